This design comes from an exercise in tuning for small area, a short achievable clock period and few clock cycles on the open sky130 flow, not from production work.
Where RTL was checked, it was by simulation tests only, not by an equivalence proof against the original.
The runs stand in the order in which they began. Some may have run side by side, so a run need not build on the results above it, and the first need not be the original design.
Not every run is shown, and edits may drop behaviour that the tests do not exercise.
Only the layout flow was run in runs 2 to 24 and 26 to 31; the RTL was not checked for function there.
The flow treats the clock pin as an ideal source, which a real chip does not have.

==> flow/design.v <==
module crc16_table (
    input  wire [7:0]  idx,
    output reg  [15:0] val
);
    always @(*) begin
        case (idx)
            8'h00: val = 16'h0000;
            8'h01: val = 16'hC0C1;
            8'h02: val = 16'hC181;
            8'h03: val = 16'h0140;
            8'h04: val = 16'hC301;
            8'h05: val = 16'h03C0;
            8'h06: val = 16'h0280;
            8'h07: val = 16'hC241;
            8'h08: val = 16'hC601;
            8'h09: val = 16'h06C0;
            8'h0A: val = 16'h0780;
            8'h0B: val = 16'hC741;
            8'h0C: val = 16'h0500;
            8'h0D: val = 16'hC5C1;
            8'h0E: val = 16'hC481;
            8'h0F: val = 16'h0440;
            8'h10: val = 16'hCC01;
            8'h11: val = 16'h0CC0;
            8'h12: val = 16'h0D80;
            8'h13: val = 16'hCD41;
            8'h14: val = 16'h0F00;
            8'h15: val = 16'hCFC1;
            8'h16: val = 16'hCE81;
            8'h17: val = 16'h0E40;
            8'h18: val = 16'h0A00;
            8'h19: val = 16'hCAC1;
            8'h1A: val = 16'hCB81;
            8'h1B: val = 16'h0B40;
            8'h1C: val = 16'hC901;
            8'h1D: val = 16'h09C0;
            8'h1E: val = 16'h0880;
            8'h1F: val = 16'hC841;
            8'h20: val = 16'hD801;
            8'h21: val = 16'h18C0;
            8'h22: val = 16'h1980;
            8'h23: val = 16'hD941;
            8'h24: val = 16'h1B00;
            8'h25: val = 16'hDBC1;
            8'h26: val = 16'hDA81;
            8'h27: val = 16'h1A40;
            8'h28: val = 16'h1E00;
            8'h29: val = 16'hDEC1;
            8'h2A: val = 16'hDF81;
            8'h2B: val = 16'h1F40;
            8'h2C: val = 16'hDD01;
            8'h2D: val = 16'h1DC0;
            8'h2E: val = 16'h1C80;
            8'h2F: val = 16'hDC41;
            8'h30: val = 16'h1400;
            8'h31: val = 16'hD4C1;
            8'h32: val = 16'hD581;
            8'h33: val = 16'h1540;
            8'h34: val = 16'hD701;
            8'h35: val = 16'h17C0;
            8'h36: val = 16'h1680;
            8'h37: val = 16'hD641;
            8'h38: val = 16'hD201;
            8'h39: val = 16'h12C0;
            8'h3A: val = 16'h1380;
            8'h3B: val = 16'hD341;
            8'h3C: val = 16'h1100;
            8'h3D: val = 16'hD1C1;
            8'h3E: val = 16'hD081;
            8'h3F: val = 16'h1040;
            8'h40: val = 16'hF001;
            8'h41: val = 16'h30C0;
            8'h42: val = 16'h3180;
            8'h43: val = 16'hF141;
            8'h44: val = 16'h3300;
            8'h45: val = 16'hF3C1;
            8'h46: val = 16'hF281;
            8'h47: val = 16'h3240;
            8'h48: val = 16'h3600;
            8'h49: val = 16'hF6C1;
            8'h4A: val = 16'hF781;
            8'h4B: val = 16'h3740;
            8'h4C: val = 16'hF501;
            8'h4D: val = 16'h35C0;
            8'h4E: val = 16'h3480;
            8'h4F: val = 16'hF441;
            8'h50: val = 16'h3C00;
            8'h51: val = 16'hFCC1;
            8'h52: val = 16'hFD81;
            8'h53: val = 16'h3D40;
            8'h54: val = 16'hFF01;
            8'h55: val = 16'h3FC0;
            8'h56: val = 16'h3E80;
            8'h57: val = 16'hFE41;
            8'h58: val = 16'hFA01;
            8'h59: val = 16'h3AC0;
            8'h5A: val = 16'h3B80;
            8'h5B: val = 16'hFB41;
            8'h5C: val = 16'h3900;
            8'h5D: val = 16'hF9C1;
            8'h5E: val = 16'hF881;
            8'h5F: val = 16'h3840;
            8'h60: val = 16'h2800;
            8'h61: val = 16'hE8C1;
            8'h62: val = 16'hE981;
            8'h63: val = 16'h2940;
            8'h64: val = 16'hEB01;
            8'h65: val = 16'h2BC0;
            8'h66: val = 16'h2A80;
            8'h67: val = 16'hEA41;
            8'h68: val = 16'hEE01;
            8'h69: val = 16'h2EC0;
            8'h6A: val = 16'h2F80;
            8'h6B: val = 16'hEF41;
            8'h6C: val = 16'h2D00;
            8'h6D: val = 16'hEDC1;
            8'h6E: val = 16'hEC81;
            8'h6F: val = 16'h2C40;
            8'h70: val = 16'hE401;
            8'h71: val = 16'h24C0;
            8'h72: val = 16'h2580;
            8'h73: val = 16'hE541;
            8'h74: val = 16'h2700;
            8'h75: val = 16'hE7C1;
            8'h76: val = 16'hE681;
            8'h77: val = 16'h2640;
            8'h78: val = 16'h2200;
            8'h79: val = 16'hE2C1;
            8'h7A: val = 16'hE381;
            8'h7B: val = 16'h2340;
            8'h7C: val = 16'hE101;
            8'h7D: val = 16'h21C0;
            8'h7E: val = 16'h2080;
            8'h7F: val = 16'hE041;
            8'h80: val = 16'hA001;
            8'h81: val = 16'h60C0;
            8'h82: val = 16'h6180;
            8'h83: val = 16'hA141;
            8'h84: val = 16'h6300;
            8'h85: val = 16'hA3C1;
            8'h86: val = 16'hA281;
            8'h87: val = 16'h6240;
            8'h88: val = 16'h6600;
            8'h89: val = 16'hA6C1;
            8'h8A: val = 16'hA781;
            8'h8B: val = 16'h6740;
            8'h8C: val = 16'hA501;
            8'h8D: val = 16'h65C0;
            8'h8E: val = 16'h6480;
            8'h8F: val = 16'hA441;
            8'h90: val = 16'h6C00;
            8'h91: val = 16'hACC1;
            8'h92: val = 16'hAD81;
            8'h93: val = 16'h6D40;
            8'h94: val = 16'hAF01;
            8'h95: val = 16'h6FC0;
            8'h96: val = 16'h6E80;
            8'h97: val = 16'hAE41;
            8'h98: val = 16'hAA01;
            8'h99: val = 16'h6AC0;
            8'h9A: val = 16'h6B80;
            8'h9B: val = 16'hAB41;
            8'h9C: val = 16'h6900;
            8'h9D: val = 16'hA9C1;
            8'h9E: val = 16'hA881;
            8'h9F: val = 16'h6840;
            8'hA0: val = 16'h7800;
            8'hA1: val = 16'hB8C1;
            8'hA2: val = 16'hB981;
            8'hA3: val = 16'h7940;
            8'hA4: val = 16'hBB01;
            8'hA5: val = 16'h7BC0;
            8'hA6: val = 16'h7A80;
            8'hA7: val = 16'hBA41;
            8'hA8: val = 16'hBE01;
            8'hA9: val = 16'h7EC0;
            8'hAA: val = 16'h7F80;
            8'hAB: val = 16'hBF41;
            8'hAC: val = 16'h7D00;
            8'hAD: val = 16'hBDC1;
            8'hAE: val = 16'hBC81;
            8'hAF: val = 16'h7C40;
            8'hB0: val = 16'hB401;
            8'hB1: val = 16'h74C0;
            8'hB2: val = 16'h7580;
            8'hB3: val = 16'hB541;
            8'hB4: val = 16'h7700;
            8'hB5: val = 16'hB7C1;
            8'hB6: val = 16'hB681;
            8'hB7: val = 16'h7640;
            8'hB8: val = 16'h7200;
            8'hB9: val = 16'hB2C1;
            8'hBA: val = 16'hB381;
            8'hBB: val = 16'h7340;
            8'hBC: val = 16'hB101;
            8'hBD: val = 16'h71C0;
            8'hBE: val = 16'h7080;
            8'hBF: val = 16'hB041;
            8'hC0: val = 16'h5000;
            8'hC1: val = 16'h90C1;
            8'hC2: val = 16'h9181;
            8'hC3: val = 16'h5140;
            8'hC4: val = 16'h9301;
            8'hC5: val = 16'h53C0;
            8'hC6: val = 16'h5280;
            8'hC7: val = 16'h9241;
            8'hC8: val = 16'h9601;
            8'hC9: val = 16'h56C0;
            8'hCA: val = 16'h5780;
            8'hCB: val = 16'h9741;
            8'hCC: val = 16'h5500;
            8'hCD: val = 16'h95C1;
            8'hCE: val = 16'h9481;
            8'hCF: val = 16'h5440;
            8'hD0: val = 16'h9C01;
            8'hD1: val = 16'h5CC0;
            8'hD2: val = 16'h5D80;
            8'hD3: val = 16'h9D41;
            8'hD4: val = 16'h5F00;
            8'hD5: val = 16'h9FC1;
            8'hD6: val = 16'h9E81;
            8'hD7: val = 16'h5E40;
            8'hD8: val = 16'h5A00;
            8'hD9: val = 16'h9AC1;
            8'hDA: val = 16'h9B81;
            8'hDB: val = 16'h5B40;
            8'hDC: val = 16'h9901;
            8'hDD: val = 16'h59C0;
            8'hDE: val = 16'h5880;
            8'hDF: val = 16'h9841;
            8'hE0: val = 16'h8801;
            8'hE1: val = 16'h48C0;
            8'hE2: val = 16'h4980;
            8'hE3: val = 16'h8941;
            8'hE4: val = 16'h4B00;
            8'hE5: val = 16'h8BC1;
            8'hE6: val = 16'h8A81;
            8'hE7: val = 16'h4A40;
            8'hE8: val = 16'h4E00;
            8'hE9: val = 16'h8EC1;
            8'hEA: val = 16'h8F81;
            8'hEB: val = 16'h4F40;
            8'hEC: val = 16'h8D01;
            8'hED: val = 16'h4DC0;
            8'hEE: val = 16'h4C80;
            8'hEF: val = 16'h8C41;
            8'hF0: val = 16'h4400;
            8'hF1: val = 16'h84C1;
            8'hF2: val = 16'h8581;
            8'hF3: val = 16'h4540;
            8'hF4: val = 16'h8701;
            8'hF5: val = 16'h47C0;
            8'hF6: val = 16'h4680;
            8'hF7: val = 16'h8641;
            8'hF8: val = 16'h8201;
            8'hF9: val = 16'h42C0;
            8'hFA: val = 16'h4380;
            8'hFB: val = 16'h8341;
            8'hFC: val = 16'h4100;
            8'hFD: val = 16'h81C1;
            8'hFE: val = 16'h8081;
            8'hFF: val = 16'h4040;
            default: val = 16'h0000;
        endcase
    end
endmodule
module crc16mb (
    input  wire        clk,
    input  wire        rst,         
    input  wire        swap_en,     
    input  wire        zp_guard,    
    input  wire        cmd_valid,
    output wire        cmd_ready,
    input  wire [11:0] cmd,
    output reg         rsp_valid,
    output reg  [3:0]  rsp_st,
    output reg  [31:0] rsp_dout
);
    localparam [3:0] ST_OK       = 4'd0,
                     ST_CRCMIS   = 4'd1,
                     ST_BADVAL   = 4'd2,
                     ST_SHORT    = 4'd3,
                     ST_NOTVAL   = 4'd4,
                     ST_OVF      = 4'd5,
                     ST_NORD     = 4'd6,
                     ST_ILLEGAL  = 4'd7;
    localparam [3:0] OP_CRC_INIT = 4'h1,
                     OP_CRC_UPD  = 4'h2,
                     OP_CRC_FIN  = 4'h3,
                     OP_TBL      = 4'h4,
                     OP_QRY      = 4'h5,
                     OP_FRM_CLR  = 4'h6,
                     OP_FRM_PUSH = 4'h7,
                     OP_FRM_SFX  = 4'h8,
                     OP_FRM_VAL  = 4'h9,
                     OP_FRM_DEC  = 4'hA,
                     OP_RD       = 4'hB;
    localparam FRAME_CAP = 256;
    reg [15:0] crc;
    reg [15:0] crcout;
    reg [8:0]  len;
    reg        crcok, rvalid, ovf, divz;
    reg [15:0] volt, freq, pfac, alrt;
    reg [31:0] curr, powr, enrg;
    reg [7:0]  frame [0:FRAME_CAP-1];
    localparam S_IDLE = 1'b0, S_WALK = 1'b1;
    reg        state;
    reg        walk_is_val;    
    reg [8:0]  walk_idx;
    reg [8:0]  walk_n;
    assign cmd_ready = (state == S_IDLE);
    wire [3:0] op  = cmd[11:8];
    wire [7:0] arg = cmd[7:0];
    wire       accept = cmd_valid && cmd_ready;
    reg illegal;
    always @(*) begin
        case (op)
            OP_CRC_INIT, OP_CRC_FIN, OP_FRM_CLR,
            OP_FRM_SFX, OP_FRM_VAL, OP_FRM_DEC: illegal = (arg != 8'd0);
            OP_CRC_UPD, OP_TBL, OP_FRM_PUSH:    illegal = 1'b0;
            OP_QRY:                             illegal = (arg > 8'd7);
            OP_RD:                              illegal = (arg > 8'd10);
            default:                            illegal = 1'b1;
        endcase
    end
    wire [15:0] tbl_arg_val;
    wire [7:0]  upd_idx = (op == OP_TBL) ? arg : (crc[7:0] ^ arg);
    crc16_table u_tbl_cmd (.idx(upd_idx), .val(tbl_arg_val));
    wire [15:0] crc_upd = {8'h00, crc[15:8]} ^ tbl_arg_val;
    wire [7:0]  walk_byte = frame[walk_idx[7:0]];
    wire [15:0] tbl_walk_val;
    crc16_table u_tbl_walk (.idx(crc[7:0] ^ walk_byte), .val(tbl_walk_val));
    wire [15:0] crc_walk = {8'h00, crc[15:8]} ^ tbl_walk_val;
    reg [7:0] qry_byte;
    always @(*) begin
        case (arg[2:0])
            3'd0: qry_byte = 8'h01;
            3'd1: qry_byte = 8'h04;
            3'd2: qry_byte = 8'h00;
            3'd3: qry_byte = 8'h00;
            3'd4: qry_byte = 8'h00;
            3'd5: qry_byte = 8'h0A;
            3'd6: qry_byte = 8'h70;
            default: qry_byte = 8'h0D;
        endcase
    end
    wire [15:0] g_v  = {frame[3],  frame[4]};
    wire [15:0] g_i0 = {frame[5],  frame[6]};
    wire [15:0] g_i1 = {frame[7],  frame[8]};
    wire [15:0] g_p0 = {frame[9],  frame[10]};
    wire [15:0] g_p1 = {frame[11], frame[12]};
    wire [15:0] g_e0 = {frame[13], frame[14]};
    wire [15:0] g_e1 = {frame[15], frame[16]};
    wire [15:0] g_f  = {frame[17], frame[18]};
    wire [15:0] g_pf = {frame[19], frame[20]};
    wire [15:0] g_al = {frame[21], frame[22]};
    wire [31:0] dec_i = swap_en ? {g_i1, g_i0} : {g_i0, g_i1};
    wire [31:0] dec_p = swap_en ? {g_p1, g_p0} : {g_p0, g_p1};
    wire [31:0] dec_e = swap_en ? {g_e1, g_e0} : {g_e0, g_e1};
    wire [47:0] iv      = dec_i * g_v;
    wire [47:0] p_lo    = dec_p * 48'd500;
    wire [47:0] p_hi    = dec_p * 48'd1500;
    wire        gate_ok = (iv >= p_lo) && (iv <= p_hi);
    reg [31:0] rd_val;
    always @(*) begin
        case (arg[3:0])
            4'd0:    rd_val = {16'd0, crc};
            4'd1:    rd_val = {16'd0, crcout};
            4'd2:    rd_val = {23'd0, len};
            4'd3:    rd_val = {28'd0, divz, ovf, rvalid, crcok};
            4'd4:    rd_val = {16'd0, volt};
            4'd5:    rd_val = curr;
            4'd6:    rd_val = powr;
            4'd7:    rd_val = enrg;
            4'd8:    rd_val = {16'd0, freq};
            4'd9:    rd_val = {16'd0, pfac};
            default: rd_val = {16'd0, alrt};
        endcase
    end
    wire [15:0] walk_out = {crc_walk[7:0], crc_walk[15:8]};   
    wire [15:0] crc_sw   = {crc[7:0], crc[15:8]};
    always @(posedge clk) begin
        if (!rst) begin
            if (state == S_IDLE && accept && !illegal && op == OP_FRM_PUSH && len != FRAME_CAP)
                frame[len[7:0]] <= arg;
            if (state == S_WALK && walk_idx == walk_n && !walk_is_val) begin
                frame[len[7:0]]        <= crc[7:0];
                frame[len[7:0] + 8'd1] <= crc[15:8];
            end
        end
    end
    always @(posedge clk) begin
        if (!rst && state == S_IDLE && accept && !illegal && op == OP_FRM_DEC &&
            crcok && len >= 9'd25 && (dec_p == 32'd0 ? zp_guard : gate_ok)) begin
            volt <= g_v;
            curr <= dec_i;
            powr <= dec_p;
            enrg <= dec_e;
            freq <= g_f;
            pfac <= g_pf;
            alrt <= g_al;
        end
    end
    always @(posedge clk) begin
        if (rst) begin
            state       <= S_IDLE;
            walk_is_val <= 1'b0;
            walk_idx    <= 9'd0;
            walk_n      <= 9'd0;
            crc         <= 16'hFFFF;
            crcout      <= 16'hFFFF;
            len         <= 9'd0;
            crcok       <= 1'b0;
            rvalid      <= 1'b0;
            ovf         <= 1'b0;
            divz        <= 1'b0;
            rsp_valid   <= 1'b0;
            rsp_st      <= ST_OK;
            rsp_dout    <= 32'd0;
        end else begin
            rsp_valid <= 1'b0;
            if (state == S_WALK) begin
                if (walk_idx != walk_n) begin
                    crc      <= crc_walk;
                    walk_idx <= walk_idx + 9'd1;
                end else begin
                    state     <= S_IDLE;
                    crcout    <= crc_sw;
                    rsp_valid <= 1'b1;
                    rsp_dout  <= {16'd0, crc_sw};
                    if (walk_is_val) begin
                        if (frame[walk_n[7:0]] == crc[7:0] &&
                            frame[walk_n[7:0] + 8'd1] == crc[15:8]) begin
                            crcok  <= 1'b1;
                            rsp_st <= ST_OK;
                        end else begin
                            crcok  <= 1'b0;
                            rsp_st <= ST_CRCMIS;
                        end
                    end else begin
                        len    <= len + 9'd2;
                        rsp_st <= ST_OK;
                    end
                end
            end else if (accept) begin
                rsp_valid <= 1'b1;
                rsp_st    <= ST_OK;
                rsp_dout  <= 32'd0;
                if (illegal) begin
                    rsp_st <= ST_ILLEGAL;
                end else begin
                    case (op)
                        OP_CRC_INIT: begin
                            crc      <= 16'hFFFF;
                            rsp_dout <= 32'h0000FFFF;
                        end
                        OP_CRC_UPD: begin
                            crc      <= crc_upd;
                            rsp_dout <= {16'd0, crc_upd};
                        end
                        OP_CRC_FIN: begin
                            crcout   <= crc_sw;
                            rsp_dout <= {16'd0, crc_sw};
                        end
                        OP_TBL: begin
                            rsp_dout <= {16'd0, tbl_arg_val};
                        end
                        OP_QRY: begin
                            rsp_dout <= {24'd0, qry_byte};
                        end
                        OP_FRM_CLR: begin
                            len    <= 9'd0;
                            crcok  <= 1'b0;
                            rvalid <= 1'b0;
                            ovf    <= 1'b0;
                        end
                        OP_FRM_PUSH: begin
                            crcok  <= 1'b0;
                            rvalid <= 1'b0;
                            if (len == FRAME_CAP) begin
                                ovf      <= 1'b1;
                                rsp_st   <= ST_OVF;
                                rsp_dout <= {23'd0, len};
                            end else begin
                                len      <= len + 9'd1;
                                rsp_dout <= {23'd0, len + 9'd1};
                            end
                        end
                        OP_FRM_SFX: begin
                            crcok  <= 1'b0;
                            rvalid <= 1'b0;
                            if (ovf || len > FRAME_CAP - 2) begin
                                ovf       <= 1'b1;
                                rsp_st    <= ST_OVF;
                            end else begin
                                rsp_valid   <= 1'b0;
                                state       <= S_WALK;
                                walk_is_val <= 1'b0;
                                walk_idx    <= 9'd0;
                                walk_n      <= len;
                                crc         <= 16'hFFFF;
                            end
                        end
                        OP_FRM_VAL: begin
                            if (ovf) begin
                                crcok  <= 1'b0;
                                rsp_st <= ST_OVF;
                            end else if (len < 9'd2) begin
                                crcok  <= 1'b0;
                                rsp_st <= ST_SHORT;
                            end else begin
                                rsp_valid   <= 1'b0;
                                state       <= S_WALK;
                                walk_is_val <= 1'b1;
                                walk_idx    <= 9'd0;
                                walk_n      <= len - 9'd2;
                                crc         <= 16'hFFFF;
                            end
                        end
                        OP_FRM_DEC: begin
                            divz <= 1'b0;
                            if (!crcok) begin
                                rvalid <= 1'b0;
                                rsp_st <= ST_NOTVAL;
                            end else if (len < 9'd25) begin
                                rvalid <= 1'b0;
                                rsp_st <= ST_SHORT;
                            end else if (dec_p == 32'd0) begin
                                if (zp_guard) begin
                                    rvalid <= 1'b1;
                                end else begin
                                    divz   <= 1'b1;
                                    rvalid <= 1'b0;
                                    rsp_st <= ST_BADVAL;
                                end
                            end else if (gate_ok) begin
                                rvalid <= 1'b1;
                            end else begin
                                rvalid <= 1'b0;
                                rsp_st <= ST_BADVAL;
                            end
                        end
                        OP_RD: begin
                            if (arg >= 8'd4 && !rvalid) begin
                                rsp_st <= ST_NORD;
                            end else begin
                                rsp_dout <= rd_val;
                            end
                        end
                        default: ;
                    endcase
                end
            end
        end
    end
endmodule
==> flow/run.sh <==
#!/bin/bash
# synth_recipe.tcl (not shown) runs the flow's synth.tcl, then flattens the netlist and writes it again
# the make line also repeats each setting of config.mk as NAME=value (left out here)
make -C /OpenROAD-flow-scripts/flow DESIGN_CONFIG=/design/flow/config.mk WORK_HOME=/design/flow/orfs CLKGATE_MAP_FILE= SYNTH_SCRIPT=/design/flow/synth_recipe.tcl finish
==> flow/config.mk <==
export PLATFORM = sky130hd
export DESIGN_NAME = crc16mb
export DESIGN_NICKNAME = crc16mb
export VERILOG_FILES = /design/flow/design.v
export SDC_FILE = /design/flow/constraint.sdc
export NUM_CORES = 8
export LEC_CHECK = 0
export CAP_MARGIN = 20
export CORE_MARGIN = 2
export CORE_UTILIZATION = 40
export PLACE_DENSITY = 0.6
export SLEW_MARGIN = 20
==> flow/constraint.sdc <==
create_clock -name core_clock -period 13.0 [get_ports {clk}]
set_input_delay 2.6000 -clock core_clock [delete_from_list [all_inputs] [get_ports {clk}]]
set_output_delay 2.6000 -clock core_clock [all_outputs]
set_load 0.01 [all_outputs]
==> flow_summary.ini, run 1 <==
[floorplanning]
ioPinCount = 55
die_w_um = 669
die_h_um = 669
start_util_pct = 40.1
fp.dieArea_sq_um = 447000
core_area_sq_um = 441000
fp-row-count = 244

[setup_path]
crit_type = input pin to flip-flop
critPathMaxFanout = 44
max_stage_delay_ns = 0.55
r2r_start = frame[7][0]$_DFFE_PP_
cpMaxStageDelayCell = fa_1
critPathMostFrequentCell = fa_1
worstRegToRegCells = 42
cp-start-kind = input pin
r2r_setup_slack_ns = 2.35
r2r-end = curr[15]$_DFFE_PP_
critPathRequiredTime_ns = 13.54
end_kind = flip-flop
worst-endpoint-arrival_ns = 12.61

[yosys]
synth_top_area_cell = edfxtp_1
seq_area_frac_synth_pct = 38.8
yosysWarnings = 2
synth_edf_count = 2208
async_reset_ff_share_pct = 0
syn-instance-count = 15200
post_synth_num_cell_types = 78
syn_area_per_cell_sq_um = 11.6
synthTopCellsByArea = edfxtp_1, mux4_2, fa_1
netlist_area_sq_um = 177000
dominantRegCellSynth = edfxtp_1
synth_top_area_share_pct = 37.5
ys_ff_latch = 2325
syn_nets = 16200

[placed_design]
port_buffers = 53
place_area_sq_um = 184000
gp_congestion = 1.05
dp_hpwl_um = 517000

[detailed_routing]
drc_errors = 0
wl_per_cell_um = 36.0
firstDrtPassIters = 9
first_iter_violations = 26700
viasPerCell = 6.83
vias = 142000
routed_wl_um = 748000
ant_nets = 0

[timing]
fin_crit_sh_pct = 92.8
period_needed_ns = 12.07
max-slew-margin-rel_pct = 9.44
drv_slew = 0
rsz0062_at_grt = no
worst_pin_slew_ns = 1.36
setup_violations = 0
hold_viol_final = 0
max_freq_mhz = 82.9
fin_worst_skew_ns = 0.0515

[layout]
finalCoreUtilization_pct = 43.8
nets = 15600
seqCellArea_sq_um = 68700
fin_area_sq_um = 193000
fillers = 40400
area_delta_synth_final_pct = 9.12
multi_input_area_sq_um = 99300
final_cell_mix = a21oi_1, nor2_1, edfxtp_1
final_common_cell = a21oi_1
layout-drive-gt1-share_pct = 21.1

[clock_network]
post_cts_resized = 0
cts_setup_buffers = 0
clkTransAtPathRegs_ns = 0.06
cts_buffers = 268
cts_num_sinks = 2325
ctsHtreeMaxLevel = 5
cts_root_buf = clkbuf_16
holdBufCountCts = 0
clock_latency_ns = 0.92
clk_path_buf_depth = 4
cts_tree = done

[grt]
grt_use_total_pct = 32.8
grt_max_degree = 149
grt_pass1_wl_um = 1040000
grt_pass1_vias = 131000
gr-total-overflow = 0
antenna_found_initial = 99

[worst_hold_path]
hold_depth = 2
hold_path_startpoint = crcout[3]$_SDFFE_PP1P_
whs_endpoint = crcout[3]$_SDFFE_PP1P_
hold_path.class = flip-flop to flip-flop

[status]
status = complete, no violations

[run]
maxCapViolations = 0
## worst max-delay path, delay by kind of cell
| kind | cells | cell delay (ns) |
|---|---|---|
| muxes | 1 | 0.44 |
| AOI/OAI and AO/OA | 13 | 2.79 |
| xor gates and xnor gates | 1 | 0.20 |
| buffers and inverters | 9 | 1.41 |
| and+or+nand+nor | 7 | 1.36 |
| adders and majority gates | 8 | 3.70 |
## area by class of cell
class	instances	share of cell area, %
clock buffers	342	3.83
flip-flops and latches	2325	35.6
multi-input cells	10500	51.5
clock inverters	126	0.671
inverters	852	1.66
diodes	143	0.186
repair buffers	629	2.73
well taps	5904	3.83
## metal layers
layer,share of wire [%],global-route usage (%)
met1,35,42.4
met3,18,15.8
met4,6.3,16.8
met5,0.098,0.510
met2,41,45.2
## how the worst max path moves through the flow
stage            start                 end
6_report       swap_en  curr[15]$_DFFE_PP_
3_3_place_gp   swap_en   alrt[2]$_DFFE_PP_
3_5_place_dp   swap_en   freq[8]$_DFFE_PP_
5_1_grt        swap_en  curr[12]$_DFFE_PP_
2_1_floorplan  swap_en   alrt[0]$_DFFE_PP_
4_1_cts        swap_en  curr[15]$_DFFE_PP_
## sequential cells by signal, indices dropped and copies added, names as in the netlist, 32 cells and up, named ones only
register	count
frame	2048
curr	32
powr	32
enrg	32
rsp_dout	32
## cell usage after synthesis (all sizes together) (10+ instances only)
cell type / n
buf: 390
o31ai: 17
mux4: 1900
nor3b: 10
a21o: 75
nor2b: 50
mux2: 95
nand2b: 42
nor4: 11
dfxtp: 117
edfxtp: 2208
a21oi: 2250
and3: 16
and2: 232
o211ai: 22
nand4: 41
fa: 655
nand3: 82
or3: 10
xor2: 78
nor3: 60
o22ai: 19
a222oi: 25
or2: 16
ha: 393
a31oi: 32
o21a: 19
nor2: 2263
a211oi: 33
o21ai: 395
inv: 851
o21bai: 18
a22o: 31
mux2i: 168
xnor2: 136
a22oi: 100
nand2: 1051
a221oi: 43
clkbuf: 1132
## per-stage QoR
| stage | instances | hold WS [ns] | setup WS [ns] | TNS (ns) |
|---|---|---|---|---|
| 6_report | 20800 | 0.468 | 0.933 | 0 |
| 5_1_grt | 20700 | 0.509 | 0.402 | 0 |
| 4_1_cts | 20700 | 0.470 | 0.964 | 0 |
| 3_5_place_dp | 20200 | 0.456 | 0.0750 | 0 |
| 3_3_place_gp | 20200 | 0.450 | 0.151 | 0 |
| 2_1_floorplan | 15200 | 0.424 | -1.31 | -209.05 |
## cells by family (layout without fill, tap and decap cells)
logic type | count (synthesis) | count (layout) | synth area share (%)
simple gates | 3909 | 3909 | 9.08
compound gates | 3148 | 3148 | 9.73
buf+inv | 2374 | 1949 | 5.31
flops | 2325 | 2325 | 38.8
mux | 2163 | 2163 | 25.8
fa+ha+maj | 1048 | 1048 | 10.2
xor+xnor | 214 | 214 | 1.08
other cells | 1 | 144 | 0.00212
Testbench counts, summed over its fixed seeds: cycles 13,064.
Power of run 1 is not shown: the default activity estimate is doubtful for this run.
==> run 2, diff against run 1 <==
==> flow/design.v (replaced) <==
module crc16_step (
    input  wire [15:0] c,
    input  wire [7:0]  b,
    output reg  [15:0] r
);
    integer j;
    always @(*) begin
        r = c ^ {8'h00, b};
        for (j = 0; j < 8; j = j + 1)
            r = r[0] ? ((r >> 1) ^ 16'hA001) : (r >> 1);
    end
endmodule
module crc16mb (
    input  wire        clk,
    input  wire        rst,         
    input  wire        swap_en,     
    input  wire        zp_guard,    
    input  wire        cmd_valid,
    output wire        cmd_ready,
    input  wire [11:0] cmd,
    output reg         rsp_valid,
    output reg  [3:0]  rsp_st,
    output reg  [31:0] rsp_dout
);
    localparam [3:0] ST_OK       = 4'd0,
                     ST_CRCMIS   = 4'd1,
                     ST_BADVAL   = 4'd2,
                     ST_SHORT    = 4'd3,
                     ST_NOTVAL   = 4'd4,
                     ST_OVF      = 4'd5,
                     ST_NORD     = 4'd6,
                     ST_ILLEGAL  = 4'd7;
    localparam [3:0] OP_CRC_INIT = 4'h1,
                     OP_CRC_UPD  = 4'h2,
                     OP_CRC_FIN  = 4'h3,
                     OP_TBL      = 4'h4,
                     OP_QRY      = 4'h5,
                     OP_FRM_CLR  = 4'h6,
                     OP_FRM_PUSH = 4'h7,
                     OP_FRM_SFX  = 4'h8,
                     OP_FRM_VAL  = 4'h9,
                     OP_FRM_DEC  = 4'hA,
                     OP_RD       = 4'hB;
    reg [15:0] crc;
    reg [15:0] crcout;
    reg [8:0]  len;
    reg        crcok, rvalid, ovf, divz;
    reg [15:0] rcrc;               
    reg [7:0]  lb1, lb0;           
    reg [15:0] f_v, f_f, f_pf, f_al;
    reg [31:0] f_i, f_p, f_e;      
    reg        vq;
    reg [11:0] cq;
    reg        ready_r;
    reg [1:0]  sph;                
    assign cmd_ready = ready_r;
    wire [3:0] op  = cq[11:8];
    wire [7:0] arg = cq[7:0];
    reg illegal;
    always @(*) begin
        case (op)
            OP_CRC_INIT, OP_CRC_FIN, OP_FRM_CLR,
            OP_FRM_SFX, OP_FRM_VAL, OP_FRM_DEC: illegal = (arg != 8'd0);
            OP_CRC_UPD, OP_TBL, OP_FRM_PUSH:    illegal = 1'b0;
            OP_QRY:                             illegal = (arg > 8'd7);
            OP_RD:                              illegal = (arg > 8'd10);
            default:                            illegal = 1'b1;
        endcase
    end
    reg  [3:0]         gk;
    reg  signed [21:0] ga1, ga2;
    wire               gdone = gk[3];
    wire [3:0]  i_dig = f_i[{gk[2:0], 2'b00} +: 4];
    wire [3:0]  p_dig = f_p[{gk[2:0], 2'b00} +: 4];
    wire [19:0] g_mu  = f_v * i_dig;
    wire [12:0] g_lou = p_dig * 13'd500;
    wire [14:0] g_hiu = p_dig * 15'd1500;
    wire signed [21:0] g_m  = $signed({2'b00, g_mu});
    wire signed [21:0] g_lo = $signed({9'd0, g_lou});
    wire signed [21:0] g_hi = $signed({7'd0, g_hiu});
    wire signed [21:0] ga1_in = (gk[2:0] == 3'd0) ? 22'sd0 : (ga1 >>> 4);
    wire signed [21:0] ga2_in = (gk[2:0] == 3'd0) ? 22'sd0 : (ga2 >>> 4);
    wire        gate_ok = !ga1[21] && !ga2[21];
    wire        p_zero  = (f_p == 32'd0);
    always @(posedge clk) begin
        if (rst || len < 9'd13) begin
            gk <= 4'd0;
        end else if (!gdone) begin
            gk  <= gk + 4'd1;
            ga1 <= ga1_in + g_m - g_lo;
            ga2 <= ga2_in - g_m + g_hi;
        end
    end
    wire [15:0] upd_val;                    
    crc16_step u_upd (.c(op == OP_TBL ? 16'h0000 : crc), .b(arg), .r(upd_val));
    wire [15:0] buf_step;                   
    crc16_step u_buf (.c(rcrc), .b(lb1), .r(buf_step));
    wire exec_op  = vq && !illegal;
    wire is_push  = exec_op && op == OP_FRM_PUSH;
    wire is_sfx   = exec_op && op == OP_FRM_SFX;
    wire is_dec   = exec_op && op == OP_FRM_DEC;
    wire sfx_ok   = !ovf && len <= 9'd254;
    wire sfx_run  = is_sfx && (sfx_ok || sph != 2'd0);    
    wire dec_wait = is_dec && crcok && len >= 9'd25 && !p_zero && !gdone;
    wire stall    = (sfx_run && sph != 2'd2) || dec_wait;
    wire len_full = len[8];                 
    wire       push_wr = is_push && !len_full;
    wire       sfx_wr  = sfx_run && sph != 2'd0;
    wire       wr      = push_wr || sfx_wr;
    wire [15:0] sfx_c  = (len == 9'd0) ? rcrc : buf_step;    
    wire [7:0] wbyte   = push_wr ? arg : (sph == 2'd1 ? sfx_c[7:0] : lb0);
    wire       wlow  = wr && len[8:5] == 4'd0;
    wire [4:0] wpos  = len[4:0];
    always @(posedge clk) begin
        if (wlow) begin
            case (wpos)
                5'd3:  f_v[15:8]  <= wbyte;
                5'd4:  f_v[7:0]   <= wbyte;
                5'd17: f_f[15:8]  <= wbyte;
                5'd18: f_f[7:0]   <= wbyte;
                5'd19: f_pf[15:8] <= wbyte;
                5'd20: f_pf[7:0]  <= wbyte;
                5'd21: f_al[15:8] <= wbyte;
                5'd22: f_al[7:0]  <= wbyte;
                default: ;
            endcase
            if (wpos == (swap_en ? 5'd7 : 5'd5))   f_i[31:24] <= wbyte;
            if (wpos == (swap_en ? 5'd8 : 5'd6))   f_i[23:16] <= wbyte;
            if (wpos == (swap_en ? 5'd5 : 5'd7))   f_i[15:8]  <= wbyte;
            if (wpos == (swap_en ? 5'd6 : 5'd8))   f_i[7:0]   <= wbyte;
            if (wpos == (swap_en ? 5'd11 : 5'd9))  f_p[31:24] <= wbyte;
            if (wpos == (swap_en ? 5'd12 : 5'd10)) f_p[23:16] <= wbyte;
            if (wpos == (swap_en ? 5'd9 : 5'd11))  f_p[15:8]  <= wbyte;
            if (wpos == (swap_en ? 5'd10 : 5'd12)) f_p[7:0]   <= wbyte;
            if (wpos == (swap_en ? 5'd15 : 5'd13)) f_e[31:24] <= wbyte;
            if (wpos == (swap_en ? 5'd16 : 5'd14)) f_e[23:16] <= wbyte;
            if (wpos == (swap_en ? 5'd13 : 5'd15)) f_e[15:8]  <= wbyte;
            if (wpos == (swap_en ? 5'd14 : 5'd16)) f_e[7:0]   <= wbyte;
        end
    end
    reg [7:0] qry_byte;
    always @(*) begin
        case (arg[2:0])
            3'd0: qry_byte = 8'h01;
            3'd1: qry_byte = 8'h04;
            3'd2: qry_byte = 8'h00;
            3'd3: qry_byte = 8'h00;
            3'd4: qry_byte = 8'h00;
            3'd5: qry_byte = 8'h0A;
            3'd6: qry_byte = 8'h70;
            default: qry_byte = 8'h0D;
        endcase
    end
    reg [31:0] rd_val;
    always @(*) begin
        case (arg[3:0])
            4'd0:    rd_val = {16'd0, crc};
            4'd1:    rd_val = {16'd0, crcout};
            4'd2:    rd_val = {23'd0, len};
            4'd3:    rd_val = {28'd0, divz, ovf, rvalid, crcok};
            4'd4:    rd_val = {16'd0, f_v};
            4'd5:    rd_val = f_i;
            4'd6:    rd_val = f_p;
            4'd7:    rd_val = f_e;
            4'd8:    rd_val = {16'd0, f_f};
            4'd9:    rd_val = {16'd0, f_pf};
            default: rd_val = {16'd0, f_al};
        endcase
    end
    wire [15:0] crc_sw  = {crc[7:0], crc[15:8]};
    wire [15:0] rcrc_sw = {rcrc[7:0], rcrc[15:8]};
    wire        accept  = cmd_valid && ready_r;
    always @(posedge clk) begin
        if (rst) begin
            vq        <= 1'b0;
            ready_r   <= 1'b1;
            sph       <= 2'd0;
            crc       <= 16'hFFFF;
            crcout    <= 16'hFFFF;
            len       <= 9'd0;
            rcrc      <= 16'hFFFF;
            crcok     <= 1'b0;
            rvalid    <= 1'b0;
            ovf       <= 1'b0;
            divz      <= 1'b0;
            rsp_valid <= 1'b0;
            rsp_st    <= ST_OK;
            rsp_dout  <= 32'd0;
        end else begin
            if (accept) begin
                vq <= 1'b1;
                cq <= cmd;
            end else if (!stall) begin
                vq <= 1'b0;
            end
            ready_r <= !((accept && cmd[11:8] == OP_FRM_SFX) ||
                         (accept && cmd[11:8] == OP_FRM_DEC && !gdone) ||
                         (vq && stall && !(sfx_run && sph == 2'd1)));
            rsp_valid <= vq && !stall;
            rsp_st    <= ST_OK;
            rsp_dout  <= 32'd0;
            if (wr) begin
                len <= len + 9'd1;
            end
            if (vq && illegal) begin
                rsp_st <= ST_ILLEGAL;
            end else if (vq) begin
                case (op)
                    OP_CRC_INIT: begin
                        crc      <= 16'hFFFF;
                        rsp_dout <= 32'h0000FFFF;
                    end
                    OP_CRC_UPD: begin
                        crc      <= upd_val;
                        rsp_dout <= {16'd0, upd_val};
                    end
                    OP_CRC_FIN: begin
                        crcout   <= crc_sw;
                        rsp_dout <= {16'd0, crc_sw};
                    end
                    OP_TBL: begin
                        rsp_dout <= {16'd0, upd_val};
                    end
                    OP_QRY: begin
                        rsp_dout <= {24'd0, qry_byte};
                    end
                    OP_FRM_CLR: begin
                        len    <= 9'd0;
                        rcrc   <= 16'hFFFF;
                        crcok  <= 1'b0;
                        rvalid <= 1'b0;
                        ovf    <= 1'b0;
                    end
                    OP_FRM_PUSH: begin
                        crcok  <= 1'b0;
                        rvalid <= 1'b0;
                        if (len_full) begin
                            ovf      <= 1'b1;
                            rsp_st   <= ST_OVF;
                            rsp_dout <= 32'd256;
                        end else begin
                            if (len[8:1] != 8'd0)
                                rcrc <= buf_step;
                            lb1      <= lb0;
                            lb0      <= arg;
                            rsp_dout <= {23'd0, len + 9'd1};
                        end
                    end
                    OP_FRM_SFX: begin
                        crcok  <= 1'b0;
                        rvalid <= 1'b0;
                        if (!sfx_run) begin
                            ovf    <= 1'b1;
                            rsp_st <= ST_OVF;
                        end else begin
                            sph <= sph + 2'd1;
                            case (sph)
                                2'd0: begin
                                    if (len[8:1] != 8'd0)
                                        rcrc <= buf_step;
                                    lb1 <= lb0;
                                end
                                2'd1: begin
                                    rcrc   <= sfx_c;
                                    crc    <= sfx_c;
                                    crcout <= {sfx_c[7:0], sfx_c[15:8]};
                                    lb1    <= sfx_c[7:0];
                                    lb0    <= sfx_c[15:8];
                                end
                                default: begin
                                    sph      <= 2'd0;
                                    rsp_dout <= {16'd0, crcout};
                                end
                            endcase
                        end
                    end
                    OP_FRM_VAL: begin
                        if (ovf) begin
                            crcok  <= 1'b0;
                            rsp_st <= ST_OVF;
                        end else if (len < 9'd2) begin
                            crcok  <= 1'b0;
                            rsp_st <= ST_SHORT;
                        end else begin
                            crc      <= rcrc;
                            crcout   <= rcrc_sw;
                            rsp_dout <= {16'd0, rcrc_sw};
                            if (lb1 == rcrc[7:0] && lb0 == rcrc[15:8]) begin
                                crcok  <= 1'b1;
                            end else begin
                                crcok  <= 1'b0;
                                rsp_st <= ST_CRCMIS;
                            end
                        end
                    end
                    OP_FRM_DEC: begin
                        if (!dec_wait) begin
                            divz <= 1'b0;
                            if (!crcok) begin
                                rvalid <= 1'b0;
                                rsp_st <= ST_NOTVAL;
                            end else if (len < 9'd25) begin
                                rvalid <= 1'b0;
                                rsp_st <= ST_SHORT;
                            end else if (p_zero) begin
                                if (zp_guard) begin
                                    rvalid <= 1'b1;
                                end else begin
                                    divz   <= 1'b1;
                                    rvalid <= 1'b0;
                                    rsp_st <= ST_BADVAL;
                                end
                            end else if (gate_ok) begin
                                rvalid <= 1'b1;
                            end else begin
                                rvalid <= 1'b0;
                                rsp_st <= ST_BADVAL;
                            end
                        end
                    end
                    OP_RD: begin
                        if (arg[3:2] != 2'b00 && !rvalid) begin
                            rsp_st <= ST_NORD;
                        end else begin
                            rsp_dout <= rd_val;
                        end
                    end
                    default: ;
                endcase
            end
        end
    end
endmodule
==> run 2 against run 1 <==
Still clean. Worst hold slack better by 0.042 ns. Non-clock buffer count shrank 528. Area after synthesis fell by 88%. First-iteration DRC count down 93%. Core utilization increased by 1.5 points.
==> flow_summary.ini, run 2 <==
[status]
status = complete, no violations

[grt]
grt_pass1_wl_um = 98400
grt_pass1_vias = 16200
grt_use_total_pct = 23.8
grt_max_degree = 46
antenna_found_initial = 2
gr-total-overflow = 0

[timing]
hold_viol_final = 0
fin_crit_sh_pct = 63.6
drv_slew = 0
max_freq_mhz = 121
fin_setup_tns_ns = 0
rsz0062_at_grt = no
period_needed_ns = 8.27
fin_worst_skew_ns = 0.0206
max-slew-margin-rel_pct = 25.8
worst_pin_slew_ns = 1.10
setup_violations = 0

[setup_path]
r2r_start = gk[0]$_SDFFE_PP0N_
critPathTopFamily = compound AO/OA/AOI/OAI gates
worstRegToRegCells = 25
end_kind = flip-flop
cpMaxStageDelayCell = mux2i_2
path_buf_inv = 3
critPathRequiredTime_ns = 13.33
max_stage_delay_ns = 0.65
r2r_setup_slack_ns = 4.73
crit_type = flip-flop to flip-flop
critPathMaxFanout = 16
cp-start-kind = flip-flop
r2r-end = ga2[20]$_DFFE_PP_
worst-endpoint-arrival_ns = 8.60

[detailed_routing]
first_iter_violations = 1877
vias = 16600
ant_nets = 0
wl_per_cell_um = 22.9
routed_wl_um = 64500
viasPerCell = 5.88
firstDrtPassIters = 6
drc_errors = 0

[run]
maxCapViolations = 0

[yosys]
syn_area_per_cell_sq_um = 10.1
synthTopCellsByCount = edfxtp_1, nand2_1, nor2_1
syn-instance-count = 2083
synth_edf_count = 224
dominantRegCellSynth = edfxtp_1
synth_top_area_cell = edfxtp_1
ys_ff_latch = 329
synth_top_area_share_pct = 31.9
synthTopCellsByArea = edfxtp_1, dfxtp_1, ha_1
async_reset_ff_share_pct = 0
syn_nets = 2277
post_synth_num_cell_types = 83
yosysWarnings = 2
seq_area_frac_synth_pct = 41.9
synth.most_common_cell = edfxtp_1
netlist_area_sq_um = 21100

[layout]
final_common_cell = edfxtp_1
fillers = 4965
final_cell_mix = edfxtp_1, nand2_1, nor2_1
area_delta_synth_final_pct = 12.3
nets = 2295
antenna_cells = 0
layout-drive-gt1-share_pct = 8.36

[clock_network]
ctsHtreeMaxLevel = 2
cts_buffers = 39
clkTransAtPathRegs_ns = 0.06
post_cts_resized = 0
holdBufCountCts = 0
clk_path_buf_depth = 3
cts_tree = done
clock_latency_ns = 0.59
cts_root_buf = clkbuf_16
cts_setup_buffers = 0
cts_num_sinks = 329

[floorplanning]
core_area_sq_um = 52300
fp-row-count = 84
die_w_um = 234
start_util_pct = 40.3
die_h_um = 234
fp.dieArea_sq_um = 54500
ioPinCount = 55

[worst_hold_path]
whs_endpoint = divz$_SDFFE_PP0P_
hold_depth = 2
hold_path_startpoint = divz$_SDFFE_PP0P_
hold_path.class = flip-flop to flip-flop

[placed_design]
port_buffers = 53
gp_congestion = 0.938
dp_hpwl_um = 47600
==> run 2: worst max path at each step <==
stage / start / end / slack, ns / cells past startpoint
after detailed placement: gk[0]$_SDFFE_PP0N_ / ga2[20]$_DFFE_PP_ / 4.69 / 25
after CTS: gk[0]$_SDFFE_PP0N_ / ga2[20]$_DFFE_PP_ / 4.68 / 25
after global routing: gk[0]$_SDFFE_PP0N_ / ga1[20]$_DFFE_PP_ / 3.97 / 25
after global placement: gk[0]$_SDFFE_PP0N_ / ga2[20]$_DFFE_PP_ / 4.56 / 25
after floorplan: gk[0]$_SDFFE_PP0N_ / ga2[20]$_DFFE_PP_ / 5.33 / 27
final: gk[0]$_SDFFE_PP0N_ / ga2[20]$_DFFE_PP_ / 4.73 / 25
==> run 2: final cells by class <==
cell class	count	area, sq um	share of cell area [%]
flip-flops and latches	329	8830	37.3
multi-input cells	1476	11200	47.2
clock inverters	21	297	1.25
repair buffers	101	898	3.80
clock buffers	49	1040	4.41
well taps	688	861	3.64
inverters	154	578	2.44
==> run 2: cell families (layout without fill, tap and decap cells) <==
| group | after synthesis | count (layout) | synth area share [%] |
|---|---|---|---|
| mux | 57 | 57 | 3.76 |
| xor+xnor | 133 | 133 | 5.59 |
| other cells | 1 | 1 | 0.0178 |
| compound gates | 508 | 508 | 16.5 |
| fa+ha+maj | 177 | 177 | 12.7 |
| simple gates | 600 | 600 | 14.3 |
| buf+inv | 278 | 325 | 5.27 |
| flops | 329 | 329 | 41.9 |
==> run 2: per-layer routing <==
metal  up-vias  share of wire, %  track usage (%)
met3       154               7.9             3.86
met4         2               4.2             9.85
li1       7549                 -                -
met1      8094                42             32.1
met2       759                46             37.9
met5         -             0.020                0
==> run 2: worst min-delay path: stages (launching register included) <==
cell and delay (ns):
dfxtp_1 0.34, a21oi_1 0.07, nor2_1 0.07
==> run 2: stage by stage <==
step	hold slack, ns	area [sq um]	instances	setup WS [ns]	utilization (%)
floorplan	0.445	21100	2083	5.33	-
global placement	0.489	22300	2747	4.56	42.6
detailed placement	0.502	22300	2747	4.69	42.6
CTS	0.515	23600	2817	4.68	45.2
global route	0.533	23700	2818	3.97	45.2
finish	0.510	23700	2818	4.73	45.2
Power of run 2 is not shown: the default activity estimate is doubtful for this run.
==> run 3, diff against run 2 <==
--- a/flow/design.v
+++ b/flow/design.v
@@ -49,10 +49,12 @@
     reg [7:0]  lb1, lb0;           
     reg [15:0] f_v, f_f, f_pf, f_al;
     reg [31:0] f_i, f_p, f_e;      
-    reg        vq;
+    reg        swq, zpq;
+    reg        vq;                 
     reg [11:0] cq;
     reg        ready_r;
     reg [1:0]  sph;                
+    reg        dec_pend;           
     assign cmd_ready = ready_r;
     wire [3:0] op  = cq[11:8];
     wire [7:0] arg = cq[7:0];
@@ -67,29 +69,82 @@
             default:                            illegal = 1'b1;
         endcase
     end
-    reg  [3:0]         gk;
-    reg  signed [21:0] ga1, ga2;
-    wire               gdone = gk[3];
+    reg  [3:0]         gk;         
+    reg  [3:0]         gdi, gdp;   
+    reg  [19:0]        gm;         
+    reg  [3:0]         gdp2;       
+    reg                gfirst, gfirst2;
+    reg  [21:0]        ga1, ga2;
+    wire               gdone = (gk == 4'd10);
     wire [3:0]  i_dig = f_i[{gk[2:0], 2'b00} +: 4];
     wire [3:0]  p_dig = f_p[{gk[2:0], 2'b00} +: 4];
-    wire [19:0] g_mu  = f_v * i_dig;
-    wire [12:0] g_lou = p_dig * 13'd500;
-    wire [14:0] g_hiu = p_dig * 15'd1500;
-    wire signed [21:0] g_m  = $signed({2'b00, g_mu});
-    wire signed [21:0] g_lo = $signed({9'd0, g_lou});
-    wire signed [21:0] g_hi = $signed({7'd0, g_hiu});
-    wire signed [21:0] ga1_in = (gk[2:0] == 3'd0) ? 22'sd0 : (ga1 >>> 4);
-    wire signed [21:0] ga2_in = (gk[2:0] == 3'd0) ? 22'sd0 : (ga2 >>> 4);
+    wire [14:0] g_lou = (gdp2 == 4'd0) ? 15'd0 :
+                         (gdp2 == 4'd1) ? 15'd500 :
+                         (gdp2 == 4'd2) ? 15'd1000 :
+                         (gdp2 == 4'd3) ? 15'd1500 :
+                         (gdp2 == 4'd4) ? 15'd2000 :
+                         (gdp2 == 4'd5) ? 15'd2500 :
+                         (gdp2 == 4'd6) ? 15'd3000 :
+                         (gdp2 == 4'd7) ? 15'd3500 :
+                         (gdp2 == 4'd8) ? 15'd4000 :
+                         (gdp2 == 4'd9) ? 15'd4500 :
+                         (gdp2 == 4'd10) ? 15'd5000 :
+                         (gdp2 == 4'd11) ? 15'd5500 :
+                         (gdp2 == 4'd12) ? 15'd6000 :
+                         (gdp2 == 4'd13) ? 15'd6500 :
+                         (gdp2 == 4'd14) ? 15'd7000 : 15'd7500;
+    wire [14:0] g_hiu = (gdp2 == 4'd0) ? 15'd0 :
+                         (gdp2 == 4'd1) ? 15'd1500 :
+                         (gdp2 == 4'd2) ? 15'd3000 :
+                         (gdp2 == 4'd3) ? 15'd4500 :
+                         (gdp2 == 4'd4) ? 15'd6000 :
+                         (gdp2 == 4'd5) ? 15'd7500 :
+                         (gdp2 == 4'd6) ? 15'd9000 :
+                         (gdp2 == 4'd7) ? 15'd10500 :
+                         (gdp2 == 4'd8) ? 15'd12000 :
+                         (gdp2 == 4'd9) ? 15'd13500 :
+                         (gdp2 == 4'd10) ? 15'd15000 :
+                         (gdp2 == 4'd11) ? 15'd16500 :
+                         (gdp2 == 4'd12) ? 15'd18000 :
+                         (gdp2 == 4'd13) ? 15'd19500 :
+                         (gdp2 == 4'd14) ? 15'd21000 : 15'd22500;
+    wire [19:0] mr0 = {4'd0, f_v & {16{gdi[0]}}};
+    wire [19:0] mr1 = {3'd0, f_v & {16{gdi[1]}}, 1'b0};
+    wire [19:0] mr2 = {2'd0, f_v & {16{gdi[2]}}, 2'b0};
+    wire [19:0] mr3 = {1'd0, f_v & {16{gdi[3]}}, 3'b0};
+    wire [19:0] m1s = mr0 ^ mr1 ^ mr2;
+    wire [19:0] m1c = (mr0 & mr1) | (mr0 & mr2) | (mr1 & mr2);
+    wire [19:0] m1x = {m1c[18:0], 1'b0};
+    wire [19:0] m2s = m1s ^ m1x ^ mr3;
+    wire [19:0] m2c = (m1s & m1x) | (m1s & mr3) | (m1x & mr3);
+    wire [21:0] ga1_in = gfirst2 ? 22'd0 : {{4{ga1[21]}}, ga1[21:4]};
+    wire [21:0] ga2_in = gfirst2 ? 22'd0 : {{4{ga2[21]}}, ga2[21:4]};
+    wire [21:0] a1x = ga1_in, a1y = {2'b00, gm}, a1z = ~{7'd0, g_lou};
+    wire [21:0] a2x = ga2_in, a2y = ~{2'b00, gm}, a2z = {7'd0, g_hiu};
+    wire [21:0] a1s = a1x ^ a1y ^ a1z;
+    wire [21:0] a1c = (a1x & a1y) | (a1x & a1z) | (a1y & a1z);
+    wire [21:0] a2s = a2x ^ a2y ^ a2z;
+    wire [21:0] a2c = (a2x & a2y) | (a2x & a2z) | (a2y & a2z);
     wire        gate_ok = !ga1[21] && !ga2[21];
     wire        p_zero  = (f_p == 32'd0);
     always @(posedge clk) begin
-        if (rst || len < 9'd13) begin
+        if (rst || len < 9'd13)
             gk <= 4'd0;
-        end else if (!gdone) begin
-            gk  <= gk + 4'd1;
-            ga1 <= ga1_in + g_m - g_lo;
-            ga2 <= ga2_in - g_m + g_hi;
+        else if (!gdone)
+            gk <= gk + 4'd1;
+        gfirst  <= (gk == 4'd0);
+        gfirst2 <= gfirst;
+        if (gk[3]) begin
+            gdi <= 4'd0;
+            gdp <= 4'd0;
+        end else begin
+            gdi <= i_dig;
+            gdp <= p_dig;
         end
+        gm   <= m2s + {m2c[18:0], 1'b0};
+        gdp2 <= gdp;
+        ga1  <= a1s + {a1c[20:0], 1'b1};
+        ga2  <= a2s + {a2c[20:0], 1'b1};
     end
     wire [15:0] upd_val;                    
     crc16_step u_upd (.c(op == OP_TBL ? 16'h0000 : crc), .b(arg), .r(upd_val));
@@ -99,16 +154,17 @@
     wire is_push  = exec_op && op == OP_FRM_PUSH;
     wire is_sfx   = exec_op && op == OP_FRM_SFX;
     wire is_dec   = exec_op && op == OP_FRM_DEC;
-    wire sfx_ok   = !ovf && len <= 9'd254;
-    wire sfx_run  = is_sfx && (sfx_ok || sph != 2'd0);    
-    wire dec_wait = is_dec && crcok && len >= 9'd25 && !p_zero && !gdone;
-    wire stall    = (sfx_run && sph != 2'd2) || dec_wait;
     wire len_full = len[8];                 
+    wire len_ge2  = len[8:1] != 8'd0;
+    wire sfx_ok   = !ovf && !(len[8] || len[7:0] == 8'hFF);    
+    wire sfx_go   = is_sfx && sfx_ok;       
+    wire dec_need = crcok && len >= 9'd25 && !p_zero;
+    wire dec_new_wait = is_dec && dec_need && !gdone;
+    wire dec_exec = (is_dec && !dec_new_wait) || (dec_pend && gdone);
     wire       push_wr = is_push && !len_full;
-    wire       sfx_wr  = sfx_run && sph != 2'd0;
+    wire       sfx_wr  = sph[1];            
     wire       wr      = push_wr || sfx_wr;
-    wire [15:0] sfx_c  = (len == 9'd0) ? rcrc : buf_step;    
-    wire [7:0] wbyte   = push_wr ? arg : (sph == 2'd1 ? sfx_c[7:0] : lb0);
+    wire [7:0] wbyte   = push_wr ? arg : (sph[0] ? lb0 : lb1);
     wire       wlow  = wr && len[8:5] == 4'd0;
     wire [4:0] wpos  = len[4:0];
     always @(posedge clk) begin
@@ -124,18 +180,18 @@
                 5'd22: f_al[7:0]  <= wbyte;
                 default: ;
             endcase
-            if (wpos == (swap_en ? 5'd7 : 5'd5))   f_i[31:24] <= wbyte;
-            if (wpos == (swap_en ? 5'd8 : 5'd6))   f_i[23:16] <= wbyte;
-            if (wpos == (swap_en ? 5'd5 : 5'd7))   f_i[15:8]  <= wbyte;
-            if (wpos == (swap_en ? 5'd6 : 5'd8))   f_i[7:0]   <= wbyte;
-            if (wpos == (swap_en ? 5'd11 : 5'd9))  f_p[31:24] <= wbyte;
-            if (wpos == (swap_en ? 5'd12 : 5'd10)) f_p[23:16] <= wbyte;
-            if (wpos == (swap_en ? 5'd9 : 5'd11))  f_p[15:8]  <= wbyte;
-            if (wpos == (swap_en ? 5'd10 : 5'd12)) f_p[7:0]   <= wbyte;
-            if (wpos == (swap_en ? 5'd15 : 5'd13)) f_e[31:24] <= wbyte;
-            if (wpos == (swap_en ? 5'd16 : 5'd14)) f_e[23:16] <= wbyte;
-            if (wpos == (swap_en ? 5'd13 : 5'd15)) f_e[15:8]  <= wbyte;
-            if (wpos == (swap_en ? 5'd14 : 5'd16)) f_e[7:0]   <= wbyte;
+            if (wpos == (swq ? 5'd7 : 5'd5))   f_i[31:24] <= wbyte;
+            if (wpos == (swq ? 5'd8 : 5'd6))   f_i[23:16] <= wbyte;
+            if (wpos == (swq ? 5'd5 : 5'd7))   f_i[15:8]  <= wbyte;
+            if (wpos == (swq ? 5'd6 : 5'd8))   f_i[7:0]   <= wbyte;
+            if (wpos == (swq ? 5'd11 : 5'd9))  f_p[31:24] <= wbyte;
+            if (wpos == (swq ? 5'd12 : 5'd10)) f_p[23:16] <= wbyte;
+            if (wpos == (swq ? 5'd9 : 5'd11))  f_p[15:8]  <= wbyte;
+            if (wpos == (swq ? 5'd10 : 5'd12)) f_p[7:0]   <= wbyte;
+            if (wpos == (swq ? 5'd15 : 5'd13)) f_e[31:24] <= wbyte;
+            if (wpos == (swq ? 5'd16 : 5'd14)) f_e[23:16] <= wbyte;
+            if (wpos == (swq ? 5'd13 : 5'd15)) f_e[15:8]  <= wbyte;
+            if (wpos == (swq ? 5'd14 : 5'd16)) f_e[7:0]   <= wbyte;
         end
     end
     reg [7:0] qry_byte;
@@ -169,12 +225,18 @@
     end
     wire [15:0] crc_sw  = {crc[7:0], crc[15:8]};
     wire [15:0] rcrc_sw = {rcrc[7:0], rcrc[15:8]};
+    wire [15:0] sfx_c   = (len == 9'd0) ? rcrc : buf_step;    
     wire        accept  = cmd_valid && ready_r;
+    wire [3:0]  cmd_op  = cmd[11:8];
     always @(posedge clk) begin
+        swq <= swap_en;
+        zpq <= zp_guard;
+        cq  <= cmd;
         if (rst) begin
             vq        <= 1'b0;
             ready_r   <= 1'b1;
             sph       <= 2'd0;
+            dec_pend  <= 1'b0;
             crc       <= 16'hFFFF;
             crcout    <= 16'hFFFF;
             len       <= 9'd0;
@@ -187,20 +249,57 @@
             rsp_st    <= ST_OK;
             rsp_dout  <= 32'd0;
         end else begin
-            if (accept) begin
-                vq <= 1'b1;
-                cq <= cmd;
-            end else if (!stall) begin
-                vq <= 1'b0;
-            end
-            ready_r <= !((accept && cmd[11:8] == OP_FRM_SFX) ||
-                         (accept && cmd[11:8] == OP_FRM_DEC && !gdone) ||
-                         (vq && stall && !(sfx_run && sph == 2'd1)));
-            rsp_valid <= vq && !stall;
+            vq <= accept;
+            ready_r <= !((accept && cmd_op == OP_FRM_SFX) ||
+                         (accept && cmd_op == OP_FRM_DEC && !gdone) ||
+                         sfx_go || sph == 2'd1 ||
+                         dec_new_wait || (dec_pend && !gdone));
+            rsp_valid <= (vq && !sfx_go && !dec_new_wait) || sph == 2'd3 || (dec_pend && gdone);
             rsp_st    <= ST_OK;
             rsp_dout  <= 32'd0;
-            if (wr) begin
+            if (wr)
                 len <= len + 9'd1;
+            case (sph)
+                2'd1: begin
+                    rcrc   <= sfx_c;
+                    crc    <= sfx_c;
+                    crcout <= {sfx_c[7:0], sfx_c[15:8]};
+                    lb1    <= sfx_c[7:0];
+                    lb0    <= sfx_c[15:8];
+                    sph    <= 2'd2;
+                end
+                2'd2: sph <= 2'd3;             
+                2'd3: begin                    
+                    sph      <= 2'd0;
+                    rsp_dout <= {16'd0, crcout};
+                end
+                default: ;
+            endcase
+            if (dec_exec) begin
+                dec_pend <= 1'b0;
+                divz     <= 1'b0;
+                if (!crcok) begin
+                    rvalid <= 1'b0;
+                    rsp_st <= ST_NOTVAL;
+                end else if (len < 9'd25) begin
+                    rvalid <= 1'b0;
+                    rsp_st <= ST_SHORT;
+                end else if (p_zero) begin
+                    if (zpq) begin
+                        rvalid <= 1'b1;
+                    end else begin
+                        divz   <= 1'b1;
+                        rvalid <= 1'b0;
+                        rsp_st <= ST_BADVAL;
+                    end
+                end else if (gate_ok) begin
+                    rvalid <= 1'b1;
+                end else begin
+                    rvalid <= 1'b0;
+                    rsp_st <= ST_BADVAL;
+                end
+            end else if (dec_new_wait) begin
+                dec_pend <= 1'b1;
             end
             if (vq && illegal) begin
                 rsp_st <= ST_ILLEGAL;
@@ -239,7 +338,7 @@
                             rsp_st   <= ST_OVF;
                             rsp_dout <= 32'd256;
                         end else begin
-                            if (len[8:1] != 8'd0)
+                            if (len_ge2)
                                 rcrc <= buf_step;
                             lb1      <= lb0;
                             lb0      <= arg;
@@ -249,36 +348,21 @@
                     OP_FRM_SFX: begin
                         crcok  <= 1'b0;
                         rvalid <= 1'b0;
-                        if (!sfx_run) begin
+                        if (!sfx_ok) begin
                             ovf    <= 1'b1;
                             rsp_st <= ST_OVF;
                         end else begin
-                            sph <= sph + 2'd1;
-                            case (sph)
-                                2'd0: begin
-                                    if (len[8:1] != 8'd0)
-                                        rcrc <= buf_step;
-                                    lb1 <= lb0;
-                                end
-                                2'd1: begin
-                                    rcrc   <= sfx_c;
-                                    crc    <= sfx_c;
-                                    crcout <= {sfx_c[7:0], sfx_c[15:8]};
-                                    lb1    <= sfx_c[7:0];
-                                    lb0    <= sfx_c[15:8];
-                                end
-                                default: begin
-                                    sph      <= 2'd0;
-                                    rsp_dout <= {16'd0, crcout};
-                                end
-                            endcase
+                            if (len_ge2)
+                                rcrc <= buf_step;
+                            lb1 <= lb0;
+                            sph <= 2'd1;
                         end
                     end
                     OP_FRM_VAL: begin
                         if (ovf) begin
                             crcok  <= 1'b0;
                             rsp_st <= ST_OVF;
-                        end else if (len < 9'd2) begin
+                        end else if (!len_ge2) begin
                             crcok  <= 1'b0;
                             rsp_st <= ST_SHORT;
                         end else begin
@@ -293,31 +377,6 @@
                             end
                         end
                     end
-                    OP_FRM_DEC: begin
-                        if (!dec_wait) begin
-                            divz <= 1'b0;
-                            if (!crcok) begin
-                                rvalid <= 1'b0;
-                                rsp_st <= ST_NOTVAL;
-                            end else if (len < 9'd25) begin
-                                rvalid <= 1'b0;
-                                rsp_st <= ST_SHORT;
-                            end else if (p_zero) begin
-                                if (zp_guard) begin
-                                    rvalid <= 1'b1;
-                                end else begin
-                                    divz   <= 1'b1;
-                                    rvalid <= 1'b0;
-                                    rsp_st <= ST_BADVAL;
-                                end
-                            end else if (gate_ok) begin
-                                rvalid <= 1'b1;
-                            end else begin
-                                rvalid <= 1'b0;
-                                rsp_st <= ST_BADVAL;
-                            end
-                        end
-                    end
                     OP_RD: begin
                         if (arg[3:2] != 2'b00 && !rvalid) begin
                             rsp_st <= ST_NORD;
==> run 3 against run 2 <==
Still clean on timing, DRC and antenna. Synthesized cell count fell by 2.0%. Wire length increased by 4.6%. Sequential share of layout area grew 1.7 points. Global-route usage up 1.3 points. Critical path depth decreased by 18. Largest cell class unchanged.
==> flow_summary.ini, run 3 <==
[yosys]
syn-instance-count = 2042
yosysWarnings = 2
synthTopCellsByArea = edfxtp_1, dfxtp_1, ha_1
ys_ff_latch = 366
synth_top_area_share_pct = 25.6
synth_comb_area_leader = compound AO/OA/AOI/OAI gates
synth_simple_gate_area_share_pct = 15.8
synth-compound-area-share_pct = 17.6
syn_area_per_cell_sq_um = 10.1
synthAdderAreaFrac_pct = 10.8
synth.area.mux_share_pct = 2.93
netlist_area_sq_um = 20700
synth.most_common_cell = dfxtp_1
post_synth_num_cell_types = 95
synth_top_area_cell = edfxtp_1
syn_nets = 2204
synth_edf_count = 176
synth_xor_area_share_pct = 4.76
seq_area_frac_synth_pct = 44.0
async_reset_ff_share_pct = 0
dominantRegCellSynth = dfxtp_1
synthTopCellsByCount = dfxtp_1, edfxtp_1, nor2_1

[timing]
drv_slew = 0
max_freq_mhz = 242
rsz0062_at_grt = no
max-slew-margin-rel_pct = 22.0
period_needed_ns = 4.14
fin_crit_sh_pct = 31.8
hold_viol_final = 0
fin_setup_tns_ns = 0
fin_worst_skew_ns = 0.0190
hold_slack_ns = 0.329
setup_violations = 0
worst_pin_slew_ns = 1.17

[grt]
grt_use_total_pct = 25.1
gr-total-overflow = 0
grt_pass1_wl_um = 102000
grt_pass1_vias = 16300
grt_max_degree = 53
antenna_found_initial = 0

[clock_network]
clock_latency_ns = 0.58
cts_root_buf = clkbuf_16
post_cts_resized = 0
clk_path_buf_depth = 3
holdBufCountCts = 0
clkTransAtPathRegs_ns = 0.06
ctsHtreeMaxLevel = 2
cts_setup_buffers = 0
cts_num_sinks = 366
cts_buffers = 43
cts_tree = done

[setup_path]
cp_cell_sequence = or4_1, o311ai_2, o21ai_2, nor2_4, nand3b_1, nor2_1, a31oi_1
worst-endpoint-arrival_ns = 4.40
end_kind = flip-flop
r2r_start = cq[3]$_DFF_P_
critical_path_cell_count = 7
cpMaxStageDelayCell = nand3b_1
cp-start-kind = flip-flop
critPathLaunch = cq[3]$_DFF_P_
worstRegToRegCells = 7
max_stage_delay_ns = 0.84
r2r-end = lb1[7]$_DFFE_PN_
crit_type = flip-flop to flip-flop
critPathMaxFanout = 25
critPathTopFamily = simple AND/OR/NAND/NOR gates
critPathRequiredTime_ns = 13.27
r2r_setup_slack_ns = 8.86
crit_end = lb1[7]$_DFFE_PN_
path_buf_inv = 0

[layout]
layout-drive-gt1-share_pct = 8.05
antenna_cells = 0
area_delta_synth_final_pct = 12.6
final_cell_mix = dfxtp_1, edfxtp_1, nor2_1
nets = 2214
final_common_cell = dfxtp_1
fin_area_sq_um = 23300

[floorplanning]
ioPinCount = 55
fp-row-count = 83
start_util_pct = 40.4
die_w_um = 231
fp.dieArea_sq_um = 53500
die_h_um = 231
core_area_sq_um = 51200

[detailed_routing]
vias = 16600
ant_nets = 0
drc_errors = 0
routed_wl_um = 67400
viasPerCell = 6.02
wl_per_cell_um = 24.4
firstDrtPassIters = 7
first_iter_violations = 1748

[status]
status = complete, no violations

[placed_design]
port_buffers = 53
dp_hpwl_um = 48600
gp_congestion = 0.968
place_area_sq_um = 21900

[worst_hold_path]
hold_depth = 0
hold_path_startpoint = gfirst$_DFF_P_
hold_path.class = flip-flop to flip-flop

[run]
maxCapViolations = 0
[run 3: how the worst min path moves through the flow]
stage | end | slack, ns
final | gfirst2$_DFF_P_ | 0.33
after global routing | gfirst2$_DFF_P_ | 0.34
after CTS | gfirst2$_DFF_P_ | 0.33
after detailed placement | gfirst2$_DFF_P_ | 0.31
after global placement | gfirst2$_DFF_P_ | 0.31
after floorplan | gdp2[0]$_DFF_P_ | 0.31
[run 3: layout make-up]
cell class                 instances  area, sq um
clock buffer                      60         1230
clock inverter                    19          173
fill                            4784        27900
inverter                         102          383
multi-input combinational       1452        10800
sequential                       366         9090
tap                              680          851
timing repair buffer              87          781
[run 3: worst register-to-register path, cell delays in order, from the launching register on]
cell,delay [ns]
dfxtp_1,0.64
or4_1,0.75
o311ai_2,0.35
o21ai_2,0.20
nor2_4,0.69
nand3b_1,0.85
nor2_1,0.29
a31oi_1,0.07
[run 3: metrics by stage]
stage	worst slack [ns]	std cells	util, %
floorplan	9.05	2042	-
global placement	8.76	2687	42.7
detailed placement	8.79	2687	42.7
CTS	8.77	2766	45.5
global route	8.52	2766	45.5
finish	8.86	2766	45.5
[run 3: kinds of logic (layout without fill, tap and decap cells)]
family,after synthesis,after routing
xor gates and xnor gates,109,109
AOI/OAI and AO/OA,537,537
DFF,366,366
adders and majority gates,145,145
muxes,40,40
other,1,1
and+or+nand+nor,620,620
buffers and inverters,224,268
[run 3: routing by layer]
metal  track usage (%)  routed length [um]
met1              33.4               27700
met3              4.76                5850
met4              11.8                3170
met2              39.3               30700
met5                 0                   0
Power of run 3 is not shown: the default activity estimate is doubtful for this run.
==> run 4, diff against run 3 <==
--- a/flow/design.v
+++ b/flow/design.v
@@ -207,31 +207,81 @@
             default: qry_byte = 8'h0D;
         endcase
     end
-    reg [31:0] rd_val;
+    reg [31:0] fld_val;                     
     always @(*) begin
         case (arg[3:0])
-            4'd0:    rd_val = {16'd0, crc};
-            4'd1:    rd_val = {16'd0, crcout};
-            4'd2:    rd_val = {23'd0, len};
-            4'd3:    rd_val = {28'd0, divz, ovf, rvalid, crcok};
-            4'd4:    rd_val = {16'd0, f_v};
-            4'd5:    rd_val = f_i;
-            4'd6:    rd_val = f_p;
-            4'd7:    rd_val = f_e;
-            4'd8:    rd_val = {16'd0, f_f};
-            4'd9:    rd_val = {16'd0, f_pf};
-            default: rd_val = {16'd0, f_al};
+            4'd4:    fld_val = {16'd0, f_v};
+            4'd5:    fld_val = f_i;
+            4'd6:    fld_val = f_p;
+            4'd7:    fld_val = f_e;
+            4'd8:    fld_val = {16'd0, f_f};
+            4'd9:    fld_val = {16'd0, f_pf};
+            default: fld_val = {16'd0, f_al};
         endcase
     end
+    wire o_init = exec_op && op == OP_CRC_INIT;
+    wire o_upd  = exec_op && op == OP_CRC_UPD;
+    wire o_fin  = exec_op && op == OP_CRC_FIN;
+    wire o_tbl  = exec_op && op == OP_TBL;
+    wire o_qry  = exec_op && op == OP_QRY;
+    wire o_clr  = exec_op && op == OP_FRM_CLR;
+    wire o_val  = exec_op && op == OP_FRM_VAL;
+    wire o_rd   = exec_op && op == OP_RD;
+    wire val_ok = !ovf && len_ge2;
+    wire val_go = o_val && val_ok;
+    wire val_eq = lb1 == rcrc[7:0] && lb0 == rcrc[15:8];
+    wire sph1   = sph == 2'd1;
+    wire sph3   = sph == 2'd3;
     wire [15:0] crc_sw  = {crc[7:0], crc[15:8]};
     wire [15:0] rcrc_sw = {rcrc[7:0], rcrc[15:8]};
     wire [15:0] sfx_c   = (len == 9'd0) ? rcrc : buf_step;    
+    wire [15:0] sfx_csw = {sfx_c[7:0], sfx_c[15:8]};
+    wire [15:0] crc_d    = o_init ? 16'hFFFF : o_upd ? upd_val : sph1 ? sfx_c :
+                           val_go ? rcrc : crc;
+    wire [15:0] crcout_d = o_fin ? crc_sw : sph1 ? sfx_csw : val_go ? rcrc_sw : crcout;
+    wire [8:0]  len_d    = o_clr ? 9'd0 : wr ? len + 9'd1 : len;
+    wire sel_crc = o_init || o_upd || (o_rd && arg[3:0] == 4'd0);
+    wire sel_cro = o_fin || val_go || sph3 || (o_rd && arg[3:0] == 4'd1);
+    wire sel_len = is_push || (o_rd && arg[3:0] == 4'd2);
+    wire sel_flg = o_rd && arg[3:0] == 4'd3;
+    wire sel_fld = o_rd && arg[3:2] != 2'b00 && rvalid;
+    wire [31:0] dout_d = ({32{sel_crc}} & {16'd0, crc_d}) |
+                         ({32{sel_cro}} & {16'd0, crcout_d}) |
+                         ({32{sel_len}} & {23'd0, len_d}) |
+                         ({32{o_tbl}}   & {16'd0, upd_val}) |
+                         ({32{o_qry}}   & {24'd0, qry_byte}) |
+                         ({32{sel_flg}} & {28'd0, divz, ovf, rvalid, crcok}) |
+                         ({32{sel_fld}} & fld_val);
+    reg [3:0] st_d;
+    always @(*) begin
+        st_d = ST_OK;
+        if (vq && illegal)
+            st_d = ST_ILLEGAL;
+        else if ((is_push && len_full) || (is_sfx && !sfx_ok) || (o_val && ovf))
+            st_d = ST_OVF;
+        else if (o_val && !len_ge2)
+            st_d = ST_SHORT;
+        else if (o_val && !val_eq)
+            st_d = ST_CRCMIS;
+        else if (o_rd && arg[3:2] != 2'b00 && !rvalid)
+            st_d = ST_NORD;
+        else if (dec_exec) begin
+            if (!crcok)
+                st_d = ST_NOTVAL;
+            else if (len < 9'd25)
+                st_d = ST_SHORT;
+            else if (p_zero ? !zpq : !gate_ok)
+                st_d = ST_BADVAL;
+        end
+    end
     wire        accept  = cmd_valid && ready_r;
     wire [3:0]  cmd_op  = cmd[11:8];
     always @(posedge clk) begin
-        swq <= swap_en;
-        zpq <= zp_guard;
-        cq  <= cmd;
+        swq      <= swap_en;
+        zpq      <= zp_guard;
+        cq       <= cmd;
+        rsp_st   <= st_d;
+        rsp_dout <= dout_d;
         if (rst) begin
             vq        <= 1'b0;
             ready_r   <= 1'b1;
@@ -246,147 +296,65 @@
             ovf       <= 1'b0;
             divz      <= 1'b0;
             rsp_valid <= 1'b0;
-            rsp_st    <= ST_OK;
-            rsp_dout  <= 32'd0;
         end else begin
             vq <= accept;
             ready_r <= !((accept && cmd_op == OP_FRM_SFX) ||
                          (accept && cmd_op == OP_FRM_DEC && !gdone) ||
-                         sfx_go || sph == 2'd1 ||
+                         sfx_go || sph1 ||
                          dec_new_wait || (dec_pend && !gdone));
-            rsp_valid <= (vq && !sfx_go && !dec_new_wait) || sph == 2'd3 || (dec_pend && gdone);
-            rsp_st    <= ST_OK;
-            rsp_dout  <= 32'd0;
-            if (wr)
-                len <= len + 9'd1;
-            case (sph)
-                2'd1: begin
-                    rcrc   <= sfx_c;
-                    crc    <= sfx_c;
-                    crcout <= {sfx_c[7:0], sfx_c[15:8]};
-                    lb1    <= sfx_c[7:0];
-                    lb0    <= sfx_c[15:8];
-                    sph    <= 2'd2;
-                end
-                2'd2: sph <= 2'd3;             
-                2'd3: begin                    
-                    sph      <= 2'd0;
-                    rsp_dout <= {16'd0, crcout};
+            rsp_valid <= (vq && !sfx_go && !dec_new_wait) || sph3 || (dec_pend && gdone);
+            crc    <= crc_d;
+            crcout <= crcout_d;
+            len    <= len_d;
+            if (sfx_go) begin
+                if (len_ge2)
+                    rcrc <= buf_step;
+                lb1 <= lb0;
+                sph <= 2'd1;
+            end
+            if (sph1) begin
+                rcrc <= sfx_c;
+                lb1  <= sfx_c[7:0];
+                lb0  <= sfx_c[15:8];
+                sph  <= 2'd2;
+            end
+            if (sph == 2'd2)                
+                sph <= 2'd3;
+            if (sph3)                       
+                sph <= 2'd0;
+            if (o_clr) begin
+                rcrc   <= 16'hFFFF;
+                crcok  <= 1'b0;
+                rvalid <= 1'b0;
+                ovf    <= 1'b0;
+            end
+            if (is_push) begin
+                crcok  <= 1'b0;
+                rvalid <= 1'b0;
+                if (len_full) begin
+                    ovf <= 1'b1;
+                end else begin
+                    if (len_ge2)
+                        rcrc <= buf_step;
+                    lb1 <= lb0;
+                    lb0 <= arg;
                 end
-                default: ;
-            endcase
+            end
+            if (is_sfx) begin
+                crcok  <= 1'b0;
+                rvalid <= 1'b0;
+                if (!sfx_ok)
+                    ovf <= 1'b1;
+            end
+            if (o_val)
+                crcok <= val_go && val_eq;
             if (dec_exec) begin
                 dec_pend <= 1'b0;
-                divz     <= 1'b0;
-                if (!crcok) begin
-                    rvalid <= 1'b0;
-                    rsp_st <= ST_NOTVAL;
-                end else if (len < 9'd25) begin
-                    rvalid <= 1'b0;
-                    rsp_st <= ST_SHORT;
-                end else if (p_zero) begin
-                    if (zpq) begin
-                        rvalid <= 1'b1;
-                    end else begin
-                        divz   <= 1'b1;
-                        rvalid <= 1'b0;
-                        rsp_st <= ST_BADVAL;
-                    end
-                end else if (gate_ok) begin
-                    rvalid <= 1'b1;
-                end else begin
-                    rvalid <= 1'b0;
-                    rsp_st <= ST_BADVAL;
-                end
+                divz     <= crcok && len >= 9'd25 && p_zero && !zpq;
+                rvalid   <= crcok && len >= 9'd25 && (p_zero ? zpq : gate_ok);
             end else if (dec_new_wait) begin
                 dec_pend <= 1'b1;
             end
-            if (vq && illegal) begin
-                rsp_st <= ST_ILLEGAL;
-            end else if (vq) begin
-                case (op)
-                    OP_CRC_INIT: begin
-                        crc      <= 16'hFFFF;
-                        rsp_dout <= 32'h0000FFFF;
-                    end
-                    OP_CRC_UPD: begin
-                        crc      <= upd_val;
-                        rsp_dout <= {16'd0, upd_val};
-                    end
-                    OP_CRC_FIN: begin
-                        crcout   <= crc_sw;
-                        rsp_dout <= {16'd0, crc_sw};
-                    end
-                    OP_TBL: begin
-                        rsp_dout <= {16'd0, upd_val};
-                    end
-                    OP_QRY: begin
-                        rsp_dout <= {24'd0, qry_byte};
-                    end
-                    OP_FRM_CLR: begin
-                        len    <= 9'd0;
-                        rcrc   <= 16'hFFFF;
-                        crcok  <= 1'b0;
-                        rvalid <= 1'b0;
-                        ovf    <= 1'b0;
-                    end
-                    OP_FRM_PUSH: begin
-                        crcok  <= 1'b0;
-                        rvalid <= 1'b0;
-                        if (len_full) begin
-                            ovf      <= 1'b1;
-                            rsp_st   <= ST_OVF;
-                            rsp_dout <= 32'd256;
-                        end else begin
-                            if (len_ge2)
-                                rcrc <= buf_step;
-                            lb1      <= lb0;
-                            lb0      <= arg;
-                            rsp_dout <= {23'd0, len + 9'd1};
-                        end
-                    end
-                    OP_FRM_SFX: begin
-                        crcok  <= 1'b0;
-                        rvalid <= 1'b0;
-                        if (!sfx_ok) begin
-                            ovf    <= 1'b1;
-                            rsp_st <= ST_OVF;
-                        end else begin
-                            if (len_ge2)
-                                rcrc <= buf_step;
-                            lb1 <= lb0;
-                            sph <= 2'd1;
-                        end
-                    end
-                    OP_FRM_VAL: begin
-                        if (ovf) begin
-                            crcok  <= 1'b0;
-                            rsp_st <= ST_OVF;
-                        end else if (!len_ge2) begin
-                            crcok  <= 1'b0;
-                            rsp_st <= ST_SHORT;
-                        end else begin
-                            crc      <= rcrc;
-                            crcout   <= rcrc_sw;
-                            rsp_dout <= {16'd0, rcrc_sw};
-                            if (lb1 == rcrc[7:0] && lb0 == rcrc[15:8]) begin
-                                crcok  <= 1'b1;
-                            end else begin
-                                crcok  <= 1'b0;
-                                rsp_st <= ST_CRCMIS;
-                            end
-                        end
-                    end
-                    OP_RD: begin
-                        if (arg[3:2] != 2'b00 && !rvalid) begin
-                            rsp_st <= ST_NORD;
-                        end else begin
-                            rsp_dout <= rd_val;
-                        end
-                    end
-                    default: ;
-                endcase
-            end
         end
     end
 endmodule
==> run 4 against run 3 <==
Worst setup slack lost 0.22 ns. Design area shrank 2.9%. Sequential cell count is the same. Highest routed layer unchanged. Critical path type unchanged. Via count shrank 8.5%. Still clean. Wire length shrank 14%. Core utilization grew 0.50 points. Worst hold slack lost 0.0039 ns. Global-route usage shrank 2.3 points. Maximum frequency shrank 5.0%.
==> flow_summary.ini, run 4 <==
[yosys]
synthTopCellsByArea = edfxtp_1, dfxtp_1, ha_1
ys_ff_latch = 366
syn-instance-count = 1908
async_reset_ff_share_pct = 0
netlist_area_sq_um = 20000
synth_edf_count = 176
synth_top_area_cell = edfxtp_1
synth_top_area_share_pct = 26.4
dominantRegCellSynth = dfxtp_1
yosysWarnings = 2
post_synth_num_cell_types = 98
syn_nets = 2070
syn_area_per_cell_sq_um = 10.5
synthTopCellsByCount = dfxtp_1, nor2_1, edfxtp_1
seq_area_frac_synth_pct = 45.4

[setup_path]
worst-endpoint-arrival_ns = 4.79
path_buf_inv = 1
crit_type = flip-flop to flip-flop
max_stage_delay_ns = 0.59
cp-start-kind = flip-flop
critPathRequiredTime_ns = 13.44
critPathTopFamily = compound AO/OA/AOI/OAI gates
end_kind = flip-flop
critPathMaxFanout = 16
cpMaxStageDelayCell = dfxtp_1
cp_cell_sequence = and2_1, fa_1, fa_1, ha_1, inv_1, fa_1, nor2b_1, o21ai_0, a21boi_0, o41ai_1, o21ai_0, o41ai_1, o21a_1, o21ai_0

[clock_network]
clock_latency_ns = 0.59
cts_root_buf = clkbuf_16
holdBufCountCts = 0
cts_buffers = 43
cts_num_sinks = 366
post_cts_resized = 0
clk_path_buf_depth = 3
cts_tree = done
clkTransAtPathRegs_ns = 0.06
cts_setup_buffers = 0
ctsHtreeMaxLevel = 2

[timing]
fin_worst_skew_ns = 0.0236
fin_crit_sh_pct = 33.5
max-slew-margin-rel_pct = 22.0
setup_violations = 0
drv_slew = 0
period_needed_ns = 4.35
fin_setup_tns_ns = 0
rsz0062_at_grt = no
max_freq_mhz = 230
hold_viol_final = 0
worst_pin_slew_ns = 1.16

[grt]
antenna_found_initial = 0
grt_pass1_vias = 14800
grt_use_total_pct = 22.7
grt_pass1_wl_um = 88500
gr-total-overflow = 0
grt_max_degree = 55

[floorplanning]
ioPinCount = 55
core_area_sq_um = 49200
start_util_pct = 40.7
die_h_um = 228
die_w_um = 228
fp-row-count = 81
fp.dieArea_sq_um = 51800

[detailed_routing]
ant_nets = 0
first_iter_violations = 1584
wl_per_cell_um = 22.1
firstDrtPassIters = 10
viasPerCell = 5.76
routed_wl_um = 58300
vias = 15200
drc_errors = 0

[layout]
area_delta_synth_final_pct = 13.0
finalCoreUtilization_pct = 46.0
final_common_cell = dfxtp_1
layout-drive-gt1-share_pct = 8.45
nets = 2104
final_cell_mix = dfxtp_1, nor2_1, edfxtp_1
finalNonFillerCells = 2642

[worst_hold_path]
hold_path.class = flip-flop to flip-flop

[placed_design]
place_inst = 2560
port_buffers = 53
dp_hpwl_um = 42700
gp_congestion = 0.954

[run]
maxCapViolations = 0

[status]
status = complete, no violations
run 4: cell count changes in the layout (fill, tap and decap cells not counted), sizes merged, moves of 7 or more:
cell	before	now
inv	105	80
a221o	13	1
nor2	158	190
o22ai	5	12
a22o	16	1
o21ai	143	90
a21oi	110	119
nand2	137	104
a221oi	24	5
o211ai	39	12
a222oi	25	33
mux2i	20	39
run 4: worst paths after layout:
| path | slack [ns] | endpoint | start | cells past startpoint |
|---|---|---|---|---|
| worst min register to register | 0.33 | gdp2[1]$_DFF_P_ | gdp[1]$_SDFF_PP0_ | 0 |
| worst max-delay path | 8.65 | gm[19]$_DFF_P_ | gdi[1]$_SDFF_PP0_ | 14 |
| worst max register to register | 8.65 | gm[19]$_DFF_P_ | gdi[1]$_SDFF_PP0_ | 14 |
| worst min-delay path | 0.33 | gdp2[1]$_DFF_P_ | gdp[1]$_SDFF_PP0_ | 0 |
run 4: cells by family after synthesis:
kind of cell	count (synthesis)	synth area share (%)
AOI/OAI and AO/OA	431	14.4
xor gates and xnor gates	112	5.19
adders and majority gates	145	11.1
buffers and inverters	174	3.82
DFF	366	45.4
muxes	60	4.04
other	1	0.0188
and+or+nand+nor	619	16.0
run 4: per-layer routing:
metal / global-route usage (%) / part of all wire, % / vias up
li1: - / - / 7027
met5: 0 / 0 / -
met4: 8.48 / 3.2 / 0
met2: 36.1 / 46 / 650
met3: 4.14 / 8.1 / 106
met1: 30.9 / 43 / 7445
run 4: layout make-up:
type | count | area (sq um)
timing repair buffer | 87 | 793
clock inverter | 19 | 221
clock buffer | 61 | 1200
antenna | 1 | 2.50
sequential | 366 | 9090
inverter | 76 | 285
tap | 664 | 831
fill | 4521 | 26600
multi-input combinational | 1368 | 10200
run 4: per-stage QoR:
stage	setup WS (ns)	hold slack, ns	instance area [sq um]
global route	8.22	0.341	22600
detailed placement	8.15	0.316	21100
global placement	8.19	0.319	21100
finish	8.65	0.325	22600
floorplan	9.25	0.310	20000
CTS	8.62	0.327	22600
Power of run 4 is not shown: the default activity estimate is doubtful for this run.
==> run 5, diff against run 4 <==
--- a/flow/config.mk
+++ b/flow/config.mk
@@ -5,8 +5,8 @@
 export SDC_FILE = /design/flow/constraint.sdc
 export NUM_CORES = 8
 export LEC_CHECK = 0
-export CAP_MARGIN = 20
+export CAP_MARGIN = 80
 export CORE_MARGIN = 2
 export CORE_UTILIZATION = 40
 export PLACE_DENSITY = 0.6
-export SLEW_MARGIN = 20
+export SLEW_MARGIN = 80
==> run 5 against run 4 <==
Via count increased by 3.5%. Wire length rose by 3.0%. Non-clock buffer count increased by 114. Register-to-register slack worse by 0.58 ns. First-iteration DRC count shrank 1.2%. Maximum frequency fell by 12%. Synthesized cell count did not move. Clock skew increased by 0.0012 ns. Worst hold slack worse by 0.0035 ns.
==> flow_summary.ini, run 5 <==
[status]
status = complete, no violations

[timing]
hold_viol_final = 0
setup_violations = 0
max_freq_mhz = 203
fin_worst_skew_ns = 0.0248
drv_slew = 0
fin_setup_tns_ns = 0
period_needed_ns = 4.93
fin_crit_sh_pct = 37.9
rsz0062_at_grt = no
setup_ws_ns = 8.07

[floorplanning]
die_h_um = 228
die_w_um = 228
core_area_sq_um = 49200
fp.dieArea_sq_um = 51800
start_util_pct = 40.7
fp-row-count = 81
ioPinCount = 55

[clock_network]
cts_num_sinks = 366
cts_tree = done
cts_buffers = 43
clock_latency_ns = 0.59
clkTransAtPathRegs_ns = 0.06
ctsHtreeMaxLevel = 2
cts_root_buf = clkbuf_16
holdBufCountCts = 0
clk_path_buf_depth = 3
post_cts_resized = 0
cts_setup_buffers = 0

[setup_path]
r2r-end = gm[15]$_DFF_P_
cp-start-kind = flip-flop
end_kind = flip-flop
critPathMaxFanout = 5
r2r_setup_slack_ns = 8.07
r2r_start = f_v[1]$_DFFE_PP_
worst-endpoint-arrival_ns = 5.44
critPathRequiredTime_ns = 13.51
worstRegToRegCells = 16
crit_type = flip-flop to flip-flop

[grt]
grt_pass1_wl_um = 91500
grt_use_total_pct = 23.3
grt_pass1_vias = 15500
antenna_found_initial = 0
gr-total-overflow = 0
grt_max_degree = 37

[yosys]
post_synth_num_cell_types = 98
ys_ff_latch = 366
synth_comb_area_leader = simple AND/OR/NAND/NOR gates
syn_area_per_cell_sq_um = 10.5
synth_top_area_share_pct = 26.4
syn-instance-count = 1908
async_reset_ff_share_pct = 0
syn_nets = 2070
synth_simple_gate_area_share_pct = 16.0
netlist_area_sq_um = 20000
synth.area.mux_share_pct = 4.04
synth-compound-area-share_pct = 14.4
synth_xor_area_share_pct = 5.19
synthAdderAreaFrac_pct = 11.1
seq_area_frac_synth_pct = 45.4
yosysWarnings = 2
synthTopCellsByCount = dfxtp_1, nor2_1, edfxtp_1
synth_edf_count = 176
synth_top_area_cell = edfxtp_1
synthTopCellsByArea = edfxtp_1, dfxtp_1, ha_1
dominantRegCellSynth = dfxtp_1

[detailed_routing]
drc_errors = 0
viasPerCell = 5.72
firstDrtPassIters = 7
wl_per_cell_um = 21.8
vias = 15800
routed_wl_um = 60100
first_iter_violations = 1565
ant_nets = 0

[run]
maxCapViolations = 0

[layout]
nets = 2218
final_common_cell = edfxtp_1
final_cell_mix = edfxtp_1, nor2_1, dfxtp_1
seqCellArea_sq_um = 9190
fin_area_sq_um = 24800
fillers = 4325
layout-drive-gt1-share_pct = 21.1
multi_input_area_sq_um = 11500
area_delta_synth_final_pct = 24.0
antenna_cells = 0

[placed_design]
place_area_sq_um = 23000
pre_cts_slack_ns = 8.02
port_buffers = 53
gp_congestion = 0.954
dp_hpwl_um = 44200

[worst_hold_path]
hold_path.class = flip-flop to flip-flop
whs_endpoint = gdp2[2]$_DFF_P_
hold_depth = 0
hold_path_startpoint = gdp[2]$_SDFF_PP0_
[run 5: cell counts after synthesis]
No cell type changed its count.
[run 5: cell type report]
class / count / area share [%]
Timing Repair Buffer: 201 / 6.50
Clock buffer: 62 / 4.87
Sequential cell: 366 / 37.1
Multi-Input combinational cell: 1368 / 46.2
Clock inverter: 18 / 0.812
Tap cell: 664 / 3.35
Inverter: 76 / 1.18
[run 5: logic make-up after synthesis]
group / Yosys count
adders and majority gates: 145
DFF: 366
AOI/OAI and AO/OA: 431
buffers and inverters: 174
other: 1
muxes: 60
xor gates and xnor gates: 112
and+or+nand+nor: 619
[run 5: worst max-delay path by stage]
stage / end / slack (ns) / start / depth (start not counted)
floorplan: lb0[0]$_DFFE_PN_ / 9.25 / rst / 2
global placement: gk[1]$_SDFFE_PP0N_ / 8.19 / rst / 6
detailed placement: gm[15]$_DFF_P_ / 8.02 / f_v[1]$_DFFE_PP_ / 16
CTS: gm[15]$_DFF_P_ / 7.98 / f_v[1]$_DFFE_PP_ / 16
global route: gm[15]$_DFF_P_ / 7.82 / f_v[1]$_DFFE_PP_ / 16
finish: gm[15]$_DFF_P_ / 8.07 / f_v[1]$_DFFE_PP_ / 16
[run 5: critical path, stage by stage, from the launching register on]
cell	delay, ns
edfxtp_1	0.48
and2_1	0.22
fa_1	0.56
fa_1	0.42
ha_1	0.22
inv_1	0.09
fa_1	0.22
nor2b_1	0.06
o21ai_1	0.21
a21boi_2	0.11
o41ai_2	0.21
clkdlybuf4s50_1	0.58
o21ai_2	0.09
o41ai_4	0.23
clkdlybuf4s50_1	0.56
clkdlybuf4s50_1	0.49
xnor2_1	0.10
[run 5: per-layer routing]
metal / global-route usage, % / wire [um] / vias up
li1: - / - / 7267
met1: 31.9 / 25600 / 7773
met2: 37.5 / 28100 / 617
met3: 3.96 / 4690 / 104
met4: 7.59 / 1710 / 0
met5: 0 / 0 / -
[run 5: metrics by stage]
step                      utilization, %  cells  hold WS, ns
final                               50.5   2755        0.322
after global routing                50.5   2755        0.331
after CTS                           49.7   2747        0.324
after detailed placement            46.8   2667        0.316
after global placement              43.0   2560        0.319
after floorplan                        -   1908        0.310
Power of run 5 is not shown: the default activity estimate is doubtful for this run.
==> run 6, diff against run 5 <==
==> flow/config.mk (replaced) <==
export PLATFORM = sky130hd
export DESIGN_NAME = crc16mb
export DESIGN_NICKNAME = crc16mb
export VERILOG_FILES = /design/flow/design.v
export SDC_FILE = /design/flow/constraint.sdc
export NUM_CORES = 8
export LEC_CHECK = 0
export CAP_MARGIN = 20
export CORE_MARGIN = 2
export CORE_UTILIZATION = 75
export PLACE_DENSITY = 0.85
export SLEW_MARGIN = 20
==> run 6 against run 5 <==
Die area down 46%. Core utilization up 34 points. Design area down 11%. Worst setup slack improved by 0.47 ns. Synthesized cell count stayed put. Sequential cell count did not move. Clock-buffer cell count decreased by 14. Non-clock buffer count down 119. Register-to-register slack gained 0.47 ns. Area after synthesis unchanged. Still clean. Via count is 4.8% higher. First-iteration DRC count rose by 89%.
==> flow_summary.ini, run 6 <==
[yosys]
syn_nets = 2070
async_reset_ff_share_pct = 0
post_synth_num_cell_types = 98
syn-instance-count = 1908
dominantRegCellSynth = dfxtp_1
synth_top_area_share_pct = 26.4
synthTopCellsByArea = edfxtp_1, dfxtp_1, ha_1
ys_ff_latch = 366
yosysWarnings = 2
syn_area_per_cell_sq_um = 10.5
netlist_area_sq_um = 20000
seq_area_frac_synth_pct = 45.4
synth_edf_count = 176
synthTopCellsByCount = dfxtp_1, nor2_1, edfxtp_1
synth_top_area_cell = edfxtp_1

[clock_network]
cts_num_sinks = 366
clkTransAtPathRegs_ns = 0.06
clock_latency_ns = 0.55
cts_buffers = 38
cts_root_buf = clkbuf_16
post_cts_resized = 0
holdBufCountCts = 0
cts_setup_buffers = 0
clk_path_buf_depth = 3
ctsHtreeMaxLevel = 2
cts_tree = done

[layout]
seqCellArea_sq_um = 9090
nets = 2094
fillers = 1396
multi_input_area_sq_um = 10200
final_cell_mix = dfxtp_1, nor2_1, edfxtp_1
layout-drive-gt1-share_pct = 7.75
area_delta_synth_final_pct = 9.87
antenna_cells = 0
fin_area_sq_um = 22000
finalNonFillerCells = 2297
final_common_cell = dfxtp_1

[timing]
hold_viol_final = 0
max-slew-margin-rel_pct = 20.8
period_needed_ns = 4.46
setup_ws_ns = 8.54
setup_violations = 0
fin_setup_tns_ns = 0
worst_pin_slew_ns = 1.19
max_freq_mhz = 224
fin_crit_sh_pct = 34.3
rsz0062_at_grt = no
drv_slew = 0
fin_worst_skew_ns = 0.0206

[grt]
grt_util_met3_pct = 11.2
gr-total-overflow = 0
grt_busiest_layer = met2
grt_pass1_wl_um = 93000
grtUsageMet1_pct = 54.3
grt_pass1_vias = 16200
grt_use_total_pct = 43.5
grt_max_degree = 55
grtUsageMet2_pct = 69.8
antenna_found_initial = 0

[detailed_routing]
viasPerCell = 7.19
drc_errors = 0
routed_wl_um = 60900
ant_nets = 0
vias = 16500
wl_per_cell_um = 26.5
firstDrtPassIters = 22
first_iter_violations = 2953

[floorplanning]
die_h_um = 167
fp.dieArea_sq_um = 28000
die_w_um = 167
start_util_pct = 76.5
core_area_sq_um = 26100
ioPinCount = 55
fp-row-count = 59

[setup_path]
crit_type = flip-flop to flip-flop
r2r_setup_slack_ns = 8.54
worstRegToRegCells = 12
critPathRequiredTime_ns = 13.43
cp-start-kind = flip-flop
critPathMaxFanout = 18
r2r_start = gdp2[2]$_DFF_P_
end_kind = flip-flop
worst-endpoint-arrival_ns = 4.89
r2r-end = ga1[20]$_DFF_P_

[placed_design]
pre_cts_slack_ns = 8.60
gp_congestion = 1.03
port_buffers = 53
place_inst = 2227
place_area_sq_um = 20700
dp_hpwl_um = 41500

[worst_hold_path]
hold_depth = 0
whs_endpoint = gfirst2$_DFF_P_
hold_path_startpoint = gfirst$_DFF_P_
hold_path.class = flip-flop to flip-flop

[run]
maxCapViolations = 0

[status]
status = complete, no violations
## run 6: logic make-up after synthesis
group                      synth area share [%]
and+or+nand+nor                            16.0
adders and majority gates                  11.1
DFF                                        45.4
AOI/OAI and AO/OA                          14.4
buffers and inverters                      3.82
other                                    0.0188
xor gates and xnor gates                   5.19
muxes                                      4.04
## run 6: area by class of cell
class	instances	share of cell area (%)
Sequential cell	366	41.4
Inverter	76	1.30
Clock inverter	22	1.08
Timing Repair Buffer	82	3.41
Multi-Input combinational cell	1368	46.3
Tap cell	335	1.91
Clock buffer	48	4.64
## run 6: per-layer routing
metal | wire length [um] | part of all wire [%]
met5 | 0 | 0
met4 | 3920 | 6.4
met3 | 8090 | 13
met2 | 28000 | 46
met1 | 20900 | 34
## run 6: metrics by stage
step / utilization, % / hold WS (ns)
2_1_floorplan: - / 0.310
3_3_place_gp: 79.2 / 0.312
3_5_place_dp: 79.2 / 0.312
4_1_cts: 84.0 / 0.327
5_1_grt: 84.1 / 0.333
6_report: 84.1 / 0.327
## run 6: worst max-delay path, cell delays in order, from the launching register on
cell      delay (ns)
dfxtp_1         0.49
nor4_1          0.84
nor2_1          0.17
fa_1            0.54
inv_1           0.05
ha_1            0.31
and3_1          0.17
o221ai_1        0.17
a21oi_1         0.37
nor2_1          0.13
o311ai_0        0.74
a31oi_1         0.21
xnor2_1         0.16
## run 6: how the worst max path moves through the flow
stage | from | endpoint | slack, ns | cells after the start
after global routing | gdp2[2]$_DFF_P_ | ga1[20]$_DFF_P_ | 8.32 | 12
after floorplan | rst | lb0[0]$_DFFE_PN_ | 9.25 | 2
after global placement | rst | crc[8]$_SDFF_PP1_ | 8.72 | 4
final | gdp2[2]$_DFF_P_ | ga1[20]$_DFF_P_ | 8.54 | 12
after detailed placement | rst | crc[5]$_SDFF_PP1_ | 8.60 | 4
after CTS | gdp2[2]$_DFF_P_ | ga1[20]$_DFF_P_ | 8.63 | 12
Power of run 6 is not shown: the default activity estimate is doubtful for this run.
==> run 7, diff against run 6 <==
--- a/flow/config.mk
+++ b/flow/config.mk
@@ -7,6 +7,6 @@
 export LEC_CHECK = 0
 export CAP_MARGIN = 20
 export CORE_MARGIN = 2
-export CORE_UTILIZATION = 75
-export PLACE_DENSITY = 0.85
+export CORE_UTILIZATION = 60
+export PLACE_DENSITY = 0.7
 export SLEW_MARGIN = 20
==> run 7 against run 6 <==
Maximum frequency rose by 5.0%. Worst hold slack improved by 0.0017 ns. Largest cell class unchanged. Critical path type unchanged. Via count shrank 7.1%. Register-to-register slack better by 0.21 ns. Worst setup slack better by 0.21 ns. Wire length shrank 7.8%. Clock-buffer cell count up 7. Still clean on timing, DRC and antenna. Global-route usage down 11 points. Die area is 24% higher.
==> flow_summary.ini, run 7 <==
[status]
status = complete, no violations

[clock_network]
cts_tree = done
ctsHtreeMaxLevel = 2
holdBufCountCts = 0
clkTransAtPathRegs_ns = 0.07
post_cts_resized = 0
clk_path_buf_depth = 3
cts_setup_buffers = 0
cts_root_buf = clkbuf_16
clock_latency_ns = 0.56
cts_buffers = 41
cts_num_sinks = 366

[yosys]
synthTopCellsByArea = edfxtp_1, dfxtp_1, ha_1
synth_top_area_share_pct = 26.4
syn_area_per_cell_sq_um = 10.5
syn_nets = 2070
seq_area_frac_synth_pct = 45.4
synthTopCellsByCount = dfxtp_1, nor2_1, edfxtp_1
synth_edf_count = 176
post_synth_num_cell_types = 98
syn-instance-count = 1908
dominantRegCellSynth = dfxtp_1
yosysWarnings = 2
synth_top_area_cell = edfxtp_1
netlist_area_sq_um = 20000
async_reset_ff_share_pct = 0
ys_ff_latch = 366

[floorplanning]
ioPinCount = 55
start_util_pct = 61.2
die_h_um = 187
core_area_sq_um = 32700
fp.dieArea_sq_um = 34800
fp-row-count = 66
die_w_um = 187

[setup_path]
critPathRequiredTime_ns = 13.42
r2r_setup_slack_ns = 8.75
worst-endpoint-arrival_ns = 4.67
critPathLaunch = gdi[2]$_SDFF_PP0_
r2r_start = gdi[2]$_SDFF_PP0_
end_kind = flip-flop
worstRegToRegCells = 14
crit_type = flip-flop to flip-flop
critPathMaxFanout = 16
r2r-end = gm[19]$_DFF_P_
cp-start-kind = flip-flop

[grt]
grt_use_total_pct = 32.3
grt_max_degree = 55
antenna_found_initial = 0
gr-total-overflow = 0
grt_pass1_wl_um = 87600
grt_pass1_vias = 15000

[detailed_routing]
firstDrtPassIters = 9
routed_wl_um = 56200
drc_errors = 0
viasPerCell = 6.36
wl_per_cell_um = 23.3
first_iter_violations = 1954
ant_nets = 0
vias = 15300

[placed_design]
dp_hpwl_um = 40900
port_buffers = 53
gp_congestion = 0.963
pre_cts_slack_ns = 8.53

[timing]
period_needed_ns = 4.25
hold_viol_final = 0
rsz0062_at_grt = no
worst_pin_slew_ns = 1.23
fin_crit_sh_pct = 32.7
fin_worst_skew_ns = 0.0238
max-slew-margin-rel_pct = 17.4
fin_setup_tns_ns = 0
max_freq_mhz = 235
hold_slack_ns = 0.329
drv_slew = 0
setup_ws_ns = 8.75
setup_violations = 0

[layout]
antenna_cells = 0
fillers = 2549
nets = 2099
layout-drive-gt1-share_pct = 8.53
final_common_cell = dfxtp_1
final_cell_mix = dfxtp_1, nor2_1, edfxtp_1
area_delta_synth_final_pct = 12.0

[worst_hold_path]
hold_path.class = flip-flop to flip-flop
hold_path_startpoint = gfirst$_DFF_P_
hold_depth = 0
whs_endpoint = gfirst2$_DFF_P_

[run]
maxCapViolations = 0
==> run 7: stage by stage <==
stage	utilization (%)	instances	area, sq um
final	68.5	2412	22400
after global routing	68.5	2412	22400
after CTS	68.5	2412	22400
after detailed placement	63.8	2336	20900
after global placement	63.8	2336	20900
after floorplan	-	1908	20000
==> run 7: logic make-up (layout without fill, tap and decap cells) <==
| logic type | Yosys count | after routing | share of synthesized area, % |
|---|---|---|---|
| AND/OR/NAND/NOR | 619 | 619 | 16.0 |
| flip-flops | 366 | 366 | 45.4 |
| multiplexers | 60 | 60 | 4.04 |
| other | 1 | 1 | 0.0188 |
| adder cells (fa/ha/maj) | 145 | 145 | 11.1 |
| buffers and inverters | 174 | 236 | 3.82 |
| XOR/XNOR | 112 | 112 | 5.19 |
| AO/OA/AOI/OAI | 431 | 431 | 14.4 |
==> run 7: area by class of cell <==
| cell class | instances | area [sq um] | area share [%] |
|---|---|---|---|
| clock buffer | 55 | 1190 | 5.32 |
| timing repair buffer | 84 | 763 | 3.41 |
| tap | 442 | 553 | 2.47 |
| clock inverter | 21 | 342 | 1.52 |
| inverter | 76 | 285 | 1.27 |
| sequential | 366 | 9090 | 40.6 |
| multi-input combinational | 1368 | 10200 | 45.4 |
==> run 7: metal layers <==
| metal | vias up | part of all wire, % | GRT usage, % |
|---|---|---|---|
| met1 | 7440 | 43 | 46.6 |
| met3 | 116 | 10 | 6.55 |
| met5 | - | 0 | 0 |
| met4 | 0 | 3.1 | 10.4 |
| met2 | 762 | 44 | 49.1 |
| li1 | 7016 | - | - |
==> run 7: worst max-delay path: stages (launching register included) <==
cell and delay [ns]:
dfxtp_1 0.62, and2_1 0.23, fa_1 0.42, fa_1 0.45, ha_1 0.20, inv_1 0.08
fa_1 0.21, nor2b_1 0.06, o21ai_0 0.24, a21boi_0 0.20, o41ai_1 0.40, o21ai_0 0.22
o41ai_1 0.50, o21a_1 0.21, o21ai_0 0.09
==> run 7: worst max path at each step <==
stage	to	slack, ns	cells past startpoint
after floorplan	lb0[0]$_DFFE_PN_	9.25	2
after global placement	crc[5]$_SDFF_PP1_	8.61	4
after detailed placement	crc[2]$_SDFF_PP1_	8.53	4
after CTS	gm[19]$_DFF_P_	8.78	14
after global routing	gm[17]$_DFF_P_	8.43	14
final	gm[19]$_DFF_P_	8.75	14
Power of run 7 is not shown: the default activity estimate is doubtful for this run.
==> run 8, diff against run 7 <==
==> flow/flow/run.sh (new file) <==
#!/bin/bash
# Layout flow: the standard flow, except that the slow delay cells
# (clkdlybuf4s*, dlygate*, dlymetal*) are kept out of every step after
# synthesis, so port buffers and repair buffers are ordinary buffers.
# Synthesis is the standard one, run unchanged. Each step's full output
# goes to a log file of its own in this folder.
set -euo pipefail
bash standard.sh synth > synth.log 2>&1
DU=$(make -s -C "$FLOW_HOME" DESIGN_CONFIG="$PWD/config.mk" WORK_HOME="$PWD/orfs" print-DONT_USE_CELLS 2>/dev/null | sed -n 's/^DONT_USE_CELLS: //p')
for c in clkdlybuf4s15_1 clkdlybuf4s15_2 clkdlybuf4s18_1 clkdlybuf4s18_2 clkdlybuf4s25_1 \
         clkdlybuf4s25_2 clkdlybuf4s50_1 clkdlybuf4s50_2 dlygate4sd1_1 dlygate4sd2_1 \
         dlygate4sd3_1 dlymetal6s2s_1 dlymetal6s4s_1 dlymetal6s6s_1; do
  DU="$DU sky130_fd_sc_hd__$c"
done
bash standard.sh "DONT_USE_CELLS=$DU" floorplan > floorplan.log 2>&1
bash standard.sh "DONT_USE_CELLS=$DU" place > place.log 2>&1
bash standard.sh "DONT_USE_CELLS=$DU" cts > cts.log 2>&1
bash standard.sh "DONT_USE_CELLS=$DU" route > route.log 2>&1
bash standard.sh "DONT_USE_CELLS=$DU" finish > finish.log 2>&1
==> flow/standard.sh (new file) <==
#!/bin/bash
# synth_recipe.tcl (not shown) runs the flow's synth.tcl, then flattens the netlist and writes it again
# the make line also repeats each setting of config.mk as NAME=value (left out here)
make -C /OpenROAD-flow-scripts/flow DESIGN_CONFIG=/design/flow/config.mk WORK_HOME=/design/flow/orfs CLKGATE_MAP_FILE= SYNTH_SCRIPT=/design/flow/synth_recipe.tcl "${@:-finish}"
removed: flow/run.sh
==> run 8 against run 7 <==
Global-route usage down 0.63 points. Maximum frequency down 7.0%. Critical path type unchanged. Non-clock buffer count up 2. Clock skew about the same. First-iteration DRC count down 4.9%. Sequential cell count unchanged. Synthesized cell count unchanged. Die area unchanged. Worst setup slack worse by 0.32 ns. Still clean on timing, DRC and antenna. Via count down 0.27%.
==> flow_summary.ini, run 8 <==
[setup_path]
cp-start-kind = flip-flop
worst-endpoint-arrival_ns = 4.84
critPathRequiredTime_ns = 13.27
crit_type = flip-flop to flip-flop
path_buf_inv = 2
max_stage_delay_ns = 0.72
critPathMaxFanout = 15
end_kind = flip-flop
critPathTopFamily = simple AND/OR/NAND/NOR gates
cpMaxStageDelayCell = buf_1
cp_cell_sequence = nor4_1, a22oi_1, a21oi_1, buf_1, nand3_2, nor4_2, buf_1, nor2_1, a22oi_1, o221ai_1

[run]
maxCapViolations = 0

[detailed_routing]
drc_errors = 0
viasPerCell = 6.36
firstDrtPassIters = 6
wl_per_cell_um = 22.9
ant_nets = 0
routed_wl_um = 55000
first_iter_violations = 1859
vias = 15300

[yosys]
synth_top_area_share_pct = 26.4
synth_comb_area_leader = simple AND/OR/NAND/NOR gates
synthTopCellsByArea = edfxtp_1, dfxtp_1, ha_1
synth_edf_count = 176
syn_nets = 2070
post_synth_num_cell_types = 98
synth_top_area_cell = edfxtp_1
synthTopCellsByCount = dfxtp_1, nor2_1, edfxtp_1
async_reset_ff_share_pct = 0
synth_simple_gate_area_share_pct = 16.0
synthAdderAreaFrac_pct = 11.1
synth.area.mux_share_pct = 4.04
dominantRegCellSynth = dfxtp_1
yosysWarnings = 2
syn-instance-count = 1908
ys_ff_latch = 366
synth-compound-area-share_pct = 14.4
syn_area_per_cell_sq_um = 10.5
synth_xor_area_share_pct = 5.19
seq_area_frac_synth_pct = 45.4
netlist_area_sq_um = 20000

[timing]
worst_pin_slew_ns = 1.16
hold_viol_final = 0
fin_worst_skew_ns = 0.0235
max_freq_mhz = 219
period_needed_ns = 4.57
fin_crit_sh_pct = 35.2
hold_slack_ns = 0.370
drv_slew = 0
max-slew-margin-rel_pct = 22.8
fin_setup_tns_ns = 0
setup_violations = 0
rsz0062_at_grt = no

[clock_network]
cts_tree = done
cts_root_buf = clkbuf_16
ctsHtreeMaxLevel = 2
holdBufCountCts = 0
cts_setup_buffers = 0
clock_latency_ns = 0.57
cts_num_sinks = 366
post_cts_resized = 0
clk_path_buf_depth = 3
cts_buffers = 38
clkTransAtPathRegs_ns = 0.06

[status]
status = complete, no violations

[floorplanning]
fp-row-count = 66
fp.dieArea_sq_um = 34800
die_w_um = 187
ioPinCount = 55
start_util_pct = 61.2
core_area_sq_um = 32700
die_h_um = 187

[layout]
final_common_cell = dfxtp_1
fin_area_sq_um = 21600
antenna_cells = 0
nets = 2098
final_cell_mix = dfxtp_1, nor2_1, edfxtp_1
area_delta_synth_final_pct = 8.24
layout-drive-gt1-share_pct = 6.42
fillers = 2648

[grt]
grt_use_total_pct = 31.6
grt_pass1_wl_um = 85900
grt_max_degree = 41
antenna_found_initial = 0
gr-total-overflow = 0
grt_pass1_vias = 14900

[placed_design]
place_area_sq_um = 20400
gp_congestion = 0.980
port_buffers = 53
dp_hpwl_um = 40800

[worst_hold_path]
hold_path.class = flip-flop to flip-flop
[run 8: cell counts after synthesis]
No cell type changed its count.
[run 8: worst reg2reg max path, delay by kind of cell, from the launching register on]
family / cells / cell delay [ns]
compound gates: 4 / 0.78
buf+inv: 2 / 1.35
flops: 1 / 0.39
simple gates: 4 / 1.76
[run 8: final cells by class]
cell class / instances / area [sq um] / share of cell area (%)
Inverter: 76 / 285 / 1.32
Clock inverter: 17 / 171 / 0.792
Multi-Input combinational cell: 1368 / 10200 / 47.1
Clock buffer: 51 / 1010 / 4.66
Tap cell: 442 / 553 / 2.55
Timing Repair Buffer: 86 / 344 / 1.59
Sequential cell: 366 / 9090 / 42.0
[run 8: per-layer routing]
layer | vias to the layer above | global-route usage, % | wire length [um]
met2 | 749 | 47.2 | 23600
met4 | 0 | 12.0 | 2180
met5 | - | 2.34 | 0
met3 | 136 | 7.92 | 5870
met1 | 7401 | 44.6 | 23300
li1 | 7007 | - | -
[run 8: path summary, 6_finish.rpt]
kind,from,endpoint,slack [ns],cells past startpoint
setup / recovery,cq[6]$_DFF_P_,lb1[7]$_DFFE_PN_,8.43,10
hold / removal,gdp[1]$_SDFF_PP0_,gdp2[1]$_DFF_P_,0.37,0
setup reg to reg,cq[6]$_DFF_P_,lb1[7]$_DFFE_PN_,8.43,10
hold reg to reg,gdp[1]$_SDFF_PP0_,gdp2[1]$_DFF_P_,0.37,0
[run 8: kinds of logic (layout without fill, tap and decap cells)]
group	after synthesis	in the layout
simple gates	619	619
compound gates	431	431
flops	366	366
buf+inv	174	230
fa+ha+maj	145	145
xor+xnor	112	112
mux	60	60
other cells	1	1
[run 8: metrics by stage]
stage,setup slack [ns],util (%),instances
2_1_floorplan,9.25,-,1908
3_3_place_gp,8.25,62.4,2336
3_5_place_dp,8.22,62.5,2337
4_1_cts,8.65,66.1,2405
5_1_grt,8.17,66.2,2406
6_report,8.43,66.2,2406
Power of run 8 is not shown: the default activity estimate is doubtful for this run.
==> run 9, diff against run 8 <==
--- a/flow/design.v
+++ b/flow/design.v
@@ -50,6 +50,7 @@
     reg [15:0] f_v, f_f, f_pf, f_al;
     reg [31:0] f_i, f_p, f_e;      
     reg        swq, zpq;
+    reg        rst_q;              
     reg        vq;                 
     reg [11:0] cq;
     reg        ready_r;
@@ -58,17 +59,18 @@
     assign cmd_ready = ready_r;
     wire [3:0] op  = cq[11:8];
     wire [7:0] arg = cq[7:0];
-    reg illegal;
-    always @(*) begin
-        case (op)
+    function illegal_word(input [11:0] w);
+        case (w[11:8])
             OP_CRC_INIT, OP_CRC_FIN, OP_FRM_CLR,
-            OP_FRM_SFX, OP_FRM_VAL, OP_FRM_DEC: illegal = (arg != 8'd0);
-            OP_CRC_UPD, OP_TBL, OP_FRM_PUSH:    illegal = 1'b0;
-            OP_QRY:                             illegal = (arg > 8'd7);
-            OP_RD:                              illegal = (arg > 8'd10);
-            default:                            illegal = 1'b1;
+            OP_FRM_SFX, OP_FRM_VAL, OP_FRM_DEC: illegal_word = (w[7:0] != 8'd0);
+            OP_CRC_UPD, OP_TBL, OP_FRM_PUSH:    illegal_word = 1'b0;
+            OP_QRY:                             illegal_word = (w[7:0] > 8'd7);
+            OP_RD:                              illegal_word = (w[7:0] > 8'd10);
+            default:                            illegal_word = 1'b1;
         endcase
-    end
+    endfunction
+    reg  xq;                       
+    wire illegal = !xq;
     reg  [3:0]         gk;         
     reg  [3:0]         gdi, gdp;   
     reg  [19:0]        gm;         
@@ -128,7 +130,7 @@
     wire        gate_ok = !ga1[21] && !ga2[21];
     wire        p_zero  = (f_p == 32'd0);
     always @(posedge clk) begin
-        if (rst || len < 9'd13)
+        if (rst_q || len < 9'd13)
             gk <= 4'd0;
         else if (!gdone)
             gk <= gk + 4'd1;
@@ -150,7 +152,7 @@
     crc16_step u_upd (.c(op == OP_TBL ? 16'h0000 : crc), .b(arg), .r(upd_val));
     wire [15:0] buf_step;                   
     crc16_step u_buf (.c(rcrc), .b(lb1), .r(buf_step));
-    wire exec_op  = vq && !illegal;
+    wire exec_op  = xq;
     wire is_push  = exec_op && op == OP_FRM_PUSH;
     wire is_sfx   = exec_op && op == OP_FRM_SFX;
     wire is_dec   = exec_op && op == OP_FRM_DEC;
@@ -255,7 +257,7 @@
     reg [3:0] st_d;
     always @(*) begin
         st_d = ST_OK;
-        if (vq && illegal)
+        if (vq && !xq)
             st_d = ST_ILLEGAL;
         else if ((is_push && len_full) || (is_sfx && !sfx_ok) || (o_val && ovf))
             st_d = ST_OVF;
@@ -277,6 +279,7 @@
     wire        accept  = cmd_valid && ready_r;
     wire [3:0]  cmd_op  = cmd[11:8];
     always @(posedge clk) begin
+        rst_q    <= rst;
         swq      <= swap_en;
         zpq      <= zp_guard;
         cq       <= cmd;
@@ -284,20 +287,14 @@
         rsp_dout <= dout_d;
         if (rst) begin
             vq        <= 1'b0;
+            xq        <= 1'b0;
             ready_r   <= 1'b1;
             sph       <= 2'd0;
             dec_pend  <= 1'b0;
-            crc       <= 16'hFFFF;
-            crcout    <= 16'hFFFF;
-            len       <= 9'd0;
-            rcrc      <= 16'hFFFF;
-            crcok     <= 1'b0;
-            rvalid    <= 1'b0;
-            ovf       <= 1'b0;
-            divz      <= 1'b0;
             rsp_valid <= 1'b0;
         end else begin
             vq <= accept;
+            xq <= accept && !illegal_word(cmd);
             ready_r <= !((accept && cmd_op == OP_FRM_SFX) ||
                          (accept && cmd_op == OP_FRM_DEC && !gdone) ||
                          sfx_go || sph1 ||
@@ -356,5 +353,15 @@
                 dec_pend <= 1'b1;
             end
         end
+        if (rst_q) begin
+            crc       <= 16'hFFFF;
+            crcout    <= 16'hFFFF;
+            len       <= 9'd0;
+            rcrc      <= 16'hFFFF;
+            crcok     <= 1'b0;
+            rvalid    <= 1'b0;
+            ovf       <= 1'b0;
+            divz      <= 1'b0;
+        end
     end
 endmodule
==> flow/run.sh (new file) <==
#!/bin/bash
# synth_recipe.tcl (not shown) runs the flow's synth.tcl, then flattens the netlist and writes it again
# the make line also repeats each setting of config.mk as NAME=value (left out here)
make -C /OpenROAD-flow-scripts/flow DESIGN_CONFIG=/design/flow/config.mk WORK_HOME=/design/flow/orfs CLKGATE_MAP_FILE= SYNTH_SCRIPT=/design/flow/synth_recipe.tcl finish
--- a/flow/config.mk
+++ b/flow/config.mk
@@ -8,5 +8,6 @@
 export CAP_MARGIN = 20
 export CORE_MARGIN = 2
 export CORE_UTILIZATION = 60
+export GPL_TIMING_DRIVEN = 0
 export PLACE_DENSITY = 0.7
 export SLEW_MARGIN = 20
removed: flow/flow/run.sh
removed: flow/standard.sh
==> run 9 against run 8 <==
Cell count up 6.2%. Clock-buffer cell count up 9. Core utilization up 2.5 points. Design area up 6.2%. Highest routed layer unchanged.
==> flow_summary.ini, run 9 <==
[yosys]
ys_ff_latch = 368
netlist_area_sq_um = 20300
synth_top_area_share_pct = 26.0
synth_top_area_cell = edfxtp_1
syn_nets = 2133
post_synth_num_cell_types = 87
syn-instance-count = 1971
seq_area_frac_synth_pct = 44.9
synthTopCellsByCount = dfxtp_1, edfxtp_1, nor2_1
synthTopCellsByArea = edfxtp_1, dfxtp_1, ha_1
synth.most_common_cell = dfxtp_1
yosysWarnings = 2
dominantRegCellSynth = dfxtp_1
syn_area_per_cell_sq_um = 10.3
async_reset_ff_share_pct = 0
synth_edf_count = 176

[timing]
rsz0062_at_grt = no
drv_slew = 0
fin_crit_sh_pct = 36.0
setup_violations = 0
max_freq_mhz = 214
worst_pin_slew_ns = 1.16
fin_setup_tns_ns = 0
hold_viol_final = 0
period_needed_ns = 4.67
max-slew-margin-rel_pct = 22.7
fin_worst_skew_ns = 0.0203

[detailed_routing]
wl_per_cell_um = 24.0
firstDrtPassIters = 8
first_iter_violations = 2096
vias = 16400
viasPerCell = 6.42
ant_nets = 0
drc_errors = 0
routed_wl_um = 61300

[worst_hold_path]
hold_path.class = flip-flop to flip-flop

[clock_network]
clock_latency_ns = 0.56
cts_tree = done
clk_path_buf_depth = 3
cts_setup_buffers = 0
holdBufCountCts = 0
post_cts_resized = 0
cts_buffers = 41
clkTransAtPathRegs_ns = 0.06
cts_num_sinks = 368
cts_root_buf = clkbuf_16
ctsHtreeMaxLevel = 2

[setup_path]
cp-start-kind = input pin
critPathMaxFanout = 10
critPathRequiredTime_ns = 13.39
end_kind = flip-flop
crit_type = input pin to flip-flop
worst-endpoint-arrival_ns = 5.06

[placed_design]
dp_hpwl_um = 45500
gp_congestion = 0.984
port_buffers = 53
place_inst = 2481

[floorplanning]
fp.dieArea_sq_um = 35400
fp-row-count = 67
die_h_um = 188
core_area_sq_um = 33400
ioPinCount = 55
start_util_pct = 60.8
die_w_um = 188

[grt]
grt_pass1_wl_um = 92900
grt_pass1_vias = 15600
gr-total-overflow = 0
grt_max_degree = 26
grt_use_total_pct = 34.6
antenna_found_initial = 1

[layout]
layout-drive-gt1-share_pct = 7.69
finalNonFillerCells = 2555
antenna_cells = 0
nets = 2238
fillers = 2560
area_delta_synth_final_pct = 13.0
finalCoreUtilization_pct = 68.7
final_cell_mix = dfxtp_1, edfxtp_1, nor2_1
final_common_cell = dfxtp_1

[run]
maxCapViolations = 0

[status]
status = complete, no violations
==> run 9: worst paths after layout <==
kind / from / end / slack [ns] / cells after the start
worst max-delay path: rst / crc[12]$_SDFFE_PP1N_ / 8.33 / 5
worst min-delay path: gdp[1]$_SDFF_PP0_ / gdp2[1]$_DFF_P_ / 0.33 / 0
worst max register to register: gdi[1]$_SDFF_PP0_ / gm[19]$_DFF_P_ / 8.60 / 15
worst min register to register: gdp[1]$_SDFF_PP0_ / gdp2[1]$_DFF_P_ / 0.33 / 0
==> run 9: metrics by stage <==
step           setup WS, ns  hold WS, ns  cell area [sq um]
3_5_place_dp           7.94        0.312              21600
2_1_floorplan          9.23        0.310              20300
5_1_grt                8.27        0.329              23000
3_3_place_gp           7.93        0.312              21400
4_1_cts                8.50        0.325              23000
6_report               8.33        0.326              23000
==> run 9: kinds of logic after synthesis <==
| family | count (synthesis) | share of synthesized area, % |
|---|---|---|
| flip-flops | 368 | 44.9 |
| multiplexers | 60 | 4.01 |
| XOR/XNOR | 115 | 5.44 |
| other | 1 | 0.0184 |
| AO/OA/AOI/OAI | 483 | 16.1 |
| buffers and inverters | 201 | 3.97 |
| adder cells (fa/ha/maj) | 145 | 10.9 |
| AND/OR/NAND/NOR | 598 | 14.7 |
==> run 9: critical path: stages <==
cell and delay, ns:
clkdlybuf4s50_1 0.50, clkbuf_1 0.60, clkbuf_1 0.63, clkbuf_1 0.53, o211ai_1 0.19
==> run 9: area by class of cell <==
cell class | instances | area [sq um] | share of cell area, %
multi-input combinational | 1402 | 10500 | 45.7
timing repair buffer | 62 | 613 | 2.67
tap | 448 | 561 | 2.44
clock buffer | 60 | 1190 | 5.17
inverter | 88 | 330 | 1.44
clock inverter | 14 | 176 | 0.767
sequential | 368 | 9130 | 39.7
buffer | 113 | 479 | 2.08
==> run 9: layer usage <==
layer | vias to the layer above | track usage [%] | wire length, um
met5 | - | 0 | 0
met2 | 986 | 52.8 | 27000
met1 | 7886 | 49.4 | 25100
met3 | 153 | 5.61 | 6520
met4 | 0 | 13.8 | 2650
li1 | 7388 | - | -
Power of run 9 is not shown: the default activity estimate is doubtful for this run.
==> run 10, diff against run 9 <==
==> flow/flow/run.sh (new file) <==
#!/bin/bash
# Layout flow: the standard flow, except that the slow delay cells
# (clkdlybuf4s*, dlygate*, dlymetal*) are kept out of every step after
# synthesis, so port buffers and repair buffers are ordinary buffers.
# Synthesis is the standard one, run unchanged. Each step's full output
# goes to a log file of its own in this folder.
set -euo pipefail
bash standard.sh synth > synth.log 2>&1
DU=$(make -s -C "$FLOW_HOME" DESIGN_CONFIG="$PWD/config.mk" WORK_HOME="$PWD/orfs" print-DONT_USE_CELLS 2>/dev/null | sed -n 's/^DONT_USE_CELLS: //p')
for c in clkdlybuf4s15_1 clkdlybuf4s15_2 clkdlybuf4s18_1 clkdlybuf4s18_2 clkdlybuf4s25_1 \
         clkdlybuf4s25_2 clkdlybuf4s50_1 clkdlybuf4s50_2 dlygate4sd1_1 dlygate4sd2_1 \
         dlygate4sd3_1 dlymetal6s2s_1 dlymetal6s4s_1 dlymetal6s6s_1; do
  DU="$DU sky130_fd_sc_hd__$c"
done
bash standard.sh "DONT_USE_CELLS=$DU" floorplan > floorplan.log 2>&1
bash standard.sh "DONT_USE_CELLS=$DU" place > place.log 2>&1
bash standard.sh "DONT_USE_CELLS=$DU" cts > cts.log 2>&1
bash standard.sh "DONT_USE_CELLS=$DU" route > route.log 2>&1
bash standard.sh "DONT_USE_CELLS=$DU" finish > finish.log 2>&1
==> flow/standard.sh (new file) <==
#!/bin/bash
# synth_recipe.tcl (not shown) runs the flow's synth.tcl, then flattens the netlist and writes it again
# the make line also repeats each setting of config.mk as NAME=value (left out here)
make -C /OpenROAD-flow-scripts/flow DESIGN_CONFIG=/design/flow/config.mk WORK_HOME=/design/flow/orfs CLKGATE_MAP_FILE= SYNTH_SCRIPT=/design/flow/synth_recipe.tcl "${@:-finish}"
removed: flow/run.sh
==> run 10 against run 9 <==
Worst hold slack got worse by 0.0016 ns. Clock-buffer cell count fell by 14. Global-route usage barely moved. Still clean on timing, DRC and antenna. Critical path type is now flip-flop to flip-flop. Synthesized cell count did not move. Die area did not move. Via count fell by 0.24%. Cell count did not move. Core utilization fell by 1.1 points. Register-to-register slack got worse by 0.09 ns. Non-clock buffer count did not move. First-iteration DRC count fell by 6.7%. Largest cell class unchanged.
==> flow_summary.ini, run 10 <==
[placed_design]
dp_hpwl_um = 45500
place_area_sq_um = 21300
place_inst = 2481
gp_congestion = 0.975
port_buffers = 53

[clock_network]
clock_latency_ns = 0.58
cts_root_buf = clkbuf_16
cts_buffers = 40
clkTransAtPathRegs_ns = 0.06
holdBufCountCts = 0
cts_tree = done
clk_path_buf_depth = 3
ctsHtreeMaxLevel = 2
cts_setup_buffers = 0
post_cts_resized = 0
cts_num_sinks = 368

[layout]
antenna_cells = 0
final_common_cell = dfxtp_1
layout-drive-gt1-share_pct = 7.97
final_cell_mix = dfxtp_1, edfxtp_1, nor2_1
area_delta_synth_final_pct = 11.2
nets = 2237
fin_area_sq_um = 22600
finalNonFillerCells = 2555

[timing]
max_freq_mhz = 223
fin_crit_sh_pct = 34.5
drv_slew = 0
fin_setup_tns_ns = 0
rsz0062_at_grt = no
hold_viol_final = 0
worst_pin_slew_ns = 1.16
max-slew-margin-rel_pct = 22.8
hold_slack_ns = 0.324
fin_worst_skew_ns = 0.0252
period_needed_ns = 4.49
setup_violations = 0

[setup_path]
r2r_start = gdi[2]$_SDFF_PP0_
critPathLaunch = gdi[2]$_SDFF_PP0_
critPathRequiredTime_ns = 13.47
end_kind = flip-flop
cp-start-kind = flip-flop
worstRegToRegCells = 15
crit_type = flip-flop to flip-flop
critPathMaxFanout = 10
r2r_setup_slack_ns = 8.51
worst-endpoint-arrival_ns = 4.96
r2r-end = gm[19]$_DFF_P_

[detailed_routing]
vias = 16400
drc_errors = 0
viasPerCell = 6.41
ant_nets = 0
firstDrtPassIters = 9
first_iter_violations = 1955
wl_per_cell_um = 23.9
routed_wl_um = 61000

[floorplanning]
core_area_sq_um = 33400
die_w_um = 188
fp.dieArea_sq_um = 35400
start_util_pct = 60.8
die_h_um = 188
ioPinCount = 55
fp-row-count = 67

[yosys]
yosysWarnings = 2
async_reset_ff_share_pct = 0
syn_nets = 2133
synthTopCellsByArea = edfxtp_1, dfxtp_1, ha_1
synth.most_common_cell = dfxtp_1
dominantRegCellSynth = dfxtp_1
syn-instance-count = 1971
synth_top_area_share_pct = 26.0
netlist_area_sq_um = 20300
seq_area_frac_synth_pct = 44.9
syn_area_per_cell_sq_um = 10.3
synth_edf_count = 176
synth_top_area_cell = edfxtp_1
post_synth_num_cell_types = 87
ys_ff_latch = 368
synthTopCellsByCount = dfxtp_1, edfxtp_1, nor2_1

[grt]
gr-total-overflow = 0
grt_max_degree = 26
grt_pass1_vias = 15400
grt_use_total_pct = 34.5
grt_pass1_wl_um = 92400
antenna_found_initial = 1

[worst_hold_path]
hold_path.class = flip-flop to flip-flop
hold_path_startpoint = gfirst$_DFF_P_
hold_depth = 0
whs_endpoint = gfirst2$_DFF_P_

[status]
status = complete, no violations

[run]
maxCapViolations = 0
## run 10: layout make-up
| cell class | instances | area [sq um] |
|---|---|---|
| Buffer | 113 | 479 |
| Tap cell | 448 | 561 |
| Sequential cell | 368 | 9130 |
| Fill cell | 2652 | 10800 |
| Timing Repair Buffer | 62 | 304 |
| Multi-Input combinational cell | 1402 | 10500 |
| Clock buffer | 46 | 1070 |
| Inverter | 88 | 330 |
| Clock inverter | 28 | 241 |
## run 10: worst max path at each step
stage | end | slack, ns | cells after the start
after floorplan | lb0[0]$_DFFE_PN_ | 9.23 | 2
after global placement | crc[12]$_SDFFE_PP1N_ | 8.21 | 5
after detailed placement | crc[12]$_SDFFE_PP1N_ | 8.26 | 5
after CTS | gm[19]$_DFF_P_ | 8.56 | 15
after global routing | gm[19]$_DFF_P_ | 8.27 | 15
final | gm[19]$_DFF_P_ | 8.51 | 15
## run 10: kinds of logic (layout without fill, tap and decap cells)
group	after synthesis	after routing	share of synthesized area [%]
compound gates	483	483	16.1
other cells	1	1	0.0184
flops	368	368	44.9
fa+ha+maj	145	145	10.9
buf+inv	201	337	3.97
simple gates	598	598	14.7
xor+xnor	115	115	5.44
mux	60	60	4.01
## run 10: worst max-delay path, cell delays in order (launching register included)
cell and delay [ns]:
dfxtp_1 0.44, clkbuf_1 0.38, and2_1 0.23, fa_1 0.41, fa_1 0.46, ha_1 0.23, inv_1 0.08, fa_1 0.21
nor2b_1 0.06, o21a_1 0.17, o21ai_0 0.25, a21oi_1 0.14, a41o_1 0.28, o41ai_1 0.47, o21ai_0 0.28, a31o_2 0.29
## run 10: per-stage QoR
step,setup WS [ns],util [%]
after floorplan,9.23,-
after global placement,8.21,63.1
after detailed placement,8.26,63.7
after CTS,8.56,67.7
after global routing,8.27,67.7
final,8.51,67.7
## run 10: per-layer routing
metal,wire [um],share of wire (%),GRT usage (%)
met4,2520,4.1,14.1
met1,25500,42,48.7
met5,0,0,0
met3,6060,9.9,7.11
met2,26900,44,52.2
Power of run 10 is not shown: the default activity estimate is doubtful for this run.
==> run 11, diff against run 10 <==
--- a/flow/design.v
+++ b/flow/design.v
@@ -279,12 +279,6 @@
     wire        accept  = cmd_valid && ready_r;
     wire [3:0]  cmd_op  = cmd[11:8];
     always @(posedge clk) begin
-        rst_q    <= rst;
-        swq      <= swap_en;
-        zpq      <= zp_guard;
-        cq       <= cmd;
-        rsp_st   <= st_d;
-        rsp_dout <= dout_d;
         if (rst) begin
             vq        <= 1'b0;
             xq        <= 1'b0;
@@ -300,68 +294,75 @@
                          sfx_go || sph1 ||
                          dec_new_wait || (dec_pend && !gdone));
             rsp_valid <= (vq && !sfx_go && !dec_new_wait) || sph3 || (dec_pend && gdone);
-            crc    <= crc_d;
-            crcout <= crcout_d;
-            len    <= len_d;
-            if (sfx_go) begin
-                if (len_ge2)
-                    rcrc <= buf_step;
-                lb1 <= lb0;
+            if (sfx_go)
                 sph <= 2'd1;
-            end
-            if (sph1) begin
-                rcrc <= sfx_c;
-                lb1  <= sfx_c[7:0];
-                lb0  <= sfx_c[15:8];
-                sph  <= 2'd2;
-            end
-            if (sph == 2'd2)                
-                sph <= 2'd3;
-            if (sph3)                       
-                sph <= 2'd0;
-            if (o_clr) begin
-                rcrc   <= 16'hFFFF;
-                crcok  <= 1'b0;
-                rvalid <= 1'b0;
-                ovf    <= 1'b0;
-            end
-            if (is_push) begin
-                crcok  <= 1'b0;
-                rvalid <= 1'b0;
-                if (len_full) begin
-                    ovf <= 1'b1;
-                end else begin
-                    if (len_ge2)
-                        rcrc <= buf_step;
-                    lb1 <= lb0;
-                    lb0 <= arg;
-                end
-            end
-            if (is_sfx) begin
-                crcok  <= 1'b0;
-                rvalid <= 1'b0;
-                if (!sfx_ok)
-                    ovf <= 1'b1;
-            end
-            if (o_val)
-                crcok <= val_go && val_eq;
-            if (dec_exec) begin
+            else if (sph != 2'd0)
+                sph <= sph + 2'd1;
+            if (dec_exec)
                 dec_pend <= 1'b0;
-                divz     <= crcok && len >= 9'd25 && p_zero && !zpq;
-                rvalid   <= crcok && len >= 9'd25 && (p_zero ? zpq : gate_ok);
-            end else if (dec_new_wait) begin
+            else if (dec_new_wait)
                 dec_pend <= 1'b1;
+        end
+    end
+    always @(posedge clk) begin
+        rst_q    <= rst;
+        swq      <= swap_en;
+        zpq      <= zp_guard;
+        cq       <= cmd;
+        rsp_st   <= st_d;
+        rsp_dout <= dout_d;
+        crc    <= crc_d;
+        crcout <= crcout_d;
+        len    <= len_d;
+        if (sfx_go) begin
+            if (len_ge2)
+                rcrc <= buf_step;
+            lb1 <= lb0;
+        end
+        if (sph1) begin
+            rcrc <= sfx_c;
+            lb1  <= sfx_c[7:0];
+            lb0  <= sfx_c[15:8];
+        end
+        if (o_clr) begin
+            rcrc   <= 16'hFFFF;
+            crcok  <= 1'b0;
+            rvalid <= 1'b0;
+            ovf    <= 1'b0;
+        end
+        if (is_push) begin
+            crcok  <= 1'b0;
+            rvalid <= 1'b0;
+            if (len_full) begin
+                ovf <= 1'b1;
+            end else begin
+                if (len_ge2)
+                    rcrc <= buf_step;
+                lb1 <= lb0;
+                lb0 <= arg;
             end
         end
+        if (is_sfx) begin
+            crcok  <= 1'b0;
+            rvalid <= 1'b0;
+            if (!sfx_ok)
+                ovf <= 1'b1;
+        end
+        if (o_val)
+            crcok <= val_go && val_eq;
+        if (dec_exec) begin
+            divz   <= crcok && len >= 9'd25 && p_zero && !zpq;
+            rvalid <= crcok && len >= 9'd25 && (p_zero ? zpq : gate_ok);
+        end
         if (rst_q) begin
-            crc       <= 16'hFFFF;
-            crcout    <= 16'hFFFF;
-            len       <= 9'd0;
-            rcrc      <= 16'hFFFF;
-            crcok     <= 1'b0;
-            rvalid    <= 1'b0;
-            ovf       <= 1'b0;
-            divz      <= 1'b0;
+            crc    <= 16'hFFFF;
+            crcout <= 16'hFFFF;
+            len    <= 9'd0;
+            rcrc   <= 16'hFFFF;
+            crcok  <= 1'b0;
+            rvalid <= 1'b0;
+            ovf    <= 1'b0;
+            divz   <= 1'b0;
         end
     end
 endmodule
==> flow/run.sh (new file) <==
#!/bin/bash
# synth_recipe.tcl (not shown) runs the flow's synth.tcl, then flattens the netlist and writes it again
# the make line also repeats each setting of config.mk as NAME=value (left out here)
make -C /OpenROAD-flow-scripts/flow DESIGN_CONFIG=/design/flow/config.mk WORK_HOME=/design/flow/orfs CLKGATE_MAP_FILE= SYNTH_SCRIPT=/design/flow/synth_recipe.tcl finish
--- a/flow/config.mk
+++ b/flow/config.mk
@@ -8,6 +8,5 @@
 export CAP_MARGIN = 20
 export CORE_MARGIN = 2
 export CORE_UTILIZATION = 60
-export GPL_TIMING_DRIVEN = 0
 export PLACE_DENSITY = 0.7
 export SLEW_MARGIN = 20
removed: flow/flow/run.sh
removed: flow/standard.sh
==> run 11 against run 10 <==
Still clean on timing, DRC and antenna. Die area is 3.0% lower. Global-route usage is 3.5 points lower. Sequential cell count stayed put. Critical path type unchanged. Clock-buffer cell count is 2 higher.
==> flow_summary.ini, run 11 <==
[setup_path]
end_kind = flip-flop
max_stage_delay_ns = 0.72
cpMaxStageDelayCell = dfxtp_1
r2r-end = ga2[21]$_DFF_P_
worstRegToRegCells = 12
r2r_setup_slack_ns = 8.89
critPathTopFamily = compound AO/OA/AOI/OAI gates
path_buf_inv = 0
critPathMostFrequentCell = nor2_1
crit_type = flip-flop to flip-flop
cp_cell_sequence = nor2_1, nor2_1, xor2_1, fa_1, ha_1, or3_1, o2111ai_1, a21boi_0, a221oi_1, o211ai_1, a31oi_1, o22a_1
r2r_start = gdp2[1]$_DFF_P_
cp-start-kind = flip-flop
critPathRequiredTime_ns = 13.48
critPathMaxFanout = 18
worst-endpoint-arrival_ns = 4.59

[grt]
grt_pass1_wl_um = 81200
grt_pass1_vias = 14500
grt_max_degree = 55
grt_use_total_pct = 31.0
gr-total-overflow = 0
antenna_found_initial = 1

[timing]
hold_slack_ns = 0.337
rsz0062_at_grt = no
hold_viol_final = 0
fin_crit_sh_pct = 31.6
fin_setup_tns_ns = 0
max-slew-margin-rel_pct = 23.8
drv_slew = 0
worst_pin_slew_ns = 1.14
setup_ws_ns = 8.89
max_freq_mhz = 243
fin_worst_skew_ns = 0.0297
setup_violations = 0
period_needed_ns = 4.11

[status]
status = complete, no violations

[yosys]
yosysWarnings = 2
post_synth_num_cell_types = 79
synth.area.mux_share_pct = 4.68
synth_xor_area_share_pct = 5.52
synth_top_area_cell = edfxtp_1
synth_edf_count = 160
ys_ff_latch = 368
synthTopCellsByArea = edfxtp_1, dfxtp_1, ha_1
seq_area_frac_synth_pct = 45.5
synthTopCellsByCount = dfxtp_1, nor2_1, edfxtp_1
syn-instance-count = 1897
synth_simple_gate_area_share_pct = 15.9
dominantRegCellSynth = dfxtp_1
synthAdderAreaFrac_pct = 11.2
async_reset_ff_share_pct = 0
synth_comb_area_leader = simple AND/OR/NAND/NOR gates
syn_area_per_cell_sq_um = 10.4
netlist_area_sq_um = 19700
syn_nets = 2058
synth_top_area_share_pct = 24.4
synth-compound-area-share_pct = 13.6
synth.most_common_cell = dfxtp_1

[layout]
layout-drive-gt1-share_pct = 9.62
final_cell_mix = dfxtp_1, nor2_1, edfxtp_1
nets = 2094
fin_area_sq_um = 22000
area_delta_synth_final_pct = 11.6
final_common_cell = dfxtp_1
antenna_cells = 0

[floorplanning]
fp-row-count = 66
start_util_pct = 60.8
die_w_um = 185
ioPinCount = 55
die_h_um = 185
fp.dieArea_sq_um = 34300
core_area_sq_um = 32500

[placed_design]
dp_hpwl_um = 38000
port_buffers = 53
gp_congestion = 0.982
place_area_sq_um = 20700
pre_cts_slack_ns = 8.63

[clock_network]
clkTransAtPathRegs_ns = 0.06
post_cts_resized = 0
ctsHtreeMaxLevel = 2
clock_latency_ns = 0.56
cts_num_sinks = 368
holdBufCountCts = 0
cts_root_buf = clkbuf_16
cts_buffers = 40
clk_path_buf_depth = 3
cts_setup_buffers = 0
cts_tree = done

[detailed_routing]
firstDrtPassIters = 7
drc_errors = 0
vias = 14900
viasPerCell = 6.19
first_iter_violations = 1878
wl_per_cell_um = 21.7
ant_nets = 0
routed_wl_um = 52300

[run]
maxCapViolations = 0

[worst_hold_path]
hold_path.class = flip-flop to flip-flop
hold_depth = 0
hold_path_startpoint = gdp[3]$_SDFF_PP0_
whs_endpoint = gdp2[3]$_DFF_P_
-- run 11: cell types whose count changed after synthesis, moves of 13 or more --
cell	before	now
edfxtp_1	176	160
nand3_1	21	34
dfxtp_1	192	208
nor2_1	163	191
mux2_2	12	26
or2_2	6	27
o211ai_1	48	10
clkbuf_1	91	70
o21ai_0	64	45
nand2_1	158	116
o221ai_1	23	5
a222oi_1	33	20
-- run 11: final cells by class --
type / count / area (sq um)
clock buffers: 48 / 1080
clock inverters: 26 / 249
fillers: 2481 / 10400
inverters: 81 / 304
multi-input cells: 1355 / 10100
flip-flops and latches: 368 / 8970
well taps: 442 / 553
repair buffers: 87 / 786
-- run 11: how the worst max path moves through the flow --
stage                               start         endpoint  cells after the start
after floorplan           gdp2[0]$_DFF_P_  ga2[21]$_DFF_P_                     14
after global placement             cmd[7]    xq$_SDFF_PP0_                      6
after detailed placement           cmd[7]    xq$_SDFF_PP0_                      6
after CTS                 gdp2[1]$_DFF_P_  ga2[21]$_DFF_P_                     12
after global routing      gdp2[0]$_DFF_P_  ga2[20]$_DFF_P_                     12
final                     gdp2[1]$_DFF_P_  ga2[21]$_DFF_P_                     12
-- run 11: stage by stage --
| step | std cells | utilization, % |
|---|---|---|
| after floorplan | 1897 | - |
| after detailed placement | 2333 | 63.7 |
| final | 2407 | 67.9 |
| after global placement | 2332 | 63.7 |
| after CTS | 2407 | 67.8 |
| after global routing | 2407 | 67.9 |
-- run 11: kinds of logic after synthesis --
logic type      Yosys count
simple gates            624
flops                   368
compound gates          399
mux                      69
buf+inv                 174
fa+ha+maj               144
other cells               1
xor+xnor                118
-- run 11: per-layer routing --
metal | up-vias | GRT usage (%) | part of all wire, %
met4 | 0 | 13.0 | 4.0
met3 | 136 | 7.86 | 11
met2 | 745 | 45.9 | 43
met1 | 7127 | 43.5 | 42
li1 | 6895 | - | -
met5 | - | 0 | 0
Power of run 11 is not shown: the default activity estimate is doubtful for this run.
==> run 12, diff against run 11 <==
==> flow/flow/run.sh (new file) <==
#!/bin/bash
# Layout flow: the standard flow, except that the slow delay cells
# (clkdlybuf4s*, dlygate*, dlymetal*) are kept out of every step after
# synthesis, so port buffers and repair buffers are ordinary buffers.
# Synthesis is the standard one, run unchanged. Each step's full output
# goes to a log file of its own in this folder.
set -euo pipefail
bash standard.sh synth > synth.log 2>&1
DU=$(make -s -C "$FLOW_HOME" DESIGN_CONFIG="$PWD/config.mk" WORK_HOME="$PWD/orfs" print-DONT_USE_CELLS 2>/dev/null | sed -n 's/^DONT_USE_CELLS: //p')
for c in clkdlybuf4s15_1 clkdlybuf4s15_2 clkdlybuf4s18_1 clkdlybuf4s18_2 clkdlybuf4s25_1 \
         clkdlybuf4s25_2 clkdlybuf4s50_1 clkdlybuf4s50_2 dlygate4sd1_1 dlygate4sd2_1 \
         dlygate4sd3_1 dlymetal6s2s_1 dlymetal6s4s_1 dlymetal6s6s_1; do
  DU="$DU sky130_fd_sc_hd__$c"
done
bash standard.sh "DONT_USE_CELLS=$DU" floorplan > floorplan.log 2>&1
bash standard.sh "DONT_USE_CELLS=$DU" place > place.log 2>&1
bash standard.sh "DONT_USE_CELLS=$DU" cts > cts.log 2>&1
bash standard.sh "DONT_USE_CELLS=$DU" route > route.log 2>&1
bash standard.sh "DONT_USE_CELLS=$DU" finish > finish.log 2>&1
==> flow/standard.sh (new file) <==
#!/bin/bash
# synth_recipe.tcl (not shown) runs the flow's synth.tcl, then flattens the netlist and writes it again
# the make line also repeats each setting of config.mk as NAME=value (left out here)
make -C /OpenROAD-flow-scripts/flow DESIGN_CONFIG=/design/flow/config.mk WORK_HOME=/design/flow/orfs CLKGATE_MAP_FILE= SYNTH_SCRIPT=/design/flow/synth_recipe.tcl "${@:-finish}"
removed: flow/run.sh
==> run 12 against run 11 <==
Still clean. Non-clock buffer count increased by 2. Die area stayed put. Critical path depth is 2 higher. Critical endpoint is now gm[19]$_DFF_P_.
==> flow_summary.ini, run 12 <==
[yosys]
async_reset_ff_share_pct = 0
yosysWarnings = 2
post_synth_num_cell_types = 79
dominantRegCellSynth = dfxtp_1
synth_top_area_share_pct = 24.4
netlist_area_sq_um = 19700
synth_edf_count = 160
syn_area_per_cell_sq_um = 10.4
synth_top_area_cell = edfxtp_1
synth.most_common_cell = dfxtp_1
syn-instance-count = 1897
synthTopCellsByCount = dfxtp_1, nor2_1, edfxtp_1
synthTopCellsByArea = edfxtp_1, dfxtp_1, ha_1
seq_area_frac_synth_pct = 45.5
ys_ff_latch = 368
syn_nets = 2058

[timing]
fin_setup_tns_ns = 0
rsz0062_at_grt = no
max_freq_mhz = 240
max-slew-margin-rel_pct = 19.5
period_needed_ns = 4.17
hold_viol_final = 0
fin_worst_skew_ns = 0.0290
drv_slew = 0
worst_pin_slew_ns = 1.21
fin_crit_sh_pct = 32.1
setup_violations = 0

[detailed_routing]
ant_nets = 0
first_iter_violations = 1717
wl_per_cell_um = 22.2
drc_errors = 0
routed_wl_um = 53500
firstDrtPassIters = 7
viasPerCell = 6.16
vias = 14800

[setup_path]
worstRegToRegCells = 14
worst-endpoint-arrival_ns = 4.61
r2r_start = gdi[2]$_SDFF_PP0_
critPathMaxFanout = 16
crit_end = gm[19]$_DFF_P_
critPathLaunch = gdi[2]$_SDFF_PP0_
end_kind = flip-flop
crit_type = flip-flop to flip-flop
critPathRequiredTime_ns = 13.45
r2r_setup_slack_ns = 8.83
r2r-end = gm[19]$_DFF_P_
cp-start-kind = flip-flop

[clock_network]
clkTransAtPathRegs_ns = 0.06
cts_buffers = 41
cts_setup_buffers = 0
clk_path_buf_depth = 3
post_cts_resized = 0
cts_num_sinks = 368
holdBufCountCts = 0
clock_latency_ns = 0.60
cts_tree = done
cts_root_buf = clkbuf_16
ctsHtreeMaxLevel = 2

[grt]
antenna_found_initial = 1
grt_pass1_vias = 14200
grt_max_degree = 55
grt_use_total_pct = 31.7
gr-total-overflow = 0
grt_pass1_wl_um = 81900

[layout]
area_delta_synth_final_pct = 9.87
final_common_cell = dfxtp_1
final_cell_mix = dfxtp_1, nor2_1, edfxtp_1
nets = 2097
layout-drive-gt1-share_pct = 7.92
antenna_cells = 0

[floorplanning]
die_h_um = 185
ioPinCount = 55
start_util_pct = 60.8
die_w_um = 185
fp.dieArea_sq_um = 34300
fp-row-count = 66
core_area_sq_um = 32500

[placed_design]
port_buffers = 53
dp_hpwl_um = 39200
gp_congestion = 0.958

[run]
maxCapViolations = 0

[worst_hold_path]
hold_path.class = flip-flop to flip-flop
hold_path_startpoint = gdp[0]$_SDFF_PP0_

[status]
status = complete, no violations
## run 12: through the flow
step | util, % | hold WS [ns] | cell area [sq um] | cells | worst slack (ns)
finish | 66.8 | 0.327 | 21700 | 2411 | 8.83
CTS | 66.7 | 0.328 | 21700 | 2410 | 8.82
global route | 66.8 | 0.336 | 21700 | 2411 | 8.48
global placement | 62.3 | 0.321 | 20200 | 2333 | 8.99
floorplan | - | 0.310 | 19700 | 1897 | 9.29
detailed placement | 62.3 | 0.312 | 20200 | 2334 | 8.84
## run 12: kinds of logic after synthesis
family / Yosys count / synth area share, %
multiplexers: 69 / 4.68
adder cells (fa/ha/maj): 144 / 11.2
AND/OR/NAND/NOR: 624 / 15.9
XOR/XNOR: 118 / 5.52
AO/OA/AOI/OAI: 399 / 13.6
flip-flops: 368 / 45.5
buffers and inverters: 174 / 3.56
other: 1 / 0.0190
## run 12: worst max-delay path: stages (launching register included)
cell	delay (ns)
dfxtp_1	0.60
and2_1	0.23
fa_1	0.41
fa_1	0.44
ha_1	0.21
inv_1	0.08
fa_1	0.21
nor2b_1	0.05
o21ai_0	0.20
a21boi_0	0.20
o41ai_1	0.44
o21ai_0	0.21
o41ai_1	0.46
o21a_1	0.20
o21ai_0	0.09
## run 12: worst min path at each step
| stage | cells past startpoint | to |
|---|---|---|
| 2_1_floorplan | 0 | gdp2[0]$_DFF_P_ |
| 3_3_place_gp | 0 | gdp2[0]$_DFF_P_ |
| 3_5_place_dp | 0 | gdp2[0]$_DFF_P_ |
| 4_1_cts | 0 | gdp2[0]$_DFF_P_ |
| 5_1_grt | 0 | gdp2[0]$_DFF_P_ |
| 6_report | 0 | gdp2[0]$_DFF_P_ |
## run 12: layout make-up
class	count	area [sq um]
Multi-Input combinational cell	1355	10100
Tap cell	442	553
Sequential cell	368	8970
Inverter	81	304
Clock buffer	53	1160
Timing Repair Buffer	89	350
Clock inverter	23	277
Fill cell	2578	10800
## run 12: per-layer routing
layer | track usage (%) | routed length [um]
met5 | 0 | 12
met4 | 12.7 | 1920
met3 | 9.08 | 5510
met2 | 46.6 | 23200
met1 | 44.3 | 22900
Power of run 12 is not shown: the default activity estimate is doubtful for this run.
==> run 13, diff against run 12 <==
--- a/flow/design.v
+++ b/flow/design.v
@@ -73,80 +73,87 @@
     wire illegal = !xq;
     reg  [3:0]         gk;         
     reg  [3:0]         gdi, gdp;   
-    reg  [19:0]        gm;         
+    reg  [21:0]        gms, gmc;   
     reg  [3:0]         gdp2;       
-    reg                gfirst, gfirst2;
     reg  [21:0]        ga1, ga2;
     wire               gdone = (gk == 4'd10);
     wire [3:0]  i_dig = f_i[{gk[2:0], 2'b00} +: 4];
     wire [3:0]  p_dig = f_p[{gk[2:0], 2'b00} +: 4];
-    wire [14:0] g_lou = (gdp2 == 4'd0) ? 15'd0 :
-                         (gdp2 == 4'd1) ? 15'd500 :
-                         (gdp2 == 4'd2) ? 15'd1000 :
-                         (gdp2 == 4'd3) ? 15'd1500 :
-                         (gdp2 == 4'd4) ? 15'd2000 :
-                         (gdp2 == 4'd5) ? 15'd2500 :
-                         (gdp2 == 4'd6) ? 15'd3000 :
-                         (gdp2 == 4'd7) ? 15'd3500 :
-                         (gdp2 == 4'd8) ? 15'd4000 :
-                         (gdp2 == 4'd9) ? 15'd4500 :
-                         (gdp2 == 4'd10) ? 15'd5000 :
-                         (gdp2 == 4'd11) ? 15'd5500 :
-                         (gdp2 == 4'd12) ? 15'd6000 :
-                         (gdp2 == 4'd13) ? 15'd6500 :
-                         (gdp2 == 4'd14) ? 15'd7000 : 15'd7500;
-    wire [14:0] g_hiu = (gdp2 == 4'd0) ? 15'd0 :
-                         (gdp2 == 4'd1) ? 15'd1500 :
-                         (gdp2 == 4'd2) ? 15'd3000 :
-                         (gdp2 == 4'd3) ? 15'd4500 :
-                         (gdp2 == 4'd4) ? 15'd6000 :
-                         (gdp2 == 4'd5) ? 15'd7500 :
-                         (gdp2 == 4'd6) ? 15'd9000 :
-                         (gdp2 == 4'd7) ? 15'd10500 :
-                         (gdp2 == 4'd8) ? 15'd12000 :
-                         (gdp2 == 4'd9) ? 15'd13500 :
-                         (gdp2 == 4'd10) ? 15'd15000 :
-                         (gdp2 == 4'd11) ? 15'd16500 :
-                         (gdp2 == 4'd12) ? 15'd18000 :
-                         (gdp2 == 4'd13) ? 15'd19500 :
-                         (gdp2 == 4'd14) ? 15'd21000 : 15'd22500;
-    wire [19:0] mr0 = {4'd0, f_v & {16{gdi[0]}}};
-    wire [19:0] mr1 = {3'd0, f_v & {16{gdi[1]}}, 1'b0};
-    wire [19:0] mr2 = {2'd0, f_v & {16{gdi[2]}}, 2'b0};
-    wire [19:0] mr3 = {1'd0, f_v & {16{gdi[3]}}, 3'b0};
-    wire [19:0] m1s = mr0 ^ mr1 ^ mr2;
-    wire [19:0] m1c = (mr0 & mr1) | (mr0 & mr2) | (mr1 & mr2);
-    wire [19:0] m1x = {m1c[18:0], 1'b0};
-    wire [19:0] m2s = m1s ^ m1x ^ mr3;
-    wire [19:0] m2c = (m1s & m1x) | (m1s & mr3) | (m1x & mr3);
-    wire [21:0] ga1_in = gfirst2 ? 22'd0 : {{4{ga1[21]}}, ga1[21:4]};
-    wire [21:0] ga2_in = gfirst2 ? 22'd0 : {{4{ga2[21]}}, ga2[21:4]};
-    wire [21:0] a1x = ga1_in, a1y = {2'b00, gm}, a1z = ~{7'd0, g_lou};
-    wire [21:0] a2x = ga2_in, a2y = ~{2'b00, gm}, a2z = {7'd0, g_hiu};
-    wire [21:0] a1s = a1x ^ a1y ^ a1z;
-    wire [21:0] a1c = (a1x & a1y) | (a1x & a1z) | (a1y & a1z);
-    wire [21:0] a2s = a2x ^ a2y ^ a2z;
-    wire [21:0] a2c = (a2x & a2y) | (a2x & a2z) | (a2y & a2z);
+    wire [12:0] g_lo = (gdp == 4'd0) ? 13'd0 :
+                         (gdp == 4'd1) ? 13'd500 :
+                         (gdp == 4'd2) ? 13'd1000 :
+                         (gdp == 4'd3) ? 13'd1500 :
+                         (gdp == 4'd4) ? 13'd2000 :
+                         (gdp == 4'd5) ? 13'd2500 :
+                         (gdp == 4'd6) ? 13'd3000 :
+                         (gdp == 4'd7) ? 13'd3500 :
+                         (gdp == 4'd8) ? 13'd4000 :
+                         (gdp == 4'd9) ? 13'd4500 :
+                         (gdp == 4'd10) ? 13'd5000 :
+                         (gdp == 4'd11) ? 13'd5500 :
+                         (gdp == 4'd12) ? 13'd6000 :
+                         (gdp == 4'd13) ? 13'd6500 :
+                         (gdp == 4'd14) ? 13'd7000 : 13'd7500;
+    wire [13:0] g_k  = (gdp2 == 4'd0) ? 14'd0 :
+                         (gdp2 == 4'd1) ? 14'd1000 :
+                         (gdp2 == 4'd2) ? 14'd2000 :
+                         (gdp2 == 4'd3) ? 14'd3000 :
+                         (gdp2 == 4'd4) ? 14'd4000 :
+                         (gdp2 == 4'd5) ? 14'd5000 :
+                         (gdp2 == 4'd6) ? 14'd6000 :
+                         (gdp2 == 4'd7) ? 14'd7000 :
+                         (gdp2 == 4'd8) ? 14'd8000 :
+                         (gdp2 == 4'd9) ? 14'd9000 :
+                         (gdp2 == 4'd10) ? 14'd10000 :
+                         (gdp2 == 4'd11) ? 14'd11000 :
+                         (gdp2 == 4'd12) ? 14'd12000 :
+                         (gdp2 == 4'd13) ? 14'd13000 :
+                         (gdp2 == 4'd14) ? 14'd14000 : 14'd15000;
+    wire [21:0] mr0 = {6'd0, f_v & {16{gdi[0]}}};
+    wire [21:0] mr1 = {5'd0, f_v & {16{gdi[1]}}, 1'b0};
+    wire [21:0] mr2 = {4'd0, f_v & {16{gdi[2]}}, 2'b0};
+    wire [21:0] mr3 = {3'd0, f_v & {16{gdi[3]}}, 3'b0};
+    wire [21:0] mlo = ~{9'd0, g_lo};
+    wire [21:0] m1s = mr0 ^ mr1 ^ mr2;
+    wire [21:0] m1c = {(mr0 & mr1) | (mr0 & mr2) | (mr1 & mr2), 1'b0};
+    wire [21:0] m2s = m1s ^ m1c ^ mr3;
+    wire [21:0] m2c = {(m1s & m1c) | (m1s & mr3) | (m1c & mr3), 1'b1};
+    wire [21:0] m3s = m2s ^ m2c ^ mlo;
+    wire [21:0] m3c = {(m2s & m2c) | (m2s & mlo) | (m2c & mlo), 1'b0};
+    wire [21:0] ga1_in = {{4{ga1[21]}}, ga1[21:4]};
+    wire [21:0] ga2_in = {{4{ga2[21]}}, ga2[21:4]};
+    wire [21:0] a1s = ga1_in ^ gms ^ gmc;
+    wire [21:0] a1c = {(ga1_in & gms) | (ga1_in & gmc) | (gms & gmc), 1'b0};
+    wire [21:0] a2x = ~gms, a2y = ~gmc, a2w = {8'd0, g_k};
+    wire [21:0] a2s = ga2_in ^ a2x ^ a2y;
+    wire [21:0] a2c = {(ga2_in & a2x) | (ga2_in & a2y) | (a2x & a2y), 1'b1};
+    wire [21:0] a2t = a2s ^ a2c ^ a2w;
+    wire [21:0] a2u = {(a2s & a2c) | (a2s & a2w) | (a2c & a2w), 1'b1};
     wire        gate_ok = !ga1[21] && !ga2[21];
     wire        p_zero  = (f_p == 32'd0);
+    wire        gclr = rst_q || len < 9'd13;
     always @(posedge clk) begin
-        if (rst_q || len < 9'd13)
+        if (gclr)
             gk <= 4'd0;
         else if (!gdone)
             gk <= gk + 4'd1;
-        gfirst  <= (gk == 4'd0);
-        gfirst2 <= gfirst;
-        if (gk[3]) begin
+        if (gclr || gk[3]) begin
             gdi <= 4'd0;
             gdp <= 4'd0;
         end else begin
             gdi <= i_dig;
             gdp <= p_dig;
         end
-        gm   <= m2s + {m2c[18:0], 1'b0};
+        gms  <= m3s;
+        gmc  <= m3c;
         gdp2 <= gdp;
-        ga1  <= a1s + {a1c[20:0], 1'b1};
-        ga2  <= a2s + {a2c[20:0], 1'b1};
+        if (gclr) begin
+            ga1 <= 22'd0;
+            ga2 <= 22'd0;
+        end else begin
+            ga1 <= a1s + a1c;
+            ga2 <= a2t + a2u;
+        end
     end
     wire [15:0] upd_val;                    
     crc16_step u_upd (.c(op == OP_TBL ? 16'h0000 : crc), .b(arg), .r(upd_val));
==> flow/run.sh (new file) <==
#!/bin/bash
# synth_recipe.tcl (not shown) runs the flow's synth.tcl, then flattens the netlist and writes it again
# the make line also repeats each setting of config.mk as NAME=value (left out here)
make -C /OpenROAD-flow-scripts/flow DESIGN_CONFIG=/design/flow/config.mk WORK_HOME=/design/flow/orfs CLKGATE_MAP_FILE= SYNTH_SCRIPT=/design/flow/synth_recipe.tcl finish
removed: flow/flow/run.sh
removed: flow/standard.sh
==> run 13 against run 12 <==
Still clean. Clock skew up 0.013 ns. Critical path depth down 13. Wire length down 0.24%. Clock-buffer cell count up 5. Die area up 3.2%. Sequential cell count up 15. Highest routed layer is now met4.
==> flow_summary.ini, run 13 <==
[placed_design]
gp_congestion = 0.916
place_inst = 2346
port_buffers = 53
dp_hpwl_um = 37600

[setup_path]
cpMaxStageDelayCell = clkdlybuf4s50_1
critPathRequiredTime_ns = 10.40
worst-endpoint-arrival_ns = 1.46
critPathMaxFanout = 1
end_kind = primary output
critPathLaunch = rsp_dout[28]$_DFF_P_
r2r_start = gms[4]$_DFF_P_
critical_path_cell_count = 1
worstRegToRegCells = 14
path_buf_inv = 1
crit_type = flip-flop to primary output
cp_cell_sequence = clkdlybuf4s50_1
cp-start-kind = flip-flop
critPathTopFamily = buffers and inverters
max_stage_delay_ns = 0.53

[yosys]
post_synth_num_cell_types = 81
yosysWarnings = 2
syn_nets = 2085
seq_area_frac_synth_pct = 45.5
synth.most_common_cell = dfxtp_1
synthTopCellsByCount = dfxtp_1, edfxtp_1, nor2_1
synth_top_area_share_pct = 23.6
async_reset_ff_share_pct = 0
synthTopCellsByArea = edfxtp_1, dfxtp_1, fa_1
syn-instance-count = 1907
syn_area_per_cell_sq_um = 10.7
synth_edf_count = 160
netlist_area_sq_um = 20400
ys_ff_latch = 383
synth_top_area_cell = edfxtp_1
dominantRegCellSynth = dfxtp_1

[layout]
finalNonFillerCells = 2424
area_delta_synth_final_pct = 12.3
multi_input_area_sq_um = 10200
final_cell_mix = dfxtp_1, edfxtp_1, nor2_1
seqCellArea_sq_um = 9270
fillers = 2486
layout-drive-gt1-share_pct = 8.86
nets = 2120
final_common_cell = dfxtp_1
finalCoreUtilization_pct = 68.4

[floorplanning]
fp.dieArea_sq_um = 35400
die_h_um = 188
start_util_pct = 60.9
core_area_sq_um = 33400
die_w_um = 188
ioPinCount = 55
fp-row-count = 67

[timing]
worst_pin_slew_ns = 1.18
max-slew-margin-rel_pct = 20.9
max_freq_mhz = 246
drv_slew = 0
hold_viol_final = 0
fin_worst_skew_ns = 0.0421
period_needed_ns = 4.06
fin_crit_sh_pct = 31.2
rsz0062_at_grt = no
setup_violations = 0
fin_setup_tns_ns = 0

[grt]
grt_max_degree = 70
grt_pass1_wl_um = 83300
antenna_found_initial = 1
grt_pass1_vias = 14600
gr-total-overflow = 0
grt_use_total_pct = 30.5

[detailed_routing]
routed_wl_um = 53400
ant_nets = 0
viasPerCell = 6.20
vias = 15000
wl_per_cell_um = 22.0
first_iter_violations = 1782
firstDrtPassIters = 8
drc_errors = 0

[clock_network]
cts_num_sinks = 383
cts_setup_buffers = 0
ctsHtreeMaxLevel = 2
post_cts_resized = 0
clkTransAtPathRegs_ns = 0.06
clk_path_buf_depth = 3
clock_latency_ns = 0.60
cts_buffers = 42
cts_root_buf = clkbuf_16
cts_tree = done
holdBufCountCts = 0

[worst_hold_path]
hold_path_startpoint = gdp[1]$_SDFF_PP0_
hold_depth = 0
hold_path.class = flip-flop to flip-flop

[status]
status = complete, no violations

[run]
maxCapViolations = 0
run 13: cell count changes in the layout (fill, tap and decap cells not counted), moves of 24 or more:
cell,previous run,this run
a21oi_1,129,93
buf_1,83,0
clkdlybuf4s50_1,0,53
buf_4,1,36
nor2_1,191,150
nor2b_1,37,13
fa_1,55,85
inv_1,80,138
run 13: logic make-up (layout without fill, tap and decap cells):
logic type	Yosys count	count (layout)	synth area share, %
and+or+nand+nor	556	556	14.0
buffers and inverters	236	304	4.50
DFF	383	383	45.5
muxes	71	71	4.53
AOI/OAI and AO/OA	405	405	14.0
other	1	2	0.0184
xor gates and xnor gates	94	94	4.46
adders and majority gates	161	161	13.0
run 13: per-stage QoR:
stage | setup WS, ns | instance area (sq um) | hold WS, ns
6_report | 8.94 | 22900 | 0.459
5_1_grt | 8.89 | 22900 | 0.474
4_1_cts | 8.91 | 22900 | 0.462
3_5_place_dp | 8.48 | 21400 | 0.448
3_3_place_gp | 8.51 | 21400 | 0.444
2_1_floorplan | 9.09 | 20400 | 0.329
run 13: final timing paths:
| path | endpoint | slack [ns] |
|---|---|---|
| min reg2reg | gdp2[1]$_DFF_P_ | 0.46 |
| min | gdp2[1]$_DFF_P_ | 0.46 |
| max reg2reg | ga2[21]$_SDFF_PP0_ | 9.24 |
| max | rsp_dout[28] | 8.94 |
run 13: layout make-up:
type | instances | share of cell area [%]
sequential | 383 | 40.5
multi-input combinational | 1288 | 44.7
timing repair buffer | 89 | 3.50
antenna | 1 | 0.0109
tap | 448 | 2.45
clock inverter | 19 | 1.25
inverter | 138 | 2.26
clock buffer | 58 | 5.29
run 13: metal layers:
metal / global-route usage (%) / share of wire [%]
met3: 6.78 / 9.6
met4: 10.1 / 2.9
met5: 0 / 0
met2: 46.7 / 45
met1: 43.3 / 42
Power of run 13 is not shown: the default activity estimate is doubtful for this run.
==> run 14, diff against run 13 <==
==> flow/flow/run.sh (new file) <==
#!/bin/bash
# Layout flow: the standard flow, except that the slow delay cells
# (clkdlybuf4s*, dlygate*, dlymetal*) are kept out of every step after
# synthesis, so port buffers and repair buffers are ordinary buffers.
# Synthesis is the standard one, run unchanged. Each step's full output
# goes to a log file of its own in this folder.
set -euo pipefail
bash standard.sh synth > synth.log 2>&1
DU=$(make -s -C "$FLOW_HOME" DESIGN_CONFIG="$PWD/config.mk" WORK_HOME="$PWD/orfs" print-DONT_USE_CELLS 2>/dev/null | sed -n 's/^DONT_USE_CELLS: //p')
for c in clkdlybuf4s15_1 clkdlybuf4s15_2 clkdlybuf4s18_1 clkdlybuf4s18_2 clkdlybuf4s25_1 \
         clkdlybuf4s25_2 clkdlybuf4s50_1 clkdlybuf4s50_2 dlygate4sd1_1 dlygate4sd2_1 \
         dlygate4sd3_1 dlymetal6s2s_1 dlymetal6s4s_1 dlymetal6s6s_1; do
  DU="$DU sky130_fd_sc_hd__$c"
done
bash standard.sh "DONT_USE_CELLS=$DU" floorplan > floorplan.log 2>&1
bash standard.sh "DONT_USE_CELLS=$DU" place > place.log 2>&1
bash standard.sh "DONT_USE_CELLS=$DU" cts > cts.log 2>&1
bash standard.sh "DONT_USE_CELLS=$DU" route > route.log 2>&1
bash standard.sh "DONT_USE_CELLS=$DU" finish > finish.log 2>&1
==> flow/standard.sh (new file) <==
#!/bin/bash
# synth_recipe.tcl (not shown) runs the flow's synth.tcl, then flattens the netlist and writes it again
# the make line also repeats each setting of config.mk as NAME=value (left out here)
make -C /OpenROAD-flow-scripts/flow DESIGN_CONFIG=/design/flow/config.mk WORK_HOME=/design/flow/orfs CLKGATE_MAP_FILE= SYNTH_SCRIPT=/design/flow/synth_recipe.tcl "${@:-finish}"
removed: flow/run.sh
==> run 14 against run 13 <==
Still clean on timing, DRC and antenna. First-iteration DRC count is 9.4% lower. Via count is 0.33% higher. Clock-buffer cell count stayed put.
==> flow_summary.ini, run 14 <==
[status]
status = complete, no violations

[timing]
max_freq_mhz = 254
worst_pin_slew_ns = 1.26
setup_violations = 0
fin_worst_skew_ns = 0.0384
max-slew-margin-rel_pct = 15.0
period_needed_ns = 3.94
fin_crit_sh_pct = 30.3
hold_viol_final = 0
fin_setup_tns_ns = 0
drv_slew = 0
rsz0062_at_grt = no

[clock_network]
post_cts_resized = 0
holdBufCountCts = 0
cts_buffers = 41
clock_latency_ns = 0.58
cts_tree = done
ctsHtreeMaxLevel = 2
clk_path_buf_depth = 3
cts_num_sinks = 383
cts_root_buf = clkbuf_16
clkTransAtPathRegs_ns = 0.07
cts_setup_buffers = 0

[yosys]
async_reset_ff_share_pct = 0
syn_nets = 2085
syn_area_per_cell_sq_um = 10.7
synth_top_area_cell = edfxtp_1
post_synth_num_cell_types = 81
synth.most_common_cell = dfxtp_1
synth_top_area_share_pct = 23.6
synth_edf_count = 160
synthTopCellsByArea = edfxtp_1, dfxtp_1, fa_1
synthAdderAreaFrac_pct = 13.0
synth_comb_area_leader = compound AO/OA/AOI/OAI gates
synth-compound-area-share_pct = 14.0
netlist_area_sq_um = 20400
syn-instance-count = 1907
synth_simple_gate_area_share_pct = 14.0
synth.area.mux_share_pct = 4.53
synth_xor_area_share_pct = 4.46
synthTopCellsByCount = dfxtp_1, edfxtp_1, nor2_1
ys_ff_latch = 383
dominantRegCellSynth = dfxtp_1
yosysWarnings = 2
seq_area_frac_synth_pct = 45.5

[detailed_routing]
first_iter_violations = 1614
drc_errors = 0
ant_nets = 0
viasPerCell = 6.23
firstDrtPassIters = 7
routed_wl_um = 53800
wl_per_cell_um = 22.2
vias = 15100

[layout]
finalNonFillerCells = 2418
nets = 2119
area_delta_synth_final_pct = 9.68
finalCoreUtilization_pct = 66.8
antenna_cells = 0
final_cell_mix = dfxtp_1, edfxtp_1, nor2_1
layout-drive-gt1-share_pct = 7.01
final_common_cell = dfxtp_1

[placed_design]
place_inst = 2346
port_buffers = 53
gp_congestion = 0.937
dp_hpwl_um = 38800

[floorplanning]
start_util_pct = 60.9
die_h_um = 188
die_w_um = 188
ioPinCount = 55
fp.dieArea_sq_um = 35400
fp-row-count = 67
core_area_sq_um = 33400

[grt]
grt_use_total_pct = 30.7
grt_max_degree = 44
grt_pass1_vias = 14700
gr-total-overflow = 0
grt_pass1_wl_um = 83700
antenna_found_initial = 0

[run]
maxCapViolations = 0

[setup_path]
max_stage_delay_ns = 0.88
critPathRequiredTime_ns = 13.46
critPathMaxFanout = 17
r2r_setup_slack_ns = 9.06
crit_type = flip-flop to flip-flop
worst-endpoint-arrival_ns = 4.39
cpMaxStageDelayCell = buf_1
cp_cell_sequence = or4_4, nor4b_4, or3_1, buf_1, mux2i_1, o211ai_1, o21a_1, a222oi_1, nand2_1
end_kind = flip-flop
cp-start-kind = flip-flop
critPathTopFamily = simple AND/OR/NAND/NOR gates
path_buf_inv = 1

[worst_hold_path]
hold_path.class = flip-flop to flip-flop
-- run 14: cell count changes in the layout (fill, tap and decap cells not counted), sizes merged --
cell and delta:
clkdlybuf4s50 -53, buf +51, clkinv -4, clkbuf +2, bufinv -1, diode -1
-- run 14: metal layers --
layer | track usage [%] | share of wire, %
met5 | 0 | 0
met1 | 43.2 | 43
met3 | 6.67 | 9.0
met4 | 12.3 | 3.8
met2 | 46.5 | 44
-- run 14: final timing paths --
kind	to	startpoint	cells after the start
setup / recovery	rsp_dout[14]$_DFF_P_	len[8]$_SDFF_PP0_	9
hold / removal	gdp2[1]$_DFF_P_	gdp[1]$_SDFF_PP0_	0
setup reg to reg	rsp_dout[14]$_DFF_P_	len[8]$_SDFF_PP0_	9
hold reg to reg	gdp2[1]$_DFF_P_	gdp[1]$_SDFF_PP0_	0
-- run 14: kinds of logic (layout without fill, tap and decap cells) --
family / after synthesis / after routing
buffers and inverters: 236 / 299
and+or+nand+nor: 556 / 556
other: 1 / 1
muxes: 71 / 71
adders and majority gates: 161 / 161
DFF: 383 / 383
AOI/OAI and AO/OA: 405 / 405
xor gates and xnor gates: 94 / 94
-- run 14: worst register-to-register path, stage by stage (launching register included) --
cell and delay, ns:
dfxtp_1 0.38, or4_4 0.57, nor4b_4 0.34, or3_1 0.66, buf_1 0.89, mux2i_1 0.27, o211ai_1 0.10, o21a_1 0.17
a222oi_1 0.35, nand2_1 0.08
-- run 14: area by class of cell --
class	instances	area (sq um)
flip-flops and latches	383	9270
repair buffers	89	349
inverters	138	518
clock buffers	58	1200
fillers	2547	11100
well taps	448	561
multi-input cells	1288	10200
clock inverters	14	221
-- run 14: per-stage QoR --
step | cell area [sq um] | hold WS, ns | setup WS (ns)
after floorplan | 20400 | 0.329 | 9.09
after detailed placement | 20900 | 0.451 | 8.84
after CTS | 22300 | 0.456 | 9.11
final | 22300 | 0.461 | 9.06
after global routing | 22300 | 0.475 | 8.87
after global placement | 20900 | 0.450 | 8.89
Power of run 14 is not shown: the default activity estimate is doubtful for this run.
==> run 15, diff against run 14 <==
--- a/flow/design.v
+++ b/flow/design.v
@@ -44,6 +44,7 @@
     reg [15:0] crc;
     reg [15:0] crcout;
     reg [8:0]  len;
+    reg        l_zero, l_ge2, l_lt13, l_ge25, l_lt32, l_le254, l_full;
     reg        crcok, rvalid, ovf, divz;
     reg [15:0] rcrc;               
     reg [7:0]  lb1, lb0;           
@@ -70,6 +71,8 @@
         endcase
     endfunction
     reg  xq;                       
+    reg  d_init, d_upd, d_fin, d_tbl, d_qry, d_clr, d_push, d_sfx, d_val, d_dec;
+    reg  d_rd0, d_rd1, d_rd2, d_rd3, d_rdf;    
     wire illegal = !xq;
     reg  [3:0]         gk;         
     reg  [3:0]         gdi, gdp;   
@@ -131,7 +134,7 @@
     wire [21:0] a2u = {(a2s & a2c) | (a2s & a2w) | (a2c & a2w), 1'b1};
     wire        gate_ok = !ga1[21] && !ga2[21];
     wire        p_zero  = (f_p == 32'd0);
-    wire        gclr = rst_q || len < 9'd13;
+    wire        gclr = rst_q || l_lt13;
     always @(posedge clk) begin
         if (gclr)
             gk <= 4'd0;
@@ -156,25 +159,25 @@
         end
     end
     wire [15:0] upd_val;                    
-    crc16_step u_upd (.c(op == OP_TBL ? 16'h0000 : crc), .b(arg), .r(upd_val));
+    crc16_step u_upd (.c(d_tbl ? 16'h0000 : crc), .b(arg), .r(upd_val));
     wire [15:0] buf_step;                   
     crc16_step u_buf (.c(rcrc), .b(lb1), .r(buf_step));
     wire exec_op  = xq;
-    wire is_push  = exec_op && op == OP_FRM_PUSH;
-    wire is_sfx   = exec_op && op == OP_FRM_SFX;
-    wire is_dec   = exec_op && op == OP_FRM_DEC;
-    wire len_full = len[8];                 
-    wire len_ge2  = len[8:1] != 8'd0;
-    wire sfx_ok   = !ovf && !(len[8] || len[7:0] == 8'hFF);    
+    wire is_push  = xq && d_push;
+    wire is_sfx   = xq && d_sfx;
+    wire is_dec   = xq && d_dec;
+    wire len_full = l_full;
+    wire len_ge2  = l_ge2;
+    wire sfx_ok   = !ovf && l_le254;
     wire sfx_go   = is_sfx && sfx_ok;       
-    wire dec_need = crcok && len >= 9'd25 && !p_zero;
+    wire dec_need = crcok && l_ge25 && !p_zero;
     wire dec_new_wait = is_dec && dec_need && !gdone;
     wire dec_exec = (is_dec && !dec_new_wait) || (dec_pend && gdone);
     wire       push_wr = is_push && !len_full;
     wire       sfx_wr  = sph[1];            
     wire       wr      = push_wr || sfx_wr;
-    wire [7:0] wbyte   = push_wr ? arg : (sph[0] ? lb0 : lb1);
-    wire       wlow  = wr && len[8:5] == 4'd0;
+    wire [7:0] wbyte   = !sph[1] ? arg : (sph[0] ? lb0 : lb1);
+    wire       wlow  = wr && l_lt32;
     wire [4:0] wpos  = len[4:0];
     always @(posedge clk) begin
         if (wlow) begin
@@ -228,14 +231,10 @@
             default: fld_val = {16'd0, f_al};
         endcase
     end
-    wire o_init = exec_op && op == OP_CRC_INIT;
-    wire o_upd  = exec_op && op == OP_CRC_UPD;
-    wire o_fin  = exec_op && op == OP_CRC_FIN;
-    wire o_tbl  = exec_op && op == OP_TBL;
-    wire o_qry  = exec_op && op == OP_QRY;
-    wire o_clr  = exec_op && op == OP_FRM_CLR;
-    wire o_val  = exec_op && op == OP_FRM_VAL;
-    wire o_rd   = exec_op && op == OP_RD;
+    wire o_init = xq && d_init, o_upd = xq && d_upd, o_fin = xq && d_fin;
+    wire o_tbl  = xq && d_tbl, o_qry = xq && d_qry, o_clr = xq && d_clr, o_val = xq && d_val;
+    wire o_rd0  = xq && d_rd0, o_rd1 = xq && d_rd1, o_rd2 = xq && d_rd2, o_rd3 = xq && d_rd3;
+    wire o_rdf  = xq && d_rdf;
     wire val_ok = !ovf && len_ge2;
     wire val_go = o_val && val_ok;
     wire val_eq = lb1 == rcrc[7:0] && lb0 == rcrc[15:8];
@@ -243,17 +242,17 @@
     wire sph3   = sph == 2'd3;
     wire [15:0] crc_sw  = {crc[7:0], crc[15:8]};
     wire [15:0] rcrc_sw = {rcrc[7:0], rcrc[15:8]};
-    wire [15:0] sfx_c   = (len == 9'd0) ? rcrc : buf_step;    
+    wire [15:0] sfx_c   = l_zero ? rcrc : buf_step;    
     wire [15:0] sfx_csw = {sfx_c[7:0], sfx_c[15:8]};
     wire [15:0] crc_d    = o_init ? 16'hFFFF : o_upd ? upd_val : sph1 ? sfx_c :
                            val_go ? rcrc : crc;
     wire [15:0] crcout_d = o_fin ? crc_sw : sph1 ? sfx_csw : val_go ? rcrc_sw : crcout;
     wire [8:0]  len_d    = o_clr ? 9'd0 : wr ? len + 9'd1 : len;
-    wire sel_crc = o_init || o_upd || (o_rd && arg[3:0] == 4'd0);
-    wire sel_cro = o_fin || val_go || sph3 || (o_rd && arg[3:0] == 4'd1);
-    wire sel_len = is_push || (o_rd && arg[3:0] == 4'd2);
-    wire sel_flg = o_rd && arg[3:0] == 4'd3;
-    wire sel_fld = o_rd && arg[3:2] != 2'b00 && rvalid;
+    wire sel_crc = o_init || o_upd || o_rd0;
+    wire sel_cro = o_fin || val_go || sph3 || o_rd1;
+    wire sel_len = is_push || o_rd2;
+    wire sel_flg = o_rd3;
+    wire sel_fld = o_rdf && rvalid;
     wire [31:0] dout_d = ({32{sel_crc}} & {16'd0, crc_d}) |
                          ({32{sel_cro}} & {16'd0, crcout_d}) |
                          ({32{sel_len}} & {23'd0, len_d}) |
@@ -272,12 +271,12 @@
             st_d = ST_SHORT;
         else if (o_val && !val_eq)
             st_d = ST_CRCMIS;
-        else if (o_rd && arg[3:2] != 2'b00 && !rvalid)
+        else if (o_rdf && !rvalid)
             st_d = ST_NORD;
         else if (dec_exec) begin
             if (!crcok)
                 st_d = ST_NOTVAL;
-            else if (len < 9'd25)
+            else if (!l_ge25)
                 st_d = ST_SHORT;
             else if (p_zero ? !zpq : !gate_ok)
                 st_d = ST_BADVAL;
@@ -313,6 +312,21 @@
     end
     always @(posedge clk) begin
         rst_q    <= rst;
+        d_init <= cmd_op == OP_CRC_INIT;
+        d_upd  <= cmd_op == OP_CRC_UPD;
+        d_fin  <= cmd_op == OP_CRC_FIN;
+        d_tbl  <= cmd_op == OP_TBL;
+        d_qry  <= cmd_op == OP_QRY;
+        d_clr  <= cmd_op == OP_FRM_CLR;
+        d_push <= cmd_op == OP_FRM_PUSH;
+        d_sfx  <= cmd_op == OP_FRM_SFX;
+        d_val  <= cmd_op == OP_FRM_VAL;
+        d_dec  <= cmd_op == OP_FRM_DEC;
+        d_rd0  <= cmd_op == OP_RD && cmd[3:0] == 4'd0;
+        d_rd1  <= cmd_op == OP_RD && cmd[3:0] == 4'd1;
+        d_rd2  <= cmd_op == OP_RD && cmd[3:0] == 4'd2;
+        d_rd3  <= cmd_op == OP_RD && cmd[3:0] == 4'd3;
+        d_rdf  <= cmd_op == OP_RD && cmd[3:2] != 2'b00;
         swq      <= swap_en;
         zpq      <= zp_guard;
         cq       <= cmd;
@@ -321,6 +335,13 @@
         crc    <= crc_d;
         crcout <= crcout_d;
         len    <= len_d;
+        l_zero  <= len_d == 9'd0;
+        l_ge2   <= len_d >= 9'd2;
+        l_lt13  <= len_d < 9'd13;
+        l_ge25  <= len_d >= 9'd25;
+        l_lt32  <= len_d < 9'd32;
+        l_le254 <= len_d <= 9'd254;
+        l_full  <= len_d[8];
         if (sfx_go) begin
             if (len_ge2)
                 rcrc <= buf_step;
@@ -358,13 +379,14 @@
         if (o_val)
             crcok <= val_go && val_eq;
         if (dec_exec) begin
-            divz   <= crcok && len >= 9'd25 && p_zero && !zpq;
-            rvalid <= crcok && len >= 9'd25 && (p_zero ? zpq : gate_ok);
+            divz   <= crcok && l_ge25 && p_zero && !zpq;
+            rvalid <= crcok && l_ge25 && (p_zero ? zpq : gate_ok);
         end
         if (rst_q) begin
             crc    <= 16'hFFFF;
             crcout <= 16'hFFFF;
             len    <= 9'd0;
+            {l_zero, l_ge2, l_lt13, l_ge25, l_lt32, l_le254, l_full} <= 7'b1010110;
             rcrc   <= 16'hFFFF;
             crcok  <= 1'b0;
             rvalid <= 1'b0;
==> flow/run.sh (new file) <==
#!/bin/bash
# synth_recipe.tcl (not shown) runs the flow's synth.tcl, then flattens the netlist and writes it again
# the make line also repeats each setting of config.mk as NAME=value (left out here)
make -C /OpenROAD-flow-scripts/flow DESIGN_CONFIG=/design/flow/config.mk WORK_HOME=/design/flow/orfs CLKGATE_MAP_FILE= SYNTH_SCRIPT=/design/flow/synth_recipe.tcl finish
removed: flow/flow/run.sh
removed: flow/standard.sh
==> run 15 against run 14 <==
Still clean on timing, DRC and antenna. Worst setup slack got worse by 0.12 ns. Maximum frequency fell by 2.9%. Die area rose by 2.3%. Register-to-register slack improved by 0.32 ns. First-iteration DRC count rose by 7.9%. Synthesized cell count rose by 3.9%. Critical path depth fell by 8. Wire length rose by 3.9%.
==> flow_summary.ini, run 15 <==
[status]
status = complete, no violations

[grt]
grt_use_total_pct = 31.3
grt_max_degree = 72
gr-total-overflow = 0
antenna_found_initial = 4
grt_pass1_vias = 15200
grt_pass1_wl_um = 86000

[timing]
drv_slew = 0
rsz0062_at_grt = no
fin_worst_skew_ns = 0.0232
setup_violations = 0
max-slew-margin-rel_pct = 27.5
fin_crit_sh_pct = 31.2
hold_viol_final = 0
worst_pin_slew_ns = 1.09
fin_setup_tns_ns = 0
max_freq_mhz = 247
period_needed_ns = 4.05
setup_ws_ns = 8.95

[setup_path]
cp-start-kind = flip-flop
max_stage_delay_ns = 0.57
crit_type = flip-flop to primary output
end_kind = primary output
r2r_setup_slack_ns = 9.38
r2r-end = rsp_dout[14]$_DFF_P_
cpMaxStageDelayCell = clkdlybuf4s50_1
cp_cell_sequence = clkdlybuf4s50_1
worstRegToRegCells = 8
r2r_start = sph[1]$_SDFFE_PP0P_
critPathMaxFanout = 1
worst-endpoint-arrival_ns = 1.45
critPathRequiredTime_ns = 10.40
critPathTopFamily = buffers and inverters
path_buf_inv = 1

[yosys]
dominantRegCellSynth = dfxtp_1
post_synth_num_cell_types = 80
yosysWarnings = 2
synthTopCellsByArea = dfxtp_1, edfxtp_1, fa_1
synth.most_common_cell = dfxtp_1
syn-instance-count = 1981
syn_nets = 2158
netlist_area_sq_um = 20800
synth_top_area_cell = dfxtp_1
seq_area_frac_synth_pct = 46.1
syn_area_per_cell_sq_um = 10.5
synthTopCellsByCount = dfxtp_1, edfxtp_1, inv_1, nor2_1, nand2_1
async_reset_ff_share_pct = 0
synth_top_area_share_pct = 23.0
synth_edf_count = 160
ys_ff_latch = 400

[clock_network]
cts_root_buf = clkbuf_16
cts_tree = done
ctsHtreeMaxLevel = 2
post_cts_resized = 0
cts_buffers = 43
clock_latency_ns = 0.59
cts_setup_buffers = 0
cts_num_sinks = 400
holdBufCountCts = 0
clkTransAtPathRegs_ns = 0.06
clk_path_buf_depth = 3

[floorplanning]
die_w_um = 190
ioPinCount = 55
die_h_um = 190
fp.dieArea_sq_um = 36300
start_util_pct = 60.7
fp-row-count = 68
core_area_sq_um = 34400

[detailed_routing]
first_iter_violations = 1741
routed_wl_um = 55900
firstDrtPassIters = 8
drc_errors = 0
viasPerCell = 6.26
vias = 15700
wl_per_cell_um = 22.3
ant_nets = 0

[worst_hold_path]
whs_endpoint = gdp2[1]$_DFF_P_
hold_path.class = flip-flop to flip-flop
hold_depth = 0
hold_path_startpoint = gdp[1]$_SDFF_PP0_

[placed_design]
gp_congestion = 0.941
dp_hpwl_um = 39500
port_buffers = 53
pre_cts_slack_ns = 8.73

[layout]
antenna_cells = 0
nets = 2189
area_delta_synth_final_pct = 11.8
final_common_cell = dfxtp_1
final_cell_mix = dfxtp_1, edfxtp_1, inv_1
fillers = 2630
layout-drive-gt1-share_pct = 8.50

[run]
maxCapViolations = 0
## run 15: cell count changes in the layout (fill, tap and decap cells not counted), moves of 19 or more
| cell | previous run | this run |
|---|---|---|
| buf_1 | 82 | 0 |
| clkdlybuf4s50_1 | 0 | 53 |
| buf_4 | 0 | 40 |
| nand2_1 | 103 | 136 |
| a222oi_1 | 35 | 16 |
| dfxtp_1 | 221 | 240 |
## run 15: stage by stage
stage          std cells  area (sq um)  hold slack, ns  utilization (%)
2_1_floorplan       1981         20800           0.329                -
3_3_place_gp        2422         21800           0.441             63.5
3_5_place_dp        2422         21800           0.445             63.5
4_1_cts             2502         23300           0.456             67.8
5_1_grt             2502         23300           0.467             67.8
6_report            2502         23300           0.460             67.8
## run 15: cell families after synthesis
| kind of cell | share of synthesized area [%] |
|---|---|
| AND/OR/NAND/NOR | 12.8 |
| AO/OA/AOI/OAI | 14.6 |
| flip-flops | 46.1 |
| buffers and inverters | 4.73 |
| adder cells (fa/ha/maj) | 12.7 |
| XOR/XNOR | 4.45 |
| multiplexers | 4.66 |
| other | 0.0180 |
## run 15: area by class of cell
type / instances / area, sq um / share of cell area, %
clock inverters: 19 / 214 / 0.918
repair buffers: 93 / 831 / 3.56
flip-flops and latches: 400 / 9610 / 41.2
well taps: 455 / 569 / 2.44
inverters: 152 / 571 / 2.45
multi-input cells: 1322 / 10300 / 44.0
clock buffers: 61 / 1260 / 5.40
## run 15: worst max-delay path by stage
stage                   startpoint       endpoint  slack, ns  depth (start not counted)
2_1_floorplan              cmd[11]  xq$_SDFF_PP0_       9.27                          6
3_3_place_gp                cmd[7]  xq$_SDFF_PP0_       8.76                          5
3_5_place_dp                cmd[6]  xq$_SDFF_PP0_       8.73                          5
4_1_cts        rsp_dout[1]$_DFF_P_    rsp_dout[1]       8.91                          1
5_1_grt        rsp_dout[1]$_DFF_P_    rsp_dout[1]       8.92                          1
6_report       rsp_dout[1]$_DFF_P_    rsp_dout[1]       8.95                          1
## run 15: layer usage
metal  track usage (%)  part of all wire (%)  routed length (um)  vias to the layer above
met2              50.8                    47               26000                      768
met5                 0                 0.021                  12                        -
met1              40.7                    40               22200                     7604
met3              6.13                   9.3                5180                      137
met4              14.7                   4.4                2470                        2
li1                  -                     -                   -                     7157
Power of run 15 is not shown: the default activity estimate is doubtful for this run.
==> run 16, diff against run 15 <==
==> flow/flow/run.sh (new file) <==
#!/bin/bash
# Layout flow: the standard flow, except that the slow delay cells
# (clkdlybuf4s*, dlygate*, dlymetal*) are kept out of every step after
# synthesis, so port buffers and repair buffers are ordinary buffers.
# Synthesis is the standard one, run unchanged. Each step's full output
# goes to a log file of its own in this folder.
set -euo pipefail
bash standard.sh synth > synth.log 2>&1
DU=$(make -s -C "$FLOW_HOME" DESIGN_CONFIG="$PWD/config.mk" WORK_HOME="$PWD/orfs" print-DONT_USE_CELLS 2>/dev/null | sed -n 's/^DONT_USE_CELLS: //p')
for c in clkdlybuf4s15_1 clkdlybuf4s15_2 clkdlybuf4s18_1 clkdlybuf4s18_2 clkdlybuf4s25_1 \
         clkdlybuf4s25_2 clkdlybuf4s50_1 clkdlybuf4s50_2 dlygate4sd1_1 dlygate4sd2_1 \
         dlygate4sd3_1 dlymetal6s2s_1 dlymetal6s4s_1 dlymetal6s6s_1; do
  DU="$DU sky130_fd_sc_hd__$c"
done
bash standard.sh "DONT_USE_CELLS=$DU" floorplan > floorplan.log 2>&1
bash standard.sh "DONT_USE_CELLS=$DU" place > place.log 2>&1
bash standard.sh "DONT_USE_CELLS=$DU" cts > cts.log 2>&1
bash standard.sh "DONT_USE_CELLS=$DU" route > route.log 2>&1
bash standard.sh "DONT_USE_CELLS=$DU" finish > finish.log 2>&1
==> flow/standard.sh (new file) <==
#!/bin/bash
# synth_recipe.tcl (not shown) runs the flow's synth.tcl, then flattens the netlist and writes it again
# the make line also repeats each setting of config.mk as NAME=value (left out here)
make -C /OpenROAD-flow-scripts/flow DESIGN_CONFIG=/design/flow/config.mk WORK_HOME=/design/flow/orfs CLKGATE_MAP_FILE= SYNTH_SCRIPT=/design/flow/synth_recipe.tcl "${@:-finish}"
removed: flow/run.sh
==> run 16 against run 15 <==
Die area unchanged. Worst setup slack better by 0.017 ns. First-iteration DRC count increased by 0.52%. Critical path depth grew 7. Worst hold slack got worse by 0.0040 ns. Maximum frequency rose by 0.41%. Synthesized cell count unchanged.
==> flow_summary.ini, run 16 <==
[status]
status = complete, no violations

[detailed_routing]
wl_met2_um = 26200
wl_per_cell_um = 22.3
dr.max_layer_used = met4
routed_wl_um = 55700
vias = 15700
first_iter_violations = 1750
wl_met3_um = 4720
viasPerCell = 6.27
drc_errors = 0
ant_nets = 0
firstDrtPassIters = 6
wl_met1_um = 22400

[yosys]
synthTopCellsByCount = dfxtp_1, edfxtp_1, inv_1, nor2_1, nand2_1
yosysWarnings = 2
dominantRegCellSynth = dfxtp_1
synth_edf_count = 160
syn-instance-count = 1981
post_synth_num_cell_types = 80
synth_top_area_share_pct = 23.0
async_reset_ff_share_pct = 0
syn_nets = 2158
synthTopCellsByArea = dfxtp_1, edfxtp_1, fa_1
ys_ff_latch = 400
syn_area_per_cell_sq_um = 10.5
seq_area_frac_synth_pct = 46.1
synth.most_common_cell = dfxtp_1
synth_top_area_cell = dfxtp_1
netlist_area_sq_um = 20800

[timing]
hold_viol_final = 0
max-slew-margin-rel_pct = 20.2
max_freq_mhz = 248
drv_slew = 0
worst_pin_slew_ns = 1.20
fin_worst_skew_ns = 0.0228
rsz0062_at_grt = no
period_needed_ns = 4.04
setup_ws_ns = 8.96
fin_crit_sh_pct = 31.1
setup_violations = 0
fin_setup_tns_ns = 0

[layout]
nets = 2186
final_cell_mix = dfxtp_1, edfxtp_1, nor2_1
fillers = 2702
layout-drive-gt1-share_pct = 6.90
area_delta_synth_final_pct = 9.96
antenna_cells = 0
final_common_cell = dfxtp_1

[clock_network]
cts_setup_buffers = 0
cts_buffers = 43
clk_path_buf_depth = 3
clkTransAtPathRegs_ns = 0.06
cts_tree = done
cts_root_buf = clkbuf_16
post_cts_resized = 0
cts_num_sinks = 400
holdBufCountCts = 0
ctsHtreeMaxLevel = 2
clock_latency_ns = 0.57

[floorplanning]
start_util_pct = 60.7
fp-row-count = 68
fp.dieArea_sq_um = 36300
die_h_um = 190
die_w_um = 190
ioPinCount = 55
core_area_sq_um = 34400

[worst_hold_path]
hold_path.class = flip-flop to flip-flop
hold_depth = 0

[setup_path]
critPathMaxFanout = 22
end_kind = flip-flop
worstRegToRegCells = 8
worst-endpoint-arrival_ns = 4.48
crit_type = flip-flop to flip-flop
cp-start-kind = flip-flop
critPathRequiredTime_ns = 13.44

[grt]
antenna_found_initial = 0
grt_pass1_vias = 15600
gr-total-overflow = 0
grt_use_total_pct = 31.2
grt_max_degree = 51
grt_pass1_wl_um = 87100

[placed_design]
gp_congestion = 0.950
pre_cts_slack_ns = 9.04
port_buffers = 53
dp_hpwl_um = 40100

[run]
maxCapViolations = 0
run 16: final timing paths:
| check | to | from | slack (ns) |
|---|---|---|---|
| setup / recovery | rsp_dout[8]$_DFF_P_ | xq$_SDFF_PP0_ | 8.96 |
| hold reg to reg | gdp2[3]$_DFF_P_ | gdp[3]$_SDFF_PP0_ | 0.46 |
| hold / removal | gdp2[3]$_DFF_P_ | gdp[3]$_SDFF_PP0_ | 0.46 |
| setup reg to reg | rsp_dout[8]$_DFF_P_ | xq$_SDFF_PP0_ | 8.96 |
run 16: worst max-delay path, stage by stage, from the launching register on:
cell and delay [ns]:
dfxtp_1 0.73, buf_1 0.73, nand4b_1 0.82, buf_1 0.61, mux2i_1 0.29, o211ai_1 0.10
o21ai_0 0.16, a21oi_1 0.11, a2111o_1 0.37
run 16: metrics by stage:
step	util (%)	instances	hold slack [ns]	instance area, sq um
global placement	62.1	2418	0.443	21300
finish	66.7	2498	0.456	22900
CTS	66.6	2497	0.452	22900
detailed placement	62.1	2418	0.450	21300
floorplan	-	1981	0.329	20800
global route	66.7	2498	0.471	22900
run 16: cells by family (layout without fill, tap and decap cells):
| family | count (synthesis) | after routing | synth area share, % |
|---|---|---|---|
| other cells | 1 | 1 | 0.0180 |
| simple gates | 548 | 548 | 12.8 |
| flops | 400 | 400 | 46.1 |
| buf+inv | 259 | 321 | 4.73 |
| xor+xnor | 95 | 95 | 4.45 |
| fa+ha+maj | 160 | 160 | 12.7 |
| compound gates | 444 | 444 | 14.6 |
| mux | 74 | 74 | 4.66 |
run 16: final cells by class:
class / count / area [sq um] / area share (%)
multi-input cells: 1322 / 10300 / 44.8
clock inverters: 27 / 389 / 1.70
inverters: 152 / 571 / 2.49
repair buffers: 90 / 354 / 1.54
well taps: 455 / 569 / 2.48
clock buffers: 52 / 1170 / 5.11
flip-flops and latches: 400 / 9610 / 41.9
run 16: per-layer routing:
layer	up-vias	track usage, %
met4	0	13.2
met5	-	0
met2	773	51.0
met3	156	5.65
li1	7137	-
met1	7590	41.0
Power of run 16 is not shown: the default activity estimate is doubtful for this run.
==> run 17, diff against run 16 <==
==> flow/design.v: back to that of run 13 <==
--- a/flow/flow/run.sh
+++ b/flow/flow/run.sh
@@ -1,6 +1,6 @@
 #!/bin/bash
 # Layout flow: the standard flow, except that the slow delay cells
-# (clkdlybuf4s*, dlygate*, dlymetal*) are kept out of every step after
+# (clkdlybuf4s*, dlygate*, dlymetal*) and the weakest buffers (buf_1, clkbuf_1) are kept out of every step after
 # synthesis, so port buffers and repair buffers are ordinary buffers.
 # Synthesis is the standard one, run unchanged. Each step's full output
 # goes to a log file of its own in this folder.
@@ -9,7 +9,7 @@
 DU=$(make -s -C "$FLOW_HOME" DESIGN_CONFIG="$PWD/config.mk" WORK_HOME="$PWD/orfs" print-DONT_USE_CELLS 2>/dev/null | sed -n 's/^DONT_USE_CELLS: //p')
 for c in clkdlybuf4s15_1 clkdlybuf4s15_2 clkdlybuf4s18_1 clkdlybuf4s18_2 clkdlybuf4s25_1 \
          clkdlybuf4s25_2 clkdlybuf4s50_1 clkdlybuf4s50_2 dlygate4sd1_1 dlygate4sd2_1 \
-         dlygate4sd3_1 dlymetal6s2s_1 dlymetal6s4s_1 dlymetal6s6s_1; do
+         dlygate4sd3_1 dlymetal6s2s_1 dlymetal6s4s_1 dlymetal6s6s_1 buf_1 clkbuf_1; do
   DU="$DU sky130_fd_sc_hd__$c"
 done
 bash standard.sh "DONT_USE_CELLS=$DU" floorplan > floorplan.log 2>&1
--- a/flow/config.mk
+++ b/flow/config.mk
@@ -5,8 +5,8 @@
 export SDC_FILE = /design/flow/constraint.sdc
 export NUM_CORES = 8
 export LEC_CHECK = 0
-export CAP_MARGIN = 20
+export CAP_MARGIN = 60
 export CORE_MARGIN = 2
 export CORE_UTILIZATION = 60
 export PLACE_DENSITY = 0.7
-export SLEW_MARGIN = 20
+export SLEW_MARGIN = 60
==> run 17 against run 16 <==
Still clean on timing, DRC and antenna. Synthesized cell count is 3.7% lower. Via count is 3.2% lower. Non-clock buffer count is 5 higher. Critical path depth is 6 higher. Worst setup slack better by 0.24 ns. First-iteration DRC count is 8.1% lower. Core utilization is 1.1 points higher. Highest routed layer unchanged.
==> flow_summary.ini, run 17 <==
[yosys]
netlist_area_sq_um = 20400
synthTopCellsByArea = edfxtp_1, dfxtp_1, fa_1
syn_nets = 2085
synth_comb_area_leader = compound AO/OA/AOI/OAI gates
synth.most_common_cell = dfxtp_1
seq_area_frac_synth_pct = 45.5
synthTopCellsByCount = dfxtp_1, edfxtp_1, nor2_1
yosysWarnings = 2
ys_ff_latch = 383
synth-compound-area-share_pct = 14.0
synth_xor_area_share_pct = 4.46
async_reset_ff_share_pct = 0
synth_simple_gate_area_share_pct = 14.0
syn_area_per_cell_sq_um = 10.7
dominantRegCellSynth = dfxtp_1
synth_top_area_share_pct = 23.6
post_synth_num_cell_types = 81
synth_top_area_cell = edfxtp_1
synthAdderAreaFrac_pct = 13.0
syn-instance-count = 1907
synth.area.mux_share_pct = 4.53
synth_edf_count = 160

[floorplanning]
die_w_um = 188
core_area_sq_um = 33400
fp-row-count = 67
ioPinCount = 55
fp.dieArea_sq_um = 35400
die_h_um = 188
start_util_pct = 60.9

[setup_path]
cp-start-kind = flip-flop
max_stage_delay_ns = 0.53
critPathTopFamily = compound AO/OA/AOI/OAI gates
crit_type = flip-flop to flip-flop
cpMaxStageDelayCell = fa_1
path_buf_inv = 3
end_kind = flip-flop
cp_cell_sequence = inv_1, fa_1, inv_1, fa_1, inv_1, ha_1, a21oi_1, o211ai_1, a31o_2, a31oi_1, o21ai_0, o21ai_0, xnor2_1, nor2_1
critPathMostFrequentCell = inv_1
worst-endpoint-arrival_ns = 4.21
critPathMaxFanout = 5
critPathRequiredTime_ns = 13.41

[clock_network]
holdBufCountCts = 0
clock_latency_ns = 0.57
cts_setup_buffers = 0
cts_buffers = 43
cts_root_buf = clkbuf_16
clkTransAtPathRegs_ns = 0.06
clk_path_buf_depth = 3
ctsHtreeMaxLevel = 2
post_cts_resized = 0
cts_tree = done
cts_num_sinks = 383

[detailed_routing]
firstDrtPassIters = 7
ant_nets = 0
viasPerCell = 6.23
routed_wl_um = 53700
drc_errors = 0
wl_per_cell_um = 22.1
vias = 15200
first_iter_violations = 1609

[grt]
grt_max_degree = 45
antenna_found_initial = 0
grt_use_total_pct = 30.5
gr-total-overflow = 0
grt_pass1_wl_um = 83900
grt_pass1_vias = 14900

[placed_design]
dp_hpwl_um = 38400
gp_congestion = 0.941
port_buffers = 53

[layout]
nets = 2127
antenna_cells = 0
final_common_cell = dfxtp_1
area_delta_synth_final_pct = 11.4
layout-drive-gt1-share_pct = 14.0
final_cell_mix = dfxtp_1, edfxtp_1, nor2_1

[timing]
max-slew-margin-rel_pct = 58.7
worst_pin_slew_ns = 0.618
fin_setup_tns_ns = 0
rsz0062_at_grt = no
fin_crit_sh_pct = 29.2
drv_slew = 0
hold_viol_final = 0
setup_violations = 0
fin_worst_skew_ns = 0.0240
max_freq_mhz = 263
period_needed_ns = 3.80

[run]
maxCapViolations = 0

[worst_hold_path]
hold_path.class = flip-flop to flip-flop

[status]
status = complete, no violations
run 17: cell count changes after synthesis, sizes merged, moves of 15 or more:
cell	previous run	this run
and2	74	57
nand3	19	36
dfxtp	240	223
nand2b	24	39
a222oi	16	35
a221oi	19	3
nand2	136	103
mux2	25	9
run 17: worst paths after layout:
check                    start  slack [ns]                 end  depth (start not counted)
min          gdp[0]$_SDFF_PP0_        0.49     gdp2[0]$_DFF_P_                          0
max             gms[4]$_DFF_P_        9.20  ga2[21]$_SDFF_PP0_                         14
max reg2reg     gms[4]$_DFF_P_        9.20  ga2[21]$_SDFF_PP0_                         14
min reg2reg  gdp[0]$_SDFF_PP0_        0.49     gdp2[0]$_DFF_P_                          0
run 17: cell families after synthesis:
group / Yosys count
and+or+nand+nor: 556
muxes: 71
xor gates and xnor gates: 94
AOI/OAI and AO/OA: 405
buffers and inverters: 236
DFF: 383
other: 1
adders and majority gates: 161
run 17: area by class of cell:
class | count | area (sq um)
multi-input combinational | 1288 | 10400
clock buffer | 62 | 1260
clock inverter | 18 | 179
inverter | 138 | 518
tap | 448 | 561
sequential | 383 | 9280
timing repair buffer | 95 | 528
fill | 2539 | 10800
run 17: routing by layer:
layer,global-route usage (%),vias to the layer above,part of all wire (%)
met3,7.73,130,10
met2,47.4,743,45
li1,-,6946,-
met5,0,-,0
met4,10.6,0,3.3
met1,41.9,7342,42
run 17: stage by stage:
step | hold WS (ns) | setup WS, ns | util, % | instances | cell area (sq um)
after floorplan | 0.329 | 9.09 | - | 1907 | 20400
after global placement | 0.465 | 8.85 | 62.8 | 2344 | 21000
after detailed placement | 0.467 | 8.83 | 63.2 | 2349 | 21200
after CTS | 0.477 | 9.23 | 67.5 | 2429 | 22600
after global routing | 0.492 | 8.90 | 67.8 | 2432 | 22700
final | 0.486 | 9.20 | 67.8 | 2432 | 22700
run 17: worst reg2reg max path, cell delays in order, from the launching register on:
cell,delay [ns]
dfxtp_1,0.36
inv_1,0.07
fa_1,0.53
inv_1,0.05
fa_1,0.47
inv_1,0.04
ha_1,0.35
a21oi_1,0.20
o211ai_1,0.14
a31o_2,0.29
a31oi_1,0.43
o21ai_0,0.26
o21ai_0,0.27
xnor2_1,0.14
nor2_1,0.05
Power of run 17 is not shown: the default activity estimate is doubtful for this run.
==> run 18, diff against run 17 <==
==> flow/design.v: back to that of run 15 <==
==> run 18 against run 17 <==
Wire length rose by 3.7%. Cell count increased by 3.0%. Via count rose by 3.5%. Clock-buffer cell count decreased by 3. Design area increased by 2.2%. First-iteration DRC count rose by 13%. Sequential cell count grew 17.
==> flow_summary.ini, run 18 <==
[detailed_routing]
first_iter_violations = 1813
drc_errors = 0
routed_wl_um = 55700
wl_per_cell_um = 22.2
firstDrtPassIters = 7
ant_nets = 0
vias = 15700
viasPerCell = 6.27

[setup_path]
critPathRequiredTime_ns = 10.40
critPathMaxFanout = 1
end_kind = primary output
critPathTopFamily = flip-flops
cp-start-kind = flip-flop
cpMaxStageDelayCell = dfxtp_1
worst-endpoint-arrival_ns = 1.07
path_buf_inv = 1
crit_type = flip-flop to primary output
cp_cell_sequence = buf_2
max_stage_delay_ns = 0.37

[placed_design]
dp_hpwl_um = 39300
port_buffers = 53
place_area_sq_um = 21600
gp_congestion = 0.965

[timing]
worst_pin_slew_ns = 0.611
setup_violations = 0
rsz0062_at_grt = no
hold_viol_final = 0
fin_setup_tns_ns = 0
drv_slew = 0
max-slew-margin-rel_pct = 59.1
fin_crit_sh_pct = 28.3
fin_worst_skew_ns = 0.0347
max_freq_mhz = 272
period_needed_ns = 3.67
hold_slack_ns = 0.460

[yosys]
synth_comb_area_leader = compound AO/OA/AOI/OAI gates
netlist_area_sq_um = 20800
syn_nets = 2158
synth-compound-area-share_pct = 14.6
synth_xor_area_share_pct = 4.45
ys_ff_latch = 400
synth.most_common_cell = dfxtp_1
syn_area_per_cell_sq_um = 10.5
seq_area_frac_synth_pct = 46.1
dominantRegCellSynth = dfxtp_1
synth_top_area_share_pct = 23.0
synth.area.mux_share_pct = 4.66
yosysWarnings = 2
synthTopCellsByCount = dfxtp_1, edfxtp_1, inv_1, nor2_1, nand2_1
synth_simple_gate_area_share_pct = 12.8
post_synth_num_cell_types = 80
synth_top_area_cell = dfxtp_1
synthAdderAreaFrac_pct = 12.7
synthTopCellsByArea = dfxtp_1, edfxtp_1, fa_1
synth_edf_count = 160
async_reset_ff_share_pct = 0
syn-instance-count = 1981

[floorplanning]
start_util_pct = 60.7
fp.dieArea_sq_um = 36300
core_area_sq_um = 34400
die_h_um = 190
ioPinCount = 55
fp-row-count = 68
die_w_um = 190

[grt]
antenna_found_initial = 1
grt_use_total_pct = 31.0
grt_max_degree = 42
gr-total-overflow = 0
grt_pass1_wl_um = 86200
grt_pass1_vias = 15400

[layout]
final_cell_mix = dfxtp_1, edfxtp_1, inv_1
area_delta_synth_final_pct = 11.2
layout-drive-gt1-share_pct = 13.0
final_common_cell = dfxtp_1
fin_area_sq_um = 23200
antenna_cells = 0
finalCoreUtilization_pct = 67.4
nets = 2191

[clock_network]
cts_root_buf = clkbuf_16
cts_num_sinks = 400
clk_path_buf_depth = 3
cts_tree = done
cts_setup_buffers = 0
post_cts_resized = 0
cts_buffers = 43
clock_latency_ns = 0.58
ctsHtreeMaxLevel = 2
holdBufCountCts = 0
clkTransAtPathRegs_ns = 0.06

[run]
maxCapViolations = 0

[worst_hold_path]
hold_path.class = flip-flop to flip-flop

[status]
status = complete, no violations
-- run 18: changes by cell type after synthesis, moves of 13 or more --
cell / delta
nand2_1: +33
nand3_1: -17
o21ai_0: +16
nand2b_1: -15
xor2_1: +13
and2_1: +17
a221oi_1: +16
a222oi_1: -19
mux2i_1: -13
mux2_2: +16
inv_1: +13
dfxtp_1: +17
-- run 18: stage by stage --
step,setup WS [ns],std cells
after floorplan,9.27,1981
after CTS,9.32,2502
after global placement,9.10,2421
after detailed placement,9.22,2422
after global routing,9.17,2504
final,9.33,2504
-- run 18: path summary, 6_finish.rpt --
check / from / endpoint / slack [ns] / cells after the start
setup / recovery: rsp_dout[15]$_DFF_P_ / rsp_dout[15] / 9.33 / 1
hold / removal: gdp[3]$_SDFF_PP0_ / gdp2[3]$_DFF_P_ / 0.46 / 0
setup reg to reg: gms[3]$_DFF_P_ / ga2[21]$_SDFF_PP0_ / 9.33 / 13
hold reg to reg: gdp[3]$_SDFF_PP0_ / gdp2[3]$_DFF_P_ / 0.46 / 0
-- run 18: area by class of cell --
type | instances | area (sq um)
multi-input cells | 1322 | 10400
repair buffers | 95 | 517
fillers | 2665 | 11200
well taps | 455 | 569
inverters | 152 | 571
clock buffers | 59 | 1230
flip-flops and latches | 400 | 9620
clock inverters | 21 | 319
-- run 18: cells by family after synthesis --
logic type / after synthesis
fa+ha+maj: 160
other cells: 1
mux: 74
xor+xnor: 95
compound gates: 444
flops: 400
buf+inv: 259
simple gates: 548
-- run 18: metal layers --
| layer | vias up | routed length (um) | GRT usage [%] |
|---|---|---|---|
| li1 | 7157 | - | - |
| met1 | 7572 | 21800 | 40.2 |
| met2 | 819 | 26700 | 51.6 |
| met3 | 145 | 5160 | 5.89 |
| met4 | 2 | 2070 | 11.8 |
| met5 | - | 13 | 0 |
Power of run 18 is not shown: the default activity estimate is doubtful for this run.
==> run 19, diff against run 18 <==
--- a/flow/design.v
+++ b/flow/design.v
@@ -163,9 +163,9 @@
     wire [15:0] buf_step;                   
     crc16_step u_buf (.c(rcrc), .b(lb1), .r(buf_step));
     wire exec_op  = xq;
-    wire is_push  = xq && d_push;
-    wire is_sfx   = xq && d_sfx;
-    wire is_dec   = xq && d_dec;
+    wire is_push  = d_push;
+    wire is_sfx   = d_sfx;
+    wire is_dec   = d_dec;
     wire len_full = l_full;
     wire len_ge2  = l_ge2;
     wire sfx_ok   = !ovf && l_le254;
@@ -231,10 +231,9 @@
             default: fld_val = {16'd0, f_al};
         endcase
     end
-    wire o_init = xq && d_init, o_upd = xq && d_upd, o_fin = xq && d_fin;
-    wire o_tbl  = xq && d_tbl, o_qry = xq && d_qry, o_clr = xq && d_clr, o_val = xq && d_val;
-    wire o_rd0  = xq && d_rd0, o_rd1 = xq && d_rd1, o_rd2 = xq && d_rd2, o_rd3 = xq && d_rd3;
-    wire o_rdf  = xq && d_rdf;
+    wire o_init = d_init, o_upd = d_upd, o_fin = d_fin, o_tbl = d_tbl, o_qry = d_qry;
+    wire o_clr  = d_clr, o_val = d_val;
+    wire o_rd0  = d_rd0, o_rd1 = d_rd1, o_rd2 = d_rd2, o_rd3 = d_rd3, o_rdf = d_rdf;
     wire val_ok = !ovf && len_ge2;
     wire val_go = o_val && val_ok;
     wire val_eq = lb1 == rcrc[7:0] && lb0 == rcrc[15:8];
@@ -284,6 +283,7 @@
     end
     wire        accept  = cmd_valid && ready_r;
     wire [3:0]  cmd_op  = cmd[11:8];
+    wire        a_zero  = cmd[7:0] == 8'd0;
     always @(posedge clk) begin
         if (rst) begin
             vq        <= 1'b0;
@@ -312,21 +312,22 @@
     end
     always @(posedge clk) begin
         rst_q    <= rst;
-        d_init <= cmd_op == OP_CRC_INIT;
-        d_upd  <= cmd_op == OP_CRC_UPD;
-        d_fin  <= cmd_op == OP_CRC_FIN;
-        d_tbl  <= cmd_op == OP_TBL;
-        d_qry  <= cmd_op == OP_QRY;
-        d_clr  <= cmd_op == OP_FRM_CLR;
-        d_push <= cmd_op == OP_FRM_PUSH;
-        d_sfx  <= cmd_op == OP_FRM_SFX;
-        d_val  <= cmd_op == OP_FRM_VAL;
-        d_dec  <= cmd_op == OP_FRM_DEC;
-        d_rd0  <= cmd_op == OP_RD && cmd[3:0] == 4'd0;
-        d_rd1  <= cmd_op == OP_RD && cmd[3:0] == 4'd1;
-        d_rd2  <= cmd_op == OP_RD && cmd[3:0] == 4'd2;
-        d_rd3  <= cmd_op == OP_RD && cmd[3:0] == 4'd3;
-        d_rdf  <= cmd_op == OP_RD && cmd[3:2] != 2'b00;
+        d_init <= accept && cmd_op == OP_CRC_INIT && a_zero;
+        d_upd  <= accept && cmd_op == OP_CRC_UPD;
+        d_fin  <= accept && cmd_op == OP_CRC_FIN && a_zero;
+        d_tbl  <= accept && cmd_op == OP_TBL;
+        d_qry  <= accept && cmd_op == OP_QRY && cmd[7:3] == 5'd0;
+        d_clr  <= accept && cmd_op == OP_FRM_CLR && a_zero;
+        d_push <= accept && cmd_op == OP_FRM_PUSH;
+        d_sfx  <= accept && cmd_op == OP_FRM_SFX && a_zero;
+        d_val  <= accept && cmd_op == OP_FRM_VAL && a_zero;
+        d_dec  <= accept && cmd_op == OP_FRM_DEC && a_zero;
+        d_rd0  <= accept && cmd_op == OP_RD && cmd[7:0] == 8'd0;
+        d_rd1  <= accept && cmd_op == OP_RD && cmd[7:0] == 8'd1;
+        d_rd2  <= accept && cmd_op == OP_RD && cmd[7:0] == 8'd2;
+        d_rd3  <= accept && cmd_op == OP_RD && cmd[7:0] == 8'd3;
+        d_rdf  <= accept && cmd_op == OP_RD && cmd[7:4] == 4'd0 && cmd[3:2] != 2'b00 &&
+                  cmd[3:0] <= 4'd10;
         swq      <= swap_en;
         zpq      <= zp_guard;
         cq       <= cmd;
==> run 19 against run 18 <==
Still clean on timing, DRC and antenna. Non-clock buffer count grew 2. Critical path depth grew 6. Worst setup slack lost 0.29 ns. Synthesized cell count grew 0.56%.
==> flow_summary.ini, run 19 <==
[setup_path]
critPathRequiredTime_ns = 13.47
max_stage_delay_ns = 0.55
cp-start-kind = input pin
cpMaxStageDelayCell = nor4_2
end_kind = flip-flop
r2r_start = gdp2[1]$_DFF_P_
worst-endpoint-arrival_ns = 4.44
crit_type = input pin to flip-flop
cp_cell_sequence = buf_2, nor4_2, nand2_1, nor4_1, nand3_1, or2_2, nor3_1
critPathMaxFanout = 4
critPathLaunch = cmd[7]

[timing]
hold_viol_final = 0
max_freq_mhz = 252
worst_pin_slew_ns = 0.609
fin_worst_skew_ns = 0.0213
hold_slack_ns = 0.505
drv_slew = 0
setup_ws_ns = 9.03
fin_crit_sh_pct = 30.5
rsz0062_at_grt = no
period_needed_ns = 3.97
fin_setup_tns_ns = 0
max-slew-margin-rel_pct = 59.3
setup_violations = 0

[worst_hold_path]
hold_path.class = flip-flop to flip-flop
hold_path_startpoint = gdp[3]$_SDFF_PP0_

[yosys]
ys_ff_latch = 400
synth_top_area_cell = dfxtp_1
yosysWarnings = 2
async_reset_ff_share_pct = 0
synthTopCellsByArea = dfxtp_1, edfxtp_1, fa_1
synthTopCellsByCount = dfxtp_1, edfxtp_1, inv_1
post_synth_num_cell_types = 73
netlist_area_sq_um = 20800
synth_edf_count = 160
dominantRegCellSynth = dfxtp_1
synth_top_area_share_pct = 23.1
synth.most_common_cell = dfxtp_1
syn_nets = 2169
syn_area_per_cell_sq_um = 10.4
seq_area_frac_synth_pct = 46.3
syn-instance-count = 1992

[clock_network]
cts_root_buf = clkbuf_16
holdBufCountCts = 0
cts_buffers = 43
cts_num_sinks = 400
clock_latency_ns = 0.56
ctsHtreeMaxLevel = 2
cts_tree = done
clk_path_buf_depth = 3
clkTransAtPathRegs_ns = 0.06
post_cts_resized = 0
cts_setup_buffers = 0

[layout]
final_cell_mix = dfxtp_1, edfxtp_1, inv_1
seqCellArea_sq_um = 9620
final_common_cell = dfxtp_1
nets = 2207
layout-drive-gt1-share_pct = 12.3
antenna_cells = 0
multi_input_area_sq_um = 10200
fillers = 2654
area_delta_synth_final_pct = 10.9

[grt]
grt_pass1_vias = 15200
antenna_found_initial = 0
gr-total-overflow = 0
grt_use_total_pct = 30.9
grt_pass1_wl_um = 86400
grt_max_degree = 38

[detailed_routing]
wl_per_cell_um = 21.6
wl_met3_um = 5320
wl_met2_um = 24100
wl_met1_um = 23300
routed_wl_um = 54300
drc_errors = 0
viasPerCell = 6.18
vias = 15600
dr.max_layer_used = met4
ant_nets = 0
first_iter_violations = 1965
firstDrtPassIters = 8

[placed_design]
port_buffers = 53
dp_hpwl_um = 39100
gp_congestion = 0.912
pre_cts_slack_ns = 8.52

[status]
status = complete, no violations

[floorplanning]
ioPinCount = 55
die_w_um = 190
fp-row-count = 68
die_h_um = 190
fp.dieArea_sq_um = 36100
start_util_pct = 60.6
core_area_sq_um = 34300

[run]
maxCapViolations = 0
==> run 19: cell type report <==
| type | count | area share, % |
|---|---|---|
| Clock buffer | 58 | 5.44 |
| Clock inverter | 22 | 0.929 |
| Inverter | 157 | 2.56 |
| Multi-Input combinational cell | 1331 | 44.5 |
| Sequential cell | 400 | 41.8 |
| Tap cell | 455 | 2.47 |
| Timing Repair Buffer | 97 | 2.37 |
==> run 19: cells by family after synthesis <==
family	synth area share, %
AND/OR/NAND/NOR	13.9
AO/OA/AOI/OAI	14.0
flip-flops	46.3
buffers and inverters	4.98
adder cells (fa/ha/maj)	12.7
XOR/XNOR	4.26
multiplexers	3.85
other	0.0181
==> run 19: final timing paths <==
check / slack, ns / cells after the start / to
max: 9.03 / 7 / d_sfx$_DFF_P_
min: 0.51 / 0 / gdp2[3]$_DFF_P_
max reg2reg: 9.06 / 15 / ga2[19]$_SDFF_PP0_
min reg2reg: 0.51 / 0 / gdp2[3]$_DFF_P_
==> run 19: critical path, delay by kind of cell <==
family | cells | cell delay (ns)
simple gates | 6 | 1.72
buf+inv | 1 | 0.11
==> run 19: metrics by stage <==
| step | std cells | util [%] | cell area [sq um] |
|---|---|---|---|
| 6_report | 2520 | 67.2 | 23000 |
| 5_1_grt | 2520 | 67.2 | 23000 |
| 4_1_cts | 2519 | 67.0 | 23000 |
| 3_5_place_dp | 2439 | 62.7 | 21500 |
| 3_3_place_gp | 2433 | 62.3 | 21400 |
| 2_1_floorplan | 1992 | - | 20800 |
==> run 19: per-layer routing <==
layer / track usage, % / vias to the layer above
met4: 10.0 / 0
met5: 0 / -
li1: - / 7175
met2: 46.7 / 810
met1: 44.9 / 7483
met3: 6.07 / 107
Power of run 19 is not shown: the default activity estimate is doubtful for this run.
==> run 20, diff against run 19 <==
--- a/flow/config.mk
+++ b/flow/config.mk
@@ -5,8 +5,8 @@
 export SDC_FILE = /design/flow/constraint.sdc
 export NUM_CORES = 8
 export LEC_CHECK = 0
-export CAP_MARGIN = 60
+export CAP_MARGIN = 85
 export CORE_MARGIN = 2
 export CORE_UTILIZATION = 60
 export PLACE_DENSITY = 0.7
-export SLEW_MARGIN = 60
+export SLEW_MARGIN = 85
==> run 20 against run 19 <==
Sequential cell count is the same. Register-to-register slack lost 0.03 ns. Design area grew 20%. Wire length grew 16%. Via count grew 11%. Worst hold slack lost 0.069 ns. Critical endpoint is now ready_r$_SDFF_PP1_. Highest routed layer unchanged.
==> flow_summary.ini, run 20 <==
[status]
status = complete, no violations

[timing]
rsz0062_at_grt = no
drv_slew = 0
setup_violations = 0
fin_setup_tns_ns = 0
max_freq_mhz = 242
period_needed_ns = 4.14
hold_viol_final = 0
fin_worst_skew_ns = 0.0210
fin_crit_sh_pct = 31.8
hold_slack_ns = 0.437

[clock_network]
cts_setup_buffers = 0
cts_root_buf = clkbuf_16
cts_buffers = 43
holdBufCountCts = 0
ctsHtreeMaxLevel = 2
clkTransAtPathRegs_ns = 0.06
clk_path_buf_depth = 3
clock_latency_ns = 0.58
post_cts_resized = 0
cts_tree = done
cts_num_sinks = 400

[detailed_routing]
viasPerCell = 6.26
firstDrtPassIters = 10
first_iter_violations = 2232
ant_nets = 0
drc_errors = 0
vias = 17300
routed_wl_um = 62700
wl_per_cell_um = 22.7

[setup_path]
critPathMostFrequentCell = clkbuf_2
worstRegToRegCells = 19
critPathRequiredTime_ns = 13.47
r2r_start = gdp2[1]$_DFF_P_
max_stage_delay_ns = 0.35
r2r-end = ga2[19]$_SDFF_PP0_
end_kind = flip-flop
critical_path_cell_count = 16
cp-start-kind = input pin
critPathTopFamily = buffers and inverters
critPathMaxFanout = 10
cp_cell_sequence = buf_2, nand2b_1, a2111oi_4, clkbuf_2, clkbuf_2, clkbuf_2, clkbuf_2, clkbuf_2, clkbuf_2, clkbuf_2, clkbuf_2, buf_2, buf_2, buf_2, a211oi_1, a21o_1
path_buf_inv = 12
worst-endpoint-arrival_ns = 4.61
crit_type = input pin to flip-flop
r2r_setup_slack_ns = 9.03
cpMaxStageDelayCell = a2111oi_4

[placed_design]
dp_hpwl_um = 43300
place_inst = 2629
gp_congestion = 0.912
port_buffers = 53
place_area_sq_um = 24800

[yosys]
synth_top_area_share_pct = 23.1
dominantRegCellSynth = dfxtp_1
yosysWarnings = 2
post_synth_num_cell_types = 73
synthTopCellsByArea = dfxtp_1, edfxtp_1, fa_1
synthTopCellsByCount = dfxtp_1, edfxtp_1, inv_1
ys_ff_latch = 400
syn_area_per_cell_sq_um = 10.4
synth_edf_count = 160
synth_top_area_cell = dfxtp_1
netlist_area_sq_um = 20800
seq_area_frac_synth_pct = 46.3
async_reset_ff_share_pct = 0
syn_nets = 2169
synth.most_common_cell = dfxtp_1
syn-instance-count = 1992

[grt]
grt_max_degree = 33
antenna_found_initial = 1
gr-total-overflow = 0
grt_pass1_vias = 16900
grt_use_total_pct = 33.4
grt_pass1_wl_um = 93500
grt_util_met3_pct = 6.83
grt_busiest_layer = met2
grtUsageMet1_pct = 45.3
grtUsageMet2_pct = 53.1

[worst_hold_path]
hold_path.class = flip-flop to flip-flop
hold_depth = 0
whs_endpoint = gdp2[1]$_DFF_P_
hold_path_startpoint = gdp[1]$_SDFF_PP0_

[layout]
final_cell_mix = buf_2, edfxtp_1, inv_1, dfxtp_1, nor2_1
layout-drive-gt1-share_pct = 39.7
area_delta_synth_final_pct = 33.1
finalNonFillerCells = 2768
nets = 2455
fin_area_sq_um = 27600
final_common_cell = buf_2

[floorplanning]
start_util_pct = 60.6
ioPinCount = 55
die_h_um = 190
core_area_sq_um = 34300
fp.dieArea_sq_um = 36100
fp-row-count = 68
die_w_um = 190

[run]
maxCapViolations = 0
[run 20: logic make-up (layout without fill, tap and decap cells)]
logic type                 Yosys count  in the layout  synth area share, %
muxes                               59             59                 3.85
and+or+nand+nor                    576            576                 13.9
other                                1              2               0.0181
adders and majority gates          160            160                 12.7
buffers and inverters              261            581                 4.98
DFF                                400            400                 46.3
AOI/OAI and AO/OA                  442            442                 14.0
xor gates and xnor gates            93             93                 4.26
[run 20: metrics by stage]
step | utilization, % | setup WS, ns
after floorplan | - | 8.97
after global placement | 62.3 | 8.43
after detailed placement | 72.3 | 8.52
after CTS | 76.6 | 9.10
after global routing | 80.6 | 8.74
final | 80.6 | 8.86
[run 20: worst max path at each step]
stage,start,end,slack (ns)
after global routing,gdp2[1]$_DFF_P_,ga2[19]$_SDFF_PP0_,8.74
after detailed placement,cmd[7],d_sfx$_DFF_P_,8.52
final,cmd[10],ready_r$_SDFF_PP1_,8.86
after floorplan,cmd[8],d_rd1$_DFF_P_,8.97
after CTS,cmd[7],d_sfx$_DFF_P_,9.10
after global placement,cmd[7],d_sfx$_DFF_P_,8.43
[run 20: cell type report]
cell class	count	area, sq um
sequential	400	9800
clock inverter	21	201
multi-input combinational	1331	12800
fill	1951	6640
clock buffer	58	1260
tap	455	569
antenna	1	2.50
inverter	157	594
timing repair buffer	345	2440
[run 20: metal layers]
metal | wire, um | up-vias | part of all wire (%)
li1 | - | 7680 | -
met1 | 24500 | 8483 | 39
met2 | 29500 | 979 | 47
met3 | 6210 | 184 | 9.9
met4 | 2470 | 0 | 3.9
met5 | 0 | - | 0
[run 20: worst reg2reg max path, stage by stage, from the launching register on]
cell and delay, ns:
dfxtp_2 0.42, clkinv_1 0.20, nand2_1 0.13, nor2b_2 0.19, xnor2_2 0.09, fa_1 0.53
inv_1 0.04, ha_1 0.22, or3_2 0.50, a221oi_4 0.21, buf_2 0.18, o211ai_1 0.09
buf_2 0.15, buf_2 0.13, a221oi_4 0.20, clkbuf_2 0.17, o21ai_4 0.08, nor2_1 0.12
xor2_1 0.16, nor2_1 0.05
Power of run 20 is not shown: the default activity estimate is doubtful for this run.
==> run 21, diff against run 20 <==
--- a/flow/design.v
+++ b/flow/design.v
@@ -78,8 +78,10 @@
     reg  [3:0]         gdi, gdp;   
     reg  [21:0]        gms, gmc;   
     reg  [3:0]         gdp2;       
-    reg  [21:0]        ga1, ga2;
-    wire               gdone = (gk == 4'd10);
+    reg  [21:0]        ga1;        
+    reg  [15:0]        gsum;       
+    reg                gate_q;     
+    wire               gdone = (gk == 4'd11);
     wire [3:0]  i_dig = f_i[{gk[2:0], 2'b00} +: 4];
     wire [3:0]  p_dig = f_p[{gk[2:0], 2'b00} +: 4];
     wire [12:0] g_lo = (gdp == 4'd0) ? 13'd0 :
@@ -124,15 +126,11 @@
     wire [21:0] m3s = m2s ^ m2c ^ mlo;
     wire [21:0] m3c = {(m2s & m2c) | (m2s & mlo) | (m2c & mlo), 1'b0};
     wire [21:0] ga1_in = {{4{ga1[21]}}, ga1[21:4]};
-    wire [21:0] ga2_in = {{4{ga2[21]}}, ga2[21:4]};
     wire [21:0] a1s = ga1_in ^ gms ^ gmc;
     wire [21:0] a1c = {(ga1_in & gms) | (ga1_in & gmc) | (gms & gmc), 1'b0};
-    wire [21:0] a2x = ~gms, a2y = ~gmc, a2w = {8'd0, g_k};
-    wire [21:0] a2s = ga2_in ^ a2x ^ a2y;
-    wire [21:0] a2c = {(ga2_in & a2x) | (ga2_in & a2y) | (a2x & a2y), 1'b1};
-    wire [21:0] a2t = a2s ^ a2c ^ a2w;
-    wire [21:0] a2u = {(a2s & a2c) | (a2s & a2w) | (a2c & a2w), 1'b1};
-    wire        gate_ok = !ga1[21] && !ga2[21];
+    wire        gcy = gsum[3:0] < ga1[3:0];
+    wire [15:0] gsum_d = {{4{gsum[15]}}, gsum[15:4]} + {2'b00, g_k} - {15'd0, gcy};
+    wire        gate_ok = gate_q;
     wire        p_zero  = (f_p == 32'd0);
     wire        gclr = rst_q || l_lt13;
     always @(posedge clk) begin
@@ -152,11 +150,12 @@
         gdp2 <= gdp;
         if (gclr) begin
             ga1 <= 22'd0;
-            ga2 <= 22'd0;
+            gsum <= 16'd0;
         end else begin
             ga1 <= a1s + a1c;
-            ga2 <= a2t + a2u;
+            gsum <= gsum_d;
         end
+        gate_q <= !ga1[21] && ($signed({{6{gsum[15]}}, gsum}) >= $signed(ga1));
     end
     wire [15:0] upd_val;                    
     crc16_step u_upd (.c(d_tbl ? 16'h0000 : crc), .b(arg), .r(upd_val));
--- a/flow/config.mk
+++ b/flow/config.mk
@@ -5,8 +5,11 @@
 export SDC_FILE = /design/flow/constraint.sdc
 export NUM_CORES = 8
 export LEC_CHECK = 0
-export CAP_MARGIN = 85
+export CAP_MARGIN = 20
 export CORE_MARGIN = 2
 export CORE_UTILIZATION = 60
+export CTS_BUF_LIST = sky130_fd_sc_hd__clkbuf_8
+export CTS_CLUSTER_DIAMETER = 60
+export CTS_CLUSTER_SIZE = 15
 export PLACE_DENSITY = 0.7
-export SLEW_MARGIN = 85
+export SLEW_MARGIN = 20
==> run 21 against run 20 <==
Wire length shrank 16%. Via count is 11% lower. First-iteration DRC count shrank 26%. Still clean. Sequential cell count increased by 3. Cell count is 8.8% lower. Synthesized cell count is 1.6% higher. Sequential share of layout area increased by 8.0 points. Highest routed layer unchanged. Global-route usage fell by 4.1 points. Maximum frequency fell by 0.94%. Non-clock buffer count shrank 261. Largest cell class unchanged. Core utilization is 16 points lower. Area after synthesis grew 0.20%.
==> flow_summary.ini, run 21 <==
[grt]
grt_use_total_pct = 29.3
grt_pass1_wl_um = 82200
grt_pass1_vias = 14700
gr-total-overflow = 0
grt_max_degree = 42
antenna_found_initial = 1

[layout]
area_delta_synth_final_pct = 6.95
fillers = 2836
fin_area_sq_um = 22300
antenna_cells = 0
final_cell_mix = dfxtp_1, nor2_1, edfxtp_1
finalCoreUtilization_pct = 64.8
final_common_cell = dfxtp_1
layout-drive-gt1-share_pct = 10.2
nets = 2211

[placed_design]
dp_hpwl_um = 38400
place_area_sq_um = 21400
port_buffers = 53
gp_congestion = 0.922

[detailed_routing]
routed_wl_um = 52700
ant_nets = 0
firstDrtPassIters = 6
wl_per_cell_um = 20.9
viasPerCell = 6.09
drc_errors = 0
first_iter_violations = 1655
vias = 15400

[timing]
fin_crit_sh_pct = 32.1
period_needed_ns = 4.18
fin_worst_skew_ns = 0.0310
drv_slew = 0
setup_violations = 0
fin_setup_tns_ns = 0
rsz0062_at_grt = no
max-slew-margin-rel_pct = 33.0
worst_pin_slew_ns = 1.00
hold_viol_final = 0
max_freq_mhz = 239

[setup_path]
max_stage_delay_ns = 0.69
cpMaxStageDelayCell = nor4_1
end_kind = flip-flop
cp-start-kind = input pin
critPathMostFrequentCell = nor4_1
critPathMaxFanout = 4
crit_type = input pin to flip-flop
worst-endpoint-arrival_ns = 4.67
cp_cell_sequence = buf_2, nor4_1, nand2_1, nor4_1, nand3_1, or2_2, nor3_1
critPathRequiredTime_ns = 13.50

[worst_hold_path]
hold_path.class = flip-flop to flip-flop

[clock_network]
clkTransAtPathRegs_ns = 0.09
cts_tree = done
clk_path_buf_depth = 3
cts_setup_buffers = 0
clock_latency_ns = 0.60
post_cts_resized = 0
cts_num_sinks = 403
holdBufCountCts = 0
cts_buffers = 37
ctsHtreeMaxLevel = 2
cts_root_buf = clkbuf_8

[yosys]
yosysWarnings = 2
seq_area_frac_synth_pct = 46.5
ys_ff_latch = 403
synth.most_common_cell = dfxtp_1
synth_edf_count = 160
async_reset_ff_share_pct = 0
post_synth_num_cell_types = 72
syn_area_per_cell_sq_um = 10.3
dominantRegCellSynth = dfxtp_1
syn-instance-count = 2024
syn_nets = 2193
synth_top_area_cell = dfxtp_1
synth_top_area_share_pct = 23.4
synthTopCellsByArea = dfxtp_1, edfxtp_1, fa_1
synthTopCellsByCount = dfxtp_1, nor2_1, edfxtp_1
netlist_area_sq_um = 20800

[floorplanning]
core_area_sq_um = 34400
die_h_um = 190
fp-row-count = 68
fp.dieArea_sq_um = 36200
ioPinCount = 55
die_w_um = 190
start_util_pct = 60.5

[run]
maxCapViolations = 0

[status]
status = complete, no violations
==> run 21: per-layer routing <==
| metal | GRT usage, % | wire (um) |
|---|---|---|
| met1 | 43.9 | 23600 |
| met2 | 44.5 | 23400 |
| met3 | 4.31 | 4530 |
| met4 | 8.08 | 1220 |
| met5 | 0 | 0 |
==> run 21: worst max-delay path: cells and delay by family <==
family                 cells  cell delay, ns
and+or+nand+nor            6            1.96
buffers and inverters      1            0.11
==> run 21: cells by family after synthesis <==
group | after synthesis | share of synthesized area, %
XOR/XNOR | 100 | 4.58
buffers and inverters | 249 | 4.54
AND/OR/NAND/NOR | 580 | 13.4
AO/OA/AOI/OAI | 450 | 13.9
multiplexers | 89 | 5.74
other | 1 | 0.0180
flip-flops | 403 | 46.5
adder cells (fa/ha/maj) | 152 | 11.3
==> run 21: through the flow <==
step	setup WS (ns)	cells	hold WS, ns
after detailed placement	8.28	2458	0.467
after global placement	8.35	2458	0.467
after floorplan	8.97	2024	0.329
after global routing	8.64	2524	0.497
after CTS	8.88	2524	0.467
final	8.82	2524	0.479
==> run 21: worst paths after layout <==
check | start | end | slack [ns] | cells past startpoint
worst max-delay path | cmd[7] | d_sfx$_DFF_P_ | 8.82 | 7
worst min-delay path | gdp[1]$_SDFF_PP0_ | gdp2[1]$_DFF_P_ | 0.48 | 0
worst max register to register | ga1[1]$_SDFF_PP0_ | gsum[13]$_SDFF_PP0_ | 9.29 | 18
worst min register to register | gdp[1]$_SDFF_PP0_ | gdp2[1]$_DFF_P_ | 0.48 | 0
==> run 21: layout make-up <==
| cell class | count | area (sq um) | area share (%) |
|---|---|---|---|
| sequential | 403 | 9670 | 43.4 |
| tap | 455 | 569 | 2.56 |
| clock inverter | 25 | 254 | 1.14 |
| multi-input combinational | 1372 | 10200 | 46.0 |
| timing repair buffer | 84 | 420 | 1.89 |
| clock buffer | 41 | 564 | 2.54 |
| inverter | 144 | 541 | 2.43 |
Power of run 21 is not shown: the default activity estimate is doubtful for this run.
==> run 22, diff against run 21 <==
--- a/flow/config.mk
+++ b/flow/config.mk
@@ -8,8 +8,7 @@
 export CAP_MARGIN = 20
 export CORE_MARGIN = 2
 export CORE_UTILIZATION = 60
-export CTS_BUF_LIST = sky130_fd_sc_hd__clkbuf_8
-export CTS_CLUSTER_DIAMETER = 60
-export CTS_CLUSTER_SIZE = 15
+export CTS_CLUSTER_DIAMETER = 80
+export CTS_CLUSTER_SIZE = 25
 export PLACE_DENSITY = 0.7
 export SLEW_MARGIN = 20
==> run 22 against run 21 <==
Still clean. Global-route usage is 0.14 points lower. Maximum frequency grew 0.74%. First-iteration DRC count is 3.1% higher. Core utilization decreased by 0.12 points. Worst hold slack better by 0.027 ns. Via count down 0.33%. Sequential cell count is the same. Wire length is 0.45% lower. Register-to-register slack about the same. Critical path type unchanged. Largest cell class unchanged.
==> flow_summary.ini, run 22 <==
[yosys]
syn_area_per_cell_sq_um = 10.3
post_synth_num_cell_types = 72
synth_top_area_share_pct = 23.4
netlist_area_sq_um = 20800
synth-compound-area-share_pct = 13.9
dominantRegCellSynth = dfxtp_1
ys_ff_latch = 403
synth_top_area_cell = dfxtp_1
synthAdderAreaFrac_pct = 11.3
synth_simple_gate_area_share_pct = 13.4
seq_area_frac_synth_pct = 46.5
yosysWarnings = 2
syn_nets = 2193
synth_xor_area_share_pct = 4.58
synth.most_common_cell = dfxtp_1
synthTopCellsByArea = dfxtp_1, edfxtp_1, fa_1
synth.area.mux_share_pct = 5.74
async_reset_ff_share_pct = 0
synthTopCellsByCount = dfxtp_1, nor2_1, edfxtp_1
syn-instance-count = 2024
synth_comb_area_leader = compound AO/OA/AOI/OAI gates
synth_edf_count = 160

[layout]
final_common_cell = dfxtp_1
area_delta_synth_final_pct = 6.75
nets = 2197
multi_input_area_sq_um = 10200
seqCellArea_sq_um = 9670
antenna_cells = 0
fillers = 2826
fin_area_sq_um = 22200
layout-drive-gt1-share_pct = 9.73
final_cell_mix = dfxtp_1, nor2_1, edfxtp_1

[timing]
setup_ws_ns = 8.85
max-slew-margin-rel_pct = 34.1
hold_viol_final = 0
period_needed_ns = 4.15
fin_crit_sh_pct = 31.9
fin_worst_skew_ns = 0.0294
max_freq_mhz = 241
setup_violations = 0
rsz0062_at_grt = no
fin_setup_tns_ns = 0
drv_slew = 0
worst_pin_slew_ns = 0.987

[clock_network]
holdBufCountCts = 0
clock_latency_ns = 0.57
cts_buffers = 23
clkTransAtPathRegs_ns = 0.10
cts_num_sinks = 403
ctsHtreeMaxLevel = 1
cts_tree = done
cts_root_buf = clkbuf_16
clk_path_buf_depth = 3
cts_setup_buffers = 0
post_cts_resized = 0

[run]
maxCapViolations = 0

[placed_design]
gp_congestion = 0.922
place_area_sq_um = 21400
port_buffers = 53
pre_cts_slack_ns = 8.28
dp_hpwl_um = 38400

[setup_path]
critPathTopFamily = simple AND/OR/NAND/NOR gates
critPathMaxFanout = 4
cp_cell_sequence = buf_2, nor4_1, nand2_1, nor4_1, nand3_1, or2_2, nor3_1
crit_type = input pin to flip-flop
path_buf_inv = 1
critPathRequiredTime_ns = 13.49
end_kind = flip-flop
critPathMostFrequentCell = nor4_1
worst-endpoint-arrival_ns = 4.64
cpMaxStageDelayCell = nor4_1
max_stage_delay_ns = 0.66
cp-start-kind = input pin

[detailed_routing]
drc_errors = 0
ant_nets = 0
wl_met2_um = 23300
routed_wl_um = 52500
dr.max_layer_used = met4
wl_met1_um = 23400
first_iter_violations = 1707
firstDrtPassIters = 6
wl_per_cell_um = 21.0
wl_met3_um = 4310
vias = 15300
viasPerCell = 6.13

[floorplanning]
ioPinCount = 55
die_h_um = 190
fp-row-count = 68
die_w_um = 190
core_area_sq_um = 34400
start_util_pct = 60.5
fp.dieArea_sq_um = 36200

[grt]
grt_use_total_pct = 29.1
grt_max_degree = 42
grt_pass1_wl_um = 82100
gr-total-overflow = 0
antenna_found_initial = 1
grt_pass1_vias = 14600

[worst_hold_path]
hold_path.class = flip-flop to flip-flop

[status]
status = complete, no violations
==> run 22: worst register-to-register path, stage by stage (launching register included) <==
cell       delay [ns]
dfxtp_1          0.32
inv_1            0.04
ha_1             0.29
nor2b_1          0.13
o21a_1           0.16
o21a_1           0.17
nor2_1           0.09
ha_1             0.15
inv_1            0.05
ha_1             0.20
fa_1             0.41
a21o_1           0.17
a21oi_1          0.21
o21bai_1         0.09
a21oi_1          0.22
o2bb2ai_1        0.18
o21ai_0          0.19
a31oi_1          0.33
mux2i_1          0.23
==> run 22: layout make-up <==
type / count / share of cell area [%]
multi-input combinational: 1372 / 46.1
sequential: 403 / 43.5
clock buffer: 32 / 2.97
tap: 455 / 2.56
inverter: 144 / 2.43
timing repair buffer: 84 / 1.89
clock inverter: 10 / 0.524
==> run 22: cell families (layout without fill, tap and decap cells) <==
family / count (synthesis) / after routing
multiplexers: 89 / 89
XOR/XNOR: 100 / 100
flip-flops: 403 / 403
AND/OR/NAND/NOR: 580 / 580
buffers and inverters: 249 / 270
adder cells (fa/ha/maj): 152 / 152
AO/OA/AOI/OAI: 450 / 450
other: 1 / 1
==> run 22: through the flow <==
step	instances	hold WS, ns	util [%]
final	2500	0.505	64.6
after global placement	2458	0.467	62.3
after floorplan	2024	0.329	-
after CTS	2500	0.496	64.6
after detailed placement	2458	0.467	62.3
after global routing	2500	0.527	64.6
==> run 22: routing by layer <==
layer	GRT usage, %	up-vias
met4	8.32	0
met1	44.2	7431
met2	44.3	653
met3	3.22	100
met5	0	-
li1	-	7140
==> run 22: final timing paths <==
kind                      from             endpoint  slack (ns)  cells after the start
max                     cmd[7]        d_sfx$_DFF_P_        8.85                      7
min          gdp[3]$_SDFF_PP0_      gdp2[3]$_DFF_P_        0.51                      0
max reg2reg  ga1[1]$_SDFF_PP0_  gsum[13]$_SDFF_PP0_        9.29                     18
min reg2reg  gdp[3]$_SDFF_PP0_      gdp2[3]$_DFF_P_        0.51                      0
Power of run 22 is not shown: the default activity estimate is doubtful for this run.
==> run 23, diff against run 22 <==
--- a/flow/design.v
+++ b/flow/design.v
@@ -81,6 +81,7 @@
     reg  [21:0]        ga1;        
     reg  [15:0]        gsum;       
     reg                gate_q;     
+    reg                gcy;        
     wire               gdone = (gk == 4'd11);
     wire [3:0]  i_dig = f_i[{gk[2:0], 2'b00} +: 4];
     wire [3:0]  p_dig = f_p[{gk[2:0], 2'b00} +: 4];
@@ -128,7 +129,7 @@
     wire [21:0] ga1_in = {{4{ga1[21]}}, ga1[21:4]};
     wire [21:0] a1s = ga1_in ^ gms ^ gmc;
     wire [21:0] a1c = {(ga1_in & gms) | (ga1_in & gmc) | (gms & gmc), 1'b0};
-    wire        gcy = gsum[3:0] < ga1[3:0];
+    wire [21:0] ga1_d  = a1s + a1c;
     wire [15:0] gsum_d = {{4{gsum[15]}}, gsum[15:4]} + {2'b00, g_k} - {15'd0, gcy};
     wire        gate_ok = gate_q;
     wire        p_zero  = (f_p == 32'd0);
@@ -149,11 +150,13 @@
         gmc  <= m3c;
         gdp2 <= gdp;
         if (gclr) begin
-            ga1 <= 22'd0;
+            ga1  <= 22'd0;
             gsum <= 16'd0;
+            gcy  <= 1'b0;
         end else begin
-            ga1 <= a1s + a1c;
+            ga1  <= ga1_d;
             gsum <= gsum_d;
+            gcy  <= gsum_d[3:0] < ga1_d[3:0];
         end
         gate_q <= !ga1[21] && ($signed({{6{gsum[15]}}, gsum}) >= $signed(ga1));
     end
@@ -162,9 +165,9 @@
     wire [15:0] buf_step;                   
     crc16_step u_buf (.c(rcrc), .b(lb1), .r(buf_step));
     wire exec_op  = xq;
-    wire is_push  = d_push;
-    wire is_sfx   = d_sfx;
-    wire is_dec   = d_dec;
+    wire is_push  = xq && d_push;
+    wire is_sfx   = xq && d_sfx;
+    wire is_dec   = xq && d_dec;
     wire len_full = l_full;
     wire len_ge2  = l_ge2;
     wire sfx_ok   = !ovf && l_le254;
@@ -230,9 +233,10 @@
             default: fld_val = {16'd0, f_al};
         endcase
     end
-    wire o_init = d_init, o_upd = d_upd, o_fin = d_fin, o_tbl = d_tbl, o_qry = d_qry;
-    wire o_clr  = d_clr, o_val = d_val;
-    wire o_rd0  = d_rd0, o_rd1 = d_rd1, o_rd2 = d_rd2, o_rd3 = d_rd3, o_rdf = d_rdf;
+    wire o_init = xq && d_init, o_upd = xq && d_upd, o_fin = xq && d_fin;
+    wire o_tbl  = xq && d_tbl, o_qry = xq && d_qry, o_clr = xq && d_clr, o_val = xq && d_val;
+    wire o_rd0  = xq && d_rd0, o_rd1 = xq && d_rd1, o_rd2 = xq && d_rd2, o_rd3 = xq && d_rd3;
+    wire o_rdf  = xq && d_rdf;
     wire val_ok = !ovf && len_ge2;
     wire val_go = o_val && val_ok;
     wire val_eq = lb1 == rcrc[7:0] && lb0 == rcrc[15:8];
@@ -282,7 +286,6 @@
     end
     wire        accept  = cmd_valid && ready_r;
     wire [3:0]  cmd_op  = cmd[11:8];
-    wire        a_zero  = cmd[7:0] == 8'd0;
     always @(posedge clk) begin
         if (rst) begin
             vq        <= 1'b0;
@@ -311,22 +314,21 @@
     end
     always @(posedge clk) begin
         rst_q    <= rst;
-        d_init <= accept && cmd_op == OP_CRC_INIT && a_zero;
-        d_upd  <= accept && cmd_op == OP_CRC_UPD;
-        d_fin  <= accept && cmd_op == OP_CRC_FIN && a_zero;
-        d_tbl  <= accept && cmd_op == OP_TBL;
-        d_qry  <= accept && cmd_op == OP_QRY && cmd[7:3] == 5'd0;
-        d_clr  <= accept && cmd_op == OP_FRM_CLR && a_zero;
-        d_push <= accept && cmd_op == OP_FRM_PUSH;
-        d_sfx  <= accept && cmd_op == OP_FRM_SFX && a_zero;
-        d_val  <= accept && cmd_op == OP_FRM_VAL && a_zero;
-        d_dec  <= accept && cmd_op == OP_FRM_DEC && a_zero;
-        d_rd0  <= accept && cmd_op == OP_RD && cmd[7:0] == 8'd0;
-        d_rd1  <= accept && cmd_op == OP_RD && cmd[7:0] == 8'd1;
-        d_rd2  <= accept && cmd_op == OP_RD && cmd[7:0] == 8'd2;
-        d_rd3  <= accept && cmd_op == OP_RD && cmd[7:0] == 8'd3;
-        d_rdf  <= accept && cmd_op == OP_RD && cmd[7:4] == 4'd0 && cmd[3:2] != 2'b00 &&
-                  cmd[3:0] <= 4'd10;
+        d_init <= cmd_op == OP_CRC_INIT;
+        d_upd  <= cmd_op == OP_CRC_UPD;
+        d_fin  <= cmd_op == OP_CRC_FIN;
+        d_tbl  <= cmd_op == OP_TBL;
+        d_qry  <= cmd_op == OP_QRY;
+        d_clr  <= cmd_op == OP_FRM_CLR;
+        d_push <= cmd_op == OP_FRM_PUSH;
+        d_sfx  <= cmd_op == OP_FRM_SFX;
+        d_val  <= cmd_op == OP_FRM_VAL;
+        d_dec  <= cmd_op == OP_FRM_DEC;
+        d_rd0  <= cmd_op == OP_RD && cmd[3:0] == 4'd0;
+        d_rd1  <= cmd_op == OP_RD && cmd[3:0] == 4'd1;
+        d_rd2  <= cmd_op == OP_RD && cmd[3:0] == 4'd2;
+        d_rd3  <= cmd_op == OP_RD && cmd[3:0] == 4'd3;
+        d_rdf  <= cmd_op == OP_RD && cmd[3:2] != 2'b00;
         swq      <= swap_en;
         zpq      <= zp_guard;
         cq       <= cmd;
==> flow/config.mk (replaced) <==
export PLATFORM = sky130hd
export DESIGN_NAME = crc16mb
export DESIGN_NICKNAME = crc16mb
export VERILOG_FILES = /design/flow/design.v
export SDC_FILE = /design/flow/constraint.sdc
export NUM_CORES = 8
export LEC_CHECK = 0
export CAP_MARGIN = 60
export CORE_MARGIN = 2
export CORE_UTILIZATION = 60
export PLACE_DENSITY = 0.7
export SLEW_MARGIN = 60
==> run 23 against run 22 <==
Global-route usage rose by 1.4 points. Worst hold slack got worse by 0.032 ns. Clock skew fell by 0.012 ns. Still clean on timing, DRC and antenna. Critical path depth fell by 6. Critical endpoint is now rsp_dout[3].
==> flow_summary.ini, run 23 <==
[status]
status = complete, no violations

[layout]
final_cell_mix = dfxtp_1, edfxtp_1, inv_1
fillers = 2615
nets = 2195
area_delta_synth_final_pct = 11.5
layout-drive-gt1-share_pct = 13.7
finalNonFillerCells = 2511
final_common_cell = dfxtp_1
antenna_cells = 0

[clock_network]
post_cts_resized = 0
cts_setup_buffers = 0
cts_num_sinks = 404
ctsHtreeMaxLevel = 2
cts_buffers = 43
clkTransAtPathRegs_ns = 0.07
holdBufCountCts = 0
clk_path_buf_depth = 3
clock_latency_ns = 0.57
cts_tree = done
cts_root_buf = clkbuf_16

[setup_path]
critPathTopFamily = flip-flops
cp-start-kind = flip-flop
r2r_start = ga1[5]$_SDFF_PP0_
critPathMaxFanout = 1
end_kind = primary output
cp_cell_sequence = buf_2
crit_type = flip-flop to primary output
critPathRequiredTime_ns = 10.40
max_stage_delay_ns = 0.40
cpMaxStageDelayCell = dfxtp_1
worstRegToRegCells = 13
r2r-end = ga1[21]$_SDFF_PP0_
worst-endpoint-arrival_ns = 1.13
path_buf_inv = 1
r2r_setup_slack_ns = 9.56

[floorplanning]
die_w_um = 190
ioPinCount = 55
fp-row-count = 68
die_h_um = 190
core_area_sq_um = 34300
start_util_pct = 60.4
fp.dieArea_sq_um = 36000

[timing]
drv_slew = 0
fin_worst_skew_ns = 0.0172
max-slew-margin-rel_pct = 60.1
fin_crit_sh_pct = 28.7
setup_violations = 0
setup_ws_ns = 9.27
fin_setup_tns_ns = 0
worst_pin_slew_ns = 0.598
period_needed_ns = 3.73
rsz0062_at_grt = no
max_freq_mhz = 268
hold_viol_final = 0

[detailed_routing]
routed_wl_um = 54600
viasPerCell = 6.19
drc_errors = 0
wl_per_cell_um = 21.8
firstDrtPassIters = 6
ant_nets = 0
vias = 15600
first_iter_violations = 1615

[placed_design]
place_inst = 2429
gp_congestion = 0.910
dp_hpwl_um = 39300
pre_cts_slack_ns = 8.71
port_buffers = 53

[yosys]
synth.most_common_cell = dfxtp_1
dominantRegCellSynth = dfxtp_1
synthTopCellsByCount = dfxtp_1, edfxtp_1, inv_1, nor2_1, nand2_1
seq_area_frac_synth_pct = 46.7
async_reset_ff_share_pct = 0
synth_top_area_share_pct = 23.6
yosysWarnings = 2
netlist_area_sq_um = 20700
synth_top_area_cell = dfxtp_1
syn-instance-count = 1991
syn_area_per_cell_sq_um = 10.4
syn_nets = 2163
post_synth_num_cell_types = 87
ys_ff_latch = 404
synthTopCellsByArea = dfxtp_1, edfxtp_1, fa_1
synth_edf_count = 160

[grt]
gr-total-overflow = 0
grt_pass1_vias = 15100
grt_max_degree = 42
grt_pass1_wl_um = 84600
antenna_found_initial = 1
grt_use_total_pct = 30.5

[worst_hold_path]
hold_path_startpoint = divz$_SDFFE_PP0P_
hold_path.class = flip-flop to flip-flop
whs_endpoint = divz$_SDFFE_PP0P_
hold_depth = 2

[run]
maxCapViolations = 0
-- run 23: cell types whose count changed after synthesis, sizes merged, moves of 8 or more --
cell,previous run,this run
a21oi,144,117
nor2,179,152
a222oi,0,16
a22oi,48,64
nand2,137,151
nor2b,24,12
o21ai,83,72
xnor2,66,56
nor3,41,32
a221oi,29,21
mux2,29,21
mux2i,39,31
-- run 23: per-stage QoR --
| step | utilization, % | hold slack (ns) | instance area (sq um) |
|---|---|---|---|
| 2_1_floorplan | - | 0.329 | 20700 |
| 3_3_place_gp | 62.1 | 0.454 | 21300 |
| 3_5_place_dp | 62.4 | 0.453 | 21400 |
| 4_1_cts | 67.2 | 0.471 | 23000 |
| 5_1_grt | 67.4 | 0.487 | 23100 |
| 6_report | 67.4 | 0.473 | 23100 |
-- run 23: cell families after synthesis --
kind of cell | share of synthesized area, %
flops | 46.7
xor+xnor | 4.46
other cells | 0.0181
buf+inv | 4.87
fa+ha+maj | 11.5
compound gates | 14.6
mux | 4.38
simple gates | 13.4
-- run 23: per-layer routing --
layer  global-route usage, %  up-vias  wire length (um)
li1                        -     7165                 -
met1                    42.7     7558             23300
met2                    46.6      713             24200
met3                    7.66      112              5460
met4                    9.75        4              1550
met5                    1.92        -               104
-- run 23: area by class of cell --
type / count / area, sq um / area share, %
multi-input cells: 1332 / 10200 / 44.0
well taps: 455 / 569 / 2.46
repair buffers: 91 / 485 / 2.10
inverters: 151 / 568 / 2.46
flip-flops and latches: 404 / 9700 / 42.0
clock buffers: 61 / 1250 / 5.39
clock inverters: 17 / 380 / 1.65
-- run 23: how the worst max path moves through the flow --
stage / startpoint / endpoint / slack, ns / depth (start not counted)
floorplan: cmd[6] / xq$_SDFF_PP0_ / 9.01 / 6
global placement: cmd[6] / xq$_SDFF_PP0_ / 8.71 / 7
detailed placement: cmd[6] / xq$_SDFF_PP0_ / 8.71 / 7
CTS: rsp_dout[3]$_DFF_P_ / rsp_dout[3] / 9.27 / 1
global route: rsp_dout[3]$_DFF_P_ / rsp_dout[3] / 9.27 / 1
finish: rsp_dout[3]$_DFF_P_ / rsp_dout[3] / 9.27 / 1
Power of run 23 is not shown: the default activity estimate is doubtful for this run.
==> run 24, diff against run 23 <==
--- a/flow/config.mk
+++ b/flow/config.mk
@@ -8,5 +8,7 @@
 export CAP_MARGIN = 60
 export CORE_MARGIN = 2
 export CORE_UTILIZATION = 60
+export CTS_CLUSTER_DIAMETER = 80
+export CTS_CLUSTER_SIZE = 25
 export PLACE_DENSITY = 0.7
 export SLEW_MARGIN = 60
==> run 24 against run 23 <==
Still clean. Non-clock buffer count is the same. Clock skew grew 0.030 ns. Core utilization shrank 2.5 points. Via count shrank 0.80%. Area after synthesis is the same. Critical path type unchanged. Critical endpoint unchanged.
==> flow_summary.ini, run 24 <==
[timing]
fin_worst_skew_ns = 0.0471
setup_violations = 0
hold_viol_final = 0
worst_pin_slew_ns = 0.592
max-slew-margin-rel_pct = 60.5
fin_setup_tns_ns = 0
period_needed_ns = 3.72
rsz0062_at_grt = no
drv_slew = 0
max_freq_mhz = 269
hold_slack_ns = 0.480
fin_crit_sh_pct = 28.6

[floorplanning]
die_h_um = 190
die_w_um = 190
fp-row-count = 68
core_area_sq_um = 34300
start_util_pct = 60.4
ioPinCount = 55
fp.dieArea_sq_um = 36000

[layout]
final_common_cell = dfxtp_1
layout-drive-gt1-share_pct = 12.0
multi_input_area_sq_um = 10200
antenna_cells = 0
nets = 2175
seqCellArea_sq_um = 9700
final_cell_mix = dfxtp_1, edfxtp_1, inv_1
fillers = 2719
area_delta_synth_final_pct = 7.27

[clock_network]
ctsHtreeMaxLevel = 1
post_cts_resized = 0
clkTransAtPathRegs_ns = 0.09
cts_tree = done
cts_num_sinks = 404
clk_path_buf_depth = 3
holdBufCountCts = 0
cts_buffers = 23
cts_setup_buffers = 0
cts_root_buf = clkbuf_16
clock_latency_ns = 0.57

[grt]
antenna_found_initial = 1
gr-total-overflow = 0
grt_use_total_pct = 29.8
grt_max_degree = 42
grt_pass1_wl_um = 83200
grt_pass1_vias = 14700

[yosys]
async_reset_ff_share_pct = 0
ys_ff_latch = 404
post_synth_num_cell_types = 87
syn_nets = 2163
synth_edf_count = 160
synth.most_common_cell = dfxtp_1
yosysWarnings = 2
synthAdderAreaFrac_pct = 11.5
syn-instance-count = 1991
synth_xor_area_share_pct = 4.46
synthTopCellsByCount = dfxtp_1, edfxtp_1, inv_1, nor2_1, nand2_1
netlist_area_sq_um = 20700
synthTopCellsByArea = dfxtp_1, edfxtp_1, fa_1
synth_simple_gate_area_share_pct = 13.4
synth_comb_area_leader = compound AO/OA/AOI/OAI gates
synth_top_area_cell = dfxtp_1
dominantRegCellSynth = dfxtp_1
seq_area_frac_synth_pct = 46.7
synth_top_area_share_pct = 23.6
syn_area_per_cell_sq_um = 10.4
synth-compound-area-share_pct = 14.6
synth.area.mux_share_pct = 4.38

[detailed_routing]
firstDrtPassIters = 9
first_iter_violations = 1652
wl_per_cell_um = 21.7
viasPerCell = 6.24
vias = 15400
routed_wl_um = 53600
ant_nets = 0
drc_errors = 0

[setup_path]
cp-start-kind = flip-flop
critPathTopFamily = flip-flops
crit_type = flip-flop to primary output
worst-endpoint-arrival_ns = 1.12
path_buf_inv = 1
cp_cell_sequence = buf_2
critPathRequiredTime_ns = 10.40
critPathMaxFanout = 1
end_kind = primary output
max_stage_delay_ns = 0.40
cpMaxStageDelayCell = dfxtp_1

[worst_hold_path]
hold_path.class = flip-flop to flip-flop

[placed_design]
dp_hpwl_um = 39300
gp_congestion = 0.910
port_buffers = 53

[run]
maxCapViolations = 0

[status]
status = complete, no violations
-- run 24: cell counts after synthesis --
Identical to the previous run, type by type.
-- run 24: final cells by class --
cell class | instances | area share, %
clock buffers | 30 | 2.85
clock inverters | 11 | 0.546
inverters | 151 | 2.56
multi-input cells | 1332 | 45.7
flip-flops and latches | 404 | 43.6
well taps | 455 | 2.56
repair buffers | 91 | 2.18
-- run 24: worst paths after layout --
check,endpoint,cells past startpoint,from,slack [ns]
setup / recovery,rsp_dout[3],1,rsp_dout[3]$_DFF_P_,9.28
hold / removal,divz$_SDFFE_PP0P_,2,divz$_SDFFE_PP0P_,0.48
setup reg to reg,ga1[21]$_SDFF_PP0_,13,ga1[5]$_SDFF_PP0_,9.56
hold reg to reg,divz$_SDFFE_PP0P_,2,divz$_SDFFE_PP0P_,0.48
-- run 24: logic make-up (layout without fill, tap and decap cells) --
logic type / Yosys count / after routing
buffers and inverters: 255 / 283
flip-flops: 404 / 404
adder cells (fa/ha/maj): 155 / 155
multiplexers: 68 / 68
other: 1 / 1
XOR/XNOR: 93 / 93
AND/OR/NAND/NOR: 565 / 565
AO/OA/AOI/OAI: 450 / 450
-- run 24: per-layer routing --
metal  up-vias  GRT usage (%)  share of wire (%)
li1       7107              -                  -
met3        93           7.05                 10
met4         4           8.08                2.6
met5         -           1.92               0.19
met1      7516           42.7                 43
met2       708           45.5                 44
-- run 24: metrics by stage --
stage	instance area, sq um	setup WS [ns]	utilization, %	std cells
after detailed placement	21400	8.71	62.4	2429
final	22200	9.28	64.8	2474
after global routing	22200	9.23	64.8	2474
after global placement	21300	8.71	62.1	2429
after floorplan	20700	9.01	-	1991
after CTS	22200	9.26	64.6	2470
-- run 24: worst min-delay path, cell delays in order, from the launching register on --
cell and delay [ns]:
dfxtp_1 0.33, nand2_1 0.06, a21oi_1 0.05
Power of run 24 is not shown: the default activity estimate is doubtful for this run.
==> run 25, diff against run 24 <==
--- a/flow/design.v
+++ b/flow/design.v
@@ -130,6 +130,7 @@
     wire [21:0] a1s = ga1_in ^ gms ^ gmc;
     wire [21:0] a1c = {(ga1_in & gms) | (ga1_in & gmc) | (gms & gmc), 1'b0};
     wire [21:0] ga1_d  = a1s + a1c;
+    wire [22:0] gdiff  = {{7{gsum[15]}}, gsum} - {ga1[21], ga1};    
     wire [15:0] gsum_d = {{4{gsum[15]}}, gsum[15:4]} + {2'b00, g_k} - {15'd0, gcy};
     wire        gate_ok = gate_q;
     wire        p_zero  = (f_p == 32'd0);
@@ -158,7 +159,7 @@
             gsum <= gsum_d;
             gcy  <= gsum_d[3:0] < ga1_d[3:0];
         end
-        gate_q <= !ga1[21] && ($signed({{6{gsum[15]}}, gsum}) >= $signed(ga1));
+        gate_q <= !ga1[21] && !gdiff[22];
     end
     wire [15:0] upd_val;                    
     crc16_step u_upd (.c(d_tbl ? 16'h0000 : crc), .b(arg), .r(upd_val));
==> run 25 against run 24 <==
Via count shrank 1.1%. Synthesized cell count decreased by 1.2%. Clock-buffer cell count fell by 1. Maximum frequency up 0.35%. Sequential cell count unchanged. Wire length decreased by 1.4%.
==> flow_summary.ini, run 25 <==
[status]
status = complete, no violations

[timing]
max-slew-margin-rel_pct = 59.9
max_freq_mhz = 270
period_needed_ns = 3.71
worst_pin_slew_ns = 0.602
hold_viol_final = 0
fin_worst_skew_ns = 0.0464
rsz0062_at_grt = no
hold_slack_ns = 0.482
setup_violations = 0
fin_crit_sh_pct = 28.5
drv_slew = 0
fin_setup_tns_ns = 0

[grt]
grt_use_total_pct = 29.6
grt_pass1_wl_um = 82800
grt_pass1_vias = 14800
grt_max_degree = 39
gr-total-overflow = 0
antenna_found_initial = 0

[worst_hold_path]
hold_depth = 2
whs_endpoint = divz$_SDFFE_PP0P_
hold_path_startpoint = divz$_SDFFE_PP0P_
hold_path.class = flip-flop to flip-flop

[setup_path]
end_kind = primary output
critPathRequiredTime_ns = 10.40
r2r_start = ga1[5]$_SDFF_PP0_
critPathMaxFanout = 1
critPathTopFamily = flip-flops
cpMaxStageDelayCell = dfxtp_1
max_stage_delay_ns = 0.39
worstRegToRegCells = 13
path_buf_inv = 1
cp-start-kind = flip-flop
worst-endpoint-arrival_ns = 1.11
crit_type = flip-flop to primary output
r2r-end = ga1[19]$_SDFF_PP0_
r2r_setup_slack_ns = 9.60
cp_cell_sequence = buf_2
critical_path_cell_count = 1

[clock_network]
clock_latency_ns = 0.57
post_cts_resized = 0
clk_path_buf_depth = 3
cts_buffers = 22
cts_num_sinks = 404
clkTransAtPathRegs_ns = 0.10
holdBufCountCts = 0
cts_tree = done
cts_setup_buffers = 0
cts_root_buf = clkbuf_16
ctsHtreeMaxLevel = 1

[layout]
nets = 2153
layout-drive-gt1-share_pct = 11.4
antenna_cells = 0
finalNonFillerCells = 2446
area_delta_synth_final_pct = 7.40
final_cell_mix = dfxtp_1, edfxtp_1, nor2_1
final_common_cell = dfxtp_1
fin_area_sq_um = 22100
fillers = 2701

[yosys]
async_reset_ff_share_pct = 0
synthAdderAreaFrac_pct = 11.5
synth_xor_area_share_pct = 4.85
synth_simple_gate_area_share_pct = 13.1
dominantRegCellSynth = dfxtp_1
synth_comb_area_leader = compound AO/OA/AOI/OAI gates
seq_area_frac_synth_pct = 47.0
syn-instance-count = 1968
ys_ff_latch = 404
synthTopCellsByArea = dfxtp_1, edfxtp_1, fa_1
syn_nets = 2139
yosysWarnings = 2
syn_area_per_cell_sq_um = 10.5
synth-compound-area-share_pct = 14.6
synth.most_common_cell = dfxtp_1
synth_edf_count = 160
synthTopCellsByCount = dfxtp_1, nor2_1, edfxtp_1
netlist_area_sq_um = 20600
synth.area.mux_share_pct = 4.36
synth_top_area_cell = dfxtp_1
post_synth_num_cell_types = 88
synth_top_area_share_pct = 23.7

[floorplanning]
die_h_um = 189
die_w_um = 189
fp-row-count = 67
fp.dieArea_sq_um = 35800
core_area_sq_um = 33700
start_util_pct = 61.2
ioPinCount = 55

[placed_design]
dp_hpwl_um = 37900
place_inst = 2406
gp_congestion = 0.945
port_buffers = 53
place_area_sq_um = 21400

[detailed_routing]
viasPerCell = 6.24
wl_per_cell_um = 21.6
drc_errors = 0
routed_wl_um = 52800
vias = 15300
first_iter_violations = 1699
firstDrtPassIters = 8
ant_nets = 0

[run]
maxCapViolations = 0
[run 25: metal layers]
layer | share of wire, % | GRT usage [%] | wire (um) | up-vias
li1 | - | - | - | 7036
met1 | 42 | 41.0 | 22000 | 7374
met2 | 46 | 47.8 | 24300 | 725
met3 | 8.3 | 3.65 | 4390 | 125
met4 | 4.1 | 11.4 | 2170 | 0
met5 | 0 | 0 | 0 | -
[run 25: kinds of logic after synthesis]
| family | Yosys count |
|---|---|
| AND/OR/NAND/NOR | 552 |
| AO/OA/AOI/OAI | 446 |
| flip-flops | 404 |
| buffers and inverters | 241 |
| adder cells (fa/ha/maj) | 154 |
| XOR/XNOR | 103 |
| multiplexers | 67 |
| other | 1 |
[run 25: cell type report]
cell class / instances / area (sq um) / area share (%)
Clock buffer: 29 / 609 / 2.75
Clock inverter: 11 / 145 / 0.656
Inverter: 142 / 536 / 2.42
Multi-Input combinational cell: 1323 / 10100 / 45.6
Sequential cell: 404 / 9700 / 43.8
Tap cell: 448 / 561 / 2.53
Timing Repair Buffer: 89 / 490 / 2.22
[run 25: worst max path at each step]
| stage | start | to | slack [ns] |
|---|---|---|---|
| final | rsp_dout[8]$_DFF_P_ | rsp_dout[8] | 9.29 |
| after global routing | cmd[7] | xq$_SDFF_PP0_ | 9.15 |
| after CTS | rsp_dout[8]$_DFF_P_ | rsp_dout[8] | 9.29 |
| after detailed placement | cmd[7] | xq$_SDFF_PP0_ | 8.74 |
| after global placement | cmd[7] | xq$_SDFF_PP0_ | 8.73 |
| after floorplan | cmd[7] | xq$_SDFF_PP0_ | 9.01 |
[run 25: per-stage QoR]
step | utilization [%] | setup WS (ns)
after floorplan | - | 9.01
after global placement | 63.0 | 8.73
after detailed placement | 63.4 | 8.74
after CTS | 65.6 | 9.29
after global routing | 65.7 | 9.15
final | 65.7 | 9.29
Testbench counts for the RTL of run 25, summed over its fixed seeds: cycles 8,464.
Power of run 25 is not shown: the default activity estimate is doubtful for this run.
==> run 26, diff against run 25 <==
--- a/flow/design.v
+++ b/flow/design.v
@@ -60,20 +60,11 @@
     assign cmd_ready = ready_r;
     wire [3:0] op  = cq[11:8];
     wire [7:0] arg = cq[7:0];
-    function illegal_word(input [11:0] w);
-        case (w[11:8])
-            OP_CRC_INIT, OP_CRC_FIN, OP_FRM_CLR,
-            OP_FRM_SFX, OP_FRM_VAL, OP_FRM_DEC: illegal_word = (w[7:0] != 8'd0);
-            OP_CRC_UPD, OP_TBL, OP_FRM_PUSH:    illegal_word = 1'b0;
-            OP_QRY:                             illegal_word = (w[7:0] > 8'd7);
-            OP_RD:                              illegal_word = (w[7:0] > 8'd10);
-            default:                            illegal_word = 1'b1;
-        endcase
-    endfunction
-    reg  xq;                       
     reg  d_init, d_upd, d_fin, d_tbl, d_qry, d_clr, d_push, d_sfx, d_val, d_dec;
     reg  d_rd0, d_rd1, d_rd2, d_rd3, d_rdf;    
-    wire illegal = !xq;
+    reg  a_z;                                  
+    reg  a_h;                                  
+    reg  a_q;                                  
     reg  [3:0]         gk;         
     reg  [3:0]         gdi, gdp;   
     reg  [21:0]        gms, gmc;   
@@ -165,10 +156,9 @@
     crc16_step u_upd (.c(d_tbl ? 16'h0000 : crc), .b(arg), .r(upd_val));
     wire [15:0] buf_step;                   
     crc16_step u_buf (.c(rcrc), .b(lb1), .r(buf_step));
-    wire exec_op  = xq;
-    wire is_push  = xq && d_push;
-    wire is_sfx   = xq && d_sfx;
-    wire is_dec   = xq && d_dec;
+    wire is_push  = vq && d_push;
+    wire is_sfx   = vq && d_sfx && a_z;
+    wire is_dec   = vq && d_dec && a_z;
     wire len_full = l_full;
     wire len_ge2  = l_ge2;
     wire sfx_ok   = !ovf && l_le254;
@@ -234,10 +224,14 @@
             default: fld_val = {16'd0, f_al};
         endcase
     end
-    wire o_init = xq && d_init, o_upd = xq && d_upd, o_fin = xq && d_fin;
-    wire o_tbl  = xq && d_tbl, o_qry = xq && d_qry, o_clr = xq && d_clr, o_val = xq && d_val;
-    wire o_rd0  = xq && d_rd0, o_rd1 = xq && d_rd1, o_rd2 = xq && d_rd2, o_rd3 = xq && d_rd3;
-    wire o_rdf  = xq && d_rdf;
+    wire o_init = vq && d_init && a_z, o_upd = vq && d_upd, o_fin = vq && d_fin && a_z;
+    wire o_tbl  = vq && d_tbl, o_qry = vq && d_qry && a_q, o_clr = vq && d_clr && a_z;
+    wire o_val  = vq && d_val && a_z;
+    wire o_rd0  = vq && d_rd0 && a_h, o_rd1 = vq && d_rd1 && a_h;
+    wire o_rd2  = vq && d_rd2 && a_h, o_rd3 = vq && d_rd3 && a_h;
+    wire o_rdf  = vq && d_rdf && a_h;
+    wire legal  = o_init || o_upd || o_fin || o_tbl || o_qry || o_clr || o_val || is_push ||
+                  is_sfx || is_dec || o_rd0 || o_rd1 || o_rd2 || o_rd3 || o_rdf;
     wire val_ok = !ovf && len_ge2;
     wire val_go = o_val && val_ok;
     wire val_eq = lb1 == rcrc[7:0] && lb0 == rcrc[15:8];
@@ -266,7 +260,7 @@
     reg [3:0] st_d;
     always @(*) begin
         st_d = ST_OK;
-        if (vq && !xq)
+        if (vq && !legal)
             st_d = ST_ILLEGAL;
         else if ((is_push && len_full) || (is_sfx && !sfx_ok) || (o_val && ovf))
             st_d = ST_OVF;
@@ -290,14 +284,12 @@
     always @(posedge clk) begin
         if (rst) begin
             vq        <= 1'b0;
-            xq        <= 1'b0;
             ready_r   <= 1'b1;
             sph       <= 2'd0;
             dec_pend  <= 1'b0;
             rsp_valid <= 1'b0;
         end else begin
             vq <= accept;
-            xq <= accept && !illegal_word(cmd);
             ready_r <= !((accept && cmd_op == OP_FRM_SFX) ||
                          (accept && cmd_op == OP_FRM_DEC && !gdone) ||
                          sfx_go || sph1 ||
@@ -329,7 +321,10 @@
         d_rd1  <= cmd_op == OP_RD && cmd[3:0] == 4'd1;
         d_rd2  <= cmd_op == OP_RD && cmd[3:0] == 4'd2;
         d_rd3  <= cmd_op == OP_RD && cmd[3:0] == 4'd3;
-        d_rdf  <= cmd_op == OP_RD && cmd[3:2] != 2'b00;
+        d_rdf  <= cmd_op == OP_RD && cmd[3:2] != 2'b00 && cmd[3:0] <= 4'd10;
+        a_z    <= cmd[7:0] == 8'd0;
+        a_h    <= cmd[7:4] == 4'd0;
+        a_q    <= cmd[7:3] == 5'd0;
         swq      <= swap_en;
         zpq      <= zp_guard;
         cq       <= cmd;
==> run 26 against run 25 <==
Still clean on timing, DRC and antenna. Register-to-register slack improved by 0.14 ns. Maximum frequency shrank 2.1%. Area after synthesis rose by 0.62%. Clock-buffer cell count grew 2. Synthesized cell count rose by 1.1%. Via count grew 1.3%. Wire length increased by 2.3%. Sequential share of layout area shrank 0.12 points. Sequential cell count up 2. Largest cell class unchanged.
==> flow_summary.ini, run 26 <==
[timing]
worst_pin_slew_ns = 0.572
hold_viol_final = 0
max_freq_mhz = 264
fin_setup_tns_ns = 0
setup_violations = 0
drv_slew = 0
rsz0062_at_grt = no
fin_crit_sh_pct = 29.1
period_needed_ns = 3.78
hold_slack_ns = 0.464
max-slew-margin-rel_pct = 61.8
fin_worst_skew_ns = 0.0220

[yosys]
synth_top_area_cell = dfxtp_1
seq_area_frac_synth_pct = 46.9
yosysWarnings = 2
netlist_area_sq_um = 20700
dominantRegCellSynth = dfxtp_1
synthTopCellsByCount = dfxtp_1, edfxtp_1, nor2_1
syn_area_per_cell_sq_um = 10.4
syn_nets = 2161
synth.most_common_cell = dfxtp_1
synth_top_area_share_pct = 23.7
syn-instance-count = 1990
ys_ff_latch = 406
synthTopCellsByArea = dfxtp_1, edfxtp_1, fa_1
synth_edf_count = 160
post_synth_num_cell_types = 80
async_reset_ff_share_pct = 0

[grt]
grt_max_degree = 44
grt_pass1_wl_um = 84300
gr-total-overflow = 0
grt_pass1_vias = 15100
grt_use_total_pct = 30.2
antenna_found_initial = 1

[layout]
final_cell_mix = dfxtp_1, edfxtp_1, nor2_1
finalCoreUtilization_pct = 65.0
final_common_cell = dfxtp_1
layout-drive-gt1-share_pct = 11.2
nets = 2175
fin_area_sq_um = 22300
antenna_cells = 0
area_delta_synth_final_pct = 7.48

[setup_path]
critPathMaxFanout = 1
end_kind = primary output
r2r_setup_slack_ns = 9.74
worst-endpoint-arrival_ns = 1.18
r2r_start = gms[2]$_DFF_P_
path_buf_inv = 1
cp_cell_sequence = buf_2
critical_path_cell_count = 1
worstRegToRegCells = 10
cpMaxStageDelayCell = dfxtp_1
critPathRequiredTime_ns = 10.40
r2r-end = ga1[20]$_SDFF_PP0_
cp-start-kind = flip-flop
max_stage_delay_ns = 0.44
crit_type = flip-flop to primary output
critPathTopFamily = flip-flops

[clock_network]
cts_buffers = 23
holdBufCountCts = 0
cts_setup_buffers = 0
cts_tree = done
clock_latency_ns = 0.57
cts_num_sinks = 406
ctsHtreeMaxLevel = 1
post_cts_resized = 0
clk_path_buf_depth = 3
clkTransAtPathRegs_ns = 0.10
cts_root_buf = clkbuf_16

[detailed_routing]
first_iter_violations = 1746
firstDrtPassIters = 6
ant_nets = 0
drc_errors = 0
routed_wl_um = 54100
viasPerCell = 6.24
vias = 15500
wl_per_cell_um = 21.8

[placed_design]
dp_hpwl_um = 39800
port_buffers = 53
place_area_sq_um = 21500
gp_congestion = 0.903

[floorplanning]
start_util_pct = 60.5
fp.dieArea_sq_um = 36100
die_h_um = 190
core_area_sq_um = 34300
fp-row-count = 68
die_w_um = 190
ioPinCount = 55

[status]
status = complete, no violations

[worst_hold_path]
whs_endpoint = vq$_SDFF_PP0_
hold_depth = 2
hold_path.class = flip-flop to flip-flop
hold_path_startpoint = ready_r$_SDFF_PP1_

[run]
maxCapViolations = 0
## run 26: final cells by class
type / instances / area [sq um]
fill: 2719 / 12000
multi-input combinational: 1335 / 10100
sequential: 406 / 9740
clock buffer: 31 / 642
tap: 455 / 569
inverter: 147 / 552
timing repair buffer: 91 / 495
clock inverter: 11 / 161
## run 26: per-layer routing
metal | up-vias | part of all wire [%] | GRT usage, %
met4 | 0 | 3.6 | 9.75
met2 | 690 | 48 | 51.1
met1 | 7545 | 41 | 40.9
met3 | 123 | 7.4 | 3.45
met5 | - | 0 | 0
li1 | 7104 | - | -
## run 26: per-stage QoR
step / cells / setup slack [ns]
detailed placement: 2434 / 9.18
global route: 2476 / 9.18
global placement: 2429 / 9.25
CTS: 2476 / 9.21
finish: 2476 / 9.22
floorplan: 1990 / 9.51
## run 26: kinds of logic (layout without fill, tap and decap cells)
group | count (synthesis) | after routing | share of synthesized area (%)
buffers and inverters | 249 | 280 | 4.59
muxes | 78 | 78 | 4.87
xor gates and xnor gates | 94 | 94 | 4.43
other | 1 | 1 | 0.0181
adders and majority gates | 154 | 154 | 11.5
and+or+nand+nor | 565 | 565 | 13.4
DFF | 406 | 406 | 46.9
AOI/OAI and AO/OA | 443 | 443 | 14.3
## run 26: worst max-delay path by stage
stage	startpoint	endpoint	slack, ns
2_1_floorplan	cmd[10]	d_rd2$_DFF_P_	9.51
3_3_place_gp	cmd[10]	d_rd1$_DFF_P_	9.25
3_5_place_dp	cmd[10]	d_rd2$_DFF_P_	9.18
4_1_cts	rsp_dout[6]$_DFF_P_	rsp_dout[6]	9.21
5_1_grt	rsp_dout[6]$_DFF_P_	rsp_dout[6]	9.18
6_report	rsp_dout[6]$_DFF_P_	rsp_dout[6]	9.22
Power of run 26 is not shown: the default activity estimate is doubtful for this run.
==> run 27, diff against run 26 <==
--- a/flow/config.mk
+++ b/flow/config.mk
@@ -5,10 +5,10 @@
 export SDC_FILE = /design/flow/constraint.sdc
 export NUM_CORES = 8
 export LEC_CHECK = 0
-export CAP_MARGIN = 60
+export CAP_MARGIN = 20
 export CORE_MARGIN = 2
 export CORE_UTILIZATION = 60
 export CTS_CLUSTER_DIAMETER = 80
 export CTS_CLUSTER_SIZE = 25
 export PLACE_DENSITY = 0.7
-export SLEW_MARGIN = 60
+export SLEW_MARGIN = 20
==> run 27 against run 26 <==
Still clean. Core utilization decreased by 0.47 points. Sequential share of layout area increased by 0.29 points. First-iteration DRC count decreased by 4.8%. Non-clock buffer count decreased by 5. Synthesized cell count unchanged. Die area unchanged. Via count decreased by 0.83%. Worst setup slack got worse by 0.046 ns. Critical path type unchanged.
==> flow_summary.ini, run 27 <==
[status]
status = complete, no violations

[yosys]
syn_area_per_cell_sq_um = 10.4
seq_area_frac_synth_pct = 46.9
syn-instance-count = 1990
synth_top_area_share_pct = 23.7
synth.most_common_cell = dfxtp_1
syn_nets = 2161
netlist_area_sq_um = 20700
async_reset_ff_share_pct = 0
yosysWarnings = 2
post_synth_num_cell_types = 80
synthTopCellsByCount = dfxtp_1, edfxtp_1, nor2_1
synth_top_area_cell = dfxtp_1
synthTopCellsByArea = dfxtp_1, edfxtp_1, fa_1
dominantRegCellSynth = dfxtp_1
synth_edf_count = 160
ys_ff_latch = 406

[clock_network]
post_cts_resized = 0
holdBufCountCts = 0
cts_setup_buffers = 0
cts_num_sinks = 406
cts_root_buf = clkbuf_16
ctsHtreeMaxLevel = 1
cts_buffers = 23
clkTransAtPathRegs_ns = 0.10
cts_tree = done
clock_latency_ns = 0.58
clk_path_buf_depth = 3

[floorplanning]
ioPinCount = 55
start_util_pct = 60.5
die_w_um = 190
fp.dieArea_sq_um = 36100
die_h_um = 190
core_area_sq_um = 34300
fp-row-count = 68

[setup_path]
critPathMaxFanout = 1
crit_type = flip-flop to primary output
r2r_setup_slack_ns = 9.35
worst-endpoint-arrival_ns = 1.23
r2r_start = sph[0]$_SDFFE_PP0P_
critical_path_cell_count = 1
path_buf_inv = 1
cp-start-kind = flip-flop
cp_cell_sequence = buf_2
cpMaxStageDelayCell = dfxtp_1
r2r-end = rsp_dout[4]$_DFF_P_
critPathLaunch = rsp_dout[6]$_DFF_P_
critPathRequiredTime_ns = 10.40
crit_end = rsp_dout[6]
max_stage_delay_ns = 0.46
critPathTopFamily = flip-flops
end_kind = primary output
worstRegToRegCells = 7

[detailed_routing]
wl_per_cell_um = 21.8
vias = 15300
drc_errors = 0
routed_wl_um = 53900
firstDrtPassIters = 7
viasPerCell = 6.21
first_iter_violations = 1662
ant_nets = 0

[layout]
area_delta_synth_final_pct = 6.70
fin_area_sq_um = 22100
fillers = 2731
final_common_cell = dfxtp_1
antenna_cells = 0
nets = 2170
layout-drive-gt1-share_pct = 9.83
final_cell_mix = dfxtp_1, edfxtp_1, nor2_1

[worst_hold_path]
hold_path.class = flip-flop to flip-flop
hold_depth = 2

[timing]
hold_slack_ns = 0.457
fin_crit_sh_pct = 29.5
max-slew-margin-rel_pct = 27.4
period_needed_ns = 3.83
fin_worst_skew_ns = 0.0400
drv_slew = 0
max_freq_mhz = 261
fin_setup_tns_ns = 0
hold_viol_final = 0
rsz0062_at_grt = no
setup_violations = 0
worst_pin_slew_ns = 1.09

[placed_design]
place_area_sq_um = 21300
port_buffers = 53
gp_congestion = 0.903
dp_hpwl_um = 39700

[grt]
grt_max_degree = 44
grt_use_total_pct = 30.0
antenna_found_initial = 1
gr-total-overflow = 0
grt_pass1_wl_um = 84000
grt_pass1_vias = 15000

[run]
maxCapViolations = 0
[run 27: worst min path at each step]
stage | slack (ns) | endpoint | start
2_1_floorplan | 0.33 | gdp2[2]$_DFF_P_ | gdp[2]$_SDFF_PP0_
3_3_place_gp | 0.44 | vq$_SDFF_PP0_ | ready_r$_SDFF_PP1_
3_5_place_dp | 0.44 | vq$_SDFF_PP0_ | ready_r$_SDFF_PP1_
4_1_cts | 0.46 | vq$_SDFF_PP0_ | ready_r$_SDFF_PP1_
5_1_grt | 0.48 | vq$_SDFF_PP0_ | ready_r$_SDFF_PP1_
6_report | 0.46 | vq$_SDFF_PP0_ | ready_r$_SDFF_PP1_
[run 27: logic make-up after synthesis]
family,count (synthesis),share of synthesized area [%]
multiplexers,78,4.87
other,1,0.0181
AND/OR/NAND/NOR,565,13.4
flip-flops,406,46.9
adder cells (fa/ha/maj),154,11.5
XOR/XNOR,94,4.43
AO/OA/AOI/OAI,443,14.3
buffers and inverters,249,4.59
[run 27: final cells by class]
| cell class | instances | area (sq um) | share of cell area (%) |
|---|---|---|---|
| Tap cell | 455 | 569 | 2.57 |
| Sequential cell | 406 | 9730 | 44.0 |
| Clock inverter | 12 | 144 | 0.650 |
| Timing Repair Buffer | 86 | 430 | 1.95 |
| Multi-Input combinational cell | 1335 | 10100 | 45.5 |
| Inverter | 147 | 552 | 2.49 |
| Clock buffer | 29 | 627 | 2.83 |
[run 27: metal layers]
metal / wire, um / part of all wire [%] / vias up / global-route usage [%]
met4: 2080 / 3.9 / 0 / 9.96
met1: 22000 / 41 / 7400 / 40.9
met5: 0 / 0 / - / 0
met2: 25100 / 47 / 727 / 49.9
met3: 4620 / 8.6 / 126 / 4.19
li1: - / - / 7081 / -
[run 27: through the flow]
| stage | setup slack, ns | utilization, % | std cells |
|---|---|---|---|
| global placement | 9.25 | 62.2 | 2429 |
| detailed placement | 9.19 | 62.2 | 2429 |
| finish | 9.17 | 64.5 | 2470 |
| global route | 9.06 | 64.5 | 2470 |
| CTS | 9.20 | 64.5 | 2470 |
| floorplan | 9.51 | - | 1990 |
Power of run 27 is not shown: the default activity estimate is doubtful for this run.
==> run 28, diff against run 27 <==
==> flow/flow/run.sh (replaced) <==
#!/bin/bash
# Layout flow: the standard flow (standard.sh), with the standard
# synthesis run unchanged. The only difference: in every step after
# synthesis the slow delay cells (clkdlybuf4s*, dlygate*, dlymetal*) and the
# weakest buffers (buf_1, clkbuf_1) are added to the platform's don't-use
# list, so that port buffers and the buffers repair inserts are ordinary,
# stronger buffers; and before CTS, flow/size_outputs.tcl gives the
# output ports' buffers and the flip-flops driving them a stronger drive. Each step's full output goes to a log file of its own
# in this folder.
set -euo pipefail
bash standard.sh synth > synth.log 2>&1
# the platform's own don't-use list, as ORFS reads it
DU=$(make -s -C "$FLOW_HOME" DESIGN_CONFIG="$PWD/config.mk" WORK_HOME="$PWD/orfs" print-DONT_USE_CELLS 2>/dev/null | sed -n 's/^DONT_USE_CELLS: //p' || true)
if [[ -z "$DU" ]]; then
  DU="sky130_fd_sc_hd__probe_p_8 sky130_fd_sc_hd__probec_p_8 sky130_fd_sc_hd__lpflow_bleeder_1 sky130_fd_sc_hd__lpflow_clkbufkapwr_1 sky130_fd_sc_hd__lpflow_clkbufkapwr_16 sky130_fd_sc_hd__lpflow_clkbufkapwr_2 sky130_fd_sc_hd__lpflow_clkbufkapwr_4 sky130_fd_sc_hd__lpflow_clkbufkapwr_8 sky130_fd_sc_hd__lpflow_clkinvkapwr_1 sky130_fd_sc_hd__lpflow_clkinvkapwr_16 sky130_fd_sc_hd__lpflow_clkinvkapwr_2 sky130_fd_sc_hd__lpflow_clkinvkapwr_4 sky130_fd_sc_hd__lpflow_clkinvkapwr_8 sky130_fd_sc_hd__lpflow_decapkapwr_12 sky130_fd_sc_hd__lpflow_decapkapwr_3 sky130_fd_sc_hd__lpflow_decapkapwr_4 sky130_fd_sc_hd__lpflow_decapkapwr_6 sky130_fd_sc_hd__lpflow_decapkapwr_8 sky130_fd_sc_hd__lpflow_inputiso0n_1 sky130_fd_sc_hd__lpflow_inputiso0p_1 sky130_fd_sc_hd__lpflow_inputiso1n_1 sky130_fd_sc_hd__lpflow_inputiso1p_1 sky130_fd_sc_hd__lpflow_inputisolatch_1 sky130_fd_sc_hd__lpflow_isobufsrc_1 sky130_fd_sc_hd__lpflow_isobufsrc_16 sky130_fd_sc_hd__lpflow_isobufsrc_2 sky130_fd_sc_hd__lpflow_isobufsrc_4 sky130_fd_sc_hd__lpflow_isobufsrc_8 sky130_fd_sc_hd__lpflow_isobufsrckapwr_16 sky130_fd_sc_hd__lpflow_lsbuf_lh_hl_isowell_tap_1 sky130_fd_sc_hd__lpflow_lsbuf_lh_hl_isowell_tap_2 sky130_fd_sc_hd__lpflow_lsbuf_lh_hl_isowell_tap_4 sky130_fd_sc_hd__lpflow_lsbuf_lh_isowell_4 sky130_fd_sc_hd__lpflow_lsbuf_lh_isowell_tap_1 sky130_fd_sc_hd__lpflow_lsbuf_lh_isowell_tap_2 sky130_fd_sc_hd__lpflow_lsbuf_lh_isowell_tap_4"
fi
for c in clkdlybuf4s15_1 clkdlybuf4s15_2 clkdlybuf4s18_1 clkdlybuf4s18_2 clkdlybuf4s25_1 \
         clkdlybuf4s25_2 clkdlybuf4s50_1 clkdlybuf4s50_2 dlygate4sd1_1 dlygate4sd2_1 \
         dlygate4sd3_1 dlymetal6s2s_1 dlymetal6s4s_1 dlymetal6s6s_1 buf_1 clkbuf_1; do
  DU="$DU sky130_fd_sc_hd__$c"
done
echo "DONT_USE_CELLS=$DU" > dont_use.log
bash standard.sh "DONT_USE_CELLS=$DU" floorplan > floorplan.log 2>&1
bash standard.sh "DONT_USE_CELLS=$DU" place > place.log 2>&1
bash standard.sh "DONT_USE_CELLS=$DU" "PRE_CTS_TCL=$PWD/flow/size_outputs.tcl" cts > cts.log 2>&1
bash standard.sh "DONT_USE_CELLS=$DU" route > route.log 2>&1
bash standard.sh "DONT_USE_CELLS=$DU" finish > finish.log 2>&1
==> flow/flow/size_outputs.tcl (new file) <==
# Run before CTS (PRE_CTS_TCL): give the paths to the output ports stronger
# cells. Each output port's buffer becomes buf_4 and the flip-flop driving
# that buffer gets the strongest drive of its own cell type. Only drive
# strengths change; detailed placement after CTS legalizes the layout.
set changed 0
foreach port [get_ports -filter "direction == output"] {
  set net [get_nets [get_full_name $port]]
  foreach pin [get_pins -of_objects $net -filter "direction == output"] {
    set buf [get_cells -of_objects $pin]
    set bref [get_property $buf ref_name]
    if {[regexp {^sky130_fd_sc_hd__(buf|clkbuf|clkdlybuf4s[0-9]+)_[0-9]+$} $bref]} {
      replace_cell $buf sky130_fd_sc_hd__buf_4
      incr changed
      set in [get_pins -of_objects $buf -filter "direction == input"]
      foreach dpin [get_pins -of_objects [get_nets -of_objects $in] -filter "direction == output"] {
        set ff [get_cells -of_objects $dpin]
        set fref [get_property $ff ref_name]
        if {[regexp {^(sky130_fd_sc_hd__dfxtp)_[0-9]+$} $fref -> base]} {
          replace_cell $ff ${base}_4
          incr changed
        }
      }
    }
  }
}
puts "size_outputs: resized $changed cells"
--- a/flow/config.mk
+++ b/flow/config.mk
@@ -5,10 +5,10 @@
 export SDC_FILE = /design/flow/constraint.sdc
 export NUM_CORES = 8
 export LEC_CHECK = 0
-export CAP_MARGIN = 20
+export CAP_MARGIN = 60
 export CORE_MARGIN = 2
 export CORE_UTILIZATION = 60
 export CTS_CLUSTER_DIAMETER = 80
 export CTS_CLUSTER_SIZE = 25
 export PLACE_DENSITY = 0.7
-export SLEW_MARGIN = 20
+export SLEW_MARGIN = 60
==> run 28 against run 27 <==
Global-route usage grew 0.21 points. Design area rose by 1.7%. Clock-buffer cell count is 1 higher. Sequential cell count unchanged. Maximum frequency is 3.5% higher. Area after synthesis did not move. Non-clock buffer count is 5 higher. Sequential share of layout area fell by 0.11 points. Register-to-register slack better by 0.39 ns. Largest cell class unchanged.
==> flow_summary.ini, run 28 <==
[detailed_routing]
viasPerCell = 6.26
routed_wl_um = 54400
vias = 15500
drc_errors = 0
wl_per_cell_um = 22.0
ant_nets = 0
firstDrtPassIters = 8
first_iter_violations = 1609

[floorplanning]
ioPinCount = 55
die_w_um = 190
core_area_sq_um = 34300
fp.dieArea_sq_um = 36100
start_util_pct = 60.5
die_h_um = 190
fp-row-count = 68

[clock_network]
cts_buffers = 23
cts_setup_buffers = 0
holdBufCountCts = 0
cts_tree = done
cts_num_sinks = 406
clkTransAtPathRegs_ns = 0.10
clock_latency_ns = 0.57
post_cts_resized = 0

[timing]
max-slew-margin-rel_pct = 60.1
fin_crit_sh_pct = 28.5
hold_viol_final = 0
fin_setup_tns_ns = 0
setup_violations = 0
period_needed_ns = 3.70
rsz0062_at_grt = no
worst_pin_slew_ns = 0.597
drv_slew = 0
fin_worst_skew_ns = 0.0234
hold_slack_ns = 0.487
max_freq_mhz = 270

[yosys]
synth_edf_count = 160
post_synth_num_cell_types = 80
ys_ff_latch = 406
netlist_area_sq_um = 20700
dominantRegCellSynth = dfxtp_1
syn-instance-count = 1990
syn_area_per_cell_sq_um = 10.4
async_reset_ff_share_pct = 0
synth_top_area_share_pct = 23.7
synth.most_common_cell = dfxtp_1
seq_area_frac_synth_pct = 46.9
synthTopCellsByCount = dfxtp_1, edfxtp_1, nor2_1
yosysWarnings = 2
synth_top_area_cell = dfxtp_1
synthTopCellsByArea = dfxtp_1, edfxtp_1, fa_1
syn_nets = 2161

[setup_path]
crit_type = flip-flop to primary output
worst-endpoint-arrival_ns = 1.10
critPathRequiredTime_ns = 10.40
path_buf_inv = 1
cpMaxStageDelayCell = dfxtp_4
critPathMaxFanout = 1
worstRegToRegCells = 10
r2r_setup_slack_ns = 9.74
critPathTopFamily = flip-flops
max_stage_delay_ns = 0.38
r2r-end = ga1[20]$_SDFF_PP0_
cp_cell_sequence = buf_4
end_kind = primary output
cp-start-kind = flip-flop
r2r_start = gms[2]$_DFF_P_

[worst_hold_path]
whs_endpoint = vq$_SDFF_PP0_
hold_path_startpoint = ready_r$_SDFF_PP1_
hold_path.class = flip-flop to flip-flop
hold_depth = 2

[placed_design]
port_buffers = 53
gp_congestion = 0.903
dp_hpwl_um = 39800

[layout]
area_delta_synth_final_pct = 8.54
fillers = 2687
nets = 2175
final_cell_mix = dfxtp_1, edfxtp_1, nor2_1
final_common_cell = dfxtp_1
layout-drive-gt1-share_pct = 13.0
antenna_cells = 0

[grt]
gr-total-overflow = 0
grt_max_degree = 44
grt_pass1_vias = 15200
grt_pass1_wl_um = 84400
antenna_found_initial = 0
grt_use_total_pct = 30.3

[run]
maxCapViolations = 0

[status]
status = complete, no violations
==> run 28: cell types whose count changed in the layout (fill, tap and decap cells not counted), sizes merged <==
| cell | change |
|---|---|
| clkinvlp | -2 |
| buf | +4 |
| clkbuf | +2 |
| inv | +1 |
| bufinv | +1 |
==> run 28: logic make-up (layout without fill, tap and decap cells) <==
group	Yosys count	count (layout)	share of synthesized area [%]
simple gates	565	565	13.4
compound gates	443	443	14.3
flops	406	406	46.9
buf+inv	249	280	4.59
fa+ha+maj	154	154	11.5
xor+xnor	94	94	4.43
mux	78	78	4.87
other cells	1	1	0.0181
==> run 28: through the flow <==
stage          setup slack (ns)  cells  cell area [sq um]  util (%)
5_1_grt                    9.29   2476              22500      65.7
3_3_place_gp               9.25   2429              21300      62.2
6_report                   9.30   2476              22500      65.7
3_5_place_dp               9.18   2434              21500      62.6
4_1_cts                    9.29   2476              22500      65.6
2_1_floorplan              9.51   1990              20700         -
==> run 28: per-layer routing <==
| metal | routed length, um | track usage [%] | vias up |
|---|---|---|---|
| met4 | 1760 | 10.2 | 0 |
| met2 | 26000 | 51.0 | 737 |
| met1 | 22100 | 40.9 | 7575 |
| li1 | - | - | 7095 |
| met5 | 0 | 0 | - |
| met3 | 4540 | 3.52 | 101 |
==> run 28: final cells by class <==
| class | count | area (sq um) | share of cell area (%) |
|---|---|---|---|
| repair buffers | 91 | 588 | 2.61 |
| inverters | 147 | 552 | 2.45 |
| flip-flops and latches | 406 | 9870 | 43.9 |
| clock buffers | 30 | 628 | 2.79 |
| well taps | 455 | 569 | 2.53 |
| clock inverters | 12 | 165 | 0.734 |
| multi-input cells | 1335 | 10100 | 45.0 |
==> run 28: how the worst max path moves through the flow <==
stage	from	endpoint	depth (start not counted)	slack, ns
floorplan	cmd[10]	d_rd2$_DFF_P_	4	9.51
global placement	cmd[10]	d_rd1$_DFF_P_	6	9.25
detailed placement	cmd[10]	d_rd2$_DFF_P_	5	9.18
CTS	rsp_dout[6]$_DFF_P_	rsp_dout[6]	1	9.29
global route	rsp_dout[6]$_DFF_P_	rsp_dout[6]	1	9.29
finish	rsp_dout[6]$_DFF_P_	rsp_dout[6]	1	9.30
Power of run 28 is not shown: the default activity estimate is doubtful for this run.
==> run 29, diff against run 28 <==
--- a/flow/config.mk
+++ b/flow/config.mk
@@ -5,10 +5,10 @@
 export SDC_FILE = /design/flow/constraint.sdc
 export NUM_CORES = 8
 export LEC_CHECK = 0
-export CAP_MARGIN = 60
+export CAP_MARGIN = 20
 export CORE_MARGIN = 2
 export CORE_UTILIZATION = 60
 export CTS_CLUSTER_DIAMETER = 80
 export CTS_CLUSTER_SIZE = 25
 export PLACE_DENSITY = 0.7
-export SLEW_MARGIN = 60
+export SLEW_MARGIN = 20
==> run 29 against run 28 <==
Via count fell by 0.91%. Core utilization fell by 0.45 points. Global-route usage fell by 0.14 points. Wire length fell by 0.76%. Maximum frequency fell by 0.39%. Sequential share of layout area rose by 0.28 points. Clock skew rose by 0.021 ns. Clock-buffer cell count fell by 1. Cell count fell by 0.20%. Worst hold slack improved by 0.0023 ns. First-iteration DRC count rose by 0.44%. Design area fell by 0.68%. Critical endpoint unchanged. Highest routed layer unchanged.
==> flow_summary.ini, run 29 <==
[status]
status = complete, no violations

[placed_design]
pre_cts_slack_ns = 9.19
port_buffers = 53
dp_hpwl_um = 39700
gp_congestion = 0.903

[yosys]
syn-instance-count = 1990
synth_top_area_cell = dfxtp_1
synth.most_common_cell = dfxtp_1
ys_ff_latch = 406
seq_area_frac_synth_pct = 46.9
synth_top_area_share_pct = 23.7
dominantRegCellSynth = dfxtp_1
async_reset_ff_share_pct = 0
netlist_area_sq_um = 20700
synthTopCellsByCount = dfxtp_1, edfxtp_1, nor2_1
post_synth_num_cell_types = 80
syn_area_per_cell_sq_um = 10.4
synth_edf_count = 160
synthTopCellsByArea = dfxtp_1, edfxtp_1, fa_1
syn_nets = 2161
yosysWarnings = 2

[detailed_routing]
ant_nets = 0
viasPerCell = 6.22
drc_errors = 0
firstDrtPassIters = 6
first_iter_violations = 1616
wl_per_cell_um = 21.9
vias = 15400
routed_wl_um = 54000

[setup_path]
critPathTopFamily = flip-flops
path_buf_inv = 1
cp_cell_sequence = buf_4
max_stage_delay_ns = 0.38
cp-start-kind = flip-flop
worst-endpoint-arrival_ns = 1.11
r2r_start = sph[0]$_SDFFE_PP0P_
crit_type = flip-flop to primary output
r2r_setup_slack_ns = 9.30
r2r-end = rsp_dout[4]$_DFF_P_
critPathRequiredTime_ns = 10.40
end_kind = primary output
worstRegToRegCells = 7
cpMaxStageDelayCell = dfxtp_4
critPathMaxFanout = 1

[worst_hold_path]
hold_path.class = flip-flop to flip-flop
hold_depth = 2
whs_endpoint = vq$_SDFF_PP0_
hold_path_startpoint = ready_r$_SDFF_PP1_

[floorplanning]
fp-row-count = 68
die_w_um = 190
fp.dieArea_sq_um = 36100
ioPinCount = 55
start_util_pct = 60.5
die_h_um = 190
core_area_sq_um = 34300

[timing]
setup_violations = 0
fin_setup_tns_ns = 0
max_freq_mhz = 269
max-slew-margin-rel_pct = 25.1
drv_slew = 0
period_needed_ns = 3.71
worst_pin_slew_ns = 1.12
rsz0062_at_grt = no
setup_ws_ns = 9.29
fin_crit_sh_pct = 28.6
hold_viol_final = 0
fin_worst_skew_ns = 0.0449

[layout]
layout-drive-gt1-share_pct = 11.7
nets = 2170
antenna_cells = 0
final_common_cell = dfxtp_1
area_delta_synth_final_pct = 7.81
fillers = 2699
final_cell_mix = dfxtp_1, edfxtp_1, nor2_1
finalCoreUtilization_pct = 65.2

[clock_network]
post_cts_resized = 0
cts_num_sinks = 406
cts_setup_buffers = 0
holdBufCountCts = 0
cts_buffers = 23
clkTransAtPathRegs_ns = 0.10
clock_latency_ns = 0.58
cts_tree = done

[run]
maxCapViolations = 0

[grt]
antenna_found_initial = 1
grt_use_total_pct = 30.1
grt_pass1_wl_um = 84100
grt_max_degree = 44
gr-total-overflow = 0
grt_pass1_vias = 15000
==> run 29: final cells by class <==
type | count | area, sq um | area share (%)
clock inverters | 13 | 148 | 0.660
multi-input cells | 1335 | 10100 | 45.1
flip-flops and latches | 406 | 9870 | 44.1
inverters | 147 | 552 | 2.47
repair buffers | 86 | 523 | 2.34
clock buffers | 29 | 621 | 2.78
well taps | 455 | 569 | 2.55
==> run 29: tightest hold or removal path: stages, from the launching register on <==
cell     delay [ns]
dfxtp_4        0.35
nand2_1        0.07
nor2_1         0.04
==> run 29: routing by layer <==
metal | wire length (um) | global-route usage [%] | up-vias | part of all wire, %
met3 | 4370 | 3.98 | 112 | 8.1
met5 | 0 | 0 | - | 0
met2 | 25500 | 50.0 | 692 | 47
met4 | 1850 | 9.96 | 0 | 3.4
met1 | 22300 | 41.1 | 7478 | 41
li1 | - | - | 7085 | -
==> run 29: worst max path at each step <==
stage,startpoint,end,cells after the start
after detailed placement,cmd[10],d_rd2$_DFF_P_,5
after floorplan,cmd[10],d_rd2$_DFF_P_,4
final,rsp_dout[6]$_DFF_P_,rsp_dout[6],1
after global placement,cmd[10],d_rd1$_DFF_P_,6
after global routing,sph[1]$_SDFFE_PP0P_,rsp_dout[4]$_DFF_P_,9
after CTS,rsp_dout[6]$_DFF_P_,rsp_dout[6],1
==> run 29: through the flow <==
step           instance area [sq um]  hold slack [ns]  instances
2_1_floorplan                  20700            0.329       1990
3_3_place_gp                   21300            0.444       2429
3_5_place_dp                   21300            0.439       2429
4_1_cts                        22300            0.485       2471
5_1_grt                        22400            0.508       2471
6_report                       22400            0.489       2471
==> run 29: cell families (layout without fill, tap and decap cells) <==
group	Yosys count	in the layout	share of synthesized area [%]
compound gates	443	443	14.3
xor+xnor	94	94	4.43
fa+ha+maj	154	154	11.5
buf+inv	249	275	4.59
flops	406	406	46.9
mux	78	78	4.87
other cells	1	1	0.0181
simple gates	565	565	13.4
Power of run 29 is not shown: the default activity estimate is doubtful for this run.
==> run 30, diff against run 29 <==
==> flow/config.mk (replaced) <==
export PLATFORM = sky130hd
export DESIGN_NAME = crc16mb
export DESIGN_NICKNAME = crc16mb
export VERILOG_FILES = /design/flow/design.v
export SDC_FILE = /design/flow/constraint.sdc
export NUM_CORES = 8
export LEC_CHECK = 0
export CAP_MARGIN = 60
export CORE_MARGIN = 2
export CORE_UTILIZATION = 70
export CTS_CLUSTER_DIAMETER = 80
export CTS_CLUSTER_SIZE = 25
export PLACE_DENSITY = 0.8
export SLEW_MARGIN = 60
==> run 30 against run 29 <==
Still clean. Maximum frequency up 0.97%. Register-to-register slack better by 0.40 ns. Sequential cell count unchanged. Global-route usage up 5.1 points. Clock skew down 0.020 ns. Non-clock buffer count up 5. Worst hold slack better by 0.018 ns. Synthesized cell count unchanged. First-iteration DRC count up 47%. Area after synthesis unchanged. Critical endpoint is now rsp_dout[15]. Highest routed layer unchanged.
==> flow_summary.ini, run 30 <==
[timing]
fin_worst_skew_ns = 0.0251
setup_violations = 0
rsz0062_at_grt = no
period_needed_ns = 3.68
fin_crit_sh_pct = 28.3
max_freq_mhz = 272
worst_pin_slew_ns = 0.581
max-slew-margin-rel_pct = 61.0
fin_setup_tns_ns = 0
hold_viol_final = 0
drv_slew = 0

[yosys]
yosysWarnings = 2
synthAdderAreaFrac_pct = 11.5
synth.most_common_cell = dfxtp_1
synth_top_area_share_pct = 23.7
syn-instance-count = 1990
synthTopCellsByArea = dfxtp_1, edfxtp_1, fa_1
synth_top_area_cell = dfxtp_1
seq_area_frac_synth_pct = 46.9
syn_nets = 2161
dominantRegCellSynth = dfxtp_1
ys_ff_latch = 406
synth_comb_area_leader = compound AO/OA/AOI/OAI gates
synth.area.mux_share_pct = 4.87
syn_area_per_cell_sq_um = 10.4
synthTopCellsByCount = dfxtp_1, edfxtp_1, nor2_1
netlist_area_sq_um = 20700
synth_edf_count = 160
synth_simple_gate_area_share_pct = 13.4
synth_xor_area_share_pct = 4.43
async_reset_ff_share_pct = 0
synth-compound-area-share_pct = 14.3
post_synth_num_cell_types = 80

[setup_path]
critPathMaxFanout = 1
max_stage_delay_ns = 0.38
crit_end = rsp_dout[15]
critical_path_cell_count = 1
critPathTopFamily = flip-flops
r2r-end = ga1[20]$_SDFF_PP0_
cp_cell_sequence = buf_4
crit_type = flip-flop to primary output
worst-endpoint-arrival_ns = 1.08
worstRegToRegCells = 10
path_buf_inv = 1
r2r_start = gms[2]$_DFF_P_
r2r_setup_slack_ns = 9.70
cpMaxStageDelayCell = dfxtp_4
critPathRequiredTime_ns = 10.40
critPathLaunch = rsp_dout[15]$_DFF_P_
end_kind = primary output
cp-start-kind = flip-flop

[clock_network]
cts_num_sinks = 406
cts_setup_buffers = 0
clock_latency_ns = 0.56
clkTransAtPathRegs_ns = 0.10
cts_buffers = 21
post_cts_resized = 0
holdBufCountCts = 0
cts_tree = done

[layout]
nets = 2173
seqCellArea_sq_um = 9870
final_cell_mix = dfxtp_1, edfxtp_1, nor2_1
finalCoreUtilization_pct = 75.9
layout-drive-gt1-share_pct = 12.8
fillers = 1985
multi_input_area_sq_um = 10100
area_delta_synth_final_pct = 7.59
final_common_cell = dfxtp_1

[grt]
grt_max_degree = 46
grt_pass1_vias = 15500
antenna_found_initial = 2
grt_use_total_pct = 35.3
gr-total-overflow = 0
grt_pass1_wl_um = 84500

[detailed_routing]
vias = 15700
drc_errors = 0
firstDrtPassIters = 9
first_iter_violations = 2382
wl_per_cell_um = 22.6
viasPerCell = 6.51
ant_nets = 0
routed_wl_um = 54400

[floorplanning]
start_util_pct = 70.5
core_area_sq_um = 29400
ioPinCount = 55
die_w_um = 176
fp-row-count = 63
fp.dieArea_sq_um = 31000
die_h_um = 176

[status]
status = complete, no violations

[run]
maxCapViolations = 0

[worst_hold_path]
hold_path.class = flip-flop to flip-flop
hold_depth = 0

[placed_design]
gp_congestion = 0.971
dp_hpwl_um = 39100
port_buffers = 53
## run 30: cell counts after synthesis
Identical to the previous run, type by type.
## run 30: worst min-delay path by stage
| stage | start | to | slack, ns |
|---|---|---|---|
| 5_1_grt | gdp[1]$_SDFF_PP0_ | gdp2[1]$_DFF_P_ | 0.53 |
| 3_5_place_dp | ready_r$_SDFF_PP1_ | vq$_SDFF_PP0_ | 0.47 |
| 3_3_place_gp | ready_r$_SDFF_PP1_ | vq$_SDFF_PP0_ | 0.45 |
| 4_1_cts | gdp[1]$_SDFF_PP0_ | gdp2[1]$_DFF_P_ | 0.50 |
| 2_1_floorplan | gdp[2]$_SDFF_PP0_ | gdp2[2]$_DFF_P_ | 0.33 |
| 6_report | gdp[1]$_SDFF_PP0_ | gdp2[1]$_DFF_P_ | 0.51 |
## run 30: cell families after synthesis
logic type,Yosys count
AO/OA/AOI/OAI,443
adder cells (fa/ha/maj),154
AND/OR/NAND/NOR,565
flip-flops,406
buffers and inverters,249
other,1
XOR/XNOR,94
multiplexers,78
## run 30: cell type report
class | instances | share of cell area [%]
antenna | 1 | 0.0112
clock buffer | 32 | 2.77
clock inverter | 6 | 0.247
inverter | 147 | 2.47
multi-input combinational | 1335 | 45.4
sequential | 406 | 44.3
tap | 390 | 2.19
timing repair buffer | 91 | 2.62
## run 30: layer usage
metal	up-vias	routed length (um)	GRT usage, %
met2	913	25700	58.8
met1	7531	21100	46.4
met3	139	5270	5.96
met4	0	2280	13.8
li1	7096	-	-
met5	-	0	0
## run 30: through the flow
step	area [sq um]	instances	setup WS [ns]	hold WS (ns)
6_report	22300	2408	9.32	0.507
2_1_floorplan	20700	1990	9.51	0.329
3_3_place_gp	21300	2365	9.29	0.454
3_5_place_dp	21400	2368	9.24	0.467
5_1_grt	22300	2407	9.32	0.530
4_1_cts	22300	2406	9.31	0.501
Power of run 30 is not shown: the default activity estimate is doubtful for this run.
==> run 31, diff against run 30 <==
--- a/flow/config.mk
+++ b/flow/config.mk
@@ -7,8 +7,8 @@
 export LEC_CHECK = 0
 export CAP_MARGIN = 60
 export CORE_MARGIN = 2
-export CORE_UTILIZATION = 70
+export CORE_UTILIZATION = 50
 export CTS_CLUSTER_DIAMETER = 80
 export CTS_CLUSTER_SIZE = 25
-export PLACE_DENSITY = 0.8
+export PLACE_DENSITY = 0.6
 export SLEW_MARGIN = 60
==> run 31 against run 30 <==
Critical path depth did not move. Clock-buffer cell count fell by 1. Critical endpoint is now rsp_dout[9]. Clock skew rose by 0.0036 ns. Highest routed layer unchanged. Worst hold slack got worse by 0.028 ns. Critical path type unchanged. Die area rose by 39%. Largest cell class unchanged.
==> flow_summary.ini, run 31 <==
[status]
status = complete, no violations

[layout]
fin_area_sq_um = 22600
final_cell_mix = dfxtp_1, edfxtp_1, nor2_1
final_common_cell = dfxtp_1
finalNonFillerCells = 2554
layout-drive-gt1-share_pct = 13.2
antenna_cells = 0
nets = 2176
area_delta_synth_final_pct = 9.06

[grt]
gr-total-overflow = 0
antenna_found_initial = 0
grt_use_total_pct = 26.0
grt_pass1_wl_um = 87400
grt_pass1_vias = 15000
grt_max_degree = 41

[yosys]
syn_nets = 2161
synthTopCellsByArea = dfxtp_1, edfxtp_1, fa_1
synth_edf_count = 160
post_synth_num_cell_types = 80
synth_top_area_cell = dfxtp_1
yosysWarnings = 2
seq_area_frac_synth_pct = 46.9
netlist_area_sq_um = 20700
syn-instance-count = 1990
syn_area_per_cell_sq_um = 10.4
synthTopCellsByCount = dfxtp_1, edfxtp_1, nor2_1
ys_ff_latch = 406
synth.most_common_cell = dfxtp_1
async_reset_ff_share_pct = 0
dominantRegCellSynth = dfxtp_1
synth_top_area_share_pct = 23.7

[floorplanning]
start_util_pct = 50.7
ioPinCount = 55
fp-row-count = 74
die_w_um = 208
die_h_um = 208
core_area_sq_um = 40900
fp.dieArea_sq_um = 43100

[setup_path]
critPathRequiredTime_ns = 10.40
critPathMaxFanout = 1
path_buf_inv = 1
critPathTopFamily = flip-flops
end_kind = primary output
max_stage_delay_ns = 0.38
crit_type = flip-flop to primary output
worst-endpoint-arrival_ns = 1.10
cp_cell_sequence = buf_4
cp-start-kind = flip-flop
cpMaxStageDelayCell = dfxtp_4

[detailed_routing]
ant_nets = 0
drc_errors = 0
first_iter_violations = 1436
firstDrtPassIters = 8
viasPerCell = 5.93
vias = 15100
wl_per_cell_um = 22.3
routed_wl_um = 57000

[placed_design]
dp_hpwl_um = 41600
place_inst = 2512
gp_congestion = 0.880
place_area_sq_um = 21600
port_buffers = 53

[clock_network]
cts_tree = done
cts_setup_buffers = 0
clock_latency_ns = 0.59
clkTransAtPathRegs_ns = 0.10
cts_buffers = 23
cts_num_sinks = 406
post_cts_resized = 0
holdBufCountCts = 0

[timing]
worst_pin_slew_ns = 0.586
drv_slew = 0
fin_crit_sh_pct = 28.5
hold_viol_final = 0
period_needed_ns = 3.70
max-slew-margin-rel_pct = 60.8
rsz0062_at_grt = no
fin_setup_tns_ns = 0
setup_violations = 0
fin_worst_skew_ns = 0.0287
max_freq_mhz = 270

[run]
maxCapViolations = 0

[worst_hold_path]
hold_path.class = flip-flop to flip-flop
==> run 31: cell counts after synthesis <==
No cell type changed its count.
==> run 31: final cells by class <==
cell class	instances	area (sq um)
Sequential cell	406	9880
Multi-Input combinational cell	1335	10100
Clock inverter	11	135
Timing Repair Buffer	92	596
Tap cell	532	666
Clock buffer	31	642
Fill cell	3584	18300
Inverter	147	552
==> run 31: worst paths after layout <==
kind	endpoint	slack, ns	startpoint	depth (start not counted)
setup / recovery	rsp_dout[9]	9.30	rsp_dout[9]$_DFF_P_	1
hold / removal	gdp2[0]$_DFF_P_	0.48	gdp[0]$_SDFF_PP0_	0
setup reg to reg	ga1[20]$_SDFF_PP0_	9.76	gms[2]$_DFF_P_	10
hold reg to reg	gdp2[0]$_DFF_P_	0.48	gdp[0]$_SDFF_PP0_	0
==> run 31: metrics by stage <==
| stage | hold WS (ns) | util, % | setup slack (ns) |
|---|---|---|---|
| after global routing | 0.492 | 55.3 | 9.27 |
| after floorplan | 0.329 | - | 9.51 |
| after global placement | 0.474 | 52.4 | 9.28 |
| after CTS | 0.485 | 55.2 | 9.28 |
| final | 0.480 | 55.3 | 9.30 |
| after detailed placement | 0.466 | 52.7 | 9.25 |
==> run 31: worst register-to-register path, cell delays in order (launching register included) <==
cell       delay [ns]
dfxtp_1          0.33
fa_1             0.52
ha_1             0.31
a21o_1           0.19
a21o_1           0.21
a2111oi_1        0.50
nor3_1           0.21
o41ai_2          0.42
a21o_1           0.19
a21oi_1          0.07
a31o_2           0.21
==> run 31: kinds of logic (layout without fill, tap and decap cells) <==
group | count (synthesis) | in the layout | synth area share [%]
DFF | 406 | 406 | 46.9
and+or+nand+nor | 565 | 565 | 13.4
adders and majority gates | 154 | 154 | 11.5
other | 1 | 1 | 0.0181
buffers and inverters | 249 | 281 | 4.59
xor gates and xnor gates | 94 | 94 | 4.43
muxes | 78 | 78 | 4.87
AOI/OAI and AO/OA | 443 | 443 | 14.3
==> run 31: per-layer routing <==
metal / routed length, um / up-vias / GRT usage (%)
li1: - / 7097 / -
met1: 24400 / 7458 / 35.0
met2: 27300 / 505 / 44.0
met3: 3800 / 76 / 3.89
met4: 1470 / 0 / 6.92
met5: 0 / - / 0
Power of run 31 is not shown: the default activity estimate is doubtful for this run.
==> run 32, diff against run 31 <==
--- a/flow/design.v
+++ b/flow/design.v
@@ -44,7 +44,13 @@
     reg [15:0] crc;
     reg [15:0] crcout;
     reg [8:0]  len;
-    reg        l_zero, l_ge2, l_lt13, l_ge25, l_lt32, l_le254, l_full;
+    wire       l_zero  = len == 9'd0;
+    wire       l_ge2   = len >= 9'd2;
+    wire       l_lt13  = len < 9'd13;
+    wire       l_ge25  = len >= 9'd25;
+    wire       l_lt32  = len < 9'd32;
+    wire       l_le254 = len <= 9'd254;
+    wire       l_full  = len[8];
     reg        crcok, rvalid, ovf, divz;
     reg [15:0] rcrc;               
     reg [7:0]  lb1, lb0;           
@@ -61,9 +67,8 @@
     wire [3:0] op  = cq[11:8];
     wire [7:0] arg = cq[7:0];
     reg  d_init, d_upd, d_fin, d_tbl, d_qry, d_clr, d_push, d_sfx, d_val, d_dec;
-    reg  d_rd0, d_rd1, d_rd2, d_rd3, d_rdf;    
+    reg  d_rd;                                 
     reg  a_z;                                  
-    reg  a_h;                                  
     reg  a_q;                                  
     reg  [3:0]         gk;         
     reg  [3:0]         gdi, gdp;   
@@ -227,9 +232,10 @@
     wire o_init = vq && d_init && a_z, o_upd = vq && d_upd, o_fin = vq && d_fin && a_z;
     wire o_tbl  = vq && d_tbl, o_qry = vq && d_qry && a_q, o_clr = vq && d_clr && a_z;
     wire o_val  = vq && d_val && a_z;
-    wire o_rd0  = vq && d_rd0 && a_h, o_rd1 = vq && d_rd1 && a_h;
-    wire o_rd2  = vq && d_rd2 && a_h, o_rd3 = vq && d_rd3 && a_h;
-    wire o_rdf  = vq && d_rdf && a_h;
+    wire o_rd   = vq && d_rd;
+    wire o_rd0  = o_rd && arg[3:0] == 4'd0, o_rd1 = o_rd && arg[3:0] == 4'd1;
+    wire o_rd2  = o_rd && arg[3:0] == 4'd2, o_rd3 = o_rd && arg[3:0] == 4'd3;
+    wire o_rdf  = o_rd && arg[3:2] != 2'b00;
     wire legal  = o_init || o_upd || o_fin || o_tbl || o_qry || o_clr || o_val || is_push ||
                   is_sfx || is_dec || o_rd0 || o_rd1 || o_rd2 || o_rd3 || o_rdf;
     wire val_ok = !ovf && len_ge2;
@@ -317,13 +323,8 @@
         d_sfx  <= cmd_op == OP_FRM_SFX;
         d_val  <= cmd_op == OP_FRM_VAL;
         d_dec  <= cmd_op == OP_FRM_DEC;
-        d_rd0  <= cmd_op == OP_RD && cmd[3:0] == 4'd0;
-        d_rd1  <= cmd_op == OP_RD && cmd[3:0] == 4'd1;
-        d_rd2  <= cmd_op == OP_RD && cmd[3:0] == 4'd2;
-        d_rd3  <= cmd_op == OP_RD && cmd[3:0] == 4'd3;
-        d_rdf  <= cmd_op == OP_RD && cmd[3:2] != 2'b00 && cmd[3:0] <= 4'd10;
+        d_rd   <= cmd_op == OP_RD && cmd[7:4] == 4'd0 && cmd[3:0] <= 4'd10;
         a_z    <= cmd[7:0] == 8'd0;
-        a_h    <= cmd[7:4] == 4'd0;
         a_q    <= cmd[7:3] == 5'd0;
         swq      <= swap_en;
         zpq      <= zp_guard;
@@ -333,13 +334,6 @@
         crc    <= crc_d;
         crcout <= crcout_d;
         len    <= len_d;
-        l_zero  <= len_d == 9'd0;
-        l_ge2   <= len_d >= 9'd2;
-        l_lt13  <= len_d < 9'd13;
-        l_ge25  <= len_d >= 9'd25;
-        l_lt32  <= len_d < 9'd32;
-        l_le254 <= len_d <= 9'd254;
-        l_full  <= len_d[8];
         if (sfx_go) begin
             if (len_ge2)
                 rcrc <= buf_step;
@@ -384,7 +378,6 @@
             crc    <= 16'hFFFF;
             crcout <= 16'hFFFF;
             len    <= 9'd0;
-            {l_zero, l_ge2, l_lt13, l_ge25, l_lt32, l_le254, l_full} <= 7'b1010110;
             rcrc   <= 16'hFFFF;
             crcok  <= 1'b0;
             rvalid <= 1'b0;
--- a/flow/config.mk
+++ b/flow/config.mk
@@ -7,8 +7,8 @@
 export LEC_CHECK = 0
 export CAP_MARGIN = 60
 export CORE_MARGIN = 2
-export CORE_UTILIZATION = 50
+export CORE_UTILIZATION = 70
 export CTS_CLUSTER_DIAMETER = 80
 export CTS_CLUSTER_SIZE = 25
-export PLACE_DENSITY = 0.6
+export PLACE_DENSITY = 0.8
 export SLEW_MARGIN = 60
==> run 32 against run 31 <==
Still clean. Cell count decreased by 7.1%. First-iteration DRC count increased by 51%. Wire length decreased by 5.2%. Worst setup slack improved by 0.037 ns. Clock skew decreased by 0.0089 ns. Maximum frequency increased by 1.0%. Worst hold slack improved by 0.036 ns. Global-route usage increased by 9.7 points. Area after synthesis decreased by 2.4%. Die area decreased by 30%. Register-to-register slack got worse by 0.12 ns. Non-clock buffer count decreased by 9. Critical path type unchanged. Highest routed layer unchanged.
==> flow_summary.ini, run 32 <==
[status]
status = complete, no violations

[layout]
final_common_cell = dfxtp_1
nets = 2147
multi_input_area_sq_um = 9990
final_cell_mix = dfxtp_1, edfxtp_1, nor2_1
fin_area_sq_um = 21900
seqCellArea_sq_um = 9660
antenna_cells = 0
layout-drive-gt1-share_pct = 12.1
area_delta_synth_final_pct = 8.04
fillers = 1924

[placed_design]
port_buffers = 53
dp_hpwl_um = 38300
gp_congestion = 0.956
place_area_sq_um = 20900

[timing]
fin_worst_skew_ns = 0.0198
rsz0062_at_grt = no
max_freq_mhz = 273
fin_crit_sh_pct = 28.2
max-slew-margin-rel_pct = 60.0
fin_setup_tns_ns = 0
period_needed_ns = 3.67
hold_viol_final = 0
drv_slew = 0
setup_violations = 0
worst_pin_slew_ns = 0.598

[clock_network]
post_cts_resized = 0
clkTransAtPathRegs_ns = 0.11
cts_setup_buffers = 0
holdBufCountCts = 0
cts_tree = done
clock_latency_ns = 0.56
cts_buffers = 20
cts_num_sinks = 395

[grt]
grt_max_degree = 48
grt_pass1_wl_um = 84600
antenna_found_initial = 0
grt_use_total_pct = 35.7
grt_pass1_vias = 15300
gr-total-overflow = 0

[setup_path]
cpMaxStageDelayCell = dfxtp_4
cp_cell_sequence = buf_4
r2r-end = rsp_dout[7]$_DFF_P_
max_stage_delay_ns = 0.37
worstRegToRegCells = 10
critPathRequiredTime_ns = 10.40
cp-start-kind = flip-flop
critPathTopFamily = flip-flops
path_buf_inv = 1
critPathMaxFanout = 1
r2r_setup_slack_ns = 9.64
worst-endpoint-arrival_ns = 1.07
end_kind = primary output
crit_type = flip-flop to primary output
r2r_start = len[0]$_SDFF_PP0_

[floorplanning]
start_util_pct = 70.7
ioPinCount = 55
fp.dieArea_sq_um = 30300
die_h_um = 174
core_area_sq_um = 28600
fp-row-count = 62
die_w_um = 174

[yosys]
ys_ff_latch = 395
netlist_area_sq_um = 20200
syn-instance-count = 1960
async_reset_ff_share_pct = 0
yosysWarnings = 2
synth.most_common_cell = dfxtp_1
syn_area_per_cell_sq_um = 10.3
synth_top_area_share_pct = 23.7
syn_nets = 2131
seq_area_frac_synth_pct = 47.0
synth_top_area_cell = edfxtp_1
post_synth_num_cell_types = 70
synth_edf_count = 160
synthTopCellsByCount = dfxtp_1, nor2_1, edfxtp_1
synthTopCellsByArea = edfxtp_1, dfxtp_1, fa_1
dominantRegCellSynth = dfxtp_1

[detailed_routing]
ant_nets = 0
routed_wl_um = 54000
vias = 15500
viasPerCell = 6.53
wl_per_cell_um = 22.7
first_iter_violations = 2175
firstDrtPassIters = 9
drc_errors = 0

[worst_hold_path]
hold_path_startpoint = ready_r$_SDFF_PP1_
whs_endpoint = vq$_SDFF_PP0_
hold_depth = 2
hold_path.class = flip-flop to flip-flop

[run]
maxCapViolations = 0
## run 32: changes by cell type after synthesis, moves of 6 or more
| cell | before | now |
|---|---|---|
| o22ai_1 | 3 | 10 |
| clkbuf_1 | 84 | 74 |
| a221oi_1 | 12 | 6 |
| dfxtp_1 | 246 | 235 |
| mux2_2 | 23 | 7 |
| inv_1 | 147 | 141 |
| nor3_1 | 36 | 57 |
| a22oi_1 | 62 | 47 |
| nand2_1 | 137 | 125 |
| a21oi_1 | 100 | 110 |
| nor2_1 | 158 | 169 |
| a222oi_1 | 16 | 28 |
| nand3_1 | 13 | 29 |
| a21o_1 | 32 | 17 |
## run 32: logic make-up after synthesis
kind of cell	Yosys count	share of synthesized area [%]
AO/OA/AOI/OAI	433	14.1
AND/OR/NAND/NOR	597	14.4
adder cells (fa/ha/maj)	154	11.7
multiplexers	58	3.90
flip-flops	395	47.0
XOR/XNOR	92	4.46
other	1	0.0185
buffers and inverters	230	4.36
## run 32: how the worst max path moves through the flow
stage	depth (start not counted)	slack, ns	from	endpoint
final	1	9.33	rsp_dout[14]$_DFF_P_	rsp_dout[14]
after global routing	1	9.32	rsp_dout[14]$_DFF_P_	rsp_dout[14]
after CTS	1	9.34	rsp_dout[14]$_DFF_P_	rsp_dout[14]
after detailed placement	3	9.14	cmd[4]	d_rd$_DFF_P_
after global placement	3	9.25	cmd[4]	d_rd$_DFF_P_
after floorplan	2	9.44	cmd[4]	d_rd$_DFF_P_
## run 32: through the flow
stage,cells,setup WS [ns],hold WS [ns],util (%)
final,2373,9.33,0.515,76.4
after global routing,2373,9.32,0.518,76.4
after CTS,2373,9.34,0.514,76.3
after detailed placement,2338,9.14,0.459,73.2
after global placement,2335,9.25,0.462,72.6
after floorplan,1960,9.44,0.329,-
## run 32: layout make-up
cell class	count	share of cell area [%]
well taps	384	2.20
clock buffers	30	2.77
inverters	141	2.42
flip-flops and latches	395	44.2
repair buffers	83	2.56
clock inverters	5	0.206
multi-input cells	1335	45.7
## run 32: routing by layer
layer | GRT usage, % | wire, um | up-vias | part of all wire [%]
met3 | 7.06 | 5610 | 172 | 10
li1 | - | - | 7004 | -
met5 | 0 | 0 | - | 0
met2 | 58.4 | 25300 | 854 | 47
met1 | 47.2 | 20700 | 7468 | 38
met4 | 13.8 | 2330 | 0 | 4.3
Testbench counts for the RTL of run 32, summed over its fixed seeds: cycles 8,464.
Power of run 32 is not shown: the default activity estimate is doubtful for this run.
==> run 33, diff against run 32 <==
--- a/flow/config.mk
+++ b/flow/config.mk
@@ -5,10 +5,10 @@
 export SDC_FILE = /design/flow/constraint.sdc
 export NUM_CORES = 8
 export LEC_CHECK = 0
-export CAP_MARGIN = 60
+export CAP_MARGIN = 20
 export CORE_MARGIN = 2
 export CORE_UTILIZATION = 70
 export CTS_CLUSTER_DIAMETER = 80
 export CTS_CLUSTER_SIZE = 25
 export PLACE_DENSITY = 0.8
-export SLEW_MARGIN = 60
+export SLEW_MARGIN = 20
==> run 33 against run 32 <==
Die area unchanged. Clock-buffer cell count unchanged. Global-route usage shrank 0.39 points. First-iteration DRC count grew 1.4%. Register-to-register slack worse by 0.19 ns. Sequential cell count stayed put. Via count decreased by 0.23%. Still clean on timing, DRC and antenna. Worst hold slack got worse by 0.011 ns. Maximum frequency decreased by 0.16%. Design area shrank 0.98%.
==> flow_summary.ini, run 33 <==
[layout]
antenna_cells = 0
nets = 2144
final_cell_mix = dfxtp_1, nor2_1, edfxtp_1
fillers = 1963
layout-drive-gt1-share_pct = 10.1
area_delta_synth_final_pct = 6.99
final_common_cell = dfxtp_1

[floorplanning]
ioPinCount = 55
die_h_um = 174
start_util_pct = 70.7
core_area_sq_um = 28600
fp-row-count = 62
die_w_um = 174
fp.dieArea_sq_um = 30300

[yosys]
netlist_area_sq_um = 20200
synth.most_common_cell = dfxtp_1
syn_nets = 2131
async_reset_ff_share_pct = 0
syn-instance-count = 1960
yosysWarnings = 2
synthTopCellsByArea = edfxtp_1, dfxtp_1, fa_1
seq_area_frac_synth_pct = 47.0
synth_edf_count = 160
synthTopCellsByCount = dfxtp_1, nor2_1, edfxtp_1
post_synth_num_cell_types = 70
syn_area_per_cell_sq_um = 10.3
synth_top_area_share_pct = 23.7
ys_ff_latch = 395
dominantRegCellSynth = dfxtp_1
synth_top_area_cell = edfxtp_1

[detailed_routing]
ant_nets = 0
wl_per_cell_um = 22.5
drc_errors = 0
firstDrtPassIters = 6
first_iter_violations = 2206
routed_wl_um = 53500
viasPerCell = 6.52
vias = 15500

[timing]
max-slew-margin-rel_pct = 27.1
fin_crit_sh_pct = 28.3
worst_pin_slew_ns = 1.09
hold_viol_final = 0
max_freq_mhz = 272
drv_slew = 0
period_needed_ns = 3.67
rsz0062_at_grt = no
setup_violations = 0
fin_worst_skew_ns = 0.0379
fin_setup_tns_ns = 0

[worst_hold_path]
hold_path_startpoint = gdp[1]$_SDFF_PP0_
whs_endpoint = gdp2[1]$_DFF_P_
hold_path.class = flip-flop to flip-flop
hold_depth = 0

[clock_network]
cts_num_sinks = 395
post_cts_resized = 0
holdBufCountCts = 0
cts_setup_buffers = 0
cts_tree = done
cts_buffers = 20
clkTransAtPathRegs_ns = 0.11
clock_latency_ns = 0.56

[setup_path]
cp-start-kind = flip-flop
cpMaxStageDelayCell = dfxtp_4
r2r_start = ga1[5]$_SDFF_PP0_
path_buf_inv = 1
worstRegToRegCells = 12
critical_path_cell_count = 1
critPathMaxFanout = 1
r2r_setup_slack_ns = 9.45
critPathRequiredTime_ns = 10.40
end_kind = primary output
r2r-end = ga1[21]$_SDFF_PP0_
worst-endpoint-arrival_ns = 1.07
max_stage_delay_ns = 0.37
critPathLaunch = rsp_dout[0]$_DFF_P_
cp_cell_sequence = buf_4
critPathTopFamily = flip-flops
crit_type = flip-flop to primary output

[grt]
grt_max_degree = 48
gr-total-overflow = 0
grt_use_total_pct = 35.3
grt_pass1_wl_um = 83600
grt_pass1_vias = 15300
antenna_found_initial = 0

[run]
maxCapViolations = 0

[placed_design]
gp_congestion = 0.956
dp_hpwl_um = 38000
port_buffers = 53

[status]
status = complete, no violations
==> run 33: cell counts after synthesis <==
No cell type changed its count.
==> run 33: final cells by class <==
cell class | count | area [sq um] | area share (%)
multi-input cells | 1335 | 9870 | 45.6
clock buffers | 30 | 593 | 2.74
well taps | 384 | 480 | 2.22
repair buffers | 80 | 493 | 2.28
clock inverters | 6 | 42.5 | 0.196
flip-flops and latches | 395 | 9650 | 44.6
inverters | 141 | 529 | 2.44
==> run 33: kinds of logic after synthesis <==
group,count (synthesis),share of synthesized area [%]
compound gates,433,14.1
xor+xnor,92,4.46
fa+ha+maj,154,11.7
buf+inv,230,4.36
flops,395,47.0
mux,58,3.90
other cells,1,0.0185
simple gates,597,14.4
==> run 33: how the worst max path moves through the flow <==
stage | endpoint
final | rsp_dout[0]
after global routing | ga1[19]$_SDFF_PP0_
after CTS | rsp_dout[0]
after detailed placement | d_rd$_DFF_P_
after global placement | d_rd$_DFF_P_
after floorplan | d_rd$_DFF_P_
==> run 33: per-layer routing <==
metal  vias to the layer above  global-route usage, %  part of all wire (%)
met2                       917                   57.9                    47
met4                         0                   13.4                   3.9
met1                      7402                   47.0                    38
met3                       138                   6.61                    11
li1                       7006                      -                     -
met5                         -                      0                     0
==> run 33: through the flow <==
step / area [sq um] / utilization (%) / hold slack [ns] / cells / worst slack (ns)
after floorplan: 20200 / - / 0.329 / 1960 / 9.44
after global placement: 20800 / 72.6 / 0.462 / 2335 / 9.25
after detailed placement: 20800 / 72.6 / 0.476 / 2335 / 9.13
after CTS: 21700 / 75.6 / 0.497 / 2371 / 9.33
after global routing: 21700 / 75.6 / 0.515 / 2371 / 9.23
final: 21700 / 75.6 / 0.504 / 2371 / 9.33
Power of run 33 is not shown: the default activity estimate is doubtful for this run.

[afterwards: timing with drivers on the ports]
The results above use ideal ports. As a check the final layouts listed here were re-extracted and re-timed, cells and wires unchanged.
Step 1: set_driving_cell puts a clkbuf_16 on clk and a buf_2 on each other input, an assumption about the parent block.
Step 2 times the ports against the registers' clock, not the clock port: input delays grow and output delays shrink by t, the midpoint of the rising clock arrivals with the driver on.
Three values: ideal ports, drivers, drivers and shift; two values: the first two.
run | t, ns | slack for setup (ns) | hold WS [ns] | worst setup path after step 2
run 1 | 0.978 | 0.933 / 0.874 / -0.104 | 0.468 / 0.468 / 0.468 | input to register
run 2 | 0.635 | 4.732 / 4.732 / 4.732 | 0.510 / 0.510 / 0.510 | register to register
run 3 | 0.633 | 8.863 / 8.845 / 8.768 | 0.329 / 0.329 / 0.329 | input to register
run 4 | 0.633 | 8.648 / 8.648 / 8.064 | 0.325 / 0.325 / 0.325 | input to register
run 5 | 0.641 | 8.068 / 8.068 / 8.068 | 0.322 / 0.322 / 0.322 | register to register
run 6 | 0.589 | 8.538 / 8.538 / 8.538 | 0.327 / 0.327 / 0.327 | register to register
run 7 | 0.603 | 8.749 / 8.749 / 8.665 | 0.329 / 0.329 / 0.329 | input to register
run 8 | 0.610 | 8.428 / 8.428 / 8.428 | 0.370 / 0.370 / 0.370 | register to register
run 9 | 0.603 | 8.326 / 8.356 / 7.754 | 0.326 / 0.326 / 0.326 | input to register
run 10 | 0.625 | 8.513 / 8.513 / 8.130 | 0.324 / 0.324 / 0.324 | input to register
run 11 | 0.603 | 8.891 / 8.891 / 8.584 | 0.337 / 0.337 / 0.337 | input to register
run 12 | 0.631 | 8.832 / 8.832 / 8.832 | 0.327 / 0.327 / 0.327 | register to register
run 13 | 0.629 | 8.939 / 8.886 / 8.457 | 0.459 / 0.459 / 0.459 | input to register
run 14 | 0.615 | 9.064 / 9.064 / 8.823 | 0.461 / 0.461 / 0.461 | input to register
run 15 | 0.629 | 8.946 / 8.891 / 8.701 | 0.460 / 0.460 / 0.460 | input to register
run 16 | 0.610 | 8.963 / 8.963 / 8.963 | 0.456 / 0.456 / 0.456 | register to register
run 17 | 0.609 | 9.201 / 9.201 / 8.844 | 0.486 / 0.486 / 0.486 | input to register
run 18 | 0.615 | 9.326 / 9.268 / 9.210 | 0.460 / 0.460 / 0.460 | input to register
run 19 | 0.603 | 9.034 / 9.060 / 8.463 | 0.505 / 0.505 / 0.505 | input to register
run 20 | 0.629 | 8.862 / 8.896 / 8.268 | 0.437 / 0.437 / 0.437 | input to register
run 21 | 0.639 | 8.822 / 8.851 / 8.212 | 0.479 / 0.479 / 0.479 | input to register
run 22 | 0.615 | 8.853 / 8.888 / 8.274 | 0.505 / 0.505 / 0.505 | input to register
run 23 | 0.616 | 9.267 / 9.212 / 8.829 | 0.473 / 0.473 / 0.473 | input to register
run 24 | 0.605 | 9.282 / 9.228 / 8.836 | 0.480 / 0.480 / 0.480 | input to register
run 25 | 0.603 | 9.295 / 9.239 / 8.738 | 0.482 / 0.482 / 0.482 | input to register
run 26 | 0.619 | 9.217 / 9.158 / 9.193 | 0.464 / 0.464 / 0.464 | input to register
run 27 | 0.612 | 9.171 / 9.117 / 9.206 | 0.457 / 0.457 / 0.457 | input to register
run 28 | 0.617 | 9.301 / 9.243 / 9.193 | 0.487 / 0.487 / 0.487 | input to register
run 29 | 0.613 | 9.287 / 9.234 / 9.195 | 0.489 / 0.489 / 0.489 | input to register
run 30 | 0.598 | 9.323 / 9.270 / 9.228 | 0.507 / 0.507 / 0.507 | input to register
run 31 | 0.631 | 9.296 / 9.238 / 9.247 | 0.480 / 0.480 / 0.480 | input to register
run 32 | 0.600 | 9.333 / 9.280 / 9.127 | 0.515 / 0.515 / 0.515 | input to register
run 33 | 0.595 | 9.327 / 9.272 / 9.041 | 0.504 / 0.504 / 0.504 | input to register
Met with ideal ports but missed after step 2: setup timing in run 1. The setup slack of run 1, which loses most, moves by -0.059 ns with the drivers and by -1.037 ns with both steps.
